From an optimization exercise on the open Yosys and OpenROAD flow, aimed at small area, a short achievable clock period and few clock cycles per item; shortcuts taken in it are not production practice.
Where RTL was checked, it was by simulation tests only, not by an equivalence proof against the original.
Order is by start time. A run may have started before the one above it ended, and the first run may already hold edits.
The series may have gaps, and a smaller design here may also do less where the tests do not look.
No functional check of the RTL was part of runs 2 to 12.

## flow/run.sh

```bash
#!/bin/bash
# synth_recipe.tcl (not shown) runs the flow's synth.tcl, then flattens the netlist and writes it again
# the make line also repeats each setting of config.mk as NAME=value (left out here)
make -C /OpenROAD-flow-scripts/flow DESIGN_CONFIG=/design/flow/config.mk WORK_HOME=/design/flow/orfs CLKGATE_MAP_FILE= SYNTH_SCRIPT=/design/flow/synth_recipe.tcl finish
```

## flow/config.mk

```make
export PLATFORM = sky130hd
export DESIGN_NAME = depth_quant
export DESIGN_NICKNAME = depth_quant
export VERILOG_FILES = /design/flow/design.v
export SDC_FILE = /design/flow/constraint.sdc
export NUM_CORES = 8
export LEC_CHECK = 0
export CAP_MARGIN = 20
export CORE_MARGIN = 2
export CORE_UTILIZATION = 25
export SLEW_MARGIN = 20
```

## flow/constraint.sdc

```tcl
create_clock -name core_clock -period 25.0 [get_ports {clk}]
set_input_delay 5.0000 -clock core_clock [delete_from_list [all_inputs] [get_ports {clk}]]
set_output_delay 5.0000 -clock core_clock [all_outputs]
set_load 0.01 [all_outputs]
```

## flow/design.v

```verilog
module depth_quant (
    input             clk,
    input             rst,
    input             start,
    input      [31:0] n,
    input      [31:0] xform_base,
    input      [31:0] pos_base,
    input      [31:0] keys_base,
    input      [31:0] idx_base,
    output            busy,
    output reg        mem_valid,
    output reg        mem_we,
    output     [31:0] mem_addr,
    output     [31:0] mem_wdata,
    input             mem_ready,
    input      [31:0] mem_rdata
);
    localparam [4:0] S_IDLE = 5'd0,  S_SETUP = 5'd1,
                     S_XF0  = 5'd2,  S_XF1   = 5'd3,  S_XF2 = 5'd4,  S_XF3 = 5'd5,
                     S_P1X  = 5'd6,  S_P1Y   = 5'd7,  S_P1Z = 5'd8,  S_P1W = 5'd9,
                     S_P1E  = 5'd10, S_P1R   = 5'd11,
                     S_FBI  = 5'd12, S_FBS   = 5'd13, S_FBR = 5'd14, S_FBM = 5'd15,
                     S_FBA  = 5'd16, S_FBX   = 5'd17,
                     S_GAP  = 5'd18, S_P2R   = 5'd19, S_P2W = 5'd20,
                     S_SLR  = 5'd21, S_SLD   = 5'd22, S_SLI = 5'd23, S_SLT = 5'd24,
                     S_SLA1 = 5'd25, S_SLA2  = 5'd26, S_SLQ = 5'd27, S_SLW = 5'd28;
    localparam [1:0] W_RAW = 2'd0, W_IDX = 2'd1, W_Q = 2'd2;
    reg [4:0]  st;
    reg [29:0] addr_r;
    reg [1:0]  wsel;
    reg [30:0] nr, c;
    reg [29:0] pp, kp, kb, ip;           
    reg [31:0] m0, m1, m2;
    reg [1:0]  mph;
    reg [31:0] rd;
    reg [47:0] P;
    reg [4:0]  Pd;
    reg        Psg;
    reg [81:0] acc;
    reg        fnan, fpinf, fninf, fbo;
    reg [2:0]  inz;
    reg [4:0]  ix0, ix1, ix2;
    reg [3:0]  lo0, lo1, lo2;
    reg        zv, rv, pend, mmv;
    reg [31:0] rkey, minr, maxr;
    reg [4:0]  wcnt;
    reg [2:0]  done;
    reg        stk, zf, of, fbA, hug, tflag, tsign, fblast;
    reg [1:0]  rmode, fj;
    reg [2:0]  g;
    reg        idxdone, f2, zR, ph2, slowall;
    reg [5:0]  kk;
    reg [32:0] rem;
    reg [4:0]  jc;
    reg [16:0] qr;
    reg        brw, av, bv, cv, dv, amb;
    assign busy      = (st != S_IDLE);
    assign mem_addr  = {addr_r, 2'b00};
    assign mem_wdata = (wsel == W_RAW) ? rkey :
                       (wsel == W_IDX) ? {1'b0, c} : {16'd0, qr[15:0]};
    wire stall = mem_valid & ~mem_ready;
    wire adv   = ~stall;
    wire fire  = mem_valid;              
    wire [7:0]  me = m0[30:23];
    wire [7:0]  ce = rd[30:23];
    wire        m_nan  = (&me) & (|m0[22:0]);
    wire        m_inf  = (&me) & ~(|m0[22:0]);
    wire        m_zero = ~(|m0[30:0]);
    wire        c_nan  = (&ce) & (|rd[22:0]);
    wire        c_inf  = (&ce) & ~(|rd[22:0]);
    wire        c_zero = ~(|rd[30:0]);
    wire        p_nan  = m_nan | c_nan | (m_inf & c_zero) | (c_inf & m_zero);
    wire        p_inf  = ~p_nan & (m_inf | c_inf);
    wire        p_sg   = m0[31] ^ rd[31];
    wire        p_nz   = ~p_nan & ~p_inf & ~m_zero & ~c_zero;
    wire [8:0]  s289   = {1'b0, me[7:1], me[0] | ~(|me)} + {1'b0, ce[7:1], ce[0] | ~(|ce)} + 9'd1;
    wire [4:0]  p_ix   = s289[8:4];
    wire [3:0]  p_lo   = s289[3:0];
    wire        p_inw  = (p_ix == 5'd15) | (p_ix == 5'd16);
    wire [23:0] opA = {ph2 ? m0[23] : (|me), m0[22:0]};
    wire [23:0] opB = {ph2 ? rd[23] : (|ce), rd[22:0]};
    wire [26:0] bx = {2'b00, opB, 1'b0};
    reg  [24:0] bmag;
    reg         bneg;
    reg  [47:0] prod;
    integer bi;
    always @(*) begin
        prod = 48'h555556000000;
        for (bi = 0; bi < 13; bi = bi + 1) begin
            case (bx[2*bi +: 3])
                3'b000, 3'b111:                 bmag = 25'd0;
                3'b001, 3'b010, 3'b101, 3'b110: bmag = {1'b0, opA};
                default:                        bmag = {opA, 1'b0};
            endcase
            bneg = bx[2*bi+2] & ~(bx[2*bi+1] & bx[2*bi]);
            prod = prod + ({22'd0, ~bneg, bmag ^ {25{bneg}}} << (2*bi)) + ({47'd0, bneg} << (2*bi));
        end
    end
    wire [81:0] sh     = {34'd0, P} << Pd;
    wire        acc_ld = (st == S_P1Z);
    wire [81:0] acc_sum = (acc_ld ? 82'd0 : acc) + (Psg ? ~sh : sh) + {81'd0, Psg};
    reg [32:0] rV;
    reg        rh, rs, rovf;
    always @(*) begin
        rovf = 1'b0;
        case (rmode)
            2'd0: begin rV = acc[81:49]; rh = acc[48]; rs = |acc[47:0]; end
            2'd1: begin
                rV = acc[33:1]; rh = acc[0]; rs = stk;
                rovf = ~((&acc[81:33]) | ~(|acc[81:33]));
            end
            default: begin rV = {tflag, tflag, acc[31:1]}; rh = acc[0]; rs = stk; end
        endcase
    end
    wire        rup   = rh & (rs | rV[0]);
    wire [33:0] rsum  = {rV[32], rV} + {33'd0, rup};
    wire        r_shi = ~rsum[33] & (rsum[32] | rsum[31]);
    wire        r_slo = rsum[33] & ~(rsum[32] & rsum[31]);
    reg  [31:0] rnd_key;
    always @(*) begin
        if (fnan | (fpinf & fninf))  rnd_key = 32'd0;
        else if (fpinf)              rnd_key = 32'h7FFF_FFFF;
        else if (fninf)              rnd_key = 32'h8000_0000;
        else if (rmode == 2'd3)      rnd_key = tsign ? 32'h8000_0000 : 32'h7FFF_FFFF;
        else if (rovf)               rnd_key = acc[81] ? 32'h8000_0000 : 32'h7FFF_FFFF;
        else if (r_shi)              rnd_key = 32'h7FFF_FFFF;
        else if (r_slo)              rnd_key = 32'h8000_0000;
        else                         rnd_key = rsum[31:0];
    end
    wire        q2up  = sh[30] & (|sh[29:0]);
    wire        q2amb = ~zR & ((sh[30:24] == 7'b0111111) | (sh[30] & ~(|sh[29:0])));
    wire [15:0] q2    = zR ? 16'd0 : (sh[46:31] + {15'd0, q2up});
    reg  [33:0] dA, dB;
    reg         dsub;
    reg         dbit;
    always @(*) begin
        dbit = (st == S_GAP) ? ({1'b0, jc} + {1'b0, kk} <= 7'd16) : ((jc == 5'd0) & rd[0]);
        dsub = 1'b1;
        dB   = {2'b00, maxr};
        case (st)
            S_SLA1: begin dA = {rem[32], rem}; dB = {2'b00, rd}; end
            S_SLA2: begin dA = {rem[32], rem}; dsub = 1'b0; end
            S_SLQ:  dA = {rem[32:0], 1'b0};
            default: dA = {1'b0, rem[31:0], dbit};
        endcase
    end
    wire [33:0] dres = dA + (dsub ? ~dB : dB) + {33'd0, dsub};
    wire        dge  = ~dres[33];
    reg [31:0] T;
    reg [5:0]  kcalc;
    integer ti;
    always @(*) begin
        T[31] = maxr[31];
        for (ti = 30; ti >= 0; ti = ti - 1) T[ti] = T[ti+1] | maxr[ti];
        kcalc = 6'd0;
        for (ti = 0; ti < 32; ti = ti + 1) if (maxr[ti]) kcalc = ti + 1;
    end
    wire due0 = inz[0] & ~done[0] & ((ix0 == wcnt) | ((wcnt == 5'd18) & (ix0 == 5'd19)));
    wire due1 = inz[1] & ~done[1] & ((ix1 == wcnt) | ((wcnt == 5'd18) & (ix1 == 5'd19)));
    wire due2 = inz[2] & ~done[2] & ((ix2 == wcnt) | ((wcnt == 5'd18) & (ix2 == 5'd19)));
    wire [1:0] duej = due0 ? 2'd0 : due1 ? 2'd1 : 2'd2;
    wire huge_now = (inz[0] & (ix0 >= 5'd20)) | (inz[1] & (ix1 >= 5'd20)) | (inz[2] & (ix2 >= 5'd20));
    wire [4:0] fix = (fj == 2'd0) ? ix0 : (fj == 2'd1) ? ix1 : ix2;
    wire [3:0] flo = (fj == 2'd0) ? lo0 : (fj == 2'd1) ? lo1 : lo2;
    wire fbflag = fbo & ~(fnan | fpinf | fninf);
    wire [30:0] c_inc  = c + 31'd1;
    wire        c_last = (c_inc == nr);
    wire [29:0] kp_inc = kp + 30'd1;
    wire [29:0] ip_inc = ip + 30'd1;
    reg         ab_c;
    reg  [4:0]  aoff;
    wire [29:0] asum = (ab_c ? c[29:0] : pp) + {{25{aoff[4]}}, aoff};
    reg        nv, nwe;
    reg [29:0] na;
    reg [1:0]  nws;
    reg [4:0]  nst;
    always @(*) begin
        nv = 1'b0; nwe = 1'b0; na = asum; nws = W_RAW; nst = st;
        ab_c = 1'b0; aoff = 5'd0;
        case (st)
            S_IDLE:  nst = start ? S_SETUP : S_IDLE;
            S_SETUP: begin
                ab_c = 1'b1; aoff = 5'd2;
                if (nr == 31'd0) nst = S_IDLE;
                else begin nst = S_XF0; nv = 1'b1; end
            end
            S_XF0: begin ab_c = 1'b1; aoff = 5'd6;  nst = S_XF1; nv = 1'b1; end
            S_XF1: begin ab_c = 1'b1; aoff = 5'd10; nst = S_XF2; nv = 1'b1; end
            S_XF2: begin aoff = 5'd0; nst = S_XF3; nv = 1'b1; end
            S_XF3: begin aoff = 5'd1; nst = S_P1Y; nv = 1'b1; end
            S_P1X: begin
                if (fbflag) nst = S_FBI;
                else begin aoff = 5'd1; nst = S_P1Y; nv = 1'b1; end
            end
            S_P1Y: begin aoff = 5'd2; nst = S_P1Z; nv = 1'b1; end
            S_P1Z: begin nst = S_P1W; nv = pend; nwe = 1'b1; na = kp; nws = W_RAW; end
            S_P1W: begin
                aoff = 5'd3;
                if (c_last) nst = S_P1E;
                else begin nst = S_P1X; nv = 1'b1; end
            end
            S_P1E: nst = fbflag ? S_FBI : S_P1R;
            S_P1R: begin nst = S_GAP; nv = 1'b1; nwe = 1'b1; na = kp; nws = W_RAW; end
            S_FBI: nst = S_FBS;
            S_FBS: begin
                aoff = {3'b111, duej} - 5'd3 + 5'd0;
                aoff = {3'd0, duej} + 5'b11101;       
                if ((due0 | due1 | due2) & (mph == duej)) begin nst = S_FBR; nv = 1'b1; end
                else if (~(due0 | due1 | due2) & (wcnt == (fbA ? 5'd31 : 5'd18)) & ~fbA) nst = S_FBX;
                else if (~(due0 | due1 | due2) & (wcnt == 5'd31) & fbA &
                         ~((~(|acc) & zf) | ((&acc) & of))) nst = S_FBX;
            end
            S_FBR: nst = S_FBM;
            S_FBM: nst = S_FBA;
            S_FBA: nst = S_FBS;
            S_FBX: begin
                if (mph == 2'd0) begin
                    if (fblast) begin nst = S_GAP; nv = 1'b1; nwe = 1'b1; na = kp; nws = W_RAW; end
                    else begin aoff = 5'd0; nst = S_P1X; nv = 1'b1; end
                end
            end
            S_GAP: begin
                if (pend & ~(fire & mem_we & (wsel == W_RAW))) begin
                    nv = 1'b1; nwe = 1'b1; na = kp; nws = W_RAW;
                end else if (~(idxdone | (fire & mem_we & (wsel == W_IDX) & c_last))) begin
                    nv = 1'b1; nwe = 1'b1; nws = W_IDX;
                    na = (fire & mem_we & (wsel == W_IDX)) ? ip_inc : ip;
                end else if (g == 3'd4) begin
                    nv = 1'b1; na = kb;
                    nst = (f2 | zR) ? S_P2R : S_SLR;
                end
            end
            S_P2R: begin
                nst = S_P2W;
                nv = dv; nwe = 1'b1; na = ip; nws = W_Q;
                aoff = 5'd1;
            end
            S_P2W: begin
                if (fire & (ip_inc == kp)) nst = S_IDLE;
                else if (cv & q2amb) begin
                    nst = S_SLR; nv = 1'b1; na = fire ? ip_inc : ip;
                end else begin
                    nst = S_P2R; nv = (pp != kp); na = pp;
                end
            end
            S_SLR:  nst = S_SLD;
            S_SLD:  nst = S_SLI;
            S_SLI:  nst = S_SLT;
            S_SLT:  if (jc == 5'd16) nst = S_SLA1;
            S_SLA1: nst = S_SLA2;
            S_SLA2: nst = S_SLQ;
            S_SLQ:  begin nst = S_SLW; nv = 1'b1; nwe = 1'b1; na = ip; nws = W_Q; end
            S_SLW: begin
                if (ip_inc == kp) nst = S_IDLE;
                else if (slowall) begin nst = S_SLR; nv = 1'b1; na = ip_inc; end
                else begin nst = S_P2R; nv = (pp != kp); na = pp; end
            end
            default: nst = S_IDLE;
        endcase
    end
    always @(posedge clk) begin
        if (rst) begin
            st        <= S_IDLE;
            mem_valid <= 1'b0;
        end else if (adv) begin
            st        <= nst;
            mem_valid <= nv;
            mem_we    <= nwe;
            addr_r    <= na;
            wsel      <= nws;
            case (st)
                S_SLI, S_SLT, S_SLA1, S_SLA2, S_SLQ: ;
                S_SLD:  rd <= rd - minr;
                S_P2W:  rd <= av ? rd - minr : mem_rdata;
                default: rd <= mem_rdata;
            endcase
            if (mmv) begin
                if ($signed(rkey) < $signed(minr)) minr <= rkey;
                if ($signed(rkey) > $signed(maxr)) maxr <= rkey;
                mmv <= 1'b0;
            end
            case (st)
                S_IDLE: if (start) begin
                    nr  <= n[30:0];
                    c   <= {1'b0, xform_base[31:2]};
                    pp  <= pos_base[31:2];
                    kp  <= keys_base[31:2];
                    kb  <= keys_base[31:2];
                    ip  <= idx_base[31:2];
                end
                S_SETUP: begin
                    minr  <= 32'h7FFF_FFFF;
                    maxr  <= 32'h8000_0000;
                    ph2   <= 1'b0;
                    zv    <= 1'b0;
                    rv    <= 1'b0;
                    pend  <= 1'b0;
                    mmv   <= 1'b0;
                    fbo   <= 1'b0;
                    fnan  <= 1'b0; fpinf <= 1'b0; fninf <= 1'b0;
                    rmode <= 2'd0;
                    mph   <= 2'd0;
                end
                S_XF1: begin m2 <= rd; m1 <= m2; m0 <= m1; end
                S_XF2: begin m2 <= rd; m1 <= m2; m0 <= m1; c <= 31'd0; end
                S_XF3: begin m2 <= rd; m1 <= m2; m0 <= m1; end
                default: ;
            endcase
            if (st == S_P1Y || st == S_P1Z || st == S_P1W) begin
                P   <= prod;
                Pd  <= {~p_ix[0], p_lo};
                Psg <= p_sg;
                m0 <= m1; m1 <= m2; m2 <= m0;
                mph <= (mph == 2'd2) ? 2'd0 : mph + 2'd1;
                if (st == S_P1Y) begin
                    fnan  <= p_nan;
                    fpinf <= p_inf & ~p_sg;
                    fninf <= p_inf & p_sg;
                    fbo   <= p_nz & ~p_inw;
                    inz[0] <= p_nz; ix0 <= p_ix; lo0 <= p_lo;
                end else begin
                    fnan  <= fnan  | p_nan;
                    fpinf <= fpinf | (p_inf & ~p_sg);
                    fninf <= fninf | (p_inf & p_sg);
                    fbo   <= fbo   | (p_nz & ~p_inw);
                    if (st == S_P1Z) begin inz[1] <= p_nz; ix1 <= p_ix; lo1 <= p_lo; end
                    else             begin inz[2] <= p_nz; ix2 <= p_ix; lo2 <= p_lo; end
                end
            end
            case (st)
                S_P1X, S_P1E: begin
                    if (zv) acc <= acc_sum;
                    rv <= zv;
                    zv <= 1'b0;
                    if (fbflag) begin
                        fblast <= (st == S_P1E);
                        hug    <= huge_now;
                        fbA    <= huge_now;
                        tflag  <= 1'b0;
                    end
                    if (st == S_P1X) pp <= pp;    
                end
                S_P1Y: begin
                    if (rv) begin rkey <= rnd_key; pend <= 1'b1; mmv <= 1'b1; rv <= 1'b0; end
                end
                S_P1Z: acc <= acc_sum;
                S_P1W: begin
                    acc <= acc_sum;
                    zv  <= 1'b1;
                    if (fire) begin pend <= 1'b0; kp <= kp_inc; end
                    c  <= c_inc;
                    pp <= asum;
                end
                S_P1R: begin
                    rkey <= rnd_key; pend <= 1'b1; mmv <= 1'b1; rv <= 1'b0;
                    c <= 31'd0; idxdone <= 1'b0; g <= 3'd0; pp <= kb;
                end
                S_FBI: begin
                    acc <= 82'd0; wcnt <= 5'd0; done <= 3'd0;
                    stk <= 1'b0; zf <= 1'b1; of <= 1'b1;
                end
                S_FBS: begin
                    if (due0 | due1 | due2) begin
                        fj <= duej;
                        if (mph != duej) begin
                            m0 <= m1; m1 <= m2; m2 <= m0;
                            mph <= (mph == 2'd2) ? 2'd0 : mph + 2'd1;
                        end
                    end else if (wcnt == (fbA ? 5'd31 : 5'd18)) begin
                        if (fbA) begin
                            if ((~(|acc) & zf) | ((&acc) & of)) begin
                                tflag <= &acc;
                                fbA   <= 1'b0;
                                acc   <= 82'd0; wcnt <= 5'd0; done <= 3'd0; stk <= 1'b0;
                            end else begin
                                rmode <= 2'd3;
                                tsign <= acc[81];
                            end
                        end else
                            rmode <= hug ? 2'd2 : 2'd1;
                    end else begin
                        acc  <= {{16{acc[81]}}, acc[81:16]};
                        wcnt <= wcnt + 5'd1;
                        if (~fbA) stk <= stk | (|acc[15:0]);
                        if (fbA & (wcnt >= 5'd20)) begin
                            zf <= zf & ~(|acc[15:0]);
                            of <= of & (&acc[15:0]);
                        end
                    end
                end
                S_FBM: begin
                    P   <= prod;
                    Pd  <= {fix[0] ^ wcnt[0], flo};
                    Psg <= p_sg;
                end
                S_FBA: begin
                    acc <= acc_sum;
                    done[fj] <= 1'b1;
                end
                S_FBX: begin
                    if (mph != 2'd0) begin
                        m0 <= m1; m1 <= m2; m2 <= m0;
                        mph <= (mph == 2'd2) ? 2'd0 : mph + 2'd1;
                    end else begin
                        rkey <= rnd_key; pend <= 1'b1; mmv <= 1'b1;
                        rmode <= 2'd0; fbo <= 1'b0;
                        if (fblast) begin
                            c <= 31'd0; idxdone <= 1'b0; g <= 3'd0; pp <= kb;
                        end
                    end
                end
                S_GAP: begin
                    if (fire & mem_we & (wsel == W_RAW)) begin pend <= 1'b0; kp <= kp_inc; end
                    if (fire & mem_we & (wsel == W_IDX)) begin
                        ip <= ip_inc; c <= c_inc;
                        if (c_last) idxdone <= 1'b1;
                    end
                    case (g)
                        3'd0: if (~mmv) g <= 3'd1;
                        3'd1: begin maxr <= maxr - minr; g <= 3'd2; end
                        3'd2: begin
                            kk  <= kcalc;
                            zR  <= (kcalc == 6'd0);
                            f2  <= (kcalc != 6'd0) & (kcalc <= 6'd24);
                            rem <= {1'b0, (T >> 1) & ~(T >> 17)};
                            jc  <= 5'd0;
                            g   <= ((kcalc != 6'd0) & (kcalc <= 6'd24)) ? 3'd3 : 3'd4;
                        end
                        3'd3: begin
                            rem <= dge ? dres[32:0] : dA[32:0];
                            m0  <= {m0[30:0], dge};
                            jc  <= jc + 5'd1;
                            if (jc == 5'd23) g <= 3'd4;
                        end
                        default: ;
                    endcase
                    if (nst != S_GAP) begin
                        ip <= kb; ph2 <= 1'b1;
                        slowall <= ~(f2 | zR);
                        av <= 1'b0; bv <= 1'b0; cv <= 1'b0; dv <= 1'b0; amb <= 1'b0;
                    end
                end
                S_P2R, S_SLR: begin
                    if (bv) begin
                        P   <= prod;
                        Pd  <= 5'd24 - kk[4:0];
                        Psg <= 1'b0;
                        cv  <= 1'b1;
                        bv  <= 1'b0;
                    end
                    if (st == S_P2R) begin
                        if (fire) begin pp <= asum; av <= 1'b1; end
                    end else
                        dv <= 1'b0;
                end
                S_P2W: begin
                    if (fire) begin ip <= ip_inc; dv <= 1'b0; end
                    if (av) begin bv <= 1'b1; av <= 1'b0; end
                    if (cv) begin qr <= {1'b0, q2}; amb <= q2amb; dv <= 1'b1; cv <= 1'b0; end
                end
                S_SLI: begin
                    rem <= {2'b00, rd[31:1]};
                    jc  <= 5'd0;
                    qr  <= 17'd0;
                end
                S_SLT: begin
                    rem <= dge ? dres[32:0] : dA[32:0];
                    qr  <= {qr[15:0], dge};
                    jc  <= jc + 5'd1;
                end
                S_SLA1: begin rem <= dres[32:0]; brw <= dres[33]; end
                S_SLA2: if (brw) rem <= dres[32:0];
                S_SLQ: begin
                    qr <= qr - {16'd0, brw} +
                          {16'd0, (~dres[33] & (|dres)) | (~(|dres) & (qr[0] ^ brw))};
                end
                S_SLW: begin
                    if (fire) ip <= ip_inc;
                end
                default: ;
            endcase
        end
    end
endmodule
```

==> impl_metrics.yaml, run 1 <==
outcome:
  status: "complete, no violations"
critical_path:
  end_kind: "flop"
  required_ps: 25580
  slowest_stage: "o41ai_2"
  path_common_cell: "a21oi_1"
  crit_type: "flop to flop"
  cpPeakStageDelay_ps: 820
  path_max_fanout: 38
  arrival_ps: 12000
  crit_path_start_kind: "flop"
sta:
  hold_violations: 0
  layout_min_cycle_time_ps: 11420
  setup_viol: 0
  slew_headroom_pct: 19.6
  tightest_slew_ps: 1210
  slew_viol_final: 0
  max_freq_mhz: 87.6
  finClkSkew_ps: 51.6
  finalCritPeriodShare_pct: 45.7
  tns_ps: 0
  rsz0062_at_grt: "false"
  fin_hold_ws_ps: 554
drt:
  vias: 69600
  top_layer_used: "met5"
  wl_met2_um: 125000
  firstDrtPassIters: 9
  ant_nets: 0
  drtIter0Drc: 9441
  wire_per_inst_um: 23.4
  wl_met1_um: 128000
  routed-wl-met3_um: 32800
  drc: 0
  wirelength_um: 300000
  viasPerCell: 5.42
synthesis:
  ys_ff_latch: 714
  ys_top_cells_by_area: "edfxtp_1 (28%), ha_1 (8.1%), fa_1 (6.7%)"
  seq_area_frac_synth_pct: 27.9
  synth.largest_area_cell: "edfxtp_1"
  async_flop_share_pct: 0
  synth_area_per_cell_um2: 8.77
  ys.flop_type: "edfxtp_1"
  synth_edf_count: 708
  syn_inst: 8752
  synth_most_common_cell: "nand2_1"
  syn_area_um2: 76700
  synthTopCellsByCount: "nand2_1 (944), edfxtp_1 (708), nor2_1 (604)"
  synth.top_cell.area_share_pct: 27.7
  ys.warnings.count: 1
  ys_types: 105
clocking:
  post_cts_resized: 0
  cts-root-buf: "clkbuf_16"
  cts_buffer_depth: 3
  clk_latency_ps: 760
  cts_setup_buffers: 0
  cts_tree: "built"
  htreeDepth: 3
  clk_pin_slew_ps: 60
  clock-sinks: 714
  ctsHoldBuffers: 0
  numCtsBuffers: 91
placed_design:
  dp_hpwl_um: 224000
  gp_congestion: 0.985
  dp.cells: 12700
  port_buffers: 251
floorplan:
  die_h_um: 558
  core_um2: 306000
  start_util_pct: 25.1
  die_area_um2: 311000
  dieWidth_um: 558
  ios: 263
  rows: 203
grt:
  antenna_found_initial: 15
  grt_pass1_wl_um: 437000
  grt_max_degree: 149
  grt_use_total_pct: 18.5
  overflow: 0
  first_global_vias: 64100
finish:
  fillers: 32400
  fin_cells: 12800
  nets: 9597
  syn_to_final_growth_pct: 13.0
  multi_input_comb_area_um2: 51300
  drive_gt1_share_pct: 6.70
  seqCellArea_um2: 21400
flow_run:
  cap_violations: 0
min_path:
  hold_path.class: "flop to flop"
registers in the layout, indices dropped and copies added (netlist names), 31 cells and up:
signal,cells
c,31
m1,32
P,48
m0,32
minr,32
rkey,32
m2,32
nr,31
maxr,32
rd,32
acc,82
rem,33
final timing paths:
| path | start | cells past startpoint | slack, ps | end |
|---|---|---|---|---|
| setup reg to reg | st[1] | 39 | 13580 | qr[15] |
| hold / removal | m1[24] | 2 | 550 | m0[24] |
| setup / recovery | st[1] | 39 | 13580 | qr[15] |
| hold reg to reg | m1[24] | 2 | 550 | m0[24] |
metal layers:
| layer | track usage [%] | vias up |
|---|---|---|
| li1 | - | 31600 |
| met1 | 26.2 | 33700 |
| met3 | 3.86 | 572 |
| met4 | 7.63 | 4 |
| met5 | 0 | - |
| met2 | 27.1 | 3730 |
cells in the final DEF, fill, tap and decap left out, types with 63 or more instances in the layout:
master	count
fa_1	257
nand3_1	161
buf_4	191
a22oi_1	192
inv_1	479
xnor2_1	546
edfxtp_1	708
ha_1	498
a211oi_1	89
o21ai_0	504
clkbuf_16	91
a21oi_1	530
a222oi_1	63
mux2i_1	268
nor4_1	85
o211ai_1	63
o22ai_1	103
xor2_1	329
nor3_1	124
nand2_1	943
nor2_1	596
mux2_2	88
a21o_1	169
a221o_1	67
nor2b_1	70
nand2b_1	102
nand4_1	106
and2_1	137
clkdlybuf4s50_1	251
cell type report:
cell class / instances / share of cell area [%]
multi-input combinational: 6902 / 59.2
sequential: 714 / 24.7
tap: 4100 / 5.92
timing repair buffer: 444 / 4.61
clock buffer: 108 / 2.70
inverter: 493 / 2.15
clock inverter: 61 / 0.750
antenna: 10 / 0.0289
kinds of logic after synthesis:
| family | share of synthesized area, % |
|---|---|
| AOI/OAI and AO/OA | 19.9 |
| buffers and inverters | 5.68 |
| and+or+nand+nor | 15.5 |
| adders and majority gates | 14.8 |
| muxes | 6.04 |
| other | 0.00489 |
| xor gates and xnor gates | 10.1 |
| DFF | 27.9 |
critical path, delay by kind of cell, from the launching register on:
kind            cells  cell delay [ps]
compound gates     20             4800
simple gates        9             3150
fa+ha+maj           3             1040
buf+inv             3              840
mux                 2              730
xor+xnor            2              320
flops               1              300
metrics by stage:
step / cell area (um^2) / util, % / worst slack (ps)
3_3_place_gp: 83600 / 27.4 / 13860
4_1_cts: 86600 / 28.4 / 13690
6_report: 86700 / 28.4 / 13580
5_1_grt: 86700 / 28.4 / 12860
2_1_floorplan: 76700 / - / 10450
3_5_place_dp: 83600 / 27.4 / 13820
Testbench counts, summed over its fixed seeds: cycles 19,650, items 2,620.
Power of run 1 is left out: the tool's default activity adds up to more than one toggle a clock period on the data nets, which glitch-free logic cannot reach.
==> run 2, diff against run 1 <==
==> flow/design.v (replaced) <==
module depth_quant (
    input             clk,
    input             rst,
    input             start,
    input      [31:0] n,
    input      [31:0] xform_base,
    input      [31:0] pos_base,
    input      [31:0] keys_base,
    input      [31:0] idx_base,
    output            busy,
    output reg        mem_valid,
    output reg        mem_we,
    output     [31:0] mem_addr,
    output     [31:0] mem_wdata,
    input             mem_ready,
    input      [31:0] mem_rdata
);
    localparam [4:0] S_IDLE = 5'd0,  S_SETUP = 5'd1,
                     S_XF0  = 5'd2,  S_XF1   = 5'd3,  S_XF2  = 5'd4,  S_XF3  = 5'd5,
                     S_P1X  = 5'd6,  S_P1Y   = 5'd7,  S_P1Z  = 5'd8,  S_P1W  = 5'd9,
                     S_P1E  = 5'd10, S_P1R   = 5'd11,
                     S_FBI  = 5'd12, S_FBS   = 5'd13, S_FBR  = 5'd14, S_FBM  = 5'd15,
                     S_FBA  = 5'd16, S_FBX   = 5'd17,
                     S_GAP  = 5'd18, S_P2R   = 5'd19, S_P2W  = 5'd20,
                     S_SLR  = 5'd21, S_SLD   = 5'd22, S_SLI  = 5'd23, S_SLT  = 5'd24,
                     S_SLA1 = 5'd25, S_SLA2  = 5'd26, S_SLQ  = 5'd27, S_SLQ2 = 5'd28,
                     S_SLW  = 5'd29;
    localparam [2:0] A_PP = 3'd0, A_C = 3'd1, A_KP = 3'd2, A_IP = 3'd3, A_KB = 3'd4;
    reg [4:0]  st;
    reg        busy_r;
    reg [29:0] addr_r;
    reg [30:0] nr, c;
    reg [29:0] pp, kp, kb, ip;
    reg        kfirst, ifirst, rdone, lastw;
    reg [31:0] m0, m1, m2;
    reg [1:0]  mph;
    reg [31:0] rd;
    reg [47:0] MS, MC;
    reg [4:0]  Pd;
    reg        Psg;
    reg [81:0] acc;
    reg        fnan, fpinf, fninf, fbo;
    reg [2:0]  inz;
    reg [4:0]  ix0, ix1, ix2;
    reg        zv, rv, pend, mmv;
    reg [31:0] rkey, minr, maxr;
    reg [4:0]  wcnt;
    reg [2:0]  done;
    reg        stk, zf, of, fbA, hug, tflag, tsign, fblast;
    reg [1:0]  rmode, fj;
    reg [2:0]  g;
    reg        idxdone, f2, zR, slowall;
    reg [5:0]  kk;
    reg [32:0] rem;
    reg [4:0]  jc;
    reg        brw, sq_up, av, bv, cv, dv, amb;
    assign busy      = busy_r;
    assign mem_addr  = {addr_r, 2'b00};
    assign mem_wdata = rkey;
    wire adv = ~(mem_valid & ~mem_ready);
    wire [7:0]  me = m0[30:23];
    wire [7:0]  ce = rd[30:23];
    wire        m_nan  = (&me) & (|m0[22:0]);
    wire        m_inf  = (&me) & ~(|m0[22:0]);
    wire        m_zero = ~(|m0[30:0]);
    wire        c_nan  = (&ce) & (|rd[22:0]);
    wire        c_inf  = (&ce) & ~(|rd[22:0]);
    wire        c_zero = ~(|rd[30:0]);
    wire        p_nan  = m_nan | c_nan | (m_inf & c_zero) | (c_inf & m_zero);
    wire        p_inf  = ~p_nan & (m_inf | c_inf);
    wire        p_sg   = m0[31] ^ rd[31];
    wire        p_nz   = ~p_nan & ~p_inf & ~m_zero & ~c_zero;
    wire [8:0]  s289   = {1'b0, me[7:1], me[0] | ~(|me)} + {1'b0, ce[7:1], ce[0] | ~(|ce)} + 9'd1;
    wire [4:0]  p_ix   = s289[8:4];
    wire [3:0]  p_lo   = s289[3:0];
    wire        p_inw  = (p_ix == 5'd15) | (p_ix == 5'd16);
    wire        ph2 = (st == S_P2R) | (st == S_SLR);
    wire [23:0] opA = {ph2 ? m0[23] : (|me), m0[22:0]};
    wire [23:0] opB = {ph2 ? rd[23] : (|ce), rd[22:0]};
    wire [26:0] bx = {2'b00, opB, 1'b0};
    reg  [47:0] brow [0:13];
    reg  [24:0] bmag;
    reg         bneg;
    integer bi;
    always @(*) begin
        brow[13] = 48'h555556000000;
        for (bi = 0; bi < 13; bi = bi + 1) brow[bi] = 48'd0;
        for (bi = 0; bi < 13; bi = bi + 1) begin
            case (bx[2*bi +: 3])
                3'b000, 3'b111:                 bmag = 25'd0;
                3'b001, 3'b010, 3'b101, 3'b110: bmag = {1'b0, opA};
                default:                        bmag = {opA, 1'b0};
            endcase
            bneg = bx[2*bi+2] & ~(bx[2*bi+1] & bx[2*bi]);
            brow[bi] = brow[bi] | ({22'd0, ~bneg, bmag ^ {25{bneg}}} << (2*bi));
            if (bi < 12) brow[bi+1] = brow[bi+1] | ({47'd0, bneg} << (2*bi));
            else         brow[13]   = brow[13]   | ({47'd0, bneg} << (2*bi));
        end
    end
    function [95:0] csa;
        input [47:0] x, y, z;
        csa = {((x & y) | (x & z) | (y & z)) << 1, x ^ y ^ z};
    endfunction
    wire [95:0] t1a = csa(brow[0], brow[1], brow[2]);
    wire [95:0] t1b = csa(brow[3], brow[4], brow[5]);
    wire [95:0] t1c = csa(brow[6], brow[7], brow[8]);
    wire [95:0] t1d = csa(brow[9], brow[10], brow[11]);
    wire [95:0] t2a = csa(t1a[47:0], t1a[95:48], t1b[47:0]);
    wire [95:0] t2b = csa(t1b[95:48], t1c[47:0], t1c[95:48]);
    wire [95:0] t2c = csa(t1d[47:0], t1d[95:48], brow[12]);
    wire [95:0] t3a = csa(t2a[47:0], t2a[95:48], t2b[47:0]);
    wire [95:0] t3b = csa(t2b[95:48], t2c[47:0], t2c[95:48]);
    wire [95:0] t4a = csa(t3a[47:0], t3a[95:48], t3b[47:0]);
    wire [95:0] t5a = csa(t4a[47:0], t4a[95:48], t3b[95:48]);
    wire [95:0] t6a = csa(t5a[47:0], t5a[95:48], brow[13]);
    wire [47:0] P   = MS + MC;
    wire [81:0] sh      = {34'd0, P} << Pd;
    wire        acc_ld  = (st == S_P1Z);
    wire [81:0] acc_sum = (acc_ld ? 82'd0 : acc) + (Psg ? ~sh : sh) + {81'd0, Psg};
    reg [32:0] rV;
    reg        rh, rs, rovf;
    always @(*) begin
        rovf = 1'b0;
        case (rmode)
            2'd0: begin rV = acc[81:49]; rh = acc[48]; rs = |acc[47:0]; end
            2'd1: begin
                rV = acc[33:1]; rh = acc[0]; rs = stk;
                rovf = ~((&acc[81:33]) | ~(|acc[81:33]));
            end
            default: begin rV = {tflag, tflag, acc[31:1]}; rh = acc[0]; rs = stk; end
        endcase
    end
    wire        rup   = rh & (rs | rV[0]);
    wire [33:0] rsum  = {rV[32], rV} + {33'd0, rup};
    wire        r_shi = ~rsum[33] & (rsum[32] | rsum[31]);
    wire        r_slo = rsum[33] & ~(rsum[32] & rsum[31]);
    reg  [31:0] rnd_key;
    always @(*) begin
        if (fnan | (fpinf & fninf))  rnd_key = 32'd0;
        else if (fpinf)              rnd_key = 32'h7FFF_FFFF;
        else if (fninf)              rnd_key = 32'h8000_0000;
        else if (rmode == 2'd3)      rnd_key = tsign ? 32'h8000_0000 : 32'h7FFF_FFFF;
        else if (rovf)               rnd_key = acc[81] ? 32'h8000_0000 : 32'h7FFF_FFFF;
        else if (r_shi)              rnd_key = 32'h7FFF_FFFF;
        else if (r_slo)              rnd_key = 32'h8000_0000;
        else                         rnd_key = rsum[31:0];
    end
    wire        q2up  = sh[30] & (|sh[29:0]);
    wire        q2amb = ~zR & ((sh[30:24] == 7'b0111111) | (sh[30] & ~(|sh[29:0])));
    wire        qsel2 = (st == S_P2W);
    wire [16:0] qbase = qsel2 ? {1'b0, sh[46:31]} : rkey[16:0];
    wire [16:0] qdelt = qsel2 ? {16'd0, q2up} : ({17{brw & ~sq_up}} | {16'd0, sq_up & ~brw});
    wire [16:0] qval  = qbase + qdelt;
    wire [15:0] qkey  = (qsel2 & zR) ? 16'd0 : qval[15:0];
    reg  [33:0] dA;
    wire [33:0] dB   = (st == S_SLA1) ? {2'b00, rd} : {2'b00, maxr};
    wire        dsub = (st != S_SLA2);
    wire        dbit = (st == S_GAP) ? ({1'b0, jc} + {1'b0, kk} <= 7'd16) : ((jc == 5'd0) & rd[0]);
    always @(*) begin
        case (st)
            S_SLA1, S_SLA2: dA = {rem[32], rem};
            S_SLQ:          dA = {rem[32:0], 1'b0};
            default:        dA = {1'b0, rem[31:0], dbit};
        endcase
    end
    wire [33:0] dres = dA + (dsub ? ~dB : dB) + {33'd0, dsub};
    wire        dge  = ~dres[33];
    reg [31:0] T;
    reg [5:0]  kcalc;
    integer ti;
    always @(*) begin
        T[31] = maxr[31];
        for (ti = 30; ti >= 0; ti = ti - 1) T[ti] = T[ti+1] | maxr[ti];
        kcalc = 6'd0;
        for (ti = 0; ti < 31; ti = ti + 1)
            if (T[ti] & ~T[ti+1]) kcalc = kcalc | (ti + 1);
        if (T[31]) kcalc = kcalc | 6'd32;
    end
    wire due0 = inz[0] & ~done[0] & ((ix0 == wcnt) | ((wcnt == 5'd18) & (ix0 == 5'd19)));
    wire due1 = inz[1] & ~done[1] & ((ix1 == wcnt) | ((wcnt == 5'd18) & (ix1 == 5'd19)));
    wire due2 = inz[2] & ~done[2] & ((ix2 == wcnt) | ((wcnt == 5'd18) & (ix2 == 5'd19)));
    wire anydue = due0 | due1 | due2;
    wire [1:0] duej = due0 ? 2'd0 : due1 ? 2'd1 : 2'd2;
    wire huge_now = (inz[0] & (ix0 >= 5'd20)) | (inz[1] & (ix1 >= 5'd20)) | (inz[2] & (ix2 >= 5'd20));
    wire fbflag = fbo & ~(fnan | fpinf | fninf);
    wire fbend  = ~anydue & (wcnt == (fbA ? 5'd31 : 5'd18));
    wire tz     = ~(|acc) & zf;
    wire tm1    = (&acc) & of;
    wire [30:0] c_inc  = c + 31'd1;
    wire        c_last = (c_inc == nr);
    reg        nv, nwe;
    reg [4:0]  nst;
    reg [2:0]  abase;
    reg [4:0]  aoff;
    always @(*) begin
        nv = 1'b0; nwe = 1'b0; nst = st;
        abase = A_PP; aoff = 5'd0;
        case (st)
            S_IDLE:  nst = start ? S_SETUP : S_IDLE;
            S_SETUP: begin
                abase = A_C; aoff = 5'd2;
                if (nr == 31'd0) nst = S_IDLE;
                else begin nst = S_XF0; nv = 1'b1; end
            end
            S_XF0: begin abase = A_C; aoff = 5'd6;  nst = S_XF1; nv = 1'b1; end
            S_XF1: begin abase = A_C; aoff = 5'd10; nst = S_XF2; nv = 1'b1; end
            S_XF2: begin nst = S_XF3; nv = 1'b1; end
            S_XF3: begin aoff = 5'd1; nst = S_P1Y; nv = 1'b1; end
            S_P1X: begin
                if (fbflag) nst = S_FBI;
                else begin aoff = 5'd1; nst = S_P1Y; nv = 1'b1; end
            end
            S_P1Y: begin aoff = 5'd2; nst = S_P1Z; nv = 1'b1; end
            S_P1Z: begin
                abase = A_KP; aoff = {4'd0, ~kfirst};
                nst = S_P1W; nv = pend; nwe = 1'b1;
            end
            S_P1W: begin
                aoff = 5'd3;
                if (c_last) nst = S_P1E;
                else begin nst = S_P1X; nv = 1'b1; end
            end
            S_P1E: nst = fbflag ? S_FBI : S_P1R;
            S_P1R: begin
                abase = A_KP; aoff = {4'd0, ~kfirst};
                nst = S_GAP; nv = 1'b1; nwe = 1'b1;
            end
            S_FBI: nst = S_FBS;
            S_FBS: begin
                aoff = {3'd0, duej} + 5'b11101;       
                if (anydue & (mph == duej)) begin nst = S_FBR; nv = 1'b1; end
                else if (fbend & ~(fbA & (tz | tm1))) nst = S_FBX;
            end
            S_FBR: nst = S_FBM;
            S_FBM: nst = S_FBA;
            S_FBA: nst = S_FBS;
            S_FBX: begin
                if (mph == 2'd0) begin
                    if (fblast) begin
                        abase = A_KP; aoff = {4'd0, ~kfirst};
                        nst = S_GAP; nv = 1'b1; nwe = 1'b1;
                    end else begin nst = S_P1X; nv = 1'b1; end
                end
            end
            S_GAP: begin
                if (~idxdone) begin
                    abase = A_IP; aoff = {4'd0, ~ifirst};
                    nv = 1'b1; nwe = 1'b1;
                end else if (g == 3'd4) begin
                    abase = A_KB; nv = 1'b1;
                    nst = (f2 | zR) ? S_P2R : S_SLR;
                end
            end
            S_P2R: begin
                abase = A_IP; aoff = {4'd0, ~ifirst};
                nst = S_P2W; nv = dv; nwe = 1'b1;
            end
            S_P2W: begin
                if (lastw & mem_valid & ~av & ~bv & ~cv) nst = S_IDLE;
                else if (cv & q2amb) begin
                    abase = A_IP; aoff = {4'd0, ~ifirst};
                    nst = S_SLR; nv = 1'b1;
                end else begin
                    aoff = 5'd1;
                    nst = S_P2R; nv = ~rdone;
                end
            end
            S_SLR:  nst = S_SLD;
            S_SLD:  nst = S_SLI;
            S_SLI:  nst = S_SLT;
            S_SLT:  if (jc == 5'd16) nst = S_SLA1;
            S_SLA1: nst = S_SLA2;
            S_SLA2: nst = S_SLQ;
            S_SLQ:  nst = S_SLQ2;
            S_SLQ2: begin
                abase = A_IP; aoff = {4'd0, ~ifirst};
                nst = S_SLW; nv = 1'b1; nwe = 1'b1;
            end
            S_SLW: begin
                if (lastw & ~av & ~bv & ~cv) nst = S_IDLE;
                else if (slowall) begin
                    abase = A_IP; aoff = 5'd1;
                    nst = S_SLR; nv = 1'b1;
                end else begin
                    aoff = 5'd1;
                    nst = S_P2R; nv = ~rdone;
                end
            end
            default: nst = S_IDLE;
        endcase
    end
    reg  [29:0] abv;
    always @(*) begin
        case (abase)
            A_C:     abv = c[29:0];
            A_KP:    abv = kp;
            A_IP:    abv = ip;
            A_KB:    abv = kb;
            default: abv = pp;
        endcase
    end
    wire [29:0] asum   = abv + {{25{aoff[4]}}, aoff};
    wire        a_last = (asum == kp);
    wire mul1   = (st == S_P1Y) | (st == S_P1Z) | (st == S_P1W);
    wire mul2   = ((st == S_P2R) | (st == S_SLR)) & bv;
    wire rot    = mul1 | ((st == S_FBS) & anydue & (mph != duej)) | ((st == S_FBX) & (mph != 2'd0));
    wire cap    = (st == S_XF1) | (st == S_XF2) | (st == S_XF3);
    wire dorec  = (st == S_GAP) & (g == 3'd3);
    wire do_add = (((st == S_P1X) | (st == S_P1E)) & zv) | (st == S_P1Z) | (st == S_P1W) | (st == S_FBA);
    wire do_sl  = (st == S_FBS) & ~anydue & ~fbend;
    wire do_clr = (st == S_FBI) | ((st == S_FBS) & fbend & fbA & (tz | tm1));
    wire rnd_go = ((st == S_P1Y) & rv) | (st == S_P1R) | ((st == S_FBX) & (mph == 2'd0));
    wire idx_go = (st == S_GAP) & ~idxdone;
    wire q_go   = ((st == S_P2W) & cv) | (st == S_SLQ2);
    wire sdiv   = (st == S_SLT);
    wire p2go   = (st == S_GAP) & idxdone & (g == 3'd4);
    wire kp_set = ((st == S_P1Z) & pend) | (st == S_P1R) | ((st == S_FBX) & (mph == 2'd0) & fblast);
    wire ip_set = idx_go | ((st == S_P2R) & dv) | (st == S_SLQ2) | p2go;
    wire pp_set = ((st == S_P1W) & ~c_last) | ((st == S_P1W) & c_last) | p2go |
                  ((st == S_P2W) & ~(lastw & mem_valid & ~av & ~bv & ~cv) & ~(cv & q2amb) & ~rdone) |
                  ((st == S_SLW) & ~(lastw & ~av & ~bv & ~cv) & ~slowall & ~rdone);
    wire rd_set = p2go | (pp_set & ((st == S_P2W) | (st == S_SLW))) |
                  ((st == S_SLW) & slowall & ~(lastw & ~av & ~bv & ~cv));
    always @(posedge clk) begin
        if (rst) begin
            st        <= S_IDLE;
            busy_r    <= 1'b0;
            mem_valid <= 1'b0;
        end else if (adv) begin
            st        <= nst;
            busy_r    <= (nst != S_IDLE);
            mem_valid <= nv;
        end
    end
    always @(posedge clk) if (adv) begin
        mem_we <= nwe;
        addr_r <= asum;
    end
    always @(posedge clk) if (adv) begin
        if (st == S_IDLE) begin
            nr <= n[30:0];
            kb <= keys_base[31:2];
        end
        if ((st == S_IDLE) | pp_set)
            pp <= (st == S_IDLE) ? pos_base[31:2] : asum;
        if ((st == S_IDLE) | kp_set)
            kp <= (st == S_IDLE) ? keys_base[31:2] : asum;
        if ((st == S_IDLE) | ip_set)
            ip <= (st == S_IDLE) ? idx_base[31:2] : asum;
        if ((st == S_IDLE) | kp_set)
            kfirst <= (st == S_IDLE);
        if ((st == S_IDLE) | ip_set)
            ifirst <= (st == S_IDLE) | p2go;
        if ((st == S_IDLE) | (st == S_XF2) | (st == S_P1W) | idx_go |
            (((st == S_P1R) | ((st == S_FBX) & (mph == 2'd0) & fblast))))
            c <= (st == S_IDLE) ? {1'b0, xform_base[31:2]} :
                 ((st == S_P1W) | idx_go) ? c_inc : 31'd0;
        if (idx_go & c_last) idxdone <= 1'b1;
        else if (st == S_SETUP) idxdone <= 1'b0;
        if (rd_set) rdone <= a_last;
        else if (st == S_SETUP) rdone <= 1'b0;
        if (ip_set & ~idx_go & ~p2go) lastw <= a_last;
        else if (st == S_SETUP) lastw <= 1'b0;
    end
    always @(posedge clk) if (adv) begin
        if (cap | rot) begin
            m1 <= m2;
            m2 <= cap ? rd : m0;
        end
        if (cap | rot | dorec)
            m0 <= dorec ? {m0[30:0], dge} : m1;
        if (rot)
            mph <= (mph == 2'd2) ? 2'd0 : mph + 2'd1;
        else if (st == S_SETUP)
            mph <= 2'd0;
    end
    wire rd_hold = (st == S_SLI) | (st == S_SLT) | (st == S_SLA1) | (st == S_SLA2) |
                   (st == S_SLQ) | (st == S_SLQ2);
    wire rd_dif  = (st == S_SLD) | ((st == S_P2W) & av);
    always @(posedge clk) if (adv & ~rd_hold)
        rd <= rd_dif ? rd - minr : mem_rdata;
    always @(posedge clk) if (adv & (mul1 | (st == S_FBM) | mul2)) begin
        MS  <= t6a[47:0];
        MC  <= t6a[95:48];
        Pd  <= mul2 ? 5'd24 - kk[4:0] : {p_ix[0] ^ ((st == S_FBM) ? wcnt[0] : 1'b1), p_lo};
        Psg <= p_sg & ~mul2;
    end
    always @(posedge clk) if (adv & (do_add | do_sl | do_clr))
        acc <= do_clr ? 82'd0 : do_sl ? {{16{acc[81]}}, acc[81:16]} : acc_sum;
    always @(posedge clk) if (adv) begin
        if (mul1) begin
            fnan  <= (p_nan               | ((st != S_P1Y) & fnan));
            fpinf <= ((p_inf & ~p_sg)     | ((st != S_P1Y) & fpinf));
            fninf <= ((p_inf &  p_sg)     | ((st != S_P1Y) & fninf));
            fbo   <= ((p_nz & ~p_inw)     | ((st != S_P1Y) & fbo));
        end else if ((st == S_SETUP) | ((st == S_FBX) & (mph == 2'd0)))
            fbo <= 1'b0;
        if (st == S_SETUP) begin
            fnan <= 1'b0; fpinf <= 1'b0; fninf <= 1'b0;
        end
        if (st == S_P1Y) begin inz[0] <= p_nz; ix0 <= p_ix; end
        if (st == S_P1Z) begin inz[1] <= p_nz; ix1 <= p_ix; end
        if (st == S_P1W) begin inz[2] <= p_nz; ix2 <= p_ix; end
    end
    always @(posedge clk) if (adv) begin
        if (st == S_SETUP) begin
            zv <= 1'b0; rv <= 1'b0;
        end else if ((st == S_P1X) | (st == S_P1E)) begin
            rv <= zv; zv <= 1'b0;
        end else begin
            if (st == S_P1W) zv <= 1'b1;
            if (rnd_go) rv <= 1'b0;
        end
        if (rnd_go) pend <= 1'b1;
        else if ((st == S_SETUP) | ((st == S_P1W) & mem_valid) | (st == S_GAP)) pend <= 1'b0;
        if (rnd_go) mmv <= 1'b1;
        else if ((st == S_SETUP) | mmv) mmv <= 1'b0;
    end
    always @(posedge clk) if (adv & (rnd_go | idx_go | q_go | sdiv))
        rkey <= rnd_go ? rnd_key :
                idx_go ? {1'b0, c} :
                sdiv   ? {rkey[30:0], dge} : {16'd0, qkey};
    wire mm_init = (st == S_SETUP);
    wire r_calc  = (st == S_GAP) & (g == 3'd1);
    always @(posedge clk) if (adv) begin
        if (mm_init | (mmv & ($signed(rkey) < $signed(minr))))
            minr <= mm_init ? 32'h7FFF_FFFF : rkey;
        if (mm_init | r_calc | (mmv & ($signed(rkey) > $signed(maxr))))
            maxr <= mm_init ? 32'h8000_0000 : r_calc ? maxr - minr : rkey;
    end
    always @(posedge clk) if (adv) begin
        if (((st == S_P1X) | (st == S_P1E)) & fbflag) begin
            fblast <= (st == S_P1E);
            hug    <= huge_now;
            fbA    <= huge_now;
            tflag  <= 1'b0;
        end
        if (st == S_SETUP) rmode <= 2'd0;
        if ((st == S_FBI) | do_clr) begin
            wcnt <= 5'd0; done <= 3'd0; stk <= 1'b0;
        end
        if (st == S_FBI) begin zf <= 1'b1; of <= 1'b1; end
        if ((st == S_FBS) & anydue) fj <= duej;
        if ((st == S_FBS) & fbend) begin
            if (fbA) begin
                if (tz | tm1) begin tflag <= tm1; fbA <= 1'b0; end
                else begin rmode <= 2'd3; tsign <= acc[81]; end
            end else
                rmode <= hug ? 2'd2 : 2'd1;
        end
        if (do_sl) begin
            wcnt <= wcnt + 5'd1;
            if (~fbA) stk <= stk | (|acc[15:0]);
            if (fbA & (wcnt >= 5'd20)) begin
                zf <= zf & ~(|acc[15:0]);
                of <= of & (&acc[15:0]);
            end
        end
        if (st == S_FBA) done[fj] <= 1'b1;
        if ((st == S_FBX) & (mph == 2'd0)) rmode <= 2'd0;
    end
    always @(posedge clk) if (adv) begin
        if (st == S_SETUP) g <= 3'd0;
        else if (st == S_GAP) begin
            case (g)
                3'd0: if (~mmv) g <= 3'd1;
                3'd1: g <= 3'd2;
                3'd2: begin
                    kk  <= kcalc;
                    zR  <= (kcalc == 6'd0);
                    f2  <= (kcalc != 6'd0) & (kcalc <= 6'd24);
                    g   <= ((kcalc != 6'd0) & (kcalc <= 6'd24)) ? 3'd3 : 3'd4;
                end
                3'd3: if (jc == 5'd23) g <= 3'd4;
                default: ;
            endcase
        end
        if (p2go) slowall <= ~(f2 | zR);
    end
    wire rem_init = (st == S_GAP) & (g == 3'd2);
    wire rem_step = dorec | sdiv;
    always @(posedge clk) if (adv) begin
        if (rem_init | rem_step | (st == S_SLI) | (st == S_SLA1) | ((st == S_SLA2) & brw))
            rem <= rem_init ? {1'b0, (T >> 1) & ~(T >> 17)} :
                   (st == S_SLI) ? {2'b00, rd[31:1]} :
                   (rem_step & ~dge) ? dA[32:0] : dres[32:0];
        if (rem_init | (st == S_SLI)) jc <= 5'd0;
        else if (rem_step) jc <= jc + 5'd1;
        if (st == S_SLA1) brw <= dres[33];
        if (st == S_SLQ)  sq_up <= (~dres[33] & (|dres)) | (~(|dres) & (rkey[0] ^ brw));
    end
    always @(posedge clk) if (adv) begin
        if (p2go | (st == S_SETUP)) begin
            av <= 1'b0; bv <= 1'b0; cv <= 1'b0; dv <= 1'b0; amb <= 1'b0;
        end else begin
            if (st == S_P2R) begin
                if (mem_valid) av <= 1'b1;
                if (bv) begin cv <= 1'b1; bv <= 1'b0; end
            end
            if (st == S_SLR) begin
                dv <= 1'b0;
                if (bv) begin cv <= 1'b1; bv <= 1'b0; end
            end
            if (st == S_P2W) begin
                if (mem_valid) dv <= 1'b0;
                if (av) begin bv <= 1'b1; av <= 1'b0; end
                if (cv) begin amb <= q2amb; dv <= 1'b1; cv <= 1'b0; end
            end
        end
    end
endmodule
==> impl_metrics.yaml, run 2 <==
outcome:
  status: "complete, no violations"
placed_design:
  place_area_um2: 80300
  port_buffers: 251
  gp_congestion: 0.956
  dp_hpwl_um: 194000
grt:
  grt_pass1_wl_um: 389000
  overflow: 0
  grt_use_total_pct: 16.8
  first_global_vias: 61200
  grt_max_degree: 89
  antenna_found_initial: 9
sta:
  slew_viol_final: 0
  max_freq_mhz: 90.5
  tightest_slew_ps: 1150
  setup_viol: 0
  rsz0062_at_grt: "false"
  tns_ps: 0
  layout_min_cycle_time_ps: 11050
  hold_violations: 0
  slew_headroom_pct: 22.9
  finClkSkew_ps: 57.0
  finalCritPeriodShare_pct: 44.2
finish:
  largest_register_ffs: 82
  drive_gt1_share_pct: 6.53
  syn_to_final_growth_pct: 13.8
  multi_input_comb_area_um2: 47700
  final_common_cell: "nand2_1"
  top_register: "acc"
  largestRegisters: "acc x82, MS x48, MC x41"
  nets: 9292
  final_core_util_pct: 28.6
  final_cell_mix: "nand2_1 (849), edfxtp_1 (723), nor2_1 (675), o21ai_0 (577), inv_1 (525)"
  fin_area_um2: 83400
  seqCellArea_um2: 21900
  fillers: 31000
floorplan:
  core_um2: 291000
  start_util_pct: 25.2
  ios: 263
  die_h_um: 545
  rows: 198
  die_area_um2: 297000
  dieWidth_um: 545
clocking:
  clk_pin_slew_ps: 60
  cts-root-buf: "clkbuf_16"
  post_cts_resized: 0
  cts_tree: "built"
  clock-sinks: 730
  cts_buffer_depth: 3
  cts_setup_buffers: 0
  numCtsBuffers: 91
  clk_latency_ps: 760
  ctsHoldBuffers: 0
  htreeDepth: 3
critical_path:
  arrival_ps: 11640
  end_kind: "flop"
  required_ps: 25580
  path_common_cell: "a211oi_1"
  cpPeakStageDelay_ps: 840
  crit_path_start_kind: "flop"
  slowest_stage: "a221oi_1"
  crit_type: "flop to flop"
  path_max_fanout: 57
min_path:
  hold_path.class: "flop to flop"
synthesis:
  syn_area_um2: 73300
  ys_ff_latch: 730
  seq_area_frac_synth_pct: 29.8
  synth_area_per_cell_um2: 8.74
  ys.warnings.count: 2
  synth.top_cell.area_share_pct: 29.6
  synth_edf_count: 723
  synthTopCellsByCount: "nand2_1 (851), edfxtp_1 (723), nor2_1 (689)"
  ys_types: 102
  ys_top_cells_by_area: "edfxtp_1 (30%), ha_1 (8.1%), fa_1 (7.1%)"
  ys.flop_type: "edfxtp_1"
  async_flop_share_pct: 0
  syn_inst: 8382
  synth.largest_area_cell: "edfxtp_1"
  synth_most_common_cell: "nand2_1"
drt:
  vias: 65200
  ant_nets: 0
  wire_per_inst_um: 21.2
  drc: 0
  firstDrtPassIters: 8
  viasPerCell: 5.28
  wirelength_um: 262000
  drtIter0Drc: 7464
flow_run:
  cap_violations: 0
run 2: changes by cell type in the layout (fill, tap and decap cells not counted), moves of 64 or more:
cell | before | now
nor2b_1 | 70 | 134
o22ai_1 | 103 | 30
o21ai_0 | 504 | 577
a21oi_1 | 530 | 435
nand2_1 | 943 | 849
a211oi_1 | 89 | 181
mux2i_1 | 268 | 120
xnor2_1 | 546 | 425
nor2_1 | 596 | 675
run 2: area by class of cell:
class                           count  area share (%)
Multi-Input combinational cell   6570            57.2
Sequential cell                   730            26.2
Tap cell                         3900            5.85
Timing Repair Buffer              433            4.66
Clock buffer                      103            2.81
Inverter                          537            2.42
Clock inverter                     66           0.872
Antenna cell                        8          0.0240
run 2: path summary, 6_finish.rpt:
check | from | endpoint | slack, ps | cells past startpoint
setup / recovery | MS[6] | rdone | 13950 | 34
hold / removal | m2[13] | m1[13] | 410 | 0
setup reg to reg | MS[6] | rdone | 13950 | 34
hold reg to reg | m2[13] | m1[13] | 410 | 0
run 2: worst max-delay path: cells and delay by family, from the launching register on:
kind	cells	cell delay (ps)
DFF	1	370
adders and majority gates	3	840
muxes	1	320
buffers and inverters	1	290
and+or+nand+nor	11	2990
AOI/OAI and AO/OA	15	5360
xor gates and xnor gates	3	650
run 2: routing by layer:
layer	GRT usage (%)	up-vias	wire length, um
li1	-	30200	-
met1	23.0	31700	113000
met2	26.8	2863	119000
met3	2.41	464	20800
met4	5.85	6	9260
met5	0	-	45
run 2: cell families (layout without fill, tap and decap cells):
kind of cell	Yosys count	after routing	share of synthesized area (%)
other cells	1	10	0.00512
flops	730	730	29.8
compound gates	2195	2195	19.6
xor+xnor	748	748	8.96
buf+inv	1083	1139	5.58
simple gates	2663	2663	17.2
fa+ha+maj	733	733	15.2
mux	229	229	3.58
run 2: metrics by stage:
stage                     hold WS (ps)  setup slack [ps]  std cells
after floorplan                    400             14880       8383
after global placement             400             14350      12200
after detailed placement           405             14410      12200
after CTS                          417             14340      12300
after global routing               415             13280      12300
final                              409             13950      12300
Power of run 2 is left out for the same reason.
==> run 3, diff against run 2 <==
--- a/flow/design.v
+++ b/flow/design.v
@@ -25,12 +25,12 @@
                      S_SLR  = 5'd21, S_SLD   = 5'd22, S_SLI  = 5'd23, S_SLT  = 5'd24,
                      S_SLA1 = 5'd25, S_SLA2  = 5'd26, S_SLQ  = 5'd27, S_SLQ2 = 5'd28,
                      S_SLW  = 5'd29;
-    localparam [2:0] A_PP = 3'd0, A_C = 3'd1, A_KP = 3'd2, A_IP = 3'd3, A_KB = 3'd4;
+    localparam [1:0] A_PP = 2'd0, A_C = 2'd1, A_KP = 2'd2, A_IP = 2'd3;
     reg [4:0]  st;
     reg        busy_r;
     reg [29:0] addr_r;
     reg [30:0] nr, c;
-    reg [29:0] pp, kp, kb, ip;
+    reg [29:0] pp, kp, ip;
     reg        kfirst, ifirst, rdone, lastw;
     reg [31:0] m0, m1, m2;
     reg [1:0]  mph;
@@ -51,9 +51,8 @@
     reg [2:0]  g;
     reg        idxdone, f2, zR, slowall;
     reg [5:0]  kk;
-    reg [32:0] rem;
     reg [4:0]  jc;
-    reg        brw, sq_up, av, bv, cv, dv, amb;
+    reg        brw, sq_up, av, bv, cv, ev, redo;
     assign busy      = busy_r;
     assign mem_addr  = {addr_r, 2'b00};
     assign mem_wdata = rkey;
@@ -74,7 +73,7 @@
     wire [4:0]  p_ix   = s289[8:4];
     wire [3:0]  p_lo   = s289[3:0];
     wire        p_inw  = (p_ix == 5'd15) | (p_ix == 5'd16);
-    wire        ph2 = (st == S_P2R) | (st == S_SLR);
+    wire        ph2 = (st == S_P2R);
     wire [23:0] opA = {ph2 ? m0[23] : (|me), m0[22:0]};
     wire [23:0] opB = {ph2 ? rd[23] : (|ce), rd[22:0]};
     wire [26:0] bx = {2'b00, opB, 1'b0};
@@ -113,10 +112,17 @@
     wire [95:0] t4a = csa(t3a[47:0], t3a[95:48], t3b[47:0]);
     wire [95:0] t5a = csa(t4a[47:0], t4a[95:48], t3b[95:48]);
     wire [95:0] t6a = csa(t5a[47:0], t5a[95:48], brow[13]);
-    wire [47:0] P   = MS + MC;
-    wire [81:0] sh      = {34'd0, P} << Pd;
-    wire        acc_ld  = (st == S_P1Z);
-    wire [81:0] acc_sum = (acc_ld ? 82'd0 : acc) + (Psg ? ~sh : sh) + {81'd0, Psg};
+    wire [48:0] mtop    = {1'b0, MS} + {1'b0, MC};
+    wire [81:0] hiMask  = ({82{1'b1}} << Pd) << 48;
+    wire [81:0] shS     = {34'd0, MS} << Pd;
+    wire [81:0] shC     = ({34'd0, MC} << Pd) | ({82{mtop[48]}} & hiMask);
+    wire [81:0] xS      = Psg ? ~shS : shS;
+    wire [81:0] xC      = Psg ? ~shC : shC;
+    wire        acc_ld  = (st == S_P1Z) | ((st == S_P2W) & cv);
+    wire [81:0] aA      = acc_ld ? 82'd0 : acc;
+    wire [81:0] c3s     = aA ^ xS ^ xC;
+    wire [81:0] c3c     = (aA & xS) | (aA & xC) | (xS & xC);
+    wire [81:0] acc_sum = c3s + {c3c[80:0], Psg} + {81'd0, Psg};
     reg [32:0] rV;
     reg        rh, rs, rovf;
     always @(*) begin
@@ -145,13 +151,14 @@
         else if (r_slo)              rnd_key = 32'h8000_0000;
         else                         rnd_key = rsum[31:0];
     end
-    wire        q2up  = sh[30] & (|sh[29:0]);
-    wire        q2amb = ~zR & ((sh[30:24] == 7'b0111111) | (sh[30] & ~(|sh[29:0])));
-    wire        qsel2 = (st == S_P2W);
-    wire [16:0] qbase = qsel2 ? {1'b0, sh[46:31]} : rkey[16:0];
+    wire        q2up  = acc[30] & (|acc[29:0]);
+    wire        q2amb = ~zR & ((acc[30:24] == 7'b0111111) | (acc[30] & ~(|acc[29:0])));
+    wire        qsel2 = (st == S_P2R);
+    wire [16:0] qbase = qsel2 ? {1'b0, acc[46:31]} : rkey[16:0];
     wire [16:0] qdelt = qsel2 ? {16'd0, q2up} : ({17{brw & ~sq_up}} | {16'd0, sq_up & ~brw});
     wire [16:0] qval  = qbase + qdelt;
     wire [15:0] qkey  = (qsel2 & zR) ? 16'd0 : qval[15:0];
+    wire [32:0] rem = acc[32:0];
     reg  [33:0] dA;
     wire [33:0] dB   = (st == S_SLA1) ? {2'b00, rd} : {2'b00, maxr};
     wire        dsub = (st != S_SLA2);
@@ -190,7 +197,7 @@
     wire        c_last = (c_inc == nr);
     reg        nv, nwe;
     reg [4:0]  nst;
-    reg [2:0]  abase;
+    reg [1:0]  abase;
     reg [4:0]  aoff;
     always @(*) begin
         nv = 1'b0; nwe = 1'b0; nst = st;
@@ -247,22 +254,20 @@
                     abase = A_IP; aoff = {4'd0, ~ifirst};
                     nv = 1'b1; nwe = 1'b1;
                 end else if (g == 3'd4) begin
-                    abase = A_KB; nv = 1'b1;
+                    abase = A_KP; nv = 1'b1;
                     nst = (f2 | zR) ? S_P2R : S_SLR;
                 end
             end
             S_P2R: begin
-                abase = A_IP; aoff = {4'd0, ~ifirst};
-                nst = S_P2W; nv = dv; nwe = 1'b1;
+                abase = A_IP; aoff = {5{~ifirst}};
+                if (ev & q2amb) begin nst = S_SLR; nv = 1'b1; end
+                else begin nst = S_P2W; nv = ev; nwe = 1'b1; end
             end
             S_P2W: begin
-                if (lastw & mem_valid & ~av & ~bv & ~cv) nst = S_IDLE;
-                else if (cv & q2amb) begin
-                    abase = A_IP; aoff = {4'd0, ~ifirst};
-                    nst = S_SLR; nv = 1'b1;
-                end else begin
-                    aoff = 5'd1;
-                    nst = S_P2R; nv = ~rdone;
+                if (lastw & mem_valid) nst = S_IDLE;
+                else begin
+                    aoff = 5'b11111;
+                    nst = S_P2R; nv = ~rdone & ~(av & c_last);
                 end
             end
             S_SLR:  nst = S_SLD;
@@ -273,16 +278,16 @@
             S_SLA2: nst = S_SLQ;
             S_SLQ:  nst = S_SLQ2;
             S_SLQ2: begin
-                abase = A_IP; aoff = {4'd0, ~ifirst};
+                abase = A_IP; aoff = {5{~ifirst}};
                 nst = S_SLW; nv = 1'b1; nwe = 1'b1;
             end
             S_SLW: begin
-                if (lastw & ~av & ~bv & ~cv) nst = S_IDLE;
+                if (lastw) nst = S_IDLE;
                 else if (slowall) begin
-                    abase = A_IP; aoff = 5'd1;
+                    abase = A_IP; aoff = 5'b11111;
                     nst = S_SLR; nv = 1'b1;
                 end else begin
-                    aoff = 5'd1;
+                    aoff = {5{~redo}};
                     nst = S_P2R; nv = ~rdone;
                 end
             end
@@ -295,32 +300,30 @@
             A_C:     abv = c[29:0];
             A_KP:    abv = kp;
             A_IP:    abv = ip;
-            A_KB:    abv = kb;
             default: abv = pp;
         endcase
     end
     wire [29:0] asum   = abv + {{25{aoff[4]}}, aoff};
-    wire        a_last = (asum == kp);
     wire mul1   = (st == S_P1Y) | (st == S_P1Z) | (st == S_P1W);
-    wire mul2   = ((st == S_P2R) | (st == S_SLR)) & bv;
+    wire mul2   = (st == S_P2R) & bv;
     wire rot    = mul1 | ((st == S_FBS) & anydue & (mph != duej)) | ((st == S_FBX) & (mph != 2'd0));
     wire cap    = (st == S_XF1) | (st == S_XF2) | (st == S_XF3);
     wire dorec  = (st == S_GAP) & (g == 3'd3);
-    wire do_add = (((st == S_P1X) | (st == S_P1E)) & zv) | (st == S_P1Z) | (st == S_P1W) | (st == S_FBA);
+    wire do_add = (((st == S_P1X) | (st == S_P1E)) & zv) | (st == S_P1Z) | (st == S_P1W) | (st == S_FBA) |
+                  ((st == S_P2W) & cv);
     wire do_sl  = (st == S_FBS) & ~anydue & ~fbend;
     wire do_clr = (st == S_FBI) | ((st == S_FBS) & fbend & fbA & (tz | tm1));
     wire rnd_go = ((st == S_P1Y) & rv) | (st == S_P1R) | ((st == S_FBX) & (mph == 2'd0));
     wire idx_go = (st == S_GAP) & ~idxdone;
-    wire q_go   = ((st == S_P2W) & cv) | (st == S_SLQ2);
+    wire q_go   = ((st == S_P2R) & ev) | (st == S_SLQ2);
     wire sdiv   = (st == S_SLT);
     wire p2go   = (st == S_GAP) & idxdone & (g == 3'd4);
     wire kp_set = ((st == S_P1Z) & pend) | (st == S_P1R) | ((st == S_FBX) & (mph == 2'd0) & fblast);
-    wire ip_set = idx_go | ((st == S_P2R) & dv) | (st == S_SLQ2) | p2go;
-    wire pp_set = ((st == S_P1W) & ~c_last) | ((st == S_P1W) & c_last) | p2go |
-                  ((st == S_P2W) & ~(lastw & mem_valid & ~av & ~bv & ~cv) & ~(cv & q2amb) & ~rdone) |
-                  ((st == S_SLW) & ~(lastw & ~av & ~bv & ~cv) & ~slowall & ~rdone);
-    wire rd_set = p2go | (pp_set & ((st == S_P2W) | (st == S_SLW))) |
-                  ((st == S_SLW) & slowall & ~(lastw & ~av & ~bv & ~cv));
+    wire ip_set = idx_go | ((st == S_P2R) & ev & ~q2amb) | (st == S_SLQ2) | p2go;
+    wire pp_set = (st == S_P1W) | p2go |
+                  ((st == S_P2W) & ~(lastw & mem_valid) & ~rdone & ~(av & c_last)) |
+                  ((st == S_SLW) & ~lastw & ~slowall & ~rdone);
+    wire cnt2   = ((st == S_P2W) & av) | ((st == S_SLD) & slowall);
     always @(posedge clk) begin
         if (rst) begin
             st        <= S_IDLE;
@@ -339,7 +342,6 @@
     always @(posedge clk) if (adv) begin
         if (st == S_IDLE) begin
             nr <= n[30:0];
-            kb <= keys_base[31:2];
         end
         if ((st == S_IDLE) | pp_set)
             pp <= (st == S_IDLE) ? pos_base[31:2] : asum;
@@ -351,15 +353,15 @@
             kfirst <= (st == S_IDLE);
         if ((st == S_IDLE) | ip_set)
             ifirst <= (st == S_IDLE) | p2go;
-        if ((st == S_IDLE) | (st == S_XF2) | (st == S_P1W) | idx_go |
+        if ((st == S_IDLE) | (st == S_XF2) | (st == S_P1W) | idx_go | cnt2 |
             (((st == S_P1R) | ((st == S_FBX) & (mph == 2'd0) & fblast))))
             c <= (st == S_IDLE) ? {1'b0, xform_base[31:2]} :
-                 ((st == S_P1W) | idx_go) ? c_inc : 31'd0;
+                 ((st == S_P1W) | cnt2 | (idx_go & ~c_last)) ? c_inc : 31'd0;
         if (idx_go & c_last) idxdone <= 1'b1;
         else if (st == S_SETUP) idxdone <= 1'b0;
-        if (rd_set) rdone <= a_last;
+        if (cnt2 & c_last) rdone <= 1'b1;
         else if (st == S_SETUP) rdone <= 1'b0;
-        if (ip_set & ~idx_go & ~p2go) lastw <= a_last;
+        if (ip_set & ~idx_go & ~p2go) lastw <= rdone & ~bv & ~cv;
         else if (st == S_SETUP) lastw <= 1'b0;
     end
     always @(posedge clk) if (adv) begin
@@ -377,16 +379,25 @@
     wire rd_hold = (st == S_SLI) | (st == S_SLT) | (st == S_SLA1) | (st == S_SLA2) |
                    (st == S_SLQ) | (st == S_SLQ2);
     wire rd_dif  = (st == S_SLD) | ((st == S_P2W) & av);
+    wire rd_max  = (st == S_GAP) & (g == 3'd0);
+    wire [31:0] rdm = rd - minr;
     always @(posedge clk) if (adv & ~rd_hold)
-        rd <= rd_dif ? rd - minr : mem_rdata;
+        rd <= rd_dif ? rdm : rd_max ? maxr : mem_rdata;
     always @(posedge clk) if (adv & (mul1 | (st == S_FBM) | mul2)) begin
         MS  <= t6a[47:0];
         MC  <= t6a[95:48];
         Pd  <= mul2 ? 5'd24 - kk[4:0] : {p_ix[0] ^ ((st == S_FBM) ? wcnt[0] : 1'b1), p_lo};
         Psg <= p_sg & ~mul2;
     end
-    always @(posedge clk) if (adv & (do_add | do_sl | do_clr))
-        acc <= do_clr ? 82'd0 : do_sl ? {{16{acc[81]}}, acc[81:16]} : acc_sum;
+    wire rem_init = (st == S_GAP) & (g == 3'd2);
+    wire rem_step = dorec | sdiv;
+    wire rem_wr   = rem_init | rem_step | (st == S_SLI) | (st == S_SLA1) | ((st == S_SLA2) & brw);
+    wire [32:0] rem_nx = rem_init ? {1'b0, (T >> 1) & ~(T >> 17)} :
+                         (st == S_SLI) ? {2'b00, rd[31:1]} :
+                         (rem_step & ~dge) ? dA[32:0] : dres[32:0];
+    always @(posedge clk) if (adv & (do_add | do_sl | do_clr | rem_wr))
+        acc <= do_clr ? 82'd0 : do_sl ? {{16{acc[81]}}, acc[81:16]} :
+               rem_wr ? {acc[81:33], rem_nx} : acc_sum;
     always @(posedge clk) if (adv) begin
         if (mul1) begin
             fnan  <= (p_nan               | ((st != S_P1Y) & fnan));
@@ -426,7 +437,7 @@
         if (mm_init | (mmv & ($signed(rkey) < $signed(minr))))
             minr <= mm_init ? 32'h7FFF_FFFF : rkey;
         if (mm_init | r_calc | (mmv & ($signed(rkey) > $signed(maxr))))
-            maxr <= mm_init ? 32'h8000_0000 : r_calc ? maxr - minr : rkey;
+            maxr <= mm_init ? 32'h8000_0000 : r_calc ? rdm : rkey;
     end
     always @(posedge clk) if (adv) begin
         if (((st == S_P1X) | (st == S_P1E)) & fbflag) begin
@@ -463,7 +474,7 @@
         if (st == S_SETUP) g <= 3'd0;
         else if (st == S_GAP) begin
             case (g)
-                3'd0: if (~mmv) g <= 3'd1;
+                3'd0: if (~mmv) g <= 3'd1;    
                 3'd1: g <= 3'd2;
                 3'd2: begin
                     kk  <= kcalc;
@@ -477,13 +488,7 @@
         end
         if (p2go) slowall <= ~(f2 | zR);
     end
-    wire rem_init = (st == S_GAP) & (g == 3'd2);
-    wire rem_step = dorec | sdiv;
     always @(posedge clk) if (adv) begin
-        if (rem_init | rem_step | (st == S_SLI) | (st == S_SLA1) | ((st == S_SLA2) & brw))
-            rem <= rem_init ? {1'b0, (T >> 1) & ~(T >> 17)} :
-                   (st == S_SLI) ? {2'b00, rd[31:1]} :
-                   (rem_step & ~dge) ? dA[32:0] : dres[32:0];
         if (rem_init | (st == S_SLI)) jc <= 5'd0;
         else if (rem_step) jc <= jc + 5'd1;
         if (st == S_SLA1) brw <= dres[33];
@@ -491,21 +496,21 @@
     end
     always @(posedge clk) if (adv) begin
         if (p2go | (st == S_SETUP)) begin
-            av <= 1'b0; bv <= 1'b0; cv <= 1'b0; dv <= 1'b0; amb <= 1'b0;
+            av <= 1'b0; bv <= 1'b0; cv <= 1'b0; ev <= 1'b0; redo <= 1'b0;
         end else begin
             if (st == S_P2R) begin
                 if (mem_valid) av <= 1'b1;
                 if (bv) begin cv <= 1'b1; bv <= 1'b0; end
+                ev <= 1'b0;
             end
             if (st == S_SLR) begin
-                dv <= 1'b0;
-                if (bv) begin cv <= 1'b1; bv <= 1'b0; end
+                av <= 1'b0; redo <= av;
             end
             if (st == S_P2W) begin
-                if (mem_valid) dv <= 1'b0;
                 if (av) begin bv <= 1'b1; av <= 1'b0; end
-                if (cv) begin amb <= q2amb; dv <= 1'b1; cv <= 1'b0; end
+                if (cv) begin ev <= 1'b1; cv <= 1'b0; end
             end
+            if ((st == S_SLW) & ~slowall) redo <= 1'b0;
         end
     end
 endmodule
==> impl_metrics.yaml, run 3 <==
synthesis:
  synth.top_cell.area_share_pct: 27.3
  synth_area_per_cell_um2: 8.92
  ys.warnings.count: 2
  synth_edf_count: 661
  ys_types: 108
  ys_top_cells_by_area: "edfxtp_1 (27%), fa_1 (9.1%), ha_1 (7.7%)"
  syn_area_um2: 72600
  synth_most_common_cell: "nand2_1"
  async_flop_share_pct: 0
  ys_ff_latch: 668
  ys.flop_type: "edfxtp_1"
  synthTopCellsByCount: "nand2_1 (809), edfxtp_1 (661), nor2_1 (566)"
  syn_inst: 8137
  synth.largest_area_cell: "edfxtp_1"
  seq_area_frac_synth_pct: 27.5
sta:
  slew_viol_final: 0
  max_freq_mhz: 121
  finClkSkew_ps: 74.2
  fin_hold_ws_ps: 397
  hold_violations: 0
  finalCritPeriodShare_pct: 33.0
  layout_min_cycle_time_ps: 8250
  rsz0062_at_grt: "false"
  slew_headroom_pct: 24.6
  tns_ps: 0
  setup_viol: 0
  tightest_slew_ps: 1100
floorplan:
  rows: 197
  start_util_pct: 25.2
  core_um2: 288000
  die_h_um: 543
  ios: 263
  die_area_um2: 295000
  dieWidth_um: 543
drt:
  wirelength_um: 285000
  viasPerCell: 5.41
  drc: 0
  ant_nets: 0
  vias: 64500
  wire_per_inst_um: 24.0
  drtIter0Drc: 8221
  firstDrtPassIters: 6
finish:
  final_cell_mix: "nand2_1 (806), edfxtp_1 (661), nor2_1 (558), o21ai_0 (543), inv_1 (521)"
  nets: 9041
  drive_gt1_share_pct: 7.30
  top_register: "acc"
  fin_cells: 11900
  final_common_cell: "nand2_1"
  largest_register_ffs: 82
  largestRegisters: "acc x82, MS x48, MC x41"
  syn_to_final_growth_pct: 12.8
critical_path:
  cpPeakStageDelay_ps: 860
  crit_path_start_kind: "flop"
  slowest_stage: "buf_4"
  arrival_ps: 8670
  required_ps: 25410
  end_kind: "flop"
  cp_num_buf_inv: 3
  path_max_fanout: 63
  worstReg2RegStart: "Pd[0]"
  cp-startpoint: "Pd[0]"
  path_cells: "buf_4, buf_4, inv_1, nor2_1, nand2_1, o21ai_0, mux2i_1, mux2i_1, nand2_1, xnor2_1, fa_1, ha_1, nand4_1, nor4_1, a311oi_1, o21a_1, o22ai_1, a21oi_1, o22ai_1, o41ai_1, o41ai_1, o21ai_0, nor3b_1"
  cp_top_family: "compound AO/OA/AOI/OAI gates"
  crit_type: "flop to flop"
clocking:
  clk_latency_ps: 760
  cts_buffer_depth: 3
  clk_pin_slew_ps: 70
  htreeDepth: 3
  numCtsBuffers: 79
  post_cts_resized: 0
  cts-root-buf: "clkbuf_16"
  cts_setup_buffers: 0
  ctsHoldBuffers: 0
  clock-sinks: 668
  cts_tree: "built"
grt:
  grt_pass1_wl_um: 414000
  grt_max_degree: 150
  first_global_vias: 60700
  antenna_found_initial: 16
  overflow: 0
  grt_use_total_pct: 18.6
flow_run:
  cap_violations: 0
placed_design:
  dp.cells: 11800
  port_buffers: 251
  dp_hpwl_um: 216000
  gp_congestion: 0.988
min_path:
  min_from: "m2[22]"
  hold_path.class: "flop to flop"
outcome:
  status: "complete, no violations"
## run 3: changes by cell type after synthesis, moves of 42 or more
cell / previous run / this run
and2_1: 82 / 141
xor2_1: 317 / 382
nor2_1: 689 / 566
a22oi_1: 141 / 220
mux2i_1: 120 / 240
xnor2_1: 430 / 378
edfxtp_1: 723 / 661
nand2_1: 851 / 809
nand3_1: 207 / 143
nor2b_1: 135 / 87
fa_1: 259 / 330
## run 3: kinds of logic (layout without fill, tap and decap cells)
kind of cell,after synthesis,count (layout),synth area share [%]
buf+inv,1119,1107,5.85
fa+ha+maj,779,779,16.8
flops,668,668,27.5
xor+xnor,760,760,9.17
compound gates,2067,2067,18.5
other cells,1,5,0.00517
mux,413,413,6.89
simple gates,2330,2330,15.2
## run 3: worst paths after layout
check / end / slack, ps / depth (start not counted)
setup reg to reg: acc[81] / 16750 / 23
hold / removal: m1[22] / 400 / 0
hold reg to reg: m1[22] / 400 / 0
setup / recovery: acc[81] / 16750 / 23
## run 3: per-stage QoR
| stage | util, % | setup slack [ps] | area (um^2) |
|---|---|---|---|
| after floorplan | - | 15020 | 72600 |
| after global placement | 27.5 | 16380 | 79300 |
| after detailed placement | 27.5 | 16390 | 79300 |
| after CTS | 28.4 | 16970 | 81900 |
| after global routing | 28.4 | 16210 | 81900 |
| final | 28.4 | 16750 | 81900 |
## run 3: final cells by class
class / instances / area, um^2
fillers: 30700 / 206000
multi-input cells: 6351 / 48700
flip-flops and latches: 668 / 20000
well taps: 3781 / 4730
repair buffers: 438 / 3960
clock buffers: 89 / 2040
inverters: 528 / 1980
clock inverters: 52 / 564
diodes: 3 / 7.51
## run 3: worst reg2reg max path, stage by stage (launching register included)
cell,delay [ps]
edfxtp_1,330
buf_4,570
buf_4,950
inv_1,220
nor2_1,560
nand2_1,100
o21ai_0,120
mux2i_1,250
mux2i_1,290
nand2_1,100
xnor2_1,280
fa_1,480
ha_1,440
nand4_1,220
nor4_1,330
a311oi_1,90
o21a_1,160
o22ai_1,450
a21oi_1,320
o22ai_1,440
o41ai_1,230
o41ai_1,630
o21ai_0,160
nor3b_1,180
## run 3: metal layers
metal	global-route usage, %	part of all wire, %	up-vias
li1	-	-	29000
met1	25.5	42	31300
met2	28.5	43	3504
met3	3.54	9.6	627
met4	8.02	4.7	12
met5	0	0.032	-
Power of run 3 is left out for the same reason.
==> run 4, diff against run 3 <==
--- a/flow/design.v
+++ b/flow/design.v
@@ -35,7 +35,7 @@
     reg [31:0] m0, m1, m2;
     reg [1:0]  mph;
     reg [31:0] rd;
-    reg [47:0] MS, MC;
+    reg [50:0] MS, MC;
     reg [4:0]  Pd;
     reg        Psg;
     reg [81:0] acc;
@@ -112,10 +112,11 @@
     wire [95:0] t4a = csa(t3a[47:0], t3a[95:48], t3b[47:0]);
     wire [95:0] t5a = csa(t4a[47:0], t4a[95:48], t3b[95:48]);
     wire [95:0] t6a = csa(t5a[47:0], t5a[95:48], brow[13]);
-    wire [48:0] mtop    = {1'b0, MS} + {1'b0, MC};
+    wire [51:0] mtop    = {1'b0, MS} + {1'b0, MC};
+    wire        movf    = mtop[6'd48 + {4'd0, Pd[1:0]}];
     wire [81:0] hiMask  = ({82{1'b1}} << Pd) << 48;
-    wire [81:0] shS     = {34'd0, MS} << Pd;
-    wire [81:0] shC     = ({34'd0, MC} << Pd) | ({82{mtop[48]}} & hiMask);
+    wire [81:0] shS     = {31'd0, MS} << {Pd[4:2], 2'b00};
+    wire [81:0] shC     = ({31'd0, MC} << {Pd[4:2], 2'b00}) | ({82{movf}} & hiMask);
     wire [81:0] xS      = Psg ? ~shS : shS;
     wire [81:0] xC      = Psg ? ~shC : shC;
     wire        acc_ld  = (st == S_P1Z) | ((st == S_P2W) & cv);
@@ -383,10 +384,11 @@
     wire [31:0] rdm = rd - minr;
     always @(posedge clk) if (adv & ~rd_hold)
         rd <= rd_dif ? rdm : rd_max ? maxr : mem_rdata;
+    wire [4:0] nPd = mul2 ? 5'd24 - kk[4:0] : {p_ix[0] ^ ((st == S_FBM) ? wcnt[0] : 1'b1), p_lo};
     always @(posedge clk) if (adv & (mul1 | (st == S_FBM) | mul2)) begin
-        MS  <= t6a[47:0];
-        MC  <= t6a[95:48];
-        Pd  <= mul2 ? 5'd24 - kk[4:0] : {p_ix[0] ^ ((st == S_FBM) ? wcnt[0] : 1'b1), p_lo};
+        MS  <= {3'd0, t6a[47:0]} << nPd[1:0];
+        MC  <= {3'd0, t6a[95:48]} << nPd[1:0];
+        Pd  <= nPd;
         Psg <= p_sg & ~mul2;
     end
     wire rem_init = (st == S_GAP) & (g == 3'd2);
==> impl_metrics.yaml, run 4 <==
synthesis:
  ys_ff_latch: 673
  ys_top_cells_by_area: "edfxtp_1 (28%), fa_1 (9.4%), ha_1 (7.1%)"
  synth_edf_count: 666
  syn_inst: 7959
  synth.largest_area_cell: "edfxtp_1"
  ys_types: 102
  synth.top_cell.area_share_pct: 28.4
  async_flop_share_pct: 0
  ys.flop_type: "edfxtp_1"
  seq_area_frac_synth_pct: 28.6
  syn_area_um2: 70400
  ys.warnings.count: 2
  synthTopCellsByCount: "nand2_1 (793), edfxtp_1 (666), nor2_1 (649)"
  synth_area_per_cell_um2: 8.85
  synth_most_common_cell: "nand2_1"
finish:
  final_common_cell: "nand2_1"
  drive_gt1_share_pct: 6.41
  fillers: 29600
  largestRegisters: "acc x82, MS x51, MC x45"
  nets: 8813
  final_cell_mix: "nand2_1 (791), edfxtp_1 (666), nor2_1 (640), o21ai_0 (541), a21oi_1 (464)"
  largest_register_ffs: 82
  top_register: "acc"
  syn_to_final_growth_pct: 13.4
floorplan:
  start_util_pct: 25.2
  rows: 194
  die_h_um: 535
  die_area_um2: 286000
  ios: 263
  core_um2: 280000
  dieWidth_um: 535
outcome:
  status: "complete, no violations"
critical_path:
  end_kind: "flop"
  slowest_stage: "nor2_1"
  crit_path_start_kind: "flop"
  cp-startpoint: "st[3]"
  path_common_cell: "fa_1"
  r2r_slack_ps: 17050
  path_cells: "buf_4, or2_1, or2_2, nor2_1, a31oi_2, buf_4, nor2b_1, nor2_1, nor2_1, buf_4, a22oi_1, xnor2_1, fa_1, inv_1, fa_1, inv_1, fa_1, fa_1, fa_1, ha_1, nor2_1, a21oi_1, mux2i_1"
  timing.rr.end: "MC[27]"
  path_max_fanout: 30
  crit_type: "flop to flop"
  arrival_ps: 8370
  worstReg2RegStart: "st[3]"
  cpPeakStageDelay_ps: 710
  r2r_cells: 23
  required_ps: 25420
placed_design:
  gp_congestion: 0.984
  port_buffers: 251
  dp_hpwl_um: 205000
  post-place-ws_ps: 16850
min_path:
  min_to: "m1[22]"
  hold_path.class: "flop to flop"
  min_from: "m2[22]"
  holdPathStages: 0
flow_run:
  cap_violations: 0
sta:
  rsz0062_at_grt: "false"
  finalCritPeriodShare_pct: 31.8
  max_freq_mhz: 126
  finClkSkew_ps: 59.8
  slew_viol_final: 0
  tightest_slew_ps: 1120
  hold_violations: 0
  slew_headroom_pct: 25.5
  tns_ps: 0
  worst_slack_ps: 17050
  layout_min_cycle_time_ps: 7950
  setup_viol: 0
clocking:
  post_cts_resized: 0
  clk_pin_slew_ps: 70
  cts_setup_buffers: 0
  clk_latency_ps: 750
  cts_buffer_depth: 3
  cts-root-buf: "clkbuf_16"
  numCtsBuffers: 79
  ctsHoldBuffers: 0
  htreeDepth: 3
  cts_tree: "built"
  clock-sinks: 673
grt:
  antenna_found_initial: 10
  overflow: 0
  grt_pass1_wl_um: 394000
  first_global_vias: 57700
  grt_max_degree: 115
  grt_use_total_pct: 18.2
drt:
  ant_nets: 0
  vias: 62000
  wire_per_inst_um: 23.3
  wirelength_um: 272000
  drc: 0
  viasPerCell: 5.31
  firstDrtPassIters: 6
  drtIter0Drc: 8221
-- run 4: changes by cell type after synthesis, moves of 29 or more --
cell      before  now
mux2i_1      240  325
xor2_1       382  323
clkbuf_1     460  431
inv_1        523  460
nor3_1       124   80
mux4_2        58    0
a21oi_1      425  468
xnor2_1      378  440
ha_1         449  400
o31ai_1       49   19
nand3_1      143  181
nor2_1       566  649
-- run 4: routing by layer --
layer | global-route usage (%) | up-vias | routed length [um]
met5 | 0 | - | 72
met4 | 6.73 | 12 | 11100
met3 | 3.57 | 540 | 27100
met2 | 27.7 | 3249 | 119000
met1 | 25.4 | 30100 | 115000
li1 | - | 28100 | -
-- run 4: final cells by class --
| cell class | count | area [um^2] | share of cell area, % |
|---|---|---|---|
| sequential | 673 | 20100 | 25.2 |
| clock buffer | 96 | 2080 | 2.61 |
| tap | 3724 | 4660 | 5.83 |
| timing repair buffer | 418 | 3770 | 4.72 |
| clock inverter | 51 | 790 | 0.988 |
| antenna | 4 | 10.0 | 0.0125 |
| inverter | 469 | 1760 | 2.20 |
| multi-input combinational | 6246 | 46700 | 58.4 |
-- run 4: through the flow --
| stage | hold WS [ps] | cells | util [%] | instance area, um^2 |
|---|---|---|---|---|
| 6_report | 402 | 11700 | 28.5 | 79900 |
| 5_1_grt | 411 | 11700 | 28.5 | 79900 |
| 4_1_cts | 399 | 11700 | 28.5 | 79900 |
| 3_5_place_dp | 405 | 11500 | 27.5 | 77000 |
| 3_3_place_gp | 401 | 11500 | 27.5 | 77000 |
| 2_1_floorplan | 400 | 7960 | - | 70400 |
-- run 4: cell families after synthesis --
| family | after synthesis | synth area share, % |
|---|---|---|
| compound gates | 1997 | 18.1 |
| xor+xnor | 765 | 9.55 |
| mux | 424 | 6.20 |
| fa+ha+maj | 730 | 16.5 |
| buf+inv | 1041 | 5.65 |
| simple gates | 2328 | 15.4 |
| other cells | 1 | 0.00532 |
| flops | 673 | 28.6 |
-- run 4: worst max path at each step --
stage             end  slack [ps]  depth (start not counted)
2_1_floorplan  MC[10]       13950                          4
3_3_place_gp    pp[2]       16850                          7
4_1_cts        MC[27]       17160                         23
6_report       MC[27]       17050                         23
5_1_grt        MC[27]       16730                         23
3_5_place_dp    pp[2]       16850                          7
-- run 4: critical path: cells and delay by family, from the launching register on --
| family | cells | cell delay [ps] |
|---|---|---|
| compound gates | 3 | 460 |
| xor+xnor | 1 | 180 |
| fa+ha+maj | 6 | 2980 |
| buf+inv | 5 | 1090 |
| flops | 1 | 310 |
| mux | 1 | 110 |
| simple gates | 7 | 2500 |
Power of run 4 is left out for the same reason.
==> run 5, diff against run 4 <==
--- a/flow/config.mk
+++ b/flow/config.mk
@@ -5,7 +5,7 @@
 export SDC_FILE = /design/flow/constraint.sdc
 export NUM_CORES = 8
 export LEC_CHECK = 0
-export CAP_MARGIN = 20
+export CAP_MARGIN = 60
 export CORE_MARGIN = 2
 export CORE_UTILIZATION = 25
-export SLEW_MARGIN = 20
+export SLEW_MARGIN = 60
==> impl_metrics.yaml, run 5 <==
placed_design:
  dp.cells: 11600
  gp_congestion: 0.984
  dp_hpwl_um: 208000
  port_buffers: 251
floorplan:
  die_area_um2: 286000
  rows: 194
  ios: 263
  die_h_um: 535
  dieWidth_um: 535
  core_um2: 280000
  start_util_pct: 25.2
grt:
  grt_pass1_wl_um: 395000
  overflow: 0
  grt_use_total_pct: 18.2
  antenna_found_initial: 9
  grt_max_degree: 92
  first_global_vias: 58300
critical_path:
  cp_top_family: "adder cells"
  slowest_stage: "fa_1"
  crit_path_start_kind: "flop"
  path_common_cell: "fa_1"
  cpPeakStageDelay_ps: 600
  r2r_cells: 23
  required_ps: 25430
  path_max_fanout: 30
  path_cells: "buf_4, or2_1, or2_2, nor2_1, a31oi_2, buf_4, nor2b_1, nor2_1, nor2_2, buf_4, a22oi_1, xnor2_1, fa_1, inv_1, fa_1, inv_1, fa_1, fa_1, fa_1, inv_1, ha_1, mux2i_1, mux2i_1"
  cp-startpoint: "st[3]"
  end_kind: "flop"
  cp_num_cells: 23
  cp_num_buf_inv: 6
  arrival_ps: 8230
  crit_type: "flop to flop"
  worstReg2RegStart: "st[3]"
clocking:
  clk_latency_ps: 760
  clk_pin_slew_ps: 70
  post_cts_resized: 0
  cts_buffer_depth: 3
  cts_tree: "built"
  cts-root-buf: "clkbuf_16"
  clock-sinks: 673
  ctsHoldBuffers: 0
  cts_setup_buffers: 0
  htreeDepth: 3
  numCtsBuffers: 81
finish:
  final_cell_mix: "nand2_1 (789), edfxtp_1 (666), nor2_1 (631), o21ai_0 (537), inv_1 (460)"
  syn_to_final_growth_pct: 15.0
  nets: 8867
  final_common_cell: "nand2_1"
  largestRegisters: "acc x82, MS x51, MC x45"
  top_register: "acc"
  final_core_util_pct: 28.9
  fillers: 29600
  drive_gt1_share_pct: 7.80
  largest_register_ffs: 82
  fin_cells: 11700
synthesis:
  synth_area_per_cell_um2: 8.85
  synthTopCellsByCount: "nand2_1 (793), edfxtp_1 (666), nor2_1 (649)"
  ys_top_cells_by_area: "edfxtp_1 (28%), fa_1 (9.4%), ha_1 (7.1%)"
  ys.flop_type: "edfxtp_1"
  synth_edf_count: 666
  async_flop_share_pct: 0
  synth_most_common_cell: "nand2_1"
  ys_ff_latch: 673
  ys_types: 102
  syn_inst: 7959
  synth.largest_area_cell: "edfxtp_1"
  syn_area_um2: 70400
  ys.warnings.count: 2
  seq_area_frac_synth_pct: 28.6
  synth.top_cell.area_share_pct: 28.4
min_path:
  hold_path.class: "flop to flop"
  min_from: "m2[29]"
  holdPathStages: 0
sta:
  setup_viol: 0
  finalCritPeriodShare_pct: 31.2
  slew_headroom_pct: 53.5
  tns_ps: 0
  rsz0062_at_grt: "false"
  hold_violations: 0
  slew_viol_final: 0
  tightest_slew_ps: 692
  layout_min_cycle_time_ps: 7800
  fin_hold_ws_ps: 415
  finClkSkew_ps: 73.8
  max_freq_mhz: 128
drt:
  wirelength_um: 272000
  drtIter0Drc: 8262
  ant_nets: 0
  vias: 62400
  viasPerCell: 5.32
  wire_per_inst_um: 23.2
  firstDrtPassIters: 6
  drc: 0
flow_run:
  cap_violations: 0
outcome:
  status: "complete, no violations"
[run 5: cell types whose count changed in the layout (fill, tap and decap cells not counted), moves of 6 or more]
cell,previous run,this run
a21oi_1,464,455
a21oi_2,1,10
buf_16,0,6
buf_4,165,159
buf_6,2,33
buf_8,0,10
clkbuf_1,14,5
clkinv_1,8,19
nor2_1,640,631
nor2_2,7,15
[run 5: stage by stage]
step	setup slack [ps]	area, um^2
6_report	17200	81000
3_3_place_gp	16850	77000
2_1_floorplan	13950	70400
4_1_cts	17360	80700
5_1_grt	16930	81000
3_5_place_dp	17230	77900
[run 5: kinds of logic after synthesis]
group | Yosys count | share of synthesized area, %
multiplexers | 424 | 6.20
adder cells (fa/ha/maj) | 730 | 16.5
AO/OA/AOI/OAI | 1997 | 18.1
AND/OR/NAND/NOR | 2328 | 15.4
flip-flops | 673 | 28.6
XOR/XNOR | 765 | 9.55
other | 1 | 0.00532
buffers and inverters | 1041 | 5.65
[run 5: layout make-up]
type	count	area [um^2]	area share [%]
antenna	3	7.51	0.00927
clock buffer	89	2090	2.58
clock inverter	62	778	0.961
inverter	469	1770	2.18
multi-input combinational	6246	47000	58.1
sequential	673	20100	24.9
tap	3724	4660	5.75
timing repair buffer	470	4530	5.59
[run 5: path summary, 6_finish.rpt]
| path | to | slack [ps] |
|---|---|---|
| setup / recovery | MS[24] | 17200 |
| hold / removal | m1[29] | 410 |
| setup reg to reg | MS[24] | 17200 |
| hold reg to reg | m1[29] | 410 |
[run 5: layer usage]
| layer | vias to the layer above | global-route usage, % | part of all wire (%) |
|---|---|---|---|
| met1 | 30400 | 25.1 | 42 |
| met3 | 514 | 3.73 | 10 |
| met5 | - | 0 | 0.021 |
| met4 | 10 | 7.03 | 4.1 |
| li1 | 28200 | - | - |
| met2 | 3252 | 27.7 | 44 |
Power of run 5 is left out for the same reason.
==> run 6, diff against run 5 <==
--- a/flow/design.v
+++ b/flow/design.v
@@ -53,6 +53,8 @@
     reg [5:0]  kk;
     reg [4:0]  jc;
     reg        brw, sq_up, av, bv, cv, ev, redo;
+    reg        p2m, fbm;    
+    reg [4:0]  d2r;         
     assign busy      = busy_r;
     assign mem_addr  = {addr_r, 2'b00};
     assign mem_wdata = rkey;
@@ -73,9 +75,8 @@
     wire [4:0]  p_ix   = s289[8:4];
     wire [3:0]  p_lo   = s289[3:0];
     wire        p_inw  = (p_ix == 5'd15) | (p_ix == 5'd16);
-    wire        ph2 = (st == S_P2R);
-    wire [23:0] opA = {ph2 ? m0[23] : (|me), m0[22:0]};
-    wire [23:0] opB = {ph2 ? rd[23] : (|ce), rd[22:0]};
+    wire [23:0] opA = {p2m ? m0[23] : (|me), m0[22:0]};
+    wire [23:0] opB = {p2m ? rd[23] : (|ce), rd[22:0]};
     wire [26:0] bx = {2'b00, opB, 1'b0};
     reg  [47:0] brow [0:13];
     reg  [24:0] bmag;
@@ -384,7 +385,7 @@
     wire [31:0] rdm = rd - minr;
     always @(posedge clk) if (adv & ~rd_hold)
         rd <= rd_dif ? rdm : rd_max ? maxr : mem_rdata;
-    wire [4:0] nPd = mul2 ? 5'd24 - kk[4:0] : {p_ix[0] ^ ((st == S_FBM) ? wcnt[0] : 1'b1), p_lo};
+    wire [4:0] nPd = p2m ? d2r : {p_ix[0] ^ (~fbm | wcnt[0]), p_lo};
     always @(posedge clk) if (adv & (mul1 | (st == S_FBM) | mul2)) begin
         MS  <= {3'd0, t6a[47:0]} << nPd[1:0];
         MC  <= {3'd0, t6a[95:48]} << nPd[1:0];
@@ -480,6 +481,7 @@
                 3'd1: g <= 3'd2;
                 3'd2: begin
                     kk  <= kcalc;
+                    d2r <= 5'd24 - kcalc[4:0];
                     zR  <= (kcalc == 6'd0);
                     f2  <= (kcalc != 6'd0) & (kcalc <= 6'd24);
                     g   <= ((kcalc != 6'd0) & (kcalc <= 6'd24)) ? 3'd3 : 3'd4;
@@ -489,6 +491,10 @@
             endcase
         end
         if (p2go) slowall <= ~(f2 | zR);
+        if (st == S_SETUP) p2m <= 1'b0;
+        else if (p2go) p2m <= 1'b1;
+        if ((st == S_SETUP) | ((st == S_FBX) & (mph == 2'd0))) fbm <= 1'b0;
+        else if (st == S_FBI) fbm <= 1'b1;
     end
     always @(posedge clk) if (adv) begin
         if (rem_init | (st == S_SLI)) jc <= 5'd0;
==> flow/flow/run.sh (new file) <==
#!/bin/bash
# The standard layout (standard.sh: ORFS synthesis to the final layout) with
# two optimisation settings changed; the clock and constraints are unchanged:
# - the resizer is asked for 19.2 ns of setup slack instead of 0, so that it
#   sizes and buffers the long paths;
# - ports are buffered with buf_2 instead of the default delay buffer.
cp standard.sh standard_sh_copy.txt
export SETUP_SLACK_MARGIN=19.2
export BUFFER_PORTS_ARGS="-buffer_cell sky130_fd_sc_hd__buf_2"
bash standard.sh > standard.log 2>&1
==> flow/standard.sh (new file) <==
#!/bin/bash
# synth_recipe.tcl (not shown) runs the flow's synth.tcl, then flattens the netlist and writes it again
# the make line also repeats each setting of config.mk as NAME=value (left out here)
make -C /OpenROAD-flow-scripts/flow DESIGN_CONFIG=/design/flow/config.mk WORK_HOME=/design/flow/orfs CLKGATE_MAP_FILE= SYNTH_SCRIPT=/design/flow/synth_recipe.tcl "${@:-finish}"
--- a/flow/config.mk
+++ b/flow/config.mk
@@ -5,7 +5,7 @@
 export SDC_FILE = /design/flow/constraint.sdc
 export NUM_CORES = 8
 export LEC_CHECK = 0
-export CAP_MARGIN = 60
+export CAP_MARGIN = 20
 export CORE_MARGIN = 2
 export CORE_UTILIZATION = 25
-export SLEW_MARGIN = 60
+export SLEW_MARGIN = 20
removed: flow/run.sh
==> impl_metrics.yaml, run 6 <==
synthesis:
  synth_area_per_cell_um2: 8.88
  synth.top_cell.area_share_pct: 28.6
  syn_area_um2: 70400
  synth.largest_area_cell: "edfxtp_1"
  synth_most_common_cell: "nand2_1"
  syn_inst: 7929
  ys_ff_latch: 679
  synthTopCellsByCount: "nand2_1 (721), nor2_1 (692), edfxtp_1 (672)"
  ys.flop_type: "edfxtp_1"
  synth_edf_count: 672
  ys.warnings.count: 2
  seq_area_frac_synth_pct: 28.8
  ys_types: 100
  async_flop_share_pct: 0
  ys_top_cells_by_area: "edfxtp_1 (29%), fa_1 (9.4%), ha_1 (7.2%)"
critical_path:
  r2r_slack_ps: 18980
  crit_type: "flop to primary output"
  cp_num_buf_inv: 1
  r2r_cells: 23
  cp_top_family: "flip-flops"
  cpPeakStageDelay_ps: 540
  required_ps: 20000
  path_max_fanout: 2
  crit_path_start_kind: "flop"
  slowest_stage: "edfxtp_1"
  end_kind: "primary output"
  arrival_ps: 1490
  worstReg2RegStart: "rd[29]"
  path_cells: "buf_2"
  timing.rr.end: "MS[33]"
floorplan:
  start_util_pct: 25.2
  die_h_um: 535
  rows: 194
  die_area_um2: 286000
  ios: 263
  dieWidth_um: 535
  core_um2: 280000
sta:
  finalCritPeriodShare_pct: 25.9
  tns_ps: 0
  slew_headroom_pct: 2.27
  worst_slack_ps: 18510
  setup_viol: 0
  layout_min_cycle_time_ps: 6490
  tightest_slew_ps: 1470
  finClkSkew_ps: 54.0
  rsz0062_at_grt: "true"
  max_freq_mhz: 154
  hold_violations: 0
  slew_viol_final: 0
clocking:
  clk_pin_slew_ps: 60
  numCtsBuffers: 81
  cts-root-buf: "clkbuf_16"
  cts_buffer_depth: 3
  ctsHoldBuffers: 0
  htreeDepth: 3
  clk_latency_ps: 740
  cts_tree: "built"
  clock-sinks: 679
finish:
  largestRegisters: "acc x82, MS x51, MC x45"
  largest_register_ffs: 82
  nets: 9066
  syn_to_final_growth_pct: 20.4
  drive_gt1_share_pct: 18.3
  final_cell_mix: "nand2_1 (707), edfxtp_1 (672), nor2_1 (658), xnor2_1 (478), inv_1 (467)"
  top_register: "acc"
  final_common_cell: "nand2_1"
drt:
  drtIter0Drc: 8295
  wire_per_inst_um: 23.9
  firstDrtPassIters: 8
  wirelength_um: 285000
  drc: 0
  vias: 63800
  viasPerCell: 5.35
  ant_nets: 0
min_path:
  min_to: "m1[21]"
  hold_path.class: "flop to flop"
  min_from: "m2[21]"
  holdPathStages: 0
grt:
  first_global_vias: 58500
  grt_use_total_pct: 18.7
  overflow: 0
  grt_pass1_wl_um: 403000
  grt_max_degree: 90
  antenna_found_initial: 9
flow_run:
  cap_violations: 0
placed_design:
  gp_congestion: 0.992
  post-place-ws_ps: 17360
  port_buffers: 251
  dp_hpwl_um: 202000
outcome:
  status: "complete, no violations"
run 6: worst max-delay path by stage:
stage	from	endpoint	slack [ps]	cells after the start
floorplan	mem_ready	MC[10]	17660	5
global placement	mem_ready	minr[0]	17360	11
global route	rkey[17]	mem_wdata[17]	18520	1
CTS	rkey[6]	mem_wdata[6]	18500	1
detailed placement	mem_ready	MC[27]	17360	6
finish	rkey[2]	mem_wdata[2]	18510	1
run 6: layout make-up:
type,instances,area (um^2)
inverters,513,2000
well taps,3724,4660
diodes,5,12.5
fillers,29100,195000
flip-flops and latches,679,20300
clock buffers,98,2110
repair buffers,678,6010
clock inverters,49,627
multi-input cells,6181,49100
repair inverters,2,12.5
run 6: through the flow:
step | instance area (um^2) | cells | utilization (%) | hold WS [ps]
floorplan | 70700 | 7930 | - | 400
global placement | 75900 | 11500 | 27.1 | 401
detailed placement | 75900 | 11500 | 27.1 | 405
CTS | 81500 | 11800 | 29.1 | 416
global route | 84800 | 11900 | 30.3 | 420
finish | 84800 | 11900 | 30.3 | 417
run 6: what timing repair did:
action | CTS | global route
setup endpoints to repair | 802 | 591
gates resized for setup | 364 | 444
pin swaps | 99 | 183
gates cloned | 19 | 20
setup buffers | 108 | 113
run 6: layer usage:
metal	track usage, %	wire length (um)	vias to the layer above
met5	0	77	-
met4	7.33	12300	12
met3	3.35	28200	564
met2	28.8	126000	3589
met1	25.8	118000	31100
li1	-	-	28500
run 6: cell families after synthesis:
| group | share of synthesized area (%) |
|---|---|
| fa+ha+maj | 16.6 |
| compound gates | 17.6 |
| buf+inv | 5.82 |
| simple gates | 15.5 |
| xor+xnor | 9.46 |
| other cells | 0.00532 |
| flops | 28.8 |
| mux | 6.25 |
run 6: worst register-to-register path, stage by stage (launching register included):
cell,delay (ps)
edfxtp_1,540
nor4_4,380
nand2_2,160
mux2_4,340
nor2b_4,140
buf_6,120
nor2_4,100
nor2_4,60
buf_8,180
buf_6,120
buf_6,100
a22oi_2,120
xnor2_1,110
fa_1,480
inv_1,50
fa_1,490
fa_1,540
fa_1,520
inv_2,40
fa_2,490
ha_4,330
mux2i_2,90
nor2_1,130
a21oi_1,60
Power of run 6 is left out for the same reason.
==> run 7, diff against run 6 <==
==> flow/flow/run.sh (replaced) <==
#!/bin/bash
# The standard layout (standard.sh: ORFS synthesis to the final layout) with
# two optimisation settings changed; the clock and constraints are unchanged:
# - the resizer is asked for 18.8 ns of setup slack instead of 0, so that it
#   sizes and buffers the long paths;
# - ports are buffered with buf_2 instead of the default delay buffer.
cp standard.sh standard_sh_copy.txt
export SETUP_SLACK_MARGIN=18.8
export BUFFER_PORTS_ARGS="-buffer_cell sky130_fd_sc_hd__buf_2"
bash standard.sh > standard.log 2>&1
==> impl_metrics.yaml, run 7 <==
finish:
  multi_input_comb_area_um2: 47000
  final_common_cell: "nand2_1"
  syn_to_final_growth_pct: 14.2
  nets: 8903
  top_register: "acc"
  fillers: 29700
  seqCellArea_um2: 20300
  largest_register_ffs: 82
  largestRegisters: "acc x82, MS x51, MC x45"
  final_core_util_pct: 28.7
  drive_gt1_share_pct: 12.4
  fin_area_um2: 80400
  final_cell_mix: "nand2_1 (714), nor2_1 (675), edfxtp_1 (672), inv_1 (500), xnor2_1 (495)"
clocking:
  cts_buffer_depth: 3
  numCtsBuffers: 80
  clk_latency_ps: 740
  clock-sinks: 679
  cts-root-buf: "clkbuf_16"
  htreeDepth: 3
  cts_tree: "built"
  clk_pin_slew_ps: 60
synthesis:
  synth_most_common_cell: "nand2_1"
  ys_types: 100
  syn_inst: 7929
  synthSimpleGateAreaFrac_pct: 15.5
  synth_edf_count: 672
  synth.top_cell.area_share_pct: 28.6
  ys_ff_latch: 679
  synthTopCellsByCount: "nand2_1 (721), nor2_1 (692), edfxtp_1 (672)"
  syn_area_um2: 70400
  ys.warnings.count: 2
  async_flop_share_pct: 0
  ys.flop_type: "edfxtp_1"
  muxShareOfSynthArea_pct: 6.25
  yosys.area_share.adder_pct: 16.6
  seq_area_frac_synth_pct: 28.8
  synth_comb_area_leader: "compound AO/OA/AOI/OAI gates"
  synth-xor-area-share_pct: 9.46
  ys_top_cells_by_area: "edfxtp_1 (29%), fa_1 (9.4%), ha_1 (7.2%)"
  synth_compound_area_share_pct: 17.6
  synth_area_per_cell_um2: 8.88
  synth.largest_area_cell: "edfxtp_1"
grt:
  grt_pass1_wl_um: 397000
  grt_use_total_pct: 18.4
  first_global_vias: 58100
  antenna_found_initial: 14
  overflow: 0
  grt_max_degree: 153
critical_path:
  path_max_fanout: 2
  timing.rr.end: "acc[81]"
  r2r_slack_ps: 18780
  cp_num_buf_inv: 1
  end_kind: "primary output"
  cp_num_cells: 1
  cpPeakStageDelay_ps: 550
  crit_type: "flop to primary output"
  path_cells: "buf_6"
  slowest_stage: "edfxtp_1"
  endpoint: "mem_wdata[12]"
  crit_path_start_kind: "flop"
  r2r_cells: 21
  cp-startpoint: "rkey[12]"
  worstReg2RegStart: "Pd[2]"
  arrival_ps: 1480
  cp_top_family: "flip-flops"
  required_ps: 20000
placed_design:
  gp_congestion: 0.979
  port_buffers: 251
  dp_hpwl_um: 202000
  place_area_um2: 75900
drt:
  drtIter0Drc: 8038
  wire_per_inst_um: 23.3
  wl_met1_um: 115000
  top_layer_used: "met5"
  wl_met2_um: 119000
  wirelength_um: 274000
  viasPerCell: 5.29
  ant_nets: 0
  drc: 0
  routed-wl-met3_um: 27400
  vias: 62200
  firstDrtPassIters: 8
floorplan:
  die_area_um2: 286000
  start_util_pct: 25.2
  dieWidth_um: 535
  core_um2: 280000
  ios: 263
  die_h_um: 535
  rows: 194
sta:
  max_freq_mhz: 154
  tightest_slew_ps: 1060
  slew_headroom_pct: 28.8
  hold_violations: 0
  finClkSkew_ps: 61.2
  finalCritPeriodShare_pct: 25.9
  setup_viol: 0
  slew_viol_final: 0
  tns_ps: 0
  layout_min_cycle_time_ps: 6480
  rsz0062_at_grt: "true"
outcome:
  status: "complete, no violations"
min_path:
  hold_path.class: "flop to flop"
  min_from: "m2[9]"
flow_run:
  cap_violations: 0
-- run 7: worst min path at each step --
| stage | end | slack [ps] | cells past startpoint |
|---|---|---|---|
| 3_3_place_gp | m1[6] | 400 | 0 |
| 3_5_place_dp | m1[16] | 400 | 0 |
| 2_1_floorplan | m1[0] | 400 | 0 |
| 4_1_cts | m1[22] | 420 | 0 |
| 5_1_grt | m1[15] | 420 | 0 |
| 6_report | m1[9] | 410 | 0 |
-- run 7: routing by layer --
layer,track usage [%],vias to the layer above
li1,-,28200
met1,25.2,30100
met2,27.9,3312
met3,3.66,562
met4,7.87,20
met5,0,-
-- run 7: cell families (layout without fill, tap and decap cells) --
logic type,count (synthesis),in the layout
AO/OA/AOI/OAI,1927,1927
other,1,7
flip-flops,679,679
XOR/XNOR,761,761
adder cells (fa/ha/maj),734,734
multiplexers,424,425
AND/OR/NAND/NOR,2329,2330
buffers and inverters,1074,1177
-- run 7: final cells by class --
| type | count | area share (%) |
|---|---|---|
| diodes | 5 | 0.0156 |
| clock buffers | 93 | 2.58 |
| clock inverters | 51 | 0.697 |
| inverters | 513 | 2.42 |
| multi-input cells | 6179 | 58.4 |
| flip-flops and latches | 679 | 25.3 |
| well taps | 3724 | 5.79 |
| repair buffers | 518 | 4.83 |
| repair inverters | 2 | 0.0156 |
-- run 7: timing repair --
item                       in CTS  in global routing
setup buffers                  49                 39
pin swaps                       4                 18
hold buffers                    0                  0
gates resized for setup       117                125
setup endpoints to repair     569                310
gates cloned                    4                  8
-- run 7: metrics by stage --
| step | setup WS, ps | instances | hold WS (ps) |
|---|---|---|---|
| after floorplan | 17660 | 7930 | 400 |
| after global placement | 17130 | 11500 | 401 |
| after detailed placement | 17110 | 11500 | 405 |
| after CTS | 18470 | 11700 | 415 |
| after global routing | 18490 | 11800 | 419 |
| final | 18520 | 11800 | 414 |
Power of run 7 is left out for the same reason.
==> run 8, diff against run 7 <==
--- a/flow/design.v
+++ b/flow/design.v
@@ -42,7 +42,7 @@
     reg        fnan, fpinf, fninf, fbo;
     reg [2:0]  inz;
     reg [4:0]  ix0, ix1, ix2;
-    reg        zv, rv, pend, mmv;
+    reg        zv, rv, pend;
     reg [31:0] rkey, minr, maxr;
     reg [4:0]  wcnt;
     reg [2:0]  done;
@@ -50,11 +50,11 @@
     reg [1:0]  rmode, fj;
     reg [2:0]  g;
     reg        idxdone, f2, zR, slowall;
-    reg [5:0]  kk;
     reg [4:0]  jc;
     reg        brw, sq_up, av, bv, cv, ev, redo;
     reg        p2m, fbm;    
-    reg [4:0]  d2r;         
+    reg [4:0]  d2r;
+    reg [2:0]  dext;        
     assign busy      = busy_r;
     assign mem_addr  = {addr_r, 2'b00};
     assign mem_wdata = rkey;
@@ -114,7 +114,7 @@
     wire [95:0] t5a = csa(t4a[47:0], t4a[95:48], t3b[95:48]);
     wire [95:0] t6a = csa(t5a[47:0], t5a[95:48], brow[13]);
     wire [51:0] mtop    = {1'b0, MS} + {1'b0, MC};
-    wire        movf    = mtop[6'd48 + {4'd0, Pd[1:0]}];
+    wire        movf    = Pd[1] ? (Pd[0] ? mtop[51] : mtop[50]) : (Pd[0] ? mtop[49] : mtop[48]);
     wire [81:0] hiMask  = ({82{1'b1}} << Pd) << 48;
     wire [81:0] shS     = {31'd0, MS} << {Pd[4:2], 2'b00};
     wire [81:0] shC     = ({31'd0, MC} << {Pd[4:2], 2'b00}) | ({82{movf}} & hiMask);
@@ -124,7 +124,29 @@
     wire [81:0] aA      = acc_ld ? 82'd0 : acc;
     wire [81:0] c3s     = aA ^ xS ^ xC;
     wire [81:0] c3c     = (aA & xS) | (aA & xC) | (xS & xC);
-    wire [81:0] acc_sum = c3s + {c3c[80:0], Psg} + {81'd0, Psg};
+    function [81:0] bkadd;
+        input [81:0] a, b;
+        input        cin;
+        reg   [81:0] g, p, G, Pp;
+        integer i, d;
+        begin
+            g = a & b; p = a ^ b;
+            g[0] = g[0] | (p[0] & cin);
+            G = g; Pp = p;
+            for (d = 1; d < 82; d = d * 2)
+                for (i = 2*d-1; i < 82; i = i + 2*d) begin
+                    G[i]  = G[i] | (Pp[i] & G[i-d]);
+                    Pp[i] = Pp[i] & Pp[i-d];
+                end
+            for (d = 64; d >= 1; d = d / 2)
+                for (i = 3*d-1; i < 82; i = i + 2*d) begin
+                    G[i]  = G[i] | (Pp[i] & G[i-d]);
+                    Pp[i] = Pp[i] & Pp[i-d];
+                end
+            bkadd = p ^ {G[80:0], cin};
+        end
+    endfunction
+    wire [81:0] acc_sum = bkadd(c3s, {c3c[80:0], Psg}, Psg);
     reg [32:0] rV;
     reg        rh, rs, rovf;
     always @(*) begin
@@ -154,7 +176,9 @@
         else                         rnd_key = rsum[31:0];
     end
     wire        q2up  = acc[30] & (|acc[29:0]);
-    wire        q2amb = ~zR & ((acc[30:24] == 7'b0111111) | (acc[30] & ~(|acc[29:0])));
+    wire [8:0]  q2w   = ({4'd0, acc[46:42]} + 9'd2) * {5'd0, {1'b0, dext} + 4'd1};
+    wire [14:0] q2win = {1'b0, acc[29:16]} + {6'd0, q2w};
+    wire        q2amb = ~zR & ((~acc[30] & q2win[14]) | (acc[30] & ~(|acc[29:0])));
     wire        qsel2 = (st == S_P2R);
     wire [16:0] qbase = qsel2 ? {1'b0, acc[46:31]} : rkey[16:0];
     wire [16:0] qdelt = qsel2 ? {16'd0, q2up} : ({17{brw & ~sq_up}} | {16'd0, sq_up & ~brw});
@@ -162,14 +186,15 @@
     wire [15:0] qkey  = (qsel2 & zR) ? 16'd0 : qval[15:0];
     wire [32:0] rem = acc[32:0];
     reg  [33:0] dA;
-    wire [33:0] dB   = (st == S_SLA1) ? {2'b00, rd} : {2'b00, maxr};
+    wire        dmin = ((st == S_P2W) & av) | (st == S_SLD) | ((st == S_GAP) & (g == 3'd1));
+    wire [33:0] dB   = (st == S_SLA1) ? {2'b00, rd} : dmin ? {2'b00, minr} : {2'b00, maxr};
     wire        dsub = (st != S_SLA2);
-    wire        dbit = (st == S_GAP) ? ({1'b0, jc} + {1'b0, kk} <= 7'd16) : ((jc == 5'd0) & rd[0]);
+    wire        dbit = (st == S_GAP) ? ({1'b0, jc} + 6'd8 <= {1'b0, d2r}) : ((jc == 5'd0) & rd[0]);
     always @(*) begin
         case (st)
             S_SLA1, S_SLA2: dA = {rem[32], rem};
             S_SLQ:          dA = {rem[32:0], 1'b0};
-            default:        dA = {1'b0, rem[31:0], dbit};
+            default:        dA = dmin ? {2'b00, rd} : {1'b0, rem[31:0], dbit};
         endcase
     end
     wire [33:0] dres = dA + (dsub ? ~dB : dB) + {33'd0, dsub};
@@ -229,7 +254,11 @@
                 if (c_last) nst = S_P1E;
                 else begin nst = S_P1X; nv = 1'b1; end
             end
-            S_P1E: nst = fbflag ? S_FBI : S_P1R;
+            S_P1E: begin
+                abase = A_IP; aoff = {4'd0, ~ifirst};
+                if (fbflag) nst = S_FBI;
+                else begin nst = S_P1R; nv = 1'b1; nwe = 1'b1; end
+            end
             S_P1R: begin
                 abase = A_KP; aoff = {4'd0, ~kfirst};
                 nst = S_GAP; nv = 1'b1; nwe = 1'b1;
@@ -316,7 +345,7 @@
     wire do_sl  = (st == S_FBS) & ~anydue & ~fbend;
     wire do_clr = (st == S_FBI) | ((st == S_FBS) & fbend & fbA & (tz | tm1));
     wire rnd_go = ((st == S_P1Y) & rv) | (st == S_P1R) | ((st == S_FBX) & (mph == 2'd0));
-    wire idx_go = (st == S_GAP) & ~idxdone;
+    wire idx_go = ((st == S_GAP) & ~idxdone) | ((st == S_P1E) & ~fbflag);
     wire q_go   = ((st == S_P2R) & ev) | (st == S_SLQ2);
     wire sdiv   = (st == S_SLT);
     wire p2go   = (st == S_GAP) & idxdone & (g == 3'd4);
@@ -355,10 +384,9 @@
             kfirst <= (st == S_IDLE);
         if ((st == S_IDLE) | ip_set)
             ifirst <= (st == S_IDLE) | p2go;
-        if ((st == S_IDLE) | (st == S_XF2) | (st == S_P1W) | idx_go | cnt2 |
-            (((st == S_P1R) | ((st == S_FBX) & (mph == 2'd0) & fblast))))
+        if ((st == S_IDLE) | (st == S_XF2) | (st == S_P1W) | idx_go | cnt2)
             c <= (st == S_IDLE) ? {1'b0, xform_base[31:2]} :
-                 ((st == S_P1W) | cnt2 | (idx_go & ~c_last)) ? c_inc : 31'd0;
+                 (((st == S_P1W) & ~c_last) | cnt2 | (idx_go & ~c_last)) ? c_inc : 31'd0;
         if (idx_go & c_last) idxdone <= 1'b1;
         else if (st == S_SETUP) idxdone <= 1'b0;
         if (cnt2 & c_last) rdone <= 1'b1;
@@ -371,8 +399,10 @@
             m1 <= m2;
             m2 <= cap ? rd : m0;
         end
-        if (cap | rot | dorec)
+        if (cap | rot | (dorec & (jc < 5'd24)))
             m0 <= dorec ? {m0[30:0], dge} : m1;
+        if (dorec & (jc >= 5'd24))
+            dext <= {dext[1:0], dge};
         if (rot)
             mph <= (mph == 2'd2) ? 2'd0 : mph + 2'd1;
         else if (st == S_SETUP)
@@ -382,7 +412,7 @@
                    (st == S_SLQ) | (st == S_SLQ2);
     wire rd_dif  = (st == S_SLD) | ((st == S_P2W) & av);
     wire rd_max  = (st == S_GAP) & (g == 3'd0);
-    wire [31:0] rdm = rd - minr;
+    wire [31:0] rdm = dres[31:0];
     always @(posedge clk) if (adv & ~rd_hold)
         rd <= rd_dif ? rdm : rd_max ? maxr : mem_rdata;
     wire [4:0] nPd = p2m ? d2r : {p_ix[0] ^ (~fbm | wcnt[0]), p_lo};
@@ -427,8 +457,6 @@
         end
         if (rnd_go) pend <= 1'b1;
         else if ((st == S_SETUP) | ((st == S_P1W) & mem_valid) | (st == S_GAP)) pend <= 1'b0;
-        if (rnd_go) mmv <= 1'b1;
-        else if ((st == S_SETUP) | mmv) mmv <= 1'b0;
     end
     always @(posedge clk) if (adv & (rnd_go | idx_go | q_go | sdiv))
         rkey <= rnd_go ? rnd_key :
@@ -437,10 +465,10 @@
     wire mm_init = (st == S_SETUP);
     wire r_calc  = (st == S_GAP) & (g == 3'd1);
     always @(posedge clk) if (adv) begin
-        if (mm_init | (mmv & ($signed(rkey) < $signed(minr))))
-            minr <= mm_init ? 32'h7FFF_FFFF : rkey;
-        if (mm_init | r_calc | (mmv & ($signed(rkey) > $signed(maxr))))
-            maxr <= mm_init ? 32'h8000_0000 : r_calc ? rdm : rkey;
+        if (mm_init | (rnd_go & ($signed(rnd_key) < $signed(minr))))
+            minr <= mm_init ? 32'h7FFF_FFFF : rnd_key;
+        if (mm_init | r_calc | (rnd_go & ($signed(rnd_key) > $signed(maxr))))
+            maxr <= mm_init ? 32'h8000_0000 : r_calc ? rdm : rnd_key;
     end
     always @(posedge clk) if (adv) begin
         if (((st == S_P1X) | (st == S_P1E)) & fbflag) begin
@@ -477,16 +505,15 @@
         if (st == S_SETUP) g <= 3'd0;
         else if (st == S_GAP) begin
             case (g)
-                3'd0: if (~mmv) g <= 3'd1;    
+                3'd0: g <= 3'd1;    
                 3'd1: g <= 3'd2;
                 3'd2: begin
-                    kk  <= kcalc;
                     d2r <= 5'd24 - kcalc[4:0];
                     zR  <= (kcalc == 6'd0);
                     f2  <= (kcalc != 6'd0) & (kcalc <= 6'd24);
                     g   <= ((kcalc != 6'd0) & (kcalc <= 6'd24)) ? 3'd3 : 3'd4;
                 end
-                3'd3: if (jc == 5'd23) g <= 3'd4;
+                3'd3: if (jc == 5'd26) g <= 3'd4;
                 default: ;
             endcase
         end
--- a/flow/flow/run.sh
+++ b/flow/flow/run.sh
@@ -4,7 +4,6 @@
 # - the resizer is asked for 18.8 ns of setup slack instead of 0, so that it
 #   sizes and buffers the long paths;
 # - ports are buffered with buf_2 instead of the default delay buffer.
-cp standard.sh standard_sh_copy.txt
 export SETUP_SLACK_MARGIN=18.8
 export BUFFER_PORTS_ARGS="-buffer_cell sky130_fd_sc_hd__buf_2"
 bash standard.sh > standard.log 2>&1
--- a/flow/config.mk
+++ b/flow/config.mk
@@ -7,5 +7,5 @@
 export LEC_CHECK = 0
 export CAP_MARGIN = 20
 export CORE_MARGIN = 2
-export CORE_UTILIZATION = 25
+export CORE_UTILIZATION = 45
 export SLEW_MARGIN = 20
==> impl_metrics.yaml, run 8 <==
outcome:
  status: "complete, no violations"
placed_design:
  gp_congestion: 1.01
  port_buffers: 251
  dp_hpwl_um: 212000
  place_area_um2: 73300
critical_path:
  r2r_slack_ps: 17790
  cp-startpoint: "acc[37]"
  r2r_cells: 32
  slowest_stage: "a21oi_1"
  crit_path_start_kind: "flop"
  arrival_ps: 7660
  path_common_cell: "buf_4"
  required_ps: 25440
  cpPeakStageDelay_ps: 710
  worstReg2RegStart: "acc[37]"
  end_kind: "flop"
  path_max_fanout: 13
  endpoint: "minr[1]"
  timing.rr.end: "minr[1]"
  crit_type: "flop to flop"
drt:
  top_layer_used: "met5"
  wl_met2_um: 121000
  wirelength_um: 291000
  wl_met1_um: 118000
  viasPerCell: 6.36
  wire_per_inst_um: 29.1
  drtIter0Drc: 8884
  drc: 0
  routed-wl-met3_um: 38000
  firstDrtPassIters: 7
  ant_nets: 0
  vias: 63400
grt:
  first_global_vias: 61100
  grt_pass1_wl_um: 415000
  grt_use_total_pct: 35.6
  grt_max_degree: 87
  overflow: 0
  antenna_found_initial: 25
sta:
  tns_ps: 0
  tightest_slew_ps: 1120
  max_freq_mhz: 139
  rsz0062_at_grt: "true"
  hold_violations: 0
  slew_headroom_pct: 24.5
  fin_hold_ws_ps: 417
  finClkSkew_ps: 61.4
  slew_viol_final: 0
  finalCritPeriodShare_pct: 28.9
  layout_min_cycle_time_ps: 7210
  setup_viol: 0
synthesis:
  ys_top_cells_by_area: "edfxtp_1 (29%), fa_1 (11%), ha_1 (8.2%)"
  ys_types: 101
  ys.warnings.count: 2
  synth_most_common_cell: "nand2_1"
  seq_area_frac_synth_pct: 29.2
  synth_edf_count: 671
  syn_inst: 7585
  synth.top_cell.area_share_pct: 29.0
  synth.largest_area_cell: "edfxtp_1"
  async_flop_share_pct: 0
  synthTopCellsByCount: "nand2_1 (769), edfxtp_1 (671), inv_1 (554)"
  synth_area_per_cell_um2: 9.16
  ys.flop_type: "edfxtp_1"
  syn_area_um2: 69500
  ys_ff_latch: 678
floorplan:
  start_util_pct: 45.2
  core_um2: 154000
  ios: 263
  die_area_um2: 158000
  die_h_um: 397
  rows: 144
  dieWidth_um: 397
finish:
  final_common_cell: "nand2_1"
  largestRegisters: "acc x82, MS x51, MC x45"
  largest_register_ffs: 82
  fillers: 14100
  nets: 8889
  top_register: "acc"
  fin_area_um2: 80900
  final_cell_mix: "nand2_1 (752), edfxtp_1 (671), inv_1 (530), ha_1 (431), xnor2_1 (416)"
  drive_gt1_share_pct: 16.5
  syn_to_final_growth_pct: 16.4
clocking:
  htreeDepth: 3
  cts_buffer_depth: 3
  cts_tree: "built"
  cts-root-buf: "clkbuf_16"
  numCtsBuffers: 82
  clk_latency_ps: 740
  clock-sinks: 678
  clk_pin_slew_ps: 60
min_path:
  hold_path.class: "flop to flop"
flow_run:
  cap_violations: 0
[run 8: cell types whose count changed in the layout (fill, tap and decap cells not counted), moves of 45 or more]
cell	previous run	this run
o21ai_0	447	373
a211oi_1	203	78
nand3_1	166	121
a22oi_1	157	285
buf_4	211	373
nor2b_1	57	121
nor2_1	675	388
mux2_2	127	82
and2_1	150	97
xnor2_1	495	416
[run 8: area by class of cell]
cell class	instances	area, um^2	share of cell area, %
Clock buffer	90	2100	2.60
Tap cell	2044	2560	3.16
Multi-Input combinational cell	5825	47300	58.4
Timing Repair Buffer	707	5640	6.97
Inverter	567	2180	2.69
Timing Repair inverter	1	7.51	0.00928
Antenna cell	4	10.0	0.0124
Sequential cell	678	20300	25.1
Clock inverter	59	821	1.01
[run 8: how the worst min path moves through the flow]
stage | end | cells after the start | from
final | m1[8] | 0 | m2[8]
after global routing | m1[13] | 0 | m2[13]
after floorplan | m1[0] | 0 | m2[0]
after detailed placement | m1[12] | 0 | m2[12]
after global placement | m1[12] | 0 | m2[12]
after CTS | m1[8] | 0 | m2[8]
[run 8: kinds of logic after synthesis]
group                    synth area share [%]
AND/OR/NAND/NOR                          13.7
adder cells (fa/ha/maj)                  19.1
XOR/XNOR                                 8.80
other                                 0.00540
buffers and inverters                    5.97
AO/OA/AOI/OAI                            17.8
multiplexers                             5.51
flip-flops                               29.2
[run 8: critical path: cells and delay by family, from the launching register on]
kind / cells / cell delay, ps
flops: 1 / 420
fa+ha+maj: 2 / 550
simple gates: 9 / 2370
compound gates: 10 / 1920
mux: 2 / 340
buf+inv: 9 / 1370
[run 8: routing by layer]
metal / vias to the layer above / global-route usage [%]
met4: 30 / 13.7
met3: 694 / 10.6
met5: - / 0.363
li1: 27600 / -
met1: 31300 / 50.0
met2: 3866 / 51.1
[run 8: through the flow]
step           setup WS [ps]  util [%]  std cells
5_1_grt                17670      52.6       9971
6_report               17790      52.6       9975
4_1_cts                18090      51.4       9854
2_1_floorplan          17760         -       7586
3_5_place_dp           16260      47.7       9538
3_3_place_gp           16300      47.7       9538
[run 8: what timing repair did]
action / CTS / global route
endpoints found under the setup margin: 627 / 481
gates cloned: 22 / 9
hold buffers: 0 / 0
pin swaps: 94 / 92
setup buffers: 145 / 107
resized for setup: 281 / 204
Power of run 8 is left out for the same reason.
==> run 9, diff against run 8 <==
--- a/flow/design.v
+++ b/flow/design.v
@@ -42,7 +42,7 @@
     reg        fnan, fpinf, fninf, fbo;
     reg [2:0]  inz;
     reg [4:0]  ix0, ix1, ix2;
-    reg        zv, rv, pend;
+    reg        zv, rv, pend, mmv;
     reg [31:0] rkey, minr, maxr;
     reg [4:0]  wcnt;
     reg [2:0]  done;
@@ -124,29 +124,7 @@
     wire [81:0] aA      = acc_ld ? 82'd0 : acc;
     wire [81:0] c3s     = aA ^ xS ^ xC;
     wire [81:0] c3c     = (aA & xS) | (aA & xC) | (xS & xC);
-    function [81:0] bkadd;
-        input [81:0] a, b;
-        input        cin;
-        reg   [81:0] g, p, G, Pp;
-        integer i, d;
-        begin
-            g = a & b; p = a ^ b;
-            g[0] = g[0] | (p[0] & cin);
-            G = g; Pp = p;
-            for (d = 1; d < 82; d = d * 2)
-                for (i = 2*d-1; i < 82; i = i + 2*d) begin
-                    G[i]  = G[i] | (Pp[i] & G[i-d]);
-                    Pp[i] = Pp[i] & Pp[i-d];
-                end
-            for (d = 64; d >= 1; d = d / 2)
-                for (i = 3*d-1; i < 82; i = i + 2*d) begin
-                    G[i]  = G[i] | (Pp[i] & G[i-d]);
-                    Pp[i] = Pp[i] & Pp[i-d];
-                end
-            bkadd = p ^ {G[80:0], cin};
-        end
-    endfunction
-    wire [81:0] acc_sum = bkadd(c3s, {c3c[80:0], Psg}, Psg);
+    wire [81:0] acc_sum = c3s + {c3c[80:0], Psg} + {81'd0, Psg};
     reg [32:0] rV;
     reg        rh, rs, rovf;
     always @(*) begin
@@ -455,6 +433,8 @@
             if (st == S_P1W) zv <= 1'b1;
             if (rnd_go) rv <= 1'b0;
         end
+        if (rnd_go) mmv <= 1'b1;
+        else if ((st == S_SETUP) | mmv) mmv <= 1'b0;
         if (rnd_go) pend <= 1'b1;
         else if ((st == S_SETUP) | ((st == S_P1W) & mem_valid) | (st == S_GAP)) pend <= 1'b0;
     end
@@ -465,10 +445,10 @@
     wire mm_init = (st == S_SETUP);
     wire r_calc  = (st == S_GAP) & (g == 3'd1);
     always @(posedge clk) if (adv) begin
-        if (mm_init | (rnd_go & ($signed(rnd_key) < $signed(minr))))
-            minr <= mm_init ? 32'h7FFF_FFFF : rnd_key;
-        if (mm_init | r_calc | (rnd_go & ($signed(rnd_key) > $signed(maxr))))
-            maxr <= mm_init ? 32'h8000_0000 : r_calc ? rdm : rnd_key;
+        if (mm_init | (mmv & ($signed(rkey) < $signed(minr))))
+            minr <= mm_init ? 32'h7FFF_FFFF : rkey;
+        if (mm_init | r_calc | (mmv & ($signed(rkey) > $signed(maxr))))
+            maxr <= mm_init ? 32'h8000_0000 : r_calc ? rdm : rkey;
     end
     always @(posedge clk) if (adv) begin
         if (((st == S_P1X) | (st == S_P1E)) & fbflag) begin
@@ -505,7 +485,7 @@
         if (st == S_SETUP) g <= 3'd0;
         else if (st == S_GAP) begin
             case (g)
-                3'd0: g <= 3'd1;    
+                3'd0: if (~mmv) g <= 3'd1;    
                 3'd1: g <= 3'd2;
                 3'd2: begin
                     d2r <= 5'd24 - kcalc[4:0];
--- a/flow/config.mk
+++ b/flow/config.mk
@@ -7,5 +7,5 @@
 export LEC_CHECK = 0
 export CAP_MARGIN = 20
 export CORE_MARGIN = 2
-export CORE_UTILIZATION = 45
+export CORE_UTILIZATION = 25
 export SLEW_MARGIN = 20
==> impl_metrics.yaml, run 9 <==
placed_design:
  port_buffers: 251
  dp.cells: 11600
  dp_hpwl_um: 214000
  gp_congestion: 0.986
synthesis:
  synth_edf_count: 672
  synth-xor-area-share_pct: 9.68
  synthTopCellsByCount: "nand2_1 (736), edfxtp_1 (672), inv_1 (583)"
  yosys.area_share.adder_pct: 17.4
  ys_types: 101
  ys.warnings.count: 2
  synth_most_common_cell: "nand2_1"
  synth_comb_area_leader: "compound AO/OA/AOI/OAI gates"
  synth_area_per_cell_um2: 8.94
  muxShareOfSynthArea_pct: 5.27
  ys.flop_type: "edfxtp_1"
  synth_compound_area_share_pct: 19.1
  synth.largest_area_cell: "edfxtp_1"
  ys_ff_latch: 679
  synth.top_cell.area_share_pct: 28.2
  syn_area_um2: 71500
  async_flop_share_pct: 0
  seq_area_frac_synth_pct: 28.4
  syn_inst: 8005
  ys_top_cells_by_area: "edfxtp_1 (28%), fa_1 (9.4%), ha_1 (8.0%)"
  synthSimpleGateAreaFrac_pct: 13.8
critical_path:
  crit_type: "flop to primary output"
  r2r_cells: 27
  required_ps: 20000
  worstReg2RegStart: "MS[13]"
  slowest_stage: "edfxtp_1"
  path_max_fanout: 3
  end_kind: "primary output"
  crit_path_start_kind: "flop"
  arrival_ps: 1500
  r2r_slack_ps: 18650
  cpPeakStageDelay_ps: 530
  path_cells: "buf_2"
  cp_top_family: "flip-flops"
  timing.rr.end: "acc[73]"
  cp_num_buf_inv: 1
finish:
  multi_input_comb_area_um2: 48700
  final_common_cell: "nand2_1"
  largestRegisters: "acc x82, MS x51, MC x45"
  nets: 9116
  fin_cells: 12000
  top_register: "acc"
  syn_to_final_growth_pct: 16.5
  fillers: 30300
  seqCellArea_um2: 20300
  drive_gt1_share_pct: 14.1
  final_cell_mix: "nand2_1 (733), edfxtp_1 (672), inv_1 (575), xnor2_1 (530), a21oi_1 (507)"
  largest_register_ffs: 82
drt:
  wirelength_um: 292000
  wire_per_inst_um: 24.4
  ant_nets: 0
  vias: 64800
  drc: 0
  drtIter0Drc: 8504
  firstDrtPassIters: 8
  viasPerCell: 5.42
sta:
  finalCritPeriodShare_pct: 26.0
  tightest_slew_ps: 1350
  tns_ps: 0
  slew_viol_final: 0
  setup_viol: 0
  layout_min_cycle_time_ps: 6500
  max_freq_mhz: 154
  rsz0062_at_grt: "true"
  slew_headroom_pct: 8.67
  finClkSkew_ps: 82.5
  hold_violations: 0
clocking:
  cts_buffer_depth: 3
  clk_pin_slew_ps: 70
  numCtsBuffers: 78
  ctsHoldBuffers: 0
  cts_tree: "built"
  cts-root-buf: "clkbuf_16"
  clock-sinks: 679
  htreeDepth: 3
  clk_latency_ps: 760
grt:
  grt_max_degree: 97
  antenna_found_initial: 19
  grt_pass1_wl_um: 419000
  first_global_vias: 61700
  grt_use_total_pct: 19.0
  overflow: 0
floorplan:
  start_util_pct: 25.1
  core_um2: 285000
  rows: 196
  die_h_um: 539
  ios: 263
  die_area_um2: 290000
  dieWidth_um: 539
min_path:
  hold_path.class: "flop to flop"
  min_to: "m1[28]"
  min_from: "m2[28]"
  holdPathStages: 0
flow_run:
  cap_violations: 0
outcome:
  status: "complete, no violations"
==> run 9: cell count changes after synthesis, moves of 40 or more <==
cell	previous run	this run
nor2_1	409	526
xnor2_1	435	541
xor2_1	263	213
a21oi_1	452	540
o21ai_0	420	512
fa_1	377	337
==> run 9: metrics by stage <==
stage | hold slack [ps] | util (%) | instance area, um^2 | setup WS (ps)
6_report | 415 | 29.2 | 83300 | 18500
5_1_grt | 416 | 29.2 | 83300 | 18490
4_1_cts | 413 | 28.6 | 81500 | 18450
3_5_place_dp | 405 | 27.0 | 76900 | 16490
3_3_place_gp | 401 | 27.0 | 76900 | 16490
2_1_floorplan | 400 | - | 71700 | 17430
==> run 9: worst register-to-register path, delay by kind of cell (launching register included) <==
family,cells,cell delay (ps)
flops,1,420
compound gates,11,2250
fa+ha+maj,3,980
buf+inv,5,670
simple gates,5,1250
xor+xnor,3,530
==> run 9: what timing repair did <==
item,in CTS,in global routing
setup buffers,120,74
cloned,4,7
endpoints found under the setup margin,537,357
gates resized for setup,215,204
pin swaps,55,72
==> run 9: final cells by class <==
class                   count  share of cell area [%]
repair inverters            1                 0.00901
repair buffers            624                    5.59
flip-flops and latches    679                    24.4
multi-input cells        6144                    58.4
well taps                3762                    5.65
inverters                 598                    2.73
diodes                      8                  0.0240
clock inverters            55                   0.803
clock buffers              89                    2.39
==> run 9: worst max-delay path by stage <==
stage / start / endpoint / slack, ps / depth (start not counted)
2_1_floorplan: mem_ready / MC[10] / 17430 / 5
3_3_place_gp: MS[13] / acc[81] / 16490 / 24
3_5_place_dp: MS[13] / acc[81] / 16490 / 24
4_1_cts: rkey[19] / mem_wdata[19] / 18450 / 1
5_1_grt: rkey[18] / mem_wdata[18] / 18490 / 1
6_report: rkey[19] / mem_wdata[19] / 18500 / 1
==> run 9: kinds of logic (layout without fill, tap and decap cells) <==
logic type      Yosys count  count (layout)
compound gates         2120            2120
xor+xnor                768             768
fa+ha+maj               794             794
buf+inv                1186            1367
flops                   679             679
mux                     367             367
other cells               1              10
simple gates           2090            2093
==> run 9: per-layer routing <==
metal | track usage, % | vias up | share of wire [%]
met5 | 0 | - | 0.012
met4 | 8.05 | 6 | 5.0
met3 | 3.92 | 684 | 10
met2 | 29.3 | 3548 | 44
met1 | 25.7 | 31800 | 41
li1 | - | 28800 | -
Power of run 9 is left out for the same reason.
==> run 10, diff against run 9 <==
--- a/flow/design.v
+++ b/flow/design.v
@@ -44,6 +44,7 @@
     reg [4:0]  ix0, ix1, ix2;
     reg        zv, rv, pend, mmv;
     reg [31:0] rkey, minr, maxr;
+    reg [31:0] wdr;         
     reg [4:0]  wcnt;
     reg [2:0]  done;
     reg        stk, zf, of, fbA, hug, tflag, tsign, fblast;
@@ -57,7 +58,7 @@
     reg [2:0]  dext;        
     assign busy      = busy_r;
     assign mem_addr  = {addr_r, 2'b00};
-    assign mem_wdata = rkey;
+    assign mem_wdata = wdr;
     wire adv = ~(mem_valid & ~mem_ready);
     wire [7:0]  me = m0[30:23];
     wire [7:0]  ce = rd[30:23];
@@ -438,10 +439,12 @@
         if (rnd_go) pend <= 1'b1;
         else if ((st == S_SETUP) | ((st == S_P1W) & mem_valid) | (st == S_GAP)) pend <= 1'b0;
     end
-    always @(posedge clk) if (adv & (rnd_go | idx_go | q_go | sdiv))
-        rkey <= rnd_go ? rnd_key :
-                idx_go ? {1'b0, c} :
-                sdiv   ? {rkey[30:0], dge} : {16'd0, qkey};
+    always @(posedge clk) if (adv & (rnd_go | sdiv))
+        rkey <= rnd_go ? rnd_key : {rkey[30:0], dge};
+    wire wd_rkey = (st == S_P1Z) & pend;
+    wire wd_rnd  = (st == S_P1R) | ((st == S_FBX) & (mph == 2'd0) & fblast);
+    always @(posedge clk) if (adv & (wd_rkey | wd_rnd | idx_go | q_go))
+        wdr <= wd_rkey ? rkey : wd_rnd ? rnd_key : idx_go ? {1'b0, c} : {16'd0, qkey};
     wire mm_init = (st == S_SETUP);
     wire r_calc  = (st == S_GAP) & (g == 3'd1);
     always @(posedge clk) if (adv) begin
==> impl_metrics.yaml, run 10 <==
sta:
  max_freq_mhz: 147
  rsz0062_at_grt: "true"
  slew_viol_final: 0
  slew_headroom_pct: 23.0
  setup_viol: 0
  tns_ps: 0
  finalCritPeriodShare_pct: 27.3
  hold_violations: 0
  layout_min_cycle_time_ps: 6820
  tightest_slew_ps: 1150
  finClkSkew_ps: 112
grt:
  antenna_found_initial: 15
  overflow: 0
  first_global_vias: 61400
  grt_pass1_wl_um: 426000
  grt_max_degree: 98
  grt_use_total_pct: 19.4
critical_path:
  crit_path_start_kind: "flop"
  r2r_slack_ps: 18180
  worstReg2RegStart: "MC[13]"
  slowest_stage: "or4_1"
  end_kind: "flop"
  cpPeakStageDelay_ps: 520
  timing.rr.end: "acc[75]"
  path_max_fanout: 11
  cp_top_family: "compound AO/OA/AOI/OAI gates"
  arrival_ps: 7290
  cp_num_buf_inv: 3
  required_ps: 25470
  r2r_cells: 31
  path_common_cell: "a21oi_2"
  crit_type: "flop to flop"
drt:
  viasPerCell: 5.43
  vias: 65000
  drc: 0
  firstDrtPassIters: 8
  wirelength_um: 297000
  wl_met1_um: 119000
  drtIter0Drc: 8326
  top_layer_used: "met5"
  wl_met2_um: 130000
  routed-wl-met3_um: 31300
  wire_per_inst_um: 24.8
  ant_nets: 0
outcome:
  status: "complete, no violations"
clocking:
  htreeDepth: 3
  clock-sinks: 711
  cts_buffer_depth: 3
  cts_tree: "built"
  cts-root-buf: "clkbuf_16"
  numCtsBuffers: 86
  clk_pin_slew_ps: 60
  clk_latency_ps: 810
synthesis:
  async_flop_share_pct: 0
  syn_inst: 7999
  synth.largest_area_cell: "edfxtp_1"
  synth.top_cell.area_share_pct: 29.4
  synth_edf_count: 704
  ys_types: 110
  ys_ff_latch: 711
  ys.warnings.count: 2
  synth_most_common_cell: "nand2_1"
  synthTopCellsByCount: "nand2_1 (920), edfxtp_1 (704), inv_1 (520)"
  syn_area_um2: 72000
  ys_top_cells_by_area: "edfxtp_1 (29%), fa_1 (9.4%), ha_1 (7.9%)"
  seq_area_frac_synth_pct: 29.6
  ys.flop_type: "edfxtp_1"
  synth_area_per_cell_um2: 9.00
min_path:
  holdPathStages: 0
  min_to: "m1[16]"
  min_from: "m2[16]"
  hold_path.class: "flop to flop"
finish:
  nets: 9130
  final_common_cell: "nand2_1"
  top_register: "acc"
  final_cell_mix: "nand2_1 (909), edfxtp_1 (704), inv_1 (512), xnor2_1 (507), a21oi_1 (467)"
  largest_register_ffs: 82
  largestRegisters: "acc x82, MS x51, MC x45"
  fin_cells: 12000
  syn_to_final_growth_pct: 15.7
  drive_gt1_share_pct: 13.3
placed_design:
  port_buffers: 251
  dp_hpwl_um: 220000
  dp.cells: 11600
  gp_congestion: 0.995
floorplan:
  ios: 263
  rows: 196
  dieWidth_um: 541
  core_um2: 286000
  start_util_pct: 25.2
  die_h_um: 541
  die_area_um2: 292000
flow_run:
  cap_violations: 0
-- run 10: changes by cell type after synthesis, sizes merged, moves of 39 or more --
cell	before	now
and2	73	179
nor2	527	484
o21ai	520	448
inv	591	529
nand2b	43	86
a21oi	540	501
nor2b	125	50
nand2	736	921
-- run 10: final cells by class --
cell class | instances | area, um^2
Clock buffer | 96 | 2190
Fill cell | 30200 | 202000
Timing Repair Buffer | 590 | 4400
Antenna cell | 10 | 25.0
Sequential cell | 711 | 21300
Clock inverter | 58 | 676
Inverter | 532 | 2030
Multi-Input combinational cell | 6218 | 48000
Tap cell | 3762 | 4710
Timing Repair inverter | 1 | 7.51
-- run 10: routing by layer --
layer,GRT usage [%],vias up
met2,29.9,3678
li1,-,28800
met4,8.76,14
met3,4.05,696
met5,0.0658,-
met1,26.0,31800
-- run 10: logic make-up after synthesis --
| group | after synthesis | share of synthesized area [%] |
|---|---|---|
| AND/OR/NAND/NOR | 2278 | 14.8 |
| buffers and inverters | 1079 | 5.72 |
| other | 1 | 0.00521 |
| flip-flops | 711 | 29.6 |
| multiplexers | 350 | 5.00 |
| adder cells (fa/ha/maj) | 795 | 17.3 |
| XOR/XNOR | 741 | 9.02 |
| AO/OA/AOI/OAI | 2044 | 18.5 |
-- run 10: repair_timing --
item	in CTS	in global routing
hold buffers	0	0
endpoints found under the setup margin	652	281
gates cloned	13	1
gates resized for setup	171	135
pin swaps	53	51
setup buffers	75	78
-- run 10: through the flow --
step	setup slack (ps)	utilization, %	hold WS (ps)	area (um^2)
final	18180	29.2	419	83300
after global routing	17860	29.1	424	83300
after CTS	18180	28.7	416	82000
after detailed placement	16970	27.2	406	77600
after global placement	17040	27.2	401	77600
after floorplan	17560	-	400	72200
-- run 10: worst max path at each step --
stage          slack [ps]       from  depth (start not counted)  endpoint
2_1_floorplan       17560  mem_ready                          4    MC[10]
3_3_place_gp        17040      st[1]                         21     sq_up
3_5_place_dp        16970      st[1]                         21     sq_up
4_1_cts             18180     MC[13]                         29   acc[77]
5_1_grt             17860     MC[13]                         29   acc[77]
6_report            18180     MC[13]                         31   acc[75]
Power of run 10 is left out for the same reason.
==> run 11, diff against run 10 <==
--- a/flow/design.v
+++ b/flow/design.v
@@ -35,7 +35,8 @@
     reg [31:0] m0, m1, m2;
     reg [1:0]  mph;
     reg [31:0] rd;
-    reg [50:0] MS, MC;
+    reg [52:0] MS, MC;
+    reg        Pj;          
     reg [4:0]  Pd;
     reg        Psg;
     reg [81:0] acc;
@@ -44,7 +45,6 @@
     reg [4:0]  ix0, ix1, ix2;
     reg        zv, rv, pend, mmv;
     reg [31:0] rkey, minr, maxr;
-    reg [31:0] wdr;         
     reg [4:0]  wcnt;
     reg [2:0]  done;
     reg        stk, zf, of, fbA, hug, tflag, tsign, fblast;
@@ -58,7 +58,7 @@
     reg [2:0]  dext;        
     assign busy      = busy_r;
     assign mem_addr  = {addr_r, 2'b00};
-    assign mem_wdata = wdr;
+    assign mem_wdata = rkey;
     wire adv = ~(mem_valid & ~mem_ready);
     wire [7:0]  me = m0[30:23];
     wire [7:0]  ce = rd[30:23];
@@ -79,13 +79,13 @@
     wire [23:0] opA = {p2m ? m0[23] : (|me), m0[22:0]};
     wire [23:0] opB = {p2m ? rd[23] : (|ce), rd[22:0]};
     wire [26:0] bx = {2'b00, opB, 1'b0};
-    reg  [47:0] brow [0:13];
+    reg  [49:0] brow [0:13];
     reg  [24:0] bmag;
     reg         bneg;
     integer bi;
     always @(*) begin
-        brow[13] = 48'h555556000000;
-        for (bi = 0; bi < 13; bi = bi + 1) brow[bi] = 48'd0;
+        brow[13] = 50'h1555556000000;
+        for (bi = 0; bi < 13; bi = bi + 1) brow[bi] = 50'd0;
         for (bi = 0; bi < 13; bi = bi + 1) begin
             case (bx[2*bi +: 3])
                 3'b000, 3'b111:                 bmag = 25'd0;
@@ -93,32 +93,30 @@
                 default:                        bmag = {opA, 1'b0};
             endcase
             bneg = bx[2*bi+2] & ~(bx[2*bi+1] & bx[2*bi]);
-            brow[bi] = brow[bi] | ({22'd0, ~bneg, bmag ^ {25{bneg}}} << (2*bi));
-            if (bi < 12) brow[bi+1] = brow[bi+1] | ({47'd0, bneg} << (2*bi));
-            else         brow[13]   = brow[13]   | ({47'd0, bneg} << (2*bi));
+            brow[bi] = brow[bi] | ({24'd0, ~bneg, bmag ^ {25{bneg}}} << (2*bi));
+            if (bi < 12) brow[bi+1] = brow[bi+1] | ({49'd0, bneg} << (2*bi));
+            else         brow[13]   = brow[13]   | ({49'd0, bneg} << (2*bi));
         end
     end
-    function [95:0] csa;
-        input [47:0] x, y, z;
+    function [99:0] csa;
+        input [49:0] x, y, z;
         csa = {((x & y) | (x & z) | (y & z)) << 1, x ^ y ^ z};
     endfunction
-    wire [95:0] t1a = csa(brow[0], brow[1], brow[2]);
-    wire [95:0] t1b = csa(brow[3], brow[4], brow[5]);
-    wire [95:0] t1c = csa(brow[6], brow[7], brow[8]);
-    wire [95:0] t1d = csa(brow[9], brow[10], brow[11]);
-    wire [95:0] t2a = csa(t1a[47:0], t1a[95:48], t1b[47:0]);
-    wire [95:0] t2b = csa(t1b[95:48], t1c[47:0], t1c[95:48]);
-    wire [95:0] t2c = csa(t1d[47:0], t1d[95:48], brow[12]);
-    wire [95:0] t3a = csa(t2a[47:0], t2a[95:48], t2b[47:0]);
-    wire [95:0] t3b = csa(t2b[95:48], t2c[47:0], t2c[95:48]);
-    wire [95:0] t4a = csa(t3a[47:0], t3a[95:48], t3b[47:0]);
-    wire [95:0] t5a = csa(t4a[47:0], t4a[95:48], t3b[95:48]);
-    wire [95:0] t6a = csa(t5a[47:0], t5a[95:48], brow[13]);
-    wire [51:0] mtop    = {1'b0, MS} + {1'b0, MC};
-    wire        movf    = Pd[1] ? (Pd[0] ? mtop[51] : mtop[50]) : (Pd[0] ? mtop[49] : mtop[48]);
-    wire [81:0] hiMask  = ({82{1'b1}} << Pd) << 48;
-    wire [81:0] shS     = {31'd0, MS} << {Pd[4:2], 2'b00};
-    wire [81:0] shC     = ({31'd0, MC} << {Pd[4:2], 2'b00}) | ({82{movf}} & hiMask);
+    wire [99:0] t1a = csa(brow[0], brow[1], brow[2]);
+    wire [99:0] t1b = csa(brow[3], brow[4], brow[5]);
+    wire [99:0] t1c = csa(brow[6], brow[7], brow[8]);
+    wire [99:0] t1d = csa(brow[9], brow[10], brow[11]);
+    wire [99:0] t2a = csa(t1a[49:0], t1a[99:50], t1b[49:0]);
+    wire [99:0] t2b = csa(t1b[99:50], t1c[49:0], t1c[99:50]);
+    wire [99:0] t2c = csa(t1d[49:0], t1d[99:50], brow[12]);
+    wire [99:0] t3a = csa(t2a[49:0], t2a[99:50], t2b[49:0]);
+    wire [99:0] t3b = csa(t2b[99:50], t2c[49:0], t2c[99:50]);
+    wire [99:0] t4a = csa(t3a[49:0], t3a[99:50], t3b[49:0]);
+    wire [99:0] t5a = csa(t4a[49:0], t4a[99:50], t3b[99:50]);
+    wire [99:0] t6a = csa(t5a[49:0], t5a[99:50], brow[13]);
+    wire [81:0] hiMask  = ({82{1'b1}} << Pd) << 50;
+    wire [81:0] shS     = {29'd0, MS} << {Pd[4:2], 2'b00};
+    wire [81:0] shC     = ({29'd0, MC} << {Pd[4:2], 2'b00}) | ({82{Pj}} & hiMask);
     wire [81:0] xS      = Psg ? ~shS : shS;
     wire [81:0] xC      = Psg ? ~shC : shC;
     wire        acc_ld  = (st == S_P1Z) | ((st == S_P2W) & cv);
@@ -396,8 +394,9 @@
         rd <= rd_dif ? rdm : rd_max ? maxr : mem_rdata;
     wire [4:0] nPd = p2m ? d2r : {p_ix[0] ^ (~fbm | wcnt[0]), p_lo};
     always @(posedge clk) if (adv & (mul1 | (st == S_FBM) | mul2)) begin
-        MS  <= {3'd0, t6a[47:0]} << nPd[1:0];
-        MC  <= {3'd0, t6a[95:48]} << nPd[1:0];
+        MS  <= {3'd0, t6a[49:0]} << nPd[1:0];
+        MC  <= {3'd0, t6a[99:50]} << nPd[1:0];
+        Pj  <= ({1'b0, t6a[49:48]} + {1'b0, t6a[99:98]}) >= 3'd3;
         Pd  <= nPd;
         Psg <= p_sg & ~mul2;
     end
@@ -439,12 +438,10 @@
         if (rnd_go) pend <= 1'b1;
         else if ((st == S_SETUP) | ((st == S_P1W) & mem_valid) | (st == S_GAP)) pend <= 1'b0;
     end
-    always @(posedge clk) if (adv & (rnd_go | sdiv))
-        rkey <= rnd_go ? rnd_key : {rkey[30:0], dge};
-    wire wd_rkey = (st == S_P1Z) & pend;
-    wire wd_rnd  = (st == S_P1R) | ((st == S_FBX) & (mph == 2'd0) & fblast);
-    always @(posedge clk) if (adv & (wd_rkey | wd_rnd | idx_go | q_go))
-        wdr <= wd_rkey ? rkey : wd_rnd ? rnd_key : idx_go ? {1'b0, c} : {16'd0, qkey};
+    always @(posedge clk) if (adv & (rnd_go | idx_go | q_go | sdiv))
+        rkey <= rnd_go ? rnd_key :
+                idx_go ? {1'b0, c} :
+                sdiv   ? {rkey[30:0], dge} : {16'd0, qkey};
     wire mm_init = (st == S_SETUP);
     wire r_calc  = (st == S_GAP) & (g == 3'd1);
     always @(posedge clk) if (adv) begin
==> flow/flow/run.sh (replaced) <==
#!/bin/bash
# The standard layout (standard.sh: ORFS synthesis to the final layout) with
# two optimisation settings changed; the clock and constraints are unchanged:
# - the resizer is asked for 18.5 ns of setup slack instead of 0, so that it
#   sizes and buffers the long paths;
# - ports are buffered with buf_2 instead of the default delay buffer.
export SETUP_SLACK_MARGIN=18.5
export BUFFER_PORTS_ARGS="-buffer_cell sky130_fd_sc_hd__buf_2"
bash standard.sh > standard.log 2>&1
==> impl_metrics.yaml, run 11 <==
critical_path:
  crit_path_start_kind: "flop"
  cp_num_buf_inv: 4
  path_max_fanout: 29
  worstReg2RegStart: "st[0]"
  slowest_stage: "a211oi_1"
  cp_top_family: "compound AO/OA/AOI/OAI gates"
  cpPeakStageDelay_ps: 730
  path_cells: "buf_4, or2_4, a211o_2, buf_8, nand2_8, buf_4, bufbuf_16, a211oi_1, a21oi_1, xnor2_1, ha_1, a21o_1, a21oi_1, and3b_1, o311ai_2, a311oi_1, o21bai_1, xnor2_1, nand3_1, nor4_4, a31oi_2"
  cp-startpoint: "st[0]"
  arrival_ps: 7050
  required_ps: 25440
  end_kind: "flop"
  crit_type: "flop to flop"
clocking:
  clk_pin_slew_ps: 60
  clock-sinks: 684
  clk_latency_ps: 760
  ctsHoldBuffers: 0
  cts-root-buf: "clkbuf_16"
  htreeDepth: 3
  numCtsBuffers: 79
  cts_tree: "built"
  cts_buffer_depth: 3
synthesis:
  syn_inst: 7944
  ys.flop_type: "edfxtp_1"
  synth.top_cell.area_share_pct: 28.6
  syn_area_um2: 71100
  async_flop_share_pct: 0
  ys_top_cells_by_area: "edfxtp_1 (29%), fa_1 (9.6%), ha_1 (7.4%)"
  ys_ff_latch: 684
  ys.warnings.count: 2
  synth_edf_count: 677
  seq_area_frac_synth_pct: 28.8
  synth_area_per_cell_um2: 8.95
  synth.largest_area_cell: "edfxtp_1"
  synth_most_common_cell: "nand2_1"
  synthTopCellsByCount: "nand2_1 (888), edfxtp_1 (677), inv_1 (519)"
  ys_types: 101
finish:
  nets: 8916
  syn_to_final_growth_pct: 13.2
  top_register: "acc"
  largestRegisters: "acc x82, MS x53, MC x47"
  largest_register_ffs: 82
  fillers: 30200
  drive_gt1_share_pct: 11.5
  final_cell_mix: "nand2_1 (882), edfxtp_1 (677), inv_1 (514), a21oi_1 (483), o21ai_0 (474)"
  final_common_cell: "nand2_1"
drt:
  wire_per_inst_um: 24.2
  wirelength_um: 284000
  drc: 0
  viasPerCell: 5.45
  vias: 64100
  firstDrtPassIters: 8
  drtIter0Drc: 8344
  ant_nets: 0
floorplan:
  core_um2: 283000
  rows: 195
  ios: 263
  dieWidth_um: 537
  die_h_um: 537
  die_area_um2: 289000
  start_util_pct: 25.2
sta:
  worst_slack_ps: 18390
  hold_violations: 0
  layout_min_cycle_time_ps: 6610
  fin_hold_ws_ps: 407
  slew_viol_final: 0
  tightest_slew_ps: 1170
  finalCritPeriodShare_pct: 26.4
  rsz0062_at_grt: "true"
  tns_ps: 0
  max_freq_mhz: 151
  slew_headroom_pct: 21.8
  finClkSkew_ps: 64.5
  setup_viol: 0
placed_design:
  post-place-ws_ps: 16970
  gp_congestion: 0.978
  port_buffers: 251
  dp_hpwl_um: 212000
min_path:
  min_from: "m2[19]"
  hold_path.class: "flop to flop"
grt:
  grt_pass1_wl_um: 412000
  first_global_vias: 61300
  grt_max_degree: 151
  overflow: 0
  grt_use_total_pct: 18.9
  antenna_found_initial: 15
flow_run:
  cap_violations: 0
outcome:
  status: "complete, no violations"
==> run 11: worst paths after layout <==
path / to / slack (ps) / depth (start not counted)
worst max register to register: sq_up / 18390 / 21
worst max-delay path: sq_up / 18390 / 21
worst min register to register: m1[19] / 410 / 0
worst min-delay path: m1[19] / 410 / 0
==> run 11: logic make-up (layout without fill, tap and decap cells) <==
family	after synthesis	in the layout	synth area share, %
other	1	15	0.00528
muxes	375	376	5.45
and+or+nand+nor	2245	2247	14.9
adders and majority gates	761	761	17.0
AOI/OAI and AO/OA	2047	2047	18.8
buffers and inverters	1093	1164	5.84
xor gates and xnor gates	738	738	9.31
DFF	684	684	28.8
==> run 11: through the flow <==
stage / std cells / utilization, % / cell area, um^2
detailed placement: 11600 / 27.1 / 76500
global route: 11800 / 28.5 / 80400
floorplan: 7945 / - / 71200
CTS: 11700 / 28.2 / 79700
finish: 11800 / 28.5 / 80500
global placement: 11600 / 27.1 / 76500
==> run 11: area by class of cell <==
class                      count  area, um^2  area share (%)
tap                         3743        4680            5.82
inverter                     534        2020            2.51
clock buffer                  93        2030            2.52
multi-input combinational   6171       47200            58.6
timing repair buffer         488        3430            4.26
antenna                       13        32.5          0.0404
timing repair inverter         1        7.51         0.00933
sequential                   684       20500            25.4
clock inverter                48         641           0.796
==> run 11: timing repair <==
action / 4_1_cts / 5_1_grt
gates cloned: 3 / 6
setup buffers: 32 / 23
setup endpoints to repair: 276 / 163
pin swaps: 3 / 11
resized for setup: 52 / 82
==> run 11: metal layers <==
layer	vias to the layer above	share of wire [%]	track usage [%]
li1	28400	-	-
met1	31300	41	25.8
met2	3728	44	29.3
met3	695	9.9	3.10
met4	14	5.1	8.25
met5	-	0.028	0
Power of run 11 is left out for the same reason.
==> run 12, diff against run 11 <==
==> flow/flow/run.sh (replaced) <==
#!/bin/bash
# The standard layout (standard.sh: ORFS synthesis to the final layout) with
# two optimisation settings changed; the clock and constraints are unchanged:
# - the resizer is asked for 18.8 ns of setup slack instead of 0, so that it
#   sizes and buffers the long paths;
# - ports are buffered with buf_2 instead of the default delay buffer.
export SETUP_SLACK_MARGIN=18.8
export BUFFER_PORTS_ARGS="-buffer_cell sky130_fd_sc_hd__buf_2"
bash standard.sh > standard.log 2>&1
==> impl_metrics.yaml, run 12 <==
drt:
  vias: 65200
  wirelength_um: 293000
  drc: 0
  ant_nets: 0
  wire_per_inst_um: 24.7
  firstDrtPassIters: 9
  viasPerCell: 5.49
  drtIter0Drc: 8764
sta:
  setup_viol: 0
  rsz0062_at_grt: "true"
  tns_ps: 0
  tightest_slew_ps: 1190
  finClkSkew_ps: 68.8
  slew_viol_final: 0
  slew_headroom_pct: 20.4
  finalCritPeriodShare_pct: 25.9
  layout_min_cycle_time_ps: 6480
  max_freq_mhz: 154
  hold_violations: 0
synthesis:
  ys_ff_latch: 684
  synth_area_per_cell_um2: 8.95
  async_flop_share_pct: 0
  synth-xor-area-share_pct: 9.31
  ys_types: 101
  synth_comb_area_leader: "compound AO/OA/AOI/OAI gates"
  synth.largest_area_cell: "edfxtp_1"
  synth_compound_area_share_pct: 18.8
  synthTopCellsByCount: "nand2_1 (888), edfxtp_1 (677), inv_1 (519)"
  ys.warnings.count: 2
  synth_most_common_cell: "nand2_1"
  muxShareOfSynthArea_pct: 5.45
  synth.top_cell.area_share_pct: 28.6
  synth_edf_count: 677
  yosys.area_share.adder_pct: 17.0
  syn_inst: 7944
  synthSimpleGateAreaFrac_pct: 14.9
  seq_area_frac_synth_pct: 28.8
  ys.flop_type: "edfxtp_1"
  syn_area_um2: 71100
  ys_top_cells_by_area: "edfxtp_1 (29%), fa_1 (9.6%), ha_1 (7.4%)"
grt:
  antenna_found_initial: 20
  grt_pass1_wl_um: 423000
  grt_use_total_pct: 19.5
  grt_max_degree: 97
  overflow: 0
  first_global_vias: 62300
critical_path:
  arrival_ps: 1480
  worstReg2RegStart: "st[1]"
  cp_num_buf_inv: 1
  required_ps: 20000
  crit_type: "flop to primary output"
  end_kind: "primary output"
  path_max_fanout: 2
  cp-startpoint: "rkey[1]"
  cpPeakStageDelay_ps: 530
  path_cells: "buf_2"
  cp_top_family: "flip-flops"
  slowest_stage: "edfxtp_1"
  crit_path_start_kind: "flop"
  r2r_slack_ps: 18530
placed_design:
  dp_hpwl_um: 212000
  dp.cells: 11600
  gp_congestion: 0.972
  port_buffers: 251
floorplan:
  dieWidth_um: 537
  rows: 195
  die_area_um2: 289000
  die_h_um: 537
  ios: 263
  core_um2: 283000
  start_util_pct: 25.2
clocking:
  htreeDepth: 3
  cts_tree: "built"
  numCtsBuffers: 80
  clk_latency_ps: 750
  clock-sinks: 684
  cts_buffer_depth: 3
  clk_pin_slew_ps: 70
  cts-root-buf: "clkbuf_16"
flow_run:
  cap_violations: 0
finish:
  top_register: "acc"
  multi_input_comb_area_um2: 47500
  final_common_cell: "nand2_1"
  nets: 9013
  final_core_util_pct: 29.0
  fillers: 30100
  largest_register_ffs: 82
  drive_gt1_share_pct: 13.5
  syn_to_final_growth_pct: 15.4
  final_cell_mix: "nand2_1 (880), edfxtp_1 (677), inv_1 (509), a21oi_1 (476), o21ai_0 (473)"
  seqCellArea_um2: 20500
  largestRegisters: "acc x82, MS x53, MC x47"
  fin_cells: 11900
min_path:
  min_from: "m2[2]"
  hold_path.class: "flop to flop"
outcome:
  status: "complete, no violations"
[run 12: cell counts after synthesis]
No cell type changed its count.
[run 12: layer usage]
layer	up-vias	GRT usage [%]	part of all wire, %	wire, um
met5	-	0	0.026	76
met4	12	8.57	5.0	14700
met3	705	4.05	11	31500
met2	3912	30.2	44	128000
met1	32000	26.0	40	118000
li1	28600	-	-	-
[run 12: area by class of cell]
class	instances	share of cell area, %
clock inverters	58	0.775
flip-flops and latches	684	25.0
diodes	11	0.0336
well taps	3743	5.71
clock buffers	90	2.49
multi-input cells	6176	58.0
inverters	534	2.49
repair inverters	1	0.00915
repair buffers	579	5.56
[run 12: path summary, 6_finish.rpt]
path | endpoint | depth (start not counted)
worst max-delay path | mem_wdata[1] | 1
worst max register to register | sq_up | 19
worst min-delay path | m1[2] | 0
worst min register to register | m1[2] | 0
[run 12: repair_timing]
action | in CTS | in global routing
setup endpoints to repair | 659 | 351
hold buffers | 0 | 0
setup buffers | 71 | 68
gates resized for setup | 140 | 143
pin swaps | 13 | 28
cloned | 15 | 8
[run 12: cell families after synthesis]
family	Yosys count
buffers and inverters	1093
other	1
muxes	375
adders and majority gates	761
xor gates and xnor gates	738
and+or+nand+nor	2245
AOI/OAI and AO/OA	2047
DFF	684
[run 12: per-stage QoR]
| stage | hold WS, ps | setup slack [ps] | cell area, um^2 |
|---|---|---|---|
| floorplan | 400 | 17510 | 71300 |
| global placement | 401 | 17260 | 76500 |
| detailed placement | 406 | 17180 | 76500 |
| CTS | 420 | 18490 | 80600 |
| global route | 425 | 18500 | 82000 |
| finish | 420 | 18520 | 82000 |
Power of run 12 is left out for the same reason.
==> run 13, diff against run 12 <==
--- a/flow/design.v
+++ b/flow/design.v
@@ -27,6 +27,7 @@
                      S_SLW  = 5'd29;
     localparam [1:0] A_PP = 2'd0, A_C = 2'd1, A_KP = 2'd2, A_IP = 2'd3;
     reg [4:0]  st;
+    reg [29:0] sv;          
     reg        busy_r;
     reg [29:0] addr_r;
     reg [30:0] nr, c;
@@ -119,7 +120,7 @@
     wire [81:0] shC     = ({29'd0, MC} << {Pd[4:2], 2'b00}) | ({82{Pj}} & hiMask);
     wire [81:0] xS      = Psg ? ~shS : shS;
     wire [81:0] xC      = Psg ? ~shC : shC;
-    wire        acc_ld  = (st == S_P1Z) | ((st == S_P2W) & cv);
+    wire        acc_ld  = (sv[S_P1Z]) | ((sv[S_P2W]) & cv);
     wire [81:0] aA      = acc_ld ? 82'd0 : acc;
     wire [81:0] c3s     = aA ^ xS ^ xC;
     wire [81:0] c3c     = (aA & xS) | (aA & xC) | (xS & xC);
@@ -156,26 +157,25 @@
     wire [8:0]  q2w   = ({4'd0, acc[46:42]} + 9'd2) * {5'd0, {1'b0, dext} + 4'd1};
     wire [14:0] q2win = {1'b0, acc[29:16]} + {6'd0, q2w};
     wire        q2amb = ~zR & ((~acc[30] & q2win[14]) | (acc[30] & ~(|acc[29:0])));
-    wire        qsel2 = (st == S_P2R);
+    wire        qsel2 = (sv[S_P2R]);
     wire [16:0] qbase = qsel2 ? {1'b0, acc[46:31]} : rkey[16:0];
     wire [16:0] qdelt = qsel2 ? {16'd0, q2up} : ({17{brw & ~sq_up}} | {16'd0, sq_up & ~brw});
     wire [16:0] qval  = qbase + qdelt;
     wire [15:0] qkey  = (qsel2 & zR) ? 16'd0 : qval[15:0];
     wire [32:0] rem = acc[32:0];
     reg  [33:0] dA;
-    wire        dmin = ((st == S_P2W) & av) | (st == S_SLD) | ((st == S_GAP) & (g == 3'd1));
-    wire [33:0] dB   = (st == S_SLA1) ? {2'b00, rd} : dmin ? {2'b00, minr} : {2'b00, maxr};
-    wire        dsub = (st != S_SLA2);
-    wire        dbit = (st == S_GAP) ? ({1'b0, jc} + 6'd8 <= {1'b0, d2r}) : ((jc == 5'd0) & rd[0]);
+    wire        dmin = ((sv[S_P2W]) & av) | (sv[S_SLD]) | ((sv[S_GAP]) & (g == 3'd1));
+    wire [33:0] dB   = (sv[S_SLA1]) ? {2'b00, rd} : dmin ? {2'b00, minr} : {2'b00, maxr};
+    wire        dsub = (~sv[S_SLA2]);
+    wire        dbit = (sv[S_GAP]) ? ({1'b0, jc} + 6'd8 <= {1'b0, d2r}) : ((jc == 5'd0) & rd[0]);
     always @(*) begin
-        case (st)
-            S_SLA1, S_SLA2: dA = {rem[32], rem};
-            S_SLQ:          dA = {rem[32:0], 1'b0};
-            default:        dA = dmin ? {2'b00, rd} : {1'b0, rem[31:0], dbit};
-        endcase
+        if (sv[S_SLA1] | sv[S_SLA2]) dA = {rem[32], rem};
+        else if (sv[S_SLQ])          dA = {rem[32:0], 1'b0};
+        else                         dA = dmin ? {2'b00, rd} : {1'b0, rem[31:0], dbit};
     end
     wire [33:0] dres = dA + (dsub ? ~dB : dB) + {33'd0, dsub};
     wire        dge  = ~dres[33];
+    wire        req  = ({rem[32:0], 1'b0} == {2'b00, maxr});    
     reg [31:0] T;
     reg [5:0]  kcalc;
     integer ti;
@@ -312,33 +312,35 @@
         endcase
     end
     wire [29:0] asum   = abv + {{25{aoff[4]}}, aoff};
-    wire mul1   = (st == S_P1Y) | (st == S_P1Z) | (st == S_P1W);
-    wire mul2   = (st == S_P2R) & bv;
-    wire rot    = mul1 | ((st == S_FBS) & anydue & (mph != duej)) | ((st == S_FBX) & (mph != 2'd0));
-    wire cap    = (st == S_XF1) | (st == S_XF2) | (st == S_XF3);
-    wire dorec  = (st == S_GAP) & (g == 3'd3);
-    wire do_add = (((st == S_P1X) | (st == S_P1E)) & zv) | (st == S_P1Z) | (st == S_P1W) | (st == S_FBA) |
-                  ((st == S_P2W) & cv);
-    wire do_sl  = (st == S_FBS) & ~anydue & ~fbend;
-    wire do_clr = (st == S_FBI) | ((st == S_FBS) & fbend & fbA & (tz | tm1));
-    wire rnd_go = ((st == S_P1Y) & rv) | (st == S_P1R) | ((st == S_FBX) & (mph == 2'd0));
-    wire idx_go = ((st == S_GAP) & ~idxdone) | ((st == S_P1E) & ~fbflag);
-    wire q_go   = ((st == S_P2R) & ev) | (st == S_SLQ2);
-    wire sdiv   = (st == S_SLT);
-    wire p2go   = (st == S_GAP) & idxdone & (g == 3'd4);
-    wire kp_set = ((st == S_P1Z) & pend) | (st == S_P1R) | ((st == S_FBX) & (mph == 2'd0) & fblast);
-    wire ip_set = idx_go | ((st == S_P2R) & ev & ~q2amb) | (st == S_SLQ2) | p2go;
-    wire pp_set = (st == S_P1W) | p2go |
-                  ((st == S_P2W) & ~(lastw & mem_valid) & ~rdone & ~(av & c_last)) |
-                  ((st == S_SLW) & ~lastw & ~slowall & ~rdone);
-    wire cnt2   = ((st == S_P2W) & av) | ((st == S_SLD) & slowall);
+    wire mul1   = (sv[S_P1Y]) | (sv[S_P1Z]) | (sv[S_P1W]);
+    wire mul2   = (sv[S_P2R]) & bv;
+    wire rot    = mul1 | ((sv[S_FBS]) & anydue & (mph != duej)) | ((sv[S_FBX]) & (mph != 2'd0));
+    wire cap    = (sv[S_XF1]) | (sv[S_XF2]) | (sv[S_XF3]);
+    wire dorec  = (sv[S_GAP]) & (g == 3'd3);
+    wire do_add = (((sv[S_P1X]) | (sv[S_P1E])) & zv) | (sv[S_P1Z]) | (sv[S_P1W]) | (sv[S_FBA]) |
+                  ((sv[S_P2W]) & cv);
+    wire do_sl  = (sv[S_FBS]) & ~anydue & ~fbend;
+    wire do_clr = (sv[S_FBI]) | ((sv[S_FBS]) & fbend & fbA & (tz | tm1));
+    wire rnd_go = ((sv[S_P1Y]) & rv) | (sv[S_P1R]) | ((sv[S_FBX]) & (mph == 2'd0));
+    wire idx_go = ((sv[S_GAP]) & ~idxdone) | ((sv[S_P1E]) & ~fbflag);
+    wire q_go   = ((sv[S_P2R]) & ev) | (sv[S_SLQ2]);
+    wire sdiv   = (sv[S_SLT]);
+    wire p2go   = (sv[S_GAP]) & idxdone & (g == 3'd4);
+    wire kp_set = ((sv[S_P1Z]) & pend) | (sv[S_P1R]) | ((sv[S_FBX]) & (mph == 2'd0) & fblast);
+    wire ip_set = idx_go | ((sv[S_P2R]) & ev & ~q2amb) | (sv[S_SLQ2]) | p2go;
+    wire pp_set = (sv[S_P1W]) | p2go |
+                  ((sv[S_P2W]) & ~(lastw & mem_valid) & ~rdone & ~(av & c_last)) |
+                  ((sv[S_SLW]) & ~lastw & ~slowall & ~rdone);
+    wire cnt2   = ((sv[S_P2W]) & av) | ((sv[S_SLD]) & slowall);
     always @(posedge clk) begin
         if (rst) begin
             st        <= S_IDLE;
+            sv        <= 30'd1 << S_IDLE;
             busy_r    <= 1'b0;
             mem_valid <= 1'b0;
         end else if (adv) begin
             st        <= nst;
+            sv        <= 30'd1 << nst;
             busy_r    <= (nst != S_IDLE);
             mem_valid <= nv;
         end
@@ -348,28 +350,28 @@
         addr_r <= asum;
     end
     always @(posedge clk) if (adv) begin
-        if (st == S_IDLE) begin
+        if (sv[S_IDLE]) begin
             nr <= n[30:0];
         end
-        if ((st == S_IDLE) | pp_set)
-            pp <= (st == S_IDLE) ? pos_base[31:2] : asum;
-        if ((st == S_IDLE) | kp_set)
-            kp <= (st == S_IDLE) ? keys_base[31:2] : asum;
-        if ((st == S_IDLE) | ip_set)
-            ip <= (st == S_IDLE) ? idx_base[31:2] : asum;
-        if ((st == S_IDLE) | kp_set)
-            kfirst <= (st == S_IDLE);
-        if ((st == S_IDLE) | ip_set)
-            ifirst <= (st == S_IDLE) | p2go;
-        if ((st == S_IDLE) | (st == S_XF2) | (st == S_P1W) | idx_go | cnt2)
-            c <= (st == S_IDLE) ? {1'b0, xform_base[31:2]} :
-                 (((st == S_P1W) & ~c_last) | cnt2 | (idx_go & ~c_last)) ? c_inc : 31'd0;
+        if ((sv[S_IDLE]) | pp_set)
+            pp <= (sv[S_IDLE]) ? pos_base[31:2] : asum;
+        if ((sv[S_IDLE]) | kp_set)
+            kp <= (sv[S_IDLE]) ? keys_base[31:2] : asum;
+        if ((sv[S_IDLE]) | ip_set)
+            ip <= (sv[S_IDLE]) ? idx_base[31:2] : asum;
+        if ((sv[S_IDLE]) | kp_set)
+            kfirst <= (sv[S_IDLE]);
+        if ((sv[S_IDLE]) | ip_set)
+            ifirst <= (sv[S_IDLE]) | p2go;
+        if ((sv[S_IDLE]) | (sv[S_XF2]) | (sv[S_P1W]) | idx_go | cnt2)
+            c <= (sv[S_IDLE]) ? {1'b0, xform_base[31:2]} :
+                 (((sv[S_P1W]) & ~c_last) | cnt2 | (idx_go & ~c_last)) ? c_inc : 31'd0;
         if (idx_go & c_last) idxdone <= 1'b1;
-        else if (st == S_SETUP) idxdone <= 1'b0;
+        else if (sv[S_SETUP]) idxdone <= 1'b0;
         if (cnt2 & c_last) rdone <= 1'b1;
-        else if (st == S_SETUP) rdone <= 1'b0;
+        else if (sv[S_SETUP]) rdone <= 1'b0;
         if (ip_set & ~idx_go & ~p2go) lastw <= rdone & ~bv & ~cv;
-        else if (st == S_SETUP) lastw <= 1'b0;
+        else if (sv[S_SETUP]) lastw <= 1'b0;
     end
     always @(posedge clk) if (adv) begin
         if (cap | rot) begin
@@ -382,68 +384,68 @@
             dext <= {dext[1:0], dge};
         if (rot)
             mph <= (mph == 2'd2) ? 2'd0 : mph + 2'd1;
-        else if (st == S_SETUP)
+        else if (sv[S_SETUP])
             mph <= 2'd0;
     end
-    wire rd_hold = (st == S_SLI) | (st == S_SLT) | (st == S_SLA1) | (st == S_SLA2) |
-                   (st == S_SLQ) | (st == S_SLQ2);
-    wire rd_dif  = (st == S_SLD) | ((st == S_P2W) & av);
-    wire rd_max  = (st == S_GAP) & (g == 3'd0);
+    wire rd_hold = (sv[S_SLI]) | (sv[S_SLT]) | (sv[S_SLA1]) | (sv[S_SLA2]) |
+                   (sv[S_SLQ]) | (sv[S_SLQ2]);
+    wire rd_dif  = (sv[S_SLD]) | ((sv[S_P2W]) & av);
+    wire rd_max  = (sv[S_GAP]) & (g == 3'd0);
     wire [31:0] rdm = dres[31:0];
     always @(posedge clk) if (adv & ~rd_hold)
         rd <= rd_dif ? rdm : rd_max ? maxr : mem_rdata;
     wire [4:0] nPd = p2m ? d2r : {p_ix[0] ^ (~fbm | wcnt[0]), p_lo};
-    always @(posedge clk) if (adv & (mul1 | (st == S_FBM) | mul2)) begin
+    always @(posedge clk) if (adv & (mul1 | (sv[S_FBM]) | mul2)) begin
         MS  <= {3'd0, t6a[49:0]} << nPd[1:0];
         MC  <= {3'd0, t6a[99:50]} << nPd[1:0];
         Pj  <= ({1'b0, t6a[49:48]} + {1'b0, t6a[99:98]}) >= 3'd3;
         Pd  <= nPd;
         Psg <= p_sg & ~mul2;
     end
-    wire rem_init = (st == S_GAP) & (g == 3'd2);
+    wire rem_init = (sv[S_GAP]) & (g == 3'd2);
     wire rem_step = dorec | sdiv;
-    wire rem_wr   = rem_init | rem_step | (st == S_SLI) | (st == S_SLA1) | ((st == S_SLA2) & brw);
+    wire rem_wr   = rem_init | rem_step | (sv[S_SLI]) | (sv[S_SLA1]) | ((sv[S_SLA2]) & brw);
     wire [32:0] rem_nx = rem_init ? {1'b0, (T >> 1) & ~(T >> 17)} :
-                         (st == S_SLI) ? {2'b00, rd[31:1]} :
+                         (sv[S_SLI]) ? {2'b00, rd[31:1]} :
                          (rem_step & ~dge) ? dA[32:0] : dres[32:0];
     always @(posedge clk) if (adv & (do_add | do_sl | do_clr | rem_wr))
         acc <= do_clr ? 82'd0 : do_sl ? {{16{acc[81]}}, acc[81:16]} :
                rem_wr ? {acc[81:33], rem_nx} : acc_sum;
     always @(posedge clk) if (adv) begin
         if (mul1) begin
-            fnan  <= (p_nan               | ((st != S_P1Y) & fnan));
-            fpinf <= ((p_inf & ~p_sg)     | ((st != S_P1Y) & fpinf));
-            fninf <= ((p_inf &  p_sg)     | ((st != S_P1Y) & fninf));
-            fbo   <= ((p_nz & ~p_inw)     | ((st != S_P1Y) & fbo));
-        end else if ((st == S_SETUP) | ((st == S_FBX) & (mph == 2'd0)))
+            fnan  <= (p_nan               | (~sv[S_P1Y] & fnan));
+            fpinf <= ((p_inf & ~p_sg)     | (~sv[S_P1Y] & fpinf));
+            fninf <= ((p_inf &  p_sg)     | (~sv[S_P1Y] & fninf));
+            fbo   <= ((p_nz & ~p_inw)     | (~sv[S_P1Y] & fbo));
+        end else if ((sv[S_SETUP]) | ((sv[S_FBX]) & (mph == 2'd0)))
             fbo <= 1'b0;
-        if (st == S_SETUP) begin
+        if (sv[S_SETUP]) begin
             fnan <= 1'b0; fpinf <= 1'b0; fninf <= 1'b0;
         end
-        if (st == S_P1Y) begin inz[0] <= p_nz; ix0 <= p_ix; end
-        if (st == S_P1Z) begin inz[1] <= p_nz; ix1 <= p_ix; end
-        if (st == S_P1W) begin inz[2] <= p_nz; ix2 <= p_ix; end
+        if (sv[S_P1Y]) begin inz[0] <= p_nz; ix0 <= p_ix; end
+        if (sv[S_P1Z]) begin inz[1] <= p_nz; ix1 <= p_ix; end
+        if (sv[S_P1W]) begin inz[2] <= p_nz; ix2 <= p_ix; end
     end
     always @(posedge clk) if (adv) begin
-        if (st == S_SETUP) begin
+        if (sv[S_SETUP]) begin
             zv <= 1'b0; rv <= 1'b0;
-        end else if ((st == S_P1X) | (st == S_P1E)) begin
+        end else if ((sv[S_P1X]) | (sv[S_P1E])) begin
             rv <= zv; zv <= 1'b0;
         end else begin
-            if (st == S_P1W) zv <= 1'b1;
+            if (sv[S_P1W]) zv <= 1'b1;
             if (rnd_go) rv <= 1'b0;
         end
         if (rnd_go) mmv <= 1'b1;
-        else if ((st == S_SETUP) | mmv) mmv <= 1'b0;
+        else if ((sv[S_SETUP]) | mmv) mmv <= 1'b0;
         if (rnd_go) pend <= 1'b1;
-        else if ((st == S_SETUP) | ((st == S_P1W) & mem_valid) | (st == S_GAP)) pend <= 1'b0;
+        else if ((sv[S_SETUP]) | ((sv[S_P1W]) & mem_valid) | (sv[S_GAP])) pend <= 1'b0;
     end
     always @(posedge clk) if (adv & (rnd_go | idx_go | q_go | sdiv))
         rkey <= rnd_go ? rnd_key :
                 idx_go ? {1'b0, c} :
                 sdiv   ? {rkey[30:0], dge} : {16'd0, qkey};
-    wire mm_init = (st == S_SETUP);
-    wire r_calc  = (st == S_GAP) & (g == 3'd1);
+    wire mm_init = (sv[S_SETUP]);
+    wire r_calc  = (sv[S_GAP]) & (g == 3'd1);
     always @(posedge clk) if (adv) begin
         if (mm_init | (mmv & ($signed(rkey) < $signed(minr))))
             minr <= mm_init ? 32'h7FFF_FFFF : rkey;
@@ -451,19 +453,19 @@
             maxr <= mm_init ? 32'h8000_0000 : r_calc ? rdm : rkey;
     end
     always @(posedge clk) if (adv) begin
-        if (((st == S_P1X) | (st == S_P1E)) & fbflag) begin
-            fblast <= (st == S_P1E);
+        if (((sv[S_P1X]) | (sv[S_P1E])) & fbflag) begin
+            fblast <= (sv[S_P1E]);
             hug    <= huge_now;
             fbA    <= huge_now;
             tflag  <= 1'b0;
         end
-        if (st == S_SETUP) rmode <= 2'd0;
-        if ((st == S_FBI) | do_clr) begin
+        if (sv[S_SETUP]) rmode <= 2'd0;
+        if ((sv[S_FBI]) | do_clr) begin
             wcnt <= 5'd0; done <= 3'd0; stk <= 1'b0;
         end
-        if (st == S_FBI) begin zf <= 1'b1; of <= 1'b1; end
-        if ((st == S_FBS) & anydue) fj <= duej;
-        if ((st == S_FBS) & fbend) begin
+        if (sv[S_FBI]) begin zf <= 1'b1; of <= 1'b1; end
+        if ((sv[S_FBS]) & anydue) fj <= duej;
+        if ((sv[S_FBS]) & fbend) begin
             if (fbA) begin
                 if (tz | tm1) begin tflag <= tm1; fbA <= 1'b0; end
                 else begin rmode <= 2'd3; tsign <= acc[81]; end
@@ -478,12 +480,12 @@
                 of <= of & (&acc[15:0]);
             end
         end
-        if (st == S_FBA) done[fj] <= 1'b1;
-        if ((st == S_FBX) & (mph == 2'd0)) rmode <= 2'd0;
+        if (sv[S_FBA]) done[fj] <= 1'b1;
+        if ((sv[S_FBX]) & (mph == 2'd0)) rmode <= 2'd0;
     end
     always @(posedge clk) if (adv) begin
-        if (st == S_SETUP) g <= 3'd0;
-        else if (st == S_GAP) begin
+        if (sv[S_SETUP]) g <= 3'd0;
+        else if (sv[S_GAP]) begin
             case (g)
                 3'd0: if (~mmv) g <= 3'd1;    
                 3'd1: g <= 3'd2;
@@ -498,34 +500,34 @@
             endcase
         end
         if (p2go) slowall <= ~(f2 | zR);
-        if (st == S_SETUP) p2m <= 1'b0;
+        if (sv[S_SETUP]) p2m <= 1'b0;
         else if (p2go) p2m <= 1'b1;
-        if ((st == S_SETUP) | ((st == S_FBX) & (mph == 2'd0))) fbm <= 1'b0;
-        else if (st == S_FBI) fbm <= 1'b1;
+        if ((sv[S_SETUP]) | ((sv[S_FBX]) & (mph == 2'd0))) fbm <= 1'b0;
+        else if (sv[S_FBI]) fbm <= 1'b1;
     end
     always @(posedge clk) if (adv) begin
-        if (rem_init | (st == S_SLI)) jc <= 5'd0;
+        if (rem_init | (sv[S_SLI])) jc <= 5'd0;
         else if (rem_step) jc <= jc + 5'd1;
-        if (st == S_SLA1) brw <= dres[33];
-        if (st == S_SLQ)  sq_up <= (~dres[33] & (|dres)) | (~(|dres) & (rkey[0] ^ brw));
+        if (sv[S_SLA1]) brw <= dres[33];
+        if (sv[S_SLQ])  sq_up <= (~dres[33] & ~req) | (req & (rkey[0] ^ brw));
     end
     always @(posedge clk) if (adv) begin
-        if (p2go | (st == S_SETUP)) begin
+        if (p2go | (sv[S_SETUP])) begin
             av <= 1'b0; bv <= 1'b0; cv <= 1'b0; ev <= 1'b0; redo <= 1'b0;
         end else begin
-            if (st == S_P2R) begin
+            if (sv[S_P2R]) begin
                 if (mem_valid) av <= 1'b1;
                 if (bv) begin cv <= 1'b1; bv <= 1'b0; end
                 ev <= 1'b0;
             end
-            if (st == S_SLR) begin
+            if (sv[S_SLR]) begin
                 av <= 1'b0; redo <= av;
             end
-            if (st == S_P2W) begin
+            if (sv[S_P2W]) begin
                 if (av) begin bv <= 1'b1; av <= 1'b0; end
                 if (cv) begin ev <= 1'b1; cv <= 1'b0; end
             end
-            if ((st == S_SLW) & ~slowall) redo <= 1'b0;
+            if ((sv[S_SLW]) & ~slowall) redo <= 1'b0;
         end
     end
 endmodule
==> flow/flow/run.sh (replaced) <==
#!/bin/bash
# The standard layout (standard.sh: ORFS synthesis to the final layout) with
# two optimisation settings changed; the clock and constraints are unchanged:
# - the resizer is asked for 18.5 ns of setup slack instead of 0, so that it
#   sizes and buffers the long paths;
# - ports are buffered with buf_2 instead of the default delay buffer.
export SETUP_SLACK_MARGIN=18.5
export BUFFER_PORTS_ARGS="-buffer_cell sky130_fd_sc_hd__buf_2"
bash standard.sh > standard.log 2>&1
==> impl_metrics.yaml, run 13 <==
drt:
  vias: 63500
  wire_per_inst_um: 24.9
  viasPerCell: 5.36
  wirelength_um: 295000
  firstDrtPassIters: 6
  drtIter0Drc: 7884
  drc: 0
  ant_nets: 0
clocking:
  cts_tree: "built"
  clock-sinks: 712
  clk_latency_ps: 760
  htreeDepth: 3
  cts-root-buf: "clkbuf_16"
  cts_buffer_depth: 3
  clk_pin_slew_ps: 70
  numCtsBuffers: 85
synthesis:
  syn_inst: 8014
  syn_area_um2: 71900
  synth.largest_area_cell: "edfxtp_1"
  seq_area_frac_synth_pct: 29.3
  ys_types: 111
  ys.flop_type: "edfxtp_1"
  async_flop_share_pct: 0
  synth_edf_count: 677
  synthTopCellsByCount: "nand2_1 (752), edfxtp_1 (677), inv_1 (576)"
  synth.top_cell.area_share_pct: 28.3
  synth_most_common_cell: "nand2_1"
  synth_area_per_cell_um2: 8.97
  ys_ff_latch: 712
  ys_top_cells_by_area: "edfxtp_1 (28%), fa_1 (9.5%), ha_1 (7.3%)"
  ys.warnings.count: 2
finish:
  largest_register_ffs: 82
  fin_area_um2: 81700
  final_common_cell: "nand2_1"
  syn_to_final_growth_pct: 13.6
  largestRegisters: "acc x82, MS x53, MC x47"
  final_core_util_pct: 28.6
  top_register: "acc"
  drive_gt1_share_pct: 11.5
  nets: 8973
  fillers: 30300
  final_cell_mix: "nand2_1 (751), edfxtp_1 (677), inv_1 (572), a21oi_1 (546), xnor2_1 (544)"
critical_path:
  r2r_cells: 21
  cp_num_buf_inv: 1
  path_cells: "buf_2"
  cp_top_family: "flip-flops"
  timing.rr.end: "acc[81]"
  r2r_slack_ps: 18550
  cpPeakStageDelay_ps: 540
  slowest_stage: "edfxtp_1"
  arrival_ps: 1500
  path_max_fanout: 2
  end_kind: "primary output"
  required_ps: 20000
  worstReg2RegStart: "Pd[2]"
  crit_type: "flop to primary output"
  crit_path_start_kind: "flop"
min_path:
  hold_path.class: "flop to flop"
  min_to: "m1[1]"
  holdPathStages: 0
  min_from: "m2[1]"
floorplan:
  start_util_pct: 25.2
  die_area_um2: 292000
  ios: 263
  core_um2: 286000
  die_h_um: 540
  dieWidth_um: 540
  rows: 196
sta:
  rsz0062_at_grt: "true"
  layout_min_cycle_time_ps: 6500
  tightest_slew_ps: 1220
  max_freq_mhz: 154
  hold_violations: 0
  setup_viol: 0
  worst_slack_ps: 18500
  finClkSkew_ps: 63.0
  slew_viol_final: 0
  finalCritPeriodShare_pct: 26.0
  tns_ps: 0
  slew_headroom_pct: 18.6
placed_design:
  place_area_um2: 77300
  post-place-ws_ps: 17220
  port_buffers: 251
  dp_hpwl_um: 220000
  gp_congestion: 0.989
outcome:
  status: "complete, no violations"
grt:
  antenna_found_initial: 23
  first_global_vias: 60300
  grt_pass1_wl_um: 424000
  grt_use_total_pct: 19.4
  overflow: 0
  grt_max_degree: 116
flow_run:
  cap_violations: 0
## run 13: routing by layer
layer | global-route usage [%] | wire, um
met1 | 26.5 | 123000
met2 | 29.7 | 128000
met3 | 3.88 | 30200
met4 | 7.88 | 14000
met5 | 0 | 117
## run 13: kinds of logic after synthesis
family	count (synthesis)	synth area share, %
other	1	0.00522
adder cells (fa/ha/maj)	761	16.8
XOR/XNOR	792	9.65
flip-flops	712	29.3
AND/OR/NAND/NOR	2100	13.9
AO/OA/AOI/OAI	2081	18.5
buffers and inverters	1181	6.32
multiplexers	386	5.51
## run 13: worst max path at each step
stage	start	endpoint	slack, ps	depth (start not counted)
floorplan	mem_ready	MC[10]	17340	4
global placement	av	acc[21]	17240	22
detailed placement	mem_ready	nr[25]	17220	5
CTS	rkey[15]	mem_wdata[15]	18480	1
global route	Pd[2]	acc[81]	18350	20
finish	rkey[15]	mem_wdata[15]	18500	1
## run 13: cell type report
type / instances / area, um^2 / area share (%)
Sequential cell: 712 / 21000 / 25.8
Inverter: 590 / 2230 / 2.73
Timing Repair Buffer: 501 / 3500 / 4.29
Clock inverter: 58 / 768 / 0.941
Clock buffer: 101 / 2260 / 2.77
Antenna cell: 15 / 37.5 / 0.0460
Tap cell: 3762 / 4710 / 5.76
Multi-Input combinational cell: 6126 / 47100 / 57.7
## run 13: what timing repair did
item | CTS | global route
pin swaps | 5 | 13
gates cloned | 6 | 3
endpoints found under the setup margin | 518 | 331
gates resized for setup | 70 | 82
setup buffers | 32 | 22
hold buffers | 0 | 0
## run 13: metrics by stage
stage | hold WS [ps] | instances
final | 397 | 11900
after global routing | 400 | 11900
after CTS | 391 | 11800
after detailed placement | 405 | 11600
after global placement | 401 | 11600
after floorplan | 400 | 8015
Testbench counts for the RTL of run 13, summed over its fixed seeds: cycles 19,212, items 2,620.
Power of run 13 is left out for the same reason.
==> run 14, diff against run 13 <==
==> flow/flow/run.sh (replaced) <==
#!/bin/bash
# The standard layout (standard.sh: ORFS synthesis to the final layout) with
# two optimisation settings changed; the clock and constraints are unchanged:
# - the resizer is asked for 18.8 ns of setup slack instead of 0, so that it
#   sizes and buffers the long paths;
# - ports are buffered with buf_2 instead of the default delay buffer.
export SETUP_SLACK_MARGIN=18.8
export BUFFER_PORTS_ARGS="-buffer_cell sky130_fd_sc_hd__buf_2"
bash standard.sh > standard.log 2>&1
==> impl_metrics.yaml, run 14 <==
placed_design:
  port_buffers: 251
  dp_hpwl_um: 217000
  gp_congestion: 1.01
  dp.cells: 11600
sta:
  rsz0062_at_grt: "true"
  tns_ps: 0
  slew_headroom_pct: 15.1
  max_freq_mhz: 154
  layout_min_cycle_time_ps: 6490
  slew_viol_final: 0
  hold_violations: 0
  finClkSkew_ps: 79.7
  finalCritPeriodShare_pct: 26.0
  tightest_slew_ps: 1260
  setup_viol: 0
finish:
  drive_gt1_share_pct: 12.8
  final_core_util_pct: 29.0
  largestRegisters: "acc x82, MS x53, MC x47"
  top_register: "acc"
  fin_cells: 11900
  nets: 9019
  syn_to_final_growth_pct: 15.2
  largest_register_ffs: 82
  final_common_cell: "nand2_1"
  fillers: 30200
  final_cell_mix: "nand2_1 (749), edfxtp_1 (677), inv_1 (567), xnor2_1 (538), a21oi_1 (535)"
critical_path:
  cpPeakStageDelay_ps: 550
  cp_num_buf_inv: 1
  crit_type: "flop to primary output"
  arrival_ps: 1490
  crit_path_start_kind: "flop"
  slowest_stage: "edfxtp_1"
  path_max_fanout: 2
  end_kind: "primary output"
  path_cells: "buf_2"
  required_ps: 20000
  cp_top_family: "flip-flops"
drt:
  drc: 0
  wire_per_inst_um: 24.9
  firstDrtPassIters: 8
  viasPerCell: 5.38
  wirelength_um: 296000
  ant_nets: 0
  drtIter0Drc: 9046
  vias: 64100
flow_run:
  cap_violations: 0
grt:
  first_global_vias: 60500
  overflow: 0
  grt_pass1_wl_um: 423000
  grt_use_total_pct: 19.4
  antenna_found_initial: 32
  grt_max_degree: 94
synthesis:
  ys.flop_type: "edfxtp_1"
  ys.warnings.count: 2
  ys_types: 111
  synth.top_cell.area_share_pct: 28.3
  async_flop_share_pct: 0
  synth_area_per_cell_um2: 8.97
  synth_edf_count: 677
  synth.largest_area_cell: "edfxtp_1"
  seq_area_frac_synth_pct: 29.3
  syn_inst: 8014
  synthTopCellsByCount: "nand2_1 (752), edfxtp_1 (677), inv_1 (576)"
  ys_top_cells_by_area: "edfxtp_1 (28%), fa_1 (9.5%), ha_1 (7.3%)"
  syn_area_um2: 71900
  synth_most_common_cell: "nand2_1"
  ys_ff_latch: 712
floorplan:
  die_area_um2: 292000
  die_h_um: 540
  core_um2: 286000
  start_util_pct: 25.2
  dieWidth_um: 540
  ios: 263
  rows: 196
clocking:
  cts_tree: "built"
  cts_buffer_depth: 3
  cts-root-buf: "clkbuf_16"
  clk_pin_slew_ps: 60
  clk_latency_ps: 770
  ctsHoldBuffers: 0
  htreeDepth: 3
  clock-sinks: 712
  numCtsBuffers: 85
min_path:
  hold_path.class: "flop to flop"
outcome:
  status: "complete, no violations"
[run 14: timing repair]
action / in CTS / in global routing
pin swaps: 16 / 34
setup buffers: 61 / 44
setup endpoints to repair: 743 / 268
gates resized for setup: 213 / 147
gates cloned: 7 / 8
[run 14: kinds of logic after synthesis]
kind of cell             after synthesis  synth area share, %
AND/OR/NAND/NOR                     2100                 13.9
other                                  1              0.00522
multiplexers                         386                 5.51
buffers and inverters               1181                 6.32
adder cells (fa/ha/maj)              761                 16.8
AO/OA/AOI/OAI                       2081                 18.5
XOR/XNOR                             792                 9.65
flip-flops                           712                 29.3
[run 14: final cells by class]
type                       count  area, um^2  area share [%]
inverter                     590        2270            2.74
sequential                   712       21000            25.4
clock buffer                 101        2240            2.70
clock inverter                54         598           0.722
multi-input combinational   6125       47500            57.4
antenna                       16        40.0          0.0484
tap                         3762        4710            5.69
timing repair buffer         548        4380            5.28
[run 14: final timing paths]
| check | to | slack (ps) | cells past startpoint | start |
|---|---|---|---|---|
| worst max register to register | acc[81] | 18810 | 20 | Pd[2] |
| worst max-delay path | mem_wdata[22] | 18510 | 1 | rkey[22] |
| worst min-delay path | m1[24] | 410 | 0 | m2[24] |
| worst min register to register | m1[24] | 410 | 0 | m2[24] |
[run 14: per-layer routing]
| layer | wire length (um) | part of all wire (%) | track usage, % |
|---|---|---|---|
| met1 | 120000 | 41 | 25.9 |
| met3 | 32300 | 11 | 4.87 |
| met2 | 128000 | 43 | 29.2 |
| met4 | 15400 | 5.2 | 8.70 |
| met5 | 431 | 0.15 | 0 |
[run 14: stage by stage]
step	instance area [um^2]	hold WS, ps	worst slack [ps]
after detailed placement	77200	406	17250
final	82800	413	18510
after global routing	82800	420	18490
after floorplan	72100	400	17340
after CTS	81600	413	18480
after global placement	77200	400	17260
Power of run 14 is left out for the same reason.
==> run 15, diff against run 14 <==
--- a/flow/config.mk
+++ b/flow/config.mk
@@ -8,4 +8,5 @@
 export CAP_MARGIN = 20
 export CORE_MARGIN = 2
 export CORE_UTILIZATION = 25
+export PLACE_DENSITY = 0.8
 export SLEW_MARGIN = 20
==> impl_metrics.yaml, run 15 <==
finish:
  largestRegisters: "acc x82, MS x53, MC x47"
  syn_to_final_growth_pct: 16.0
  final_common_cell: "nand2_1"
  largest_register_ffs: 82
  drive_gt1_share_pct: 13.6
  fin_area_um2: 83300
  fillers: 29400
  final_cell_mix: "nand2_1 (748), edfxtp_1 (677), inv_1 (568), xnor2_1 (535), a21oi_1 (533)"
  top_register: "acc"
  nets: 9053
clocking:
  cts_tree: "built"
  clk_latency_ps: 740
  cts_buffer_depth: 3
  htreeDepth: 3
  ctsHoldBuffers: 0
  cts-root-buf: "clkbuf_16"
  clk_pin_slew_ps: 70
  clock-sinks: 712
  numCtsBuffers: 81
outcome:
  status: "complete, no violations"
sta:
  slew_headroom_pct: 22.3
  finClkSkew_ps: 56.9
  slew_viol_final: 0
  setup_viol: 0
  tns_ps: 0
  tightest_slew_ps: 1150
  finalCritPeriodShare_pct: 26.0
  layout_min_cycle_time_ps: 6500
  max_freq_mhz: 154
  rsz0062_at_grt: "true"
  hold_violations: 0
placed_design:
  gp_congestion: 1.04
  dp_hpwl_um: 210000
  place_area_um2: 77200
  port_buffers: 251
drt:
  ant_nets: 0
  viasPerCell: 5.59
  vias: 66700
  firstDrtPassIters: 7
  drtIter0Drc: 10100
  wire_per_inst_um: 24.7
  drc: 0
  wirelength_um: 294000
synthesis:
  ys_top_cells_by_area: "edfxtp_1 (28%), fa_1 (9.5%), ha_1 (7.3%)"
  synth_area_per_cell_um2: 8.97
  async_flop_share_pct: 0
  seq_area_frac_synth_pct: 29.3
  synthTopCellsByCount: "nand2_1 (752), edfxtp_1 (677), inv_1 (576)"
  ys_ff_latch: 712
  ys_types: 111
  synth.top_cell.area_share_pct: 28.3
  ys.warnings.count: 2
  syn_area_um2: 71900
  syn_inst: 8014
  synth.largest_area_cell: "edfxtp_1"
  ys.flop_type: "edfxtp_1"
  synth_edf_count: 677
  synth_most_common_cell: "nand2_1"
critical_path:
  cp_num_buf_inv: 1
  timing.rr.end: "MS[31]"
  worstReg2RegStart: "rd[23]"
  path_cells: "buf_2"
  cpPeakStageDelay_ps: 560
  r2r_cells: 21
  slowest_stage: "edfxtp_1"
  required_ps: 20000
  r2r_slack_ps: 18830
  arrival_ps: 1500
  path_max_fanout: 2
  end_kind: "primary output"
  cp_top_family: "flip-flops"
  crit_type: "flop to primary output"
  crit_path_start_kind: "flop"
min_path:
  holdPathStages: 0
  hold_path.class: "flop to flop"
  min_from: "m2[17]"
  min_to: "m1[17]"
floorplan:
  die_h_um: 540
  core_um2: 286000
  start_util_pct: 25.2
  ios: 263
  rows: 196
  die_area_um2: 292000
  dieWidth_um: 540
grt:
  grt_pass1_wl_um: 421000
  grt_max_degree: 103
  antenna_found_initial: 19
  first_global_vias: 62500
  overflow: 0
  grt_use_total_pct: 19.0
flow_run:
  cap_violations: 0
## run 15: logic make-up (layout without fill, tap and decap cells)
family	after synthesis	in the layout	synth area share, %
and+or+nand+nor	2100	2105	13.9
AOI/OAI and AO/OA	2081	2083	18.5
buffers and inverters	1181	1318	6.32
xor gates and xnor gates	792	792	9.65
adders and majority gates	761	761	16.8
DFF	712	712	29.3
muxes	386	387	5.51
other	1	16	0.00522
## run 15: how the worst max path moves through the flow
stage	startpoint	end	slack (ps)	cells after the start
finish	rkey[8]	mem_wdata[8]	18500	1
global route	rkey[20]	mem_wdata[20]	18510	1
CTS	rkey[20]	mem_wdata[20]	18500	1
detailed placement	mem_ready	rd[6]	17330	7
global placement	mem_ready	rd[1]	17380	7
floorplan	mem_ready	MC[10]	17340	4
## run 15: repair_timing
item	4_1_cts	5_1_grt
pin swaps	19	45
cloned	18	5
setup buffers	80	63
hold endpoints to repair	0	0
setup endpoints to repair	750	355
gates resized for setup	193	225
## run 15: metal layers
layer  global-route usage, %  vias to the layer above  part of all wire, %
met5                  0.0164                        -                0.046
met4                    12.4                       16                  8.0
met3                    5.88                     1230                   14
met2                    28.2                     5391                   42
met1                    23.8                    31500                   36
li1                        -                    28600                    -
## run 15: area by class of cell
cell class                 instances  area, um^2  area share (%)
clock buffer                      99        2140            2.56
multi-input combinational       6130       47900            57.4
antenna                           14        35.0          0.0420
inverter                         590        2240            2.69
sequential                       712       21100            25.3
tap                             3762        4710            5.65
timing repair buffer             581        4830            5.79
clock inverter                    48         493           0.591
## run 15: through the flow
step / setup WS, ps / std cells / hold WS [ps] / util [%]
after floorplan: 17340 / 8015 / 400 / -
after global placement: 17380 / 11600 / 400 / 27.0
after detailed placement: 17330 / 11600 / 405 / 27.0
after CTS: 18500 / 11900 / 419 / 28.6
after global routing: 18510 / 11900 / 423 / 29.2
final: 18500 / 11900 / 418 / 29.2
Power of run 15 is left out for the same reason.
==> run 16, diff against run 15 <==
--- a/flow/design.v
+++ b/flow/design.v
@@ -80,41 +80,628 @@
     wire [23:0] opA = {p2m ? m0[23] : (|me), m0[22:0]};
     wire [23:0] opB = {p2m ? rd[23] : (|ce), rd[22:0]};
     wire [26:0] bx = {2'b00, opB, 1'b0};
-    reg  [49:0] brow [0:13];
+    reg  [25:0] bro0, bro1, bro2, bro3, bro4, bro5, bro6, bro7, bro8, bro9, bro10, bro11, bro12;
+    reg  [12:0] bneg_r;
+    reg  [25:0] brr [0:12];
     reg  [24:0] bmag;
-    reg         bneg;
     integer bi;
     always @(*) begin
-        brow[13] = 50'h1555556000000;
-        for (bi = 0; bi < 13; bi = bi + 1) brow[bi] = 50'd0;
         for (bi = 0; bi < 13; bi = bi + 1) begin
             case (bx[2*bi +: 3])
                 3'b000, 3'b111:                 bmag = 25'd0;
                 3'b001, 3'b010, 3'b101, 3'b110: bmag = {1'b0, opA};
                 default:                        bmag = {opA, 1'b0};
             endcase
-            bneg = bx[2*bi+2] & ~(bx[2*bi+1] & bx[2*bi]);
-            brow[bi] = brow[bi] | ({24'd0, ~bneg, bmag ^ {25{bneg}}} << (2*bi));
-            if (bi < 12) brow[bi+1] = brow[bi+1] | ({49'd0, bneg} << (2*bi));
-            else         brow[13]   = brow[13]   | ({49'd0, bneg} << (2*bi));
+            bneg_r[bi] = bx[2*bi+2] & ~(bx[2*bi+1] & bx[2*bi]);
+            brr[bi]    = {~bneg_r[bi], bmag ^ {25{bneg_r[bi]}}};
         end
-    end
-    function [99:0] csa;
-        input [49:0] x, y, z;
-        csa = {((x & y) | (x & z) | (y & z)) << 1, x ^ y ^ z};
-    endfunction
-    wire [99:0] t1a = csa(brow[0], brow[1], brow[2]);
-    wire [99:0] t1b = csa(brow[3], brow[4], brow[5]);
-    wire [99:0] t1c = csa(brow[6], brow[7], brow[8]);
-    wire [99:0] t1d = csa(brow[9], brow[10], brow[11]);
-    wire [99:0] t2a = csa(t1a[49:0], t1a[99:50], t1b[49:0]);
-    wire [99:0] t2b = csa(t1b[99:50], t1c[49:0], t1c[99:50]);
-    wire [99:0] t2c = csa(t1d[49:0], t1d[99:50], brow[12]);
-    wire [99:0] t3a = csa(t2a[49:0], t2a[99:50], t2b[49:0]);
-    wire [99:0] t3b = csa(t2b[99:50], t2c[49:0], t2c[99:50]);
-    wire [99:0] t4a = csa(t3a[49:0], t3a[99:50], t3b[49:0]);
-    wire [99:0] t5a = csa(t4a[49:0], t4a[99:50], t3b[99:50]);
-    wire [99:0] t6a = csa(t5a[49:0], t5a[99:50], brow[13]);
+        bro0 = brr[0];  bro1 = brr[1];  bro2 = brr[2];   bro3 = brr[3];   bro4 = brr[4];
+        bro5 = brr[5];  bro6 = brr[6];  bro7 = brr[7];   bro8 = brr[8];   bro9 = brr[9];
+        bro10 = brr[10]; bro11 = brr[11]; bro12 = brr[12];
+    end
+    wire [49:0] mt_s, mt_c;
+    wire dt_s1 = bro0[24] ^ bro1[22];
+    wire dt_c2 = bro0[24] & bro1[22];
+    wire dt_s3 = bro0[25] ^ bro1[23] ^ bro2[21];
+    wire dt_c4 = (bro0[25] & bro1[23]) | (bro0[25] & bro2[21]) | (bro1[23] & bro2[21]);
+    wire dt_s5 = bro1[24] ^ bro2[22];
+    wire dt_c6 = bro1[24] & bro2[22];
+    wire dt_s7 = bro0[16] ^ bro1[14];
+    wire dt_c8 = bro0[16] & bro1[14];
+    wire dt_s9 = bro0[17] ^ bro1[15];
+    wire dt_c10 = bro0[17] & bro1[15];
+    wire dt_s11 = bro0[18] ^ bro1[16] ^ bro2[14];
+    wire dt_c12 = (bro0[18] & bro1[16]) | (bro0[18] & bro2[14]) | (bro1[16] & bro2[14]);
+    wire dt_s13 = bro3[12] ^ bro4[10];
+    wire dt_c14 = bro3[12] & bro4[10];
+    wire dt_s15 = bro0[19] ^ bro1[17] ^ bro2[15];
+    wire dt_c16 = (bro0[19] & bro1[17]) | (bro0[19] & bro2[15]) | (bro1[17] & bro2[15]);
+    wire dt_s17 = bro3[13] ^ bro4[11];
+    wire dt_c18 = bro3[13] & bro4[11];
+    wire dt_s19 = bro0[20] ^ bro1[18] ^ bro2[16];
+    wire dt_c20 = (bro0[20] & bro1[18]) | (bro0[20] & bro2[16]) | (bro1[18] & bro2[16]);
+    wire dt_s21 = bro3[14] ^ bro4[12] ^ bro5[10];
+    wire dt_c22 = (bro3[14] & bro4[12]) | (bro3[14] & bro5[10]) | (bro4[12] & bro5[10]);
+    wire dt_s23 = bro6[8] ^ bro7[6];
+    wire dt_c24 = bro6[8] & bro7[6];
+    wire dt_s25 = bro0[21] ^ bro1[19] ^ bro2[17];
+    wire dt_c26 = (bro0[21] & bro1[19]) | (bro0[21] & bro2[17]) | (bro1[19] & bro2[17]);
+    wire dt_s27 = bro3[15] ^ bro4[13] ^ bro5[11];
+    wire dt_c28 = (bro3[15] & bro4[13]) | (bro3[15] & bro5[11]) | (bro4[13] & bro5[11]);
+    wire dt_s29 = bro6[9] ^ bro7[7];
+    wire dt_c30 = bro6[9] & bro7[7];
+    wire dt_s31 = bro0[22] ^ bro1[20] ^ bro2[18];
+    wire dt_c32 = (bro0[22] & bro1[20]) | (bro0[22] & bro2[18]) | (bro1[20] & bro2[18]);
+    wire dt_s33 = bro3[16] ^ bro4[14] ^ bro5[12];
+    wire dt_c34 = (bro3[16] & bro4[14]) | (bro3[16] & bro5[12]) | (bro4[14] & bro5[12]);
+    wire dt_s35 = bro6[10] ^ bro7[8] ^ bro8[6];
+    wire dt_c36 = (bro6[10] & bro7[8]) | (bro6[10] & bro8[6]) | (bro7[8] & bro8[6]);
+    wire dt_s37 = bro9[4] ^ bro10[2];
+    wire dt_c38 = bro9[4] & bro10[2];
+    wire dt_s39 = bro0[23] ^ bro1[21] ^ bro2[19];
+    wire dt_c40 = (bro0[23] & bro1[21]) | (bro0[23] & bro2[19]) | (bro1[21] & bro2[19]);
+    wire dt_s41 = bro3[17] ^ bro4[15] ^ bro5[13];
+    wire dt_c42 = (bro3[17] & bro4[15]) | (bro3[17] & bro5[13]) | (bro4[15] & bro5[13]);
+    wire dt_s43 = bro6[11] ^ bro7[9] ^ bro8[7];
+    wire dt_c44 = (bro6[11] & bro7[9]) | (bro6[11] & bro8[7]) | (bro7[9] & bro8[7]);
+    wire dt_s45 = bro9[5] ^ bro10[3];
+    wire dt_c46 = bro9[5] & bro10[3];
+    wire dt_s47 = bro2[20] ^ bro3[18] ^ bro4[16];
+    wire dt_c48 = (bro2[20] & bro3[18]) | (bro2[20] & bro4[16]) | (bro3[18] & bro4[16]);
+    wire dt_s49 = bro5[14] ^ bro6[12] ^ bro7[10];
+    wire dt_c50 = (bro5[14] & bro6[12]) | (bro5[14] & bro7[10]) | (bro6[12] & bro7[10]);
+    wire dt_s51 = bro8[8] ^ bro9[6] ^ bro10[4];
+    wire dt_c52 = (bro8[8] & bro9[6]) | (bro8[8] & bro10[4]) | (bro9[6] & bro10[4]);
+    wire dt_s53 = bro11[2] ^ bro12[0] ^ bneg_r[12];
+    wire dt_c54 = (bro11[2] & bro12[0]) | (bro11[2] & bneg_r[12]) | (bro12[0] & bneg_r[12]);
+    wire dt_s55 = bro3[19] ^ bro4[17] ^ bro5[15];
+    wire dt_c56 = (bro3[19] & bro4[17]) | (bro3[19] & bro5[15]) | (bro4[17] & bro5[15]);
+    wire dt_s57 = bro6[13] ^ bro7[11] ^ bro8[9];
+    wire dt_c58 = (bro6[13] & bro7[11]) | (bro6[13] & bro8[9]) | (bro7[11] & bro8[9]);
+    wire dt_s59 = bro9[7] ^ bro10[5] ^ bro11[3];
+    wire dt_c60 = (bro9[7] & bro10[5]) | (bro9[7] & bro11[3]) | (bro10[5] & bro11[3]);
+    wire dt_s61 = bro12[1] ^ 1'b1 ^ dt_c2;
+    wire dt_c62 = (bro12[1] & 1'b1) | (bro12[1] & dt_c2) | (1'b1 & dt_c2);
+    wire dt_s63 = bro3[20] ^ bro4[18] ^ bro5[16];
+    wire dt_c64 = (bro3[20] & bro4[18]) | (bro3[20] & bro5[16]) | (bro4[18] & bro5[16]);
+    wire dt_s65 = bro6[14] ^ bro7[12] ^ bro8[10];
+    wire dt_c66 = (bro6[14] & bro7[12]) | (bro6[14] & bro8[10]) | (bro7[12] & bro8[10]);
+    wire dt_s67 = bro9[8] ^ bro10[6] ^ bro11[4];
+    wire dt_c68 = (bro9[8] & bro10[6]) | (bro9[8] & bro11[4]) | (bro10[6] & bro11[4]);
+    wire dt_s69 = bro12[2] ^ 1'b1 ^ dt_c4;
+    wire dt_c70 = (bro12[2] & 1'b1) | (bro12[2] & dt_c4) | (1'b1 & dt_c4);
+    wire dt_s71 = bro1[25] ^ bro2[23] ^ bro3[21];
+    wire dt_c72 = (bro1[25] & bro2[23]) | (bro1[25] & bro3[21]) | (bro2[23] & bro3[21]);
+    wire dt_s73 = bro4[19] ^ bro5[17] ^ bro6[15];
+    wire dt_c74 = (bro4[19] & bro5[17]) | (bro4[19] & bro6[15]) | (bro5[17] & bro6[15]);
+    wire dt_s75 = bro7[13] ^ bro8[11] ^ bro9[9];
+    wire dt_c76 = (bro7[13] & bro8[11]) | (bro7[13] & bro9[9]) | (bro8[11] & bro9[9]);
+    wire dt_s77 = bro10[7] ^ bro11[5] ^ bro12[3];
+    wire dt_c78 = (bro10[7] & bro11[5]) | (bro10[7] & bro12[3]) | (bro11[5] & bro12[3]);
+    wire dt_s79 = bro2[24] ^ bro3[22] ^ bro4[20];
+    wire dt_c80 = (bro2[24] & bro3[22]) | (bro2[24] & bro4[20]) | (bro3[22] & bro4[20]);
+    wire dt_s81 = bro5[18] ^ bro6[16] ^ bro7[14];
+    wire dt_c82 = (bro5[18] & bro6[16]) | (bro5[18] & bro7[14]) | (bro6[16] & bro7[14]);
+    wire dt_s83 = bro8[12] ^ bro9[10] ^ bro10[8];
+    wire dt_c84 = (bro8[12] & bro9[10]) | (bro8[12] & bro10[8]) | (bro9[10] & bro10[8]);
+    wire dt_s85 = bro11[6] ^ bro12[4];
+    wire dt_c86 = bro11[6] & bro12[4];
+    wire dt_s87 = bro2[25] ^ bro3[23] ^ bro4[21];
+    wire dt_c88 = (bro2[25] & bro3[23]) | (bro2[25] & bro4[21]) | (bro3[23] & bro4[21]);
+    wire dt_s89 = bro5[19] ^ bro6[17] ^ bro7[15];
+    wire dt_c90 = (bro5[19] & bro6[17]) | (bro5[19] & bro7[15]) | (bro6[17] & bro7[15]);
+    wire dt_s91 = bro8[13] ^ bro9[11] ^ bro10[9];
+    wire dt_c92 = (bro8[13] & bro9[11]) | (bro8[13] & bro10[9]) | (bro9[11] & bro10[9]);
+    wire dt_s93 = bro3[24] ^ bro4[22] ^ bro5[20];
+    wire dt_c94 = (bro3[24] & bro4[22]) | (bro3[24] & bro5[20]) | (bro4[22] & bro5[20]);
+    wire dt_s95 = bro6[18] ^ bro7[16] ^ bro8[14];
+    wire dt_c96 = (bro6[18] & bro7[16]) | (bro6[18] & bro8[14]) | (bro7[16] & bro8[14]);
+    wire dt_s97 = bro9[12] ^ bro10[10];
+    wire dt_c98 = bro9[12] & bro10[10];
+    wire dt_s99 = bro3[25] ^ bro4[23] ^ bro5[21];
+    wire dt_c100 = (bro3[25] & bro4[23]) | (bro3[25] & bro5[21]) | (bro4[23] & bro5[21]);
+    wire dt_s101 = bro6[19] ^ bro7[17] ^ bro8[15];
+    wire dt_c102 = (bro6[19] & bro7[17]) | (bro6[19] & bro8[15]) | (bro7[17] & bro8[15]);
+    wire dt_s103 = bro4[24] ^ bro5[22] ^ bro6[20];
+    wire dt_c104 = (bro4[24] & bro5[22]) | (bro4[24] & bro6[20]) | (bro5[22] & bro6[20]);
+    wire dt_s105 = bro7[18] ^ bro8[16];
+    wire dt_c106 = bro7[18] & bro8[16];
+    wire dt_s107 = bro4[25] ^ bro5[23] ^ bro6[21];
+    wire dt_c108 = (bro4[25] & bro5[23]) | (bro4[25] & bro6[21]) | (bro5[23] & bro6[21]);
+    wire dt_s109 = bro5[24] ^ bro6[22];
+    wire dt_c110 = bro5[24] & bro6[22];
+    wire dt_s111 = bro0[10] ^ bro1[8];
+    wire dt_c112 = bro0[10] & bro1[8];
+    wire dt_s113 = bro0[11] ^ bro1[9];
+    wire dt_c114 = bro0[11] & bro1[9];
+    wire dt_s115 = bro0[12] ^ bro1[10] ^ bro2[8];
+    wire dt_c116 = (bro0[12] & bro1[10]) | (bro0[12] & bro2[8]) | (bro1[10] & bro2[8]);
+    wire dt_s117 = bro3[6] ^ bro4[4];
+    wire dt_c118 = bro3[6] & bro4[4];
+    wire dt_s119 = bro0[13] ^ bro1[11] ^ bro2[9];
+    wire dt_c120 = (bro0[13] & bro1[11]) | (bro0[13] & bro2[9]) | (bro1[11] & bro2[9]);
+    wire dt_s121 = bro3[7] ^ bro4[5];
+    wire dt_c122 = bro3[7] & bro4[5];
+    wire dt_s123 = bro0[14] ^ bro1[12] ^ bro2[10];
+    wire dt_c124 = (bro0[14] & bro1[12]) | (bro0[14] & bro2[10]) | (bro1[12] & bro2[10]);
+    wire dt_s125 = bro3[8] ^ bro4[6] ^ bro5[4];
+    wire dt_c126 = (bro3[8] & bro4[6]) | (bro3[8] & bro5[4]) | (bro4[6] & bro5[4]);
+    wire dt_s127 = bro6[2] ^ bro7[0];
+    wire dt_c128 = bro6[2] & bro7[0];
+    wire dt_s129 = bro0[15] ^ bro1[13] ^ bro2[11];
+    wire dt_c130 = (bro0[15] & bro1[13]) | (bro0[15] & bro2[11]) | (bro1[13] & bro2[11]);
+    wire dt_s131 = bro3[9] ^ bro4[7] ^ bro5[5];
+    wire dt_c132 = (bro3[9] & bro4[7]) | (bro3[9] & bro5[5]) | (bro4[7] & bro5[5]);
+    wire dt_s133 = bro6[3] ^ bro7[1];
+    wire dt_c134 = bro6[3] & bro7[1];
+    wire dt_s135 = bro2[12] ^ bro3[10] ^ bro4[8];
+    wire dt_c136 = (bro2[12] & bro3[10]) | (bro2[12] & bro4[8]) | (bro3[10] & bro4[8]);
+    wire dt_s137 = bro5[6] ^ bro6[4] ^ bro7[2];
+    wire dt_c138 = (bro5[6] & bro6[4]) | (bro5[6] & bro7[2]) | (bro6[4] & bro7[2]);
+    wire dt_s139 = bro8[0] ^ bneg_r[8] ^ dt_s7;
+    wire dt_c140 = (bro8[0] & bneg_r[8]) | (bro8[0] & dt_s7) | (bneg_r[8] & dt_s7);
+    wire dt_s141 = bro2[13] ^ bro3[11] ^ bro4[9];
+    wire dt_c142 = (bro2[13] & bro3[11]) | (bro2[13] & bro4[9]) | (bro3[11] & bro4[9]);
+    wire dt_s143 = bro5[7] ^ bro6[5] ^ bro7[3];
+    wire dt_c144 = (bro5[7] & bro6[5]) | (bro5[7] & bro7[3]) | (bro6[5] & bro7[3]);
+    wire dt_s145 = bro8[1] ^ dt_c8 ^ dt_s9;
+    wire dt_c146 = (bro8[1] & dt_c8) | (bro8[1] & dt_s9) | (dt_c8 & dt_s9);
+    wire dt_s147 = bro5[8] ^ bro6[6] ^ bro7[4];
+    wire dt_c148 = (bro5[8] & bro6[6]) | (bro5[8] & bro7[4]) | (bro6[6] & bro7[4]);
+    wire dt_s149 = bro8[2] ^ bro9[0] ^ bneg_r[9];
+    wire dt_c150 = (bro8[2] & bro9[0]) | (bro8[2] & bneg_r[9]) | (bro9[0] & bneg_r[9]);
+    wire dt_s151 = dt_c10 ^ dt_s11 ^ dt_s13;
+    wire dt_c152 = (dt_c10 & dt_s11) | (dt_c10 & dt_s13) | (dt_s11 & dt_s13);
+    wire dt_s153 = bro5[9] ^ bro6[7] ^ bro7[5];
+    wire dt_c154 = (bro5[9] & bro6[7]) | (bro5[9] & bro7[5]) | (bro6[7] & bro7[5]);
+    wire dt_s155 = bro8[3] ^ bro9[1] ^ dt_c12;
+    wire dt_c156 = (bro8[3] & bro9[1]) | (bro8[3] & dt_c12) | (bro9[1] & dt_c12);
+    wire dt_s157 = dt_c14 ^ dt_s15 ^ dt_s17;
+    wire dt_c158 = (dt_c14 & dt_s15) | (dt_c14 & dt_s17) | (dt_s15 & dt_s17);
+    wire dt_s159 = bro8[4] ^ bro9[2] ^ bro10[0];
+    wire dt_c160 = (bro8[4] & bro9[2]) | (bro8[4] & bro10[0]) | (bro9[2] & bro10[0]);
+    wire dt_s161 = bneg_r[10] ^ dt_c16 ^ dt_c18;
+    wire dt_c162 = (bneg_r[10] & dt_c16) | (bneg_r[10] & dt_c18) | (dt_c16 & dt_c18);
+    wire dt_s163 = dt_s19 ^ dt_s21 ^ dt_s23;
+    wire dt_c164 = (dt_s19 & dt_s21) | (dt_s19 & dt_s23) | (dt_s21 & dt_s23);
+    wire dt_s165 = bro8[5] ^ bro9[3] ^ bro10[1];
+    wire dt_c166 = (bro8[5] & bro9[3]) | (bro8[5] & bro10[1]) | (bro9[3] & bro10[1]);
+    wire dt_s167 = dt_c20 ^ dt_c22 ^ dt_c24;
+    wire dt_c168 = (dt_c20 & dt_c22) | (dt_c20 & dt_c24) | (dt_c22 & dt_c24);
+    wire dt_s169 = dt_s25 ^ dt_s27 ^ dt_s29;
+    wire dt_c170 = (dt_s25 & dt_s27) | (dt_s25 & dt_s29) | (dt_s27 & dt_s29);
+    wire dt_s171 = bro11[0] ^ bneg_r[11] ^ dt_c26;
+    wire dt_c172 = (bro11[0] & bneg_r[11]) | (bro11[0] & dt_c26) | (bneg_r[11] & dt_c26);
+    wire dt_s173 = dt_c28 ^ dt_c30 ^ dt_s31;
+    wire dt_c174 = (dt_c28 & dt_c30) | (dt_c28 & dt_s31) | (dt_c30 & dt_s31);
+    wire dt_s175 = dt_s33 ^ dt_s35 ^ dt_s37;
+    wire dt_c176 = (dt_s33 & dt_s35) | (dt_s33 & dt_s37) | (dt_s35 & dt_s37);
+    wire dt_s177 = bro11[1] ^ dt_c32 ^ dt_c34;
+    wire dt_c178 = (bro11[1] & dt_c32) | (bro11[1] & dt_c34) | (dt_c32 & dt_c34);
+    wire dt_s179 = dt_c36 ^ dt_c38 ^ dt_s39;
+    wire dt_c180 = (dt_c36 & dt_c38) | (dt_c36 & dt_s39) | (dt_c38 & dt_s39);
+    wire dt_s181 = dt_s41 ^ dt_s43 ^ dt_s45;
+    wire dt_c182 = (dt_s41 & dt_s43) | (dt_s41 & dt_s45) | (dt_s43 & dt_s45);
+    wire dt_s183 = dt_s1 ^ dt_c40 ^ dt_c42;
+    wire dt_c184 = (dt_s1 & dt_c40) | (dt_s1 & dt_c42) | (dt_c40 & dt_c42);
+    wire dt_s185 = dt_c44 ^ dt_c46 ^ dt_s47;
+    wire dt_c186 = (dt_c44 & dt_c46) | (dt_c44 & dt_s47) | (dt_c46 & dt_s47);
+    wire dt_s187 = dt_s49 ^ dt_s51 ^ dt_s53;
+    wire dt_c188 = (dt_s49 & dt_s51) | (dt_s49 & dt_s53) | (dt_s51 & dt_s53);
+    wire dt_s189 = dt_s3 ^ dt_c48 ^ dt_c50;
+    wire dt_c190 = (dt_s3 & dt_c48) | (dt_s3 & dt_c50) | (dt_c48 & dt_c50);
+    wire dt_s191 = dt_c52 ^ dt_c54 ^ dt_s55;
+    wire dt_c192 = (dt_c52 & dt_c54) | (dt_c52 & dt_s55) | (dt_c54 & dt_s55);
+    wire dt_s193 = dt_s57 ^ dt_s59 ^ dt_s61;
+    wire dt_c194 = (dt_s57 & dt_s59) | (dt_s57 & dt_s61) | (dt_s59 & dt_s61);
+    wire dt_s195 = dt_s5 ^ dt_c56 ^ dt_c58;
+    wire dt_c196 = (dt_s5 & dt_c56) | (dt_s5 & dt_c58) | (dt_c56 & dt_c58);
+    wire dt_s197 = dt_c60 ^ dt_c62 ^ dt_s63;
+    wire dt_c198 = (dt_c60 & dt_c62) | (dt_c60 & dt_s63) | (dt_c62 & dt_s63);
+    wire dt_s199 = dt_s65 ^ dt_s67 ^ dt_s69;
+    wire dt_c200 = (dt_s65 & dt_s67) | (dt_s65 & dt_s69) | (dt_s67 & dt_s69);
+    wire dt_s201 = dt_c6 ^ dt_c64 ^ dt_c66;
+    wire dt_c202 = (dt_c6 & dt_c64) | (dt_c6 & dt_c66) | (dt_c64 & dt_c66);
+    wire dt_s203 = dt_c68 ^ dt_c70 ^ dt_s71;
+    wire dt_c204 = (dt_c68 & dt_c70) | (dt_c68 & dt_s71) | (dt_c70 & dt_s71);
+    wire dt_s205 = dt_s73 ^ dt_s75 ^ dt_s77;
+    wire dt_c206 = (dt_s73 & dt_s75) | (dt_s73 & dt_s77) | (dt_s75 & dt_s77);
+    wire dt_s207 = 1'b1 ^ dt_c72 ^ dt_c74;
+    wire dt_c208 = (1'b1 & dt_c72) | (1'b1 & dt_c74) | (dt_c72 & dt_c74);
+    wire dt_s209 = dt_c76 ^ dt_c78 ^ dt_s79;
+    wire dt_c210 = (dt_c76 & dt_c78) | (dt_c76 & dt_s79) | (dt_c78 & dt_s79);
+    wire dt_s211 = dt_s81 ^ dt_s83 ^ dt_s85;
+    wire dt_c212 = (dt_s81 & dt_s83) | (dt_s81 & dt_s85) | (dt_s83 & dt_s85);
+    wire dt_s213 = bro11[7] ^ bro12[5] ^ dt_c80;
+    wire dt_c214 = (bro11[7] & bro12[5]) | (bro11[7] & dt_c80) | (bro12[5] & dt_c80);
+    wire dt_s215 = dt_c82 ^ dt_c84 ^ dt_c86;
+    wire dt_c216 = (dt_c82 & dt_c84) | (dt_c82 & dt_c86) | (dt_c84 & dt_c86);
+    wire dt_s217 = dt_s87 ^ dt_s89 ^ dt_s91;
+    wire dt_c218 = (dt_s87 & dt_s89) | (dt_s87 & dt_s91) | (dt_s89 & dt_s91);
+    wire dt_s219 = bro11[8] ^ bro12[6] ^ 1'b1;
+    wire dt_c220 = (bro11[8] & bro12[6]) | (bro11[8] & 1'b1) | (bro12[6] & 1'b1);
+    wire dt_s221 = dt_c88 ^ dt_c90 ^ dt_c92;
+    wire dt_c222 = (dt_c88 & dt_c90) | (dt_c88 & dt_c92) | (dt_c90 & dt_c92);
+    wire dt_s223 = dt_s93 ^ dt_s95 ^ dt_s97;
+    wire dt_c224 = (dt_s93 & dt_s95) | (dt_s93 & dt_s97) | (dt_s95 & dt_s97);
+    wire dt_s225 = bro9[13] ^ bro10[11] ^ bro11[9];
+    wire dt_c226 = (bro9[13] & bro10[11]) | (bro9[13] & bro11[9]) | (bro10[11] & bro11[9]);
+    wire dt_s227 = bro12[7] ^ dt_c94 ^ dt_c96;
+    wire dt_c228 = (bro12[7] & dt_c94) | (bro12[7] & dt_c96) | (dt_c94 & dt_c96);
+    wire dt_s229 = dt_c98 ^ dt_s99 ^ dt_s101;
+    wire dt_c230 = (dt_c98 & dt_s99) | (dt_c98 & dt_s101) | (dt_s99 & dt_s101);
+    wire dt_s231 = bro9[14] ^ bro10[12] ^ bro11[10];
+    wire dt_c232 = (bro9[14] & bro10[12]) | (bro9[14] & bro11[10]) | (bro10[12] & bro11[10]);
+    wire dt_s233 = bro12[8] ^ 1'b1 ^ dt_c100;
+    wire dt_c234 = (bro12[8] & 1'b1) | (bro12[8] & dt_c100) | (1'b1 & dt_c100);
+    wire dt_s235 = dt_c102 ^ dt_s103 ^ dt_s105;
+    wire dt_c236 = (dt_c102 & dt_s103) | (dt_c102 & dt_s105) | (dt_s103 & dt_s105);
+    wire dt_s237 = bro7[19] ^ bro8[17] ^ bro9[15];
+    wire dt_c238 = (bro7[19] & bro8[17]) | (bro7[19] & bro9[15]) | (bro8[17] & bro9[15]);
+    wire dt_s239 = bro10[13] ^ bro11[11] ^ bro12[9];
+    wire dt_c240 = (bro10[13] & bro11[11]) | (bro10[13] & bro12[9]) | (bro11[11] & bro12[9]);
+    wire dt_s241 = dt_c104 ^ dt_c106 ^ dt_s107;
+    wire dt_c242 = (dt_c104 & dt_c106) | (dt_c104 & dt_s107) | (dt_c106 & dt_s107);
+    wire dt_s243 = bro7[20] ^ bro8[18] ^ bro9[16];
+    wire dt_c244 = (bro7[20] & bro8[18]) | (bro7[20] & bro9[16]) | (bro8[18] & bro9[16]);
+    wire dt_s245 = bro10[14] ^ bro11[12] ^ bro12[10];
+    wire dt_c246 = (bro10[14] & bro11[12]) | (bro10[14] & bro12[10]) | (bro11[12] & bro12[10]);
+    wire dt_s247 = 1'b1 ^ dt_c108 ^ dt_s109;
+    wire dt_c248 = (1'b1 & dt_c108) | (1'b1 & dt_s109) | (dt_c108 & dt_s109);
+    wire dt_s249 = bro5[25] ^ bro6[23] ^ bro7[21];
+    wire dt_c250 = (bro5[25] & bro6[23]) | (bro5[25] & bro7[21]) | (bro6[23] & bro7[21]);
+    wire dt_s251 = bro8[19] ^ bro9[17] ^ bro10[15];
+    wire dt_c252 = (bro8[19] & bro9[17]) | (bro8[19] & bro10[15]) | (bro9[17] & bro10[15]);
+    wire dt_s253 = bro11[13] ^ bro12[11] ^ dt_c110;
+    wire dt_c254 = (bro11[13] & bro12[11]) | (bro11[13] & dt_c110) | (bro12[11] & dt_c110);
+    wire dt_s255 = bro6[24] ^ bro7[22] ^ bro8[20];
+    wire dt_c256 = (bro6[24] & bro7[22]) | (bro6[24] & bro8[20]) | (bro7[22] & bro8[20]);
+    wire dt_s257 = bro9[18] ^ bro10[16] ^ bro11[14];
+    wire dt_c258 = (bro9[18] & bro10[16]) | (bro9[18] & bro11[14]) | (bro10[16] & bro11[14]);
+    wire dt_s259 = bro12[12] ^ 1'b1;
+    wire dt_c260 = bro12[12] & 1'b1;
+    wire dt_s261 = bro6[25] ^ bro7[23] ^ bro8[21];
+    wire dt_c262 = (bro6[25] & bro7[23]) | (bro6[25] & bro8[21]) | (bro7[23] & bro8[21]);
+    wire dt_s263 = bro9[19] ^ bro10[17] ^ bro11[15];
+    wire dt_c264 = (bro9[19] & bro10[17]) | (bro9[19] & bro11[15]) | (bro10[17] & bro11[15]);
+    wire dt_s265 = bro7[24] ^ bro8[22] ^ bro9[20];
+    wire dt_c266 = (bro7[24] & bro8[22]) | (bro7[24] & bro9[20]) | (bro8[22] & bro9[20]);
+    wire dt_s267 = bro10[18] ^ bro11[16];
+    wire dt_c268 = bro10[18] & bro11[16];
+    wire dt_s269 = bro7[25] ^ bro8[23] ^ bro9[21];
+    wire dt_c270 = (bro7[25] & bro8[23]) | (bro7[25] & bro9[21]) | (bro8[23] & bro9[21]);
+    wire dt_s271 = bro8[24] ^ bro9[22];
+    wire dt_c272 = bro8[24] & bro9[22];
+    wire dt_s273 = bro0[6] ^ bro1[4];
+    wire dt_c274 = bro0[6] & bro1[4];
+    wire dt_s275 = bro0[7] ^ bro1[5];
+    wire dt_c276 = bro0[7] & bro1[5];
+    wire dt_s277 = bro0[8] ^ bro1[6] ^ bro2[4];
+    wire dt_c278 = (bro0[8] & bro1[6]) | (bro0[8] & bro2[4]) | (bro1[6] & bro2[4]);
+    wire dt_s279 = bro3[2] ^ bro4[0];
+    wire dt_c280 = bro3[2] & bro4[0];
+    wire dt_s281 = bro0[9] ^ bro1[7] ^ bro2[5];
+    wire dt_c282 = (bro0[9] & bro1[7]) | (bro0[9] & bro2[5]) | (bro1[7] & bro2[5]);
+    wire dt_s283 = bro3[3] ^ bro4[1];
+    wire dt_c284 = bro3[3] & bro4[1];
+    wire dt_s285 = bro2[6] ^ bro3[4] ^ bro4[2];
+    wire dt_c286 = (bro2[6] & bro3[4]) | (bro2[6] & bro4[2]) | (bro3[4] & bro4[2]);
+    wire dt_s287 = bro5[0] ^ bneg_r[5] ^ dt_s111;
+    wire dt_c288 = (bro5[0] & bneg_r[5]) | (bro5[0] & dt_s111) | (bneg_r[5] & dt_s111);
+    wire dt_s289 = bro2[7] ^ bro3[5] ^ bro4[3];
+    wire dt_c290 = (bro2[7] & bro3[5]) | (bro2[7] & bro4[3]) | (bro3[5] & bro4[3]);
+    wire dt_s291 = bro5[1] ^ dt_c112 ^ dt_s113;
+    wire dt_c292 = (bro5[1] & dt_c112) | (bro5[1] & dt_s113) | (dt_c112 & dt_s113);
+    wire dt_s293 = bro5[2] ^ bro6[0] ^ bneg_r[6];
+    wire dt_c294 = (bro5[2] & bro6[0]) | (bro5[2] & bneg_r[6]) | (bro6[0] & bneg_r[6]);
+    wire dt_s295 = dt_c114 ^ dt_s115 ^ dt_s117;
+    wire dt_c296 = (dt_c114 & dt_s115) | (dt_c114 & dt_s117) | (dt_s115 & dt_s117);
+    wire dt_s297 = bro5[3] ^ bro6[1] ^ dt_c116;
+    wire dt_c298 = (bro5[3] & bro6[1]) | (bro5[3] & dt_c116) | (bro6[1] & dt_c116);
+    wire dt_s299 = dt_c118 ^ dt_s119 ^ dt_s121;
+    wire dt_c300 = (dt_c118 & dt_s119) | (dt_c118 & dt_s121) | (dt_s119 & dt_s121);
+    wire dt_s301 = bneg_r[7] ^ dt_c120 ^ dt_c122;
+    wire dt_c302 = (bneg_r[7] & dt_c120) | (bneg_r[7] & dt_c122) | (dt_c120 & dt_c122);
+    wire dt_s303 = dt_s123 ^ dt_s125 ^ dt_s127;
+    wire dt_c304 = (dt_s123 & dt_s125) | (dt_s123 & dt_s127) | (dt_s125 & dt_s127);
+    wire dt_s305 = dt_c124 ^ dt_c126 ^ dt_c128;
+    wire dt_c306 = (dt_c124 & dt_c126) | (dt_c124 & dt_c128) | (dt_c126 & dt_c128);
+    wire dt_s307 = dt_s129 ^ dt_s131 ^ dt_s133;
+    wire dt_c308 = (dt_s129 & dt_s131) | (dt_s129 & dt_s133) | (dt_s131 & dt_s133);
+    wire dt_s309 = dt_c130 ^ dt_c132 ^ dt_c134;
+    wire dt_c310 = (dt_c130 & dt_c132) | (dt_c130 & dt_c134) | (dt_c132 & dt_c134);
+    wire dt_s311 = dt_s135 ^ dt_s137 ^ dt_s139;
+    wire dt_c312 = (dt_s135 & dt_s137) | (dt_s135 & dt_s139) | (dt_s137 & dt_s139);
+    wire dt_s313 = dt_c136 ^ dt_c138 ^ dt_c140;
+    wire dt_c314 = (dt_c136 & dt_c138) | (dt_c136 & dt_c140) | (dt_c138 & dt_c140);
+    wire dt_s315 = dt_s141 ^ dt_s143 ^ dt_s145;
+    wire dt_c316 = (dt_s141 & dt_s143) | (dt_s141 & dt_s145) | (dt_s143 & dt_s145);
+    wire dt_s317 = dt_c142 ^ dt_c144 ^ dt_c146;
+    wire dt_c318 = (dt_c142 & dt_c144) | (dt_c142 & dt_c146) | (dt_c144 & dt_c146);
+    wire dt_s319 = dt_s147 ^ dt_s149 ^ dt_s151;
+    wire dt_c320 = (dt_s147 & dt_s149) | (dt_s147 & dt_s151) | (dt_s149 & dt_s151);
+    wire dt_s321 = dt_c148 ^ dt_c150 ^ dt_c152;
+    wire dt_c322 = (dt_c148 & dt_c150) | (dt_c148 & dt_c152) | (dt_c150 & dt_c152);
+    wire dt_s323 = dt_s153 ^ dt_s155 ^ dt_s157;
+    wire dt_c324 = (dt_s153 & dt_s155) | (dt_s153 & dt_s157) | (dt_s155 & dt_s157);
+    wire dt_s325 = dt_c154 ^ dt_c156 ^ dt_c158;
+    wire dt_c326 = (dt_c154 & dt_c156) | (dt_c154 & dt_c158) | (dt_c156 & dt_c158);
+    wire dt_s327 = dt_s159 ^ dt_s161 ^ dt_s163;
+    wire dt_c328 = (dt_s159 & dt_s161) | (dt_s159 & dt_s163) | (dt_s161 & dt_s163);
+    wire dt_s329 = dt_c160 ^ dt_c162 ^ dt_c164;
+    wire dt_c330 = (dt_c160 & dt_c162) | (dt_c160 & dt_c164) | (dt_c162 & dt_c164);
+    wire dt_s331 = dt_s165 ^ dt_s167 ^ dt_s169;
+    wire dt_c332 = (dt_s165 & dt_s167) | (dt_s165 & dt_s169) | (dt_s167 & dt_s169);
+    wire dt_s333 = dt_c166 ^ dt_c168 ^ dt_c170;
+    wire dt_c334 = (dt_c166 & dt_c168) | (dt_c166 & dt_c170) | (dt_c168 & dt_c170);
+    wire dt_s335 = dt_s171 ^ dt_s173 ^ dt_s175;
+    wire dt_c336 = (dt_s171 & dt_s173) | (dt_s171 & dt_s175) | (dt_s173 & dt_s175);
+    wire dt_s337 = dt_c172 ^ dt_c174 ^ dt_c176;
+    wire dt_c338 = (dt_c172 & dt_c174) | (dt_c172 & dt_c176) | (dt_c174 & dt_c176);
+    wire dt_s339 = dt_s177 ^ dt_s179 ^ dt_s181;
+    wire dt_c340 = (dt_s177 & dt_s179) | (dt_s177 & dt_s181) | (dt_s179 & dt_s181);
+    wire dt_s341 = dt_c178 ^ dt_c180 ^ dt_c182;
+    wire dt_c342 = (dt_c178 & dt_c180) | (dt_c178 & dt_c182) | (dt_c180 & dt_c182);
+    wire dt_s343 = dt_s183 ^ dt_s185 ^ dt_s187;
+    wire dt_c344 = (dt_s183 & dt_s185) | (dt_s183 & dt_s187) | (dt_s185 & dt_s187);
+    wire dt_s345 = dt_c184 ^ dt_c186 ^ dt_c188;
+    wire dt_c346 = (dt_c184 & dt_c186) | (dt_c184 & dt_c188) | (dt_c186 & dt_c188);
+    wire dt_s347 = dt_s189 ^ dt_s191 ^ dt_s193;
+    wire dt_c348 = (dt_s189 & dt_s191) | (dt_s189 & dt_s193) | (dt_s191 & dt_s193);
+    wire dt_s349 = dt_c190 ^ dt_c192 ^ dt_c194;
+    wire dt_c350 = (dt_c190 & dt_c192) | (dt_c190 & dt_c194) | (dt_c192 & dt_c194);
+    wire dt_s351 = dt_s195 ^ dt_s197 ^ dt_s199;
+    wire dt_c352 = (dt_s195 & dt_s197) | (dt_s195 & dt_s199) | (dt_s197 & dt_s199);
+    wire dt_s353 = dt_c196 ^ dt_c198 ^ dt_c200;
+    wire dt_c354 = (dt_c196 & dt_c198) | (dt_c196 & dt_c200) | (dt_c198 & dt_c200);
+    wire dt_s355 = dt_s201 ^ dt_s203 ^ dt_s205;
+    wire dt_c356 = (dt_s201 & dt_s203) | (dt_s201 & dt_s205) | (dt_s203 & dt_s205);
+    wire dt_s357 = dt_c202 ^ dt_c204 ^ dt_c206;
+    wire dt_c358 = (dt_c202 & dt_c204) | (dt_c202 & dt_c206) | (dt_c204 & dt_c206);
+    wire dt_s359 = dt_s207 ^ dt_s209 ^ dt_s211;
+    wire dt_c360 = (dt_s207 & dt_s209) | (dt_s207 & dt_s211) | (dt_s209 & dt_s211);
+    wire dt_s361 = dt_c208 ^ dt_c210 ^ dt_c212;
+    wire dt_c362 = (dt_c208 & dt_c210) | (dt_c208 & dt_c212) | (dt_c210 & dt_c212);
+    wire dt_s363 = dt_s213 ^ dt_s215 ^ dt_s217;
+    wire dt_c364 = (dt_s213 & dt_s215) | (dt_s213 & dt_s217) | (dt_s215 & dt_s217);
+    wire dt_s365 = dt_c214 ^ dt_c216 ^ dt_c218;
+    wire dt_c366 = (dt_c214 & dt_c216) | (dt_c214 & dt_c218) | (dt_c216 & dt_c218);
+    wire dt_s367 = dt_s219 ^ dt_s221 ^ dt_s223;
+    wire dt_c368 = (dt_s219 & dt_s221) | (dt_s219 & dt_s223) | (dt_s221 & dt_s223);
+    wire dt_s369 = dt_c220 ^ dt_c222 ^ dt_c224;
+    wire dt_c370 = (dt_c220 & dt_c222) | (dt_c220 & dt_c224) | (dt_c222 & dt_c224);
+    wire dt_s371 = dt_s225 ^ dt_s227 ^ dt_s229;
+    wire dt_c372 = (dt_s225 & dt_s227) | (dt_s225 & dt_s229) | (dt_s227 & dt_s229);
+    wire dt_s373 = dt_c226 ^ dt_c228 ^ dt_c230;
+    wire dt_c374 = (dt_c226 & dt_c228) | (dt_c226 & dt_c230) | (dt_c228 & dt_c230);
+    wire dt_s375 = dt_s231 ^ dt_s233 ^ dt_s235;
+    wire dt_c376 = (dt_s231 & dt_s233) | (dt_s231 & dt_s235) | (dt_s233 & dt_s235);
+    wire dt_s377 = dt_c232 ^ dt_c234 ^ dt_c236;
+    wire dt_c378 = (dt_c232 & dt_c234) | (dt_c232 & dt_c236) | (dt_c234 & dt_c236);
+    wire dt_s379 = dt_s237 ^ dt_s239 ^ dt_s241;
+    wire dt_c380 = (dt_s237 & dt_s239) | (dt_s237 & dt_s241) | (dt_s239 & dt_s241);
+    wire dt_s381 = dt_c238 ^ dt_c240 ^ dt_c242;
+    wire dt_c382 = (dt_c238 & dt_c240) | (dt_c238 & dt_c242) | (dt_c240 & dt_c242);
+    wire dt_s383 = dt_s243 ^ dt_s245 ^ dt_s247;
+    wire dt_c384 = (dt_s243 & dt_s245) | (dt_s243 & dt_s247) | (dt_s245 & dt_s247);
+    wire dt_s385 = dt_c244 ^ dt_c246 ^ dt_c248;
+    wire dt_c386 = (dt_c244 & dt_c246) | (dt_c244 & dt_c248) | (dt_c246 & dt_c248);
+    wire dt_s387 = dt_s249 ^ dt_s251 ^ dt_s253;
+    wire dt_c388 = (dt_s249 & dt_s251) | (dt_s249 & dt_s253) | (dt_s251 & dt_s253);
+    wire dt_s389 = dt_c250 ^ dt_c252 ^ dt_c254;
+    wire dt_c390 = (dt_c250 & dt_c252) | (dt_c250 & dt_c254) | (dt_c252 & dt_c254);
+    wire dt_s391 = dt_s255 ^ dt_s257 ^ dt_s259;
+    wire dt_c392 = (dt_s255 & dt_s257) | (dt_s255 & dt_s259) | (dt_s257 & dt_s259);
+    wire dt_s393 = bro12[13] ^ dt_c256 ^ dt_c258;
+    wire dt_c394 = (bro12[13] & dt_c256) | (bro12[13] & dt_c258) | (dt_c256 & dt_c258);
+    wire dt_s395 = dt_c260 ^ dt_s261 ^ dt_s263;
+    wire dt_c396 = (dt_c260 & dt_s261) | (dt_c260 & dt_s263) | (dt_s261 & dt_s263);
+    wire dt_s397 = bro12[14] ^ 1'b1 ^ dt_c262;
+    wire dt_c398 = (bro12[14] & 1'b1) | (bro12[14] & dt_c262) | (1'b1 & dt_c262);
+    wire dt_s399 = dt_c264 ^ dt_s265 ^ dt_s267;
+    wire dt_c400 = (dt_c264 & dt_s265) | (dt_c264 & dt_s267) | (dt_s265 & dt_s267);
+    wire dt_s401 = bro10[19] ^ bro11[17] ^ bro12[15];
+    wire dt_c402 = (bro10[19] & bro11[17]) | (bro10[19] & bro12[15]) | (bro11[17] & bro12[15]);
+    wire dt_s403 = dt_c266 ^ dt_c268 ^ dt_s269;
+    wire dt_c404 = (dt_c266 & dt_c268) | (dt_c266 & dt_s269) | (dt_c268 & dt_s269);
+    wire dt_s405 = bro10[20] ^ bro11[18] ^ bro12[16];
+    wire dt_c406 = (bro10[20] & bro11[18]) | (bro10[20] & bro12[16]) | (bro11[18] & bro12[16]);
+    wire dt_s407 = 1'b1 ^ dt_c270 ^ dt_s271;
+    wire dt_c408 = (1'b1 & dt_c270) | (1'b1 & dt_s271) | (dt_c270 & dt_s271);
+    wire dt_s409 = bro8[25] ^ bro9[23] ^ bro10[21];
+    wire dt_c410 = (bro8[25] & bro9[23]) | (bro8[25] & bro10[21]) | (bro9[23] & bro10[21]);
+    wire dt_s411 = bro11[19] ^ bro12[17] ^ dt_c272;
+    wire dt_c412 = (bro11[19] & bro12[17]) | (bro11[19] & dt_c272) | (bro12[17] & dt_c272);
+    wire dt_s413 = bro9[24] ^ bro10[22] ^ bro11[20];
+    wire dt_c414 = (bro9[24] & bro10[22]) | (bro9[24] & bro11[20]) | (bro10[22] & bro11[20]);
+    wire dt_s415 = bro12[18] ^ 1'b1;
+    wire dt_c416 = bro12[18] & 1'b1;
+    wire dt_s417 = bro9[25] ^ bro10[23] ^ bro11[21];
+    wire dt_c418 = (bro9[25] & bro10[23]) | (bro9[25] & bro11[21]) | (bro10[23] & bro11[21]);
+    wire dt_s419 = bro10[24] ^ bro11[22];
+    wire dt_c420 = bro10[24] & bro11[22];
+    wire dt_s421 = bro0[4] ^ bro1[2];
+    wire dt_c422 = bro0[4] & bro1[2];
+    wire dt_s423 = bro0[5] ^ bro1[3];
+    wire dt_c424 = bro0[5] & bro1[3];
+    wire dt_s425 = bro2[2] ^ bro3[0] ^ bneg_r[3];
+    wire dt_c426 = (bro2[2] & bro3[0]) | (bro2[2] & bneg_r[3]) | (bro3[0] & bneg_r[3]);
+    wire dt_s427 = bro2[3] ^ bro3[1] ^ dt_c274;
+    wire dt_c428 = (bro2[3] & bro3[1]) | (bro2[3] & dt_c274) | (bro3[1] & dt_c274);
+    wire dt_s429 = bneg_r[4] ^ dt_c276 ^ dt_s277;
+    wire dt_c430 = (bneg_r[4] & dt_c276) | (bneg_r[4] & dt_s277) | (dt_c276 & dt_s277);
+    wire dt_s431 = dt_c278 ^ dt_c280 ^ dt_s281;
+    wire dt_c432 = (dt_c278 & dt_c280) | (dt_c278 & dt_s281) | (dt_c280 & dt_s281);
+    wire dt_s433 = dt_c282 ^ dt_c284 ^ dt_s285;
+    wire dt_c434 = (dt_c282 & dt_c284) | (dt_c282 & dt_s285) | (dt_c284 & dt_s285);
+    wire dt_s435 = dt_c286 ^ dt_c288 ^ dt_s289;
+    wire dt_c436 = (dt_c286 & dt_c288) | (dt_c286 & dt_s289) | (dt_c288 & dt_s289);
+    wire dt_s437 = dt_c290 ^ dt_c292 ^ dt_s293;
+    wire dt_c438 = (dt_c290 & dt_c292) | (dt_c290 & dt_s293) | (dt_c292 & dt_s293);
+    wire dt_s439 = dt_c294 ^ dt_c296 ^ dt_s297;
+    wire dt_c440 = (dt_c294 & dt_c296) | (dt_c294 & dt_s297) | (dt_c296 & dt_s297);
+    wire dt_s441 = dt_c298 ^ dt_c300 ^ dt_s301;
+    wire dt_c442 = (dt_c298 & dt_c300) | (dt_c298 & dt_s301) | (dt_c300 & dt_s301);
+    wire dt_s443 = dt_c302 ^ dt_c304 ^ dt_s305;
+    wire dt_c444 = (dt_c302 & dt_c304) | (dt_c302 & dt_s305) | (dt_c304 & dt_s305);
+    wire dt_s445 = dt_c306 ^ dt_c308 ^ dt_s309;
+    wire dt_c446 = (dt_c306 & dt_c308) | (dt_c306 & dt_s309) | (dt_c308 & dt_s309);
+    wire dt_s447 = dt_c310 ^ dt_c312 ^ dt_s313;
+    wire dt_c448 = (dt_c310 & dt_c312) | (dt_c310 & dt_s313) | (dt_c312 & dt_s313);
+    wire dt_s449 = dt_c314 ^ dt_c316 ^ dt_s317;
+    wire dt_c450 = (dt_c314 & dt_c316) | (dt_c314 & dt_s317) | (dt_c316 & dt_s317);
+    wire dt_s451 = dt_c318 ^ dt_c320 ^ dt_s321;
+    wire dt_c452 = (dt_c318 & dt_c320) | (dt_c318 & dt_s321) | (dt_c320 & dt_s321);
+    wire dt_s453 = dt_c322 ^ dt_c324 ^ dt_s325;
+    wire dt_c454 = (dt_c322 & dt_c324) | (dt_c322 & dt_s325) | (dt_c324 & dt_s325);
+    wire dt_s455 = dt_c326 ^ dt_c328 ^ dt_s329;
+    wire dt_c456 = (dt_c326 & dt_c328) | (dt_c326 & dt_s329) | (dt_c328 & dt_s329);
+    wire dt_s457 = dt_c330 ^ dt_c332 ^ dt_s333;
+    wire dt_c458 = (dt_c330 & dt_c332) | (dt_c330 & dt_s333) | (dt_c332 & dt_s333);
+    wire dt_s459 = dt_c334 ^ dt_c336 ^ dt_s337;
+    wire dt_c460 = (dt_c334 & dt_c336) | (dt_c334 & dt_s337) | (dt_c336 & dt_s337);
+    wire dt_s461 = dt_c338 ^ dt_c340 ^ dt_s341;
+    wire dt_c462 = (dt_c338 & dt_c340) | (dt_c338 & dt_s341) | (dt_c340 & dt_s341);
+    wire dt_s463 = dt_c342 ^ dt_c344 ^ dt_s345;
+    wire dt_c464 = (dt_c342 & dt_c344) | (dt_c342 & dt_s345) | (dt_c344 & dt_s345);
+    wire dt_s465 = dt_c346 ^ dt_c348 ^ dt_s349;
+    wire dt_c466 = (dt_c346 & dt_c348) | (dt_c346 & dt_s349) | (dt_c348 & dt_s349);
+    wire dt_s467 = dt_c350 ^ dt_c352 ^ dt_s353;
+    wire dt_c468 = (dt_c350 & dt_c352) | (dt_c350 & dt_s353) | (dt_c352 & dt_s353);
+    wire dt_s469 = dt_c354 ^ dt_c356 ^ dt_s357;
+    wire dt_c470 = (dt_c354 & dt_c356) | (dt_c354 & dt_s357) | (dt_c356 & dt_s357);
+    wire dt_s471 = dt_c358 ^ dt_c360 ^ dt_s361;
+    wire dt_c472 = (dt_c358 & dt_c360) | (dt_c358 & dt_s361) | (dt_c360 & dt_s361);
+    wire dt_s473 = dt_c362 ^ dt_c364 ^ dt_s365;
+    wire dt_c474 = (dt_c362 & dt_c364) | (dt_c362 & dt_s365) | (dt_c364 & dt_s365);
+    wire dt_s475 = dt_c366 ^ dt_c368 ^ dt_s369;
+    wire dt_c476 = (dt_c366 & dt_c368) | (dt_c366 & dt_s369) | (dt_c368 & dt_s369);
+    wire dt_s477 = dt_c370 ^ dt_c372 ^ dt_s373;
+    wire dt_c478 = (dt_c370 & dt_c372) | (dt_c370 & dt_s373) | (dt_c372 & dt_s373);
+    wire dt_s479 = dt_c374 ^ dt_c376 ^ dt_s377;
+    wire dt_c480 = (dt_c374 & dt_c376) | (dt_c374 & dt_s377) | (dt_c376 & dt_s377);
+    wire dt_s481 = dt_c378 ^ dt_c380 ^ dt_s381;
+    wire dt_c482 = (dt_c378 & dt_c380) | (dt_c378 & dt_s381) | (dt_c380 & dt_s381);
+    wire dt_s483 = dt_c382 ^ dt_c384 ^ dt_s385;
+    wire dt_c484 = (dt_c382 & dt_c384) | (dt_c382 & dt_s385) | (dt_c384 & dt_s385);
+    wire dt_s485 = dt_c386 ^ dt_c388 ^ dt_s389;
+    wire dt_c486 = (dt_c386 & dt_c388) | (dt_c386 & dt_s389) | (dt_c388 & dt_s389);
+    wire dt_s487 = dt_c390 ^ dt_c392 ^ dt_s393;
+    wire dt_c488 = (dt_c390 & dt_c392) | (dt_c390 & dt_s393) | (dt_c392 & dt_s393);
+    wire dt_s489 = dt_c394 ^ dt_c396 ^ dt_s397;
+    wire dt_c490 = (dt_c394 & dt_c396) | (dt_c394 & dt_s397) | (dt_c396 & dt_s397);
+    wire dt_s491 = dt_c398 ^ dt_c400 ^ dt_s401;
+    wire dt_c492 = (dt_c398 & dt_c400) | (dt_c398 & dt_s401) | (dt_c400 & dt_s401);
+    wire dt_s493 = dt_c402 ^ dt_c404 ^ dt_s405;
+    wire dt_c494 = (dt_c402 & dt_c404) | (dt_c402 & dt_s405) | (dt_c404 & dt_s405);
+    wire dt_s495 = dt_c406 ^ dt_c408 ^ dt_s409;
+    wire dt_c496 = (dt_c406 & dt_c408) | (dt_c406 & dt_s409) | (dt_c408 & dt_s409);
+    wire dt_s497 = dt_c410 ^ dt_c412 ^ dt_s413;
+    wire dt_c498 = (dt_c410 & dt_c412) | (dt_c410 & dt_s413) | (dt_c412 & dt_s413);
+    wire dt_s499 = bro12[19] ^ dt_c414 ^ dt_c416;
+    wire dt_c500 = (bro12[19] & dt_c414) | (bro12[19] & dt_c416) | (dt_c414 & dt_c416);
+    wire dt_s501 = bro12[20] ^ 1'b1 ^ dt_c418;
+    wire dt_c502 = (bro12[20] & 1'b1) | (bro12[20] & dt_c418) | (1'b1 & dt_c418);
+    wire dt_s503 = bro10[25] ^ bro11[23] ^ bro12[21];
+    wire dt_c504 = (bro10[25] & bro11[23]) | (bro10[25] & bro12[21]) | (bro11[23] & bro12[21]);
+    wire dt_s505 = bro11[24] ^ bro12[22];
+    wire dt_c506 = bro11[24] & bro12[22];
+    wire dt_s507 = bro0[2] ^ bro1[0];
+    wire dt_c508 = bro0[2] & bro1[0];
+    wire dt_s509 = bro0[3] ^ bro1[1];
+    wire dt_c510 = bro0[3] & bro1[1];
+    wire dt_s511 = bro2[0] ^ bneg_r[2] ^ dt_s421;
+    wire dt_c512 = (bro2[0] & bneg_r[2]) | (bro2[0] & dt_s421) | (bneg_r[2] & dt_s421);
+    wire dt_s513 = bro2[1] ^ dt_c422 ^ dt_s423;
+    wire dt_c514 = (bro2[1] & dt_c422) | (bro2[1] & dt_s423) | (dt_c422 & dt_s423);
+    wire dt_s515 = dt_s273 ^ dt_c424 ^ dt_s425;
+    wire dt_c516 = (dt_s273 & dt_c424) | (dt_s273 & dt_s425) | (dt_c424 & dt_s425);
+    wire dt_s517 = dt_s275 ^ dt_c426 ^ dt_s427;
+    wire dt_c518 = (dt_s275 & dt_c426) | (dt_s275 & dt_s427) | (dt_c426 & dt_s427);
+    wire dt_s519 = dt_s279 ^ dt_c428 ^ dt_s429;
+    wire dt_c520 = (dt_s279 & dt_c428) | (dt_s279 & dt_s429) | (dt_c428 & dt_s429);
+    wire dt_s521 = dt_s283 ^ dt_c430 ^ dt_s431;
+    wire dt_c522 = (dt_s283 & dt_c430) | (dt_s283 & dt_s431) | (dt_c430 & dt_s431);
+    wire dt_s523 = dt_s287 ^ dt_c432 ^ dt_s433;
+    wire dt_c524 = (dt_s287 & dt_c432) | (dt_s287 & dt_s433) | (dt_c432 & dt_s433);
+    wire dt_s525 = dt_s291 ^ dt_c434 ^ dt_s435;
+    wire dt_c526 = (dt_s291 & dt_c434) | (dt_s291 & dt_s435) | (dt_c434 & dt_s435);
+    wire dt_s527 = dt_s295 ^ dt_c436 ^ dt_s437;
+    wire dt_c528 = (dt_s295 & dt_c436) | (dt_s295 & dt_s437) | (dt_c436 & dt_s437);
+    wire dt_s529 = dt_s299 ^ dt_c438 ^ dt_s439;
+    wire dt_c530 = (dt_s299 & dt_c438) | (dt_s299 & dt_s439) | (dt_c438 & dt_s439);
+    wire dt_s531 = dt_s303 ^ dt_c440 ^ dt_s441;
+    wire dt_c532 = (dt_s303 & dt_c440) | (dt_s303 & dt_s441) | (dt_c440 & dt_s441);
+    wire dt_s533 = dt_s307 ^ dt_c442 ^ dt_s443;
+    wire dt_c534 = (dt_s307 & dt_c442) | (dt_s307 & dt_s443) | (dt_c442 & dt_s443);
+    wire dt_s535 = dt_s311 ^ dt_c444 ^ dt_s445;
+    wire dt_c536 = (dt_s311 & dt_c444) | (dt_s311 & dt_s445) | (dt_c444 & dt_s445);
+    wire dt_s537 = dt_s315 ^ dt_c446 ^ dt_s447;
+    wire dt_c538 = (dt_s315 & dt_c446) | (dt_s315 & dt_s447) | (dt_c446 & dt_s447);
+    wire dt_s539 = dt_s319 ^ dt_c448 ^ dt_s449;
+    wire dt_c540 = (dt_s319 & dt_c448) | (dt_s319 & dt_s449) | (dt_c448 & dt_s449);
+    wire dt_s541 = dt_s323 ^ dt_c450 ^ dt_s451;
+    wire dt_c542 = (dt_s323 & dt_c450) | (dt_s323 & dt_s451) | (dt_c450 & dt_s451);
+    wire dt_s543 = dt_s327 ^ dt_c452 ^ dt_s453;
+    wire dt_c544 = (dt_s327 & dt_c452) | (dt_s327 & dt_s453) | (dt_c452 & dt_s453);
+    wire dt_s545 = dt_s331 ^ dt_c454 ^ dt_s455;
+    wire dt_c546 = (dt_s331 & dt_c454) | (dt_s331 & dt_s455) | (dt_c454 & dt_s455);
+    wire dt_s547 = dt_s335 ^ dt_c456 ^ dt_s457;
+    wire dt_c548 = (dt_s335 & dt_c456) | (dt_s335 & dt_s457) | (dt_c456 & dt_s457);
+    wire dt_s549 = dt_s339 ^ dt_c458 ^ dt_s459;
+    wire dt_c550 = (dt_s339 & dt_c458) | (dt_s339 & dt_s459) | (dt_c458 & dt_s459);
+    wire dt_s551 = dt_s343 ^ dt_c460 ^ dt_s461;
+    wire dt_c552 = (dt_s343 & dt_c460) | (dt_s343 & dt_s461) | (dt_c460 & dt_s461);
+    wire dt_s553 = dt_s347 ^ dt_c462 ^ dt_s463;
+    wire dt_c554 = (dt_s347 & dt_c462) | (dt_s347 & dt_s463) | (dt_c462 & dt_s463);
+    wire dt_s555 = dt_s351 ^ dt_c464 ^ dt_s465;
+    wire dt_c556 = (dt_s351 & dt_c464) | (dt_s351 & dt_s465) | (dt_c464 & dt_s465);
+    wire dt_s557 = dt_s355 ^ dt_c466 ^ dt_s467;
+    wire dt_c558 = (dt_s355 & dt_c466) | (dt_s355 & dt_s467) | (dt_c466 & dt_s467);
+    wire dt_s559 = dt_s359 ^ dt_c468 ^ dt_s469;
+    wire dt_c560 = (dt_s359 & dt_c468) | (dt_s359 & dt_s469) | (dt_c468 & dt_s469);
+    wire dt_s561 = dt_s363 ^ dt_c470 ^ dt_s471;
+    wire dt_c562 = (dt_s363 & dt_c470) | (dt_s363 & dt_s471) | (dt_c470 & dt_s471);
+    wire dt_s563 = dt_s367 ^ dt_c472 ^ dt_s473;
+    wire dt_c564 = (dt_s367 & dt_c472) | (dt_s367 & dt_s473) | (dt_c472 & dt_s473);
+    wire dt_s565 = dt_s371 ^ dt_c474 ^ dt_s475;
+    wire dt_c566 = (dt_s371 & dt_c474) | (dt_s371 & dt_s475) | (dt_c474 & dt_s475);
+    wire dt_s567 = dt_s375 ^ dt_c476 ^ dt_s477;
+    wire dt_c568 = (dt_s375 & dt_c476) | (dt_s375 & dt_s477) | (dt_c476 & dt_s477);
+    wire dt_s569 = dt_s379 ^ dt_c478 ^ dt_s479;
+    wire dt_c570 = (dt_s379 & dt_c478) | (dt_s379 & dt_s479) | (dt_c478 & dt_s479);
+    wire dt_s571 = dt_s383 ^ dt_c480 ^ dt_s481;
+    wire dt_c572 = (dt_s383 & dt_c480) | (dt_s383 & dt_s481) | (dt_c480 & dt_s481);
+    wire dt_s573 = dt_s387 ^ dt_c482 ^ dt_s483;
+    wire dt_c574 = (dt_s387 & dt_c482) | (dt_s387 & dt_s483) | (dt_c482 & dt_s483);
+    wire dt_s575 = dt_s391 ^ dt_c484 ^ dt_s485;
+    wire dt_c576 = (dt_s391 & dt_c484) | (dt_s391 & dt_s485) | (dt_c484 & dt_s485);
+    wire dt_s577 = dt_s395 ^ dt_c486 ^ dt_s487;
+    wire dt_c578 = (dt_s395 & dt_c486) | (dt_s395 & dt_s487) | (dt_c486 & dt_s487);
+    wire dt_s579 = dt_s399 ^ dt_c488 ^ dt_s489;
+    wire dt_c580 = (dt_s399 & dt_c488) | (dt_s399 & dt_s489) | (dt_c488 & dt_s489);
+    wire dt_s581 = dt_s403 ^ dt_c490 ^ dt_s491;
+    wire dt_c582 = (dt_s403 & dt_c490) | (dt_s403 & dt_s491) | (dt_c490 & dt_s491);
+    wire dt_s583 = dt_s407 ^ dt_c492 ^ dt_s493;
+    wire dt_c584 = (dt_s407 & dt_c492) | (dt_s407 & dt_s493) | (dt_c492 & dt_s493);
+    wire dt_s585 = dt_s411 ^ dt_c494 ^ dt_s495;
+    wire dt_c586 = (dt_s411 & dt_c494) | (dt_s411 & dt_s495) | (dt_c494 & dt_s495);
+    wire dt_s587 = dt_s415 ^ dt_c496 ^ dt_s497;
+    wire dt_c588 = (dt_s415 & dt_c496) | (dt_s415 & dt_s497) | (dt_c496 & dt_s497);
+    wire dt_s589 = dt_s417 ^ dt_c498 ^ dt_s499;
+    wire dt_c590 = (dt_s417 & dt_c498) | (dt_s417 & dt_s499) | (dt_c498 & dt_s499);
+    wire dt_s591 = dt_s419 ^ dt_c500 ^ dt_s501;
+    wire dt_c592 = (dt_s419 & dt_c500) | (dt_s419 & dt_s501) | (dt_c500 & dt_s501);
+    wire dt_s593 = dt_c420 ^ dt_c502 ^ dt_s503;
+    wire dt_c594 = (dt_c420 & dt_c502) | (dt_c420 & dt_s503) | (dt_c502 & dt_s503);
+    wire dt_s595 = 1'b1 ^ dt_c504 ^ dt_s505;
+    wire dt_c596 = (1'b1 & dt_c504) | (1'b1 & dt_s505) | (dt_c504 & dt_s505);
+    wire dt_s597 = bro11[25] ^ bro12[23] ^ dt_c506;
+    wire dt_c598 = (bro11[25] & bro12[23]) | (bro11[25] & dt_c506) | (bro12[23] & dt_c506);
+    wire dt_s599 = bro12[24] ^ 1'b1;
+    wire dt_c600 = bro12[24] & 1'b1;
+    assign mt_s = {bro12[25], dt_c598, dt_c596, dt_c594, dt_c592, dt_c590, dt_c588, dt_c586, dt_c584, dt_c582, dt_c580, dt_c578, dt_c576, dt_c574, dt_c572, dt_c570, dt_c568, dt_c566, dt_c564, dt_c562, dt_c560, dt_c558, dt_c556, dt_c554, dt_c552, dt_c550, dt_c548, dt_c546, dt_c544, dt_c542, dt_c540, dt_c538, dt_c536, dt_c534, dt_c532, dt_c530, dt_c528, dt_c526, dt_c524, dt_c522, dt_c520, dt_c518, dt_c516, dt_c514, dt_c512, dt_c510, dt_c508, bneg_r[1], bro0[1], bro0[0]};
+    assign mt_c = {dt_c600, dt_s599, dt_s597, dt_s595, dt_s593, dt_s591, dt_s589, dt_s587, dt_s585, dt_s583, dt_s581, dt_s579, dt_s577, dt_s575, dt_s573, dt_s571, dt_s569, dt_s567, dt_s565, dt_s563, dt_s561, dt_s559, dt_s557, dt_s555, dt_s553, dt_s551, dt_s549, dt_s547, dt_s545, dt_s543, dt_s541, dt_s539, dt_s537, dt_s535, dt_s533, dt_s531, dt_s529, dt_s527, dt_s525, dt_s523, dt_s521, dt_s519, dt_s517, dt_s515, dt_s513, dt_s511, dt_s509, dt_s507, 1'b0, bneg_r[0]};
     wire [81:0] hiMask  = ({82{1'b1}} << Pd) << 50;
     wire [81:0] shS     = {29'd0, MS} << {Pd[4:2], 2'b00};
     wire [81:0] shC     = ({29'd0, MC} << {Pd[4:2], 2'b00}) | ({82{Pj}} & hiMask);
@@ -396,9 +983,9 @@
         rd <= rd_dif ? rdm : rd_max ? maxr : mem_rdata;
     wire [4:0] nPd = p2m ? d2r : {p_ix[0] ^ (~fbm | wcnt[0]), p_lo};
     always @(posedge clk) if (adv & (mul1 | (sv[S_FBM]) | mul2)) begin
-        MS  <= {3'd0, t6a[49:0]} << nPd[1:0];
-        MC  <= {3'd0, t6a[99:50]} << nPd[1:0];
-        Pj  <= ({1'b0, t6a[49:48]} + {1'b0, t6a[99:98]}) >= 3'd3;
+        MS  <= {3'd0, mt_s} << nPd[1:0];
+        MC  <= {3'd0, mt_c} << nPd[1:0];
+        Pj  <= ({1'b0, mt_s[49:48]} + {1'b0, mt_c[49:48]}) >= 3'd3;
         Pd  <= nPd;
         Psg <= p_sg & ~mul2;
     end
--- a/flow/config.mk
+++ b/flow/config.mk
@@ -8,5 +8,4 @@
 export CAP_MARGIN = 20
 export CORE_MARGIN = 2
 export CORE_UTILIZATION = 25
-export PLACE_DENSITY = 0.8
 export SLEW_MARGIN = 20
==> impl_metrics.yaml, run 16 <==
outcome:
  status: "complete, no violations"
finish:
  nets: 8754
  drive_gt1_share_pct: 12.8
  final_common_cell: "nand2_1"
  largest_register_ffs: 82
  final_cell_mix: "nand2_1 (735), edfxtp_1 (680), xnor2_1 (467), a21oi_1 (456), inv_1 (447)"
  syn_to_final_growth_pct: 14.1
  largestRegisters: "acc x82, MC x52, MS x52"
  top_register: "acc"
sta:
  max_freq_mhz: 154
  finalCritPeriodShare_pct: 26.0
  tns_ps: 0
  slew_headroom_pct: 23.3
  hold_violations: 0
  fin_hold_ws_ps: 415
  slew_viol_final: 0
  finClkSkew_ps: 56.0
  layout_min_cycle_time_ps: 6490
  setup_viol: 0
  tightest_slew_ps: 1140
  rsz0062_at_grt: "true"
drt:
  ant_nets: 0
  firstDrtPassIters: 9
  vias: 64300
  wirelength_um: 301000
  drc: 0
  wire_per_inst_um: 25.6
  drtIter0Drc: 8611
  viasPerCell: 5.48
critical_path:
  end_kind: "primary output"
  crit_type: "flop to primary output"
  crit_path_start_kind: "flop"
  slowest_stage: "edfxtp_1"
  cp_top_family: "flip-flops"
  path_max_fanout: 2
  arrival_ps: 1490
  cpPeakStageDelay_ps: 530
  required_ps: 20000
  path_cells: "buf_2"
  cp_num_buf_inv: 1
floorplan:
  core_um2: 285000
  start_util_pct: 25.1
  die_h_um: 539
  die_area_um2: 290000
  rows: 196
  ios: 263
  dieWidth_um: 539
grt:
  first_global_vias: 60700
  grt_pass1_wl_um: 425000
  overflow: 0
  grt_max_degree: 161
  grt_use_total_pct: 19.6
  antenna_found_initial: 27
clocking:
  cts-root-buf: "clkbuf_16"
  clock-sinks: 715
  numCtsBuffers: 83
  htreeDepth: 3
  cts_buffer_depth: 3
  clk_pin_slew_ps: 70
  cts_tree: "built"
  ctsHoldBuffers: 0
  clk_latency_ps: 750
synthesis:
  ys.warnings.count: 2
  synth_edf_count: 680
  syn_inst: 7837
  synth.top_cell.area_share_pct: 28.5
  synth.largest_area_cell: "edfxtp_1"
  async_flop_share_pct: 0
  ys_types: 124
  ys.flop_type: "edfxtp_1"
  ys_ff_latch: 715
  seq_area_frac_synth_pct: 29.5
  ys_top_cells_by_area: "edfxtp_1 (29%), fa_1 (9.6%), ha_1 (5.9%)"
  synthTopCellsByCount: "nand2_1 (738), edfxtp_1 (680), clkbuf_1 (477)"
  synth_most_common_cell: "nand2_1"
  syn_area_um2: 71500
  synth_area_per_cell_um2: 9.13
placed_design:
  gp_congestion: 0.991
  dp_hpwl_um: 215000
  port_buffers: 251
min_path:
  hold_path.class: "flop to flop"
flow_run:
  cap_violations: 0
[run 16: per-layer routing]
layer | global-route usage [%] | routed length, um | vias to the layer above
met3 | 4.35 | 31800 | 822
met5 | 0 | 92 | -
met4 | 10.2 | 18500 | 16
li1 | - | - | 28200
met1 | 26.0 | 121000 | 31500
met2 | 29.6 | 129000 | 3801
[run 16: path summary, 6_finish.rpt]
kind	startpoint	endpoint	slack, ps	cells past startpoint
hold / removal	m2[29]	m1[29]	410	0
setup / recovery	rkey[6]	mem_wdata[6]	18510	1
setup reg to reg	g[2]	acc[10]	18790	19
hold reg to reg	m2[29]	m1[29]	410	0
[run 16: stage by stage]
stage | instances | util, % | area, um^2 | worst slack, ps
5_1_grt | 11700 | 28.6 | 81600 | 18490
4_1_cts | 11600 | 28.2 | 80500 | 18490
2_1_floorplan | 7838 | - | 71700 | 17300
6_report | 11700 | 28.6 | 81600 | 18510
3_5_place_dp | 11400 | 26.9 | 76800 | 17470
3_3_place_gp | 11400 | 26.9 | 76800 | 17390
[run 16: layout make-up]
| type | instances | area, um^2 |
|---|---|---|
| Tap cell | 3762 | 4710 |
| Multi-Input combinational cell | 6071 | 47200 |
| Antenna cell | 25 | 62.6 |
| Fill cell | 30400 | 203000 |
| Inverter | 462 | 1770 |
| Clock inverter | 51 | 467 |
| Timing Repair Buffer | 545 | 3990 |
| Timing Repair inverter | 1 | 7.51 |
| Clock buffer | 104 | 2270 |
| Sequential cell | 715 | 21100 |
[run 16: cell families after synthesis]
logic type / count (synthesis) / synth area share, %
and+or+nand+nor: 2146 / 14.7
adders and majority gates: 679 / 15.5
DFF: 715 / 29.5
AOI/OAI and AO/OA: 1977 / 17.9
other: 1 / 0.00524
xor gates and xnor gates: 769 / 9.54
buffers and inverters: 1059 / 5.71
muxes: 491 / 7.11
[run 16: timing repair]
item,4_1_cts,5_1_grt
setup buffers,56,55
gates cloned,6,9
resized for setup,112,100
pin swaps,7,10
setup endpoints to repair,593,320
Testbench counts for the RTL of run 16, summed over its fixed seeds: cycles 19,212, items 2,620.
Power of run 16 is left out for the same reason.
==> run 17, diff against run 16 <==
--- a/flow/design.v
+++ b/flow/design.v
@@ -40,13 +40,14 @@
     reg        Pj;          
     reg [4:0]  Pd;
     reg        Psg;
-    reg [81:0] acc;
+    reg [73:0] acc;
+    reg [7:0]  cap8;        
     reg        fnan, fpinf, fninf, fbo;
     reg [2:0]  inz;
-    reg [4:0]  ix0, ix1, ix2;
+    reg [5:0]  ix0, ix1, ix2;
     reg        zv, rv, pend, mmv;
     reg [31:0] rkey, minr, maxr;
-    reg [4:0]  wcnt;
+    reg [5:0]  wcnt;
     reg [2:0]  done;
     reg        stk, zf, of, fbA, hug, tflag, tsign, fblast;
     reg [1:0]  rmode, fj;
@@ -74,9 +75,9 @@
     wire        p_sg   = m0[31] ^ rd[31];
     wire        p_nz   = ~p_nan & ~p_inf & ~m_zero & ~c_zero;
     wire [8:0]  s289   = {1'b0, me[7:1], me[0] | ~(|me)} + {1'b0, ce[7:1], ce[0] | ~(|ce)} + 9'd1;
-    wire [4:0]  p_ix   = s289[8:4];
-    wire [3:0]  p_lo   = s289[3:0];
-    wire        p_inw  = (p_ix == 5'd15) | (p_ix == 5'd16);
+    wire [5:0]  p_ix   = s289[8:3];
+    wire [2:0]  p_lo   = s289[2:0];
+    wire        p_inw  = (p_ix >= 6'd30) & (p_ix <= 6'd32);
     wire [23:0] opA = {p2m ? m0[23] : (|me), m0[22:0]};
     wire [23:0] opB = {p2m ? rd[23] : (|ce), rd[22:0]};
     wire [26:0] bx = {2'b00, opB, 1'b0};
@@ -702,27 +703,27 @@
     wire dt_c600 = bro12[24] & 1'b1;
     assign mt_s = {bro12[25], dt_c598, dt_c596, dt_c594, dt_c592, dt_c590, dt_c588, dt_c586, dt_c584, dt_c582, dt_c580, dt_c578, dt_c576, dt_c574, dt_c572, dt_c570, dt_c568, dt_c566, dt_c564, dt_c562, dt_c560, dt_c558, dt_c556, dt_c554, dt_c552, dt_c550, dt_c548, dt_c546, dt_c544, dt_c542, dt_c540, dt_c538, dt_c536, dt_c534, dt_c532, dt_c530, dt_c528, dt_c526, dt_c524, dt_c522, dt_c520, dt_c518, dt_c516, dt_c514, dt_c512, dt_c510, dt_c508, bneg_r[1], bro0[1], bro0[0]};
     assign mt_c = {dt_c600, dt_s599, dt_s597, dt_s595, dt_s593, dt_s591, dt_s589, dt_s587, dt_s585, dt_s583, dt_s581, dt_s579, dt_s577, dt_s575, dt_s573, dt_s571, dt_s569, dt_s567, dt_s565, dt_s563, dt_s561, dt_s559, dt_s557, dt_s555, dt_s553, dt_s551, dt_s549, dt_s547, dt_s545, dt_s543, dt_s541, dt_s539, dt_s537, dt_s535, dt_s533, dt_s531, dt_s529, dt_s527, dt_s525, dt_s523, dt_s521, dt_s519, dt_s517, dt_s515, dt_s513, dt_s511, dt_s509, dt_s507, 1'b0, bneg_r[0]};
-    wire [81:0] hiMask  = ({82{1'b1}} << Pd) << 50;
-    wire [81:0] shS     = {29'd0, MS} << {Pd[4:2], 2'b00};
-    wire [81:0] shC     = ({29'd0, MC} << {Pd[4:2], 2'b00}) | ({82{Pj}} & hiMask);
-    wire [81:0] xS      = Psg ? ~shS : shS;
-    wire [81:0] xC      = Psg ? ~shC : shC;
+    wire [73:0] hiMask  = ({74{1'b1}} << Pd) << 50;
+    wire [73:0] shS     = {21'd0, MS} << {Pd[4:2], 2'b00};
+    wire [73:0] shC     = ({21'd0, MC} << {Pd[4:2], 2'b00}) | ({74{Pj}} & hiMask);
+    wire [73:0] xS      = Psg ? ~shS : shS;
+    wire [73:0] xC      = Psg ? ~shC : shC;
     wire        acc_ld  = (sv[S_P1Z]) | ((sv[S_P2W]) & cv);
-    wire [81:0] aA      = acc_ld ? 82'd0 : acc;
-    wire [81:0] c3s     = aA ^ xS ^ xC;
-    wire [81:0] c3c     = (aA & xS) | (aA & xC) | (xS & xC);
-    wire [81:0] acc_sum = c3s + {c3c[80:0], Psg} + {81'd0, Psg};
+    wire [73:0] aA      = acc_ld ? 74'd0 : acc;
+    wire [73:0] c3s     = aA ^ xS ^ xC;
+    wire [73:0] c3c     = (aA & xS) | (aA & xC) | (xS & xC);
+    wire [73:0] acc_sum = c3s + {c3c[72:0], Psg} + {73'd0, Psg};
     reg [32:0] rV;
     reg        rh, rs, rovf;
     always @(*) begin
         rovf = 1'b0;
         case (rmode)
-            2'd0: begin rV = acc[81:49]; rh = acc[48]; rs = |acc[47:0]; end
+            2'd0: begin rV = {{8{acc[73]}}, acc[73:49]}; rh = acc[48]; rs = |acc[47:0]; end
             2'd1: begin
-                rV = acc[33:1]; rh = acc[0]; rs = stk;
-                rovf = ~((&acc[81:33]) | ~(|acc[81:33]));
+                rV = {acc[25:0], cap8[7:1]}; rh = cap8[0]; rs = stk;
+                rovf = ~((&acc[73:25]) | ~(|acc[73:25]));
             end
-            default: begin rV = {tflag, tflag, acc[31:1]}; rh = acc[0]; rs = stk; end
+            default: begin rV = {tflag, tflag, acc[23:0], cap8[7:1]}; rh = cap8[0]; rs = stk; end
         endcase
     end
     wire        rup   = rh & (rs | rV[0]);
@@ -735,7 +736,7 @@
         else if (fpinf)              rnd_key = 32'h7FFF_FFFF;
         else if (fninf)              rnd_key = 32'h8000_0000;
         else if (rmode == 2'd3)      rnd_key = tsign ? 32'h8000_0000 : 32'h7FFF_FFFF;
-        else if (rovf)               rnd_key = acc[81] ? 32'h8000_0000 : 32'h7FFF_FFFF;
+        else if (rovf)               rnd_key = acc[73] ? 32'h8000_0000 : 32'h7FFF_FFFF;
         else if (r_shi)              rnd_key = 32'h7FFF_FFFF;
         else if (r_slo)              rnd_key = 32'h8000_0000;
         else                         rnd_key = rsum[31:0];
@@ -774,14 +775,14 @@
             if (T[ti] & ~T[ti+1]) kcalc = kcalc | (ti + 1);
         if (T[31]) kcalc = kcalc | 6'd32;
     end
-    wire due0 = inz[0] & ~done[0] & ((ix0 == wcnt) | ((wcnt == 5'd18) & (ix0 == 5'd19)));
-    wire due1 = inz[1] & ~done[1] & ((ix1 == wcnt) | ((wcnt == 5'd18) & (ix1 == 5'd19)));
-    wire due2 = inz[2] & ~done[2] & ((ix2 == wcnt) | ((wcnt == 5'd18) & (ix2 == 5'd19)));
+    wire due0 = inz[0] & ~done[0] & ((ix0 == wcnt) | ((wcnt == 6'd37) & ((ix0 == 6'd38) | (ix0 == 6'd39))));
+    wire due1 = inz[1] & ~done[1] & ((ix1 == wcnt) | ((wcnt == 6'd37) & ((ix1 == 6'd38) | (ix1 == 6'd39))));
+    wire due2 = inz[2] & ~done[2] & ((ix2 == wcnt) | ((wcnt == 6'd37) & ((ix2 == 6'd38) | (ix2 == 6'd39))));
     wire anydue = due0 | due1 | due2;
     wire [1:0] duej = due0 ? 2'd0 : due1 ? 2'd1 : 2'd2;
-    wire huge_now = (inz[0] & (ix0 >= 5'd20)) | (inz[1] & (ix1 >= 5'd20)) | (inz[2] & (ix2 >= 5'd20));
+    wire huge_now = (inz[0] & (ix0 >= 6'd40)) | (inz[1] & (ix1 >= 6'd40)) | (inz[2] & (ix2 >= 6'd40));
     wire fbflag = fbo & ~(fnan | fpinf | fninf);
-    wire fbend  = ~anydue & (wcnt == (fbA ? 5'd31 : 5'd18));
+    wire fbend  = ~anydue & (wcnt == (fbA ? 6'd63 : 6'd37));
     wire tz     = ~(|acc) & zf;
     wire tm1    = (&acc) & of;
     wire [30:0] c_inc  = c + 31'd1;
@@ -981,7 +982,7 @@
     wire [31:0] rdm = dres[31:0];
     always @(posedge clk) if (adv & ~rd_hold)
         rd <= rd_dif ? rdm : rd_max ? maxr : mem_rdata;
-    wire [4:0] nPd = p2m ? d2r : {p_ix[0] ^ (~fbm | wcnt[0]), p_lo};
+    wire [4:0] nPd = p2m ? d2r : {p_ix[1:0] - (fbm ? wcnt[1:0] : 2'b10), p_lo};
     always @(posedge clk) if (adv & (mul1 | (sv[S_FBM]) | mul2)) begin
         MS  <= {3'd0, mt_s} << nPd[1:0];
         MC  <= {3'd0, mt_c} << nPd[1:0];
@@ -996,8 +997,8 @@
                          (sv[S_SLI]) ? {2'b00, rd[31:1]} :
                          (rem_step & ~dge) ? dA[32:0] : dres[32:0];
     always @(posedge clk) if (adv & (do_add | do_sl | do_clr | rem_wr))
-        acc <= do_clr ? 82'd0 : do_sl ? {{16{acc[81]}}, acc[81:16]} :
-               rem_wr ? {acc[81:33], rem_nx} : acc_sum;
+        acc <= do_clr ? 74'd0 : do_sl ? {{8{acc[73]}}, acc[73:8]} :
+               rem_wr ? {acc[73:33], rem_nx} : acc_sum;
     always @(posedge clk) if (adv) begin
         if (mul1) begin
             fnan  <= (p_nan               | (~sv[S_P1Y] & fnan));
@@ -1048,23 +1049,24 @@
         end
         if (sv[S_SETUP]) rmode <= 2'd0;
         if ((sv[S_FBI]) | do_clr) begin
-            wcnt <= 5'd0; done <= 3'd0; stk <= 1'b0;
+            wcnt <= 6'd0; done <= 3'd0; stk <= 1'b0;
         end
         if (sv[S_FBI]) begin zf <= 1'b1; of <= 1'b1; end
         if ((sv[S_FBS]) & anydue) fj <= duej;
         if ((sv[S_FBS]) & fbend) begin
             if (fbA) begin
                 if (tz | tm1) begin tflag <= tm1; fbA <= 1'b0; end
-                else begin rmode <= 2'd3; tsign <= acc[81]; end
+                else begin rmode <= 2'd3; tsign <= acc[73]; end
             end else
                 rmode <= hug ? 2'd2 : 2'd1;
         end
         if (do_sl) begin
-            wcnt <= wcnt + 5'd1;
-            if (~fbA) stk <= stk | (|acc[15:0]);
-            if (fbA & (wcnt >= 5'd20)) begin
-                zf <= zf & ~(|acc[15:0]);
-                of <= of & (&acc[15:0]);
+            wcnt <= wcnt + 6'd1;
+            if (~fbA & (wcnt == 6'd36)) cap8 <= acc[7:0];
+            else if (~fbA) stk <= stk | (|acc[7:0]);
+            if (fbA & (wcnt >= 6'd40)) begin
+                zf <= zf & ~(|acc[7:0]);
+                of <= of & (&acc[7:0]);
             end
         end
         if (sv[S_FBA]) done[fj] <= 1'b1;
==> impl_metrics.yaml, run 17 <==
outcome:
  status: "complete, no violations"
finish:
  fillers: 29700
  nets: 8647
  largest_register_ffs: 74
  final_common_cell: "nand2_1"
  top_register: "acc"
  final_cell_mix: "nand2_1 (805), edfxtp_1 (684), xnor2_1 (489), inv_1 (468), a21oi_1 (467)"
  fin_cells: 11600
  syn_to_final_growth_pct: 14.6
  drive_gt1_share_pct: 12.1
  largestRegisters: "acc x74, MC x52, MS x52"
grt:
  overflow: 0
  first_global_vias: 59700
  grt_max_degree: 81
  grt_pass1_wl_um: 421000
  antenna_found_initial: 14
  grt_use_total_pct: 19.8
synthesis:
  synth.top_cell.area_share_pct: 29.2
  async_flop_share_pct: 0
  synthTopCellsByCount: "nand2_1 (807), edfxtp_1 (684), xnor2_1 (493)"
  syn_inst: 7743
  syn_area_um2: 70400
  ys.warnings.count: 2
  synth_most_common_cell: "nand2_1"
  seq_area_frac_synth_pct: 30.2
  ys_ff_latch: 719
  synth_edf_count: 684
  synth_area_per_cell_um2: 9.10
  ys.flop_type: "edfxtp_1"
  ys_types: 108
  synth.largest_area_cell: "edfxtp_1"
  ys_top_cells_by_area: "edfxtp_1 (29%), fa_1 (9.5%), xnor2_1 (6.1%)"
sta:
  slew_headroom_pct: 23.3
  max_freq_mhz: 153
  rsz0062_at_grt: "true"
  slew_viol_final: 0
  finalCritPeriodShare_pct: 26.2
  hold_violations: 0
  finClkSkew_ps: 103
  setup_viol: 0
  tns_ps: 0
  layout_min_cycle_time_ps: 6540
  tightest_slew_ps: 1150
clocking:
  clock-sinks: 719
  cts_tree: "built"
  ctsHoldBuffers: 0
  clk_pin_slew_ps: 60
  cts_buffer_depth: 3
  htreeDepth: 3
  clk_latency_ps: 800
  numCtsBuffers: 86
  cts-root-buf: "clkbuf_16"
drt:
  ant_nets: 0
  drtIter0Drc: 8215
  top_layer_used: "met5"
  wire_per_inst_um: 25.3
  viasPerCell: 5.39
  wl_met2_um: 130000
  drc: 0
  wirelength_um: 293000
  vias: 62400
  wl_met1_um: 119000
  routed-wl-met3_um: 30000
  firstDrtPassIters: 6
placed_design:
  port_buffers: 251
  dp_hpwl_um: 216000
  gp_congestion: 1.02
  dp.cells: 11300
min_path:
  hold_path.class: "flop to flop"
  min_from: "m2[16]"
  holdPathStages: 0
floorplan:
  start_util_pct: 25.2
  die_area_um2: 286000
  ios: 263
  die_h_um: 535
  rows: 194
  dieWidth_um: 535
  core_um2: 280000
critical_path:
  cp_num_cells: 1
  worstReg2RegStart: "acc[32]"
  crit_type: "flop to primary output"
  end_kind: "primary output"
  arrival_ps: 1540
  path_max_fanout: 2
  cpPeakStageDelay_ps: 550
  cp_top_family: "flip-flops"
  slowest_stage: "edfxtp_1"
  cp_num_buf_inv: 1
  cp-startpoint: "rkey[21]"
  crit_path_start_kind: "flop"
  required_ps: 20000
  path_cells: "buf_6"
  r2r_cells: 11
flow_run:
  cap_violations: 0
-- run 17: kinds of logic (layout without fill, tap and decap cells) --
group | Yosys count | after routing | synth area share (%)
buffers and inverters | 1059 | 1168 | 5.73
other | 1 | 11 | 0.00532
multiplexers | 466 | 466 | 6.92
flip-flops | 719 | 719 | 30.2
adder cells (fa/ha/maj) | 663 | 663 | 15.3
XOR/XNOR | 763 | 763 | 9.70
AND/OR/NAND/NOR | 2130 | 2134 | 14.4
AO/OA/AOI/OAI | 1942 | 1942 | 17.7
-- run 17: cell type report --
class	instances	area, um^2	area share [%]
multi-input cells	5970	46000	57.0
flip-flops and latches	719	21300	26.3
well taps	3724	4660	5.77
repair buffers	529	4010	4.96
clock buffers	104	2230	2.76
inverters	481	1840	2.28
clock inverters	53	659	0.817
diodes	9	22.5	0.0279
repair inverters	1	7.51	0.00930
-- run 17: timing repair --
| item | 4_1_cts | 5_1_grt |
|---|---|---|
| gates cloned | 9 | 3 |
| pin swaps | 11 | 6 |
| setup buffers | 65 | 35 |
| gates resized for setup | 173 | 78 |
| setup endpoints to repair | 606 | 371 |
-- run 17: path summary, 6_finish.rpt --
path	to	slack [ps]
max	mem_wdata[21]	18460
min	m1[16]	390
max reg2reg	acc[21]	18860
min reg2reg	m1[16]	390
-- run 17: per-layer routing --
metal  vias up  track usage [%]
met2      3448             30.6
li1      27600                -
met1     30700             26.6
met4         6             8.78
met3       611             3.97
met5         -           0.0333
-- run 17: stage by stage --
step | setup slack (ps) | area, um^2 | utilization (%) | hold WS, ps
after floorplan | 17460 | 70700 | - | 400
after global placement | 16880 | 75700 | 27.1 | 402
after detailed placement | 16850 | 75800 | 27.1 | 405
after CTS | 18460 | 80000 | 28.6 | 388
after global routing | 18470 | 80700 | 28.8 | 406
final | 18460 | 80700 | 28.8 | 391
Testbench counts for the RTL of run 17, summed over its fixed seeds: cycles 19,212, items 2,620.
Power of run 17 is left out for the same reason.
==> run 18, diff against run 17 <==
==> flow/flow/run.sh (replaced) <==
#!/bin/bash
# The standard layout (standard.sh: ORFS synthesis to the final layout) with
# two optimisation settings changed; the clock and constraints are unchanged:
# - the resizer is asked for 18.6 ns of setup slack instead of 0, so that it
#   sizes and buffers the long paths;
# - ports are buffered with buf_2 instead of the default delay buffer.
export SETUP_SLACK_MARGIN=18.6
export BUFFER_PORTS_ARGS="-buffer_cell sky130_fd_sc_hd__buf_2"
bash standard.sh > standard.log 2>&1
==> impl_metrics.yaml, run 18 <==
clocking:
  cts_buffer_depth: 3
  htreeDepth: 3
  cts_tree: "built"
  cts-root-buf: "clkbuf_16"
  clk_pin_slew_ps: 60
  ctsHoldBuffers: 0
  numCtsBuffers: 85
  clock-sinks: 719
  clk_latency_ps: 740
critical_path:
  r2r_slack_ps: 18650
  arrival_ps: 1480
  crit_path_start_kind: "flop"
  end_kind: "primary output"
  path_cells: "buf_6"
  cp_top_family: "flip-flops"
  crit_type: "flop to primary output"
  r2r_cells: 18
  slowest_stage: "edfxtp_1"
  cpPeakStageDelay_ps: 530
  required_ps: 20000
  cp_num_buf_inv: 1
  cp_num_cells: 1
  path_max_fanout: 2
floorplan:
  rows: 194
  start_util_pct: 25.2
  dieWidth_um: 535
  core_um2: 280000
  die_h_um: 535
  ios: 263
  die_area_um2: 286000
finish:
  fin_area_um2: 79600
  top_register: "acc"
  drive_gt1_share_pct: 11.1
  largestRegisters: "acc x74, MC x52, MS x52"
  nets: 8597
  final_cell_mix: "nand2_1 (806), edfxtp_1 (684), xnor2_1 (493), a21oi_1 (469), inv_1 (468)"
  fillers: 29600
  final_common_cell: "nand2_1"
  final_core_util_pct: 28.5
  largest_register_ffs: 74
  syn_to_final_growth_pct: 13.1
sta:
  slew_viol_final: 0
  hold_violations: 0
  fin_hold_ws_ps: 410
  setup_viol: 0
  finalCritPeriodShare_pct: 25.9
  layout_min_cycle_time_ps: 6480
  tns_ps: 0
  finClkSkew_ps: 63.3
  max_freq_mhz: 154
  slew_headroom_pct: 21.7
  tightest_slew_ps: 1170
  rsz0062_at_grt: "true"
drt:
  ant_nets: 0
  firstDrtPassIters: 6
  wirelength_um: 291000
  drc: 0
  viasPerCell: 5.37
  wire_per_inst_um: 25.2
  drtIter0Drc: 7734
  vias: 61900
grt:
  grtUsageMet3_pct: 3.74
  antenna_found_initial: 14
  grtUsageMet2_pct: 30.5
  met1_usage_pct: 26.3
  overflow: 0
  grt_pass1_wl_um: 419000
  first_global_vias: 59700
  grt_use_total_pct: 19.6
  grt_max_degree: 107
  top_usage_layer: "met2"
placed_design:
  place_area_um2: 75600
  dp_hpwl_um: 215000
  gp_congestion: 1.01
  port_buffers: 251
outcome:
  status: "complete, no violations"
synthesis:
  ys_ff_latch: 719
  synth_area_per_cell_um2: 9.10
  ys_top_cells_by_area: "edfxtp_1 (29%), fa_1 (9.5%), xnor2_1 (6.1%)"
  synth_edf_count: 684
  ys.warnings.count: 2
  synth_comb_area_leader: "compound AO/OA/AOI/OAI gates"
  yosys.area_share.adder_pct: 15.3
  synthSimpleGateAreaFrac_pct: 14.4
  syn_inst: 7743
  synth-xor-area-share_pct: 9.70
  synthTopCellsByCount: "nand2_1 (807), edfxtp_1 (684), xnor2_1 (493)"
  muxShareOfSynthArea_pct: 6.92
  async_flop_share_pct: 0
  seq_area_frac_synth_pct: 30.2
  synth.top_cell.area_share_pct: 29.2
  synth.largest_area_cell: "edfxtp_1"
  ys.flop_type: "edfxtp_1"
  syn_area_um2: 70400
  ys_types: 108
  synth_most_common_cell: "nand2_1"
  synth_compound_area_share_pct: 17.7
flow_run:
  cap_violations: 0
min_path:
  holdPathStages: 0
  hold_path.class: "flop to flop"
run 18: cell counts after synthesis:
No cell type changed its count.
run 18: through the flow:
stage | cells | worst slack [ps]
after global routing | 11500 | 18450
after floorplan | 7744 | 17460
after detailed placement | 11300 | 16830
after CTS | 11500 | 18470
final | 11500 | 18520
after global placement | 11300 | 16860
run 18: path summary, 6_finish.rpt:
path / to / startpoint
setup / recovery: mem_wdata[28] / rkey[28]
hold / removal: m1[20] / m2[20]
setup reg to reg: acc[67] / Pd[2]
hold reg to reg: m1[20] / m2[20]
run 18: layout make-up:
cell class	instances	area [um^2]	area share, %
multi-input cells	5969	45800	57.6
flip-flops and latches	719	21300	26.7
well taps	3724	4660	5.85
repair buffers	481	3270	4.11
clock buffers	104	2200	2.76
inverters	481	1840	2.31
clock inverters	46	548	0.688
diodes	11	27.5	0.0346
repair inverters	1	7.51	0.00943
run 18: what timing repair did:
action                                  in CTS  in global routing
endpoints found under the setup margin     507                235
setup buffers                               55                 16
resized for setup                           98                 46
cloned                                       6                  1
pin swaps                                    6                  5
run 18: metal layers:
layer / share of wire (%) / vias up / wire [um]
li1: - / 27500 / -
met1: 41 / 30500 / 119000
met2: 44 / 3272 / 129000
met3: 9.7 / 591 / 28300
met4: 5.0 / 0 / 14600
met5: 0 / - / 0
run 18: cells by family after synthesis:
group / Yosys count
simple gates: 2130
compound gates: 1942
buf+inv: 1059
xor+xnor: 763
flops: 719
fa+ha+maj: 663
mux: 466
other cells: 1
Power of run 18 is left out for the same reason.
==> run 19, diff against run 18 <==
==> flow/flow/run.sh (replaced) <==
#!/bin/bash
# The standard layout (standard.sh: ORFS synthesis to the final layout) with
# two optimisation settings changed; the clock and constraints are unchanged:
# - the resizer is asked for 18.4 ns of setup slack instead of 0, so that it
#   sizes and buffers the long paths;
# - ports are buffered with buf_2 instead of the default delay buffer.
export SETUP_SLACK_MARGIN=18.4
export BUFFER_PORTS_ARGS="-buffer_cell sky130_fd_sc_hd__buf_2"
bash standard.sh > standard.log 2>&1
==> impl_metrics.yaml, run 19 <==
drt:
  drtIter0Drc: 8137
  firstDrtPassIters: 6
  vias: 62000
  ant_nets: 0
  viasPerCell: 5.38
  drc: 0
  wirelength_um: 291000
  wire_per_inst_um: 25.3
critical_path:
  required_ps: 20000
  r2r_cells: 18
  worstReg2RegStart: "g[2]"
  slowest_stage: "edfxtp_1"
  path_cells: "buf_2"
  cpPeakStageDelay_ps: 570
  crit_path_start_kind: "flop"
  arrival_ps: 1610
  path_max_fanout: 2
  r2r_slack_ps: 18480
  end_kind: "primary output"
  timing.rr.end: "acc[1]"
  crit_type: "flop to primary output"
  cp_top_family: "flip-flops"
  cp_num_buf_inv: 1
synthesis:
  synth.largest_area_cell: "edfxtp_1"
  syn_inst: 7743
  ys_top_cells_by_area: "edfxtp_1 (29%), fa_1 (9.5%), xnor2_1 (6.1%)"
  synth_area_per_cell_um2: 9.10
  ys_types: 108
  seq_area_frac_synth_pct: 30.2
  synth_most_common_cell: "nand2_1"
  async_flop_share_pct: 0
  ys_ff_latch: 719
  synth_edf_count: 684
  syn_area_um2: 70400
  ys.warnings.count: 2
  synth.top_cell.area_share_pct: 29.2
  ys.flop_type: "edfxtp_1"
  synthTopCellsByCount: "nand2_1 (807), edfxtp_1 (684), xnor2_1 (493)"
finish:
  syn_to_final_growth_pct: 12.7
  top_register: "acc"
  largestRegisters: "acc x74, MC x52, MS x52"
  largest_register_ffs: 74
  fillers: 29800
  final_cell_mix: "nand2_1 (806), edfxtp_1 (684), xnor2_1 (493), a21oi_1 (471), inv_1 (468)"
  final_common_cell: "nand2_1"
  drive_gt1_share_pct: 10.8
  nets: 8573
floorplan:
  start_util_pct: 25.2
  ios: 263
  core_um2: 280000
  die_area_um2: 286000
  rows: 194
  dieWidth_um: 535
  die_h_um: 535
sta:
  hold_violations: 0
  slew_viol_final: 0
  tns_ps: 0
  max_freq_mhz: 151
  rsz0062_at_grt: "true"
  tightest_slew_ps: 1210
  finClkSkew_ps: 81.0
  setup_viol: 0
  layout_min_cycle_time_ps: 6610
  slew_headroom_pct: 19.1
  finalCritPeriodShare_pct: 26.4
placed_design:
  gp_congestion: 0.993
  port_buffers: 251
  dp_hpwl_um: 216000
clocking:
  clock-sinks: 719
  clk_latency_ps: 780
  clk_pin_slew_ps: 70
  htreeDepth: 3
  numCtsBuffers: 86
  cts_buffer_depth: 3
  cts-root-buf: "clkbuf_16"
  cts_tree: "built"
grt:
  grt_max_degree: 100
  grt_use_total_pct: 19.7
  overflow: 0
  grtUsageMet3_pct: 3.71
  top_usage_layer: "met2"
  antenna_found_initial: 17
  met1_usage_pct: 26.3
  grt_pass1_wl_um: 419000
  first_global_vias: 59600
  grtUsageMet2_pct: 30.8
min_path:
  hold_path.class: "flop to flop"
  min_to: "m1[22]"
  holdPathStages: 0
  min_from: "m2[22]"
outcome:
  status: "complete, no violations"
flow_run:
  cap_violations: 0
==> run 19: cell types whose count changed in the layout (fill, tap and decap cells not counted), moves of 6 or more <==
cell,change
diode_2,-6
buf_2,+9
buf_6,-13
buf_4,-14
==> run 19: area by class of cell <==
type                       count  area, um^2  area share (%)
clock inverter                54         649           0.818
sequential                   719       21200            26.8
inverter                     481        1820            2.29
tap                         3724        4660            5.87
multi-input combinational   5966       45700            57.5
timing repair buffer         460        3010            3.79
clock buffer                 107        2350            2.96
antenna                        5        12.5          0.0158
==> run 19: cells by family after synthesis <==
group                    share of synthesized area (%)
adder cells (fa/ha/maj)                           15.3
AND/OR/NAND/NOR                                   14.4
other                                          0.00532
flip-flops                                        30.2
XOR/XNOR                                          9.70
AO/OA/AOI/OAI                                     17.7
multiplexers                                      6.92
buffers and inverters                             5.73
==> run 19: how the worst max path moves through the flow <==
stage | cells past startpoint | end | from | slack (ps)
after floorplan | 4 | MC[0] | mem_ready | 17460
after global placement | 18 | acc[67] | Pd[2] | 16980
after detailed placement | 18 | acc[67] | Pd[2] | 17130
after CTS | 18 | acc[67] | Pd[2] | 18360
after global routing | 20 | acc[66] | Pd[2] | 18300
final | 1 | mem_wdata[24] | rkey[24] | 18390
==> run 19: repair_timing <==
item | in CTS | in global routing
setup buffers | 35 | 6
hold buffers | 0 | 0
pin swaps | 2 | 0
resized for setup | 48 | 38
setup endpoints to repair | 261 | 250
cloned | 1 | 0
hold endpoints to repair | 0 | 0
==> run 19: metal layers <==
layer / vias up / wire (um) / share of wire, %
met4: 4 / 14600 / 5.0
met2: 3260 / 130000 / 44
met3: 600 / 27500 / 9.4
met1: 30600 / 120000 / 41
met5: - / 27 / 0.0093
li1: 27500 / - / -
==> run 19: stage by stage <==
step / instance area (um^2) / setup WS, ps / cells / hold slack, ps / util, %
3_3_place_gp: 75700 / 16980 / 11300 / 401 / 27.0
2_1_floorplan: 70600 / 17460 / 7744 / 400 / -
3_5_place_dp: 75700 / 17130 / 11300 / 405 / 27.0
6_report: 79400 / 18390 / 11500 / 407 / 28.4
5_1_grt: 79400 / 18300 / 11500 / 420 / 28.4
4_1_cts: 79200 / 18360 / 11500 / 409 / 28.3
Power of run 19 is left out for the same reason.
==> run 20, diff against run 19 <==
==> flow/flow/run.sh (replaced) <==
#!/bin/bash
# The standard layout (standard.sh: ORFS synthesis to the final layout) with
# two optimisation settings changed; the clock and constraints are unchanged:
# - the resizer is asked for 18.6 ns of setup slack instead of 0, so that it
#   sizes and buffers the long paths;
# - ports are buffered with buf_2 instead of the default delay buffer.
export SETUP_SLACK_MARGIN=18.6
export BUFFER_PORTS_ARGS="-buffer_cell sky130_fd_sc_hd__buf_2"
bash standard.sh > standard.log 2>&1
--- a/flow/config.mk
+++ b/flow/config.mk
@@ -7,5 +7,5 @@
 export LEC_CHECK = 0
 export CAP_MARGIN = 20
 export CORE_MARGIN = 2
-export CORE_UTILIZATION = 25
+export CORE_UTILIZATION = 40
 export SLEW_MARGIN = 20
==> impl_metrics.yaml, run 20 <==
drt:
  drtIter0Drc: 7683
  viasPerCell: 6.17
  firstDrtPassIters: 8
  wirelength_um: 299000
  wire_per_inst_um: 29.3
  vias: 62900
  ant_nets: 0
  drc: 0
grt:
  antenna_found_initial: 21
  grtUsageMet3_pct: 6.36
  grt_max_degree: 106
  met1_usage_pct: 42.3
  top_usage_layer: "met2"
  grt_pass1_wl_um: 428000
  grtUsageMet2_pct: 50.8
  grt_use_total_pct: 32.3
  overflow: 0
  first_global_vias: 60800
critical_path:
  end_kind: "flop"
  required_ps: 25440
  crit_path_start_kind: "input port"
  crit_type: "input port to flop"
  path_max_fanout: 6
  arrival_ps: 7030
  worstReg2RegStart: "g[0]"
  cp_top_family: "simple AND/OR/NAND/NOR gates"
  cp-startpoint: "mem_ready"
  slowest_stage: "or4_4"
  cp_num_buf_inv: 7
  path_common_cell: "buf_12"
  cpPeakStageDelay_ps: 440
  path_cells: "buf_8, nor2b_4, buf_12, clkinv_16, buf_16, nand2_4, or4_4, a21oi_4, nand3_4, buf_6, nor3_4, or4_4, buf_12, buf_12"
floorplan:
  core_um2: 176000
  dieWidth_um: 424
  start_util_pct: 40.1
  die_h_um: 424
  rows: 154
  die_area_um2: 179000
  ios: 263
synthesis:
  ys_types: 108
  syn_area_um2: 70400
  synth.top_cell.area_share_pct: 29.2
  synth_area_per_cell_um2: 9.10
  syn_inst: 7743
  synth_most_common_cell: "nand2_1"
  seq_area_frac_synth_pct: 30.2
  synth_edf_count: 684
  synthTopCellsByCount: "nand2_1 (807), edfxtp_1 (684), xnor2_1 (493)"
  synth.largest_area_cell: "edfxtp_1"
  ys.flop_type: "edfxtp_1"
  ys.warnings.count: 2
  ys_ff_latch: 719
  ys_top_cells_by_area: "edfxtp_1 (29%), fa_1 (9.5%), xnor2_1 (6.1%)"
  async_flop_share_pct: 0
sta:
  finClkSkew_ps: 60.6
  tightest_slew_ps: 1180
  worst_slack_ps: 18420
  hold_violations: 0
  slew_headroom_pct: 20.6
  finalCritPeriodShare_pct: 26.3
  layout_min_cycle_time_ps: 6580
  tns_ps: 0
  setup_viol: 0
  max_freq_mhz: 152
  slew_viol_final: 0
  rsz0062_at_grt: "true"
finish:
  final_cell_mix: "nand2_1 (805), edfxtp_1 (684), xnor2_1 (491), a21oi_1 (470), inv_1 (469)"
  top_register: "acc"
  final_common_cell: "nand2_1"
  fillers: 16900
  syn_to_final_growth_pct: 11.4
  largest_register_ffs: 74
  drive_gt1_share_pct: 11.5
  largestRegisters: "acc x74, MC x52, MS x52"
  nets: 8627
clocking:
  cts-root-buf: "clkbuf_16"
  cts_buffer_depth: 3
  cts_tree: "built"
  clk_latency_ps: 760
  htreeDepth: 3
  clock-sinks: 719
  clk_pin_slew_ps: 60
  numCtsBuffers: 89
placed_design:
  post-place-ws_ps: 15830
  port_buffers: 251
  gp_congestion: 1.04
  dp_hpwl_um: 221000
flow_run:
  cap_violations: 0
min_path:
  min_from: "m2[11]"
  hold_path.class: "flop to flop"
outcome:
  status: "complete, no violations"
-- run 20: changes by cell type in the layout (fill, tap and decap cells not counted), sizes merged --
| cell | before | now |
|---|---|---|
| buf | 457 | 504 |
| clkinv | 35 | 49 |
| clkbuf | 109 | 106 |
| bufbuf | 1 | 3 |
| or2 | 49 | 50 |
| bufinv | 7 | 8 |
| diode | 5 | 9 |
| clkinvlp | 9 | 5 |
| or4 | 11 | 12 |
| inv | 484 | 479 |
-- run 20: cell type report --
class / count / area (um^2) / area share [%]
inverters: 481 / 1840 / 2.35
repair buffers: 507 / 3600 / 4.59
repair inverters: 2 / 23.8 / 0.0303
clock buffers: 106 / 2370 / 3.03
well taps: 2340 / 2930 / 3.73
diodes: 9 / 22.5 / 0.0287
flip-flops and latches: 719 / 21300 / 27.1
multi-input cells: 5968 / 45800 / 58.4
clock inverters: 58 / 636 / 0.810
-- run 20: kinds of logic (layout without fill, tap and decap cells) --
family / count (synthesis) / in the layout / synth area share [%]
xor gates and xnor gates: 763 / 763 / 9.70
and+or+nand+nor: 2130 / 2132 / 14.4
AOI/OAI and AO/OA: 1942 / 1942 / 17.7
adders and majority gates: 663 / 663 / 15.3
other: 1 / 11 / 0.00532
DFF: 719 / 719 / 30.2
muxes: 466 / 466 / 6.92
buffers and inverters: 1059 / 1154 / 5.73
-- run 20: per-layer routing --
| metal | routed length (um) | part of all wire (%) | vias up |
|---|---|---|---|
| met1 | 119000 | 40 | 31000 |
| met3 | 27300 | 9.1 | 743 |
| met4 | 17700 | 5.9 | 26 |
| met2 | 134000 | 45 | 3551 |
| met5 | 188 | 0.063 | - |
| li1 | - | - | 27600 |
-- run 20: timing repair --
| action | in CTS | in global routing |
|---|---|---|
| resized for setup | 94 | 45 |
| pin swaps | 7 | 7 |
| setup endpoints to repair | 544 | 260 |
| setup buffers | 62 | 15 |
| hold buffers | 0 | 0 |
| cloned | 7 | 1 |
-- run 20: final timing paths --
check	slack [ps]	endpoint	depth (start not counted)
max reg2reg	18630	acc[25]	18
min	420	m1[11]	0
min reg2reg	420	m1[11]	0
max	18420	minr[5]	14
-- run 20: metrics by stage --
step / area [um^2] / cells / utilization, % / hold slack, ps
6_report: 78500 / 10200 / 44.7 / 416
5_1_grt: 78500 / 10200 / 44.7 / 424
4_1_cts: 78100 / 10200 / 44.5 / 417
3_5_place_dp: 74000 / 9931 / 42.2 / 405
3_3_place_gp: 74000 / 9931 / 42.2 / 402
2_1_floorplan: 70600 / 7744 / - / 400
Power of run 20 is left out for the same reason.
==> run 21, diff against run 20 <==
--- a/flow/design.v
+++ b/flow/design.v
@@ -27,7 +27,6 @@
                      S_SLW  = 5'd29;
     localparam [1:0] A_PP = 2'd0, A_C = 2'd1, A_KP = 2'd2, A_IP = 2'd3;
     reg [4:0]  st;
-    reg [29:0] sv;          
     reg        busy_r;
     reg [29:0] addr_r;
     reg [30:0] nr, c;
@@ -708,7 +707,7 @@
     wire [73:0] shC     = ({21'd0, MC} << {Pd[4:2], 2'b00}) | ({74{Pj}} & hiMask);
     wire [73:0] xS      = Psg ? ~shS : shS;
     wire [73:0] xC      = Psg ? ~shC : shC;
-    wire        acc_ld  = (sv[S_P1Z]) | ((sv[S_P2W]) & cv);
+    wire        acc_ld  = (st == S_P1Z) | ((st == S_P2W) & cv);
     wire [73:0] aA      = acc_ld ? 74'd0 : acc;
     wire [73:0] c3s     = aA ^ xS ^ xC;
     wire [73:0] c3c     = (aA & xS) | (aA & xC) | (xS & xC);
@@ -745,20 +744,20 @@
     wire [8:0]  q2w   = ({4'd0, acc[46:42]} + 9'd2) * {5'd0, {1'b0, dext} + 4'd1};
     wire [14:0] q2win = {1'b0, acc[29:16]} + {6'd0, q2w};
     wire        q2amb = ~zR & ((~acc[30] & q2win[14]) | (acc[30] & ~(|acc[29:0])));
-    wire        qsel2 = (sv[S_P2R]);
+    wire        qsel2 = (st == S_P2R);
     wire [16:0] qbase = qsel2 ? {1'b0, acc[46:31]} : rkey[16:0];
     wire [16:0] qdelt = qsel2 ? {16'd0, q2up} : ({17{brw & ~sq_up}} | {16'd0, sq_up & ~brw});
     wire [16:0] qval  = qbase + qdelt;
     wire [15:0] qkey  = (qsel2 & zR) ? 16'd0 : qval[15:0];
     wire [32:0] rem = acc[32:0];
     reg  [33:0] dA;
-    wire        dmin = ((sv[S_P2W]) & av) | (sv[S_SLD]) | ((sv[S_GAP]) & (g == 3'd1));
-    wire [33:0] dB   = (sv[S_SLA1]) ? {2'b00, rd} : dmin ? {2'b00, minr} : {2'b00, maxr};
-    wire        dsub = (~sv[S_SLA2]);
-    wire        dbit = (sv[S_GAP]) ? ({1'b0, jc} + 6'd8 <= {1'b0, d2r}) : ((jc == 5'd0) & rd[0]);
+    wire        dmin = ((st == S_P2W) & av) | (st == S_SLD) | ((st == S_GAP) & (g == 3'd1));
+    wire [33:0] dB   = (st == S_SLA1) ? {2'b00, rd} : dmin ? {2'b00, minr} : {2'b00, maxr};
+    wire        dsub = ((st != S_SLA2));
+    wire        dbit = (st == S_GAP) ? ({1'b0, jc} + 6'd8 <= {1'b0, d2r}) : ((jc == 5'd0) & rd[0]);
     always @(*) begin
-        if (sv[S_SLA1] | sv[S_SLA2]) dA = {rem[32], rem};
-        else if (sv[S_SLQ])          dA = {rem[32:0], 1'b0};
+        if ((st == S_SLA1) | (st == S_SLA2)) dA = {rem[32], rem};
+        else if (st == S_SLQ)          dA = {rem[32:0], 1'b0};
         else                         dA = dmin ? {2'b00, rd} : {1'b0, rem[31:0], dbit};
     end
     wire [33:0] dres = dA + (dsub ? ~dB : dB) + {33'd0, dsub};
@@ -900,35 +899,33 @@
         endcase
     end
     wire [29:0] asum   = abv + {{25{aoff[4]}}, aoff};
-    wire mul1   = (sv[S_P1Y]) | (sv[S_P1Z]) | (sv[S_P1W]);
-    wire mul2   = (sv[S_P2R]) & bv;
-    wire rot    = mul1 | ((sv[S_FBS]) & anydue & (mph != duej)) | ((sv[S_FBX]) & (mph != 2'd0));
-    wire cap    = (sv[S_XF1]) | (sv[S_XF2]) | (sv[S_XF3]);
-    wire dorec  = (sv[S_GAP]) & (g == 3'd3);
-    wire do_add = (((sv[S_P1X]) | (sv[S_P1E])) & zv) | (sv[S_P1Z]) | (sv[S_P1W]) | (sv[S_FBA]) |
-                  ((sv[S_P2W]) & cv);
-    wire do_sl  = (sv[S_FBS]) & ~anydue & ~fbend;
-    wire do_clr = (sv[S_FBI]) | ((sv[S_FBS]) & fbend & fbA & (tz | tm1));
-    wire rnd_go = ((sv[S_P1Y]) & rv) | (sv[S_P1R]) | ((sv[S_FBX]) & (mph == 2'd0));
-    wire idx_go = ((sv[S_GAP]) & ~idxdone) | ((sv[S_P1E]) & ~fbflag);
-    wire q_go   = ((sv[S_P2R]) & ev) | (sv[S_SLQ2]);
-    wire sdiv   = (sv[S_SLT]);
-    wire p2go   = (sv[S_GAP]) & idxdone & (g == 3'd4);
-    wire kp_set = ((sv[S_P1Z]) & pend) | (sv[S_P1R]) | ((sv[S_FBX]) & (mph == 2'd0) & fblast);
-    wire ip_set = idx_go | ((sv[S_P2R]) & ev & ~q2amb) | (sv[S_SLQ2]) | p2go;
-    wire pp_set = (sv[S_P1W]) | p2go |
-                  ((sv[S_P2W]) & ~(lastw & mem_valid) & ~rdone & ~(av & c_last)) |
-                  ((sv[S_SLW]) & ~lastw & ~slowall & ~rdone);
-    wire cnt2   = ((sv[S_P2W]) & av) | ((sv[S_SLD]) & slowall);
+    wire mul1   = (st == S_P1Y) | (st == S_P1Z) | (st == S_P1W);
+    wire mul2   = (st == S_P2R) & bv;
+    wire rot    = mul1 | ((st == S_FBS) & anydue & (mph != duej)) | ((st == S_FBX) & (mph != 2'd0));
+    wire cap    = (st == S_XF1) | (st == S_XF2) | (st == S_XF3);
+    wire dorec  = (st == S_GAP) & (g == 3'd3);
+    wire do_add = (((st == S_P1X) | (st == S_P1E)) & zv) | (st == S_P1Z) | (st == S_P1W) | (st == S_FBA) |
+                  ((st == S_P2W) & cv);
+    wire do_sl  = (st == S_FBS) & ~anydue & ~fbend;
+    wire do_clr = (st == S_FBI) | ((st == S_FBS) & fbend & fbA & (tz | tm1));
+    wire rnd_go = ((st == S_P1Y) & rv) | (st == S_P1R) | ((st == S_FBX) & (mph == 2'd0));
+    wire idx_go = ((st == S_GAP) & ~idxdone) | ((st == S_P1E) & ~fbflag);
+    wire q_go   = ((st == S_P2R) & ev) | (st == S_SLQ2);
+    wire sdiv   = (st == S_SLT);
+    wire p2go   = (st == S_GAP) & idxdone & (g == 3'd4);
+    wire kp_set = ((st == S_P1Z) & pend) | (st == S_P1R) | ((st == S_FBX) & (mph == 2'd0) & fblast);
+    wire ip_set = idx_go | ((st == S_P2R) & ev & ~q2amb) | (st == S_SLQ2) | p2go;
+    wire pp_set = (st == S_P1W) | p2go |
+                  ((st == S_P2W) & ~(lastw & mem_valid) & ~rdone & ~(av & c_last)) |
+                  ((st == S_SLW) & ~lastw & ~slowall & ~rdone);
+    wire cnt2   = ((st == S_P2W) & av) | ((st == S_SLD) & slowall);
     always @(posedge clk) begin
         if (rst) begin
             st        <= S_IDLE;
-            sv        <= 30'd1 << S_IDLE;
             busy_r    <= 1'b0;
             mem_valid <= 1'b0;
         end else if (adv) begin
             st        <= nst;
-            sv        <= 30'd1 << nst;
             busy_r    <= (nst != S_IDLE);
             mem_valid <= nv;
         end
@@ -938,28 +935,28 @@
         addr_r <= asum;
     end
     always @(posedge clk) if (adv) begin
-        if (sv[S_IDLE]) begin
+        if (st == S_IDLE) begin
             nr <= n[30:0];
         end
-        if ((sv[S_IDLE]) | pp_set)
-            pp <= (sv[S_IDLE]) ? pos_base[31:2] : asum;
-        if ((sv[S_IDLE]) | kp_set)
-            kp <= (sv[S_IDLE]) ? keys_base[31:2] : asum;
-        if ((sv[S_IDLE]) | ip_set)
-            ip <= (sv[S_IDLE]) ? idx_base[31:2] : asum;
-        if ((sv[S_IDLE]) | kp_set)
-            kfirst <= (sv[S_IDLE]);
-        if ((sv[S_IDLE]) | ip_set)
-            ifirst <= (sv[S_IDLE]) | p2go;
-        if ((sv[S_IDLE]) | (sv[S_XF2]) | (sv[S_P1W]) | idx_go | cnt2)
-            c <= (sv[S_IDLE]) ? {1'b0, xform_base[31:2]} :
-                 (((sv[S_P1W]) & ~c_last) | cnt2 | (idx_go & ~c_last)) ? c_inc : 31'd0;
+        if ((st == S_IDLE) | pp_set)
+            pp <= (st == S_IDLE) ? pos_base[31:2] : asum;
+        if ((st == S_IDLE) | kp_set)
+            kp <= (st == S_IDLE) ? keys_base[31:2] : asum;
+        if ((st == S_IDLE) | ip_set)
+            ip <= (st == S_IDLE) ? idx_base[31:2] : asum;
+        if ((st == S_IDLE) | kp_set)
+            kfirst <= (st == S_IDLE);
+        if ((st == S_IDLE) | ip_set)
+            ifirst <= (st == S_IDLE) | p2go;
+        if ((st == S_IDLE) | (st == S_XF2) | (st == S_P1W) | idx_go | cnt2)
+            c <= (st == S_IDLE) ? {1'b0, xform_base[31:2]} :
+                 (((st == S_P1W) & ~c_last) | cnt2 | (idx_go & ~c_last)) ? c_inc : 31'd0;
         if (idx_go & c_last) idxdone <= 1'b1;
-        else if (sv[S_SETUP]) idxdone <= 1'b0;
+        else if (st == S_SETUP) idxdone <= 1'b0;
         if (cnt2 & c_last) rdone <= 1'b1;
-        else if (sv[S_SETUP]) rdone <= 1'b0;
+        else if (st == S_SETUP) rdone <= 1'b0;
         if (ip_set & ~idx_go & ~p2go) lastw <= rdone & ~bv & ~cv;
-        else if (sv[S_SETUP]) lastw <= 1'b0;
+        else if (st == S_SETUP) lastw <= 1'b0;
     end
     always @(posedge clk) if (adv) begin
         if (cap | rot) begin
@@ -972,68 +969,68 @@
             dext <= {dext[1:0], dge};
         if (rot)
             mph <= (mph == 2'd2) ? 2'd0 : mph + 2'd1;
-        else if (sv[S_SETUP])
+        else if (st == S_SETUP)
             mph <= 2'd0;
     end
-    wire rd_hold = (sv[S_SLI]) | (sv[S_SLT]) | (sv[S_SLA1]) | (sv[S_SLA2]) |
-                   (sv[S_SLQ]) | (sv[S_SLQ2]);
-    wire rd_dif  = (sv[S_SLD]) | ((sv[S_P2W]) & av);
-    wire rd_max  = (sv[S_GAP]) & (g == 3'd0);
+    wire rd_hold = (st == S_SLI) | (st == S_SLT) | (st == S_SLA1) | (st == S_SLA2) |
+                   (st == S_SLQ) | (st == S_SLQ2);
+    wire rd_dif  = (st == S_SLD) | ((st == S_P2W) & av);
+    wire rd_max  = (st == S_GAP) & (g == 3'd0);
     wire [31:0] rdm = dres[31:0];
     always @(posedge clk) if (adv & ~rd_hold)
         rd <= rd_dif ? rdm : rd_max ? maxr : mem_rdata;
     wire [4:0] nPd = p2m ? d2r : {p_ix[1:0] - (fbm ? wcnt[1:0] : 2'b10), p_lo};
-    always @(posedge clk) if (adv & (mul1 | (sv[S_FBM]) | mul2)) begin
+    always @(posedge clk) if (adv & (mul1 | (st == S_FBM) | mul2)) begin
         MS  <= {3'd0, mt_s} << nPd[1:0];
         MC  <= {3'd0, mt_c} << nPd[1:0];
         Pj  <= ({1'b0, mt_s[49:48]} + {1'b0, mt_c[49:48]}) >= 3'd3;
         Pd  <= nPd;
         Psg <= p_sg & ~mul2;
     end
-    wire rem_init = (sv[S_GAP]) & (g == 3'd2);
+    wire rem_init = (st == S_GAP) & (g == 3'd2);
     wire rem_step = dorec | sdiv;
-    wire rem_wr   = rem_init | rem_step | (sv[S_SLI]) | (sv[S_SLA1]) | ((sv[S_SLA2]) & brw);
+    wire rem_wr   = rem_init | rem_step | (st == S_SLI) | (st == S_SLA1) | ((st == S_SLA2) & brw);
     wire [32:0] rem_nx = rem_init ? {1'b0, (T >> 1) & ~(T >> 17)} :
-                         (sv[S_SLI]) ? {2'b00, rd[31:1]} :
+                         (st == S_SLI) ? {2'b00, rd[31:1]} :
                          (rem_step & ~dge) ? dA[32:0] : dres[32:0];
     always @(posedge clk) if (adv & (do_add | do_sl | do_clr | rem_wr))
         acc <= do_clr ? 74'd0 : do_sl ? {{8{acc[73]}}, acc[73:8]} :
                rem_wr ? {acc[73:33], rem_nx} : acc_sum;
     always @(posedge clk) if (adv) begin
         if (mul1) begin
-            fnan  <= (p_nan               | (~sv[S_P1Y] & fnan));
-            fpinf <= ((p_inf & ~p_sg)     | (~sv[S_P1Y] & fpinf));
-            fninf <= ((p_inf &  p_sg)     | (~sv[S_P1Y] & fninf));
-            fbo   <= ((p_nz & ~p_inw)     | (~sv[S_P1Y] & fbo));
-        end else if ((sv[S_SETUP]) | ((sv[S_FBX]) & (mph == 2'd0)))
+            fnan  <= (p_nan               | ((st != S_P1Y) & fnan));
+            fpinf <= ((p_inf & ~p_sg)     | ((st != S_P1Y) & fpinf));
+            fninf <= ((p_inf &  p_sg)     | ((st != S_P1Y) & fninf));
+            fbo   <= ((p_nz & ~p_inw)     | ((st != S_P1Y) & fbo));
+        end else if ((st == S_SETUP) | ((st == S_FBX) & (mph == 2'd0)))
             fbo <= 1'b0;
-        if (sv[S_SETUP]) begin
+        if (st == S_SETUP) begin
             fnan <= 1'b0; fpinf <= 1'b0; fninf <= 1'b0;
         end
-        if (sv[S_P1Y]) begin inz[0] <= p_nz; ix0 <= p_ix; end
-        if (sv[S_P1Z]) begin inz[1] <= p_nz; ix1 <= p_ix; end
-        if (sv[S_P1W]) begin inz[2] <= p_nz; ix2 <= p_ix; end
+        if (st == S_P1Y) begin inz[0] <= p_nz; ix0 <= p_ix; end
+        if (st == S_P1Z) begin inz[1] <= p_nz; ix1 <= p_ix; end
+        if (st == S_P1W) begin inz[2] <= p_nz; ix2 <= p_ix; end
     end
     always @(posedge clk) if (adv) begin
-        if (sv[S_SETUP]) begin
+        if (st == S_SETUP) begin
             zv <= 1'b0; rv <= 1'b0;
-        end else if ((sv[S_P1X]) | (sv[S_P1E])) begin
+        end else if ((st == S_P1X) | (st == S_P1E)) begin
             rv <= zv; zv <= 1'b0;
         end else begin
-            if (sv[S_P1W]) zv <= 1'b1;
+            if (st == S_P1W) zv <= 1'b1;
             if (rnd_go) rv <= 1'b0;
         end
         if (rnd_go) mmv <= 1'b1;
-        else if ((sv[S_SETUP]) | mmv) mmv <= 1'b0;
+        else if ((st == S_SETUP) | mmv) mmv <= 1'b0;
         if (rnd_go) pend <= 1'b1;
-        else if ((sv[S_SETUP]) | ((sv[S_P1W]) & mem_valid) | (sv[S_GAP])) pend <= 1'b0;
+        else if ((st == S_SETUP) | ((st == S_P1W) & mem_valid) | (st == S_GAP)) pend <= 1'b0;
     end
     always @(posedge clk) if (adv & (rnd_go | idx_go | q_go | sdiv))
         rkey <= rnd_go ? rnd_key :
                 idx_go ? {1'b0, c} :
                 sdiv   ? {rkey[30:0], dge} : {16'd0, qkey};
-    wire mm_init = (sv[S_SETUP]);
-    wire r_calc  = (sv[S_GAP]) & (g == 3'd1);
+    wire mm_init = (st == S_SETUP);
+    wire r_calc  = (st == S_GAP) & (g == 3'd1);
     always @(posedge clk) if (adv) begin
         if (mm_init | (mmv & ($signed(rkey) < $signed(minr))))
             minr <= mm_init ? 32'h7FFF_FFFF : rkey;
@@ -1041,19 +1038,19 @@
             maxr <= mm_init ? 32'h8000_0000 : r_calc ? rdm : rkey;
     end
     always @(posedge clk) if (adv) begin
-        if (((sv[S_P1X]) | (sv[S_P1E])) & fbflag) begin
-            fblast <= (sv[S_P1E]);
+        if (((st == S_P1X) | (st == S_P1E)) & fbflag) begin
+            fblast <= (st == S_P1E);
             hug    <= huge_now;
             fbA    <= huge_now;
             tflag  <= 1'b0;
         end
-        if (sv[S_SETUP]) rmode <= 2'd0;
-        if ((sv[S_FBI]) | do_clr) begin
+        if (st == S_SETUP) rmode <= 2'd0;
+        if ((st == S_FBI) | do_clr) begin
             wcnt <= 6'd0; done <= 3'd0; stk <= 1'b0;
         end
-        if (sv[S_FBI]) begin zf <= 1'b1; of <= 1'b1; end
-        if ((sv[S_FBS]) & anydue) fj <= duej;
-        if ((sv[S_FBS]) & fbend) begin
+        if (st == S_FBI) begin zf <= 1'b1; of <= 1'b1; end
+        if ((st == S_FBS) & anydue) fj <= duej;
+        if ((st == S_FBS) & fbend) begin
             if (fbA) begin
                 if (tz | tm1) begin tflag <= tm1; fbA <= 1'b0; end
                 else begin rmode <= 2'd3; tsign <= acc[73]; end
@@ -1069,12 +1066,12 @@
                 of <= of & (&acc[7:0]);
             end
         end
-        if (sv[S_FBA]) done[fj] <= 1'b1;
-        if ((sv[S_FBX]) & (mph == 2'd0)) rmode <= 2'd0;
+        if (st == S_FBA) done[fj] <= 1'b1;
+        if ((st == S_FBX) & (mph == 2'd0)) rmode <= 2'd0;
     end
     always @(posedge clk) if (adv) begin
-        if (sv[S_SETUP]) g <= 3'd0;
-        else if (sv[S_GAP]) begin
+        if (st == S_SETUP) g <= 3'd0;
+        else if (st == S_GAP) begin
             case (g)
                 3'd0: if (~mmv) g <= 3'd1;    
                 3'd1: g <= 3'd2;
@@ -1089,34 +1086,34 @@
             endcase
         end
         if (p2go) slowall <= ~(f2 | zR);
-        if (sv[S_SETUP]) p2m <= 1'b0;
+        if (st == S_SETUP) p2m <= 1'b0;
         else if (p2go) p2m <= 1'b1;
-        if ((sv[S_SETUP]) | ((sv[S_FBX]) & (mph == 2'd0))) fbm <= 1'b0;
-        else if (sv[S_FBI]) fbm <= 1'b1;
+        if ((st == S_SETUP) | ((st == S_FBX) & (mph == 2'd0))) fbm <= 1'b0;
+        else if (st == S_FBI) fbm <= 1'b1;
     end
     always @(posedge clk) if (adv) begin
-        if (rem_init | (sv[S_SLI])) jc <= 5'd0;
+        if (rem_init | (st == S_SLI)) jc <= 5'd0;
         else if (rem_step) jc <= jc + 5'd1;
-        if (sv[S_SLA1]) brw <= dres[33];
-        if (sv[S_SLQ])  sq_up <= (~dres[33] & ~req) | (req & (rkey[0] ^ brw));
+        if (st == S_SLA1) brw <= dres[33];
+        if (st == S_SLQ)  sq_up <= (~dres[33] & ~req) | (req & (rkey[0] ^ brw));
     end
     always @(posedge clk) if (adv) begin
-        if (p2go | (sv[S_SETUP])) begin
+        if (p2go | (st == S_SETUP)) begin
             av <= 1'b0; bv <= 1'b0; cv <= 1'b0; ev <= 1'b0; redo <= 1'b0;
         end else begin
-            if (sv[S_P2R]) begin
+            if (st == S_P2R) begin
                 if (mem_valid) av <= 1'b1;
                 if (bv) begin cv <= 1'b1; bv <= 1'b0; end
                 ev <= 1'b0;
             end
-            if (sv[S_SLR]) begin
+            if (st == S_SLR) begin
                 av <= 1'b0; redo <= av;
             end
-            if (sv[S_P2W]) begin
+            if (st == S_P2W) begin
                 if (av) begin bv <= 1'b1; av <= 1'b0; end
                 if (cv) begin ev <= 1'b1; cv <= 1'b0; end
             end
-            if ((sv[S_SLW]) & ~slowall) redo <= 1'b0;
+            if ((st == S_SLW) & ~slowall) redo <= 1'b0;
         end
     end
 endmodule
--- a/flow/config.mk
+++ b/flow/config.mk
@@ -7,5 +7,5 @@
 export LEC_CHECK = 0
 export CAP_MARGIN = 20
 export CORE_MARGIN = 2
-export CORE_UTILIZATION = 40
+export CORE_UTILIZATION = 25
 export SLEW_MARGIN = 20
==> impl_metrics.yaml, run 21 <==
clocking:
  ctsHoldBuffers: 0
  numCtsBuffers: 81
  clk_latency_ps: 740
  clk_pin_slew_ps: 70
  cts-root-buf: "clkbuf_16"
  cts_buffer_depth: 3
  htreeDepth: 3
  clock-sinks: 691
  cts_tree: "built"
grt:
  grt_max_degree: 90
  overflow: 0
  grt_pass1_wl_um: 415000
  antenna_found_initial: 10
  grt_use_total_pct: 19.8
  first_global_vias: 59700
drt:
  viasPerCell: 5.48
  ant_nets: 0
  drtIter0Drc: 8289
  vias: 61700
  wire_per_inst_um: 25.6
  firstDrtPassIters: 9
  drc: 0
  wirelength_um: 289000
critical_path:
  end_kind: "primary output"
  r2r_slack_ps: 18680
  cp_top_family: "flip-flops"
  r2r_cells: 20
  required_ps: 20000
  cpPeakStageDelay_ps: 540
  path_cells: "buf_2"
  path_max_fanout: 2
  crit_type: "flop to primary output"
  timing.rr.end: "acc[13]"
  cp_num_buf_inv: 1
  arrival_ps: 1510
  slowest_stage: "edfxtp_1"
  worstReg2RegStart: "st[4]"
  crit_path_start_kind: "flop"
synthesis:
  synthTopCellsByCount: "nand2_1 (847), edfxtp_1 (684), nor2_1 (490)"
  syn_inst: 7556
  syn_area_um2: 68500
  synth_edf_count: 684
  async_flop_share_pct: 0
  synth.largest_area_cell: "edfxtp_1"
  ys_types: 103
  ys.flop_type: "edfxtp_1"
  ys_ff_latch: 691
  ys.warnings.count: 2
  synth_area_per_cell_um2: 9.07
  synth_most_common_cell: "nand2_1"
  synth.top_cell.area_share_pct: 30.0
  ys_top_cells_by_area: "edfxtp_1 (30%), fa_1 (9.8%), ha_1 (6.0%)"
  seq_area_frac_synth_pct: 30.2
sta:
  finalCritPeriodShare_pct: 26.0
  max_freq_mhz: 154
  slew_viol_final: 0
  slew_headroom_pct: 24.7
  rsz0062_at_grt: "true"
  layout_min_cycle_time_ps: 6510
  tightest_slew_ps: 1130
  setup_viol: 0
  finClkSkew_ps: 85.0
  tns_ps: 0
  hold_violations: 0
finish:
  nets: 8474
  top_register: "acc"
  largestRegisters: "acc x74, MC x52, MS x52"
  syn_to_final_growth_pct: 14.1
  largest_register_ffs: 74
  final_cell_mix: "nand2_1 (840), edfxtp_1 (684), nor2_1 (466), xnor2_1 (457), a21oi_1 (450)"
  final_common_cell: "nand2_1"
  drive_gt1_share_pct: 11.5
floorplan:
  rows: 192
  core_um2: 273000
  die_area_um2: 278000
  die_h_um: 527
  dieWidth_um: 527
  ios: 263
  start_util_pct: 25.1
placed_design:
  dp_hpwl_um: 212000
  port_buffers: 251
  gp_congestion: 0.964
min_path:
  holdPathStages: 0
  min_to: "m1[27]"
  min_from: "m2[27]"
  hold_path.class: "flop to flop"
outcome:
  status: "complete, no violations"
flow_run:
  cap_violations: 0
run 21: logic make-up after synthesis:
kind of cell / count (synthesis) / share of synthesized area (%)
fa+ha+maj: 663 / 15.8
buf+inv: 996 / 5.54
simple gates: 2123 / 14.5
flops: 691 / 30.2
mux: 412 / 6.24
other cells: 1 / 0.00547
xor+xnor: 762 / 9.75
compound gates: 1908 / 18.0
run 21: worst max-delay path by stage:
| stage | cells after the start | endpoint | from |
|---|---|---|---|
| floorplan | 5 | MC[0] | mem_ready |
| global placement | 20 | acc[73] | Pd[2] |
| detailed placement | 20 | acc[73] | Pd[2] |
| CTS | 1 | mem_wdata[5] | rkey[5] |
| global route | 1 | mem_wdata[7] | rkey[7] |
| finish | 1 | mem_wdata[7] | rkey[7] |
run 21: timing repair:
item,CTS,global route
setup endpoints to repair,374,187
gates cloned,6,3
setup buffers,36,44
gates resized for setup,80,96
endpoints found under the hold margin,0,0
pin swaps,5,22
run 21: routing by layer:
layer / GRT usage, % / share of wire [%] / vias to the layer above
li1: - / - / 27000
met3: 3.47 / 9.5 / 636
met1: 26.4 / 41 / 30600
met4: 8.35 / 4.8 / 8
met2: 31.6 / 45 / 3500
met5: 0 / 0.020 / -
run 21: layout make-up:
class                           instances  area [um^2]
Fill cell                           28700       195000
Inverter                              451         1730
Clock buffer                           87         2050
Clock inverter                         59          696
Multi-Input combinational cell       5872        44800
Tap cell                             3589         4490
Timing Repair inverter                  1         7.51
Antenna cell                            5         12.5
Timing Repair Buffer                  517         3740
Sequential cell                       691        20700
run 21: metrics by stage:
stage / instance area, um^2 / hold slack, ps / setup slack, ps / std cells / utilization, %
detailed placement: 73800 / 406 / 16750 / 11000 / 27.0
global route: 78200 / 424 / 18480 / 11300 / 28.6
CTS: 77300 / 408 / 18440 / 11200 / 28.3
finish: 78200 / 413 / 18490 / 11300 / 28.6
floorplan: 68700 / 400 / 17510 / 7557 / -
global placement: 73800 / 401 / 16790 / 11000 / 27.0
Testbench counts for the RTL of run 21, summed over its fixed seeds: cycles 19,212, items 2,620.
Power of run 21 is left out for the same reason.
==> run 22, diff against run 21 <==
==> flow/flow/run.sh (replaced) <==
#!/bin/bash
# The standard layout (standard.sh: ORFS synthesis to the final layout) with
# two optimisation settings changed; the clock and constraints are unchanged:
# - the resizer is asked for 18.8 ns of setup slack instead of 0, so that it
#   sizes and buffers the long paths;
# - ports are buffered with buf_2 instead of the default delay buffer.
export SETUP_SLACK_MARGIN=18.8
export BUFFER_PORTS_ARGS="-buffer_cell sky130_fd_sc_hd__buf_2"
bash standard.sh > standard.log 2>&1
==> impl_metrics.yaml, run 22 <==
outcome:
  status: "complete, no violations"
grt:
  overflow: 0
  antenna_found_initial: 18
  grt_pass1_wl_um: 418000
  grt_max_degree: 115
  grt_use_total_pct: 20.0
  first_global_vias: 60500
drt:
  firstDrtPassIters: 9
  ant_nets: 0
  wire_per_inst_um: 25.8
  drc: 0
  viasPerCell: 5.52
  drtIter0Drc: 7786
  wirelength_um: 291000
  vias: 62400
finish:
  drive_gt1_share_pct: 11.9
  largestRegisters: "acc x74, MC x52, MS x52"
  final_common_cell: "nand2_1"
  final_cell_mix: "nand2_1 (836), edfxtp_1 (684), nor2_1 (465), xnor2_1 (458), a21oi_1 (449)"
  largest_register_ffs: 74
  final_core_util_pct: 28.8
  syn_to_final_growth_pct: 14.8
  nets: 8497
  top_register: "acc"
floorplan:
  dieWidth_um: 527
  ios: 263
  start_util_pct: 25.1
  die_area_um2: 278000
  core_um2: 273000
  die_h_um: 527
  rows: 192
synthesis:
  synth-xor-area-share_pct: 9.75
  synth.top_cell.area_share_pct: 30.0
  ys_types: 103
  muxShareOfSynthArea_pct: 6.24
  ys.flop_type: "edfxtp_1"
  ys_ff_latch: 691
  syn_area_um2: 68500
  yosys.area_share.adder_pct: 15.8
  ys.warnings.count: 2
  async_flop_share_pct: 0
  synth_comb_area_leader: "compound AO/OA/AOI/OAI gates"
  synthSimpleGateAreaFrac_pct: 14.5
  synth.largest_area_cell: "edfxtp_1"
  synth_compound_area_share_pct: 18.0
  ys_top_cells_by_area: "edfxtp_1 (30%), fa_1 (9.8%), ha_1 (6.0%)"
  synth_most_common_cell: "nand2_1"
  syn_inst: 7556
  synth_area_per_cell_um2: 9.07
  synthTopCellsByCount: "nand2_1 (847), edfxtp_1 (684), nor2_1 (490)"
  seq_area_frac_synth_pct: 30.2
  synth_edf_count: 684
critical_path:
  cp_num_buf_inv: 1
  path_cells: "buf_2"
  crit_path_start_kind: "flop"
  crit_type: "flop to primary output"
  cp_top_family: "flip-flops"
  arrival_ps: 1500
  slowest_stage: "edfxtp_1"
  cpPeakStageDelay_ps: 550
  path_max_fanout: 3
  end_kind: "primary output"
  required_ps: 20000
sta:
  tns_ps: 0
  slew_viol_final: 0
  slew_headroom_pct: 16.8
  max_freq_mhz: 154
  hold_violations: 0
  rsz0062_at_grt: "true"
  setup_viol: 0
  tightest_slew_ps: 1240
  fin_hold_ws_ps: 414
  layout_min_cycle_time_ps: 6500
  finClkSkew_ps: 57.7
  finalCritPeriodShare_pct: 26.0
clocking:
  cts_tree: "built"
  clk_pin_slew_ps: 60
  clk_latency_ps: 730
  cts_buffer_depth: 3
  ctsHoldBuffers: 0
  htreeDepth: 3
  cts-root-buf: "clkbuf_16"
  clock-sinks: 691
  numCtsBuffers: 82
min_path:
  hold_path.class: "flop to flop"
flow_run:
  cap_violations: 0
placed_design:
  dp_hpwl_um: 213000
  gp_congestion: 0.983
  port_buffers: 251
-- run 22: cells by family (layout without fill, tap and decap cells) --
| group | after synthesis | after routing |
|---|---|---|
| mux | 412 | 412 |
| simple gates | 2123 | 2128 |
| other cells | 1 | 17 |
| fa+ha+maj | 663 | 663 |
| compound gates | 1908 | 1909 |
| xor+xnor | 762 | 762 |
| buf+inv | 996 | 1137 |
| flops | 691 | 691 |
-- run 22: worst reg2reg max path, delay by kind of cell (launching register included) --
kind	cells	cell delay [ps]
compound gates	5	1160
fa+ha+maj	1	400
buf+inv	6	1130
flops	1	410
mux	1	200
simple gates	8	2570
-- run 22: final timing paths --
check                             start  depth (start not counted)            to  slack (ps)
worst max-delay path            rkey[2]                          1  mem_wdata[2]       18500
worst min-delay path              m2[5]                          0         m1[5]         410
worst max register to register    st[4]                         21        acc[9]       18850
worst min register to register    m2[5]                          0         m1[5]         410
-- run 22: routing by layer --
layer | vias up | share of wire, % | wire [um] | global-route usage (%)
li1 | 27100 | - | - | -
met1 | 30800 | 39 | 115000 | 25.7
met2 | 3715 | 45 | 132000 | 31.9
met4 | 4 | 5.7 | 16600 | 10.2
met5 | - | 0.0089 | 26 | 0
met3 | 747 | 9.6 | 28000 | 3.73
-- run 22: repair_timing --
item                       4_1_cts  5_1_grt
setup buffers                   56       41
cloned                          10        6
pin swaps                       17       27
setup endpoints to repair      674      349
gates resized for setup        143       87
-- run 22: metrics by stage --
step	std cells	worst slack, ps	cell area [um^2]
5_1_grt	11300	18520	78600
3_5_place_dp	11000	17070	73900
2_1_floorplan	7557	17510	68700
3_3_place_gp	11000	17000	73800
4_1_cts	11200	18510	77700
6_report	11300	18500	78700
-- run 22: area by class of cell --
type,count,area [um^2]
multi-input combinational,5876,44900
clock inverter,52,574
timing repair buffer,534,4050
sequential,691,20700
timing repair inverter,2,16.3
inverter,451,1730
tap,3589,4490
antenna,15,37.5
clock buffer,98,2130
fill,28600,194000
Power of run 22 is left out for the same reason.
==> run 23, diff against run 22 <==
==> flow/flow/run.sh (replaced) <==
#!/bin/bash
# The standard layout (standard.sh: ORFS synthesis to the final layout) with
# two optimisation settings changed; the clock and constraints are unchanged:
# - the resizer is asked for 18.5 ns of setup slack instead of 0, so that it
#   sizes and buffers the long paths;
# - ports are buffered with buf_2 instead of the default delay buffer.
export SETUP_SLACK_MARGIN=18.5
export BUFFER_PORTS_ARGS="-buffer_cell sky130_fd_sc_hd__buf_2"
bash standard.sh > standard.log 2>&1
==> impl_metrics.yaml, run 23 <==
critical_path:
  cpPeakStageDelay_ps: 630
  required_ps: 25460
  cp_num_cells: 6
  timing.rr.end: "acc[9]"
  r2r_slack_ps: 18700
  cp-startpoint: "mem_ready"
  crit_path_start_kind: "input port"
  cp_top_family: "buffers and inverters"
  r2r_cells: 20
  crit_type: "input port to flop"
  slowest_stage: "buf_4"
  path_max_fanout: 53
  worstReg2RegStart: "st[4]"
  end_kind: "flop"
  endpoint: "dext[2]"
  cp_num_buf_inv: 4
  arrival_ps: 6950
  path_cells: "buf_2, nor2b_4, buf_4, inv_4, buf_6, and3_1"
synthesis:
  synth_most_common_cell: "nand2_1"
  ys.warnings.count: 2
  seq_area_frac_synth_pct: 30.2
  synthTopCellsByCount: "nand2_1 (847), edfxtp_1 (684), nor2_1 (490)"
  synth_edf_count: 684
  ys_top_cells_by_area: "edfxtp_1 (30%), fa_1 (9.8%), ha_1 (6.0%)"
  ys.flop_type: "edfxtp_1"
  async_flop_share_pct: 0
  syn_inst: 7556
  synth_area_per_cell_um2: 9.07
  synth.top_cell.area_share_pct: 30.0
  syn_area_um2: 68500
  ys_ff_latch: 691
  synth.largest_area_cell: "edfxtp_1"
  ys_types: 103
clocking:
  ctsHoldBuffers: 0
  clk_latency_ps: 760
  numCtsBuffers: 82
  cts_buffer_depth: 3
  cts_tree: "built"
  cts-root-buf: "clkbuf_16"
  htreeDepth: 3
  clk_pin_slew_ps: 60
  clock-sinks: 691
drt:
  viasPerCell: 5.48
  drtIter0Drc: 7580
  wirelength_um: 287000
  drc: 0
  vias: 61700
  wire_per_inst_um: 25.5
  firstDrtPassIters: 8
  ant_nets: 0
finish:
  fillers: 28700
  largestRegisters: "acc x74, MC x52, MS x52"
  final_cell_mix: "nand2_1 (838), edfxtp_1 (684), nor2_1 (466), xnor2_1 (459), a21oi_1 (457)"
  nets: 8455
  fin_cells: 11300
  largest_register_ffs: 74
  syn_to_final_growth_pct: 13.6
  drive_gt1_share_pct: 11.1
  final_common_cell: "nand2_1"
  top_register: "acc"
floorplan:
  start_util_pct: 25.1
  die_area_um2: 278000
  rows: 192
  die_h_um: 527
  core_um2: 273000
  dieWidth_um: 527
  ios: 263
grt:
  antenna_found_initial: 15
  grt_pass1_wl_um: 414000
  grt_max_degree: 150
  first_global_vias: 60100
  overflow: 0
  grt_use_total_pct: 19.8
flow_run:
  cap_violations: 0
sta:
  tns_ps: 0
  rsz0062_at_grt: "false"
  tightest_slew_ps: 1240
  slew_headroom_pct: 16.8
  setup_viol: 0
  slew_viol_final: 0
  finClkSkew_ps: 85.0
  finalCritPeriodShare_pct: 26.0
  max_freq_mhz: 154
  hold_violations: 0
  fin_hold_ws_ps: 416
  layout_min_cycle_time_ps: 6490
placed_design:
  gp_congestion: 0.975
  dp_hpwl_um: 213000
  port_buffers: 251
  dp.cells: 11000
min_path:
  min_from: "m2[11]"
  hold_path.class: "flop to flop"
outcome:
  status: "complete, no violations"
-- run 23: cell counts after synthesis --
No cell type changed its count.
-- run 23: cells by family after synthesis --
logic type               share of synthesized area [%]
AO/OA/AOI/OAI                                     18.0
multiplexers                                      6.24
AND/OR/NAND/NOR                                   14.5
other                                          0.00547
flip-flops                                        30.2
XOR/XNOR                                          9.75
adder cells (fa/ha/maj)                           15.8
buffers and inverters                             5.54
-- run 23: worst min path at each step --
stage	to	slack, ps	depth (start not counted)
6_report	m1[11]	420	0
2_1_floorplan	m1[0]	400	0
4_1_cts	m1[1]	420	0
3_5_place_dp	m1[7]	400	0
5_1_grt	m1[26]	430	0
3_3_place_gp	m1[30]	400	0
-- run 23: what timing repair did --
| item | in CTS | in global routing |
|---|---|---|
| resized for setup | 61 | 59 |
| pin swaps | 5 | 16 |
| endpoints found under the setup margin | 355 | 166 |
| cloned | 5 | 1 |
| setup buffers | 30 | 30 |
-- run 23: through the flow --
stage          utilization, %  instance area (um^2)  setup WS, ps
2_1_floorplan               -                 68700         17510
3_3_place_gp             27.0                 73900         17110
3_5_place_dp             27.0                 73900         17020
4_1_cts                  28.3                 77300         18290
5_1_grt                  28.5                 77800         18490
6_report                 28.5                 77800         18510
-- run 23: metal layers --
layer / up-vias / GRT usage (%) / share of wire [%]
li1: 27000 / - / -
met1: 30400 / 25.7 / 40
met2: 3610 / 31.4 / 45
met3: 685 / 3.58 / 9.3
met4: 6 / 9.95 / 5.7
met5: - / 0 / 0.012
-- run 23: area by class of cell --
| type | instances | area, um^2 | area share, % |
|---|---|---|---|
| inverters | 451 | 1710 | 2.20 |
| well taps | 3589 | 4490 | 5.77 |
| repair buffers | 497 | 3410 | 4.38 |
| diodes | 10 | 25.0 | 0.0321 |
| flip-flops and latches | 691 | 20700 | 26.6 |
| multi-input cells | 5872 | 44700 | 57.4 |
| clock inverters | 63 | 773 | 0.993 |
| clock buffers | 87 | 2070 | 2.66 |
| repair inverters | 1 | 7.51 | 0.00964 |
Power of run 23 is left out for the same reason.
==> run 24, diff against run 23 <==
==> flow/flow/run.sh (replaced) <==
#!/bin/bash
# The standard layout (standard.sh: ORFS synthesis to the final layout) with
# two optimisation settings changed; the clock and constraints are unchanged:
# - the resizer is asked for 18.7 ns of setup slack instead of 0, so that it
#   sizes and buffers the long paths;
# - ports are buffered with buf_2 instead of the default delay buffer.
export SETUP_SLACK_MARGIN=18.7
export BUFFER_PORTS_ARGS="-buffer_cell sky130_fd_sc_hd__buf_2"
bash standard.sh > standard.log 2>&1
==> impl_metrics.yaml, run 24 <==
outcome:
  status: "complete, no violations"
finish:
  syn_to_final_growth_pct: 14.3
  largest_register_ffs: 74
  final_core_util_pct: 28.7
  top_register: "acc"
  final_common_cell: "nand2_1"
  drive_gt1_share_pct: 11.7
  fin_area_um2: 78300
  nets: 8479
  final_cell_mix: "nand2_1 (837), edfxtp_1 (684), nor2_1 (466), xnor2_1 (455), a21oi_1 (450)"
  largestRegisters: "acc x74, MC x52, MS x52"
clocking:
  numCtsBuffers: 82
  clk_pin_slew_ps: 60
  cts_tree: "built"
  cts_buffer_depth: 3
  cts-root-buf: "clkbuf_16"
  clk_latency_ps: 770
  htreeDepth: 3
  ctsHoldBuffers: 0
  clock-sinks: 691
synthesis:
  muxShareOfSynthArea_pct: 6.24
  synthSimpleGateAreaFrac_pct: 14.5
  synth_comb_area_leader: "compound AO/OA/AOI/OAI gates"
  async_flop_share_pct: 0
  synthTopCellsByCount: "nand2_1 (847), edfxtp_1 (684), nor2_1 (490)"
  ys.warnings.count: 2
  synth_edf_count: 684
  yosys.area_share.adder_pct: 15.8
  synth_compound_area_share_pct: 18.0
  ys_top_cells_by_area: "edfxtp_1 (30%), fa_1 (9.8%), ha_1 (6.0%)"
  synth_most_common_cell: "nand2_1"
  ys_ff_latch: 691
  synth.largest_area_cell: "edfxtp_1"
  syn_area_um2: 68500
  synth.top_cell.area_share_pct: 30.0
  seq_area_frac_synth_pct: 30.2
  ys.flop_type: "edfxtp_1"
  syn_inst: 7556
  synth_area_per_cell_um2: 9.07
  ys_types: 103
  synth-xor-area-share_pct: 9.75
critical_path:
  cp_num_cells: 1
  path_max_fanout: 2
  required_ps: 20000
  slowest_stage: "edfxtp_1"
  cp_top_family: "flip-flops"
  r2r_cells: 21
  r2r_slack_ps: 18780
  crit_type: "flop to primary output"
  cp_num_buf_inv: 1
  endpoint: "mem_wdata[6]"
  cpPeakStageDelay_ps: 540
  timing.rr.end: "acc[18]"
  arrival_ps: 1490
  path_cells: "buf_2"
  cp-startpoint: "rkey[6]"
  end_kind: "primary output"
  crit_path_start_kind: "flop"
  worstReg2RegStart: "st[4]"
floorplan:
  start_util_pct: 25.1
  die_h_um: 527
  dieWidth_um: 527
  die_area_um2: 278000
  ios: 263
  rows: 192
  core_um2: 273000
grt:
  grtUsageMet2_pct: 31.6
  antenna_found_initial: 15
  top_usage_layer: "met2"
  met1_usage_pct: 26.5
  grt_max_degree: 115
  grtUsageMet3_pct: 3.89
  grt_pass1_wl_um: 419000
  first_global_vias: 60100
  grt_use_total_pct: 20.1
  overflow: 0
placed_design:
  place_area_um2: 73800
  gp_congestion: 0.970
  dp_hpwl_um: 214000
  port_buffers: 251
sta:
  fin_hold_ws_ps: 369
  hold_violations: 0
  finClkSkew_ps: 108
  finalCritPeriodShare_pct: 26.0
  setup_viol: 0
  max_freq_mhz: 154
  tns_ps: 0
  rsz0062_at_grt: "true"
  layout_min_cycle_time_ps: 6490
  slew_headroom_pct: 22.1
  slew_viol_final: 0
  tightest_slew_ps: 1160
drt:
  drc: 0
  drtIter0Drc: 7790
  firstDrtPassIters: 7
  viasPerCell: 5.49
  wire_per_inst_um: 26.0
  vias: 61900
  wirelength_um: 293000
  ant_nets: 0
min_path:
  hold_path.class: "flop to flop"
flow_run:
  cap_violations: 0
==> run 24: cell counts after synthesis <==
Identical to the previous run, type by type.
==> run 24: cells by family after synthesis <==
family                   after synthesis
XOR/XNOR                             762
buffers and inverters                996
other                                  1
adder cells (fa/ha/maj)              663
AND/OR/NAND/NOR                     2123
flip-flops                           691
AO/OA/AOI/OAI                       1908
multiplexers                         412
==> run 24: routing by layer <==
layer	wire length, um	vias up
li1	-	27100
met1	118000	30400
met2	131000	3666
met3	28500	744
met4	15400	14
met5	89	-
==> run 24: area by class of cell <==
class,instances,area (um^2)
inverter,451,1740
timing repair inverter,1,7.51
antenna,10,25.0
clock inverter,58,671
multi-input combinational,5874,44900
tap,3589,4490
fill,28600,195000
timing repair buffer,519,3670
clock buffer,94,2100
sequential,691,20700
==> run 24: repair_timing <==
item | in CTS | in global routing
pin swaps | 5 | 20
setup buffers | 47 | 49
endpoints found under the setup margin | 562 | 206
gates resized for setup | 104 | 94
cloned | 6 | 3
==> run 24: worst register-to-register path, stage by stage (launching register included) <==
cell and delay, ps:
dfxtp_1 370, buf_12 220, or3b_1 460, or4_1 550
buf_6 230, nand2_8 190, bufbuf_16 410, mux2i_1 210
o21ai_0 310, ha_2 390, a21o_1 200, a21o_1 180
a21oi_2 330, o21ai_0 170, a21oi_1 240, o21ai_4 100
buf_12 160, a211oi_4 230, buf_8 320, mux2_2 470
a21oi_1 160, a21oi_1 80
==> run 24: through the flow <==
step           std cells  worst slack (ps)
2_1_floorplan       7557             17510
6_report           11300             18510
4_1_cts            11200             18460
3_3_place_gp       11000             16450
5_1_grt            11300             18490
3_5_place_dp       11000             16920
==> run 24: worst min path at each step <==
stage | start | end | slack [ps] | cells after the start
after CTS | m2[24] | m1[24] | 370 | 0
final | m2[24] | m1[24] | 370 | 0
after global routing | m2[24] | m1[24] | 380 | 0
after global placement | m2[1] | m1[1] | 400 | 0
after detailed placement | m2[27] | m1[27] | 400 | 0
after floorplan | m2[0] | m1[0] | 400 | 0
Power of run 24 is left out for the same reason.

## what the ideal ports hide
In the flow no input, the clock included, has a driving cell. The finished layouts below were timed again as built, in two steps. Step 1 assumes that a clkbuf_16 drives the clock port and a buf_2 every other input. Step 2 adds t to the input delays and takes it off the output delays; t is the mean of the earliest and latest rising clock arrival at the registers after step 1. Input paths then give back, and output paths get back, about the clock's delay inside the block. Three values: ideal ports, drivers, drivers and shift; two values: the first two.
run	shift t [ns]	slack for setup (ns)	worst setup path after step 2	slew at the worst register clock pin (ns)	pins driven straight from the clock port
run 1	0.828	13.581 / 13.581 / 13.581	register to register	0.07 / 0.07	1
run 2	0.808	13.947 / 13.947 / 13.947	register to register	0.07 / 0.07	1
run 3	0.820	16.746 / 16.746 / 16.307	input to register	0.07 / 0.07	1
run 4	0.797	17.053 / 17.053 / 16.757	input to register	0.07 / 0.07	1
run 5	0.805	17.196 / 17.196 / 17.189	input to register	0.07 / 0.07	1
run 6	0.802	18.514 / 18.429 / 18.027	input to register	0.07 / 0.07	1
run 7	0.796	18.517 / 18.433 / 18.093	input to register	0.08 / 0.08	1
run 8	0.795	17.785 / 17.785 / 17.785	register to register	0.07 / 0.07	1
run 9	0.798	18.502 / 18.419 / 17.865	input to register	0.07 / 0.07	1
run 10	0.839	18.176 / 18.176 / 17.990	input to register	0.08 / 0.08	1
run 11	0.816	18.394 / 18.394 / 17.697	input to register	0.08 / 0.08	1
run 12	0.819	18.520 / 18.419 / 18.035	input to register	0.07 / 0.07	1
run 13	0.812	18.504 / 18.417 / 17.829	input to register	0.08 / 0.08	1
run 14	0.824	18.506 / 18.414 / 18.074	input to register	0.07 / 0.07	1
run 15	0.801	18.496 / 18.408 / 18.015	input to register	0.08 / 0.08	1
run 16	0.800	18.511 / 18.429 / 17.981	input to register	0.07 / 0.07	1
run 17	0.838	18.462 / 18.371 / 17.778	input to register	0.07 / 0.07	1
run 18	0.805	18.522 / 18.430 / 17.818	input to register	0.07 / 0.07	1
run 19	0.828	18.391 / 18.299 / 17.739	input to register	0.07 / 0.07	1
run 20	0.820	18.419 / 18.441 / 17.639	input to register	0.07 / 0.07	1
run 21	0.791	18.491 / 18.405 / 17.933	input to register	0.07 / 0.07	1
run 22	0.792	18.505 / 18.418 / 18.072	input to register	0.08 / 0.08	1
run 23	0.797	18.512 / 18.441 / 17.771	input to register	0.08 / 0.08	1
run 24	0.802	18.506 / 18.415 / 18.009	input to register	0.08 / 0.08	1
After both steps setup and hold are still met in every run listed. For run 20, which loses most, drivers alone change the setup slack by +0.022 ns; drivers and shift together by -0.780 ns.
